Context: an optimization exercise on an open-source flow, tuned for small area, a short achievable clock period and few clock cycles per item. The choices shown serve that exercise and are no tape-out recipe.
RTL that was checked went through simulation tests only; none was proved equivalent to the original.
The runs stand in the order in which they began. Some may have run side by side, so a run need not build on the results above it, and the first need not be the original design.
The series may have gaps, and a smaller design here may also do less where the tests do not look.
Only the layout flow was run in runs 1, 3 to 7, 9 to 11 and 13; the RTL was not checked for function there.
Power figures rest on the tool's default switching activity, not on a simulated workload.

$ cat flow/run.sh
#!/bin/bash
# synth_recipe.tcl (not shown) runs the flow's synth.tcl, then flattens the netlist and writes it again
# the make line also repeats each setting of config.mk as NAME=value (left out here)
make -C /OpenROAD-flow-scripts/flow DESIGN_CONFIG=/design/flow/config.mk WORK_HOME=/design/flow/orfs CLKGATE_MAP_FILE= SYNTH_SCRIPT=/design/flow/synth_recipe.tcl finish
$ cat flow/constraint.sdc
create_clock -name core_clock -period 10.0 [get_ports {clk}]
set_input_delay 2.0000 -clock core_clock [delete_from_list [all_inputs] [get_ports {clk}]]
set_output_delay 2.0000 -clock core_clock [all_outputs]
set_load 0.01 [all_outputs]
$ cat flow/design.v
module yce_lane_pipe #(
    parameter signed [15:0] K_B    = 16'sd25,
    parameter signed [15:0] K_G    = 16'sd129,
    parameter signed [15:0] K_R    = 16'sd66,
    parameter        [15:0] POST   = 16'd0       
) (
    input  wire [7:0]  b,
    input  wire [7:0]  g,
    input  wire [7:0]  r,
    output wire [7:0]  smp                       
);
    wire [15:0] m_b = {8'd0, b} * K_B;           
    wire [15:0] m_g = {8'd0, g} * K_G;
    wire [15:0] m_r = {8'd0, r} * K_R;
    wire [15:0] s   = m_b + m_g + m_r;           
    wire [15:0] a   = s + 16'd128;               
    wire [15:0] t   = $signed(a) >>> 8;          
    wire [15:0] o   = t + POST;                  
    assign smp = o[7:0];
endmodule
module yce_block_conv (
    input  wire         clk,
    input  wire         rst,             
    input  wire         in_valid,
    output wire         in_ready,
    input  wire         in_fmt,          
    input  wire         in_chroma,       
    input  wire [511:0] in_data,
    output reg          out_valid,
    input  wire         out_ready,
    output reg          out_chroma,
    output reg  [127:0] out_y,
    output reg  [63:0]  out_u,
    output reg  [63:0]  out_v
);
    reg         s1_valid;
    reg         s1_fmt;
    reg         s1_chroma;
    reg [511:0] s1_data;
    wire out_en = !out_valid || out_ready;
    wire s1_en  = !s1_valid || out_en;
    assign in_ready = s1_en;
    always @(posedge clk) begin
        if (rst) begin
            s1_valid <= 1'b0;
        end else if (s1_en) begin
            s1_valid <= in_valid;
        end
        if (s1_en && in_valid) begin
            s1_fmt    <= in_fmt;
            s1_chroma <= in_chroma;
            s1_data   <= in_data;
        end
    end
    wire [7:0] px_b [0:15];
    wire [7:0] px_g [0:15];
    wire [7:0] px_r [0:15];
    wire [127:0] y_bytes;
    wire [63:0]  u_bytes;
    wire [63:0]  v_bytes;
    genvar n;
    generate
        for (n = 0; n < 16; n = n + 1) begin : g_px
            assign px_b[n] = s1_fmt ? s1_data[8*(4*n+0) +: 8] : s1_data[8*(3*n+0) +: 8];
            assign px_g[n] = s1_fmt ? s1_data[8*(4*n+1) +: 8] : s1_data[8*(3*n+1) +: 8];
            assign px_r[n] = s1_fmt ? s1_data[8*(4*n+2) +: 8] : s1_data[8*(3*n+2) +: 8];
            wire [7:0] y_lane;
            yce_lane_pipe #(.K_B(16'sd25), .K_G(16'sd129), .K_R(16'sd66), .POST(16'd0))
                u_y (.b(px_b[n]), .g(px_g[n]), .r(px_r[n]), .smp(y_lane));
            assign y_bytes[8*n +: 8] = y_lane + 8'd16;       
            if (n % 2 == 0) begin : g_c
                yce_lane_pipe #(.K_B(16'sd112), .K_G(-16'sd74), .K_R(-16'sd38), .POST(16'd128))
                    u_u (.b(px_b[n]), .g(px_g[n]), .r(px_r[n]), .smp(u_bytes[8*(n/2) +: 8]));
                yce_lane_pipe #(.K_B(-16'sd18), .K_G(-16'sd94), .K_R(16'sd112), .POST(16'd128))
                    u_v (.b(px_b[n]), .g(px_g[n]), .r(px_r[n]), .smp(v_bytes[8*(n/2) +: 8]));
            end
        end
    endgenerate
    always @(posedge clk) begin
        if (rst) begin
            out_valid <= 1'b0;
        end else if (out_en) begin
            out_valid <= s1_valid;
        end
        if (out_en && s1_valid) begin
            out_chroma <= s1_chroma;
            out_y      <= y_bytes;
            out_u      <= s1_chroma ? u_bytes : 64'd0;
            out_v      <= s1_chroma ? v_bytes : 64'd0;
        end
    end
endmodule
$ cat flow/config.mk
export PLATFORM = sky130hd
export DESIGN_NAME = yce_block_conv
export DESIGN_NICKNAME = yce_block_conv
export VERILOG_FILES = /design/flow/design.v
export SDC_FILE = /design/flow/constraint.sdc
export NUM_CORES = 4
export LEC_CHECK = 0
export CAP_MARGIN = 20
export CORE_MARGIN = 2
export CORE_UTILIZATION = 40
export SLEW_MARGIN = 20
==> results of run 1 <==
[metrics by stage]
| stage | worst slack (ns) | cell area (um^2) | instances |
|---|---|---|---|
| floorplan | 0.7599 | 123100 | 11760 |
| global placement | 1.419 | 136000 | 16610 |
| detailed placement | 1.400 | 136000 | 16610 |
| CTS | 1.265 | 139000 | 16780 |
| global route | 0.7844 | 139000 | 16790 |
| finish | 1.430 | 139100 | 16800 |
[cells by family after synthesis]
group / synth area share, %
flip-flops: 18.06
buffers and inverters: 8.862
multiplexers: 3.351
AND/OR/NAND/NOR: 5.944
XOR/XNOR: 6.587
AO/OA/AOI/OAI: 6.783
adder cells (fa/ha/maj): 50.42
[sequential cells by signal, indices dropped and copies added (netlist names)]
| name | count |
|---|---|
| s1_fmt | 1 |
| out_chroma | 1 |
| s1_data | 480 |
| out_v | 64 |
| s1_valid | 1 |
| out_u | 64 |
| out_valid | 1 |
| out_y | 128 |
| s1_chroma | 1 |
[layout by cell type (no fill, tap or decap), types with 100 or more instances in the layout]
cell type,netlist,final
nand2_1,197,197
mux2_2,207,207
mux2i_1,168,162
xor2_1,226,226
nand3_1,100,100
nor2_1,438,438
nor3_1,190,190
clkdlybuf4s50_1,0,744
edfxtp_1,739,739
inv_1,2828,2827
ha_1,2697,2697
nor2b_1,109,108
a21o_1,147,147
fa_1,1415,1415
xnor2_1,671,671
o21ai_0,252,252
o21bai_1,106,106
a21oi_1,433,433
[worst min-delay path by stage]
stage | from | endpoint | slack, ns | cells after the start
5_1_grt | s1_valid | s1_valid | 0.57 | 2
6_report | s1_valid | out_valid | 0.53 | 2
3_3_place_gp | s1_valid | out_valid | 0.52 | 2
2_1_floorplan | s1_valid | out_valid | 0.48 | 2
3_5_place_dp | s1_valid | out_valid | 0.52 | 2
4_1_cts | s1_valid | out_valid | 0.53 | 2
[per-layer routing]
metal	part of all wire [%]	vias up	wire, um
met5	0.052	-	179
met4	4.1	28	14060
met3	5.4	312	18350
met2	45	1430	154200
met1	45	39950	154500
li1	-	40500	-
[layout make-up]
class	count	share of cell area, %
multi-input combinational	8130	64.72
tap	4100	3.688
timing repair buffer	807	5.767
clock inverter	59	0.3832
clock buffer	111	1.783
antenna	21	0.03778
sequential	741	15.98
inverter	2829	7.639
[critical path: cells and delay by family, from the launching register on]
family | cells | cell delay, ns
compound gates | 5 | 1.51
xor+xnor | 6 | 1.18
fa+ha+maj | 7 | 3.06
buf+inv | 5 | 1.12
flops | 1 | 0.46
mux | 1 | 0.47
simple gates | 3 | 0.53
==> impl_metrics.env, run 1 <==
export IMPL_drive_gt1_share_pct=4.007
export IMPL_crit_type="reg2reg"
export IMPL_ys_flop_type="edfxtp_1"
export IMPL_dr_first_iter_drc_count=4235
export IMPL_via_per_inst=4.894
export IMPL_ys_types=97
export IMPL_io_pins=777
export IMPL_grt_pass1_wl_um=513000
export IMPL_endpoint_kind="register"
export IMPL_clock_skew_ns=0.08137
export IMPL_portBuffers=744
export IMPL_post_drt_wl_per_cell_um=20.32
export IMPL_cts_root_buffer_cell="clkbuf_16"
export IMPL_seq_area_um2=22230
export IMPL_cts_setup_buffers=0
export IMPL_worst_r2r_path_depth=27
export IMPL_regToRegStartpoint="s1_fmt"
export IMPL_grtUsageMet2_pct=35.82
export IMPL_grtUsageMet3_pct=3.734
export IMPL_drv_slew=0
export IMPL_cpPeakStageDelay_ns=0.76
export IMPL_rsz0062_at_grt="false"
export IMPL_synth_area_leader_cell="ha_1"
export IMPL_ys_ff_latch=741
export IMPL_die_h_um=558.8
export IMPL_worstPathMaxFanout=38
export IMPL_grt_busiest_layer="met2"
export IMPL_multiInputGateArea_um2=90010
export IMPL_grt_pass1_vias=84670
export IMPL_arrival_ns=9.25
export IMPL_cts_resized=0
export IMPL_crit_end="out_u[15]"
export IMPL_cts_clk_slew_worst_paths_ns=0.06
export IMPL_synth_area_leaders="ha_1, fa_1, edfxtp_1"
export IMPL_rows=203
export IMPL_ys_warn_count=1
export IMPL_dp_hpwl_um=300000
export IMPL_synthCells=11760
export IMPL_wirelength_um=341300
export IMPL_clock_latency_ns=0.85
export IMPL_rr_endpoint="out_u[15]"
export IMPL_synth_top_cells_by_count="inv_1, ha_1, fa_1"
export IMPL_min_period_over_period_pct=85.70
export IMPL_antenna_found_initial=45
export IMPL_first_pass_iters=5
export IMPL_worst_pin_slew_ns=1.112
export IMPL_globalRouteMet1Util_pct=29.39
export IMPL_overflow=0
export IMPL_status="finished clean"
export IMPL_drv_cap=0
export IMPL_dieArea_um2=312200
export IMPL_critPathMostFrequentCell="xnor2_1"
export IMPL_synth_top_area_share_pct=27.41
export IMPL_synth_edf_count=739
export IMPL_drc=0
export IMPL_ant_nets=0
export IMPL_fin_crit_ns=8.570
export IMPL_utilization_pct=45.44
export IMPL_hold_class="reg2reg"
export IMPL_critical_path_slowest_cell="o311ai_0"
export IMPL_synth_most_common_cell="inv_1"
export IMPL_start_util_pct=40.23
export IMPL_timing_hold_ws_ns=0.5265
export IMPL_clock_fmax_mhz=116.7
export IMPL_clock_sinks=741
export IMPL_fillers=29020
export IMPL_syn2layout_area_growth_pct=12.96
export IMPL_core_um2=306100
export IMPL_relSlewSlack_pct=23.72
export IMPL_die_w_um=558.8
export IMPL_avgSynthCellArea_um2=10.47
export IMPL_grt_use_total_pct=22.05
export IMPL_numCtsBuffers=97
export IMPL_setup_tns_ns=0
export IMPL_hold_viol_final=0
export IMPL_clockBufferDepth=4
export IMPL_yosysSeqAreaShare_pct=18.06
export IMPL_gp_congestion=0.9397
export IMPL_crit_required_ns=10.68
export IMPL_synth_area_um2=123100
export IMPL_reg2reg_slack_ns=1.43
export IMPL_vias=82220
export IMPL_critical_path_startpoint="s1_fmt"
export IMPL_htreeDepth=3
export IMPL_final_nets=17240
export IMPL_setup_viol=0
export IMPL_ctsHoldBuffers=0
export IMPL_grt_max_degree=142
export IMPL_cts_tree="built"
export IMPL_startpoint_type="register"
export IMPL_synth_async_reset_ratio_pct=0
Power of run 1 is not shown: default switching activity piles up to over one toggle a cycle in this logic, so the estimate is an artifact.
==> inputs of run 2 (changes only) <==
==> flow/design.v (replaced) <==
module yce_fa (input wire a, input wire b, input wire c, output wire s, output wire co);
    assign s  = a ^ b ^ c;
    assign co = (a & b) | (a & c) | (b & c);
endmodule
module yce_ha (input wire a, input wire b, output wire s, output wire co);
    assign s  = a ^ b;
    assign co = a & b;
endmodule
module yce_lane_y (
    input  wire [7:0] b,
    input  wire [7:0] g,
    input  wire [7:0] r,
    output wire [7:0] smp
);
    wire s1 = ~(r[1] ^ r[6]);
    wire c2 = r[1] | r[6];
    wire s3, c4;
    yce_ha u_s3 (.a(r[3]), .b(g[4]), .s(s3), .co(c4));
    wire s5, c6;
    yce_fa u_s5 (.a(r[4]), .b(g[5]), .c(b[1]), .s(s5), .co(c6));
    wire s7, c8;
    yce_fa u_s7 (.a(r[0]), .b(r[5]), .c(g[6]), .s(s7), .co(c8));
    wire s9, c10;
    yce_ha u_s9 (.a(b[2]), .b(b[3]), .s(s9), .co(c10));
    wire s11, c12;
    yce_fa u_s11 (.a(g[0]), .b(g[7]), .c(b[3]), .s(s11), .co(c12));
    wire s13, c14;
    yce_fa u_s13 (.a(b[4]), .b(b[7]), .c(s1), .s(s13), .co(c14));
    wire s15, c16;
    yce_fa u_s15 (.a(r[2]), .b(r[7]), .c(g[1]), .s(s15), .co(c16));
    wire s17, c18;
    yce_fa u_s17 (.a(b[4]), .b(b[5]), .c(c2), .s(s17), .co(c18));
    wire s19, c20;
    yce_fa u_s19 (.a(r[3]), .b(g[2]), .c(b[5]), .s(s19), .co(c20));
    wire s21, c22;
    yce_ha u_s21 (.a(r[4]), .b(g[3]), .s(s21), .co(c22));
    wire s23, c24;
    yce_ha u_s23 (.a(r[2]), .b(g[3]), .s(s23), .co(c24));
    wire s25, c26;
    yce_fa u_s25 (.a(b[0]), .b(b[1]), .c(b[4]), .s(s25), .co(c26));
    wire s27, c28;
    yce_fa u_s27 (.a(b[2]), .b(b[5]), .c(c4), .s(s27), .co(c28));
    wire s29, c30;
    yce_fa u_s29 (.a(b[6]), .b(s9), .c(c6), .s(s29), .co(c30));
    wire s31, c32;
    yce_fa u_s31 (.a(c10), .b(c8), .c(s11), .s(s31), .co(c32));
    wire s33, c34;
    yce_fa u_s33 (.a(c12), .b(s15), .c(s17), .s(s33), .co(c34));
    wire s35, c36;
    yce_fa u_s35 (.a(b[6]), .b(c16), .c(s19), .s(s35), .co(c36));
    wire s37, c38;
    yce_fa u_s37 (.a(b[6]), .b(b[7]), .c(s21), .s(s37), .co(c38));
    wire s39, c40;
    yce_fa u_s39 (.a(r[5]), .b(g[4]), .c(b[7]), .s(s39), .co(c40));
    wire s41 = ~r[6];
    wire s42, c43;
    yce_ha u_s42 (.a(r[0]), .b(g[1]), .s(s42), .co(c43));
    wire s44, c45;
    yce_fa u_s44 (.a(r[1]), .b(g[2]), .c(b[2]), .s(s44), .co(c45));
    wire s46, c47;
    yce_fa u_s46 (.a(b[0]), .b(b[3]), .c(s23), .s(s46), .co(c47));
    wire s48, c49;
    yce_fa u_s48 (.a(c24), .b(s3), .c(s25), .s(s48), .co(c49));
    wire s50, c51;
    yce_fa u_s50 (.a(c26), .b(s5), .c(s27), .s(s50), .co(c51));
    wire s52, c53;
    yce_fa u_s52 (.a(s7), .b(c28), .c(s29), .s(s52), .co(c53));
    wire s54, c55;
    yce_fa u_s54 (.a(s13), .b(c30), .c(s31), .s(s54), .co(c55));
    wire s56, c57;
    yce_fa u_s56 (.a(c14), .b(c32), .c(s33), .s(s56), .co(c57));
    wire s58, c59;
    yce_fa u_s58 (.a(c18), .b(s35), .c(c34), .s(s58), .co(c59));
    wire s60, c61;
    yce_fa u_s60 (.a(c20), .b(s37), .c(c36), .s(s60), .co(c61));
    wire s62, c63;
    yce_fa u_s62 (.a(c22), .b(s39), .c(c38), .s(s62), .co(c63));
    wire s64, c65;
    yce_fa u_s64 (.a(g[5]), .b(s41), .c(c40), .s(s64), .co(c65));
    wire s66, c67;
    yce_fa u_s66 (.a(r[7]), .b(g[6]), .c(r[6]), .s(s66), .co(c67));
    wire [15:0] ra = {1'b0, g[7], s66, s64, s62, s60, s58, s56, s54, s52, s50, s48, s46, s44, b[1], g[0]};
    wire [15:0] rb = {1'b0, c67, c65, c63, c61, c59, c57, c55, c53, c51, c49, c47, c45, c43, s42, b[0]};
    wire [8:0] lo = {1'b0, ra[7:0]} + {1'b0, rb[7:0]};
    assign smp = ra[15:8] + rb[15:8] + {7'd0, lo[8]};
endmodule
module yce_lane_u (
    input  wire [7:0] b,
    input  wire [7:0] g,
    input  wire [7:0] r,
    output wire [7:0] smp
);
    wire s1, c2;
    yce_ha u_s1 (.a(~b[2]), .b(~r[1]), .s(s1), .co(c2));
    wire s3, c4;
    yce_fa u_s3 (.a(b[0]), .b(~b[3]), .c(~r[2]), .s(s3), .co(c4));
    wire s5, c6;
    yce_ha u_s5 (.a(~r[5]), .b(~r[6]), .s(s5), .co(c6));
    wire s7 = ~(b[1] ^ ~b[4]);
    wire c8 = b[1] | ~b[4];
    wire s9, c10;
    yce_fa u_s9 (.a(~r[3]), .b(~r[6]), .c(~r[7]), .s(s9), .co(c10));
    wire s11, c12;
    yce_ha u_s11 (.a(~g[2]), .b(~g[5]), .s(s11), .co(c12));
    wire s13, c14;
    yce_fa u_s13 (.a(b[2]), .b(~b[5]), .c(~r[4]), .s(s13), .co(c14));
    wire s15, c16;
    yce_ha u_s15 (.a(~r[7]), .b(~g[3]), .s(s15), .co(c16));
    wire s17, c18;
    yce_ha u_s17 (.a(b[3]), .b(~b[6]), .s(s17), .co(c18));
    wire s19, c20;
    yce_ha u_s19 (.a(~b[0]), .b(~r[2]), .s(s19), .co(c20));
    wire s21, c22;
    yce_fa u_s21 (.a(~b[1]), .b(~r[0]), .c(~r[3]), .s(s21), .co(c22));
    wire s23, c24;
    yce_ha u_s23 (.a(~r[4]), .b(~g[2]), .s(s23), .co(c24));
    wire s25, c26;
    yce_fa u_s25 (.a(~r[4]), .b(~r[5]), .c(~g[0]), .s(s25), .co(c26));
    wire s27, c28;
    yce_fa u_s27 (.a(~g[3]), .b(~g[5]), .c(s1), .s(s27), .co(c28));
    wire s29, c30;
    yce_fa u_s29 (.a(~g[1]), .b(~g[4]), .c(~g[6]), .s(s29), .co(c30));
    wire s31, c32;
    yce_fa u_s31 (.a(c2), .b(s5), .c(s3), .s(s31), .co(c32));
    wire s33, c34;
    yce_fa u_s33 (.a(~g[7]), .b(c6), .c(s7), .s(s33), .co(c34));
    wire s35, c36;
    yce_fa u_s35 (.a(s11), .b(c4), .c(s9), .s(s35), .co(c36));
    wire s37, c38;
    yce_fa u_s37 (.a(~g[6]), .b(c8), .c(c12), .s(s37), .co(c38));
    wire s39, c40;
    yce_fa u_s39 (.a(s15), .b(c10), .c(s13), .s(s39), .co(c40));
    wire s41, c42;
    yce_fa u_s41 (.a(~r[5]), .b(~g[4]), .c(~g[7]), .s(s41), .co(c42));
    wire s43, c44;
    yce_fa u_s43 (.a(c16), .b(s17), .c(c14), .s(s43), .co(c44));
    wire s45, c46;
    yce_fa u_s45 (.a(b[4]), .b(~b[7]), .c(~r[6]), .s(s45), .co(c46));
    wire s47, c48;
    yce_ha u_s47 (.a(~g[5]), .b(c18), .s(s47), .co(c48));
    wire s49, c50;
    yce_ha u_s49 (.a(b[5]), .b(~r[7]), .s(s49), .co(c50));
    wire s51, c52;
    yce_ha u_s51 (.a(~r[1]), .b(~r[2]), .s(s51), .co(c52));
    wire s53, c54;
    yce_fa u_s53 (.a(~r[3]), .b(~g[1]), .c(~g[3]), .s(s53), .co(c54));
    wire s55, c56;
    yce_fa u_s55 (.a(~g[4]), .b(c20), .c(s23), .s(s55), .co(c56));
    wire s57, c58;
    yce_fa u_s57 (.a(c24), .b(c22), .c(s25), .s(s57), .co(c58));
    wire s59, c60;
    yce_fa u_s59 (.a(c26), .b(s29), .c(c28), .s(s59), .co(c60));
    wire s61, c62;
    yce_fa u_s61 (.a(c30), .b(s33), .c(c32), .s(s61), .co(c62));
    wire s63, c64;
    yce_fa u_s63 (.a(s37), .b(c34), .c(c36), .s(s63), .co(c64));
    wire s65, c66;
    yce_fa u_s65 (.a(s41), .b(c38), .c(s43), .s(s65), .co(c66));
    wire s67, c68;
    yce_fa u_s67 (.a(c42), .b(s45), .c(s47), .s(s67), .co(c68));
    wire s69, c70;
    yce_fa u_s69 (.a(~g[6]), .b(s49), .c(c46), .s(s69), .co(c70));
    wire s71, c72;
    yce_ha u_s71 (.a(b[6]), .b(~g[7]), .s(s71), .co(c72));
    wire s73, c74;
    yce_ha u_s73 (.a(~r[0]), .b(~r[1]), .s(s73), .co(c74));
    wire s75, c76;
    yce_fa u_s75 (.a(~g[0]), .b(~g[2]), .c(s51), .s(s75), .co(c76));
    wire s77, c78;
    yce_fa u_s77 (.a(c52), .b(s19), .c(s53), .s(s77), .co(c78));
    wire s79, c80;
    yce_fa u_s79 (.a(c54), .b(s21), .c(s55), .s(s79), .co(c80));
    wire s81, c82;
    yce_fa u_s81 (.a(c56), .b(s27), .c(s57), .s(s81), .co(c82));
    wire s83, c84;
    yce_fa u_s83 (.a(c58), .b(s31), .c(s59), .s(s83), .co(c84));
    wire s85, c86;
    yce_fa u_s85 (.a(s35), .b(c60), .c(s61), .s(s85), .co(c86));
    wire s87, c88;
    yce_fa u_s87 (.a(s39), .b(c62), .c(s63), .s(s87), .co(c88));
    wire s89, c90;
    yce_fa u_s89 (.a(c40), .b(c64), .c(s65), .s(s89), .co(c90));
    wire s91, c92;
    yce_fa u_s91 (.a(c44), .b(s67), .c(c66), .s(s91), .co(c92));
    wire s93, c94;
    yce_fa u_s93 (.a(c48), .b(s69), .c(c68), .s(s93), .co(c94));
    wire s95, c96;
    yce_fa u_s95 (.a(c50), .b(s71), .c(c70), .s(s95), .co(c96));
    wire s97, c98;
    yce_ha u_s97 (.a(b[7]), .b(c72), .s(s97), .co(c98));
    wire [15:0] ra = {c98, s97, s95, s93, s91, s89, s87, s85, s83, s81, s79, s77, s75, ~g[1], ~r[0], 1'b0};
    wire [15:0] rb = {1'b0, c96, c94, c92, c90, c88, c86, c84, c82, c80, c78, c76, c74, s73, ~g[0], 1'b0};
    wire [8:0] lo = {1'b0, ra[7:0]} + {1'b0, rb[7:0]};
    assign smp = ra[15:8] + rb[15:8] + {7'd0, lo[8]};
endmodule
module yce_lane_v (
    input  wire [7:0] b,
    input  wire [7:0] g,
    input  wire [7:0] r,
    output wire [7:0] smp
);
    wire s1, c2;
    yce_ha u_s1 (.a(r[0]), .b(~r[3]), .s(s1), .co(c2));
    wire s3 = ~(r[1] ^ ~r[4]);
    wire c4 = r[1] | ~r[4];
    wire s5, c6;
    yce_ha u_s5 (.a(~g[1]), .b(g[3]), .s(s5), .co(c6));
    wire s7 = ~(r[2] ^ ~r[5]);
    wire c8 = r[2] | ~r[5];
    wire s9 = ~r[3];
    wire s10 = ~r[4];
    wire s11 = ~(~r[1] ^ g[0]);
    wire c12 = ~r[1] | g[0];
    wire s13, c14;
    yce_fa u_s13 (.a(~r[2]), .b(g[1]), .c(g[5]), .s(s13), .co(c14));
    wire s15, c16;
    yce_fa u_s15 (.a(~g[0]), .b(g[2]), .c(g[6]), .s(s15), .co(c16));
    wire s17, c18;
    yce_ha u_s17 (.a(~b[3]), .b(~b[6]), .s(s17), .co(c18));
    wire s19, c20;
    yce_fa u_s19 (.a(g[7]), .b(~b[4]), .c(~b[7]), .s(s19), .co(c20));
    wire s21, c22;
    yce_fa u_s21 (.a(c2), .b(s3), .c(s5), .s(s21), .co(c22));
    wire s23, c24;
    yce_fa u_s23 (.a(~g[2]), .b(g[4]), .c(~b[5]), .s(s23), .co(c24));
    wire s25, c26;
    yce_fa u_s25 (.a(c4), .b(c6), .c(s7), .s(s25), .co(c26));
    wire s27, c28;
    yce_fa u_s27 (.a(~r[6]), .b(~g[3]), .c(g[5]), .s(s27), .co(c28));
    wire s29, c30;
    yce_fa u_s29 (.a(~b[6]), .b(s9), .c(c8), .s(s29), .co(c30));
    wire s31, c32;
    yce_fa u_s31 (.a(~r[7]), .b(~g[4]), .c(g[6]), .s(s31), .co(c32));
    wire s33, c34;
    yce_fa u_s33 (.a(~b[7]), .b(r[3]), .c(s10), .s(s33), .co(c34));
    wire s35 = ~(r[5] ^ ~g[5]);
    wire c36 = r[5] | ~g[5];
    wire s37, c38;
    yce_ha u_s37 (.a(g[7]), .b(r[4]), .s(s37), .co(c38));
    wire s39, c40;
    yce_ha u_s39 (.a(~r[0]), .b(g[3]), .s(s39), .co(c40));
    wire s41, c42;
    yce_fa u_s41 (.a(g[4]), .b(~b[1]), .c(~b[4]), .s(s41), .co(c42));
    wire s43, c44;
    yce_fa u_s43 (.a(~b[2]), .b(~b[5]), .c(c12), .s(s43), .co(c44));
    wire s45, c46;
    yce_fa u_s45 (.a(s1), .b(s17), .c(c14), .s(s45), .co(c46));
    wire s47, c48;
    yce_fa u_s47 (.a(c18), .b(c16), .c(s19), .s(s47), .co(c48));
    wire s49, c50;
    yce_fa u_s49 (.a(c20), .b(s23), .c(c22), .s(s49), .co(c50));
    wire s51, c52;
    yce_fa u_s51 (.a(c24), .b(s27), .c(s29), .s(s51), .co(c52));
    wire s53, c54;
    yce_fa u_s53 (.a(c28), .b(s31), .c(s33), .s(s53), .co(c54));
    wire s55, c56;
    yce_fa u_s55 (.a(s35), .b(s37), .c(c32), .s(s55), .co(c56));
    wire s57, c58;
    yce_fa u_s57 (.a(r[6]), .b(~g[6]), .c(c36), .s(s57), .co(c58));
    wire s59 = ~r[7];
    wire s60 = ~g[0];
    wire s61, c62;
    yce_ha u_s61 (.a(g[1]), .b(~b[1]), .s(s61), .co(c62));
    wire s63, c64;
    yce_ha u_s63 (.a(g[2]), .b(~b[2]), .s(s63), .co(c64));
    wire s65, c66;
    yce_fa u_s65 (.a(~b[0]), .b(~b[3]), .c(s39), .s(s65), .co(c66));
    wire s67, c68;
    yce_fa u_s67 (.a(c40), .b(s11), .c(s41), .s(s67), .co(c68));
    wire s69, c70;
    yce_fa u_s69 (.a(c42), .b(s13), .c(s43), .s(s69), .co(c70));
    wire s71, c72;
    yce_fa u_s71 (.a(s15), .b(c44), .c(s45), .s(s71), .co(c72));
    wire s73, c74;
    yce_fa u_s73 (.a(s21), .b(c46), .c(s47), .s(s73), .co(c74));
    wire s75, c76;
    yce_fa u_s75 (.a(s25), .b(c48), .c(s49), .s(s75), .co(c76));
    wire s77, c78;
    yce_fa u_s77 (.a(c26), .b(c50), .c(s51), .s(s77), .co(c78));
    wire s79, c80;
    yce_fa u_s79 (.a(c30), .b(s53), .c(c52), .s(s79), .co(c80));
    wire s81, c82;
    yce_fa u_s81 (.a(c34), .b(s55), .c(c54), .s(s81), .co(c82));
    wire s83, c84;
    yce_fa u_s83 (.a(c38), .b(s57), .c(c56), .s(s83), .co(c84));
    wire s85, c86;
    yce_fa u_s85 (.a(~g[7]), .b(s59), .c(c58), .s(s85), .co(c86));
    wire s87 = ~r[7];
    wire [15:0] ra = {s87, s85, s83, s81, s79, s77, s75, s73, s71, s69, s67, s65, s63, s61, ~b[0], 1'b0};
    wire [15:0] rb = {c86, c84, c82, c80, c78, c76, c74, c72, c70, c68, c66, c64, c62, g[0], s60, 1'b0};
    wire [8:0] lo = {1'b0, ra[7:0]} + {1'b0, rb[7:0]};
    assign smp = ra[15:8] + rb[15:8] + {7'd0, lo[8]};
endmodule
module yce_block_conv (
    input  wire         clk,
    input  wire         rst,             
    input  wire         in_valid,
    output wire         in_ready,
    input  wire         in_fmt,          
    input  wire         in_chroma,       
    input  wire [511:0] in_data,
    output wire         out_valid,
    input  wire         out_ready,
    output wire         out_chroma,
    output wire [127:0] out_y,
    output wire [63:0]  out_u,
    output wire [63:0]  out_v
);
    reg         s_valid;                 
    reg         s_ready;                 
    reg  [1:0]  e_valid;                 
    reg         wr;                      
    reg         rd;                      
    reg         sel0, sel1, selc0, selc1;
    reg         e0_chroma, e1_chroma;
    reg         s_chroma;
    wire deliver = out_valid && out_ready;
    wire move    = s_valid && !(e_valid[0] && e_valid[1]);
    wire accept  = in_valid && s_ready;
    wire [1:0] e_valid_n = (e_valid & ~({1'b0, deliver} << rd))
                         | ({1'b0, move} << wr);
    wire       s_valid_n = accept || (s_valid && !move);
    wire       rd_n      = rd ^ deliver;
    wire       wr_n      = wr ^ move;
    wire       e0c_n     = (move && !wr) ? s_chroma : e0_chroma;
    wire       e1c_n     = (move &&  wr) ? s_chroma : e1_chroma;
    always @(posedge clk) begin
        if (rst) begin
            s_valid <= 1'b0;
            s_ready <= 1'b1;
            e_valid <= 2'b00;
            wr      <= 1'b0;
            rd      <= 1'b0;
            sel0    <= 1'b0;
            sel1    <= 1'b0;
            selc0   <= 1'b0;
            selc1   <= 1'b0;
        end else begin
            s_valid <= s_valid_n;
            s_ready <= !s_valid_n || !(e_valid_n[0] && e_valid_n[1]);
            e_valid <= e_valid_n;
            wr      <= wr_n;
            rd      <= rd_n;
            sel0    <= !rd_n;
            sel1    <=  rd_n;
            selc0   <= !rd_n && e0c_n;
            selc1   <=  rd_n && e1c_n;
        end
        e0_chroma <= e0c_n;
        e1_chroma <= e1c_n;
    end
    assign in_ready  = s_ready;
    assign out_valid = rd ? e_valid[1] : e_valid[0];
    reg [383:0] s_px;                    
    wire [383:0] in_px;
    genvar n;
    generate
        for (n = 0; n < 16; n = n + 1) begin : g_in
            assign in_px[24*n +: 24] = in_fmt ? in_data[32*n +: 24] : in_data[24*n +: 24];
        end
    endgenerate
    always @(posedge clk) begin
        if (s_ready) begin
            s_chroma <= in_chroma;
            s_px     <= in_px;
        end
    end
    wire [127:0] y_bytes;
    wire [63:0]  u_bytes;
    wire [63:0]  v_bytes;
    generate
        for (n = 0; n < 16; n = n + 1) begin : g_px
            wire [7:0] pb = s_px[24*n +: 8];
            wire [7:0] pg = s_px[24*n + 8 +: 8];
            wire [7:0] pr = s_px[24*n + 16 +: 8];
            yce_lane_y u_y (.b(pb), .g(pg), .r(pr), .smp(y_bytes[8*n +: 8]));
            if (n % 2 == 0) begin : g_c
                yce_lane_u u_u (.b(pb), .g(pg), .r(pr), .smp(u_bytes[8*(n/2) +: 8]));
                yce_lane_v u_v (.b(pb), .g(pg), .r(pr), .smp(v_bytes[8*(n/2) +: 8]));
            end
        end
    endgenerate
    reg [255:0] e0, e1;                  
    always @(posedge clk) begin
        if (move && !wr) e0 <= {v_bytes, u_bytes, y_bytes};
        if (move &&  wr) e1 <= {v_bytes, u_bytes, y_bytes};
    end
    assign out_chroma = (sel0 & e0_chroma) | (sel1 & e1_chroma);
    assign out_y = ({128{sel0}} & e0[127:0]) | ({128{sel1}} & e1[127:0]);
    assign out_u = ({64{selc0}} & e0[191:128]) | ({64{selc1}} & e1[191:128]);
    assign out_v = ({64{selc0}} & e0[255:192]) | ({64{selc1}} & e1[255:192]);
endmodule
==> run 2 against run 1 <==
Still clean; global-route usage increased by 1.1 points; sequential cell count increased by 167; critical path depth decreased by 24; first-iteration DRC count decreased by 39%; core utilization increased by 2.3 points; register-to-register slack improved by 3.3 ns; final area decreased by 36%; via count decreased by 43%; synthesized area decreased by 39%; die area decreased by 38%; critical path type is now reg2out.
==> impl_metrics.env, run 2 <==
export IMPL_start_util_pct=40.25
export IMPL_regToRegStartpoint="s_px[260]"
export IMPL_ctsHoldBuffers=0
export IMPL_antenna_found_initial=38
export IMPL_leakage_nw=39.81
export IMPL_largest_reg_flops=384
export IMPL_hold_viol_final=0
export IMPL_powerDensity_nw_per_um2=261.4
export IMPL_cts_resized=0
export IMPL_clock_sinks=908
export IMPL_die_h_um=438.7
export IMPL_whs_path_depth=1
export IMPL_portBuffers=744
export IMPL_gp_congestion=0.9188
export IMPL_clock_fmax_mhz=174.0
export IMPL_avgSynthCellArea_um2=12.70
export IMPL_critical_path_startpoint="sel0"
export IMPL_core_um2=187800
export IMPL_drive_gt1_share_pct=8.233
export IMPL_relSlewSlack_pct=27.75
export IMPL_yosysSeqAreaShare_pct=35.92
export IMPL_grt_max_degree=149
export IMPL_cts_setup_buffers=0
export IMPL_regMostFlops="s_px"
export IMPL_fin_crit_ns=5.747
export IMPL_min_period_over_period_pct=57.47
export IMPL_power_mw=23.42
export IMPL_reg_top3="s_px: 384 flops, e0: 256 flops, e1: 256 flops"
export IMPL_drc=0
export IMPL_rows=159
export IMPL_cts_tree="built"
export IMPL_ys_ff_latch=908
export IMPL_wirelength_um=219900
export IMPL_dr_first_iter_drc_count=2569
export IMPL_crit_type="reg2out"
export IMPL_worstPathMaxFanout=74
export IMPL_ys_flop_type="edfxtp_1"
export IMPL_setup_viol=0
export IMPL_vias=46580
export IMPL_vdd_ir_drop_max_mv=0.1980
export IMPL_synth_async_reset_ratio_pct=0
export IMPL_synth_area_leader_cell="edfxtp_1"
export IMPL_grt_use_total_pct=23.13
export IMPL_synthCells=5951
export IMPL_die_w_um=438.7
export IMPL_clock_skew_ns=0.02942
export IMPL_ys_warn_count=1
export IMPL_synth_area_um2=75600
export IMPL_worst_pin_slew_ns=1.084
export IMPL_ant_nets=0
export IMPL_dp_hpwl_um=180700
export IMPL_synth_top_area_share_pct=35.63
export IMPL_dieArea_um2=192500
export IMPL_endpoint_kind="primary output"
export IMPL_hp_start="e1_chroma"
export IMPL_via_per_inst=4.994
export IMPL_ys_types=44
export IMPL_cts_root_buffer_cell="clkbuf_16"
export IMPL_crit_required_ns=8.00
export IMPL_worst_r2r_path_depth=16
export IMPL_rsz0062_at_grt="false"
export IMPL_layout_commonest_cell="inv_1"
export IMPL_hold_class="reg2reg"
export IMPL_synth_top_cells_by_count="inv_1, fa_1, edfxtp_1"
export IMPL_syn2layout_area_growth_pct=18.49
export IMPL_post_drt_wl_per_cell_um=23.58
export IMPL_synth_area_leaders="edfxtp_1, fa_1, ha_1"
export IMPL_final_nets=8984
export IMPL_grt_pass1_vias=50250
export IMPL_grt_pass1_wl_um=326800
export IMPL_status="finished clean"
export IMPL_startpoint_type="register"
export IMPL_clockBufferDepth=3
export IMPL_io_pins=777
export IMPL_first_pass_iters=23
export IMPL_synth_edf_count=897
export IMPL_layout_common_cells="inv_1, fa_1, edfxtp_1, clkdlybuf4s50_1, ha_1"
export IMPL_drv_slew=0
export IMPL_cts_clk_slew_worst_paths_ns=0.06
export IMPL_overflow=0
export IMPL_synth_most_common_cell="inv_1"
export IMPL_drv_cap=0
export IMPL_clock_latency_ns=0.76
export IMPL_numCtsBuffers=105
export IMPL_arrival_ns=3.75
export IMPL_htreeDepth=3
export IMPL_setup_tns_ns=0
## run 2: cell count changes in the layout (fill, tap and decap cells not counted), sizes merged, moves of 256 or more
cell and delta:
a22o +256, fa -399, ha -1973, inv -1245
nor2 -392, xnor2 -569
## run 2: routing by layer
metal  vias up  track usage, %  share of wire [%]  wire, um
met1     24040           29.41                 41     91050
met2      1026           39.26                 50    109900
li1      21230               -                  -         -
met5         -               0              0.016        36
met3       277           2.794                3.9      8560
met4         6           10.97                4.7     10340
## run 2: critical path, cell delays in order, from the launching register on
cell and delay [ns]:
dfxtp_4 0.89, buf_4 0.90, a22o_1 0.49, clkdlybuf4s50_1 0.61
## run 2: kinds of logic after synthesis
kind of cell | after synthesis | synth area share [%]
and+or+nand+nor | 309 | 2.137
muxes | 366 | 5.447
adders and majority gates | 1740 | 38.89
xor gates and xnor gates | 151 | 1.749
AOI/OAI and AO/OA | 789 | 7.408
DFF | 908 | 35.92
buffers and inverters | 1688 | 8.449
## run 2: stage by stage
stage	util (%)	instance area [um^2]	hold slack, ns	instances	setup WS, ns
floorplan	-	75600	0.4697	5951	2.353
global placement	45.80	86010	0.4868	9114	4.744
detailed placement	45.80	86010	0.4960	9114	4.740
CTS	47.67	89530	0.5095	9309	4.161
global route	47.69	89560	0.5261	9322	4.142
finish	47.70	89570	0.5083	9327	4.253
## run 2: layout make-up
cell class | instances | area, um^2
Antenna cell | 18 | 45.04
Clock buffer | 125 | 2723
Clock inverter | 70 | 798.3
Fill cell | 16900 | 98230
Inverter | 1591 | 5972
Multi-Input combinational cell | 3355 | 42080
Sequential cell | 908 | 27170
Tap cell | 2495 | 3122
Timing Repair Buffer | 765 | 7660
## run 2: path summary, 6_finish.rpt
path               end  slack, ns
max          out_y[66]       4.25
min          e1_chroma       0.51
max reg2reg    e0[174]       4.75
min reg2reg  e1_chroma       0.51
## run 2: power breakdown
| group | internal (mW) | switching [mW] |
|---|---|---|
| sequential | 6.37 | 0.431 |
| combinational | 5.52 | 7.15 |
| clock | 2.29 | 1.66 |
| total | 14.2 | 9.24 |
Testbench counts for the RTL of run 2, summed over its fixed seeds: cycles 6,008, items 6,000.
==> inputs of run 3 (changes only) <==
--- a/flow/design.v
+++ b/flow/design.v
@@ -301,55 +301,15 @@
     input  wire [511:0] in_data,
-    output wire         out_valid,
+    output reg          out_valid,
     input  wire         out_ready,
-    output wire         out_chroma,
-    output wire [127:0] out_y,
-    output wire [63:0]  out_u,
-    output wire [63:0]  out_v
+    output reg          out_chroma,
+    output reg  [127:0] out_y,
+    output reg  [63:0]  out_u,
+    output reg  [63:0]  out_v
 );
-    reg         s_valid;                 
-    reg         s_ready;                 
-    reg  [1:0]  e_valid;                 
-    reg         wr;                      
-    reg         rd;                      
-    reg         sel0, sel1, selc0, selc1;
-    reg         e0_chroma, e1_chroma;
-    reg         s_chroma;
-    wire deliver = out_valid && out_ready;
-    wire move    = s_valid && !(e_valid[0] && e_valid[1]);
-    wire accept  = in_valid && s_ready;
-    wire [1:0] e_valid_n = (e_valid & ~({1'b0, deliver} << rd))
-                         | ({1'b0, move} << wr);
-    wire       s_valid_n = accept || (s_valid && !move);
-    wire       rd_n      = rd ^ deliver;
-    wire       wr_n      = wr ^ move;
-    wire       e0c_n     = (move && !wr) ? s_chroma : e0_chroma;
-    wire       e1c_n     = (move &&  wr) ? s_chroma : e1_chroma;
-    always @(posedge clk) begin
-        if (rst) begin
-            s_valid <= 1'b0;
-            s_ready <= 1'b1;
-            e_valid <= 2'b00;
-            wr      <= 1'b0;
-            rd      <= 1'b0;
-            sel0    <= 1'b0;
-            sel1    <= 1'b0;
-            selc0   <= 1'b0;
-            selc1   <= 1'b0;
-        end else begin
-            s_valid <= s_valid_n;
-            s_ready <= !s_valid_n || !(e_valid_n[0] && e_valid_n[1]);
-            e_valid <= e_valid_n;
-            wr      <= wr_n;
-            rd      <= rd_n;
-            sel0    <= !rd_n;
-            sel1    <=  rd_n;
-            selc0   <= !rd_n && e0c_n;
-            selc1   <=  rd_n && e1c_n;
-        end
-        e0_chroma <= e0c_n;
-        e1_chroma <= e1c_n;
-    end
-    assign in_ready  = s_ready;
-    assign out_valid = rd ? e_valid[1] : e_valid[0];
-    reg [383:0] s_px;                    
+    reg         s1_valid;
+    reg         s1_chroma;
+    reg [383:0] s1_px;                   
+    wire out_en = !out_valid || out_ready;
+    wire s1_en  = !s1_valid || out_en;
+    assign in_ready = s1_en;
     wire [383:0] in_px;
@@ -362,5 +322,10 @@
     always @(posedge clk) begin
-        if (s_ready) begin
-            s_chroma <= in_chroma;
-            s_px     <= in_px;
+        if (rst) begin
+            s1_valid <= 1'b0;
+        end else if (s1_en) begin
+            s1_valid <= in_valid;
+        end
+        if (s1_en && in_valid) begin
+            s1_chroma <= in_chroma;
+            s1_px     <= in_px;
         end
@@ -372,5 +337,5 @@
         for (n = 0; n < 16; n = n + 1) begin : g_px
-            wire [7:0] pb = s_px[24*n +: 8];
-            wire [7:0] pg = s_px[24*n + 8 +: 8];
-            wire [7:0] pr = s_px[24*n + 16 +: 8];
+            wire [7:0] pb = s1_px[24*n +: 8];
+            wire [7:0] pg = s1_px[24*n + 8 +: 8];
+            wire [7:0] pr = s1_px[24*n + 16 +: 8];
             yce_lane_y u_y (.b(pb), .g(pg), .r(pr), .smp(y_bytes[8*n +: 8]));
@@ -382,11 +347,15 @@
     endgenerate
-    reg [255:0] e0, e1;                  
     always @(posedge clk) begin
-        if (move && !wr) e0 <= {v_bytes, u_bytes, y_bytes};
-        if (move &&  wr) e1 <= {v_bytes, u_bytes, y_bytes};
+        if (rst) begin
+            out_valid <= 1'b0;
+        end else if (out_en) begin
+            out_valid <= s1_valid;
+        end
+        if (out_en && s1_valid) begin
+            out_chroma <= s1_chroma;
+            out_y      <= y_bytes;
+            out_u      <= s1_chroma ? u_bytes : 64'd0;
+            out_v      <= s1_chroma ? v_bytes : 64'd0;
+        end
     end
-    assign out_chroma = (sel0 & e0_chroma) | (sel1 & e1_chroma);
-    assign out_y = ({128{sel0}} & e0[127:0]) | ({128{sel1}} & e1[127:0]);
-    assign out_u = ({64{selc0}} & e0[191:128]) | ({64{selc1}} & e1[191:128]);
-    assign out_v = ({64{selc0}} & e0[255:192]) | ({64{selc1}} & e1[255:192]);
 endmodule
==> run 3 against run 2 <==
Still clean; synthesized area shrank 12%; clock-buffer cell count shrank 31; routed wire length shrank 11%; clock skew shrank 0.0070 ns; final area shrank 12%; non-clock buffer count shrank 11; worst setup slack gained 0.27 ns; core utilization grew 0.36 points; clock power shrank about 20%; sequential share of layout area shrank 5.9 points; die area shrank 12%; largest power group unchanged.
==> impl_metrics.env, run 3 <==
export IMPL_syn2layout_area_growth_pct=19.50
export IMPL_rows=149
export IMPL_final_nets=8542
export IMPL_grt_pass1_wl_um=290200
export IMPL_regMostFlops="s1_px"
export IMPL_vdd_ir_drop_max_mv=0.1563
export IMPL_fillers=14970
export IMPL_grtUsageMet2_pct=37.44
export IMPL_cts_root_buffer_cell="clkbuf_16"
export IMPL_gp_congestion=0.9468
export IMPL_drv_slew=0
export IMPL_startpoint_type="primary input"
export IMPL_numCtsBuffers=84
export IMPL_relSlewSlack_pct=32.15
export IMPL_crit_required_ns=8.00
export IMPL_drv_cap=0
export IMPL_synth_area_um2=66200
export IMPL_globalRouteMet1Util_pct=31.37
export IMPL_drc=0
export IMPL_first_pass_iters=7
export IMPL_worstPathMaxFanout=4
export IMPL_final_area_um2=79110
export IMPL_status="finished clean"
export IMPL_min_period_over_period_pct=54.75
export IMPL_vias=42350
export IMPL_io_pins=777
export IMPL_portBuffers=744
export IMPL_timing_hold_ws_ns=0.5339
export IMPL_dp_cells=8391
export IMPL_ys_flop_type="edfxtp_1"
export IMPL_setup_viol=0
export IMPL_utilization_pct=48.06
export IMPL_clock_skew_ns=0.02245
export IMPL_grt_max_degree=141
export IMPL_grtUsageMet3_pct=6.025
export IMPL_synth_top_cells_by_count="inv_1, fa_1, ha_1"
export IMPL_crit_chain="clkdlybuf4s50_1 > nor2b_1 > nand2_1 > clkdlybuf4s50_1"
export IMPL_post_drt_wl_per_cell_um=22.78
export IMPL_leakage_nw=36.37
export IMPL_clock_sinks=644
export IMPL_ys_types=51
export IMPL_hold_viol_final=0
export IMPL_die_w_um=410.8
export IMPL_layout_commonest_cell="inv_1"
export IMPL_cts_tree="built"
export IMPL_synth_area_leaders="fa_1, edfxtp_1, ha_1"
export IMPL_overflow=0
export IMPL_dr_first_iter_drc_count=2712
export IMPL_grt_busiest_layer="met2"
export IMPL_critical_path_slowest_cell="clkdlybuf4s50_1"
export IMPL_ys_ff_latch=644
export IMPL_cts_setup_buffers=0
export IMPL_dieArea_um2=168800
export IMPL_cts_clk_slew_worst_paths_ns=0.06
export IMPL_cts_resized=0
export IMPL_die_h_um=410.8
export IMPL_synth_edf_count=642
export IMPL_ant_nets=0
export IMPL_arrival_ns=3.47
export IMPL_rsz0062_at_grt="false"
export IMPL_antenna_found_initial=36
export IMPL_synth_area_leader_cell="fa_1"
export IMPL_ctsHoldBuffers=0
export IMPL_grt_use_total_pct=23.52
export IMPL_drive_gt1_share_pct=6.118
export IMPL_largest_reg_flops=384
export IMPL_clock_latency_ns=0.71
export IMPL_avgSynthCellArea_um2=12.01
export IMPL_worst_pin_slew_ns=1.018
export IMPL_grt_pass1_vias=45710
export IMPL_layout_common_cells="inv_1, fa_1, clkdlybuf4s50_1, ha_1, edfxtp_1"
export IMPL_cpPeakStageDelay_ns=0.50
export IMPL_crit_type="in2out"
export IMPL_setup_tns_ns=0
export IMPL_final_cells=8565
export IMPL_wirelength_um=195100
export IMPL_synthCells=5510
export IMPL_clock_fmax_mhz=182.6
export IMPL_ys_warn_count=1
export IMPL_via_per_inst=4.945
export IMPL_htreeDepth=3
export IMPL_synth_most_common_cell="inv_1"
export IMPL_hold_class="reg2reg"
export IMPL_core_um2=164600
export IMPL_powerDensity_nw_per_um2=226.8
export IMPL_postPlaceCellArea_um2=76250
export IMPL_reg_top3="s1_px: 384 flops, out_y: 128 flops"
export IMPL_yosysSeqAreaShare_pct=29.18
export IMPL_start_util_pct=40.22
export IMPL_synth_async_reset_ratio_pct=0
export IMPL_endpoint_kind="primary output"
export IMPL_synth_top_area_share_pct=30.72
export IMPL_dp_hpwl_um=162300
export IMPL_fin_crit_ns=5.475
export IMPL_clockBufferDepth=3
export IMPL_critPathMostFrequentCell="clkdlybuf4s50_1"
run 3: critical path, delay by kind of cell:
family	cells	cell delay (ns)
simple gates	2	0.48
buf+inv	2	1.00
run 3: layout make-up:
| cell class | count | area (um^2) | share of cell area, % |
|---|---|---|---|
| Multi-Input combinational cell | 3242 | 40710 | 51.46 |
| Sequential cell | 644 | 19320 | 24.42 |
| Timing Repair Buffer | 754 | 7615 | 9.626 |
| Inverter | 1562 | 5866 | 7.415 |
| Tap cell | 2189 | 2739 | 3.462 |
| Clock buffer | 94 | 2140 | 2.705 |
| Clock inverter | 62 | 674.4 | 0.8525 |
| Antenna cell | 18 | 45.04 | 0.05694 |
run 3: worst paths after layout:
| check | from | to | cells past startpoint | slack, ns |
|---|---|---|---|---|
| min reg2reg | s1_valid | out_valid | 2 | 0.53 |
| max reg2reg | s1_px[200] | out_v[39] | 14 | 4.61 |
| min | s1_valid | out_valid | 2 | 0.53 |
| max | out_ready | in_ready | 4 | 4.53 |
run 3: cell families (layout without fill, tap and decap cells):
| logic type | Yosys count | in the layout | synth area share, % |
|---|---|---|---|
| buf+inv | 1624 | 2472 | 9.336 |
| other cells | 0 | 18 | 0 |
| compound gates | 587 | 587 | 5.878 |
| fa+ha+maj | 1736 | 1736 | 44.33 |
| xor+xnor | 96 | 96 | 1.270 |
| flops | 644 | 644 | 29.18 |
| simple gates | 439 | 439 | 3.506 |
| mux | 384 | 384 | 6.498 |
run 3: through the flow:
| step | setup slack, ns | total power [mW] |
|---|---|---|
| finish | 4.525 | 17.94 |
| CTS | 4.493 | 18.22 |
| floorplan | 0.7599 | 11.48 |
| global route | 4.176 | 19.69 |
| global placement | 4.526 | 14.71 |
| detailed placement | 4.502 | 14.91 |
run 3: routing by layer:
metal / wire, um / vias up
met5: 65 / -
met4: 6072 / 12
met3: 16380 / 241
met2: 89700 / 1199
met1: 82850 / 21470
li1: - / 19430
run 3: where the power goes:
group / total (mW) / internal [mW] / switching [mW]
logic: 10.5 / 4.84 / 5.69
registers: 4.26 / 3.89 / 0.368
clock network: 3.15 / 1.80 / 1.35
==> inputs of run 4 (changes only) <==
==> flow/design.v (replaced) <==
module yce_fa (input wire a, input wire b, input wire c, output wire s, output wire co);
    assign s  = a ^ b ^ c;
    assign co = (a & b) | (a & c) | (b & c);
endmodule
module yce_ha (input wire a, input wire b, output wire s, output wire co);
    assign s  = a ^ b;
    assign co = a & b;
endmodule
module yce_block_conv (
    input  wire         clk,
    input  wire         rst,             
    input  wire         in_valid,
    output wire         in_ready,
    input  wire         in_fmt,          
    input  wire         in_chroma,       
    input  wire [511:0] in_data,
    output wire         out_valid,
    input  wire         out_ready,
    output wire         out_chroma,
    output wire [127:0] out_y,
    output wire [63:0]  out_u,
    output wire [63:0]  out_v
);
    reg         s_valid;                 
    reg         s_ready;                 
    reg  [1:0]  e_valid;                 
    reg         wr;                      
    reg         rd;                      
    reg         sel0, sel1, selc0, selc1;
    reg         e0_chroma, e1_chroma;
    reg         s_chroma;
    wire deliver = out_valid && out_ready;
    wire move    = s_valid && !(e_valid[0] && e_valid[1]);
    wire accept  = in_valid && s_ready;
    wire [1:0] e_valid_n = (e_valid & ~({1'b0, deliver} << rd))
                         | ({1'b0, move} << wr);
    wire       s_valid_n = accept || (s_valid && !move);
    wire       rd_n      = rd ^ deliver;
    wire       wr_n      = wr ^ move;
    wire       e0c_n     = (move && !wr) ? s_chroma : e0_chroma;
    wire       e1c_n     = (move &&  wr) ? s_chroma : e1_chroma;
    always @(posedge clk) begin
        if (rst) begin
            s_valid <= 1'b0;
            s_ready <= 1'b1;
            e_valid <= 2'b00;
            wr      <= 1'b0;
            rd      <= 1'b0;
            sel0    <= 1'b0;
            sel1    <= 1'b0;
            selc0   <= 1'b0;
            selc1   <= 1'b0;
        end else begin
            s_valid <= s_valid_n;
            s_ready <= !s_valid_n || !(e_valid_n[0] && e_valid_n[1]);
            e_valid <= e_valid_n;
            wr      <= wr_n;
            rd      <= rd_n;
            sel0    <= !rd_n;
            sel1    <=  rd_n;
            selc0   <= !rd_n && e0c_n;
            selc1   <=  rd_n && e1c_n;
        end
        e0_chroma <= e0c_n;
        e1_chroma <= e1c_n;
    end
    assign in_ready  = s_ready;
    assign out_valid = rd ? e_valid[1] : e_valid[0];
    reg [383:0] s_px;                    
    wire [383:0] in_px;
    genvar n;
    generate
        for (n = 0; n < 16; n = n + 1) begin : g_in
            assign in_px[24*n +: 24] = in_fmt ? in_data[32*n +: 24] : in_data[24*n +: 24];
        end
    endgenerate
    always @(posedge clk) begin
        if (s_ready) begin
            s_chroma <= in_chroma;
            s_px     <= in_px;
        end
    end
    wire [127:0] y_bytes;
    wire [63:0]  u_bytes;
    wire [63:0]  v_bytes;
    generate
        for (n = 0; n < 16; n = n + 1) begin : g_px
            wire [7:0] pb = s_px[24*n +: 8];
            wire [7:0] pg = s_px[24*n + 8 +: 8];
            wire [7:0] pr = s_px[24*n + 16 +: 8];
            wire [7:0] yb;
            wire y_s1, y_c2;
            yce_fa u_y_s1 (.a(pr[1]), .b(pr[6]), .c(pg[0]), .s(y_s1), .co(y_c2));
            wire y_s3, y_c4;
            yce_ha u_y_s3 (.a(pr[3]), .b(pg[4]), .s(y_s3), .co(y_c4));
            wire y_s5, y_c6;
            yce_fa u_y_s5 (.a(pr[4]), .b(pg[5]), .c(pb[1]), .s(y_s5), .co(y_c6));
            wire y_s7, y_c8;
            yce_fa u_y_s7 (.a(pr[0]), .b(pr[5]), .c(pg[6]), .s(y_s7), .co(y_c8));
            wire y_s9, y_c10;
            yce_ha u_y_s9 (.a(pb[2]), .b(pb[3]), .s(y_s9), .co(y_c10));
            wire y_s11, y_c12;
            yce_fa u_y_s11 (.a(pg[7]), .b(pb[3]), .c(pb[4]), .s(y_s11), .co(y_c12));
            wire y_s13, y_c14;
            yce_fa u_y_s13 (.a(pb[7]), .b(y_s1), .c(1'b1), .s(y_s13), .co(y_c14));
            wire y_s15, y_c16;
            yce_fa u_y_s15 (.a(pr[2]), .b(pr[7]), .c(pg[1]), .s(y_s15), .co(y_c16));
            wire y_s17, y_c18;
            yce_fa u_y_s17 (.a(pb[4]), .b(pb[5]), .c(y_c2), .s(y_s17), .co(y_c18));
            wire y_s19, y_c20;
            yce_fa u_y_s19 (.a(pr[3]), .b(pg[2]), .c(pb[5]), .s(y_s19), .co(y_c20));
            wire y_s21, y_c22;
            yce_ha u_y_s21 (.a(pr[4]), .b(pg[3]), .s(y_s21), .co(y_c22));
            wire y_s23, y_c24;
            yce_ha u_y_s23 (.a(pr[2]), .b(pg[3]), .s(y_s23), .co(y_c24));
            wire y_s25, y_c26;
            yce_fa u_y_s25 (.a(pb[0]), .b(pb[1]), .c(pb[4]), .s(y_s25), .co(y_c26));
            wire y_s27, y_c28;
            yce_fa u_y_s27 (.a(pb[2]), .b(pb[5]), .c(y_c4), .s(y_s27), .co(y_c28));
            wire y_s29, y_c30;
            yce_fa u_y_s29 (.a(pb[6]), .b(y_s9), .c(y_c6), .s(y_s29), .co(y_c30));
            wire y_s31, y_c32;
            yce_fa u_y_s31 (.a(y_c10), .b(y_c8), .c(y_s11), .s(y_s31), .co(y_c32));
            wire y_s33, y_c34;
            yce_fa u_y_s33 (.a(y_c12), .b(y_s15), .c(y_s17), .s(y_s33), .co(y_c34));
            wire y_s35, y_c36;
            yce_fa u_y_s35 (.a(pb[6]), .b(y_c16), .c(y_s19), .s(y_s35), .co(y_c36));
            wire y_s37, y_c38;
            yce_fa u_y_s37 (.a(pb[6]), .b(pb[7]), .c(y_s21), .s(y_s37), .co(y_c38));
            wire y_s39, y_c40;
            yce_fa u_y_s39 (.a(pr[5]), .b(pg[4]), .c(pb[7]), .s(y_s39), .co(y_c40));
            wire y_s41, y_c42;
            yce_ha u_y_s41 (.a(pr[6]), .b(pg[5]), .s(y_s41), .co(y_c42));
            wire y_s43, y_c44;
            yce_ha u_y_s43 (.a(pr[0]), .b(pg[1]), .s(y_s43), .co(y_c44));
            wire y_s45, y_c46;
            yce_fa u_y_s45 (.a(pr[1]), .b(pg[2]), .c(pb[2]), .s(y_s45), .co(y_c46));
            wire y_s47, y_c48;
            yce_fa u_y_s47 (.a(pb[0]), .b(pb[3]), .c(y_s23), .s(y_s47), .co(y_c48));
            wire y_s49, y_c50;
            yce_fa u_y_s49 (.a(y_c24), .b(y_s3), .c(y_s25), .s(y_s49), .co(y_c50));
            wire y_s51, y_c52;
            yce_fa u_y_s51 (.a(y_c26), .b(y_s5), .c(y_s27), .s(y_s51), .co(y_c52));
            wire y_s53, y_c54;
            yce_fa u_y_s53 (.a(y_s7), .b(y_c28), .c(y_s29), .s(y_s53), .co(y_c54));
            wire y_s55, y_c56;
            yce_fa u_y_s55 (.a(y_c30), .b(y_s13), .c(y_s31), .s(y_s55), .co(y_c56));
            wire y_s57, y_c58;
            yce_fa u_y_s57 (.a(y_c14), .b(y_c32), .c(y_s33), .s(y_s57), .co(y_c58));
            wire y_s59, y_c60;
            yce_fa u_y_s59 (.a(y_c18), .b(y_s35), .c(y_c34), .s(y_s59), .co(y_c60));
            wire y_s61, y_c62;
            yce_fa u_y_s61 (.a(y_c20), .b(y_s37), .c(y_c36), .s(y_s61), .co(y_c62));
            wire y_s63, y_c64;
            yce_fa u_y_s63 (.a(y_c22), .b(y_s39), .c(y_c38), .s(y_s63), .co(y_c64));
            wire y_s65, y_c66;
            yce_fa u_y_s65 (.a(y_s41), .b(y_c40), .c(1'b1), .s(y_s65), .co(y_c66));
            wire y_s67, y_c68;
            yce_fa u_y_s67 (.a(pr[7]), .b(pg[6]), .c(y_c42), .s(y_s67), .co(y_c68));
            wire y_s69, y_c70;
            yce_ha u_y_s69 (.a(pg[0]), .b(pb[0]), .s(y_s69), .co(y_c70));
            wire y_s71, y_c72;
            yce_ha u_y_s71 (.a(pb[1]), .b(y_s43), .s(y_s71), .co(y_c72));
            wire y_s73, y_c74;
            yce_ha u_y_s73 (.a(y_s45), .b(y_c44), .s(y_s73), .co(y_c74));
            wire y_s75, y_c76;
            yce_ha u_y_s75 (.a(y_s47), .b(y_c46), .s(y_s75), .co(y_c76));
            wire y_s77, y_c78;
            yce_ha u_y_s77 (.a(y_s49), .b(y_c48), .s(y_s77), .co(y_c78));
            wire y_s79, y_c80;
            yce_ha u_y_s79 (.a(y_s51), .b(y_c50), .s(y_s79), .co(y_c80));
            wire y_s81, y_c82;
            yce_ha u_y_s81 (.a(y_s53), .b(y_c52), .s(y_s81), .co(y_c82));
            wire y_s83, y_c84;
            yce_ha u_y_s83 (.a(y_s55), .b(y_c54), .s(y_s83), .co(y_c84));
            wire y_s85, y_c86;
            yce_ha u_y_s85 (.a(y_s57), .b(y_c56), .s(y_s85), .co(y_c86));
            wire y_s87, y_c88;
            yce_ha u_y_s87 (.a(y_s59), .b(y_c58), .s(y_s87), .co(y_c88));
            wire y_s89, y_c90;
            yce_ha u_y_s89 (.a(y_s61), .b(y_c60), .s(y_s89), .co(y_c90));
            wire y_s91, y_c92;
            yce_ha u_y_s91 (.a(y_s63), .b(y_c62), .s(y_s91), .co(y_c92));
            wire y_s93, y_c94;
            yce_ha u_y_s93 (.a(y_s65), .b(y_c64), .s(y_s93), .co(y_c94));
            wire y_s95, y_c96;
            yce_ha u_y_s95 (.a(y_s67), .b(y_c66), .s(y_s95), .co(y_c96));
            wire y_s97, y_c98;
            yce_ha u_y_s97 (.a(pg[7]), .b(y_c68), .s(y_s97), .co(y_c98));
            wire y_g99 = y_c84 | (y_s83 & y_c82);
            wire y_q100 = y_s83 & y_s81;
            wire y_g101 = y_c80 | (y_s79 & y_c78);
            wire y_q102 = y_s79 & y_s77;
            wire y_g103 = y_g99 | (y_q100 & y_g101);
            wire y_q104 = y_q100 & y_q102;
            wire y_g105 = y_c76 | (y_s75 & y_c74);
            wire y_q106 = y_s75 & y_s73;
            wire y_g107 = y_c72 | (y_s71 & y_c70);
            wire y_g108 = y_g105 | (y_q106 & y_g107);
            wire y_g109 = y_g103 | (y_q104 & y_g108);
            wire y_g110 = y_c86 | (y_s85 & y_g109);
            wire y_g111 = y_c88 | (y_s87 & y_c86);
            wire y_q112 = y_s87 & y_s85;
            wire y_g113 = y_g111 | (y_q112 & y_g109);
            wire y_g114 = y_c90 | (y_s89 & y_g111);
            wire y_q115 = y_s89 & y_q112;
            wire y_g116 = y_g114 | (y_q115 & y_g109);
            wire y_g117 = y_c92 | (y_s91 & y_c90);
            wire y_q118 = y_s91 & y_s89;
            wire y_g119 = y_g117 | (y_q118 & y_g111);
            wire y_q120 = y_q118 & y_q112;
            wire y_g121 = y_g119 | (y_q120 & y_g109);
            wire y_g122 = y_c94 | (y_s93 & y_g119);
            wire y_q123 = y_s93 & y_q120;
            wire y_g124 = y_g122 | (y_q123 & y_g109);
            wire y_g125 = y_c96 | (y_s95 & y_c94);
            wire y_q126 = y_s95 & y_s93;
            wire y_g127 = y_g125 | (y_q126 & y_g119);
            wire y_q128 = y_q126 & y_q120;
            wire y_g129 = y_g127 | (y_q128 & y_g109);
            wire y_g130 = y_c98 | (y_s97 & y_g125);
            wire y_q131 = y_s97 & y_q126;
            wire y_g132 = y_g130 | (y_q131 & y_g119);
            wire y_q133 = y_q131 & y_q120;
            wire y_g134 = y_g132 | (y_q133 & y_g109);
            wire y_o135 = y_s85 ^ y_g109;
            wire y_o136 = y_s87 ^ y_g110;
            wire y_o137 = y_s89 ^ y_g113;
            wire y_o138 = y_s91 ^ y_g116;
            wire y_o139 = y_s93 ^ y_g121;
            wire y_o140 = y_s95 ^ y_g124;
            wire y_o141 = y_s97 ^ y_g129;
            wire y_o142 = 1'b0 ^ y_g134;
            assign yb = {y_o142, y_o141, y_o140, y_o139, y_o138, y_o137, y_o136, y_o135};
            assign y_bytes[8*n +: 8] = yb;
            if (n % 2 == 0) begin : g_c
                wire [7:0] ub, vb;
                wire u_s1, u_c2;
                yce_ha u_u_s1 (.a(~pr[5]), .b(~pr[4]), .s(u_s1), .co(u_c2));
                wire u_s3, u_c4;
                yce_fa u_u_s3 (.a(~pr[6]), .b(~pr[5]), .c(~pr[2]), .s(u_s3), .co(u_c4));
                wire u_s5, u_c6;
                yce_ha u_u_s5 (.a(~pg[6]), .b(~pg[4]), .s(u_s5), .co(u_c6));
                wire u_s7, u_c8;
                yce_fa u_u_s7 (.a(~pr[7]), .b(~pr[6]), .c(~pr[3]), .s(u_s7), .co(u_c8));
                wire u_s9, u_c10;
                yce_fa u_u_s9 (.a(~pg[7]), .b(~pg[5]), .c(~pg[2]), .s(u_s9), .co(u_c10));
                wire u_s11, u_c12;
                yce_ha u_u_s11 (.a(~pb[4]), .b(pb[1]), .s(u_s11), .co(u_c12));
                wire u_s13, u_c14;
                yce_fa u_u_s13 (.a(~pr[7]), .b(~pr[4]), .c(~pg[6]), .s(u_s13), .co(u_c14));
                wire u_s15, u_c16;
                yce_ha u_u_s15 (.a(~pg[3]), .b(~pb[5]), .s(u_s15), .co(u_c16));
                wire u_s17, u_c18;
                yce_ha u_u_s17 (.a(~pr[5]), .b(~pg[7]), .s(u_s17), .co(u_c18));
                wire u_s19, u_c20;
                yce_ha u_u_s19 (.a(~pr[3]), .b(~pr[2]), .s(u_s19), .co(u_c20));
                wire u_s21, u_c22;
                yce_fa u_u_s21 (.a(~pr[4]), .b(~pr[3]), .c(~pr[0]), .s(u_s21), .co(u_c22));
                wire u_s23, u_c24;
                yce_ha u_u_s23 (.a(~pg[4]), .b(~pg[2]), .s(u_s23), .co(u_c24));
                wire u_s25, u_c26;
                yce_fa u_u_s25 (.a(~pr[1]), .b(~pg[5]), .c(~pg[3]), .s(u_s25), .co(u_c26));
                wire u_s27, u_c28;
                yce_fa u_u_s27 (.a(~pg[0]), .b(~pb[2]), .c(u_s1), .s(u_s27), .co(u_c28));
                wire u_s29, u_c30;
                yce_fa u_u_s29 (.a(~pg[1]), .b(~pb[3]), .c(pb[0]), .s(u_s29), .co(u_c30));
                wire u_s31, u_c32;
                yce_fa u_u_s31 (.a(u_c2), .b(u_s5), .c(u_s3), .s(u_s31), .co(u_c32));
                wire u_s33, u_c34;
                yce_fa u_u_s33 (.a(u_c6), .b(u_s11), .c(1'b1), .s(u_s33), .co(u_c34));
                wire u_s35, u_c36;
                yce_fa u_u_s35 (.a(u_c4), .b(u_s7), .c(u_s9), .s(u_s35), .co(u_c36));
                wire u_s37, u_c38;
                yce_fa u_u_s37 (.a(pb[2]), .b(u_c12), .c(u_s15), .s(u_s37), .co(u_c38));
                wire u_s39, u_c40;
                yce_fa u_u_s39 (.a(u_c8), .b(u_c10), .c(u_s13), .s(u_s39), .co(u_c40));
                wire u_s41, u_c42;
                yce_fa u_u_s41 (.a(~pg[4]), .b(~pb[6]), .c(pb[3]), .s(u_s41), .co(u_c42));
                wire u_s43, u_c44;
                yce_fa u_u_s43 (.a(u_c16), .b(u_s17), .c(u_c14), .s(u_s43), .co(u_c44));
                wire u_s45, u_c46;
                yce_fa u_u_s45 (.a(~pr[6]), .b(~pg[5]), .c(~pb[7]), .s(u_s45), .co(u_c46));
                wire u_s47, u_c48;
                yce_ha u_u_s47 (.a(pb[4]), .b(u_c18), .s(u_s47), .co(u_c48));
                wire u_s49, u_c50;
                yce_ha u_u_s49 (.a(~pr[7]), .b(~pg[6]), .s(u_s49), .co(u_c50));
                wire u_s51, u_c52;
                yce_ha u_u_s51 (.a(~pr[2]), .b(~pr[1]), .s(u_s51), .co(u_c52));
                wire u_s53, u_c54;
                yce_fa u_u_s53 (.a(~pg[3]), .b(~pg[1]), .c(~pb[0]), .s(u_s53), .co(u_c54));
                wire u_s55, u_c56;
                yce_fa u_u_s55 (.a(~pb[1]), .b(u_c20), .c(u_s23), .s(u_s55), .co(u_c56));
                wire u_s57, u_c58;
                yce_fa u_u_s57 (.a(u_c24), .b(u_c22), .c(u_s25), .s(u_s57), .co(u_c58));
                wire u_s59, u_c60;
                yce_fa u_u_s59 (.a(u_c26), .b(u_s29), .c(u_c28), .s(u_s59), .co(u_c60));
                wire u_s61, u_c62;
                yce_fa u_u_s61 (.a(u_c30), .b(u_s33), .c(u_c32), .s(u_s61), .co(u_c62));
                wire u_s63, u_c64;
                yce_fa u_u_s63 (.a(u_c34), .b(u_s37), .c(u_c36), .s(u_s63), .co(u_c64));
                wire u_s65, u_c66;
                yce_fa u_u_s65 (.a(u_s41), .b(u_c38), .c(u_s43), .s(u_s65), .co(u_c66));
                wire u_s67, u_c68;
                yce_fa u_u_s67 (.a(u_c42), .b(u_s45), .c(u_s47), .s(u_s67), .co(u_c68));
                wire u_s69, u_c70;
                yce_fa u_u_s69 (.a(pb[5]), .b(u_s49), .c(u_c46), .s(u_s69), .co(u_c70));
                wire u_s71, u_c72;
                yce_ha u_u_s71 (.a(~pg[7]), .b(pb[6]), .s(u_s71), .co(u_c72));
                wire u_s73, u_c74;
                yce_ha u_u_s73 (.a(~pr[1]), .b(~pr[0]), .s(u_s73), .co(u_c74));
                wire u_s75, u_c76;
                yce_fa u_u_s75 (.a(~pg[2]), .b(~pg[0]), .c(u_s51), .s(u_s75), .co(u_c76));
                wire u_s77, u_c78;
                yce_fa u_u_s77 (.a(u_c52), .b(u_s19), .c(u_s53), .s(u_s77), .co(u_c78));
                wire u_s79, u_c80;
                yce_fa u_u_s79 (.a(u_c54), .b(u_s21), .c(u_s55), .s(u_s79), .co(u_c80));
                wire u_s81, u_c82;
                yce_fa u_u_s81 (.a(u_c56), .b(u_s27), .c(u_s57), .s(u_s81), .co(u_c82));
                wire u_s83, u_c84;
                yce_fa u_u_s83 (.a(u_c58), .b(u_s31), .c(u_s59), .s(u_s83), .co(u_c84));
                wire u_s85, u_c86;
                yce_fa u_u_s85 (.a(u_s35), .b(u_c60), .c(u_s61), .s(u_s85), .co(u_c86));
                wire u_s87, u_c88;
                yce_fa u_u_s87 (.a(u_s39), .b(u_c62), .c(u_s63), .s(u_s87), .co(u_c88));
                wire u_s89, u_c90;
                yce_fa u_u_s89 (.a(u_c40), .b(u_c64), .c(u_s65), .s(u_s89), .co(u_c90));
                wire u_s91, u_c92;
                yce_fa u_u_s91 (.a(u_c44), .b(u_s67), .c(u_c66), .s(u_s91), .co(u_c92));
                wire u_s93, u_c94;
                yce_fa u_u_s93 (.a(u_c48), .b(u_s69), .c(u_c68), .s(u_s93), .co(u_c94));
                wire u_s95, u_c96;
                yce_fa u_u_s95 (.a(u_c50), .b(u_s71), .c(u_c70), .s(u_s95), .co(u_c96));
                wire u_s97, u_c98;
                yce_ha u_u_s97 (.a(pb[7]), .b(u_c72), .s(u_s97), .co(u_c98));
                wire u_s99, u_c100;
                yce_ha u_u_s99 (.a(~pr[0]), .b(~pg[0]), .s(u_s99), .co(u_c100));
                wire u_s101, u_c102;
                yce_ha u_u_s101 (.a(~pg[1]), .b(u_s73), .s(u_s101), .co(u_c102));
                wire u_s103, u_c104;
                yce_ha u_u_s103 (.a(u_s75), .b(u_c74), .s(u_s103), .co(u_c104));
                wire u_s105, u_c106;
                yce_ha u_u_s105 (.a(u_s77), .b(u_c76), .s(u_s105), .co(u_c106));
                wire u_s107, u_c108;
                yce_ha u_u_s107 (.a(u_s79), .b(u_c78), .s(u_s107), .co(u_c108));
                wire u_s109, u_c110;
                yce_ha u_u_s109 (.a(u_s81), .b(u_c80), .s(u_s109), .co(u_c110));
                wire u_s111, u_c112;
                yce_ha u_u_s111 (.a(u_s83), .b(u_c82), .s(u_s111), .co(u_c112));
                wire u_s113, u_c114;
                yce_ha u_u_s113 (.a(u_s85), .b(u_c84), .s(u_s113), .co(u_c114));
                wire u_s115, u_c116;
                yce_ha u_u_s115 (.a(u_s87), .b(u_c86), .s(u_s115), .co(u_c116));
                wire u_s117, u_c118;
                yce_ha u_u_s117 (.a(u_s89), .b(u_c88), .s(u_s117), .co(u_c118));
                wire u_s119, u_c120;
                yce_ha u_u_s119 (.a(u_s91), .b(u_c90), .s(u_s119), .co(u_c120));
                wire u_s121, u_c122;
                yce_ha u_u_s121 (.a(u_s93), .b(u_c92), .s(u_s121), .co(u_c122));
                wire u_s123, u_c124;
                yce_ha u_u_s123 (.a(u_s95), .b(u_c94), .s(u_s123), .co(u_c124));
                wire u_s125, u_c126;
                yce_ha u_u_s125 (.a(u_s97), .b(u_c96), .s(u_s125), .co(u_c126));
                wire u_g127 = u_c112 | (u_s111 & u_c110);
                wire u_q128 = u_s111 & u_s109;
                wire u_g129 = u_c108 | (u_s107 & u_c106);
                wire u_q130 = u_s107 & u_s105;
                wire u_g131 = u_g127 | (u_q128 & u_g129);
                wire u_q132 = u_q128 & u_q130;
                wire u_g133 = u_c104 | (u_s103 & u_c102);
                wire u_q134 = u_s103 & u_s101;
                wire u_g135 = u_g133 | (u_q134 & u_c100);
                wire u_g136 = u_g131 | (u_q132 & u_g135);
                wire u_g137 = u_c114 | (u_s113 & u_g136);
                wire u_g138 = u_c116 | (u_s115 & u_c114);
                wire u_q139 = u_s115 & u_s113;
                wire u_g140 = u_g138 | (u_q139 & u_g136);
                wire u_g141 = u_c118 | (u_s117 & u_g138);
                wire u_q142 = u_s117 & u_q139;
                wire u_g143 = u_g141 | (u_q142 & u_g136);
                wire u_g144 = u_c120 | (u_s119 & u_c118);
                wire u_q145 = u_s119 & u_s117;
                wire u_g146 = u_g144 | (u_q145 & u_g138);
                wire u_q147 = u_q145 & u_q139;
                wire u_g148 = u_g146 | (u_q147 & u_g136);
                wire u_g149 = u_c122 | (u_s121 & u_g146);
                wire u_q150 = u_s121 & u_q147;
                wire u_g151 = u_g149 | (u_q150 & u_g136);
                wire u_g152 = u_c124 | (u_s123 & u_c122);
                wire u_q153 = u_s123 & u_s121;
                wire u_g154 = u_g152 | (u_q153 & u_g146);
                wire u_q155 = u_q153 & u_q147;
                wire u_g156 = u_g154 | (u_q155 & u_g136);
                wire u_g157 = u_c126 | (u_s125 & u_g152);
                wire u_q158 = u_s125 & u_q153;
                wire u_g159 = u_g157 | (u_q158 & u_g146);
                wire u_q160 = u_q158 & u_q147;
                wire u_g161 = u_g159 | (u_q160 & u_g136);
                wire u_o162 = u_s113 ^ u_g136;
                wire u_o163 = u_s115 ^ u_g137;
                wire u_o164 = u_s117 ^ u_g140;
                wire u_o165 = u_s119 ^ u_g143;
                wire u_o166 = u_s121 ^ u_g148;
                wire u_o167 = u_s123 ^ u_g151;
                wire u_o168 = u_s125 ^ u_g156;
                wire u_o169 = u_c98 ^ u_g161;
                assign ub = {u_o169, u_o168, u_o167, u_o166, u_o165, u_o164, u_o163, u_o162};
                wire v_s1, v_c2;
                yce_ha u_v_s1 (.a(pr[3]), .b(~pr[0]), .s(v_s1), .co(v_c2));
                wire v_s3, v_c4;
                yce_fa u_v_s3 (.a(pr[4]), .b(~pr[1]), .c(~pg[7]), .s(v_s3), .co(v_c4));
                wire v_s5, v_c6;
                yce_ha u_v_s5 (.a(pr[5]), .b(~pr[2]), .s(v_s5), .co(v_c6));
                wire v_s7, v_c8;
                yce_ha u_v_s7 (.a(pr[6]), .b(~pr[3]), .s(v_s7), .co(v_c8));
                wire v_s9, v_c10;
                yce_ha u_v_s9 (.a(pr[7]), .b(~pr[4]), .s(v_s9), .co(v_c10));
                wire v_s11, v_c12;
                yce_ha u_v_s11 (.a(pr[1]), .b(~pg[4]), .s(v_s11), .co(v_c12));
                wire v_s13, v_c14;
                yce_fa u_v_s13 (.a(pr[2]), .b(~pg[5]), .c(pg[1]), .s(v_s13), .co(v_c14));
                wire v_s15, v_c16;
                yce_ha u_v_s15 (.a(pg[0]), .b(pb[5]), .s(v_s15), .co(v_c16));
                wire v_s17, v_c18;
                yce_fa u_v_s17 (.a(~pg[6]), .b(pg[2]), .c(pg[1]), .s(v_s17), .co(v_c18));
                wire v_s19, v_c20;
                yce_fa u_v_s19 (.a(pb[6]), .b(pb[3]), .c(v_s1), .s(v_s19), .co(v_c20));
                wire v_s21, v_c22;
                yce_fa u_v_s21 (.a(pg[3]), .b(pg[2]), .c(pb[7]), .s(v_s21), .co(v_c22));
                wire v_s23, v_c24;
                yce_fa u_v_s23 (.a(pb[4]), .b(v_c2), .c(v_s3), .s(v_s23), .co(v_c24));
                wire v_s25, v_c26;
                yce_fa u_v_s25 (.a(pg[4]), .b(pg[3]), .c(pb[5]), .s(v_s25), .co(v_c26));
                wire v_s27, v_c28;
                yce_fa u_v_s27 (.a(v_s5), .b(v_c4), .c(1'b1), .s(v_s27), .co(v_c28));
                wire v_s29, v_c30;
                yce_fa u_v_s29 (.a(pg[5]), .b(pg[4]), .c(pb[6]), .s(v_s29), .co(v_c30));
                wire v_s31, v_c32;
                yce_fa u_v_s31 (.a(v_c6), .b(v_s7), .c(1'b1), .s(v_s31), .co(v_c32));
                wire v_s33, v_c34;
                yce_fa u_v_s33 (.a(pg[6]), .b(pg[5]), .c(pb[7]), .s(v_s33), .co(v_c34));
                wire v_s35, v_c36;
                yce_fa u_v_s35 (.a(v_c8), .b(v_s9), .c(1'b1), .s(v_s35), .co(v_c36));
                wire v_s37, v_c38;
                yce_fa u_v_s37 (.a(~pr[5]), .b(pg[7]), .c(pg[6]), .s(v_s37), .co(v_c38));
                wire v_s39 = ~v_c10;
                wire v_s40, v_c41;
                yce_ha u_v_s40 (.a(~pr[6]), .b(pg[7]), .s(v_s40), .co(v_c41));
                wire v_s42, v_c43;
                yce_ha u_v_s42 (.a(pr[0]), .b(~pg[3]), .s(v_s42), .co(v_c43));
                wire v_s44, v_c45;
                yce_fa u_v_s44 (.a(pg[0]), .b(pb[4]), .c(pb[1]), .s(v_s44), .co(v_c45));
                wire v_s46, v_c47;
                yce_fa u_v_s46 (.a(pb[2]), .b(v_c12), .c(v_s15), .s(v_s46), .co(v_c47));
                wire v_s48, v_c49;
                yce_fa u_v_s48 (.a(v_c16), .b(v_c14), .c(v_s17), .s(v_s48), .co(v_c49));
                wire v_s50, v_c51;
                yce_fa u_v_s50 (.a(v_c18), .b(v_s21), .c(v_c20), .s(v_s50), .co(v_c51));
                wire v_s52, v_c53;
                yce_fa u_v_s52 (.a(v_c22), .b(v_s25), .c(v_s27), .s(v_s52), .co(v_c53));
                wire v_s54, v_c55;
                yce_fa u_v_s54 (.a(v_c26), .b(v_s29), .c(v_s31), .s(v_s54), .co(v_c55));
                wire v_s56, v_c57;
                yce_fa u_v_s56 (.a(v_c30), .b(v_s33), .c(v_c32), .s(v_s56), .co(v_c57));
                wire v_s58, v_c59;
                yce_fa u_v_s58 (.a(v_s39), .b(v_c34), .c(v_s37), .s(v_s58), .co(v_c59));
                wire v_s60, v_c61;
                yce_fa u_v_s60 (.a(v_c10), .b(v_s40), .c(1'b1), .s(v_s60), .co(v_c61));
                wire v_s62 = pr[7];
                wire v_s63, v_c64;
                yce_ha u_v_s63 (.a(pb[3]), .b(pb[0]), .s(v_s63), .co(v_c64));
                wire v_s65, v_c66;
                yce_fa u_v_s65 (.a(v_c43), .b(v_s11), .c(v_s44), .s(v_s65), .co(v_c66));
                wire v_s67, v_c68;
                yce_fa u_v_s67 (.a(v_c45), .b(v_s13), .c(v_s46), .s(v_s67), .co(v_c68));
                wire v_s69, v_c70;
                yce_fa u_v_s69 (.a(v_c47), .b(v_s19), .c(v_s48), .s(v_s69), .co(v_c70));
                wire v_s71, v_c72;
                yce_fa u_v_s71 (.a(v_c49), .b(v_s23), .c(v_s50), .s(v_s71), .co(v_c72));
                wire v_s73, v_c74;
                yce_fa u_v_s73 (.a(v_c24), .b(v_c51), .c(v_s52), .s(v_s73), .co(v_c74));
                wire v_s75, v_c76;
                yce_fa u_v_s75 (.a(v_c28), .b(v_s54), .c(v_c53), .s(v_s75), .co(v_c76));
                wire v_s77, v_c78;
                yce_fa u_v_s77 (.a(v_s35), .b(v_s56), .c(v_c55), .s(v_s77), .co(v_c78));
                wire v_s79, v_c80;
                yce_fa u_v_s79 (.a(v_c36), .b(v_s58), .c(v_c57), .s(v_s79), .co(v_c80));
                wire v_s81, v_c82;
                yce_fa u_v_s81 (.a(v_c38), .b(v_s60), .c(v_c59), .s(v_s81), .co(v_c82));
                wire v_s83, v_c84;
                yce_fa u_v_s83 (.a(v_s62), .b(v_c41), .c(v_c61), .s(v_s83), .co(v_c84));
                wire v_s85 = pr[7];
                wire v_s86, v_c87;
                yce_ha u_v_s86 (.a(~pg[0]), .b(pb[0]), .s(v_s86), .co(v_c87));
                wire v_s88, v_c89;
                yce_ha u_v_s88 (.a(~pg[1]), .b(pb[1]), .s(v_s88), .co(v_c89));
                wire v_s90, v_c91;
                yce_ha u_v_s90 (.a(~pg[2]), .b(pb[2]), .s(v_s90), .co(v_c91));
                wire v_s92, v_c93;
                yce_ha u_v_s92 (.a(v_s42), .b(v_s63), .s(v_s92), .co(v_c93));
                wire v_s94, v_c95;
                yce_ha u_v_s94 (.a(v_s65), .b(v_c64), .s(v_s94), .co(v_c95));
                wire v_s96, v_c97;
                yce_ha u_v_s96 (.a(v_s67), .b(v_c66), .s(v_s96), .co(v_c97));
                wire v_s98, v_c99;
                yce_ha u_v_s98 (.a(v_s69), .b(v_c68), .s(v_s98), .co(v_c99));
                wire v_s100, v_c101;
                yce_ha u_v_s100 (.a(v_s71), .b(v_c70), .s(v_s100), .co(v_c101));
                wire v_s102, v_c103;
                yce_ha u_v_s102 (.a(v_s73), .b(v_c72), .s(v_s102), .co(v_c103));
                wire v_s104, v_c105;
                yce_ha u_v_s104 (.a(v_s75), .b(v_c74), .s(v_s104), .co(v_c105));
                wire v_s106, v_c107;
                yce_ha u_v_s106 (.a(v_s77), .b(v_c76), .s(v_s106), .co(v_c107));
                wire v_s108, v_c109;
                yce_ha u_v_s108 (.a(v_s79), .b(v_c78), .s(v_s108), .co(v_c109));
                wire v_s110, v_c111;
                yce_ha u_v_s110 (.a(v_s81), .b(v_c80), .s(v_s110), .co(v_c111));
                wire v_s112, v_c113;
                yce_ha u_v_s112 (.a(v_s83), .b(v_c82), .s(v_s112), .co(v_c113));
                wire v_s114, v_c115;
                yce_ha u_v_s114 (.a(v_s85), .b(v_c84), .s(v_s114), .co(v_c115));
                wire v_g116 = v_c99 | (v_s98 & v_c97);
                wire v_q117 = v_s98 & v_s96;
                wire v_g118 = v_c95 | (v_s94 & v_c93);
                wire v_q119 = v_s94 & v_s92;
                wire v_g120 = v_g116 | (v_q117 & v_g118);
                wire v_q121 = v_q117 & v_q119;
                wire v_g122 = v_c91 | (v_s90 & v_c89);
                wire v_q123 = v_s90 & v_s88;
                wire v_g124 = v_g122 | (v_q123 & v_c87);
                wire v_g125 = v_g120 | (v_q121 & v_g124);
                wire v_g126 = v_c101 | (v_s100 & v_g125);
                wire v_g127 = v_c103 | (v_s102 & v_c101);
                wire v_q128 = v_s102 & v_s100;
                wire v_g129 = v_g127 | (v_q128 & v_g125);
                wire v_g130 = v_c105 | (v_s104 & v_g127);
                wire v_q131 = v_s104 & v_q128;
                wire v_g132 = v_g130 | (v_q131 & v_g125);
                wire v_g133 = v_c107 | (v_s106 & v_c105);
                wire v_q134 = v_s106 & v_s104;
                wire v_g135 = v_g133 | (v_q134 & v_g127);
                wire v_q136 = v_q134 & v_q128;
                wire v_g137 = v_g135 | (v_q136 & v_g125);
                wire v_g138 = v_c109 | (v_s108 & v_g135);
                wire v_q139 = v_s108 & v_q136;
                wire v_g140 = v_g138 | (v_q139 & v_g125);
                wire v_g141 = v_c111 | (v_s110 & v_c109);
                wire v_q142 = v_s110 & v_s108;
                wire v_g143 = v_g141 | (v_q142 & v_g135);
                wire v_q144 = v_q142 & v_q136;
                wire v_g145 = v_g143 | (v_q144 & v_g125);
                wire v_g146 = v_c113 | (v_s112 & v_g141);
                wire v_q147 = v_s112 & v_q142;
                wire v_g148 = v_g146 | (v_q147 & v_g135);
                wire v_q149 = v_q147 & v_q136;
                wire v_g150 = v_g148 | (v_q149 & v_g125);
                wire v_o151 = v_s100 ^ v_g125;
                wire v_o152 = v_s102 ^ v_g126;
                wire v_o153 = v_s104 ^ v_g129;
                wire v_o154 = v_s106 ^ v_g132;
                wire v_o155 = v_s108 ^ v_g137;
                wire v_o156 = v_s110 ^ v_g140;
                wire v_o157 = v_s112 ^ v_g145;
                wire v_o158 = v_s114 ^ v_g150;
                assign vb = ~{v_o158, v_o157, v_o156, v_o155, v_o154, v_o153, v_o152, v_o151};
                assign u_bytes[8*(n/2) +: 8] = ub;
                assign v_bytes[8*(n/2) +: 8] = vb;
            end
        end
    endgenerate
    reg [255:0] e0, e1;                  
    always @(posedge clk) begin
        if (move && !wr) e0 <= {v_bytes, u_bytes, y_bytes};
        if (move &&  wr) e1 <= {v_bytes, u_bytes, y_bytes};
    end
    assign out_chroma = (sel0 & e0_chroma) | (sel1 & e1_chroma);
    assign out_y = ({128{sel0}} & e0[127:0]) | ({128{sel1}} & e1[127:0]);
    assign out_u = ({64{selc0}} & e0[191:128]) | ({64{selc1}} & e1[191:128]);
    assign out_v = ({64{selc0}} & e0[255:192]) | ({64{selc1}} & e1[255:192]);
endmodule
==> flow/flow/run.sh (new file) <==
#!/bin/bash
# The standard layout (standard.sh: standard synthesis, floorplan,
# placement, CTS, routing), with timing repair aiming for 6.3 ns of setup
# slack at the design's 10 ns clock, i.e. the period the design can reach,
# instead of only 0 ns. Each tool's output is in standard_flow.log and in
# orfs/logs/.
set -euo pipefail
bash standard.sh SETUP_SLACK_MARGIN=6.3 finish > standard_flow.log 2>&1
==> flow/standard.sh (new file) <==
#!/bin/bash
# synth_recipe.tcl (not shown) runs the flow's synth.tcl, then flattens the netlist and writes it again
# the make line also repeats each setting of config.mk as NAME=value (left out here)
make -C /OpenROAD-flow-scripts/flow DESIGN_CONFIG=/design/flow/config.mk WORK_HOME=/design/flow/orfs CLKGATE_MAP_FILE= SYNTH_SCRIPT=/design/flow/synth_recipe.tcl "${@:-finish}"
--- a/flow/config.mk
+++ b/flow/config.mk
@@ -11 +11,2 @@
 export SLEW_MARGIN = 20
+export SYNTH_HIERARCHICAL = 1
removed: flow/run.sh
==> run 4 against run 3 <==
Synthesized area up 8.7%; core utilization increased by 7.6 points; sequential share of layout area grew 2.9 points; routed wire length increased by 29%; via count is 14% higher.
==> impl_metrics.env, run 4 <==
export IMPL_combPwrFrac_pct=67.0
export IMPL_vias=48270
export IMPL_fin_crit_ns=4.289
export IMPL_numCtsBuffers=106
export IMPL_syn2layout_area_growth_pct=38.19
export IMPL_ant_nets=0
export IMPL_synth_top_area_share_pct=37.44
export IMPL_setup_tns_ns=0
export IMPL_grt_use_total_pct=26.84
export IMPL_powerDensity_nw_per_um2=332.8
export IMPL_dieArea_um2=183300
export IMPL_cts_clk_slew_worst_paths_ns=0.06
export IMPL_rows=155
export IMPL_first_pass_iters=5
export IMPL_die_w_um=428.1
export IMPL_gp_congestion=0.9256
export IMPL_hold_class="reg2reg"
export IMPL_ys_flop_type="edfxtp_1"
export IMPL_final_cells=8812
export IMPL_vdd_ir_drop_max_mv=0.3261
export IMPL_ctsHoldBuffers=0
export IMPL_wirelength_um=250700
export IMPL_dp_cells=7932
export IMPL_ys_ff_latch=908
export IMPL_crit_required_ns=10.55
export IMPL_final_nets=8639
export IMPL_synth_area_leaders="edfxtp_1, fa_1, ha_1"
export IMPL_die_h_um=428.1
export IMPL_p_int_mw=19.55
export IMPL_grt_busiest_layer="met2"
export IMPL_dp_hpwl_um=170200
export IMPL_layout_commonest_cell="fa_1"
export IMPL_timing_hold_ws_ns=0.5422
export IMPL_clock_sinks=908
export IMPL_synthCells=4837
export IMPL_status="finished clean"
export IMPL_setup_viol=0
export IMPL_post_drt_wl_per_cell_um=28.45
export IMPL_synth_most_common_cell="fa_1"
export IMPL_endpoint_kind="register"
export IMPL_netSwitchingFraction_pct=40.92
export IMPL_drive_gt1_share_pct=35.77
export IMPL_cts_root_buffer_cell="clkbuf_16"
export IMPL_antenna_found_initial=40
export IMPL_grt_max_degree=146
export IMPL_seq_power_share_pct=21.0
export IMPL_synth_top_cells_by_count="fa_1, edfxtp_1, ha_1"
export IMPL_largest_reg_flops=384
export IMPL_portBuffers=744
export IMPL_clock_skew_ns=0.03413
export IMPL_clock_latency_ns=0.77
export IMPL_htreeDepth=3
export IMPL_overflow=0
export IMPL_hold_viol_final=0
export IMPL_globalRouteMet1Util_pct=32.97
export IMPL_drv_slew=0
export IMPL_clock_fmax_mhz=233.2
export IMPL_reg_top3="s_px: 384 flops, e0: 256 flops, e1: 256 flops"
export IMPL_synth_edf_count=897
export IMPL_grt_pass1_wl_um=356000
export IMPL_synth_async_reset_ratio_pct=0
export IMPL_worst_pin_slew_ns=1.114
export IMPL_core_um2=178600
export IMPL_grtUsageMet3_pct=4.591
export IMPL_regMostFlops="s_px"
export IMPL_rsz0062_at_grt="true"
export IMPL_ys_warn_count=7
export IMPL_synth_area_um2=71950
export IMPL_grt_pass1_vias=51570
export IMPL_relSlewSlack_pct=25.74
export IMPL_min_period_over_period_pct=42.89
export IMPL_start_util_pct=40.28
export IMPL_yosysSeqAreaShare_pct=37.75
export IMPL_arrival_ns=4.83
export IMPL_synth_area_leader_cell="edfxtp_1"
export IMPL_worstPathMaxFanout=3
export IMPL_grtUsageMet2_pct=45.12
export IMPL_layout_common_cells="fa_1, edfxtp_1, ha_1, clkdlybuf4s50_1, mux2_2"
export IMPL_cts_tree="built"
export IMPL_clockPowerShare_pct=12.1
export IMPL_avgSynthCellArea_um2=14.87
export IMPL_ys_types=63
export IMPL_crit_type="reg2reg"
export IMPL_clockBufferDepth=3
export IMPL_dr_first_iter_drc_count=3234
export IMPL_io_pins=777
export IMPL_via_per_inst=5.478
export IMPL_p_sw_mw=13.54
export IMPL_leakage_nw=39.54
export IMPL_startpoint_type="register"
export IMPL_drv_cap=0
export IMPL_drc=0
==> run 4: power groups by stage <==
stage          clock, mW  combinational [mW]  sequential (mW)
2_1_floorplan          0                10.0             6.90
3_3_place_gp           0                13.8             7.08
3_5_place_dp           0                14.1             7.10
4_1_cts             4.09                18.6             6.94
5_1_grt             4.22                24.0             7.01
6_report            3.99                22.2             6.93
==> run 4: cell families (layout without fill, tap and decap cells) <==
kind of cell / after synthesis / after routing / share of synthesized area, %
AOI/OAI and AO/OA: 868 / 868 / 8.701
xor gates and xnor gates: 182 / 182 / 2.216
adders and majority gates: 1772 / 1772 / 41.17
buffers and inverters: 387 / 1917 / 2.071
DFF: 908 / 908 / 37.75
muxes: 363 / 363 / 5.682
other: 1 / 91 / 0.005212
and+or+nand+nor: 356 / 356 / 2.412
==> run 4: area by class of cell <==
cell class,instances,area (um^2)
antenna,19,47.55
clock buffer,120,2726
clock inverter,77,792.0
fill,14160,79190
inverter,290,1221
multi-input combinational,3613,49460
sequential,908,27170
tap,2355,2947
timing repair buffer,1430,15060
==> run 4: repair_timing <==
action                     in CTS  in global routing
pin swaps                     483                364
gates cloned                   38                 10
setup endpoints to repair     699                893
gates resized for setup      2116                558
setup buffers                 466                150
==> run 4: Yosys stat by module (local to each module, per instance) <==
module,flip-flops and latches,cell area [um^2],cells inside,copies in the design
yce_fa,0,20.02,1,992
yce_block_conv,908,42780,3101,1
yce_ha,0,12.51,1,744
==> run 4: per-stage QoR <==
| stage | power [mW] | worst slack (ns) | cell area, um^2 | util (%) |
|---|---|---|---|---|
| final | 33.09 | 5.711 | 99420 | 55.66 |
| after global routing | 35.24 | 5.668 | 99410 | 55.65 |
| after floorplan | 16.92 | 5.136 | 72480 | - |
| after CTS | 29.63 | 5.756 | 95240 | 53.32 |
| after detailed placement | 21.19 | 4.811 | 82700 | 46.30 |
| after global placement | 20.84 | 4.832 | 82700 | 46.30 |
==> run 4: worst max-delay path, stage by stage (launching register included) <==
cell       delay, ns
edfxtp_1        0.49
inv_2           0.12
fa_2            0.35
fa_1            0.50
fa_1            0.46
fa_1            0.54
ha_4            0.22
a21o_4          0.22
o311ai_4        0.36
nor2_2          0.08
o311a_1         0.33
a2111oi_4       0.37
==> run 4: final timing paths <==
path	slack, ns	from	depth (start not counted)	end
worst min register to register	0.54	e1_chroma	1	e1_chroma
worst min-delay path	0.54	e1_chroma	1	e1_chroma
worst max-delay path	5.71	s_px[63]	11	e0[205]
worst max register to register	5.71	s_px[63]	11	e0[205]
==> run 4: routing by layer <==
layer,part of all wire [%],vias up
li1,-,20920
met1,39,25380
met2,49,1458
met3,5.0,495
met4,6.7,20
met5,0.049,-
==> inputs of run 5 (changes only) <==
==> flow/run.sh (new file) <==
#!/bin/bash
# synth_recipe.tcl (not shown) runs the flow's synth.tcl, then flattens the netlist and writes it again
# the make line also repeats each setting of config.mk as NAME=value (left out here)
make -C /OpenROAD-flow-scripts/flow DESIGN_CONFIG=/design/flow/config.mk WORK_HOME=/design/flow/orfs CLKGATE_MAP_FILE= SYNTH_SCRIPT=/design/flow/synth_recipe.tcl finish
removed: flow/flow/run.sh
removed: flow/standard.sh
==> run 5 against run 4 <==
Maximum frequency is 27% lower; sequential share of layout area is 4.3 points higher; sequential power is 1% higher; total power is 25% lower; synthesized area stayed put; combinational power is 38% lower; register-to-register slack worse by 0.56 ns; synthesized cell count stayed put; sequential cell count stayed put; non-clock buffer count is 665 lower; largest power group unchanged.
==> impl_metrics.env, run 5 <==
export IMPL_clock_fmax_mhz=170.9
export IMPL_drc=0
export IMPL_setup_tns_ns=0
export IMPL_clock_skew_ns=0.03989
export IMPL_vdd_ir_drop_max_mv=0.2785
export IMPL_first_pass_iters=5
export IMPL_drv_cap=0
export IMPL_seq_area_um2=27170
export IMPL_layout_common_cells="fa_1, edfxtp_1, ha_1, clkdlybuf4s50_1, mux2_2"
export IMPL_cts_root_buffer_cell="clkbuf_16"
export IMPL_relSlewSlack_pct=27.56
export IMPL_post_place_ws_ns=4.935
export IMPL_crit_type="reg2out"
export IMPL_startpoint_type="register"
export IMPL_powerDensity_nw_per_um2=287.9
export IMPL_crit_buf_inv=3
export IMPL_worst_r2r_path_depth=12
export IMPL_fillers=15540
export IMPL_grt_pass1_wl_um=316900
export IMPL_synth_async_reset_ratio_pct=0
export IMPL_min_period_over_period_pct=58.52
export IMPL_numCtsBuffers=108
export IMPL_synth_area_um2=71950
export IMPL_rows=155
export IMPL_dr_first_iter_drc_count=2707
export IMPL_hold_class="reg2reg"
export IMPL_start_util_pct=40.28
export IMPL_grt_pass1_vias=47880
export IMPL_ys_types=63
export IMPL_multiInputGateArea_um2=43590
export IMPL_ys_flop_type="edfxtp_1"
export IMPL_cts_clk_slew_worst_paths_ns=0.06
export IMPL_crit_family="buffers and inverters"
export IMPL_drive_gt1_share_pct=10.06
export IMPL_largest_reg_flops=384
export IMPL_ys_ff_latch=908
export IMPL_postPlaceCellArea_um2=82470
export IMPL_fin_crit_ns=5.852
export IMPL_syn2layout_area_growth_pct=19.57
export IMPL_core_um2=178600
export IMPL_leakage_nw=33.94
export IMPL_post_drt_wl_per_cell_um=26.09
export IMPL_ys_warn_count=7
export IMPL_worstPathMaxFanout=53
export IMPL_critical_path_slowest_cell="buf_4"
export IMPL_crit_chain="buf_4 > buf_4 > a22o_1 > clkdlybuf4s50_1"
export IMPL_clockBufferDepth=3
export IMPL_crit_end="out_v[55]"
export IMPL_clock_sinks=908
export IMPL_synth_top_area_share_pct=37.44
export IMPL_synth_most_common_cell="fa_1"
export IMPL_timing_hold_ws_ns=0.5226
export IMPL_via_per_inst=5.386
export IMPL_vias=43920
export IMPL_yosysSeqAreaShare_pct=37.75
export IMPL_final_area_um2=86020
export IMPL_synthCells=4837
export IMPL_final_cells=8153
export IMPL_synth_edf_count=897
export IMPL_layout_setup_ws_ns=4.148
export IMPL_arrival_ns=3.85
export IMPL_io_pins=777
export IMPL_dieArea_um2=183300
export IMPL_overflow=0
export IMPL_avgSynthCellArea_um2=14.87
export IMPL_portBuffers=744
export IMPL_critPathMostFrequentCell="buf_4"
export IMPL_regMostFlops="s_px"
export IMPL_dp_cells=7931
export IMPL_cts_setup_buffers=0
export IMPL_die_h_um=428.1
export IMPL_ctsHoldBuffers=0
export IMPL_antenna_found_initial=41
export IMPL_cts_tree="built"
export IMPL_crit_required_ns=8.00
export IMPL_grt_max_degree=152
export IMPL_wirelength_um=212700
export IMPL_synth_area_leaders="edfxtp_1, fa_1, ha_1"
export IMPL_final_nets=7976
export IMPL_gp_congestion=0.9306
export IMPL_hold_viol_final=0
export IMPL_cp_depth=4
export IMPL_endpoint_kind="primary output"
export IMPL_synth_top_cells_by_count="fa_1, edfxtp_1, ha_1"
export IMPL_reg2reg_slack_ns=5.15
export IMPL_worst_pin_slew_ns=1.087
export IMPL_grt_use_total_pct=23.46
export IMPL_dp_hpwl_um=171100
export IMPL_synth_area_leader_cell="edfxtp_1"
export IMPL_rsz0062_at_grt="false"
export IMPL_reg_top3="s_px: 384 flops, e0: 256 flops, e1: 256 flops"
export IMPL_cpPeakStageDelay_ns=0.72
export IMPL_cts_resized=0
export IMPL_clock_latency_ns=0.76
export IMPL_status="finished clean"
export IMPL_htreeDepth=3
export IMPL_setup_viol=0
export IMPL_drv_slew=0
export IMPL_layout_commonest_cell="fa_1"
export IMPL_regToRegStartpoint="s_px[63]"
export IMPL_die_w_um=428.1
export IMPL_ant_nets=0
export IMPL_rr_endpoint="e1[207]"
export IMPL_critical_path_startpoint="selc0"
-- run 5: through the flow --
stage,util (%),total power [mW]
final,48.16,24.77
after global routing,48.16,26.87
after CTS,48.13,24.99
after detailed placement,46.17,20.88
after global placement,46.17,20.55
after floorplan,-,16.68
-- run 5: logic make-up after synthesis --
family	Yosys count	share of synthesized area [%]
flops	908	37.75
xor+xnor	182	2.216
fa+ha+maj	1772	41.17
simple gates	356	2.412
other cells	1	0.005212
mux	363	5.682
compound gates	868	8.701
buf+inv	387	2.071
-- run 5: cell type report --
type / count / share of cell area (%)
Multi-Input combinational cell: 3613 / 50.67
Sequential cell: 908 / 31.59
Timing Repair Buffer: 765 / 8.919
Tap cell: 2355 / 3.425
Clock buffer: 122 / 3.203
Inverter: 290 / 1.265
Clock inverter: 78 / 0.8611
Antenna cell: 22 / 0.06400
-- run 5: worst min-delay path by stage --
stage                     startpoint        end  slack, ns  cells after the start
final                      e0_chroma  e0_chroma       0.52                      1
after global routing       e0_chroma  e0_chroma       0.55                      1
after CTS                  e1_chroma  e1_chroma       0.52                      1
after detailed placement   e1_chroma  e1_chroma       0.50                      1
after global placement     e0_chroma  e0_chroma       0.49                      1
after floorplan            e1_chroma  e1_chroma       0.47                      1
-- run 5: power by group --
part	total, mW	leakage [nW]	internal [mW]	switching [mW]
Clock	3.94	1.69	2.23	1.71
Sequential	7.01	8.87	6.53	0.481
Combinational	13.8	23.4	6.00	7.81
-- run 5: per-layer routing --
metal | up-vias | global-route usage [%] | wire (um)
met4 | 10 | 10.78 | 9901
li1 | 19580 | - | -
met2 | 1095 | 40.02 | 107100
met3 | 307 | 3.014 | 8276
met5 | - | 0 | 70
met1 | 22930 | 29.76 | 87340
-- run 5: Yosys stat by module (local to each module, per instance) --
module          flip-flops and latches  times used
yce_fa                               0         992
yce_block_conv                     908           1
yce_ha                               0         744
==> inputs of run 6 (changes only) <==
--- a/flow/design.v
+++ b/flow/design.v
@@ -16,8 +16,8 @@
     input  wire [511:0] in_data,
-    output wire         out_valid,
+    output reg          out_valid,
     input  wire         out_ready,
-    output wire         out_chroma,
-    output wire [127:0] out_y,
-    output wire [63:0]  out_u,
-    output wire [63:0]  out_v
+    output reg          out_chroma,
+    output reg  [127:0] out_y,
+    output reg  [63:0]  out_u,
+    output reg  [63:0]  out_v
 );
@@ -25,45 +25,23 @@
     reg         s_ready;                 
-    reg  [1:0]  e_valid;                 
-    reg         wr;                      
-    reg         rd;                      
-    reg         sel0, sel1, selc0, selc1;
-    reg         e0_chroma, e1_chroma;
-    reg         s_chroma;
-    wire deliver = out_valid && out_ready;
-    wire move    = s_valid && !(e_valid[0] && e_valid[1]);
-    wire accept  = in_valid && s_ready;
-    wire [1:0] e_valid_n = (e_valid & ~({1'b0, deliver} << rd))
-                         | ({1'b0, move} << wr);
-    wire       s_valid_n = accept || (s_valid && !move);
-    wire       rd_n      = rd ^ deliver;
-    wire       wr_n      = wr ^ move;
-    wire       e0c_n     = (move && !wr) ? s_chroma : e0_chroma;
-    wire       e1c_n     = (move &&  wr) ? s_chroma : e1_chroma;
+    reg         k_valid;                 
+    wire o_free    = !out_valid || out_ready;    
+    wire accept    = in_valid && s_ready;
+    wire o_valid_n = o_free ? (k_valid || s_valid) : 1'b1;
+    wire k_valid_n = k_valid ? !o_free : (s_valid && !o_free);
+    wire s_valid_n = accept || (s_valid && k_valid);
     always @(posedge clk) begin
         if (rst) begin
-            s_valid <= 1'b0;
-            s_ready <= 1'b1;
-            e_valid <= 2'b00;
-            wr      <= 1'b0;
-            rd      <= 1'b0;
-            sel0    <= 1'b0;
-            sel1    <= 1'b0;
-            selc0   <= 1'b0;
-            selc1   <= 1'b0;
+            s_valid   <= 1'b0;
+            s_ready   <= 1'b1;
+            k_valid   <= 1'b0;
+            out_valid <= 1'b0;
         end else begin
-            s_valid <= s_valid_n;
-            s_ready <= !s_valid_n || !(e_valid_n[0] && e_valid_n[1]);
-            e_valid <= e_valid_n;
-            wr      <= wr_n;
-            rd      <= rd_n;
-            sel0    <= !rd_n;
-            sel1    <=  rd_n;
-            selc0   <= !rd_n && e0c_n;
-            selc1   <=  rd_n && e1c_n;
+            s_valid   <= s_valid_n;
+            s_ready   <= !s_valid_n || !k_valid_n;
+            k_valid   <= k_valid_n;
+            out_valid <= o_valid_n;
         end
-        e0_chroma <= e0c_n;
-        e1_chroma <= e1c_n;
     end
-    assign in_ready  = s_ready;
-    assign out_valid = rd ? e_valid[1] : e_valid[0];
+    assign in_ready = s_ready;
+    reg         s_chroma;
     reg [383:0] s_px;                    
@@ -571,11 +549,23 @@
     endgenerate
-    reg [255:0] e0, e1;                  
+    wire [63:0] u_res = s_chroma ? u_bytes : 64'd0;
+    wire [63:0] v_res = s_chroma ? v_bytes : 64'd0;
+    reg         k_chroma;
+    reg [127:0] k_y;
+    reg [63:0]  k_u, k_v;
+    always @(posedge clk) begin
+        if (!k_valid) begin
+            k_chroma <= s_chroma;
+            k_y      <= y_bytes;
+            k_u      <= u_res;
+            k_v      <= v_res;
+        end
+    end
     always @(posedge clk) begin
-        if (move && !wr) e0 <= {v_bytes, u_bytes, y_bytes};
-        if (move &&  wr) e1 <= {v_bytes, u_bytes, y_bytes};
+        if (o_free) begin
+            out_chroma <= k_valid ? k_chroma : s_chroma;
+            out_y      <= k_valid ? k_y      : y_bytes;
+            out_u      <= k_valid ? k_u      : u_res;
+            out_v      <= k_valid ? k_v      : v_res;
+        end
     end
-    assign out_chroma = (sel0 & e0_chroma) | (sel1 & e1_chroma);
-    assign out_y = ({128{sel0}} & e0[127:0]) | ({128{sel1}} & e1[127:0]);
-    assign out_u = ({64{selc0}} & e0[191:128]) | ({64{selc1}} & e1[191:128]);
-    assign out_v = ({64{selc0}} & e0[255:192]) | ({64{selc1}} & e1[255:192]);
 endmodule
==> flow/flow/run.sh (new file) <==
#!/bin/bash
# The standard layout (standard.sh: standard synthesis, floorplan,
# placement, CTS, routing), with timing repair aiming for 6.3 ns of setup
# slack at the design's 10 ns clock, i.e. the period the design can reach,
# instead of only 0 ns. Each tool's output is in standard_flow.log and in
# orfs/logs/.
set -euo pipefail
bash standard.sh SETUP_SLACK_MARGIN=6.3 finish > standard_flow.log 2>&1
==> flow/standard.sh (new file) <==
#!/bin/bash
# synth_recipe.tcl (not shown) runs the flow's synth.tcl, then flattens the netlist and writes it again
# the make line also repeats each setting of config.mk as NAME=value (left out here)
make -C /OpenROAD-flow-scripts/flow DESIGN_CONFIG=/design/flow/config.mk WORK_HOME=/design/flow/orfs CLKGATE_MAP_FILE= SYNTH_SCRIPT=/design/flow/synth_recipe.tcl "${@:-finish}"
removed: flow/run.sh
==> run 6 against run 5 <==
Still clean on timing, DRC and antenna; synthesized area decreased by 2.7%; total power is 29% higher; combinational power rose by 56%; clock skew fell by 0.0065 ns; critical path depth is 11 higher; worst hold slack lost 0.078 ns; sequential cell count is 5 lower; critical endpoint is now out_u[60]; largest cell class unchanged.
==> impl_metrics.env, run 6 <==
export IMPL_crit_family="adder cells"
export IMPL_final_area_um2=93170
export IMPL_ys_flop_type="edfxtp_1"
export IMPL_crit_type="reg2reg"
export IMPL_numCtsBuffers=105
export IMPL_setup_viol=0
export IMPL_postPlaceCellArea_um2=81000
export IMPL_min_period_over_period_pct=43.12
export IMPL_clock_latency_ns=0.76
export IMPL_ys_ff_latch=903
export IMPL_vias=47840
export IMPL_cts_clk_slew_worst_paths_ns=0.06
export IMPL_portBuffers=744
export IMPL_synth_most_common_cell="fa_1"
export IMPL_gp_congestion=0.9281
export IMPL_ant_nets=0
export IMPL_hold_viol_final=0
export IMPL_status="finished clean"
export IMPL_reg_top3="s_px: 384 flops, k_y: 128 flops, out_y: 128 flops"
export IMPL_clock_skew_ns=0.03341
export IMPL_power_mw=31.99
export IMPL_crit_required_ns=10.51
export IMPL_ys_warn_count=7
export IMPL_final_cells=8932
export IMPL_powerDensity_nw_per_um2=343.3
export IMPL_layout_setup_ws_ns=5.688
export IMPL_grt_max_degree=155
export IMPL_ys_types=63
export IMPL_clock_fmax_mhz=231.9
export IMPL_yosysSeqAreaShare_pct=35.01
export IMPL_layout_commonest_cell="fa_1"
export IMPL_rows=153
export IMPL_die_w_um=422.3
export IMPL_post_place_ws_ns=5.067
export IMPL_synth_async_reset_ratio_pct=0
export IMPL_cts_tree="built"
export IMPL_layout_common_cells="fa_1, ha_1, edfxtp_1, clkdlybuf4s50_1, buf_4"
export IMPL_drive_gt1_share_pct=28.56
export IMPL_worst_pin_slew_ns=1.350
export IMPL_cpPeakStageDelay_ns=0.54
export IMPL_rsz0062_at_grt="true"
export IMPL_avgSynthCellArea_um2=13.61
export IMPL_synth_area_leader_cell="fa_1"
export IMPL_leakage_nw=37.56
export IMPL_drv_slew=0
export IMPL_dp_cells=8194
export IMPL_synthCells=5141
export IMPL_critical_path_slowest_cell="fa_1"
export IMPL_grt_pass1_vias=50940
export IMPL_hold_class="reg2reg"
export IMPL_dp_hpwl_um=176000
export IMPL_crit_chain="buf_6 > inv_6 > fa_1 > fa_2 > fa_1 > fa_1 > ha_4 > buf_6 > buf_6 > nand4_1 > a21o_1 > o211a_1 > a21boi_2 > or3_1 > a32o_2"
export IMPL_startpoint_type="register"
export IMPL_dieArea_um2=178300
export IMPL_synth_area_um2=69990
export IMPL_core_um2=173800
export IMPL_synth_top_area_share_pct=28.37
export IMPL_drv_cap=0
export IMPL_worstPathMaxFanout=3
export IMPL_crit_buf_inv=4
export IMPL_final_nets=8786
export IMPL_regMostFlops="s_px"
export IMPL_antenna_found_initial=45
export IMPL_grt_use_total_pct=25.74
export IMPL_endpoint_kind="register"
export IMPL_setup_tns_ns=0
export IMPL_wirelength_um=231300
export IMPL_drc=0
export IMPL_clock_sinks=903
export IMPL_overflow=0
export IMPL_io_pins=777
export IMPL_first_pass_iters=5
export IMPL_dr_first_iter_drc_count=3059
export IMPL_grt_pass1_wl_um=337400
export IMPL_htreeDepth=3
export IMPL_synth_top_cells_by_count="fa_1, ha_1, edfxtp_1"
export IMPL_die_h_um=422.3
export IMPL_start_util_pct=40.27
export IMPL_clockBufferDepth=3
export IMPL_ctsHoldBuffers=0
export IMPL_relSlewSlack_pct=9.993
export IMPL_cts_root_buffer_cell="clkbuf_16"
export IMPL_syn2layout_area_growth_pct=33.12
export IMPL_arrival_ns=4.82
export IMPL_synth_area_leaders="fa_1, edfxtp_1, ha_1"
export IMPL_synth_edf_count=642
export IMPL_vdd_ir_drop_max_mv=0.2218
export IMPL_via_per_inst=5.356
export IMPL_largest_reg_flops=384
export IMPL_post_drt_wl_per_cell_um=25.90
export IMPL_fin_crit_ns=4.312
run 6: worst reg2reg max path: cells and delay by family, from the launching register on:
| kind | cells | cell delay, ns |
|---|---|---|
| AO/OA/AOI/OAI | 4 | 0.74 |
| adder cells (fa/ha/maj) | 5 | 2.04 |
| buffers and inverters | 4 | 0.44 |
| flip-flops | 1 | 0.42 |
| AND/OR/NAND/NOR | 2 | 0.42 |
run 6: cell families (layout without fill, tap and decap cells):
kind of cell | count (synthesis) | in the layout | synth area share (%)
DFF | 903 | 903 | 35.01
adders and majority gates | 1768 | 1768 | 42.25
other | 1 | 89 | 0.005358
buffers and inverters | 373 | 1749 | 2.036
AOI/OAI and AO/OA | 807 | 807 | 7.955
and+or+nand+nor | 808 | 810 | 5.384
xor gates and xnor gates | 105 | 105 | 1.314
muxes | 376 | 376 | 6.049
run 6: path summary, 6_finish.rpt:
kind | startpoint | end | slack (ns) | cells past startpoint
worst min-delay path | k_u[56] | k_u[56] | 0.44 | 2
worst max register to register | s_px[358] | out_u[60] | 5.69 | 15
worst max-delay path | s_px[358] | out_u[60] | 5.69 | 15
worst min register to register | k_u[56] | k_u[56] | 0.44 | 2
run 6: modules after synthesis (local to each module, per instance):
| module | cell area, um^2 | flops+latches |
|---|---|---|
| yce_fa | 20.02 | 0 |
| yce_block_conv | 40820 | 903 |
| yce_ha | 12.51 | 0 |
run 6: power by group:
group          switching (mW)  internal (mW)
Sequential              0.560           5.78
Clock                    1.74           2.39
Combinational            11.2           10.3
Total                    13.5           18.5
run 6: cell type report:
class	instances	area, um^2
well taps	2325	2909
multi-input cells	3938	49080
clock buffers	136	2949
fillers	14820	80650
clock inverters	61	754.5
inverters	266	1061
diodes	17	42.54
flip-flops and latches	903	24510
repair buffers	1286	11870
run 6: what timing repair did:
action / CTS / global route
setup buffers: 398 / 124
endpoints found under the setup margin: 679 / 523
pin swaps: 359 / 293
resized for setup: 837 / 401
gates cloned: 1 / 1
run 6: layer usage:
layer	wire, um	track usage [%]	vias to the layer above
met3	10140	3.503	424
met2	110700	41.90	1286
met4	14030	13.33	12
met5	83	0	-
met1	96400	33.57	24750
li1	-	-	21370
run 6: stage by stage:
step,hold slack (ns),utilization (%)
2_1_floorplan,0.4197,-
3_3_place_gp,0.4423,46.60
3_5_place_dp,0.4426,46.60
4_1_cts,0.4530,51.94
5_1_grt,0.4620,53.59
6_report,0.4445,53.60
==> inputs of run 7 (changes only) <==
--- a/flow/design.v
+++ b/flow/design.v
@@ -23,26 +23,8 @@
 );
-    reg         s_valid;                 
-    reg         s_ready;                 
-    reg         k_valid;                 
-    wire o_free    = !out_valid || out_ready;    
-    wire accept    = in_valid && s_ready;
-    wire o_valid_n = o_free ? (k_valid || s_valid) : 1'b1;
-    wire k_valid_n = k_valid ? !o_free : (s_valid && !o_free);
-    wire s_valid_n = accept || (s_valid && k_valid);
-    always @(posedge clk) begin
-        if (rst) begin
-            s_valid   <= 1'b0;
-            s_ready   <= 1'b1;
-            k_valid   <= 1'b0;
-            out_valid <= 1'b0;
-        end else begin
-            s_valid   <= s_valid_n;
-            s_ready   <= !s_valid_n || !k_valid_n;
-            k_valid   <= k_valid_n;
-            out_valid <= o_valid_n;
-        end
-    end
-    assign in_ready = s_ready;
+    reg         s_valid;
     reg         s_chroma;
     reg [383:0] s_px;                    
+    wire out_en = !out_valid || out_ready;
+    wire s_en   = !s_valid || out_en;
+    assign in_ready = s_en;
     wire [383:0] in_px;
@@ -55,3 +37,8 @@
     always @(posedge clk) begin
-        if (s_ready) begin
+        if (rst) begin
+            s_valid <= 1'b0;
+        end else if (s_en) begin
+            s_valid <= in_valid;
+        end
+        if (s_en) begin
             s_chroma <= in_chroma;
@@ -137,77 +124,58 @@
             yce_fa u_y_s67 (.a(pr[7]), .b(pg[6]), .c(y_c42), .s(y_s67), .co(y_c68));
-            wire y_s69, y_c70;
-            yce_ha u_y_s69 (.a(pg[0]), .b(pb[0]), .s(y_s69), .co(y_c70));
-            wire y_s71, y_c72;
-            yce_ha u_y_s71 (.a(pb[1]), .b(y_s43), .s(y_s71), .co(y_c72));
-            wire y_s73, y_c74;
-            yce_ha u_y_s73 (.a(y_s45), .b(y_c44), .s(y_s73), .co(y_c74));
-            wire y_s75, y_c76;
-            yce_ha u_y_s75 (.a(y_s47), .b(y_c46), .s(y_s75), .co(y_c76));
+            wire y_r69 = pg[0] & pb[0];
+            wire y_r70 = (pb[1] & y_s43) | (pb[1] & y_r69) | (y_s43 & y_r69);
+            wire y_r71 = (y_s45 & y_c44) | (y_s45 & y_r70) | (y_c44 & y_r70);
+            wire y_r72 = (y_s47 & y_c46) | (y_s47 & y_r71) | (y_c46 & y_r71);
+            wire y_r73 = (y_s49 & y_c48) | (y_s49 & y_r72) | (y_c48 & y_r72);
+            wire y_r74 = (y_s51 & y_c50) | (y_s51 & y_r73) | (y_c50 & y_r73);
+            wire y_r75 = (y_s53 & y_c52) | (y_s53 & y_r74) | (y_c52 & y_r74);
+            wire y_r76 = (y_s55 & y_c54) | (y_s55 & y_r75) | (y_c54 & y_r75);
             wire y_s77, y_c78;
-            yce_ha u_y_s77 (.a(y_s49), .b(y_c48), .s(y_s77), .co(y_c78));
+            yce_ha u_y_s77 (.a(y_s57), .b(y_c56), .s(y_s77), .co(y_c78));
             wire y_s79, y_c80;
-            yce_ha u_y_s79 (.a(y_s51), .b(y_c50), .s(y_s79), .co(y_c80));
+            yce_ha u_y_s79 (.a(y_s59), .b(y_c58), .s(y_s79), .co(y_c80));
             wire y_s81, y_c82;
-            yce_ha u_y_s81 (.a(y_s53), .b(y_c52), .s(y_s81), .co(y_c82));
+            yce_ha u_y_s81 (.a(y_s61), .b(y_c60), .s(y_s81), .co(y_c82));
             wire y_s83, y_c84;
-            yce_ha u_y_s83 (.a(y_s55), .b(y_c54), .s(y_s83), .co(y_c84));
+            yce_ha u_y_s83 (.a(y_s63), .b(y_c62), .s(y_s83), .co(y_c84));
             wire y_s85, y_c86;
-            yce_ha u_y_s85 (.a(y_s57), .b(y_c56), .s(y_s85), .co(y_c86));
+            yce_ha u_y_s85 (.a(y_s65), .b(y_c64), .s(y_s85), .co(y_c86));
             wire y_s87, y_c88;
-            yce_ha u_y_s87 (.a(y_s59), .b(y_c58), .s(y_s87), .co(y_c88));
+            yce_ha u_y_s87 (.a(y_s67), .b(y_c66), .s(y_s87), .co(y_c88));
             wire y_s89, y_c90;
-            yce_ha u_y_s89 (.a(y_s61), .b(y_c60), .s(y_s89), .co(y_c90));
-            wire y_s91, y_c92;
-            yce_ha u_y_s91 (.a(y_s63), .b(y_c62), .s(y_s91), .co(y_c92));
-            wire y_s93, y_c94;
-            yce_ha u_y_s93 (.a(y_s65), .b(y_c64), .s(y_s93), .co(y_c94));
-            wire y_s95, y_c96;
-            yce_ha u_y_s95 (.a(y_s67), .b(y_c66), .s(y_s95), .co(y_c96));
-            wire y_s97, y_c98;
-            yce_ha u_y_s97 (.a(pg[7]), .b(y_c68), .s(y_s97), .co(y_c98));
-            wire y_g99 = y_c84 | (y_s83 & y_c82);
-            wire y_q100 = y_s83 & y_s81;
-            wire y_g101 = y_c80 | (y_s79 & y_c78);
-            wire y_q102 = y_s79 & y_s77;
-            wire y_g103 = y_g99 | (y_q100 & y_g101);
-            wire y_q104 = y_q100 & y_q102;
-            wire y_g105 = y_c76 | (y_s75 & y_c74);
-            wire y_q106 = y_s75 & y_s73;
-            wire y_g107 = y_c72 | (y_s71 & y_c70);
-            wire y_g108 = y_g105 | (y_q106 & y_g107);
-            wire y_g109 = y_g103 | (y_q104 & y_g108);
-            wire y_g110 = y_c86 | (y_s85 & y_g109);
-            wire y_g111 = y_c88 | (y_s87 & y_c86);
-            wire y_q112 = y_s87 & y_s85;
-            wire y_g113 = y_g111 | (y_q112 & y_g109);
-            wire y_g114 = y_c90 | (y_s89 & y_g111);
-            wire y_q115 = y_s89 & y_q112;
-            wire y_g116 = y_g114 | (y_q115 & y_g109);
-            wire y_g117 = y_c92 | (y_s91 & y_c90);
-            wire y_q118 = y_s91 & y_s89;
-            wire y_g119 = y_g117 | (y_q118 & y_g111);
-            wire y_q120 = y_q118 & y_q112;
-            wire y_g121 = y_g119 | (y_q120 & y_g109);
-            wire y_g122 = y_c94 | (y_s93 & y_g119);
-            wire y_q123 = y_s93 & y_q120;
-            wire y_g124 = y_g122 | (y_q123 & y_g109);
-            wire y_g125 = y_c96 | (y_s95 & y_c94);
-            wire y_q126 = y_s95 & y_s93;
-            wire y_g127 = y_g125 | (y_q126 & y_g119);
-            wire y_q128 = y_q126 & y_q120;
-            wire y_g129 = y_g127 | (y_q128 & y_g109);
-            wire y_g130 = y_c98 | (y_s97 & y_g125);
-            wire y_q131 = y_s97 & y_q126;
-            wire y_g132 = y_g130 | (y_q131 & y_g119);
-            wire y_q133 = y_q131 & y_q120;
-            wire y_g134 = y_g132 | (y_q133 & y_g109);
-            wire y_o135 = y_s85 ^ y_g109;
-            wire y_o136 = y_s87 ^ y_g110;
-            wire y_o137 = y_s89 ^ y_g113;
-            wire y_o138 = y_s91 ^ y_g116;
-            wire y_o139 = y_s93 ^ y_g121;
-            wire y_o140 = y_s95 ^ y_g124;
-            wire y_o141 = y_s97 ^ y_g129;
-            wire y_o142 = 1'b0 ^ y_g134;
-            assign yb = {y_o142, y_o141, y_o140, y_o139, y_o138, y_o137, y_o136, y_o135};
+            yce_ha u_y_s89 (.a(pg[7]), .b(y_c68), .s(y_s89), .co(y_c90));
+            wire y_g91 = y_c78 | (y_s77 & y_r76);
+            wire y_g92 = y_c80 | (y_s79 & y_c78);
+            wire y_q93 = y_s79 & y_s77;
+            wire y_g94 = y_g92 | (y_q93 & y_r76);
+            wire y_g95 = y_c82 | (y_s81 & y_g92);
+            wire y_q96 = y_s81 & y_q93;
+            wire y_g97 = y_g95 | (y_q96 & y_r76);
+            wire y_g98 = y_c84 | (y_s83 & y_c82);
+            wire y_q99 = y_s83 & y_s81;
+            wire y_g100 = y_g98 | (y_q99 & y_g92);
+            wire y_q101 = y_q99 & y_q93;
+            wire y_g102 = y_g100 | (y_q101 & y_r76);
+            wire y_g103 = y_c86 | (y_s85 & y_g100);
+            wire y_q104 = y_s85 & y_q101;
+            wire y_g105 = y_g103 | (y_q104 & y_r76);
+            wire y_g106 = y_c88 | (y_s87 & y_c86);
+            wire y_q107 = y_s87 & y_s85;
+            wire y_g108 = y_g106 | (y_q107 & y_g100);
+            wire y_q109 = y_q107 & y_q101;
+            wire y_g110 = y_g108 | (y_q109 & y_r76);
+            wire y_g111 = y_c90 | (y_s89 & y_g106);
+            wire y_q112 = y_s89 & y_q107;
+            wire y_g113 = y_g111 | (y_q112 & y_g100);
+            wire y_q114 = y_q112 & y_q101;
+            wire y_g115 = y_g113 | (y_q114 & y_r76);
+            wire y_o116 = y_s77 ^ y_r76;
+            wire y_o117 = y_s79 ^ y_g91;
+            wire y_o118 = y_s81 ^ y_g94;
+            wire y_o119 = y_s83 ^ y_g97;
+            wire y_o120 = y_s85 ^ y_g102;
+            wire y_o121 = y_s87 ^ y_g105;
+            wire y_o122 = y_s89 ^ y_g110;
+            wire y_o123 = 1'b0 ^ y_g115;
+            assign yb = {y_o123, y_o122, y_o121, y_o120, y_o119, y_o118, y_o117, y_o116};
             assign y_bytes[8*n +: 8] = yb;
@@ -470,76 +438,58 @@
                 wire v_s85 = pr[7];
-                wire v_s86, v_c87;
-                yce_ha u_v_s86 (.a(~pg[0]), .b(pb[0]), .s(v_s86), .co(v_c87));
-                wire v_s88, v_c89;
-                yce_ha u_v_s88 (.a(~pg[1]), .b(pb[1]), .s(v_s88), .co(v_c89));
-                wire v_s90, v_c91;
-                yce_ha u_v_s90 (.a(~pg[2]), .b(pb[2]), .s(v_s90), .co(v_c91));
-                wire v_s92, v_c93;
-                yce_ha u_v_s92 (.a(v_s42), .b(v_s63), .s(v_s92), .co(v_c93));
-                wire v_s94, v_c95;
-                yce_ha u_v_s94 (.a(v_s65), .b(v_c64), .s(v_s94), .co(v_c95));
-                wire v_s96, v_c97;
-                yce_ha u_v_s96 (.a(v_s67), .b(v_c66), .s(v_s96), .co(v_c97));
-                wire v_s98, v_c99;
-                yce_ha u_v_s98 (.a(v_s69), .b(v_c68), .s(v_s98), .co(v_c99));
-                wire v_s100, v_c101;
-                yce_ha u_v_s100 (.a(v_s71), .b(v_c70), .s(v_s100), .co(v_c101));
-                wire v_s102, v_c103;
-                yce_ha u_v_s102 (.a(v_s73), .b(v_c72), .s(v_s102), .co(v_c103));
-                wire v_s104, v_c105;
-                yce_ha u_v_s104 (.a(v_s75), .b(v_c74), .s(v_s104), .co(v_c105));
-                wire v_s106, v_c107;
-                yce_ha u_v_s106 (.a(v_s77), .b(v_c76), .s(v_s106), .co(v_c107));
-                wire v_s108, v_c109;
-                yce_ha u_v_s108 (.a(v_s79), .b(v_c78), .s(v_s108), .co(v_c109));
-                wire v_s110, v_c111;
-                yce_ha u_v_s110 (.a(v_s81), .b(v_c80), .s(v_s110), .co(v_c111));
-                wire v_s112, v_c113;
-                yce_ha u_v_s112 (.a(v_s83), .b(v_c82), .s(v_s112), .co(v_c113));
-                wire v_s114, v_c115;
-                yce_ha u_v_s114 (.a(v_s85), .b(v_c84), .s(v_s114), .co(v_c115));
-                wire v_g116 = v_c99 | (v_s98 & v_c97);
-                wire v_q117 = v_s98 & v_s96;
-                wire v_g118 = v_c95 | (v_s94 & v_c93);
-                wire v_q119 = v_s94 & v_s92;
-                wire v_g120 = v_g116 | (v_q117 & v_g118);
-                wire v_q121 = v_q117 & v_q119;
-                wire v_g122 = v_c91 | (v_s90 & v_c89);
-                wire v_q123 = v_s90 & v_s88;
-                wire v_g124 = v_g122 | (v_q123 & v_c87);
-                wire v_g125 = v_g120 | (v_q121 & v_g124);
-                wire v_g126 = v_c101 | (v_s100 & v_g125);
-                wire v_g127 = v_c103 | (v_s102 & v_c101);
-                wire v_q128 = v_s102 & v_s100;
-                wire v_g129 = v_g127 | (v_q128 & v_g125);
-                wire v_g130 = v_c105 | (v_s104 & v_g127);
-                wire v_q131 = v_s104 & v_q128;
-                wire v_g132 = v_g130 | (v_q131 & v_g125);
-                wire v_g133 = v_c107 | (v_s106 & v_c105);
-                wire v_q134 = v_s106 & v_s104;
-                wire v_g135 = v_g133 | (v_q134 & v_g127);
-                wire v_q136 = v_q134 & v_q128;
-                wire v_g137 = v_g135 | (v_q136 & v_g125);
-                wire v_g138 = v_c109 | (v_s108 & v_g135);
-                wire v_q139 = v_s108 & v_q136;
-                wire v_g140 = v_g138 | (v_q139 & v_g125);
-                wire v_g141 = v_c111 | (v_s110 & v_c109);
-                wire v_q142 = v_s110 & v_s108;
-                wire v_g143 = v_g141 | (v_q142 & v_g135);
-                wire v_q144 = v_q142 & v_q136;
-                wire v_g145 = v_g143 | (v_q144 & v_g125);
-                wire v_g146 = v_c113 | (v_s112 & v_g141);
-                wire v_q147 = v_s112 & v_q142;
-                wire v_g148 = v_g146 | (v_q147 & v_g135);
-                wire v_q149 = v_q147 & v_q136;
-                wire v_g150 = v_g148 | (v_q149 & v_g125);
-                wire v_o151 = v_s100 ^ v_g125;
-                wire v_o152 = v_s102 ^ v_g126;
-                wire v_o153 = v_s104 ^ v_g129;
-                wire v_o154 = v_s106 ^ v_g132;
-                wire v_o155 = v_s108 ^ v_g137;
-                wire v_o156 = v_s110 ^ v_g140;
-                wire v_o157 = v_s112 ^ v_g145;
-                wire v_o158 = v_s114 ^ v_g150;
-                assign vb = ~{v_o158, v_o157, v_o156, v_o155, v_o154, v_o153, v_o152, v_o151};
+                wire v_r86 = ~pg[0] & pb[0];
+                wire v_r87 = (~pg[1] & pb[1]) | (~pg[1] & v_r86) | (pb[1] & v_r86);
+                wire v_r88 = (~pg[2] & pb[2]) | (~pg[2] & v_r87) | (pb[2] & v_r87);
+                wire v_r89 = (v_s42 & v_s63) | (v_s42 & v_r88) | (v_s63 & v_r88);
+                wire v_r90 = (v_s65 & v_c64) | (v_s65 & v_r89) | (v_c64 & v_r89);
+                wire v_r91 = (v_s67 & v_c66) | (v_s67 & v_r90) | (v_c66 & v_r90);
+                wire v_r92 = (v_s69 & v_c68) | (v_s69 & v_r91) | (v_c68 & v_r91);
+                wire v_s93, v_c94;
+                yce_ha u_v_s93 (.a(v_s71), .b(v_c70), .s(v_s93), .co(v_c94));
+                wire v_s95, v_c96;
+                yce_ha u_v_s95 (.a(v_s73), .b(v_c72), .s(v_s95), .co(v_c96));
+                wire v_s97, v_c98;
+                yce_ha u_v_s97 (.a(v_s75), .b(v_c74), .s(v_s97), .co(v_c98));
+                wire v_s99, v_c100;
+                yce_ha u_v_s99 (.a(v_s77), .b(v_c76), .s(v_s99), .co(v_c100));
+                wire v_s101, v_c102;
+                yce_ha u_v_s101 (.a(v_s79), .b(v_c78), .s(v_s101), .co(v_c102));
+                wire v_s103, v_c104;
+                yce_ha u_v_s103 (.a(v_s81), .b(v_c80), .s(v_s103), .co(v_c104));
+                wire v_s105, v_c106;
+                yce_ha u_v_s105 (.a(v_s83), .b(v_c82), .s(v_s105), .co(v_c106));
+                wire v_p107 = v_s85 ^ v_c84;
+                wire v_g108 = v_c94 | (v_s93 & v_r92);
+                wire v_g109 = v_c96 | (v_s95 & v_c94);
+                wire v_q110 = v_s95 & v_s93;
+                wire v_g111 = v_g109 | (v_q110 & v_r92);
+                wire v_g112 = v_c98 | (v_s97 & v_g109);
+                wire v_q113 = v_s97 & v_q110;
+                wire v_g114 = v_g112 | (v_q113 & v_r92);
+                wire v_g115 = v_c100 | (v_s99 & v_c98);
+                wire v_q116 = v_s99 & v_s97;
+                wire v_g117 = v_g115 | (v_q116 & v_g109);
+                wire v_q118 = v_q116 & v_q110;
+                wire v_g119 = v_g117 | (v_q118 & v_r92);
+                wire v_g120 = v_c102 | (v_s101 & v_g117);
+                wire v_q121 = v_s101 & v_q118;
+                wire v_g122 = v_g120 | (v_q121 & v_r92);
+                wire v_g123 = v_c104 | (v_s103 & v_c102);
+                wire v_q124 = v_s103 & v_s101;
+                wire v_g125 = v_g123 | (v_q124 & v_g117);
+                wire v_q126 = v_q124 & v_q118;
+                wire v_g127 = v_g125 | (v_q126 & v_r92);
+                wire v_g128 = v_c106 | (v_s105 & v_g123);
+                wire v_q129 = v_s105 & v_q124;
+                wire v_g130 = v_g128 | (v_q129 & v_g117);
+                wire v_q131 = v_q129 & v_q118;
+                wire v_g132 = v_g130 | (v_q131 & v_r92);
+                wire v_o133 = v_s93 ^ v_r92;
+                wire v_o134 = v_s95 ^ v_g108;
+                wire v_o135 = v_s97 ^ v_g111;
+                wire v_o136 = v_s99 ^ v_g114;
+                wire v_o137 = v_s101 ^ v_g119;
+                wire v_o138 = v_s103 ^ v_g122;
+                wire v_o139 = v_s105 ^ v_g127;
+                wire v_o140 = v_p107 ^ v_g132;
+                assign vb = ~{v_o140, v_o139, v_o138, v_o137, v_o136, v_o135, v_o134, v_o133};
                 assign u_bytes[8*(n/2) +: 8] = ub;
@@ -549,21 +499,13 @@
     endgenerate
-    wire [63:0] u_res = s_chroma ? u_bytes : 64'd0;
-    wire [63:0] v_res = s_chroma ? v_bytes : 64'd0;
-    reg         k_chroma;
-    reg [127:0] k_y;
-    reg [63:0]  k_u, k_v;
     always @(posedge clk) begin
-        if (!k_valid) begin
-            k_chroma <= s_chroma;
-            k_y      <= y_bytes;
-            k_u      <= u_res;
-            k_v      <= v_res;
+        if (rst) begin
+            out_valid <= 1'b0;
+        end else if (out_en) begin
+            out_valid <= s_valid;
         end
-    end
-    always @(posedge clk) begin
-        if (o_free) begin
-            out_chroma <= k_valid ? k_chroma : s_chroma;
-            out_y      <= k_valid ? k_y      : y_bytes;
-            out_u      <= k_valid ? k_u      : u_res;
-            out_v      <= k_valid ? k_v      : v_res;
+        if (out_en) begin
+            out_chroma <= s_chroma;
+            out_y      <= y_bytes;
+            out_u      <= s_chroma ? u_bytes : 64'd0;
+            out_v      <= s_chroma ? v_bytes : 64'd0;
         end
==> flow/flow/run.sh (replaced) <==
#!/bin/bash
# The standard layout (standard.sh: standard synthesis, floorplan,
# placement, CTS, routing) with two changes to how it is made:
#  * timing repair aims for 5.7 ns of setup slack at the design's 10 ns
#    clock (a 4.3 ns period, which is what the design can reach) instead of
#    only 0 ns;
#  * the buffers that the flow puts on every input and output port are
#    sky130_fd_sc_hd__buf_1 instead of the cell buffer_ports picks by itself
#    (clkdlybuf4s50_1); repair may resize them as for any other cell.
# Each tool's output is in standard_flow.log and in orfs/logs/.
set -euo pipefail
bash standard.sh SETUP_SLACK_MARGIN=5.7 "BUFFER_PORTS_ARGS=-buffer_cell sky130_fd_sc_hd__buf_1" finish > standard_flow.log 2>&1
==> run 7 against run 6 <==
Sequential cell count decreased by 259; still clean; final area decreased by 23%; critical endpoint is now in_ready; non-clock buffer count decreased by 205; critical path type is now in2out; largest cell class unchanged; worst hold slack improved by 0.22 ns; synthesized area decreased by 14%; first-iteration DRC count decreased by 1.8%; global-route usage decreased by 1.5 points.
==> impl_metrics.env, run 7 <==
export IMPL_drv_slew=0
export IMPL_dp_cells=7083
export IMPL_layout_common_cells="fa_1, buf_1, edfxtp_1, ha_1, mux2_2"
export IMPL_grt_use_total_pct=24.19
export IMPL_drv_cap=0
export IMPL_die_w_um=392.2
export IMPL_arrival_ns=2.57
export IMPL_wirelength_um=186200
export IMPL_critPathMostFrequentCell="buf_6"
export IMPL_synth_edf_count=642
export IMPL_die_h_um=392.2
export IMPL_rsz0062_at_grt="true"
export IMPL_synth_compound_area_share_pct=7.467
export IMPL_synthCells=4289
export IMPL_clock_fmax_mhz=218.8
export IMPL_synth_most_common_cell="fa_1"
export IMPL_synth_top_cells_by_count="fa_1, edfxtp_1, ha_1"
export IMPL_reg2reg_slack_ns=5.68
export IMPL_ctsHoldBuffers=0
export IMPL_hold_viol_final=0
export IMPL_layout_setup_ws_ns=5.430
export IMPL_drc=0
export IMPL_multiInputGateArea_um2=40840
export IMPL_endpoint_kind="primary output"
export IMPL_grt_pass1_vias=42170
export IMPL_ys_warn_count=7
export IMPL_overflow=0
export IMPL_cts_tree="built"
export IMPL_dr_first_iter_drc_count=3003
export IMPL_hold_class="reg2reg"
export IMPL_ys_types=66
export IMPL_io_pins=777
export IMPL_regMostFlops="s_px"
export IMPL_leakage_nw=28.97
export IMPL_setup_tns_ns=0
export IMPL_postPlaceCellArea_um2=65860
export IMPL_synth_area_um2=60290
export IMPL_antenna_found_initial=33
export IMPL_clockBufferDepth=3
export IMPL_synth_top_area_share_pct=32.94
export IMPL_final_nets=7564
export IMPL_avgSynthCellArea_um2=14.06
export IMPL_synth_fa_ha_area_share_pct=45.33
export IMPL_crit_type="in2out"
export IMPL_post_place_ws_ns=5.196
export IMPL_gp_congestion=0.9163
export IMPL_critical_path_slowest_cell="nor2b_4"
export IMPL_timing_hold_ws_ns=0.6694
export IMPL_ys_ff_latch=644
export IMPL_synth_async_reset_ratio_pct=0
export IMPL_reg_top3="s_px: 384 flops, out_y: 128 flops"
export IMPL_min_period_over_period_pct=45.70
export IMPL_clock_sinks=644
export IMPL_grt_pass1_wl_um=270700
export IMPL_cts_clk_slew_worst_paths_ns=0.06
export IMPL_core_um2=149800
export IMPL_relSlewSlack_pct=34.60
export IMPL_vias=40590
export IMPL_worstPathMaxFanout=2
export IMPL_crit_chain="buf_6 > nor2b_4 > nand2_8 > buf_6"
export IMPL_grt_max_degree=142
export IMPL_final_area_um2=71890
export IMPL_vdd_ir_drop_max_mv=0.2137
export IMPL_setup_viol=0
export IMPL_numCtsBuffers=80
export IMPL_dp_hpwl_um=147800
export IMPL_start_util_pct=40.25
export IMPL_startpoint_type="primary input"
export IMPL_clock_latency_ns=0.69
export IMPL_synth_area_leader_cell="fa_1"
export IMPL_crit_required_ns=8.00
export IMPL_synth_area_leaders="fa_1, edfxtp_1, ha_1"
export IMPL_largest_reg_flops=384
export IMPL_fin_crit_ns=4.570
export IMPL_first_pass_iters=6
export IMPL_clock_skew_ns=0.01987
export IMPL_rows=142
export IMPL_dieArea_um2=153800
export IMPL_ys_flop_type="edfxtp_1"
export IMPL_status="finished clean"
export IMPL_syn2layout_area_growth_pct=19.24
export IMPL_power_mw=20.98
export IMPL_post_drt_wl_per_cell_um=24.62
export IMPL_synthMuxAreaShare_pct=6.757
export IMPL_via_per_inst=5.366
export IMPL_layout_commonest_cell="fa_1"
export IMPL_yosys_area_share_simple_pct=4.852
export IMPL_synth_comb_area_leader="adder cells"
export IMPL_yosysSeqAreaShare_pct=32.04
export IMPL_powerDensity_nw_per_um2=291.9
export IMPL_seq_area_um2=19320
export IMPL_worst_pin_slew_ns=0.9810
export IMPL_yosys_area_share_xor_xnor_pct=1.642
export IMPL_fillers=13280
export IMPL_cpPeakStageDelay_ns=0.17
export IMPL_drive_gt1_share_pct=18.61
export IMPL_utilization_pct=48.00
export IMPL_crit_buf_inv=2
export IMPL_final_cells=7564
export IMPL_portBuffers=744
export IMPL_ant_nets=0
export IMPL_cts_root_buffer_cell="clkbuf_16"
export IMPL_crit_family="simple AND/OR/NAND/NOR gates"
export IMPL_htreeDepth=3
## run 7: cell count changes in the layout (fill, tap and decap cells not counted), moves of 151 or more
cell / previous run / this run
buf_1: 0 / 741
clkdlybuf4s50_1: 572 / 0
dfxtp_1: 259 / 2
dlygate4sd2_1: 165 / 0
nand2_1: 252 / 101
## run 7: cell families (layout without fill, tap and decap cells)
group	Yosys count	after routing
multiplexers	362	362
other	1	84
AND/OR/NAND/NOR	609	610
AO/OA/AOI/OAI	662	662
XOR/XNOR	113	113
flip-flops	644	644
buffers and inverters	306	1481
adder cells (fa/ha/maj)	1592	1592
## run 7: repair_timing
action                     4_1_cts  5_1_grt
gates resized for setup         77      154
setup endpoints to repair       75       99
pin swaps                       18       93
gates cloned                     1        0
setup buffers                   92      228
## run 7: per-module statistics from Yosys, one instance, submodules excluded
module | cells inside | flops+latches | cell area, um^2
yce_ha | 1 | 0 | 12.51
yce_fa | 1 | 0 | 20.02
yce_block_conv | 2745 | 644 | 33520
## run 7: final timing paths
check                               start   endpoint  cells past startpoint
worst max-delay path            out_ready   in_ready                      4
worst min-delay path              s_valid  out_valid                      2
worst max register to register  s_px[209]  out_y[71]                     12
worst min register to register    s_valid  out_valid                      2
## run 7: final cells by class
class                   count  area share, %
multi-input cells        3411          56.80
flip-flops and latches    644          26.87
repair buffers           1081          7.519
well taps                2016          3.509
clock buffers              90          2.955
inverters                 252          1.380
clock inverters            58         0.9190
diodes                     12        0.04177
## run 7: routing by layer
metal	global-route usage [%]	share of wire, %	routed length, um
met3	5.554	8.4	15610
met5	0	0.071	132
met2	37.29	46	84790
met1	33.86	43	80090
met4	7.713	3.0	5600
## run 7: worst min-delay path, delay by kind of cell, from the launching register on
family | cells | cell delay, ns
flip-flops | 1 | 0.43
AND/OR/NAND/NOR | 2 | 0.19
## run 7: power by group
group / switching, mW / internal (mW)
logic: 7.36 / 5.91
registers: 0.445 / 4.14
clock network: 1.28 / 1.85
==> inputs of run 8 (changes only) <==
--- a/flow/design.v
+++ b/flow/design.v
@@ -124,58 +124,77 @@
             yce_fa u_y_s67 (.a(pr[7]), .b(pg[6]), .c(y_c42), .s(y_s67), .co(y_c68));
-            wire y_r69 = pg[0] & pb[0];
-            wire y_r70 = (pb[1] & y_s43) | (pb[1] & y_r69) | (y_s43 & y_r69);
-            wire y_r71 = (y_s45 & y_c44) | (y_s45 & y_r70) | (y_c44 & y_r70);
-            wire y_r72 = (y_s47 & y_c46) | (y_s47 & y_r71) | (y_c46 & y_r71);
-            wire y_r73 = (y_s49 & y_c48) | (y_s49 & y_r72) | (y_c48 & y_r72);
-            wire y_r74 = (y_s51 & y_c50) | (y_s51 & y_r73) | (y_c50 & y_r73);
-            wire y_r75 = (y_s53 & y_c52) | (y_s53 & y_r74) | (y_c52 & y_r74);
-            wire y_r76 = (y_s55 & y_c54) | (y_s55 & y_r75) | (y_c54 & y_r75);
+            wire y_s69, y_c70;
+            yce_ha u_y_s69 (.a(pg[0]), .b(pb[0]), .s(y_s69), .co(y_c70));
+            wire y_s71, y_c72;
+            yce_ha u_y_s71 (.a(pb[1]), .b(y_s43), .s(y_s71), .co(y_c72));
+            wire y_s73, y_c74;
+            yce_ha u_y_s73 (.a(y_s45), .b(y_c44), .s(y_s73), .co(y_c74));
+            wire y_s75, y_c76;
+            yce_ha u_y_s75 (.a(y_s47), .b(y_c46), .s(y_s75), .co(y_c76));
             wire y_s77, y_c78;
-            yce_ha u_y_s77 (.a(y_s57), .b(y_c56), .s(y_s77), .co(y_c78));
+            yce_ha u_y_s77 (.a(y_s49), .b(y_c48), .s(y_s77), .co(y_c78));
             wire y_s79, y_c80;
-            yce_ha u_y_s79 (.a(y_s59), .b(y_c58), .s(y_s79), .co(y_c80));
+            yce_ha u_y_s79 (.a(y_s51), .b(y_c50), .s(y_s79), .co(y_c80));
             wire y_s81, y_c82;
-            yce_ha u_y_s81 (.a(y_s61), .b(y_c60), .s(y_s81), .co(y_c82));
+            yce_ha u_y_s81 (.a(y_s53), .b(y_c52), .s(y_s81), .co(y_c82));
             wire y_s83, y_c84;
-            yce_ha u_y_s83 (.a(y_s63), .b(y_c62), .s(y_s83), .co(y_c84));
+            yce_ha u_y_s83 (.a(y_s55), .b(y_c54), .s(y_s83), .co(y_c84));
             wire y_s85, y_c86;
-            yce_ha u_y_s85 (.a(y_s65), .b(y_c64), .s(y_s85), .co(y_c86));
+            yce_ha u_y_s85 (.a(y_s57), .b(y_c56), .s(y_s85), .co(y_c86));
             wire y_s87, y_c88;
-            yce_ha u_y_s87 (.a(y_s67), .b(y_c66), .s(y_s87), .co(y_c88));
+            yce_ha u_y_s87 (.a(y_s59), .b(y_c58), .s(y_s87), .co(y_c88));
             wire y_s89, y_c90;
-            yce_ha u_y_s89 (.a(pg[7]), .b(y_c68), .s(y_s89), .co(y_c90));
-            wire y_g91 = y_c78 | (y_s77 & y_r76);
-            wire y_g92 = y_c80 | (y_s79 & y_c78);
-            wire y_q93 = y_s79 & y_s77;
-            wire y_g94 = y_g92 | (y_q93 & y_r76);
-            wire y_g95 = y_c82 | (y_s81 & y_g92);
-            wire y_q96 = y_s81 & y_q93;
-            wire y_g97 = y_g95 | (y_q96 & y_r76);
-            wire y_g98 = y_c84 | (y_s83 & y_c82);
-            wire y_q99 = y_s83 & y_s81;
-            wire y_g100 = y_g98 | (y_q99 & y_g92);
-            wire y_q101 = y_q99 & y_q93;
-            wire y_g102 = y_g100 | (y_q101 & y_r76);
-            wire y_g103 = y_c86 | (y_s85 & y_g100);
-            wire y_q104 = y_s85 & y_q101;
-            wire y_g105 = y_g103 | (y_q104 & y_r76);
-            wire y_g106 = y_c88 | (y_s87 & y_c86);
-            wire y_q107 = y_s87 & y_s85;
-            wire y_g108 = y_g106 | (y_q107 & y_g100);
-            wire y_q109 = y_q107 & y_q101;
-            wire y_g110 = y_g108 | (y_q109 & y_r76);
-            wire y_g111 = y_c90 | (y_s89 & y_g106);
-            wire y_q112 = y_s89 & y_q107;
-            wire y_g113 = y_g111 | (y_q112 & y_g100);
-            wire y_q114 = y_q112 & y_q101;
-            wire y_g115 = y_g113 | (y_q114 & y_r76);
-            wire y_o116 = y_s77 ^ y_r76;
-            wire y_o117 = y_s79 ^ y_g91;
-            wire y_o118 = y_s81 ^ y_g94;
-            wire y_o119 = y_s83 ^ y_g97;
-            wire y_o120 = y_s85 ^ y_g102;
-            wire y_o121 = y_s87 ^ y_g105;
-            wire y_o122 = y_s89 ^ y_g110;
-            wire y_o123 = 1'b0 ^ y_g115;
-            assign yb = {y_o123, y_o122, y_o121, y_o120, y_o119, y_o118, y_o117, y_o116};
+            yce_ha u_y_s89 (.a(y_s61), .b(y_c60), .s(y_s89), .co(y_c90));
+            wire y_s91, y_c92;
+            yce_ha u_y_s91 (.a(y_s63), .b(y_c62), .s(y_s91), .co(y_c92));
+            wire y_s93, y_c94;
+            yce_ha u_y_s93 (.a(y_s65), .b(y_c64), .s(y_s93), .co(y_c94));
+            wire y_s95, y_c96;
+            yce_ha u_y_s95 (.a(y_s67), .b(y_c66), .s(y_s95), .co(y_c96));
+            wire y_s97, y_c98;
+            yce_ha u_y_s97 (.a(pg[7]), .b(y_c68), .s(y_s97), .co(y_c98));
+            wire y_g99 = y_c84 | (y_s83 & y_c82);
+            wire y_q100 = y_s83 & y_s81;
+            wire y_g101 = y_c80 | (y_s79 & y_c78);
+            wire y_q102 = y_s79 & y_s77;
+            wire y_g103 = y_g99 | (y_q100 & y_g101);
+            wire y_q104 = y_q100 & y_q102;
+            wire y_g105 = y_c76 | (y_s75 & y_c74);
+            wire y_q106 = y_s75 & y_s73;
+            wire y_g107 = y_c72 | (y_s71 & y_c70);
+            wire y_g108 = y_g105 | (y_q106 & y_g107);
+            wire y_g109 = y_g103 | (y_q104 & y_g108);
+            wire y_g110 = y_c86 | (y_s85 & y_g109);
+            wire y_g111 = y_c88 | (y_s87 & y_c86);
+            wire y_q112 = y_s87 & y_s85;
+            wire y_g113 = y_g111 | (y_q112 & y_g109);
+            wire y_g114 = y_c90 | (y_s89 & y_g111);
+            wire y_q115 = y_s89 & y_q112;
+            wire y_g116 = y_g114 | (y_q115 & y_g109);
+            wire y_g117 = y_c92 | (y_s91 & y_c90);
+            wire y_q118 = y_s91 & y_s89;
+            wire y_g119 = y_g117 | (y_q118 & y_g111);
+            wire y_q120 = y_q118 & y_q112;
+            wire y_g121 = y_g119 | (y_q120 & y_g109);
+            wire y_g122 = y_c94 | (y_s93 & y_g119);
+            wire y_q123 = y_s93 & y_q120;
+            wire y_g124 = y_g122 | (y_q123 & y_g109);
+            wire y_g125 = y_c96 | (y_s95 & y_c94);
+            wire y_q126 = y_s95 & y_s93;
+            wire y_g127 = y_g125 | (y_q126 & y_g119);
+            wire y_q128 = y_q126 & y_q120;
+            wire y_g129 = y_g127 | (y_q128 & y_g109);
+            wire y_g130 = y_c98 | (y_s97 & y_g125);
+            wire y_q131 = y_s97 & y_q126;
+            wire y_g132 = y_g130 | (y_q131 & y_g119);
+            wire y_q133 = y_q131 & y_q120;
+            wire y_g134 = y_g132 | (y_q133 & y_g109);
+            wire y_o135 = y_s85 ^ y_g109;
+            wire y_o136 = y_s87 ^ y_g110;
+            wire y_o137 = y_s89 ^ y_g113;
+            wire y_o138 = y_s91 ^ y_g116;
+            wire y_o139 = y_s93 ^ y_g121;
+            wire y_o140 = y_s95 ^ y_g124;
+            wire y_o141 = y_s97 ^ y_g129;
+            wire y_o142 = 1'b0 ^ y_g134;
+            assign yb = {y_o142, y_o141, y_o140, y_o139, y_o138, y_o137, y_o136, y_o135};
             assign y_bytes[8*n +: 8] = yb;
@@ -438,58 +457,76 @@
                 wire v_s85 = pr[7];
-                wire v_r86 = ~pg[0] & pb[0];
-                wire v_r87 = (~pg[1] & pb[1]) | (~pg[1] & v_r86) | (pb[1] & v_r86);
-                wire v_r88 = (~pg[2] & pb[2]) | (~pg[2] & v_r87) | (pb[2] & v_r87);
-                wire v_r89 = (v_s42 & v_s63) | (v_s42 & v_r88) | (v_s63 & v_r88);
-                wire v_r90 = (v_s65 & v_c64) | (v_s65 & v_r89) | (v_c64 & v_r89);
-                wire v_r91 = (v_s67 & v_c66) | (v_s67 & v_r90) | (v_c66 & v_r90);
-                wire v_r92 = (v_s69 & v_c68) | (v_s69 & v_r91) | (v_c68 & v_r91);
-                wire v_s93, v_c94;
-                yce_ha u_v_s93 (.a(v_s71), .b(v_c70), .s(v_s93), .co(v_c94));
-                wire v_s95, v_c96;
-                yce_ha u_v_s95 (.a(v_s73), .b(v_c72), .s(v_s95), .co(v_c96));
-                wire v_s97, v_c98;
-                yce_ha u_v_s97 (.a(v_s75), .b(v_c74), .s(v_s97), .co(v_c98));
-                wire v_s99, v_c100;
-                yce_ha u_v_s99 (.a(v_s77), .b(v_c76), .s(v_s99), .co(v_c100));
-                wire v_s101, v_c102;
-                yce_ha u_v_s101 (.a(v_s79), .b(v_c78), .s(v_s101), .co(v_c102));
-                wire v_s103, v_c104;
-                yce_ha u_v_s103 (.a(v_s81), .b(v_c80), .s(v_s103), .co(v_c104));
-                wire v_s105, v_c106;
-                yce_ha u_v_s105 (.a(v_s83), .b(v_c82), .s(v_s105), .co(v_c106));
-                wire v_p107 = v_s85 ^ v_c84;
-                wire v_g108 = v_c94 | (v_s93 & v_r92);
-                wire v_g109 = v_c96 | (v_s95 & v_c94);
-                wire v_q110 = v_s95 & v_s93;
-                wire v_g111 = v_g109 | (v_q110 & v_r92);
-                wire v_g112 = v_c98 | (v_s97 & v_g109);
-                wire v_q113 = v_s97 & v_q110;
-                wire v_g114 = v_g112 | (v_q113 & v_r92);
-                wire v_g115 = v_c100 | (v_s99 & v_c98);
-                wire v_q116 = v_s99 & v_s97;
-                wire v_g117 = v_g115 | (v_q116 & v_g109);
-                wire v_q118 = v_q116 & v_q110;
-                wire v_g119 = v_g117 | (v_q118 & v_r92);
-                wire v_g120 = v_c102 | (v_s101 & v_g117);
-                wire v_q121 = v_s101 & v_q118;
-                wire v_g122 = v_g120 | (v_q121 & v_r92);
-                wire v_g123 = v_c104 | (v_s103 & v_c102);
-                wire v_q124 = v_s103 & v_s101;
-                wire v_g125 = v_g123 | (v_q124 & v_g117);
-                wire v_q126 = v_q124 & v_q118;
-                wire v_g127 = v_g125 | (v_q126 & v_r92);
-                wire v_g128 = v_c106 | (v_s105 & v_g123);
-                wire v_q129 = v_s105 & v_q124;
-                wire v_g130 = v_g128 | (v_q129 & v_g117);
-                wire v_q131 = v_q129 & v_q118;
-                wire v_g132 = v_g130 | (v_q131 & v_r92);
-                wire v_o133 = v_s93 ^ v_r92;
-                wire v_o134 = v_s95 ^ v_g108;
-                wire v_o135 = v_s97 ^ v_g111;
-                wire v_o136 = v_s99 ^ v_g114;
-                wire v_o137 = v_s101 ^ v_g119;
-                wire v_o138 = v_s103 ^ v_g122;
-                wire v_o139 = v_s105 ^ v_g127;
-                wire v_o140 = v_p107 ^ v_g132;
-                assign vb = ~{v_o140, v_o139, v_o138, v_o137, v_o136, v_o135, v_o134, v_o133};
+                wire v_s86, v_c87;
+                yce_ha u_v_s86 (.a(~pg[0]), .b(pb[0]), .s(v_s86), .co(v_c87));
+                wire v_s88, v_c89;
+                yce_ha u_v_s88 (.a(~pg[1]), .b(pb[1]), .s(v_s88), .co(v_c89));
+                wire v_s90, v_c91;
+                yce_ha u_v_s90 (.a(~pg[2]), .b(pb[2]), .s(v_s90), .co(v_c91));
+                wire v_s92, v_c93;
+                yce_ha u_v_s92 (.a(v_s42), .b(v_s63), .s(v_s92), .co(v_c93));
+                wire v_s94, v_c95;
+                yce_ha u_v_s94 (.a(v_s65), .b(v_c64), .s(v_s94), .co(v_c95));
+                wire v_s96, v_c97;
+                yce_ha u_v_s96 (.a(v_s67), .b(v_c66), .s(v_s96), .co(v_c97));
+                wire v_s98, v_c99;
+                yce_ha u_v_s98 (.a(v_s69), .b(v_c68), .s(v_s98), .co(v_c99));
+                wire v_s100, v_c101;
+                yce_ha u_v_s100 (.a(v_s71), .b(v_c70), .s(v_s100), .co(v_c101));
+                wire v_s102, v_c103;
+                yce_ha u_v_s102 (.a(v_s73), .b(v_c72), .s(v_s102), .co(v_c103));
+                wire v_s104, v_c105;
+                yce_ha u_v_s104 (.a(v_s75), .b(v_c74), .s(v_s104), .co(v_c105));
+                wire v_s106, v_c107;
+                yce_ha u_v_s106 (.a(v_s77), .b(v_c76), .s(v_s106), .co(v_c107));
+                wire v_s108, v_c109;
+                yce_ha u_v_s108 (.a(v_s79), .b(v_c78), .s(v_s108), .co(v_c109));
+                wire v_s110, v_c111;
+                yce_ha u_v_s110 (.a(v_s81), .b(v_c80), .s(v_s110), .co(v_c111));
+                wire v_s112, v_c113;
+                yce_ha u_v_s112 (.a(v_s83), .b(v_c82), .s(v_s112), .co(v_c113));
+                wire v_s114, v_c115;
+                yce_ha u_v_s114 (.a(v_s85), .b(v_c84), .s(v_s114), .co(v_c115));
+                wire v_g116 = v_c99 | (v_s98 & v_c97);
+                wire v_q117 = v_s98 & v_s96;
+                wire v_g118 = v_c95 | (v_s94 & v_c93);
+                wire v_q119 = v_s94 & v_s92;
+                wire v_g120 = v_g116 | (v_q117 & v_g118);
+                wire v_q121 = v_q117 & v_q119;
+                wire v_g122 = v_c91 | (v_s90 & v_c89);
+                wire v_q123 = v_s90 & v_s88;
+                wire v_g124 = v_g122 | (v_q123 & v_c87);
+                wire v_g125 = v_g120 | (v_q121 & v_g124);
+                wire v_g126 = v_c101 | (v_s100 & v_g125);
+                wire v_g127 = v_c103 | (v_s102 & v_c101);
+                wire v_q128 = v_s102 & v_s100;
+                wire v_g129 = v_g127 | (v_q128 & v_g125);
+                wire v_g130 = v_c105 | (v_s104 & v_g127);
+                wire v_q131 = v_s104 & v_q128;
+                wire v_g132 = v_g130 | (v_q131 & v_g125);
+                wire v_g133 = v_c107 | (v_s106 & v_c105);
+                wire v_q134 = v_s106 & v_s104;
+                wire v_g135 = v_g133 | (v_q134 & v_g127);
+                wire v_q136 = v_q134 & v_q128;
+                wire v_g137 = v_g135 | (v_q136 & v_g125);
+                wire v_g138 = v_c109 | (v_s108 & v_g135);
+                wire v_q139 = v_s108 & v_q136;
+                wire v_g140 = v_g138 | (v_q139 & v_g125);
+                wire v_g141 = v_c111 | (v_s110 & v_c109);
+                wire v_q142 = v_s110 & v_s108;
+                wire v_g143 = v_g141 | (v_q142 & v_g135);
+                wire v_q144 = v_q142 & v_q136;
+                wire v_g145 = v_g143 | (v_q144 & v_g125);
+                wire v_g146 = v_c113 | (v_s112 & v_g141);
+                wire v_q147 = v_s112 & v_q142;
+                wire v_g148 = v_g146 | (v_q147 & v_g135);
+                wire v_q149 = v_q147 & v_q136;
+                wire v_g150 = v_g148 | (v_q149 & v_g125);
+                wire v_o151 = v_s100 ^ v_g125;
+                wire v_o152 = v_s102 ^ v_g126;
+                wire v_o153 = v_s104 ^ v_g129;
+                wire v_o154 = v_s106 ^ v_g132;
+                wire v_o155 = v_s108 ^ v_g137;
+                wire v_o156 = v_s110 ^ v_g140;
+                wire v_o157 = v_s112 ^ v_g145;
+                wire v_o158 = v_s114 ^ v_g150;
+                assign vb = ~{v_o158, v_o157, v_o156, v_o155, v_o154, v_o153, v_o152, v_o151};
                 assign u_bytes[8*(n/2) +: 8] = ub;
==> flow/flow/run.sh (replaced) <==
#!/bin/bash
# The standard layout (standard.sh: standard synthesis, floorplan,
# placement, CTS, routing), with timing repair aiming for 5.7 ns of setup
# slack at the design's 10 ns clock, i.e. the period the design can reach,
# instead of only 0 ns. Each tool's output is in standard_flow.log and in
# orfs/logs/.
set -euo pipefail
bash standard.sh SETUP_SLACK_MARGIN=5.7 finish > standard_flow.log 2>&1
==> run 8 against run 7 <==
Worst hold slack better by 0.12 ns; clock-buffer cell count is 5 higher; synthesized area is 2.5% higher; worst setup slack better by 0.087 ns; non-clock buffer count is 68 lower; combinational power is 8% higher; critical path depth stayed put; synthesized cell count is 0.89% higher; largest power group unchanged; register-to-register slack better by 0.04 ns; highest routed layer unchanged; final area is 7.6% higher; sequential cell count stayed put; global-route usage is 0.39 points lower.
==> impl_metrics.env, run 8 <==
export IMPL_status="finished clean"
export IMPL_synth_area_leader_cell="fa_1"
export IMPL_post_drt_wl_per_cell_um=24.70
export IMPL_critical_path_slowest_cell="nor2b_4"
export IMPL_first_pass_iters=5
export IMPL_grt_pass1_vias=42650
export IMPL_grt_max_degree=137
export IMPL_grt_pass1_wl_um=274100
export IMPL_crit_required_ns=8.00
export IMPL_hold_class="reg2reg"
export IMPL_layout_common_cells="fa_1, ha_1, clkdlybuf4s50_1, edfxtp_1, mux2_2"
export IMPL_leakage_nw=32.00
export IMPL_clock_sinks=644
export IMPL_ys_flop_type="edfxtp_1"
export IMPL_syn2layout_area_growth_pct=25.18
export IMPL_portBuffers=744
export IMPL_relSlewSlack_pct=26.49
export IMPL_die_w_um=397.1
export IMPL_endpoint_kind="primary output"
export IMPL_critPathMostFrequentCell="buf_6"
export IMPL_drv_slew=0
export IMPL_worst_pin_slew_ns=1.103
export IMPL_ys_types=54
export IMPL_clock_skew_ns=0.04717
export IMPL_utilization_pct=50.34
export IMPL_yosysSeqAreaShare_pct=31.26
export IMPL_setup_viol=0
export IMPL_arrival_ns=2.48
export IMPL_drv_cap=0
export IMPL_dieArea_um2=157700
export IMPL_dp_hpwl_um=149400
export IMPL_crit_chain="buf_6 > nor2b_4 > nand2_8 > buf_6"
export IMPL_overflow=0
export IMPL_clockPowerShare_pct=13.9
export IMPL_worstPathMaxFanout=2
export IMPL_io_pins=777
export IMPL_numCtsBuffers=80
export IMPL_power_mw=21.96
export IMPL_cts_tree="built"
export IMPL_cts_clk_slew_worst_paths_ns=0.06
export IMPL_dr_first_iter_drc_count=2473
export IMPL_startpoint_type="primary input"
export IMPL_via_per_inst=5.243
export IMPL_htreeDepth=3
export IMPL_reg_top3="s_px: 384 flops, out_y: 128 flops"
export IMPL_die_h_um=397.1
export IMPL_antenna_found_initial=28
export IMPL_core_um2=153700
export IMPL_synth_async_reset_ratio_pct=0
export IMPL_synth_most_common_cell="fa_1"
export IMPL_regMostFlops="s_px"
export IMPL_clock_fmax_mhz=223.1
export IMPL_p_int_mw=12.86
export IMPL_setup_tns_ns=0
export IMPL_rsz0062_at_grt="true"
export IMPL_drive_gt1_share_pct=17.11
export IMPL_grt_use_total_pct=23.81
export IMPL_fin_crit_ns=4.483
export IMPL_rows=144
export IMPL_final_nets=7725
export IMPL_largest_reg_flops=384
export IMPL_drc=0
export IMPL_ant_nets=0
export IMPL_start_util_pct=40.21
export IMPL_layout_commonest_cell="fa_1"
export IMPL_vdd_ir_drop_max_mv=0.2062
export IMPL_clock_latency_ns=0.71
export IMPL_ys_warn_count=7
export IMPL_min_period_over_period_pct=44.83
export IMPL_crit_type="in2out"
export IMPL_ctsHoldBuffers=0
export IMPL_combPwrFrac_pct=65.0
export IMPL_avgSynthCellArea_um2=14.28
export IMPL_seq_power_share_pct=21.1
export IMPL_final_cells=7550
export IMPL_dp_cells=7145
export IMPL_timing_hold_ws_ns=0.7868
export IMPL_post_place_ws_ns=4.255
export IMPL_synth_edf_count=642
export IMPL_vias=39590
export IMPL_wirelength_um=186500
export IMPL_layout_setup_ws_ns=5.517
export IMPL_synth_area_leaders="fa_1, edfxtp_1, ha_1"
export IMPL_cpPeakStageDelay_ns=0.16
export IMPL_postPlaceCellArea_um2=72030
export IMPL_powerDensity_nw_per_um2=283.9
export IMPL_synth_top_cells_by_count="fa_1, ha_1, edfxtp_1"
export IMPL_clockBufferDepth=3
export IMPL_p_sw_mw=9.097
export IMPL_hold_viol_final=0
export IMPL_final_area_um2=77370
export IMPL_ys_ff_latch=644
export IMPL_cts_root_buffer_cell="clkbuf_16"
export IMPL_synth_top_area_share_pct=32.13
export IMPL_synth_area_um2=61800
export IMPL_netSwitchingFraction_pct=41.43
export IMPL_synthCells=4327
export IMPL_gp_congestion=0.9200
-- run 8: changes by cell type after synthesis, sizes merged, moves of 27 or more --
cell	delta
ha	+192
o21ai	-100
a21o	+55
xnor2	+47
and3	-40
nor2	-38
a211oi	+34
a31oi	-32
mux2i	+29
a22oi	-27
nor3	-27
xor2	-27
-- run 8: worst paths after layout --
kind                  start        end  slack (ns)  depth (start not counted)
setup reg to reg  s_px[213]  out_v[38]        5.72                         12
hold / removal     s_px[39]  out_y[15]        0.79                          2
setup / recovery  out_ready   in_ready        5.52                          4
hold reg to reg    s_px[39]  out_y[15]        0.79                          2
-- run 8: final cells by class --
cell class,instances,area (um^2)
Sequential cell,644,19320
Inverter,243,972.2
Clock inverter,49,613.1
Fill cell,13310,76320
Tap cell,2044,2557
Timing Repair Buffer,1013,9509
Multi-Input combinational cell,3457,42280
Clock buffer,95,2100
Antenna cell,5,12.51
-- run 8: cell families after synthesis --
logic type	count (synthesis)	share of synthesized area, %
multiplexers	391	7.061
AND/OR/NAND/NOR	572	4.460
XOR/XNOR	133	1.885
adder cells (fa/ha/maj)	1768	47.84
buffers and inverters	300	1.822
flip-flops	644	31.26
AO/OA/AOI/OAI	518	5.666
other	1	0.006068
-- run 8: critical path, delay by kind of cell --
family        cells  cell delay (ns)
simple gates      2             0.24
buf+inv           2             0.24
-- run 8: repair_timing --
action / in CTS / in global routing
gates resized for setup: 87 / 122
pin swaps: 15 / 40
hold endpoints to repair: 0 / 0
setup buffers: 124 / 129
gates cloned: 3 / 0
setup endpoints to repair: 174 / 108
-- run 8: per-module statistics from Yosys, one instance, submodules excluded --
module          flops+latches  area (um^2)  copies in the design  cells inside
yce_block_conv            644        32640                     1          2591
yce_fa                      0        20.02                   992             1
yce_ha                      0        12.51                   744             1
-- run 8: per-layer routing --
| metal | share of wire [%] | up-vias | global-route usage (%) |
|---|---|---|---|
| li1 | - | 17730 | - |
| met5 | 0.087 | - | 0 |
| met4 | 2.8 | 24 | 6.586 |
| met1 | 42 | 20360 | 32.24 |
| met2 | 46 | 1231 | 37.80 |
| met3 | 8.3 | 244 | 6.270 |
-- run 8: power groups by stage --
stage | sequential (mW) | combinational (mW) | clock, mW
floorplan | 4.82 | 9.08 | 0
CTS | 4.65 | 13.7 | 3.14
global placement | 4.75 | 13.2 | 0
global route | 4.69 | 16.1 | 3.23
finish | 4.62 | 14.3 | 3.05
detailed placement | 4.74 | 13.4 | 0
Testbench counts for the RTL of run 8, summed over its fixed seeds: cycles 6,008, items 6,000.
==> inputs of run 9 (changes only) <==
--- a/flow/design.v
+++ b/flow/design.v
@@ -26,4 +26,5 @@
     reg [383:0] s_px;                    
+    reg         not_full;
     wire out_en = !out_valid || out_ready;
-    wire s_en   = !s_valid || out_en;
+    wire s_en   = not_full || out_ready;       
     assign in_ready = s_en;
@@ -36,7 +37,11 @@
     endgenerate
+    wire s_valid_n   = s_en ? in_valid : s_valid;
+    wire out_valid_n = out_en ? s_valid : out_valid;
     always @(posedge clk) begin
         if (rst) begin
-            s_valid <= 1'b0;
-        end else if (s_en) begin
-            s_valid <= in_valid;
+            s_valid  <= 1'b0;
+            not_full <= 1'b1;
+        end else begin
+            s_valid  <= s_valid_n;
+            not_full <= !(s_valid_n && out_valid_n);
         end
@@ -124,77 +129,58 @@
             yce_fa u_y_s67 (.a(pr[7]), .b(pg[6]), .c(y_c42), .s(y_s67), .co(y_c68));
-            wire y_s69, y_c70;
-            yce_ha u_y_s69 (.a(pg[0]), .b(pb[0]), .s(y_s69), .co(y_c70));
-            wire y_s71, y_c72;
-            yce_ha u_y_s71 (.a(pb[1]), .b(y_s43), .s(y_s71), .co(y_c72));
-            wire y_s73, y_c74;
-            yce_ha u_y_s73 (.a(y_s45), .b(y_c44), .s(y_s73), .co(y_c74));
-            wire y_s75, y_c76;
-            yce_ha u_y_s75 (.a(y_s47), .b(y_c46), .s(y_s75), .co(y_c76));
+            wire y_r69 = pg[0] & pb[0];
+            wire y_r70 = (pb[1] & y_s43) | (pb[1] & y_r69) | (y_s43 & y_r69);
+            wire y_r71 = (y_s45 & y_c44) | (y_s45 & y_r70) | (y_c44 & y_r70);
+            wire y_r72 = (y_s47 & y_c46) | (y_s47 & y_r71) | (y_c46 & y_r71);
+            wire y_r73 = (y_s49 & y_c48) | (y_s49 & y_r72) | (y_c48 & y_r72);
+            wire y_r74 = (y_s51 & y_c50) | (y_s51 & y_r73) | (y_c50 & y_r73);
+            wire y_r75 = (y_s53 & y_c52) | (y_s53 & y_r74) | (y_c52 & y_r74);
+            wire y_r76 = (y_s55 & y_c54) | (y_s55 & y_r75) | (y_c54 & y_r75);
             wire y_s77, y_c78;
-            yce_ha u_y_s77 (.a(y_s49), .b(y_c48), .s(y_s77), .co(y_c78));
+            yce_ha u_y_s77 (.a(y_s57), .b(y_c56), .s(y_s77), .co(y_c78));
             wire y_s79, y_c80;
-            yce_ha u_y_s79 (.a(y_s51), .b(y_c50), .s(y_s79), .co(y_c80));
+            yce_ha u_y_s79 (.a(y_s59), .b(y_c58), .s(y_s79), .co(y_c80));
             wire y_s81, y_c82;
-            yce_ha u_y_s81 (.a(y_s53), .b(y_c52), .s(y_s81), .co(y_c82));
+            yce_ha u_y_s81 (.a(y_s61), .b(y_c60), .s(y_s81), .co(y_c82));
             wire y_s83, y_c84;
-            yce_ha u_y_s83 (.a(y_s55), .b(y_c54), .s(y_s83), .co(y_c84));
+            yce_ha u_y_s83 (.a(y_s63), .b(y_c62), .s(y_s83), .co(y_c84));
             wire y_s85, y_c86;
-            yce_ha u_y_s85 (.a(y_s57), .b(y_c56), .s(y_s85), .co(y_c86));
+            yce_ha u_y_s85 (.a(y_s65), .b(y_c64), .s(y_s85), .co(y_c86));
             wire y_s87, y_c88;
-            yce_ha u_y_s87 (.a(y_s59), .b(y_c58), .s(y_s87), .co(y_c88));
+            yce_ha u_y_s87 (.a(y_s67), .b(y_c66), .s(y_s87), .co(y_c88));
             wire y_s89, y_c90;
-            yce_ha u_y_s89 (.a(y_s61), .b(y_c60), .s(y_s89), .co(y_c90));
-            wire y_s91, y_c92;
-            yce_ha u_y_s91 (.a(y_s63), .b(y_c62), .s(y_s91), .co(y_c92));
-            wire y_s93, y_c94;
-            yce_ha u_y_s93 (.a(y_s65), .b(y_c64), .s(y_s93), .co(y_c94));
-            wire y_s95, y_c96;
-            yce_ha u_y_s95 (.a(y_s67), .b(y_c66), .s(y_s95), .co(y_c96));
-            wire y_s97, y_c98;
-            yce_ha u_y_s97 (.a(pg[7]), .b(y_c68), .s(y_s97), .co(y_c98));
-            wire y_g99 = y_c84 | (y_s83 & y_c82);
-            wire y_q100 = y_s83 & y_s81;
-            wire y_g101 = y_c80 | (y_s79 & y_c78);
-            wire y_q102 = y_s79 & y_s77;
-            wire y_g103 = y_g99 | (y_q100 & y_g101);
-            wire y_q104 = y_q100 & y_q102;
-            wire y_g105 = y_c76 | (y_s75 & y_c74);
-            wire y_q106 = y_s75 & y_s73;
-            wire y_g107 = y_c72 | (y_s71 & y_c70);
-            wire y_g108 = y_g105 | (y_q106 & y_g107);
-            wire y_g109 = y_g103 | (y_q104 & y_g108);
-            wire y_g110 = y_c86 | (y_s85 & y_g109);
-            wire y_g111 = y_c88 | (y_s87 & y_c86);
-            wire y_q112 = y_s87 & y_s85;
-            wire y_g113 = y_g111 | (y_q112 & y_g109);
-            wire y_g114 = y_c90 | (y_s89 & y_g111);
-            wire y_q115 = y_s89 & y_q112;
-            wire y_g116 = y_g114 | (y_q115 & y_g109);
-            wire y_g117 = y_c92 | (y_s91 & y_c90);
-            wire y_q118 = y_s91 & y_s89;
-            wire y_g119 = y_g117 | (y_q118 & y_g111);
-            wire y_q120 = y_q118 & y_q112;
-            wire y_g121 = y_g119 | (y_q120 & y_g109);
-            wire y_g122 = y_c94 | (y_s93 & y_g119);
-            wire y_q123 = y_s93 & y_q120;
-            wire y_g124 = y_g122 | (y_q123 & y_g109);
-            wire y_g125 = y_c96 | (y_s95 & y_c94);
-            wire y_q126 = y_s95 & y_s93;
-            wire y_g127 = y_g125 | (y_q126 & y_g119);
-            wire y_q128 = y_q126 & y_q120;
-            wire y_g129 = y_g127 | (y_q128 & y_g109);
-            wire y_g130 = y_c98 | (y_s97 & y_g125);
-            wire y_q131 = y_s97 & y_q126;
-            wire y_g132 = y_g130 | (y_q131 & y_g119);
-            wire y_q133 = y_q131 & y_q120;
-            wire y_g134 = y_g132 | (y_q133 & y_g109);
-            wire y_o135 = y_s85 ^ y_g109;
-            wire y_o136 = y_s87 ^ y_g110;
-            wire y_o137 = y_s89 ^ y_g113;
-            wire y_o138 = y_s91 ^ y_g116;
-            wire y_o139 = y_s93 ^ y_g121;
-            wire y_o140 = y_s95 ^ y_g124;
-            wire y_o141 = y_s97 ^ y_g129;
-            wire y_o142 = 1'b0 ^ y_g134;
-            assign yb = {y_o142, y_o141, y_o140, y_o139, y_o138, y_o137, y_o136, y_o135};
+            yce_ha u_y_s89 (.a(pg[7]), .b(y_c68), .s(y_s89), .co(y_c90));
+            wire y_g91 = y_c78 | (y_s77 & y_r76);
+            wire y_g92 = y_c80 | (y_s79 & y_c78);
+            wire y_q93 = y_s79 & y_s77;
+            wire y_g94 = y_g92 | (y_q93 & y_r76);
+            wire y_g95 = y_c82 | (y_s81 & y_g92);
+            wire y_q96 = y_s81 & y_q93;
+            wire y_g97 = y_g95 | (y_q96 & y_r76);
+            wire y_g98 = y_c84 | (y_s83 & y_c82);
+            wire y_q99 = y_s83 & y_s81;
+            wire y_g100 = y_g98 | (y_q99 & y_g92);
+            wire y_q101 = y_q99 & y_q93;
+            wire y_g102 = y_g100 | (y_q101 & y_r76);
+            wire y_g103 = y_c86 | (y_s85 & y_g100);
+            wire y_q104 = y_s85 & y_q101;
+            wire y_g105 = y_g103 | (y_q104 & y_r76);
+            wire y_g106 = y_c88 | (y_s87 & y_c86);
+            wire y_q107 = y_s87 & y_s85;
+            wire y_g108 = y_g106 | (y_q107 & y_g100);
+            wire y_q109 = y_q107 & y_q101;
+            wire y_g110 = y_g108 | (y_q109 & y_r76);
+            wire y_g111 = y_c90 | (y_s89 & y_g106);
+            wire y_q112 = y_s89 & y_q107;
+            wire y_g113 = y_g111 | (y_q112 & y_g100);
+            wire y_q114 = y_q112 & y_q101;
+            wire y_g115 = y_g113 | (y_q114 & y_r76);
+            wire y_o116 = y_s77 ^ y_r76;
+            wire y_o117 = y_s79 ^ y_g91;
+            wire y_o118 = y_s81 ^ y_g94;
+            wire y_o119 = y_s83 ^ y_g97;
+            wire y_o120 = y_s85 ^ y_g102;
+            wire y_o121 = y_s87 ^ y_g105;
+            wire y_o122 = y_s89 ^ y_g110;
+            wire y_o123 = 1'b0 ^ y_g115;
+            assign yb = {y_o123, y_o122, y_o121, y_o120, y_o119, y_o118, y_o117, y_o116};
             assign y_bytes[8*n +: 8] = yb;
@@ -457,76 +443,58 @@
                 wire v_s85 = pr[7];
-                wire v_s86, v_c87;
-                yce_ha u_v_s86 (.a(~pg[0]), .b(pb[0]), .s(v_s86), .co(v_c87));
-                wire v_s88, v_c89;
-                yce_ha u_v_s88 (.a(~pg[1]), .b(pb[1]), .s(v_s88), .co(v_c89));
-                wire v_s90, v_c91;
-                yce_ha u_v_s90 (.a(~pg[2]), .b(pb[2]), .s(v_s90), .co(v_c91));
-                wire v_s92, v_c93;
-                yce_ha u_v_s92 (.a(v_s42), .b(v_s63), .s(v_s92), .co(v_c93));
-                wire v_s94, v_c95;
-                yce_ha u_v_s94 (.a(v_s65), .b(v_c64), .s(v_s94), .co(v_c95));
-                wire v_s96, v_c97;
-                yce_ha u_v_s96 (.a(v_s67), .b(v_c66), .s(v_s96), .co(v_c97));
-                wire v_s98, v_c99;
-                yce_ha u_v_s98 (.a(v_s69), .b(v_c68), .s(v_s98), .co(v_c99));
-                wire v_s100, v_c101;
-                yce_ha u_v_s100 (.a(v_s71), .b(v_c70), .s(v_s100), .co(v_c101));
-                wire v_s102, v_c103;
-                yce_ha u_v_s102 (.a(v_s73), .b(v_c72), .s(v_s102), .co(v_c103));
-                wire v_s104, v_c105;
-                yce_ha u_v_s104 (.a(v_s75), .b(v_c74), .s(v_s104), .co(v_c105));
-                wire v_s106, v_c107;
-                yce_ha u_v_s106 (.a(v_s77), .b(v_c76), .s(v_s106), .co(v_c107));
-                wire v_s108, v_c109;
-                yce_ha u_v_s108 (.a(v_s79), .b(v_c78), .s(v_s108), .co(v_c109));
-                wire v_s110, v_c111;
-                yce_ha u_v_s110 (.a(v_s81), .b(v_c80), .s(v_s110), .co(v_c111));
-                wire v_s112, v_c113;
-                yce_ha u_v_s112 (.a(v_s83), .b(v_c82), .s(v_s112), .co(v_c113));
-                wire v_s114, v_c115;
-                yce_ha u_v_s114 (.a(v_s85), .b(v_c84), .s(v_s114), .co(v_c115));
-                wire v_g116 = v_c99 | (v_s98 & v_c97);
-                wire v_q117 = v_s98 & v_s96;
-                wire v_g118 = v_c95 | (v_s94 & v_c93);
-                wire v_q119 = v_s94 & v_s92;
-                wire v_g120 = v_g116 | (v_q117 & v_g118);
-                wire v_q121 = v_q117 & v_q119;
-                wire v_g122 = v_c91 | (v_s90 & v_c89);
-                wire v_q123 = v_s90 & v_s88;
-                wire v_g124 = v_g122 | (v_q123 & v_c87);
-                wire v_g125 = v_g120 | (v_q121 & v_g124);
-                wire v_g126 = v_c101 | (v_s100 & v_g125);
-                wire v_g127 = v_c103 | (v_s102 & v_c101);
-                wire v_q128 = v_s102 & v_s100;
-                wire v_g129 = v_g127 | (v_q128 & v_g125);
-                wire v_g130 = v_c105 | (v_s104 & v_g127);
-                wire v_q131 = v_s104 & v_q128;
-                wire v_g132 = v_g130 | (v_q131 & v_g125);
-                wire v_g133 = v_c107 | (v_s106 & v_c105);
-                wire v_q134 = v_s106 & v_s104;
-                wire v_g135 = v_g133 | (v_q134 & v_g127);
-                wire v_q136 = v_q134 & v_q128;
-                wire v_g137 = v_g135 | (v_q136 & v_g125);
-                wire v_g138 = v_c109 | (v_s108 & v_g135);
-                wire v_q139 = v_s108 & v_q136;
-                wire v_g140 = v_g138 | (v_q139 & v_g125);
-                wire v_g141 = v_c111 | (v_s110 & v_c109);
-                wire v_q142 = v_s110 & v_s108;
-                wire v_g143 = v_g141 | (v_q142 & v_g135);
-                wire v_q144 = v_q142 & v_q136;
-                wire v_g145 = v_g143 | (v_q144 & v_g125);
-                wire v_g146 = v_c113 | (v_s112 & v_g141);
-                wire v_q147 = v_s112 & v_q142;
-                wire v_g148 = v_g146 | (v_q147 & v_g135);
-                wire v_q149 = v_q147 & v_q136;
-                wire v_g150 = v_g148 | (v_q149 & v_g125);
-                wire v_o151 = v_s100 ^ v_g125;
-                wire v_o152 = v_s102 ^ v_g126;
-                wire v_o153 = v_s104 ^ v_g129;
-                wire v_o154 = v_s106 ^ v_g132;
-                wire v_o155 = v_s108 ^ v_g137;
-                wire v_o156 = v_s110 ^ v_g140;
-                wire v_o157 = v_s112 ^ v_g145;
-                wire v_o158 = v_s114 ^ v_g150;
-                assign vb = ~{v_o158, v_o157, v_o156, v_o155, v_o154, v_o153, v_o152, v_o151};
+                wire v_r86 = ~pg[0] & pb[0];
+                wire v_r87 = (~pg[1] & pb[1]) | (~pg[1] & v_r86) | (pb[1] & v_r86);
+                wire v_r88 = (~pg[2] & pb[2]) | (~pg[2] & v_r87) | (pb[2] & v_r87);
+                wire v_r89 = (v_s42 & v_s63) | (v_s42 & v_r88) | (v_s63 & v_r88);
+                wire v_r90 = (v_s65 & v_c64) | (v_s65 & v_r89) | (v_c64 & v_r89);
+                wire v_r91 = (v_s67 & v_c66) | (v_s67 & v_r90) | (v_c66 & v_r90);
+                wire v_r92 = (v_s69 & v_c68) | (v_s69 & v_r91) | (v_c68 & v_r91);
+                wire v_s93, v_c94;
+                yce_ha u_v_s93 (.a(v_s71), .b(v_c70), .s(v_s93), .co(v_c94));
+                wire v_s95, v_c96;
+                yce_ha u_v_s95 (.a(v_s73), .b(v_c72), .s(v_s95), .co(v_c96));
+                wire v_s97, v_c98;
+                yce_ha u_v_s97 (.a(v_s75), .b(v_c74), .s(v_s97), .co(v_c98));
+                wire v_s99, v_c100;
+                yce_ha u_v_s99 (.a(v_s77), .b(v_c76), .s(v_s99), .co(v_c100));
+                wire v_s101, v_c102;
+                yce_ha u_v_s101 (.a(v_s79), .b(v_c78), .s(v_s101), .co(v_c102));
+                wire v_s103, v_c104;
+                yce_ha u_v_s103 (.a(v_s81), .b(v_c80), .s(v_s103), .co(v_c104));
+                wire v_s105, v_c106;
+                yce_ha u_v_s105 (.a(v_s83), .b(v_c82), .s(v_s105), .co(v_c106));
+                wire v_p107 = v_s85 ^ v_c84;
+                wire v_g108 = v_c94 | (v_s93 & v_r92);
+                wire v_g109 = v_c96 | (v_s95 & v_c94);
+                wire v_q110 = v_s95 & v_s93;
+                wire v_g111 = v_g109 | (v_q110 & v_r92);
+                wire v_g112 = v_c98 | (v_s97 & v_g109);
+                wire v_q113 = v_s97 & v_q110;
+                wire v_g114 = v_g112 | (v_q113 & v_r92);
+                wire v_g115 = v_c100 | (v_s99 & v_c98);
+                wire v_q116 = v_s99 & v_s97;
+                wire v_g117 = v_g115 | (v_q116 & v_g109);
+                wire v_q118 = v_q116 & v_q110;
+                wire v_g119 = v_g117 | (v_q118 & v_r92);
+                wire v_g120 = v_c102 | (v_s101 & v_g117);
+                wire v_q121 = v_s101 & v_q118;
+                wire v_g122 = v_g120 | (v_q121 & v_r92);
+                wire v_g123 = v_c104 | (v_s103 & v_c102);
+                wire v_q124 = v_s103 & v_s101;
+                wire v_g125 = v_g123 | (v_q124 & v_g117);
+                wire v_q126 = v_q124 & v_q118;
+                wire v_g127 = v_g125 | (v_q126 & v_r92);
+                wire v_g128 = v_c106 | (v_s105 & v_g123);
+                wire v_q129 = v_s105 & v_q124;
+                wire v_g130 = v_g128 | (v_q129 & v_g117);
+                wire v_q131 = v_q129 & v_q118;
+                wire v_g132 = v_g130 | (v_q131 & v_r92);
+                wire v_o133 = v_s93 ^ v_r92;
+                wire v_o134 = v_s95 ^ v_g108;
+                wire v_o135 = v_s97 ^ v_g111;
+                wire v_o136 = v_s99 ^ v_g114;
+                wire v_o137 = v_s101 ^ v_g119;
+                wire v_o138 = v_s103 ^ v_g122;
+                wire v_o139 = v_s105 ^ v_g127;
+                wire v_o140 = v_p107 ^ v_g132;
+                assign vb = ~{v_o140, v_o139, v_o138, v_o137, v_o136, v_o135, v_o134, v_o133};
                 assign u_bytes[8*(n/2) +: 8] = ub;
==> flow/flow/run.sh (replaced) <==
#!/bin/bash
# The standard layout (standard.sh: standard synthesis, floorplan,
# placement, CTS, routing) with two changes to how it is made:
#  * timing repair aims for 5.7 ns of setup slack at the design's 10 ns
#    clock (a 4.3 ns period, which is what the design can reach) instead of
#    only 0 ns;
#  * the buffers that the flow puts on every input and output port are
#    sky130_fd_sc_hd__buf_1 instead of the cell buffer_ports picks by itself
#    (clkdlybuf4s50_1); repair may resize them as for any other cell.
# Each tool's output is in standard_flow.log and in orfs/logs/.
set -euo pipefail
bash standard.sh SETUP_SLACK_MARGIN=5.7 "BUFFER_PORTS_ARGS=-buffer_cell sky130_fd_sc_hd__buf_1" finish > standard_flow.log 2>&1
==> run 9 against run 8 <==
Worst setup slack worse by 0.056 ns; still clean on timing, DRC and antenna; clock skew down 0.013 ns; non-clock buffer count up 21; global-route usage up 0.071 points; maximum frequency down 1.2%; total power down 0.57%; synthesized cell count down 0.16%; critical path type unchanged; cell count about the same; die area down 1.2%; combinational power down 3%.
==> impl_metrics.env, run 9 <==
export IMPL_startpoint_type="primary input"
export IMPL_rows=143
export IMPL_drc=0
export IMPL_combPwrFrac_pct=63.6
export IMPL_regMostFlops="s_px"
export IMPL_wirelength_um=185600
export IMPL_synthCells=4320
export IMPL_synth_most_common_cell="fa_1"
export IMPL_ys_warn_count=7
export IMPL_synth_area_leader_cell="fa_1"
export IMPL_start_util_pct=40.24
export IMPL_clock_latency_ns=0.71
export IMPL_rr_endpoint="out_u[55]"
export IMPL_post_place_ws_ns=4.869
export IMPL_cts_clk_slew_worst_paths_ns=0.06
export IMPL_clock_sinks=645
export IMPL_dr_first_iter_drc_count=2525
export IMPL_setup_viol=0
export IMPL_avgSynthCellArea_um2=14.13
export IMPL_dieArea_um2=155800
export IMPL_drive_gt1_share_pct=19.45
export IMPL_portBuffers=744
export IMPL_dp_hpwl_um=149000
export IMPL_syn2layout_area_growth_pct=18.76
export IMPL_io_pins=777
export IMPL_final_nets=7549
export IMPL_die_h_um=394.7
export IMPL_grt_max_degree=140
export IMPL_via_per_inst=5.338
export IMPL_htreeDepth=3
export IMPL_seq_power_share_pct=21.5
export IMPL_power_mw=21.84
export IMPL_drv_cap=0
export IMPL_synth_compound_area_share_pct=7.385
export IMPL_synth_edf_count=642
export IMPL_powerDensity_nw_per_um2=301.1
export IMPL_synth_async_reset_ratio_pct=0
export IMPL_reg_top3="s_px: 384 flops, out_y: 128 flops"
export IMPL_synthMuxAreaShare_pct=6.787
export IMPL_core_um2=151700
export IMPL_synth_comb_area_leader="adder cells"
export IMPL_first_pass_iters=5
export IMPL_ys_flop_type="edfxtp_1"
export IMPL_layout_setup_ws_ns=5.461
export IMPL_hp_start="s_valid"
export IMPL_layout_commonest_cell="fa_1"
export IMPL_largest_reg_flops=384
export IMPL_synth_top_area_share_pct=32.53
export IMPL_fin_crit_ns=4.539
export IMPL_min_period_over_period_pct=45.39
export IMPL_layout_common_cells="fa_1, buf_1, edfxtp_1, ha_1, mux2_2"
export IMPL_synth_area_um2=61060
export IMPL_netSwitchingFraction_pct=43.17
export IMPL_worstPathMaxFanout=2
export IMPL_synth_top_cells_by_count="fa_1, edfxtp_1, ha_1"
export IMPL_crit_type="in2out"
export IMPL_hold_viol_final=0
export IMPL_hold_class="reg2reg"
export IMPL_yosys_area_share_simple_pct=5.553
export IMPL_arrival_ns=2.54
export IMPL_p_sw_mw=9.427
export IMPL_setup_tns_ns=0
export IMPL_synth_area_leaders="fa_1, edfxtp_1, ha_1"
export IMPL_regToRegStartpoint="s_px[310]"
export IMPL_hold_end="s_valid"
export IMPL_vdd_ir_drop_max_mv=0.1808
export IMPL_cts_root_buffer_cell="clkbuf_16"
export IMPL_cts_tree="built"
export IMPL_numCtsBuffers=84
export IMPL_endpoint_kind="primary output"
export IMPL_relSlewSlack_pct=31.28
export IMPL_p_int_mw=12.41
export IMPL_clockBufferDepth=3
export IMPL_overflow=0
export IMPL_rsz0062_at_grt="true"
export IMPL_vias=40340
export IMPL_die_w_um=394.7
export IMPL_clockPowerShare_pct=14.9
export IMPL_grt_pass1_vias=42630
export IMPL_drv_slew=0
export IMPL_fillers=13620
export IMPL_antenna_found_initial=18
export IMPL_ys_ff_latch=645
export IMPL_clock_skew_ns=0.03423
export IMPL_post_drt_wl_per_cell_um=24.56
export IMPL_gp_congestion=0.9250
export IMPL_status="finished clean"
export IMPL_whs_path_depth=2
export IMPL_grt_use_total_pct=23.88
export IMPL_reg2reg_slack_ns=5.68
export IMPL_yosys_area_share_xor_xnor_pct=1.879
export IMPL_synth_fa_ha_area_share_pct=45.01
export IMPL_leakage_nw=29.00
export IMPL_ys_types=71
export IMPL_timing_hold_ws_ns=0.4940
export IMPL_clock_fmax_mhz=220.3
export IMPL_grt_pass1_wl_um=275300
export IMPL_crit_required_ns=8.00
export IMPL_worst_r2r_path_depth=13
export IMPL_worst_pin_slew_ns=1.031
export IMPL_ant_nets=0
export IMPL_yosysSeqAreaShare_pct=31.67
[run 9: changes by cell type in the layout (fill, tap and decap cells not counted), moves of 22 or more]
cell / previous run / this run
maj3_1: 0 / 28
o22ai_1: 32 / 7
o21ai_0: 40 / 93
o21bai_1: 39 / 17
xor2_1: 23 / 73
buf_1: 0 / 741
clkdlybuf4s50_1: 741 / 0
nand2_1: 120 / 161
xnor2_1: 109 / 57
and3_1: 1 / 29
a21o_1: 90 / 38
a31oi_1: 2 / 32
ha_1: 756 / 566
[run 9: power by group through the flow]
stage	clock (mW)	sequential (mW)	combinational [mW]
2_1_floorplan	0	4.85	9.35
3_5_place_dp	0	4.82	12.8
3_3_place_gp	0	4.83	12.6
5_1_grt	3.42	4.76	15.7
4_1_cts	3.33	4.74	13.1
6_report	3.25	4.70	13.9
[run 9: layer usage]
metal,GRT usage (%),vias up,routed length [um]
li1,-,18000,-
met1,32.70,20880,79460
met2,38.64,1235,87820
met3,5.107,207,13390
met4,6.080,18,4776
met5,0,-,118
[run 9: through the flow]
stage | utilization (%) | area [um^2] | cells
2_1_floorplan | - | 61350 | 4391
3_3_place_gp | 43.92 | 66640 | 7122
3_5_place_dp | 43.92 | 66640 | 7122
4_1_cts | 46.36 | 70330 | 7361
5_1_grt | 47.78 | 72500 | 7552
6_report | 47.79 | 72510 | 7557
[run 9: timing repair]
| item | CTS | global route |
|---|---|---|
| gates resized for setup | 75 | 178 |
| pin swaps | 8 | 66 |
| hold buffers | 0 | 0 |
| setup buffers | 87 | 190 |
| endpoints found under the setup margin | 192 | 254 |
| endpoints found under the hold margin | 0 | 0 |
[run 9: Yosys stat by module (local to each module, per instance)]
module	cells	cell area, um^2
yce_block_conv	2776	34290
yce_fa	1	20.02
yce_ha	1	12.51
[run 9: area by class of cell]
type | instances | area (um^2) | share of cell area [%]
diodes | 6 | 15.01 | 0.02071
clock buffers | 93 | 2157 | 2.975
clock inverters | 59 | 774.5 | 1.068
inverters | 222 | 888.4 | 1.225
multi-input cells | 3468 | 41710 | 57.51
flip-flops and latches | 645 | 19340 | 26.67
well taps | 2030 | 2540 | 3.503
repair buffers | 1034 | 5094 | 7.025
[run 9: cells by family (layout without fill, tap and decap cells)]
group                      after synthesis  count (layout)
other                                    1              78
buffers and inverters                  278            1408
DFF                                    645             645
AOI/OAI and AO/OA                      607             607
adders and majority gates             1607            1607
xor gates and xnor gates               131             131
and+or+nand+nor                        682             682
muxes                                  369             369
[run 9: how the worst max path moves through the flow]
stage / slack (ns) / cells after the start / endpoint / start
finish: 5.46 / 4 / in_ready / out_ready
global route: 5.43 / 4 / in_ready / out_ready
CTS: 5.45 / 4 / in_ready / out_ready
detailed placement: 4.87 / 6 / s_px[344] / out_ready
global placement: 4.89 / 6 / s_px[345] / out_ready
floorplan: 1.68 / 2 / in_ready / out_ready
[run 9: critical path: stages]
cell	delay, ns
buf_8	0.10
nor2_4	0.12
clkinvlp_4	0.13
buf_12	0.16
==> inputs of run 10 (changes only) <==
==> flow/design.v (replaced) <==
module yce_fa (input wire a, input wire b, input wire c, output wire s, output wire co);
    assign s  = a ^ b ^ c;
    assign co = (a & b) | (a & c) | (b & c);
endmodule
module yce_ha (input wire a, input wire b, output wire s, output wire co);
    assign s  = a ^ b;
    assign co = a & b;
endmodule
module yce_block_conv (
    input  wire         clk,
    input  wire         rst,             
    input  wire         in_valid,
    output wire         in_ready,
    input  wire         in_fmt,          
    input  wire         in_chroma,       
    input  wire [511:0] in_data,
    output reg          out_valid,
    input  wire         out_ready,
    output reg          out_chroma,
    output reg  [127:0] out_y,
    output reg  [63:0]  out_u,
    output reg  [63:0]  out_v
);
    reg         s_valid;
    reg         s_chroma;
    reg [383:0] s_px;                    
    reg         not_full;
    wire out_en = !out_valid || out_ready;
    wire s_en   = not_full || out_ready;       
    assign in_ready = s_en;
    wire [383:0] in_px;
    genvar n;
    generate
        for (n = 0; n < 16; n = n + 1) begin : g_in
            assign in_px[24*n +: 24] = in_fmt ? in_data[32*n +: 24] : in_data[24*n +: 24];
        end
    endgenerate
    wire s_valid_n   = s_en ? in_valid : s_valid;
    wire out_valid_n = out_en ? s_valid : out_valid;
    always @(posedge clk) begin
        if (rst) begin
            s_valid  <= 1'b0;
            not_full <= 1'b1;
        end else begin
            s_valid  <= s_valid_n;
            not_full <= !(s_valid_n && out_valid_n);
        end
        if (s_en) begin
            s_chroma <= in_chroma;
            s_px     <= in_px;
        end
    end
    wire [127:0] y_bytes;
    wire [63:0]  u_bytes;
    wire [63:0]  v_bytes;
    generate
        for (n = 0; n < 16; n = n + 1) begin : g_px
            wire [7:0] pb = s_px[24*n +: 8];
            wire [7:0] pg = s_px[24*n + 8 +: 8];
            wire [7:0] pr = s_px[24*n + 16 +: 8];
            wire [7:0] yb;
            wire y_s1, y_c2;
            yce_fa u_y_s1 (.a(pr[1]), .b(pr[6]), .c(pg[0]), .s(y_s1), .co(y_c2));
            wire y_s3, y_c4;
            yce_ha u_y_s3 (.a(pr[3]), .b(pg[4]), .s(y_s3), .co(y_c4));
            wire y_s5, y_c6;
            yce_fa u_y_s5 (.a(pr[4]), .b(pg[5]), .c(pb[1]), .s(y_s5), .co(y_c6));
            wire y_s7, y_c8;
            yce_fa u_y_s7 (.a(pr[0]), .b(pr[5]), .c(pg[6]), .s(y_s7), .co(y_c8));
            wire y_s9, y_c10;
            yce_ha u_y_s9 (.a(pb[2]), .b(pb[3]), .s(y_s9), .co(y_c10));
            wire y_s11, y_c12;
            yce_fa u_y_s11 (.a(pg[7]), .b(pb[3]), .c(pb[4]), .s(y_s11), .co(y_c12));
            wire y_s13, y_c14;
            yce_fa u_y_s13 (.a(pb[7]), .b(y_s1), .c(1'b1), .s(y_s13), .co(y_c14));
            wire y_s15, y_c16;
            yce_fa u_y_s15 (.a(pr[2]), .b(pr[7]), .c(pg[1]), .s(y_s15), .co(y_c16));
            wire y_s17, y_c18;
            yce_fa u_y_s17 (.a(pb[4]), .b(pb[5]), .c(y_c2), .s(y_s17), .co(y_c18));
            wire y_s19, y_c20;
            yce_fa u_y_s19 (.a(pr[3]), .b(pg[2]), .c(pb[5]), .s(y_s19), .co(y_c20));
            wire y_s21, y_c22;
            yce_ha u_y_s21 (.a(pr[4]), .b(pg[3]), .s(y_s21), .co(y_c22));
            wire y_s23, y_c24;
            yce_ha u_y_s23 (.a(pr[2]), .b(pg[3]), .s(y_s23), .co(y_c24));
            wire y_s25, y_c26;
            yce_fa u_y_s25 (.a(pb[0]), .b(pb[1]), .c(pb[4]), .s(y_s25), .co(y_c26));
            wire y_s27, y_c28;
            yce_fa u_y_s27 (.a(pb[2]), .b(pb[5]), .c(y_c4), .s(y_s27), .co(y_c28));
            wire y_s29, y_c30;
            yce_fa u_y_s29 (.a(pb[6]), .b(y_s9), .c(y_c6), .s(y_s29), .co(y_c30));
            wire y_s31, y_c32;
            yce_fa u_y_s31 (.a(y_c10), .b(y_c8), .c(y_s11), .s(y_s31), .co(y_c32));
            wire y_s33, y_c34;
            yce_fa u_y_s33 (.a(y_c12), .b(y_s15), .c(y_s17), .s(y_s33), .co(y_c34));
            wire y_s35, y_c36;
            yce_fa u_y_s35 (.a(pb[6]), .b(y_c16), .c(y_s19), .s(y_s35), .co(y_c36));
            wire y_s37, y_c38;
            yce_fa u_y_s37 (.a(pb[6]), .b(pb[7]), .c(y_s21), .s(y_s37), .co(y_c38));
            wire y_s39, y_c40;
            yce_fa u_y_s39 (.a(pr[5]), .b(pg[4]), .c(pb[7]), .s(y_s39), .co(y_c40));
            wire y_s41 = ~pr[6];
            wire y_s42, y_c43;
            yce_ha u_y_s42 (.a(pr[0]), .b(pg[1]), .s(y_s42), .co(y_c43));
            wire y_s44, y_c45;
            yce_fa u_y_s44 (.a(pr[1]), .b(pg[2]), .c(pb[2]), .s(y_s44), .co(y_c45));
            wire y_s46, y_c47;
            yce_fa u_y_s46 (.a(pb[0]), .b(pb[3]), .c(y_s23), .s(y_s46), .co(y_c47));
            wire y_s48, y_c49;
            yce_fa u_y_s48 (.a(y_c24), .b(y_s3), .c(y_s25), .s(y_s48), .co(y_c49));
            wire y_s50, y_c51;
            yce_fa u_y_s50 (.a(y_c26), .b(y_s5), .c(y_s27), .s(y_s50), .co(y_c51));
            wire y_s52, y_c53;
            yce_fa u_y_s52 (.a(y_s7), .b(y_c28), .c(y_s29), .s(y_s52), .co(y_c53));
            wire y_s54, y_c55;
            yce_fa u_y_s54 (.a(y_c30), .b(y_s13), .c(y_s31), .s(y_s54), .co(y_c55));
            wire y_s56, y_c57;
            yce_fa u_y_s56 (.a(y_c14), .b(y_c32), .c(y_s33), .s(y_s56), .co(y_c57));
            wire y_s58, y_c59;
            yce_fa u_y_s58 (.a(y_c18), .b(y_s35), .c(y_c34), .s(y_s58), .co(y_c59));
            wire y_s60, y_c61;
            yce_fa u_y_s60 (.a(y_c20), .b(y_s37), .c(y_c36), .s(y_s60), .co(y_c61));
            wire y_s62, y_c63;
            yce_fa u_y_s62 (.a(y_c22), .b(y_s39), .c(y_c38), .s(y_s62), .co(y_c63));
            wire y_s64, y_c65;
            yce_fa u_y_s64 (.a(pg[5]), .b(y_s41), .c(y_c40), .s(y_s64), .co(y_c65));
            wire y_s66, y_c67;
            yce_fa u_y_s66 (.a(pr[7]), .b(pg[6]), .c(pr[6]), .s(y_s66), .co(y_c67));
            wire y_r68 = pg[0] & pb[0];
            wire y_r69 = (pb[1] & y_s42) | (pb[1] & y_r68) | (y_s42 & y_r68);
            wire y_r70 = (y_s44 & y_c43) | (y_s44 & y_r69) | (y_c43 & y_r69);
            wire y_r71 = (y_s46 & y_c45) | (y_s46 & y_r70) | (y_c45 & y_r70);
            wire y_r72 = (y_s48 & y_c47) | (y_s48 & y_r71) | (y_c47 & y_r71);
            wire y_r73 = (y_s50 & y_c49) | (y_s50 & y_r72) | (y_c49 & y_r72);
            wire y_r74 = (y_s52 & y_c51) | (y_s52 & y_r73) | (y_c51 & y_r73);
            wire y_r75 = (y_s54 & y_c53) | (y_s54 & y_r74) | (y_c53 & y_r74);
            wire y_s76, y_c77;
            yce_ha u_y_s76 (.a(y_s56), .b(y_c55), .s(y_s76), .co(y_c77));
            wire y_s78, y_c79;
            yce_ha u_y_s78 (.a(y_s58), .b(y_c57), .s(y_s78), .co(y_c79));
            wire y_s80, y_c81;
            yce_ha u_y_s80 (.a(y_s60), .b(y_c59), .s(y_s80), .co(y_c81));
            wire y_s82, y_c83;
            yce_ha u_y_s82 (.a(y_s62), .b(y_c61), .s(y_s82), .co(y_c83));
            wire y_s84, y_c85;
            yce_ha u_y_s84 (.a(y_s64), .b(y_c63), .s(y_s84), .co(y_c85));
            wire y_s86, y_c87;
            yce_ha u_y_s86 (.a(y_s66), .b(y_c65), .s(y_s86), .co(y_c87));
            wire y_s88, y_c89;
            yce_ha u_y_s88 (.a(pg[7]), .b(y_c67), .s(y_s88), .co(y_c89));
            wire y_g90 = y_c77 | (y_s76 & y_r75);
            wire y_g91 = y_c79 | (y_s78 & y_c77);
            wire y_q92 = y_s78 & y_s76;
            wire y_g93 = y_g91 | (y_q92 & y_r75);
            wire y_g94 = y_c81 | (y_s80 & y_g91);
            wire y_q95 = y_s80 & y_q92;
            wire y_g96 = y_g94 | (y_q95 & y_r75);
            wire y_g97 = y_c83 | (y_s82 & y_c81);
            wire y_q98 = y_s82 & y_s80;
            wire y_g99 = y_g97 | (y_q98 & y_g91);
            wire y_q100 = y_q98 & y_q92;
            wire y_g101 = y_g99 | (y_q100 & y_r75);
            wire y_g102 = y_c85 | (y_s84 & y_g99);
            wire y_q103 = y_s84 & y_q100;
            wire y_g104 = y_g102 | (y_q103 & y_r75);
            wire y_g105 = y_c87 | (y_s86 & y_c85);
            wire y_q106 = y_s86 & y_s84;
            wire y_g107 = y_g105 | (y_q106 & y_g99);
            wire y_q108 = y_q106 & y_q100;
            wire y_g109 = y_g107 | (y_q108 & y_r75);
            wire y_g110 = y_c89 | (y_s88 & y_g105);
            wire y_q111 = y_s88 & y_q106;
            wire y_g112 = y_g110 | (y_q111 & y_g99);
            wire y_q113 = y_q111 & y_q100;
            wire y_g114 = y_g112 | (y_q113 & y_r75);
            wire y_o115 = y_s76 ^ y_r75;
            wire y_o116 = y_s78 ^ y_g90;
            wire y_o117 = y_s80 ^ y_g93;
            wire y_o118 = y_s82 ^ y_g96;
            wire y_o119 = y_s84 ^ y_g101;
            wire y_o120 = y_s86 ^ y_g104;
            wire y_o121 = y_s88 ^ y_g109;
            wire y_o122 = 1'b0 ^ y_g114;
            assign yb = {y_o122, y_o121, y_o120, y_o119, y_o118, y_o117, y_o116, y_o115};
            assign y_bytes[8*n +: 8] = yb;
            if (n % 2 == 0) begin : g_c
                wire [7:0] ub, vb;
                wire u_s1, u_c2;
                yce_ha u_u_s1 (.a(~pr[5]), .b(~pr[4]), .s(u_s1), .co(u_c2));
                wire u_s3, u_c4;
                yce_fa u_u_s3 (.a(~pr[6]), .b(~pr[5]), .c(~pr[2]), .s(u_s3), .co(u_c4));
                wire u_s5, u_c6;
                yce_ha u_u_s5 (.a(~pg[6]), .b(~pg[4]), .s(u_s5), .co(u_c6));
                wire u_s7, u_c8;
                yce_fa u_u_s7 (.a(~pr[7]), .b(~pr[6]), .c(~pr[3]), .s(u_s7), .co(u_c8));
                wire u_s9, u_c10;
                yce_fa u_u_s9 (.a(~pg[7]), .b(~pg[5]), .c(~pg[2]), .s(u_s9), .co(u_c10));
                wire u_s11 = pb[4];
                wire u_s12, u_c13;
                yce_fa u_u_s12 (.a(~pr[7]), .b(~pr[4]), .c(~pg[6]), .s(u_s12), .co(u_c13));
                wire u_s14, u_c15;
                yce_ha u_u_s14 (.a(~pg[3]), .b(~pb[5]), .s(u_s14), .co(u_c15));
                wire u_s16, u_c17;
                yce_ha u_u_s16 (.a(~pr[5]), .b(~pg[7]), .s(u_s16), .co(u_c17));
                wire u_s18, u_c19;
                yce_ha u_u_s18 (.a(~pr[3]), .b(~pr[2]), .s(u_s18), .co(u_c19));
                wire u_s20, u_c21;
                yce_fa u_u_s20 (.a(~pr[4]), .b(~pr[3]), .c(~pr[0]), .s(u_s20), .co(u_c21));
                wire u_s22, u_c23;
                yce_ha u_u_s22 (.a(~pg[4]), .b(~pg[2]), .s(u_s22), .co(u_c23));
                wire u_s24, u_c25;
                yce_fa u_u_s24 (.a(~pr[1]), .b(~pg[5]), .c(~pg[3]), .s(u_s24), .co(u_c25));
                wire u_s26, u_c27;
                yce_fa u_u_s26 (.a(~pg[0]), .b(~pb[2]), .c(u_s1), .s(u_s26), .co(u_c27));
                wire u_s28, u_c29;
                yce_fa u_u_s28 (.a(~pg[1]), .b(~pb[3]), .c(pb[0]), .s(u_s28), .co(u_c29));
                wire u_s30, u_c31;
                yce_fa u_u_s30 (.a(u_c2), .b(u_s5), .c(u_s3), .s(u_s30), .co(u_c31));
                wire u_s32, u_c33;
                yce_fa u_u_s32 (.a(pb[1]), .b(u_s11), .c(u_c6), .s(u_s32), .co(u_c33));
                wire u_s34, u_c35;
                yce_fa u_u_s34 (.a(u_c4), .b(u_s7), .c(u_s9), .s(u_s34), .co(u_c35));
                wire u_s36, u_c37;
                yce_fa u_u_s36 (.a(pb[2]), .b(~pb[4]), .c(u_s14), .s(u_s36), .co(u_c37));
                wire u_s38, u_c39;
                yce_fa u_u_s38 (.a(u_c8), .b(u_c10), .c(u_s12), .s(u_s38), .co(u_c39));
                wire u_s40, u_c41;
                yce_fa u_u_s40 (.a(~pg[4]), .b(~pb[6]), .c(pb[3]), .s(u_s40), .co(u_c41));
                wire u_s42, u_c43;
                yce_fa u_u_s42 (.a(u_c15), .b(u_s16), .c(u_c13), .s(u_s42), .co(u_c43));
                wire u_s44, u_c45;
                yce_fa u_u_s44 (.a(~pr[6]), .b(~pg[5]), .c(~pb[7]), .s(u_s44), .co(u_c45));
                wire u_s46, u_c47;
                yce_ha u_u_s46 (.a(pb[4]), .b(u_c17), .s(u_s46), .co(u_c47));
                wire u_s48, u_c49;
                yce_ha u_u_s48 (.a(~pr[7]), .b(~pg[6]), .s(u_s48), .co(u_c49));
                wire u_s50, u_c51;
                yce_ha u_u_s50 (.a(~pr[2]), .b(~pr[1]), .s(u_s50), .co(u_c51));
                wire u_s52, u_c53;
                yce_fa u_u_s52 (.a(~pg[3]), .b(~pg[1]), .c(~pb[0]), .s(u_s52), .co(u_c53));
                wire u_s54, u_c55;
                yce_fa u_u_s54 (.a(~pb[1]), .b(u_c19), .c(u_s22), .s(u_s54), .co(u_c55));
                wire u_s56, u_c57;
                yce_fa u_u_s56 (.a(u_c23), .b(u_c21), .c(u_s24), .s(u_s56), .co(u_c57));
                wire u_s58, u_c59;
                yce_fa u_u_s58 (.a(u_c25), .b(u_s28), .c(u_c27), .s(u_s58), .co(u_c59));
                wire u_s60, u_c61;
                yce_fa u_u_s60 (.a(u_c29), .b(u_s32), .c(u_c31), .s(u_s60), .co(u_c61));
                wire u_s62, u_c63;
                yce_fa u_u_s62 (.a(u_c33), .b(u_s36), .c(u_c35), .s(u_s62), .co(u_c63));
                wire u_s64, u_c65;
                yce_fa u_u_s64 (.a(u_s40), .b(u_c37), .c(u_s42), .s(u_s64), .co(u_c65));
                wire u_s66, u_c67;
                yce_fa u_u_s66 (.a(u_c41), .b(u_s44), .c(u_s46), .s(u_s66), .co(u_c67));
                wire u_s68, u_c69;
                yce_fa u_u_s68 (.a(pb[5]), .b(u_s48), .c(u_c45), .s(u_s68), .co(u_c69));
                wire u_s70, u_c71;
                yce_ha u_u_s70 (.a(~pg[7]), .b(pb[6]), .s(u_s70), .co(u_c71));
                wire u_s72, u_c73;
                yce_ha u_u_s72 (.a(~pr[1]), .b(~pr[0]), .s(u_s72), .co(u_c73));
                wire u_s74, u_c75;
                yce_fa u_u_s74 (.a(~pg[2]), .b(~pg[0]), .c(u_s50), .s(u_s74), .co(u_c75));
                wire u_s76, u_c77;
                yce_fa u_u_s76 (.a(u_c51), .b(u_s18), .c(u_s52), .s(u_s76), .co(u_c77));
                wire u_s78, u_c79;
                yce_fa u_u_s78 (.a(u_c53), .b(u_s20), .c(u_s54), .s(u_s78), .co(u_c79));
                wire u_s80, u_c81;
                yce_fa u_u_s80 (.a(u_c55), .b(u_s26), .c(u_s56), .s(u_s80), .co(u_c81));
                wire u_s82, u_c83;
                yce_fa u_u_s82 (.a(u_c57), .b(u_s30), .c(u_s58), .s(u_s82), .co(u_c83));
                wire u_s84, u_c85;
                yce_fa u_u_s84 (.a(u_s34), .b(u_c59), .c(u_s60), .s(u_s84), .co(u_c85));
                wire u_s86, u_c87;
                yce_fa u_u_s86 (.a(u_s38), .b(u_c61), .c(u_s62), .s(u_s86), .co(u_c87));
                wire u_s88, u_c89;
                yce_fa u_u_s88 (.a(u_c39), .b(u_c63), .c(u_s64), .s(u_s88), .co(u_c89));
                wire u_s90, u_c91;
                yce_fa u_u_s90 (.a(u_c43), .b(u_s66), .c(u_c65), .s(u_s90), .co(u_c91));
                wire u_s92, u_c93;
                yce_fa u_u_s92 (.a(u_c47), .b(u_s68), .c(u_c67), .s(u_s92), .co(u_c93));
                wire u_s94, u_c95;
                yce_fa u_u_s94 (.a(u_c49), .b(u_s70), .c(u_c69), .s(u_s94), .co(u_c95));
                wire u_s96, u_c97;
                yce_ha u_u_s96 (.a(pb[7]), .b(u_c71), .s(u_s96), .co(u_c97));
                wire u_s98, u_c99;
                yce_ha u_u_s98 (.a(~pr[0]), .b(~pg[0]), .s(u_s98), .co(u_c99));
                wire u_s100, u_c101;
                yce_ha u_u_s100 (.a(~pg[1]), .b(u_s72), .s(u_s100), .co(u_c101));
                wire u_s102, u_c103;
                yce_ha u_u_s102 (.a(u_s74), .b(u_c73), .s(u_s102), .co(u_c103));
                wire u_s104, u_c105;
                yce_ha u_u_s104 (.a(u_s76), .b(u_c75), .s(u_s104), .co(u_c105));
                wire u_s106, u_c107;
                yce_ha u_u_s106 (.a(u_s78), .b(u_c77), .s(u_s106), .co(u_c107));
                wire u_s108, u_c109;
                yce_ha u_u_s108 (.a(u_s80), .b(u_c79), .s(u_s108), .co(u_c109));
                wire u_s110, u_c111;
                yce_ha u_u_s110 (.a(u_s82), .b(u_c81), .s(u_s110), .co(u_c111));
                wire u_s112, u_c113;
                yce_ha u_u_s112 (.a(u_s84), .b(u_c83), .s(u_s112), .co(u_c113));
                wire u_s114, u_c115;
                yce_ha u_u_s114 (.a(u_s86), .b(u_c85), .s(u_s114), .co(u_c115));
                wire u_s116, u_c117;
                yce_ha u_u_s116 (.a(u_s88), .b(u_c87), .s(u_s116), .co(u_c117));
                wire u_s118, u_c119;
                yce_ha u_u_s118 (.a(u_s90), .b(u_c89), .s(u_s118), .co(u_c119));
                wire u_s120, u_c121;
                yce_ha u_u_s120 (.a(u_s92), .b(u_c91), .s(u_s120), .co(u_c121));
                wire u_s122, u_c123;
                yce_ha u_u_s122 (.a(u_s94), .b(u_c93), .s(u_s122), .co(u_c123));
                wire u_s124, u_c125;
                yce_ha u_u_s124 (.a(u_s96), .b(u_c95), .s(u_s124), .co(u_c125));
                wire u_g126 = u_c111 | (u_s110 & u_c109);
                wire u_q127 = u_s110 & u_s108;
                wire u_g128 = u_c107 | (u_s106 & u_c105);
                wire u_q129 = u_s106 & u_s104;
                wire u_g130 = u_g126 | (u_q127 & u_g128);
                wire u_q131 = u_q127 & u_q129;
                wire u_g132 = u_c103 | (u_s102 & u_c101);
                wire u_q133 = u_s102 & u_s100;
                wire u_g134 = u_g132 | (u_q133 & u_c99);
                wire u_g135 = u_g130 | (u_q131 & u_g134);
                wire u_g136 = u_c113 | (u_s112 & u_g135);
                wire u_g137 = u_c115 | (u_s114 & u_c113);
                wire u_q138 = u_s114 & u_s112;
                wire u_g139 = u_g137 | (u_q138 & u_g135);
                wire u_g140 = u_c117 | (u_s116 & u_g137);
                wire u_q141 = u_s116 & u_q138;
                wire u_g142 = u_g140 | (u_q141 & u_g135);
                wire u_g143 = u_c119 | (u_s118 & u_c117);
                wire u_q144 = u_s118 & u_s116;
                wire u_g145 = u_g143 | (u_q144 & u_g137);
                wire u_q146 = u_q144 & u_q138;
                wire u_g147 = u_g145 | (u_q146 & u_g135);
                wire u_g148 = u_c121 | (u_s120 & u_g145);
                wire u_q149 = u_s120 & u_q146;
                wire u_g150 = u_g148 | (u_q149 & u_g135);
                wire u_g151 = u_c123 | (u_s122 & u_c121);
                wire u_q152 = u_s122 & u_s120;
                wire u_g153 = u_g151 | (u_q152 & u_g145);
                wire u_q154 = u_q152 & u_q146;
                wire u_g155 = u_g153 | (u_q154 & u_g135);
                wire u_g156 = u_c125 | (u_s124 & u_g151);
                wire u_q157 = u_s124 & u_q152;
                wire u_g158 = u_g156 | (u_q157 & u_g145);
                wire u_q159 = u_q157 & u_q146;
                wire u_g160 = u_g158 | (u_q159 & u_g135);
                wire u_o161 = u_s112 ^ u_g135;
                wire u_o162 = u_s114 ^ u_g136;
                wire u_o163 = u_s116 ^ u_g139;
                wire u_o164 = u_s118 ^ u_g142;
                wire u_o165 = u_s120 ^ u_g147;
                wire u_o166 = u_s122 ^ u_g150;
                wire u_o167 = u_s124 ^ u_g155;
                wire u_o168 = u_c97 ^ u_g160;
                assign ub = {u_o168, u_o167, u_o166, u_o165, u_o164, u_o163, u_o162, u_o161};
                wire v_s1, v_c2;
                yce_ha u_v_s1 (.a(pr[3]), .b(~pr[0]), .s(v_s1), .co(v_c2));
                wire v_s3, v_c4;
                yce_fa u_v_s3 (.a(pr[4]), .b(~pr[1]), .c(~pg[7]), .s(v_s3), .co(v_c4));
                wire v_s5 = ~pr[5];
                wire v_s6 = ~pr[6];
                wire v_s7 = ~pr[7];
                wire v_s8, v_c9;
                yce_ha u_v_s8 (.a(pr[1]), .b(~pg[4]), .s(v_s8), .co(v_c9));
                wire v_s10, v_c11;
                yce_fa u_v_s10 (.a(pr[2]), .b(~pg[5]), .c(pg[1]), .s(v_s10), .co(v_c11));
                wire v_s12, v_c13;
                yce_ha u_v_s12 (.a(pg[0]), .b(pb[5]), .s(v_s12), .co(v_c13));
                wire v_s14, v_c15;
                yce_fa u_v_s14 (.a(~pg[6]), .b(pg[2]), .c(pg[1]), .s(v_s14), .co(v_c15));
                wire v_s16, v_c17;
                yce_fa u_v_s16 (.a(pb[6]), .b(pb[3]), .c(v_s1), .s(v_s16), .co(v_c17));
                wire v_s18, v_c19;
                yce_fa u_v_s18 (.a(pg[3]), .b(pg[2]), .c(pb[7]), .s(v_s18), .co(v_c19));
                wire v_s20, v_c21;
                yce_fa u_v_s20 (.a(pb[4]), .b(v_c2), .c(v_s3), .s(v_s20), .co(v_c21));
                wire v_s22, v_c23;
                yce_fa u_v_s22 (.a(~pr[2]), .b(pg[4]), .c(pg[3]), .s(v_s22), .co(v_c23));
                wire v_s24, v_c25;
                yce_fa u_v_s24 (.a(pb[5]), .b(v_s5), .c(v_c4), .s(v_s24), .co(v_c25));
                wire v_s26, v_c27;
                yce_fa u_v_s26 (.a(~pr[3]), .b(pg[5]), .c(pg[4]), .s(v_s26), .co(v_c27));
                wire v_s28, v_c29;
                yce_fa u_v_s28 (.a(pb[6]), .b(pr[5]), .c(v_s6), .s(v_s28), .co(v_c29));
                wire v_s30, v_c31;
                yce_fa u_v_s30 (.a(~pr[4]), .b(pg[6]), .c(pg[5]), .s(v_s30), .co(v_c31));
                wire v_s32, v_c33;
                yce_fa u_v_s32 (.a(pb[7]), .b(pr[6]), .c(v_s7), .s(v_s32), .co(v_c33));
                wire v_s34, v_c35;
                yce_fa u_v_s34 (.a(~pr[5]), .b(pg[7]), .c(pg[6]), .s(v_s34), .co(v_c35));
                wire v_s36 = ~pr[7];
                wire v_s37 = pr[6];
                wire v_s38, v_c39;
                yce_ha u_v_s38 (.a(pr[0]), .b(~pg[3]), .s(v_s38), .co(v_c39));
                wire v_s40, v_c41;
                yce_fa u_v_s40 (.a(pg[0]), .b(pb[4]), .c(pb[1]), .s(v_s40), .co(v_c41));
                wire v_s42, v_c43;
                yce_fa u_v_s42 (.a(pb[2]), .b(v_c9), .c(v_s12), .s(v_s42), .co(v_c43));
                wire v_s44, v_c45;
                yce_fa u_v_s44 (.a(v_c13), .b(v_c11), .c(v_s14), .s(v_s44), .co(v_c45));
                wire v_s46, v_c47;
                yce_fa u_v_s46 (.a(v_c15), .b(v_s18), .c(v_c17), .s(v_s46), .co(v_c47));
                wire v_s48, v_c49;
                yce_fa u_v_s48 (.a(v_c19), .b(v_s22), .c(v_s24), .s(v_s48), .co(v_c49));
                wire v_s50, v_c51;
                yce_fa u_v_s50 (.a(v_c23), .b(v_s26), .c(v_s28), .s(v_s50), .co(v_c51));
                wire v_s52, v_c53;
                yce_fa u_v_s52 (.a(v_c27), .b(v_c29), .c(v_s30), .s(v_s52), .co(v_c53));
                wire v_s54, v_c55;
                yce_fa u_v_s54 (.a(v_s36), .b(v_c31), .c(v_c33), .s(v_s54), .co(v_c55));
                wire v_s56, v_c57;
                yce_fa u_v_s56 (.a(pg[7]), .b(pr[7]), .c(v_s37), .s(v_s56), .co(v_c57));
                wire v_s58 = pr[7];
                wire v_s59, v_c60;
                yce_ha u_v_s59 (.a(pb[3]), .b(pb[0]), .s(v_s59), .co(v_c60));
                wire v_s61, v_c62;
                yce_fa u_v_s61 (.a(v_c39), .b(v_s8), .c(v_s40), .s(v_s61), .co(v_c62));
                wire v_s63, v_c64;
                yce_fa u_v_s63 (.a(v_c41), .b(v_s10), .c(v_s42), .s(v_s63), .co(v_c64));
                wire v_s65, v_c66;
                yce_fa u_v_s65 (.a(v_c43), .b(v_s16), .c(v_s44), .s(v_s65), .co(v_c66));
                wire v_s67, v_c68;
                yce_fa u_v_s67 (.a(v_c45), .b(v_s20), .c(v_s46), .s(v_s67), .co(v_c68));
                wire v_s69, v_c70;
                yce_fa u_v_s69 (.a(v_c21), .b(v_c47), .c(v_s48), .s(v_s69), .co(v_c70));
                wire v_s71, v_c72;
                yce_fa u_v_s71 (.a(v_c25), .b(v_s50), .c(v_c49), .s(v_s71), .co(v_c72));
                wire v_s73, v_c74;
                yce_fa u_v_s73 (.a(v_s32), .b(v_c51), .c(v_s52), .s(v_s73), .co(v_c74));
                wire v_s75, v_c76;
                yce_fa u_v_s75 (.a(v_s34), .b(v_c53), .c(v_s54), .s(v_s75), .co(v_c76));
                wire v_s77, v_c78;
                yce_fa u_v_s77 (.a(v_c35), .b(v_s56), .c(v_c55), .s(v_s77), .co(v_c78));
                wire v_s79, v_c80;
                yce_fa u_v_s79 (.a(~pr[6]), .b(v_s58), .c(v_c57), .s(v_s79), .co(v_c80));
                wire v_s81 = pr[7];
                wire v_r82 = ~pg[0] & pb[0];
                wire v_r83 = (~pg[1] & pb[1]) | (~pg[1] & v_r82) | (pb[1] & v_r82);
                wire v_r84 = (~pg[2] & pb[2]) | (~pg[2] & v_r83) | (pb[2] & v_r83);
                wire v_r85 = (v_s38 & v_s59) | (v_s38 & v_r84) | (v_s59 & v_r84);
                wire v_r86 = (v_s61 & v_c60) | (v_s61 & v_r85) | (v_c60 & v_r85);
                wire v_r87 = (v_s63 & v_c62) | (v_s63 & v_r86) | (v_c62 & v_r86);
                wire v_r88 = (v_s65 & v_c64) | (v_s65 & v_r87) | (v_c64 & v_r87);
                wire v_s89, v_c90;
                yce_ha u_v_s89 (.a(v_s67), .b(v_c66), .s(v_s89), .co(v_c90));
                wire v_s91, v_c92;
                yce_ha u_v_s91 (.a(v_s69), .b(v_c68), .s(v_s91), .co(v_c92));
                wire v_s93, v_c94;
                yce_ha u_v_s93 (.a(v_s71), .b(v_c70), .s(v_s93), .co(v_c94));
                wire v_s95, v_c96;
                yce_ha u_v_s95 (.a(v_s73), .b(v_c72), .s(v_s95), .co(v_c96));
                wire v_s97, v_c98;
                yce_ha u_v_s97 (.a(v_s75), .b(v_c74), .s(v_s97), .co(v_c98));
                wire v_s99, v_c100;
                yce_ha u_v_s99 (.a(v_s77), .b(v_c76), .s(v_s99), .co(v_c100));
                wire v_s101, v_c102;
                yce_ha u_v_s101 (.a(v_s79), .b(v_c78), .s(v_s101), .co(v_c102));
                wire v_p103 = v_s81 ^ v_c80;
                wire v_g104 = v_c90 | (v_s89 & v_r88);
                wire v_g105 = v_c92 | (v_s91 & v_c90);
                wire v_q106 = v_s91 & v_s89;
                wire v_g107 = v_g105 | (v_q106 & v_r88);
                wire v_g108 = v_c94 | (v_s93 & v_g105);
                wire v_q109 = v_s93 & v_q106;
                wire v_g110 = v_g108 | (v_q109 & v_r88);
                wire v_g111 = v_c96 | (v_s95 & v_c94);
                wire v_q112 = v_s95 & v_s93;
                wire v_g113 = v_g111 | (v_q112 & v_g105);
                wire v_q114 = v_q112 & v_q106;
                wire v_g115 = v_g113 | (v_q114 & v_r88);
                wire v_g116 = v_c98 | (v_s97 & v_g113);
                wire v_q117 = v_s97 & v_q114;
                wire v_g118 = v_g116 | (v_q117 & v_r88);
                wire v_g119 = v_c100 | (v_s99 & v_c98);
                wire v_q120 = v_s99 & v_s97;
                wire v_g121 = v_g119 | (v_q120 & v_g113);
                wire v_q122 = v_q120 & v_q114;
                wire v_g123 = v_g121 | (v_q122 & v_r88);
                wire v_g124 = v_c102 | (v_s101 & v_g119);
                wire v_q125 = v_s101 & v_q120;
                wire v_g126 = v_g124 | (v_q125 & v_g113);
                wire v_q127 = v_q125 & v_q114;
                wire v_g128 = v_g126 | (v_q127 & v_r88);
                wire v_o129 = v_s89 ^ v_r88;
                wire v_o130 = v_s91 ^ v_g104;
                wire v_o131 = v_s93 ^ v_g107;
                wire v_o132 = v_s95 ^ v_g110;
                wire v_o133 = v_s97 ^ v_g115;
                wire v_o134 = v_s99 ^ v_g118;
                wire v_o135 = v_s101 ^ v_g123;
                wire v_o136 = v_p103 ^ v_g128;
                assign vb = ~{v_o136, v_o135, v_o134, v_o133, v_o132, v_o131, v_o130, v_o129};
                assign u_bytes[8*(n/2) +: 8] = ub;
                assign v_bytes[8*(n/2) +: 8] = vb;
            end
        end
    endgenerate
    always @(posedge clk) begin
        if (rst) begin
            out_valid <= 1'b0;
        end else if (out_en) begin
            out_valid <= s_valid;
        end
        if (out_en) begin
            out_chroma <= s_chroma;
            out_y      <= y_bytes;
            out_u      <= s_chroma ? u_bytes : 64'd0;
            out_v      <= s_chroma ? v_bytes : 64'd0;
        end
    end
endmodule
--- a/flow/config.mk
+++ b/flow/config.mk
@@ -9,3 +9,4 @@
 export CORE_MARGIN = 2
-export CORE_UTILIZATION = 40
+export CORE_UTILIZATION = 60
+export PLACE_DENSITY = 0.72
 export SLEW_MARGIN = 20
==> run 10 against run 9 <==
Critical path type unchanged; global-route usage increased by 9.6 points; sequential power about the same; final area decreased by 3.2%; clock power decreased by 8.9%; worst hold slack improved by 0.035 ns; largest power group unchanged; synthesized cell count decreased by 1.3%; via count increased by 0.90%; worst setup slack got worse by 0.045 ns; cell count decreased by 12%; sequential cell count unchanged.
==> impl_metrics.env, run 10 <==
export IMPL_cp_depth=4
export IMPL_powerDensity_nw_per_um2=305.5
export IMPL_relSlewSlack_pct=29.02
export IMPL_numCtsBuffers=77
export IMPL_synth_async_reset_ratio_pct=0
export IMPL_final_nets=7342
export IMPL_start_util_pct=60.44
export IMPL_status="finished clean"
export IMPL_die_w_um=321.2
export IMPL_overflow=0
export IMPL_worstPathMaxFanout=3
export IMPL_synth_area_um2=60360
export IMPL_clock_skew_ns=0.02949
export IMPL_cpPeakStageDelay_ns=0.19
export IMPL_gp_congestion=0.9649
export IMPL_wirelength_um=172400
export IMPL_synth_area_leaders="fa_1, edfxtp_1, ha_1"
export IMPL_clock_fmax_mhz=218.1
export IMPL_drive_gt1_share_pct=19.43
export IMPL_crit_chain="buf_8 > nor2_4 > clkinvlp_4 > buf_8"
export IMPL_clockBufferDepth=3
export IMPL_crit_type="in2out"
export IMPL_synth_top_area_share_pct=32.90
export IMPL_critical_path_startpoint="out_ready"
export IMPL_rows=116
export IMPL_regToRegStartpoint="s_px[167]"
export IMPL_synth_top_cells_by_count="fa_1, edfxtp_1, ha_1"
export IMPL_worst_pin_slew_ns=1.065
export IMPL_setup_viol=0
export IMPL_crit_required_ns=8.00
export IMPL_ys_ff_latch=645
export IMPL_portBuffers=744
export IMPL_clock_sinks=645
export IMPL_critPathMostFrequentCell="buf_8"
export IMPL_setup_tns_ns=0
export IMPL_die_h_um=321.2
export IMPL_ant_nets=0
export IMPL_ys_types=71
export IMPL_yosysSeqAreaShare_pct=32.04
export IMPL_crit_buf_inv=3
export IMPL_hp_start="s_valid"
export IMPL_layout_setup_ws_ns=5.416
export IMPL_startpoint_type="primary input"
export IMPL_grt_pass1_vias=42240
export IMPL_synthCells=4264
export IMPL_syn2layout_area_growth_pct=16.35
export IMPL_worst_r2r_path_depth=11
export IMPL_via_per_inst=6.099
export IMPL_cts_root_buffer_cell="clkbuf_16"
export IMPL_min_period_over_period_pct=45.84
export IMPL_grt_use_total_pct=33.45
export IMPL_drv_slew=0
export IMPL_rsz0062_at_grt="true"
export IMPL_regMostFlops="s_px"
export IMPL_synth_edf_count=642
export IMPL_grt_max_degree=151
export IMPL_ctsHoldBuffers=0
export IMPL_vdd_ir_drop_max_mv=0.2635
export IMPL_dp_hpwl_um=136000
export IMPL_whs_path_depth=2
export IMPL_hold_viol_final=0
export IMPL_arrival_ns=2.58
export IMPL_core_um2=99860
export IMPL_post_drt_wl_per_cell_um=25.83
export IMPL_first_pass_iters=6
export IMPL_drv_cap=0
export IMPL_dr_first_iter_drc_count=3256
export IMPL_cts_clk_slew_worst_paths_ns=0.06
export IMPL_critical_path_slowest_cell="buf_8"
export IMPL_grt_pass1_wl_um=253200
export IMPL_htreeDepth=3
export IMPL_synth_most_common_cell="fa_1"
export IMPL_dieArea_um2=103100
export IMPL_endpoint_kind="primary output"
export IMPL_hold_class="reg2reg"
export IMPL_drc=0
export IMPL_post_place_ws_ns=4.314
export IMPL_crit_family="buffers and inverters"
export IMPL_leakage_nw=27.99
export IMPL_largest_reg_flops=384
export IMPL_synth_area_leader_cell="fa_1"
export IMPL_avgSynthCellArea_um2=14.15
export IMPL_vias=40700
export IMPL_layout_common_cells="fa_1, buf_1, edfxtp_1, ha_1, mux2_2"
export IMPL_reg_top3="s_px: 384 flops, out_y: 128 flops"
export IMPL_ys_flop_type="edfxtp_1"
export IMPL_io_pins=777
export IMPL_cts_tree="built"
export IMPL_clock_latency_ns=0.68
export IMPL_layout_commonest_cell="fa_1"
export IMPL_fin_crit_ns=4.584
export IMPL_ys_warn_count=7
export IMPL_antenna_found_initial=18
-- run 10: cell types whose count changed in the layout (fill, tap and decap cells not counted), sizes merged --
| cell | previous run | this run |
|---|---|---|
| clkbuf | 94 | 88 |
| ha | 584 | 528 |
| clkinvlp | 9 | 24 |
| diode | 6 | 8 |
| clkinv | 28 | 29 |
| conb | 72 | 16 |
| bufinv | 13 | 11 |
| buf | 1033 | 1000 |
| inv | 231 | 214 |
-- run 10: logic make-up (layout without fill, tap and decap cells) --
logic type	count (synthesis)	after routing	synth area share, %
buffers and inverters	278	1366	1.729
muxes	369	369	6.866
AOI/OAI and AO/OA	607	607	7.471
DFF	645	645	32.04
other	1	24	0.006213
and+or+nand+nor	682	682	5.618
adders and majority gates	1551	1551	44.37
xor gates and xnor gates	131	131	1.901
-- run 10: per-stage QoR --
stage | cells | util, % | total power, mW | cell area [um^2] | hold WS [ns]
final | 6673 | 70.33 | 21.45 | 70230 | 0.5285
after floorplan | 4279 | - | 13.96 | 60440 | 0.4244
after global placement | 6278 | 64.89 | 17.01 | 64800 | 0.4746
after global routing | 6668 | 70.32 | 23.16 | 70210 | 0.5516
after detailed placement | 6278 | 64.89 | 17.32 | 64800 | 0.4864
after CTS | 6497 | 68.38 | 20.70 | 68290 | 0.5105
-- run 10: cell type report --
class / instances / area (um^2)
multi-input combinational: 3356 / 40850
fill: 6962 / 29630
sequential: 645 / 19340
timing repair buffer: 1001 / 4832
clock buffer: 87 / 1986
tap: 1298 / 1624
inverter: 222 / 915.9
clock inverter: 55 / 655.6
antenna: 8 / 20.02
timing repair inverter: 1 / 5.005
-- run 10: final timing paths --
kind          endpoint  slack [ns]
max           in_ready        5.42
min            s_valid        0.53
max reg2reg  out_u[31]        5.72
min reg2reg    s_valid        0.53
-- run 10: per-layer routing --
layer | track usage, % | routed length, um | vias up
met4 | 15.48 | 8801 | 16
met1 | 43.28 | 65010 | 20770
met5 | 0 | 103 | -
li1 | - | - | 17640
met3 | 8.884 | 16430 | 387
met2 | 53.12 | 82040 | 1892
-- run 10: report_power, final --
group / switching, mW / internal [mW] / total, mW / leakage [nW]
Sequential: 0.509 / 4.19 / 4.70 / 6.88
Clock: 1.22 / 1.73 / 2.96 / 1.27
Combinational: 7.62 / 6.18 / 13.8 / 19.8
-- run 10: what timing repair did --
| action | in CTS | in global routing |
|---|---|---|
| endpoints found under the hold margin | 0 | 0 |
| gates resized for setup | 100 | 156 |
| pin swaps | 22 | 61 |
| setup buffers | 76 | 168 |
| endpoints found under the setup margin | 195 | 220 |
| gates cloned | 1 | 0 |
-- run 10: worst reg2reg max path: cells and delay by family (launching register included) --
family	cells	cell delay (ns)
flops	1	0.45
buf+inv	1	0.22
simple gates	2	0.41
xor+xnor	1	0.24
fa+ha+maj	5	2.05
compound gates	2	0.63
-- run 10: per-module statistics from Yosys, one instance, submodules excluded --
module	copies in the design	area, um^2	flip-flops and latches	cells
yce_block_conv	1	34290	645	2776
yce_fa	992	20.02	0	1
yce_ha	496	12.51	0	1
==> inputs of run 11 (changes only) <==
--- a/flow/design.v
+++ b/flow/design.v
@@ -26,5 +26,4 @@
     reg [383:0] s_px;                    
-    reg         not_full;
     wire out_en = !out_valid || out_ready;
-    wire s_en   = not_full || out_ready;       
+    wire s_en   = !s_valid || out_en;
     assign in_ready = s_en;
@@ -37,11 +36,7 @@
     endgenerate
-    wire s_valid_n   = s_en ? in_valid : s_valid;
-    wire out_valid_n = out_en ? s_valid : out_valid;
     always @(posedge clk) begin
         if (rst) begin
-            s_valid  <= 1'b0;
-            not_full <= 1'b1;
-        end else begin
-            s_valid  <= s_valid_n;
-            not_full <= !(s_valid_n && out_valid_n);
+            s_valid <= 1'b0;
+        end else if (s_en) begin
+            s_valid <= in_valid;
         end
==> flow/flow/run.sh (replaced) <==
#!/bin/bash
# The standard layout (standard.sh: standard synthesis, floorplan,
# placement, CTS, routing) with two changes to how it is made:
#  * timing repair aims for 5.45 ns of setup slack at the design's 10 ns
#    clock (a 4.55 ns period, which is what the design can reach) instead of
#    only 0 ns;
#  * the buffers that the flow puts on every input and output port are
#    sky130_fd_sc_hd__buf_1 instead of the cell buffer_ports picks by itself
#    (clkdlybuf4s50_1); repair may resize them as for any other cell.
# Each tool's output is in standard_flow.log and in orfs/logs/.
set -euo pipefail
bash standard.sh SETUP_SLACK_MARGIN=5.45 "BUFFER_PORTS_ARGS=-buffer_cell sky130_fd_sc_hd__buf_1" finish > standard_flow.log 2>&1
--- a/flow/config.mk
+++ b/flow/config.mk
@@ -9,4 +9,3 @@
 export CORE_MARGIN = 2
-export CORE_UTILIZATION = 60
-export PLACE_DENSITY = 0.72
+export CORE_UTILIZATION = 40
 export SLEW_MARGIN = 20
==> run 11 against run 10 <==
Worst setup slack better by 0.0036 ns; worst hold slack better by 0.24 ns; synthesized cell count is 0.73% lower; largest cell class unchanged.
==> impl_metrics.env, run 11 <==
export IMPL_endpoint_kind="primary output"
export IMPL_cts_root_buffer_cell="clkbuf_16"
export IMPL_relSlewSlack_pct=30.90
export IMPL_ys_warn_count=7
export IMPL_cts_clk_slew_worst_paths_ns=0.06
export IMPL_core_um2=147800
export IMPL_overflow=0
export IMPL_min_period_over_period_pct=45.81
export IMPL_numCtsBuffers=82
export IMPL_grt_pass1_wl_um=267300
export IMPL_cts_tree="built"
export IMPL_rows=141
export IMPL_post_place_ws_ns=4.852
export IMPL_synthCells=4233
export IMPL_synth_async_reset_ratio_pct=0
export IMPL_die_w_um=390.0
export IMPL_grt_pass1_vias=41430
export IMPL_grt_max_degree=136
export IMPL_drc=0
export IMPL_syn2layout_area_growth_pct=15.68
export IMPL_fillers=13290
export IMPL_synth_most_common_cell="fa_1"
export IMPL_regMostFlops="s_px"
export IMPL_layout_commonest_cell="fa_1"
export IMPL_status="finished clean"
export IMPL_clock_latency_ns=0.70
export IMPL_fin_crit_ns=4.581
export IMPL_post_drt_wl_per_cell_um=25.16
export IMPL_largest_reg_flops=384
export IMPL_drv_slew=0
export IMPL_wirelength_um=181200
export IMPL_htreeDepth=3
export IMPL_powerDensity_nw_per_um2=284.3
export IMPL_avgSynthCellArea_um2=14.08
export IMPL_vias=39400
export IMPL_ys_flop_type="edfxtp_1"
export IMPL_ant_nets=0
export IMPL_arrival_ns=2.58
export IMPL_dp_hpwl_um=146800
export IMPL_ys_ff_latch=644
export IMPL_clock_sinks=644
export IMPL_layout_common_cells="fa_1, buf_1, edfxtp_1, ha_1, mux2_2"
export IMPL_drive_gt1_share_pct=14.58
export IMPL_antenna_found_initial=38
export IMPL_dr_first_iter_drc_count=2854
export IMPL_reg_top3="s_px: 384 flops, out_y: 128 flops"
export IMPL_hold_viol_final=0
export IMPL_synth_area_leader_cell="fa_1"
export IMPL_utilization_pct=46.63
export IMPL_io_pins=777
export IMPL_grt_use_total_pct=24.03
export IMPL_synth_top_area_share_pct=33.33
export IMPL_start_util_pct=40.31
export IMPL_drv_cap=0
export IMPL_yosysSeqAreaShare_pct=32.42
export IMPL_final_nets=7233
export IMPL_synth_area_leaders="fa_1, edfxtp_1, ha_1"
export IMPL_vdd_ir_drop_max_mv=0.2356
export IMPL_gp_congestion=0.9252
export IMPL_ys_types=66
export IMPL_leakage_nw=27.39
export IMPL_clockBufferDepth=3
export IMPL_die_h_um=390.0
export IMPL_final_area_um2=68940
export IMPL_synth_area_um2=59590
export IMPL_setup_tns_ns=0
export IMPL_portBuffers=744
export IMPL_rsz0062_at_grt="true"
export IMPL_clock_skew_ns=0.02810
export IMPL_power_mw=19.60
export IMPL_setup_viol=0
export IMPL_worstPathMaxFanout=2
export IMPL_synth_edf_count=642
export IMPL_postPlaceCellArea_um2=64850
export IMPL_startpoint_type="primary input"
export IMPL_crit_type="in2out"
export IMPL_synth_top_cells_by_count="fa_1, edfxtp_1, ha_1"
export IMPL_layout_setup_ws_ns=5.419
export IMPL_via_per_inst=5.471
export IMPL_first_pass_iters=6
export IMPL_hold_class="reg2reg"
export IMPL_worst_pin_slew_ns=1.037
export IMPL_clock_fmax_mhz=218.3
export IMPL_crit_required_ns=8.00
export IMPL_dieArea_um2=152100
run 11: path summary, 6_finish.rpt:
kind | startpoint | to | slack [ns] | cells past startpoint
setup reg to reg | s_px[164] | out_v[30] | 5.62 | 11
hold reg to reg | s_px[327] | out_y[111] | 0.77 | 2
setup / recovery | out_ready | in_ready | 5.42 | 4
hold / removal | s_px[327] | out_y[111] | 0.77 | 2
run 11: report_power, final:
group | leakage [nW] | switching, mW | internal (mW)
combinational | 19.2 | 6.68 | 5.26
clock | 1.29 | 1.31 | 1.70
sequential | 6.89 | 0.518 | 4.13
total | 27.4 | 8.50 | 11.1
run 11: per-stage QoR:
| stage | instances | hold slack [ns] |
|---|---|---|
| finish | 7202 | 0.7668 |
| global route | 7196 | 0.7975 |
| global placement | 6883 | 0.5736 |
| detailed placement | 6883 | 0.5888 |
| floorplan | 4248 | 0.4244 |
| CTS | 7070 | 0.7675 |
run 11: timing repair:
item / CTS / global route
endpoints found under the setup margin: 24 / 165
endpoints found under the hold margin: 0 / 0
gates resized for setup: 31 / 42
gates cloned: 2 / 0
setup buffers: 36 / 120
hold buffers: 0 / 0
pin swaps: 1 / 10
run 11: final cells by class:
class                      count  area, um^2  share of cell area [%]
antenna                       12       30.03                 0.04356
clock buffer                  94        2118                   3.073
clock inverter                55       569.3                  0.8258
inverter                     252       994.7                   1.443
multi-input combinational   3300       39350                   57.07
sequential                   644       19320                   28.02
tap                         1930        2415                   3.503
timing repair buffer         915        4145                   6.013
run 11: per-module statistics from Yosys (local to each module, per instance):
module	flip-flops and latches	times used	area [um^2]	cells
yce_block_conv	644	1	33520	2745
yce_fa	0	992	20.02	1
yce_ha	0	496	12.51	1
run 11: critical path, stage by stage:
cell	delay, ns
buf_6	0.10
nor2b_4	0.16
nand2_8	0.12
buf_6	0.18
run 11: cell families after synthesis:
group	Yosys count	share of synthesized area, %
multiplexers	362	6.837
other	1	0.006293
buffers and inverters	306	1.928
AND/OR/NAND/NOR	609	4.909
XOR/XNOR	113	1.661
flip-flops	644	32.42
adder cells (fa/ha/maj)	1536	44.69
AO/OA/AOI/OAI	662	7.555
run 11: layer usage:
layer | track usage (%) | share of wire (%) | routed length [um] | vias up
met2 | 37.20 | 46 | 82620 | 1445
met1 | 34.16 | 43 | 78570 | 20340
li1 | - | - | - | 17350
met3 | 4.783 | 7.8 | 14120 | 250
met4 | 7.343 | 3.2 | 5836 | 12
met5 | 0 | 0.049 | 88 | -
==> inputs of run 12 (changes only) <==
--- a/flow/design.v
+++ b/flow/design.v
@@ -26,5 +26,6 @@
     reg [383:0] s_px;                    
+    reg         not_full;
     wire out_en = !out_valid || out_ready;
     wire s_en   = !s_valid || out_en;
-    assign in_ready = s_en;
+    assign in_ready = not_full || out_ready;   
     wire [383:0] in_px;
@@ -36,7 +37,11 @@
     endgenerate
+    wire s_valid_n   = s_en ? in_valid : s_valid;
+    wire out_valid_n = out_en ? s_valid : out_valid;
     always @(posedge clk) begin
         if (rst) begin
-            s_valid <= 1'b0;
-        end else if (s_en) begin
-            s_valid <= in_valid;
+            s_valid  <= 1'b0;
+            not_full <= 1'b1;
+        end else begin
+            s_valid  <= s_valid_n;
+            not_full <= !(s_valid_n && out_valid_n);
         end
==> flow/flow/run.sh (replaced) <==
#!/bin/bash
# The standard layout (standard.sh: standard synthesis, floorplan,
# placement, CTS, routing) with two changes to how it is made:
#  * timing repair aims for 5.6 ns of setup slack at the design's 10 ns
#    clock (a 4.4 ns period, which is what the design can reach) instead of
#    only 0 ns;
#  * the buffers that the flow puts on every input and output port are
#    sky130_fd_sc_hd__buf_1 instead of the cell buffer_ports picks by itself
#    (clkdlybuf4s50_1); repair may resize them as for any other cell.
# Each tool's output is in standard_flow.log and in orfs/logs/.
set -euo pipefail
bash standard.sh SETUP_SLACK_MARGIN=5.6 "BUFFER_PORTS_ARGS=-buffer_cell sky130_fd_sc_hd__buf_1" finish > standard_flow.log 2>&1
--- a/flow/config.mk
+++ b/flow/config.mk
@@ -9,3 +9,4 @@
 export CORE_MARGIN = 2
-export CORE_UTILIZATION = 40
+export CORE_UTILIZATION = 60
+export PLACE_DENSITY = 0.72
 export SLEW_MARGIN = 20
==> run 12 against run 11 <==
Worst hold slack lost 0.18 ns; largest power group unchanged; first-iteration DRC count up 2.7%; non-clock buffer count increased by 35; die area fell by 32%; synthesized cell count is 0.71% higher; register-to-register slack worse by 0.07 ns; sequential power about the same; critical endpoint is now out_u[7]; global-route usage up 8.9 points; combinational power increased by 7%; total power increased by 3.0%; maximum frequency is 3.0% higher; clock power down 5%.
==> impl_metrics.env, run 12 <==
export IMPL_status="finished clean"
export IMPL_powerDensity_nw_per_um2=292.0
export IMPL_drv_slew=0
export IMPL_hold_viol_final=0
export IMPL_post_drt_wl_per_cell_um=25.40
export IMPL_synthCells=4263
export IMPL_arrival_ns=4.83
export IMPL_largest_reg_flops=384
export IMPL_ys_flop_type="edfxtp_1"
export IMPL_via_per_inst=6.057
export IMPL_synth_area_leaders="fa_1, edfxtp_1, ha_1"
export IMPL_syn2layout_area_growth_pct=14.59
export IMPL_cts_tree="built"
export IMPL_synth_most_common_cell="fa_1"
export IMPL_ys_types=71
export IMPL_core_um2=99860
export IMPL_synth_edf_count=642
export IMPL_leakage_nw=27.67
export IMPL_dr_first_iter_drc_count=2932
export IMPL_ant_nets=0
export IMPL_cts_root_buffer_cell="clkbuf_16"
export IMPL_htreeDepth=3
export IMPL_portBuffers=744
export IMPL_relSlewSlack_pct=28.87
export IMPL_worstPathMaxFanout=4
export IMPL_grt_max_degree=153
export IMPL_drv_cap=0
export IMPL_reg_top3="s_px: 384 flops, out_y: 128 flops"
export IMPL_wl_met3_um=15200
export IMPL_crit_chain="clkinvlp_4 > buf_6 > fa_1 > fa_1 > fa_1 > fa_1 > ha_2 > or3_1 > o31a_1 > a211oi_2 > xor2_1 > nor2_1"
export IMPL_endpoint_kind="register"
export IMPL_grt_pass1_wl_um=249800
export IMPL_clock_sinks=645
export IMPL_grt_use_total_pct=32.98
export IMPL_startpoint_type="register"
export IMPL_start_util_pct=60.44
export IMPL_clock_fmax_mhz=224.8
export IMPL_first_pass_iters=5
export IMPL_cpPeakStageDelay_ns=0.51
export IMPL_synth_top_cells_by_count="fa_1, edfxtp_1, ha_1"
export IMPL_critPathMostFrequentCell="fa_1"
export IMPL_numCtsBuffers=76
export IMPL_avgSynthCellArea_um2=14.16
export IMPL_dieArea_um2=103100
export IMPL_fin_crit_ns=4.448
export IMPL_yosysSeqAreaShare_pct=32.04
export IMPL_vias=40090
export IMPL_gp_congestion=0.9532
export IMPL_drc=0
export IMPL_crit_required_ns=10.38
export IMPL_ys_ff_latch=645
export IMPL_overflow=0
export IMPL_worst_pin_slew_ns=1.067
export IMPL_grt_pass1_vias=41460
export IMPL_layout_common_cells="fa_1, buf_1, edfxtp_1, ha_1, mux2_2"
export IMPL_wl_met2_um=79240
export IMPL_clock_latency_ns=0.69
export IMPL_layout_commonest_cell="fa_1"
export IMPL_utilization_pct=69.26
export IMPL_antenna_found_initial=14
export IMPL_clockBufferDepth=3
export IMPL_final_nets=7288
export IMPL_synth_async_reset_ratio_pct=0
export IMPL_die_h_um=321.2
export IMPL_rows=116
export IMPL_regMostFlops="s_px"
export IMPL_min_period_over_period_pct=44.48
export IMPL_maxUsedRoutingLayer="met5"
export IMPL_wirelength_um=168100
export IMPL_crit_type="reg2reg"
export IMPL_dp_hpwl_um=134300
export IMPL_power_mw=20.20
export IMPL_setup_viol=0
export IMPL_synth_top_area_share_pct=32.90
export IMPL_synth_area_um2=60360
export IMPL_io_pins=777
export IMPL_ctsHoldBuffers=0
export IMPL_vdd_ir_drop_max_mv=0.2165
export IMPL_fillers=7076
export IMPL_ys_warn_count=7
export IMPL_synth_area_leader_cell="fa_1"
export IMPL_critical_path_slowest_cell="fa_1"
export IMPL_setup_tns_ns=0
export IMPL_clock_skew_ns=0.04047
export IMPL_cts_clk_slew_worst_paths_ns=0.06
export IMPL_rsz0062_at_grt="true"
export IMPL_die_w_um=321.2
export IMPL_drt_met1_wl_um=65630
export IMPL_drive_gt1_share_pct=17.20
export IMPL_hold_class="reg2reg"
run 12: changes by cell type after synthesis, sizes merged, moves of 23 or more:
cell	change
o21ai	-47
xor2	+23
a2111oi	+27
inv	-31
nand2	+58
a21oi	-25
a211oi	+35
nand3	+27
a222oi	-24
nor2	-26
run 12: layout make-up:
cell class	count	area, um^2	share of cell area [%]
Timing Repair Buffer	950	4390	6.348
Inverter	221	895.9	1.295
Clock inverter	52	560.5	0.8105
Multi-Input combinational cell	3356	40380	58.38
Antenna cell	7	17.52	0.02533
Sequential cell	645	19340	27.96
Clock buffer	90	1954	2.826
Tap cell	1298	1624	2.348
run 12: power by group:
part / internal [mW] / switching [mW] / leakage [nW]
clock network: 1.63 / 1.22 / 1.22
logic: 5.67 / 7.05 / 19.6
registers: 4.16 / 0.475 / 6.89
run 12: Yosys stat by module, one instance, submodules excluded:
module / copies in the design / cell area (um^2)
yce_ha: 496 / 12.51
yce_fa: 992 / 20.02
yce_block_conv: 1 / 34290
run 12: path summary, 6_finish.rpt:
kind                            depth (start not counted)  startpoint       end  slack (ns)
worst max-delay path                                   12    s_px[23]  out_u[7]        5.55
worst min-delay path                                    1     s_valid  not_full        0.59
worst max register to register                         12    s_px[23]  out_u[7]        5.55
worst min register to register                          1     s_valid  not_full        0.59
run 12: metrics by stage:
step,instances,instance area [um^2],setup slack (ns),hold WS [ns]
floorplan,4278,60430,3.567,0.4244
global placement,6278,64780,5.376,0.5753
detailed placement,6278,64780,5.268,0.5829
CTS,6477,67810,5.538,0.5924
global route,6615,69150,5.427,0.6334
finish,6619,69160,5.552,0.5911
run 12: worst max-delay path: cells and delay by family, from the launching register on:
kind                       cells  cell delay [ns]
and+or+nand+nor                2             0.40
adders and majority gates      5             2.04
buffers and inverters          2             0.40
xor gates and xnor gates       1             0.22
AOI/OAI and AO/OA              2             0.63
DFF                            1             0.47
run 12: routing by layer:
layer / global-route usage (%) / vias to the layer above
met1: 43.56 / 20450
li1: - / 17540
met4: 13.71 / 8
met3: 8.368 / 365
met2: 52.45 / 1734
met5: 0 / -
run 12: what timing repair did:
| item | CTS | global route |
|---|---|---|
| setup buffers | 57 | 135 |
| resized for setup | 38 | 109 |
| pin swaps | 1 | 23 |
| endpoints found under the setup margin | 70 | 120 |
run 12: kinds of logic after synthesis:
family	synth area share [%]
adders and majority gates	44.37
other	0.006213
AOI/OAI and AO/OA	7.471
and+or+nand+nor	5.622
buffers and inverters	1.723
muxes	6.866
xor gates and xnor gates	1.901
DFF	32.04
Testbench counts for the RTL of run 12, summed over its fixed seeds: cycles 6,008, items 6,000.
==> inputs of run 13 (changes only) <==
--- a/flow/design.v
+++ b/flow/design.v
@@ -4,2 +4,5 @@
 endmodule
+module yce_ao (input wire g, input wire p, input wire c, output wire y);
+    assign y = g | (p & c);
+endmodule
 module yce_ha (input wire a, input wire b, output wire s, output wire co);
@@ -150,27 +153,43 @@
             yce_ha u_y_s88 (.a(pg[7]), .b(y_c67), .s(y_s88), .co(y_c89));
-            wire y_g90 = y_c77 | (y_s76 & y_r75);
-            wire y_g91 = y_c79 | (y_s78 & y_c77);
+            wire y_g90;
+            yce_ao u_y_g90 (.g(y_c77), .p(y_s76), .c(y_r75), .y(y_g90));
+            wire y_g91;
+            yce_ao u_y_g91 (.g(y_c79), .p(y_s78), .c(y_c77), .y(y_g91));
             wire y_q92 = y_s78 & y_s76;
-            wire y_g93 = y_g91 | (y_q92 & y_r75);
-            wire y_g94 = y_c81 | (y_s80 & y_g91);
+            wire y_g93;
+            yce_ao u_y_g93 (.g(y_g91), .p(y_q92), .c(y_r75), .y(y_g93));
+            wire y_g94;
+            yce_ao u_y_g94 (.g(y_c81), .p(y_s80), .c(y_g91), .y(y_g94));
             wire y_q95 = y_s80 & y_q92;
-            wire y_g96 = y_g94 | (y_q95 & y_r75);
-            wire y_g97 = y_c83 | (y_s82 & y_c81);
+            wire y_g96;
+            yce_ao u_y_g96 (.g(y_g94), .p(y_q95), .c(y_r75), .y(y_g96));
+            wire y_g97;
+            yce_ao u_y_g97 (.g(y_c83), .p(y_s82), .c(y_c81), .y(y_g97));
             wire y_q98 = y_s82 & y_s80;
-            wire y_g99 = y_g97 | (y_q98 & y_g91);
+            wire y_g99;
+            yce_ao u_y_g99 (.g(y_g97), .p(y_q98), .c(y_g91), .y(y_g99));
             wire y_q100 = y_q98 & y_q92;
-            wire y_g101 = y_g99 | (y_q100 & y_r75);
-            wire y_g102 = y_c85 | (y_s84 & y_g99);
+            wire y_g101;
+            yce_ao u_y_g101 (.g(y_g99), .p(y_q100), .c(y_r75), .y(y_g101));
+            wire y_g102;
+            yce_ao u_y_g102 (.g(y_c85), .p(y_s84), .c(y_g99), .y(y_g102));
             wire y_q103 = y_s84 & y_q100;
-            wire y_g104 = y_g102 | (y_q103 & y_r75);
-            wire y_g105 = y_c87 | (y_s86 & y_c85);
+            wire y_g104;
+            yce_ao u_y_g104 (.g(y_g102), .p(y_q103), .c(y_r75), .y(y_g104));
+            wire y_g105;
+            yce_ao u_y_g105 (.g(y_c87), .p(y_s86), .c(y_c85), .y(y_g105));
             wire y_q106 = y_s86 & y_s84;
-            wire y_g107 = y_g105 | (y_q106 & y_g99);
+            wire y_g107;
+            yce_ao u_y_g107 (.g(y_g105), .p(y_q106), .c(y_g99), .y(y_g107));
             wire y_q108 = y_q106 & y_q100;
-            wire y_g109 = y_g107 | (y_q108 & y_r75);
-            wire y_g110 = y_c89 | (y_s88 & y_g105);
+            wire y_g109;
+            yce_ao u_y_g109 (.g(y_g107), .p(y_q108), .c(y_r75), .y(y_g109));
+            wire y_g110;
+            yce_ao u_y_g110 (.g(y_c89), .p(y_s88), .c(y_g105), .y(y_g110));
             wire y_q111 = y_s88 & y_q106;
-            wire y_g112 = y_g110 | (y_q111 & y_g99);
+            wire y_g112;
+            yce_ao u_y_g112 (.g(y_g110), .p(y_q111), .c(y_g99), .y(y_g112));
             wire y_q113 = y_q111 & y_q100;
-            wire y_g114 = y_g112 | (y_q113 & y_r75);
+            wire y_g114;
+            yce_ao u_y_g114 (.g(y_g112), .p(y_q113), .c(y_r75), .y(y_g114));
             wire y_o115 = y_s76 ^ y_r75;
@@ -312,37 +331,59 @@
                 yce_ha u_u_s124 (.a(u_s96), .b(u_c95), .s(u_s124), .co(u_c125));
-                wire u_g126 = u_c111 | (u_s110 & u_c109);
+                wire u_g126;
+                yce_ao u_u_g126 (.g(u_c111), .p(u_s110), .c(u_c109), .y(u_g126));
                 wire u_q127 = u_s110 & u_s108;
-                wire u_g128 = u_c107 | (u_s106 & u_c105);
+                wire u_g128;
+                yce_ao u_u_g128 (.g(u_c107), .p(u_s106), .c(u_c105), .y(u_g128));
                 wire u_q129 = u_s106 & u_s104;
-                wire u_g130 = u_g126 | (u_q127 & u_g128);
+                wire u_g130;
+                yce_ao u_u_g130 (.g(u_g126), .p(u_q127), .c(u_g128), .y(u_g130));
                 wire u_q131 = u_q127 & u_q129;
-                wire u_g132 = u_c103 | (u_s102 & u_c101);
+                wire u_g132;
+                yce_ao u_u_g132 (.g(u_c103), .p(u_s102), .c(u_c101), .y(u_g132));
                 wire u_q133 = u_s102 & u_s100;
-                wire u_g134 = u_g132 | (u_q133 & u_c99);
-                wire u_g135 = u_g130 | (u_q131 & u_g134);
-                wire u_g136 = u_c113 | (u_s112 & u_g135);
-                wire u_g137 = u_c115 | (u_s114 & u_c113);
+                wire u_g134;
+                yce_ao u_u_g134 (.g(u_g132), .p(u_q133), .c(u_c99), .y(u_g134));
+                wire u_g135;
+                yce_ao u_u_g135 (.g(u_g130), .p(u_q131), .c(u_g134), .y(u_g135));
+                wire u_g136;
+                yce_ao u_u_g136 (.g(u_c113), .p(u_s112), .c(u_g135), .y(u_g136));
+                wire u_g137;
+                yce_ao u_u_g137 (.g(u_c115), .p(u_s114), .c(u_c113), .y(u_g137));
                 wire u_q138 = u_s114 & u_s112;
-                wire u_g139 = u_g137 | (u_q138 & u_g135);
-                wire u_g140 = u_c117 | (u_s116 & u_g137);
+                wire u_g139;
+                yce_ao u_u_g139 (.g(u_g137), .p(u_q138), .c(u_g135), .y(u_g139));
+                wire u_g140;
+                yce_ao u_u_g140 (.g(u_c117), .p(u_s116), .c(u_g137), .y(u_g140));
                 wire u_q141 = u_s116 & u_q138;
-                wire u_g142 = u_g140 | (u_q141 & u_g135);
-                wire u_g143 = u_c119 | (u_s118 & u_c117);
+                wire u_g142;
+                yce_ao u_u_g142 (.g(u_g140), .p(u_q141), .c(u_g135), .y(u_g142));
+                wire u_g143;
+                yce_ao u_u_g143 (.g(u_c119), .p(u_s118), .c(u_c117), .y(u_g143));
                 wire u_q144 = u_s118 & u_s116;
-                wire u_g145 = u_g143 | (u_q144 & u_g137);
+                wire u_g145;
+                yce_ao u_u_g145 (.g(u_g143), .p(u_q144), .c(u_g137), .y(u_g145));
                 wire u_q146 = u_q144 & u_q138;
-                wire u_g147 = u_g145 | (u_q146 & u_g135);
-                wire u_g148 = u_c121 | (u_s120 & u_g145);
+                wire u_g147;
+                yce_ao u_u_g147 (.g(u_g145), .p(u_q146), .c(u_g135), .y(u_g147));
+                wire u_g148;
+                yce_ao u_u_g148 (.g(u_c121), .p(u_s120), .c(u_g145), .y(u_g148));
                 wire u_q149 = u_s120 & u_q146;
-                wire u_g150 = u_g148 | (u_q149 & u_g135);
-                wire u_g151 = u_c123 | (u_s122 & u_c121);
+                wire u_g150;
+                yce_ao u_u_g150 (.g(u_g148), .p(u_q149), .c(u_g135), .y(u_g150));
+                wire u_g151;
+                yce_ao u_u_g151 (.g(u_c123), .p(u_s122), .c(u_c121), .y(u_g151));
                 wire u_q152 = u_s122 & u_s120;
-                wire u_g153 = u_g151 | (u_q152 & u_g145);
+                wire u_g153;
+                yce_ao u_u_g153 (.g(u_g151), .p(u_q152), .c(u_g145), .y(u_g153));
                 wire u_q154 = u_q152 & u_q146;
-                wire u_g155 = u_g153 | (u_q154 & u_g135);
-                wire u_g156 = u_c125 | (u_s124 & u_g151);
+                wire u_g155;
+                yce_ao u_u_g155 (.g(u_g153), .p(u_q154), .c(u_g135), .y(u_g155));
+                wire u_g156;
+                yce_ao u_u_g156 (.g(u_c125), .p(u_s124), .c(u_g151), .y(u_g156));
                 wire u_q157 = u_s124 & u_q152;
-                wire u_g158 = u_g156 | (u_q157 & u_g145);
+                wire u_g158;
+                yce_ao u_u_g158 (.g(u_g156), .p(u_q157), .c(u_g145), .y(u_g158));
                 wire u_q159 = u_q157 & u_q146;
-                wire u_g160 = u_g158 | (u_q159 & u_g135);
+                wire u_g160;
+                yce_ao u_u_g160 (.g(u_g158), .p(u_q159), .c(u_g135), .y(u_g160));
                 wire u_o161 = u_s112 ^ u_g135;
@@ -459,27 +500,43 @@
                 wire v_p103 = v_s81 ^ v_c80;
-                wire v_g104 = v_c90 | (v_s89 & v_r88);
-                wire v_g105 = v_c92 | (v_s91 & v_c90);
+                wire v_g104;
+                yce_ao u_v_g104 (.g(v_c90), .p(v_s89), .c(v_r88), .y(v_g104));
+                wire v_g105;
+                yce_ao u_v_g105 (.g(v_c92), .p(v_s91), .c(v_c90), .y(v_g105));
                 wire v_q106 = v_s91 & v_s89;
-                wire v_g107 = v_g105 | (v_q106 & v_r88);
-                wire v_g108 = v_c94 | (v_s93 & v_g105);
+                wire v_g107;
+                yce_ao u_v_g107 (.g(v_g105), .p(v_q106), .c(v_r88), .y(v_g107));
+                wire v_g108;
+                yce_ao u_v_g108 (.g(v_c94), .p(v_s93), .c(v_g105), .y(v_g108));
                 wire v_q109 = v_s93 & v_q106;
-                wire v_g110 = v_g108 | (v_q109 & v_r88);
-                wire v_g111 = v_c96 | (v_s95 & v_c94);
+                wire v_g110;
+                yce_ao u_v_g110 (.g(v_g108), .p(v_q109), .c(v_r88), .y(v_g110));
+                wire v_g111;
+                yce_ao u_v_g111 (.g(v_c96), .p(v_s95), .c(v_c94), .y(v_g111));
                 wire v_q112 = v_s95 & v_s93;
-                wire v_g113 = v_g111 | (v_q112 & v_g105);
+                wire v_g113;
+                yce_ao u_v_g113 (.g(v_g111), .p(v_q112), .c(v_g105), .y(v_g113));
                 wire v_q114 = v_q112 & v_q106;
-                wire v_g115 = v_g113 | (v_q114 & v_r88);
-                wire v_g116 = v_c98 | (v_s97 & v_g113);
+                wire v_g115;
+                yce_ao u_v_g115 (.g(v_g113), .p(v_q114), .c(v_r88), .y(v_g115));
+                wire v_g116;
+                yce_ao u_v_g116 (.g(v_c98), .p(v_s97), .c(v_g113), .y(v_g116));
                 wire v_q117 = v_s97 & v_q114;
-                wire v_g118 = v_g116 | (v_q117 & v_r88);
-                wire v_g119 = v_c100 | (v_s99 & v_c98);
+                wire v_g118;
+                yce_ao u_v_g118 (.g(v_g116), .p(v_q117), .c(v_r88), .y(v_g118));
+                wire v_g119;
+                yce_ao u_v_g119 (.g(v_c100), .p(v_s99), .c(v_c98), .y(v_g119));
                 wire v_q120 = v_s99 & v_s97;
-                wire v_g121 = v_g119 | (v_q120 & v_g113);
+                wire v_g121;
+                yce_ao u_v_g121 (.g(v_g119), .p(v_q120), .c(v_g113), .y(v_g121));
                 wire v_q122 = v_q120 & v_q114;
-                wire v_g123 = v_g121 | (v_q122 & v_r88);
-                wire v_g124 = v_c102 | (v_s101 & v_g119);
+                wire v_g123;
+                yce_ao u_v_g123 (.g(v_g121), .p(v_q122), .c(v_r88), .y(v_g123));
+                wire v_g124;
+                yce_ao u_v_g124 (.g(v_c102), .p(v_s101), .c(v_g119), .y(v_g124));
                 wire v_q125 = v_s101 & v_q120;
-                wire v_g126 = v_g124 | (v_q125 & v_g113);
+                wire v_g126;
+                yce_ao u_v_g126 (.g(v_g124), .p(v_q125), .c(v_g113), .y(v_g126));
                 wire v_q127 = v_q125 & v_q114;
-                wire v_g128 = v_g126 | (v_q127 & v_r88);
+                wire v_g128;
+                yce_ao u_v_g128 (.g(v_g126), .p(v_q127), .c(v_r88), .y(v_g128));
                 wire v_o129 = v_s89 ^ v_r88;
==> run 13 against run 12 <==
Routed wire length increased by 2.2%; synthesized cell count rose by 2.1%; via count hardly changed; clock power up 2%; clock-buffer cell count shrank 7; global-route usage grew 0.16 points; total power up 5.6%; final area rose by 1.3%; non-clock buffer count shrank 43; first-iteration DRC count is 8.9% higher; sequential power increased by 1%; cell count increased by 1.8%.
==> impl_metrics.env, run 13 <==
export IMPL_io_pins=777
export IMPL_synthCells=4352
export IMPL_worstPathMaxFanout=2
export IMPL_grt_max_degree=142
export IMPL_layout_commonest_cell="fa_1"
export IMPL_final_area_um2=70030
export IMPL_die_h_um=324.8
export IMPL_rsz0062_at_grt="true"
export IMPL_numCtsBuffers=77
export IMPL_vdd_ir_drop_max_mv=0.2195
export IMPL_seq_area_um2=19340
export IMPL_grt_pass1_wl_um=259800
export IMPL_regMostFlops="s_px"
export IMPL_ys_flop_type="edfxtp_1"
export IMPL_ant_nets=0
export IMPL_gp_congestion=0.9699
export IMPL_yosys_area_share_xor_xnor_pct=3.405
export IMPL_first_pass_iters=6
export IMPL_synth_most_common_cell="fa_1"
export IMPL_setup_tns_ns=0
export IMPL_crit_type="in2out"
export IMPL_layout_common_cells="fa_1, buf_1, edfxtp_1, a21o_1, ha_1"
export IMPL_yosys_area_share_simple_pct=5.288
export IMPL_status="finished clean"
export IMPL_synthMuxAreaShare_pct=6.697
export IMPL_synth_area_leaders="fa_1, edfxtp_1, ha_1"
export IMPL_synth_top_cells_by_count="fa_1, edfxtp_1, a21o_1"
export IMPL_min_period_over_period_pct=44.32
export IMPL_dp_hpwl_um=139000
export IMPL_htreeDepth=3
export IMPL_grt_pass1_vias=42180
export IMPL_reg_top3="s_px: 384 flops, out_y: 128 flops"
export IMPL_hold_viol_final=0
export IMPL_via_per_inst=5.947
export IMPL_cts_root_buffer_cell="clkbuf_16"
export IMPL_powerDensity_nw_per_um2=304.5
export IMPL_avgSynthCellArea_um2=14.18
export IMPL_dieArea_um2=105500
export IMPL_relSlewSlack_pct=26.98
export IMPL_arrival_ns=2.43
export IMPL_clock_sinks=645
export IMPL_fillers=7473
export IMPL_hold_end="out_valid"
export IMPL_endpoint_kind="primary output"
export IMPL_synth_comb_area_leader="adder cells"
export IMPL_overflow=0
export IMPL_fin_crit_ns=4.432
export IMPL_clock_skew_ns=0.03314
export IMPL_synth_area_leader_cell="fa_1"
export IMPL_ys_ff_latch=645
export IMPL_start_util_pct=60.59
export IMPL_postPlaceCellArea_um2=66190
export IMPL_startpoint_type="primary input"
export IMPL_drv_slew=0
export IMPL_clock_latency_ns=0.69
export IMPL_worst_r2r_path_depth=12
export IMPL_synth_top_area_share_pct=32.17
export IMPL_drc=0
export IMPL_multiInputGateArea_um2=41460
export IMPL_dr_first_iter_drc_count=3194
export IMPL_setup_viol=0
export IMPL_cts_tree="built"
export IMPL_reg2reg_slack_ns=5.72
export IMPL_synth_compound_area_share_pct=9.287
export IMPL_final_nets=7304
export IMPL_worst_pin_slew_ns=1.095
export IMPL_largest_reg_flops=384
export IMPL_grt_use_total_pct=33.14
export IMPL_ys_warn_count=7
export IMPL_core_um2=101900
export IMPL_synth_fa_ha_area_share_pct=42.35
export IMPL_antenna_found_initial=28
export IMPL_synth_edf_count=642
export IMPL_crit_required_ns=8.00
export IMPL_ctsHoldBuffers=0
export IMPL_cts_clk_slew_worst_paths_ns=0.06
export IMPL_clock_fmax_mhz=225.6
export IMPL_drive_gt1_share_pct=13.18
export IMPL_drv_cap=0
export IMPL_ys_types=33
export IMPL_yosysSeqAreaShare_pct=31.33
export IMPL_vias=40060
export IMPL_portBuffers=744
export IMPL_syn2layout_area_growth_pct=13.45
export IMPL_whs_path_depth=2
export IMPL_die_w_um=324.8
export IMPL_clockBufferDepth=3
export IMPL_rr_endpoint="out_u[51]"
export IMPL_regToRegStartpoint="s_px[309]"
export IMPL_synth_area_um2=61730
export IMPL_hold_class="reg2reg"
export IMPL_leakage_nw=31.58
export IMPL_hp_start="s_valid"
export IMPL_wirelength_um=171800
export IMPL_synth_async_reset_ratio_pct=0
export IMPL_post_drt_wl_per_cell_um=25.50
export IMPL_rows=117
## run 13: cell count changes in the layout (fill, tap and decap cells not counted), moves of 80 or more
cell and delta:
a21oi_1 -80, xor2_1 +112, nor2_1 -159, nand2_1 -118, and3_1 +139, and2_1 +245, a21o_1 +523
## run 13: through the flow
| step | power, mW | worst slack [ns] | util [%] | instances | hold WS, ns |
|---|---|---|---|---|---|
| floorplan | 14.82 | 3.550 | - | 4367 | 0.4206 |
| global placement | 17.99 | 5.469 | 64.97 | 6434 | 0.5821 |
| detailed placement | 18.22 | 5.438 | 64.97 | 6434 | 0.5935 |
| CTS | 21.33 | 5.572 | 67.80 | 6603 | 0.6070 |
| global route | 23.14 | 5.563 | 68.72 | 6731 | 0.6452 |
| finish | 21.32 | 5.568 | 68.74 | 6736 | 0.6108 |
## run 13: worst max-delay path by stage
stage | startpoint | endpoint | cells past startpoint
2_1_floorplan | out_ready | out_chroma | 2
3_3_place_gp | out_ready | in_ready | 3
3_5_place_dp | s_px[214] | out_u[39] | 12
4_1_cts | out_ready | in_ready | 3
5_1_grt | out_ready | in_ready | 3
6_report | out_ready | in_ready | 3
## run 13: per-module statistics from Yosys (local to each module, per instance)
module / cell area [um^2] / copies in the design / flip-flops and latches
yce_ao: 7.507 / 560 / 0
yce_fa: 20.02 / 992 / 0
yce_ha: 12.51 / 496 / 0
yce_block_conv: 31460 / 1 / 645
## run 13: logic make-up after synthesis
group,after synthesis
compound gates,787
flops,645
buf+inv,256
other cells,1
simple gates,559
mux,368
fa+ha+maj,1496
xor+xnor,240
## run 13: where the power goes
group / leakage, nW / switching (mW) / internal (mW)
sequential: 6.90 / 0.490 / 4.19
clock: 1.26 / 1.24 / 1.67
combinational: 23.4 / 7.34 / 6.39
## run 13: critical path, cell delays in order
cell   delay (ns)
buf_8        0.10
or2_4        0.22
buf_6        0.12
## run 13: layout make-up
class | count | share of cell area (%)
timing repair buffer | 907 | 5.839
clock inverter | 56 | 0.9362
multi-input combinational | 3466 | 59.21
clock buffer | 83 | 2.783
inverter | 201 | 1.142
antenna | 10 | 0.03573
sequential | 645 | 27.61
tap | 1368 | 2.444
## run 13: metal layers
metal / vias to the layer above / part of all wire (%) / routed length, um / GRT usage [%]
met4: 26 / 3.9 / 6747 / 11.16
met1: 20580 / 40 / 68220 / 43.72
met2: 1578 / 48 / 82390 / 53.93
met3: 316 / 8.3 / 14260 / 8.378
met5: - / 0.091 / 156 / 0
li1: 17560 / - / - / -
## run 13: what timing repair did
item                                    CTS  global route
setup buffers                            30           123
gates resized for setup                  19            25
endpoints found under the setup margin   29            54
pin swaps                                 1             1
==> inputs of run 14 (changes only) <==
==> flow/design.v: back to that of run 12 <==
==> flow/flow/run.sh (replaced) <==
#!/bin/bash
# The standard layout (standard.sh: standard synthesis, floorplan,
# placement, CTS, routing) with two changes to how it is made:
#  * timing repair aims for 5.45 ns of setup slack at the design's 10 ns
#    clock (a 4.55 ns period, which is what the design can reach) instead of
#    only 0 ns;
#  * the buffers that the flow puts on every input and output port are
#    sky130_fd_sc_hd__buf_1 instead of the cell buffer_ports picks by itself
#    (clkdlybuf4s50_1); repair may resize them as for any other cell.
# Each tool's output is in standard_flow.log and in orfs/logs/.
set -euo pipefail
bash standard.sh SETUP_SLACK_MARGIN=5.45 "BUFFER_PORTS_ARGS=-buffer_cell sky130_fd_sc_hd__buf_1" finish > standard_flow.log 2>&1
==> run 14 against run 13 <==
Still clean; clock power shrank 2%; total power down 6.9%; final area decreased by 2.4%; register-to-register slack worse by 0.21 ns; maximum frequency shrank 2.0%.
==> impl_metrics.env, run 14 <==
export IMPL_numCtsBuffers=76
export IMPL_hp_start="s_valid"
export IMPL_leakage_nw=27.30
export IMPL_avgSynthCellArea_um2=14.16
export IMPL_clock_skew_ns=0.03991
export IMPL_ys_ff_latch=645
export IMPL_die_h_um=321.2
export IMPL_vdd_ir_drop_max_mv=0.2206
export IMPL_wirelength_um=165800
export IMPL_combPwrFrac_pct=62.2
export IMPL_htreeDepth=3
export IMPL_crit_required_ns=8.00
export IMPL_status="finished clean"
export IMPL_powerDensity_nw_per_um2=290.6
export IMPL_ys_flop_type="edfxtp_1"
export IMPL_first_pass_iters=5
export IMPL_io_pins=777
export IMPL_synth_edf_count=642
export IMPL_netSwitchingFraction_pct=43.21
export IMPL_whs_path_depth=2
export IMPL_synth_top_cells_by_count="fa_1, edfxtp_1, ha_1"
export IMPL_rows=116
export IMPL_cts_root_buffer_cell="clkbuf_16"
export IMPL_reg_top3="s_px: 384 flops, out_y: 128 flops"
export IMPL_p_sw_mw=8.578
export IMPL_crit_chain="clkbuf_2 > or2_2 > clkbuf_2"
export IMPL_ant_nets=0
export IMPL_die_w_um=321.2
export IMPL_drv_slew=0
export IMPL_crit_buf_inv=2
export IMPL_final_nets=7215
export IMPL_seq_power_share_pct=23.4
export IMPL_clockBufferDepth=3
export IMPL_synth_area_um2=60360
export IMPL_regMostFlops="s_px"
export IMPL_min_period_over_period_pct=45.21
export IMPL_layout_common_cells="fa_1, buf_1, edfxtp_1, ha_1, mux2_2"
export IMPL_ys_types=71
export IMPL_drv_cap=0
export IMPL_antenna_found_initial=13
export IMPL_synth_async_reset_ratio_pct=0
export IMPL_critPathMostFrequentCell="clkbuf_2"
export IMPL_crit_type="in2out"
export IMPL_cts_clk_slew_worst_paths_ns=0.06
export IMPL_clock_latency_ns=0.70
export IMPL_dp_hpwl_um=134300
export IMPL_worstPathMaxFanout=2
export IMPL_clock_fmax_mhz=221.2
export IMPL_p_int_mw=11.27
export IMPL_critical_path_slowest_cell="or2_2"
export IMPL_regToRegStartpoint="s_px[22]"
export IMPL_hold_class="reg2reg"
export IMPL_dieArea_um2=103100
export IMPL_arrival_ns=2.52
export IMPL_power_mw=19.85
export IMPL_rr_endpoint="out_u[7]"
export IMPL_gp_congestion=0.9532
export IMPL_post_drt_wl_per_cell_um=25.34
export IMPL_crit_family="simple AND/OR/NAND/NOR gates"
export IMPL_reg2reg_slack_ns=5.51
export IMPL_fin_crit_ns=4.521
export IMPL_drc=0
export IMPL_hold_viol_final=0
export IMPL_ys_warn_count=7
export IMPL_synth_top_area_share_pct=32.90
export IMPL_relSlewSlack_pct=27.89
export IMPL_clock_sinks=645
export IMPL_layout_commonest_cell="fa_1"
export IMPL_synth_area_leader_cell="fa_1"
export IMPL_synthCells=4263
export IMPL_grt_pass1_vias=41220
export IMPL_via_per_inst=6.077
export IMPL_overflow=0
export IMPL_timing_hold_ws_ns=0.5977
export IMPL_yosysSeqAreaShare_pct=32.04
export IMPL_cpPeakStageDelay_ns=0.29
export IMPL_drive_gt1_share_pct=14.69
export IMPL_fillers=7143
export IMPL_worst_r2r_path_depth=11
export IMPL_vias=39770
export IMPL_hold_end="out_valid"
export IMPL_setup_viol=0
export IMPL_grt_use_total_pct=32.79
export IMPL_clockPowerShare_pct=14.4
export IMPL_worst_pin_slew_ns=1.082
export IMPL_synth_most_common_cell="fa_1"
export IMPL_rsz0062_at_grt="true"
export IMPL_grt_max_degree=153
export IMPL_portBuffers=744
export IMPL_setup_tns_ns=0
export IMPL_syn2layout_area_growth_pct=13.20
export IMPL_dr_first_iter_drc_count=3026
export IMPL_startpoint_type="primary input"
export IMPL_synth_area_leaders="fa_1, edfxtp_1, ha_1"
export IMPL_ctsHoldBuffers=0
export IMPL_largest_reg_flops=384
export IMPL_endpoint_kind="primary output"
export IMPL_start_util_pct=60.44
export IMPL_cts_tree="built"
export IMPL_core_um2=99860
export IMPL_grt_pass1_wl_um=248600
run 14: cell types whose count changed after synthesis, sizes merged, moves of 42 or more:
cell    change
a21o      -523
a21oi      +88
and2      -242
and3      -139
clkbuf     +42
nand2     +118
nor2      +159
nor3       +52
o21ai      +49
or3        +55
xor2      -111
run 14: logic make-up after synthesis:
| family | Yosys count | share of synthesized area (%) |
|---|---|---|
| fa+ha+maj | 1551 | 44.37 |
| simple gates | 682 | 5.622 |
| flops | 645 | 32.04 |
| compound gates | 607 | 7.471 |
| mux | 369 | 6.866 |
| buf+inv | 277 | 1.723 |
| xor+xnor | 131 | 1.901 |
| other cells | 1 | 0.006213 |
run 14: Yosys stat by module, one instance, submodules excluded:
module / cells / flops+latches
yce_fa: 1 / 0
yce_ha: 1 / 0
yce_block_conv: 2775 / 645
run 14: worst max path at each step:
stage,cells past startpoint,startpoint,to
floorplan,2,out_ready,out_chroma
global placement,12,s_px[214],out_u[39]
detailed placement,12,s_px[22],out_u[7]
CTS,12,s_px[22],out_u[7]
global route,11,s_px[22],out_u[7]
finish,3,out_ready,in_ready
run 14: per-stage QoR:
| stage | cells | worst slack (ns) | utilization, % | cell area [um^2] |
|---|---|---|---|---|
| 2_1_floorplan | 4278 | 3.567 | - | 60430 |
| 3_3_place_gp | 6278 | 5.376 | 64.88 | 64780 |
| 3_5_place_dp | 6278 | 5.268 | 64.88 | 64780 |
| 4_1_cts | 6440 | 5.365 | 67.56 | 67460 |
| 5_1_grt | 6541 | 5.331 | 68.41 | 68320 |
| 6_report | 6544 | 5.479 | 68.42 | 68320 |
run 14: tightest hold or removal path, cell delays in order, from the launching register on:
cell,delay (ns)
dfxtp_1,0.39
nor2_1,0.13
nor2_1,0.04
run 14: power by group through the flow:
stage / logic (mW) / registers (mW) / clock network [mW]
after global routing: 13.9 / 4.71 / 2.99
after detailed placement: 12.0 / 4.72 / 0
after CTS: 12.2 / 4.67 / 2.90
after global placement: 11.8 / 4.72 / 0
final: 12.3 / 4.65 / 2.85
after floorplan: 8.78 / 4.80 / 0
run 14: repair_timing:
action	in CTS	in global routing
resized for setup	6	47
setup buffers	20	99
setup endpoints to repair	22	81
pin swaps	0	2
run 14: layer usage:
metal,vias to the layer above,share of wire (%),track usage [%]
li1,17410,-,-
met1,20310,40,43.97
met5,-,0.025,0
met4,6,4.7,13.70
met3,326,8.7,7.405
met2,1717,47,52.08
run 14: layout make-up:
cell class	instances	area, um^2	share of cell area, %
flip-flops and latches	645	19340	28.30
repair buffers	877	3822	5.595
well taps	1298	1624	2.377
clock buffers	90	1954	2.860
clock inverters	52	560.5	0.8204
multi-input cells	3356	40130	58.74
inverters	221	880.8	1.289
diodes	5	12.51	0.01831
Testbench counts for the RTL of run 14, summed over its fixed seeds: cycles 6,008, items 6,000.
==> inputs of run 15 (changes only) <==
--- a/flow/config.mk
+++ b/flow/config.mk
@@ -13 +13,2 @@
 export SYNTH_HIERARCHICAL = 1
+export TNS_END_PERCENT = 10
==> run 15 against run 14 <==
Cell count shrank 0.24%; first-iteration DRC count shrank 2.1%; register-to-register slack lost 0.05 ns; synthesized area is the same; synthesized cell count is the same; core utilization shrank 0.19 points; largest cell class unchanged.
==> impl_metrics.env, run 15 <==
export IMPL_status="finished clean"
export IMPL_clock_sinks=645
export IMPL_die_w_um=321.2
export IMPL_clock_latency_ns=0.70
export IMPL_seq_power_share_pct=23.5
export IMPL_via_per_inst=6.072
export IMPL_synth_most_common_cell="fa_1"
export IMPL_netSwitchingFraction_pct=43.18
export IMPL_dr_first_iter_drc_count=2961
export IMPL_setup_tns_ns=0
export IMPL_yosysSeqAreaShare_pct=32.04
export IMPL_core_um2=99860
export IMPL_cts_clk_slew_worst_paths_ns=0.06
export IMPL_regMostFlops="s_px"
export IMPL_ys_types=71
export IMPL_overflow=0
export IMPL_synth_compound_area_share_pct=7.471
export IMPL_reg_top3="s_px: 384 flops, out_y: 128 flops"
export IMPL_worst_pin_slew_ns=1.073
export IMPL_crit_buf_inv=0
export IMPL_synth_top_area_share_pct=32.90
export IMPL_start_util_pct=60.44
export IMPL_largest_reg_flops=384
export IMPL_rows=116
export IMPL_crit_family="adder cells"
export IMPL_cpPeakStageDelay_ns=0.61
export IMPL_synthMuxAreaShare_pct=6.866
export IMPL_clock_skew_ns=0.04131
export IMPL_synth_async_reset_ratio_pct=0
export IMPL_grt_pass1_wl_um=248100
export IMPL_yosys_area_share_simple_pct=5.622
export IMPL_arrival_ns=4.94
export IMPL_synthCells=4263
export IMPL_synth_edf_count=642
export IMPL_io_pins=777
export IMPL_min_period_over_period_pct=45.41
export IMPL_ys_warn_count=7
export IMPL_cts_tree="built"
export IMPL_critPathMostFrequentCell="fa_1"
export IMPL_whs_path_depth=2
export IMPL_crit_chain="fa_1 > fa_1 > fa_1 > fa_1 > ha_1 > nand2_1 > a2111oi_1 > o2111ai_1 > nand2_1 > nor4_1 > o21bai_1"
export IMPL_synth_fa_ha_area_share_pct=44.37
export IMPL_cts_root_buffer_cell="clkbuf_16"
export IMPL_startpoint_type="register"
export IMPL_relSlewSlack_pct=28.45
export IMPL_wirelength_um=165400
export IMPL_antenna_found_initial=12
export IMPL_hold_end="out_valid"
export IMPL_post_drt_wl_per_cell_um=25.33
export IMPL_drive_gt1_share_pct=14.00
export IMPL_synth_area_leaders="fa_1, edfxtp_1, ha_1"
export IMPL_clock_fmax_mhz=220.2
export IMPL_layout_common_cells="fa_1, buf_1, edfxtp_1, ha_1, mux2_2"
export IMPL_final_nets=7195
export IMPL_rr_endpoint="out_y[95]"
export IMPL_grt_pass1_vias=41130
export IMPL_leakage_nw=27.22
export IMPL_layout_commonest_cell="fa_1"
export IMPL_grt_max_degree=153
export IMPL_fillers=7156
export IMPL_setup_viol=0
export IMPL_ctsHoldBuffers=0
export IMPL_synth_comb_area_leader="adder cells"
export IMPL_p_sw_mw=8.548
export IMPL_vdd_ir_drop_max_mv=0.2188
export IMPL_regToRegStartpoint="s_px[281]"
export IMPL_powerDensity_nw_per_um2=290.5
export IMPL_hold_viol_final=0
export IMPL_timing_hold_ws_ns=0.5987
export IMPL_syn2layout_area_growth_pct=12.88
export IMPL_vias=39640
export IMPL_ant_nets=0
export IMPL_drc=0
export IMPL_reg2reg_slack_ns=5.46
export IMPL_numCtsBuffers=76
export IMPL_crit_type="reg2reg"
export IMPL_synth_area_leader_cell="fa_1"
export IMPL_gp_congestion=0.9532
export IMPL_clockPowerShare_pct=14.4
export IMPL_ys_flop_type="edfxtp_1"
export IMPL_p_int_mw=11.25
export IMPL_critical_path_slowest_cell="a2111oi_1"
export IMPL_portBuffers=744
export IMPL_ys_ff_latch=645
export IMPL_dieArea_um2=103100
export IMPL_worstPathMaxFanout=4
export IMPL_grt_use_total_pct=32.73
export IMPL_worst_r2r_path_depth=11
export IMPL_drv_slew=0
export IMPL_synth_area_um2=60360
export IMPL_drv_cap=0
export IMPL_hold_class="reg2reg"
export IMPL_fin_crit_ns=4.541
export IMPL_crit_required_ns=10.40
export IMPL_yosys_area_share_xor_xnor_pct=1.901
export IMPL_rsz0062_at_grt="true"
export IMPL_clockBufferDepth=3
export IMPL_die_h_um=321.2
export IMPL_htreeDepth=3
export IMPL_synth_top_cells_by_count="fa_1, edfxtp_1, ha_1"
export IMPL_first_pass_iters=5
export IMPL_combPwrFrac_pct=62.1
export IMPL_endpoint_kind="register"
export IMPL_hp_start="s_valid"
export IMPL_dp_hpwl_um=134300
export IMPL_avgSynthCellArea_um2=14.16
==> run 15: cell counts after synthesis <==
Identical to the previous run, type by type.
==> run 15: worst min-delay path, stage by stage (launching register included) <==
cell and delay, ns:
dfxtp_1 0.39, nor2_1 0.13, nor2_1 0.04
==> run 15: worst max-delay path by stage <==
stage / startpoint / end / slack (ns) / cells after the start
after floorplan: out_ready / out_chroma / 3.57 / 2
after global placement: s_px[214] / out_u[39] / 5.38 / 12
after detailed placement: s_px[22] / out_u[7] / 5.27 / 12
after CTS: s_px[255] / out_v[46] / 5.34 / 11
after global routing: s_px[118] / out_u[23] / 5.30 / 12
final: s_px[281] / out_y[95] / 5.46 / 11
==> run 15: per-stage QoR <==
stage | instance area, um^2 | setup slack, ns | util, % | total power, mW | std cells
final | 68130 | 5.459 | 68.23 | 19.79 | 6528
after CTS | 67370 | 5.343 | 67.47 | 19.78 | 6429
after global placement | 64780 | 5.376 | 64.88 | 16.48 | 6278
after detailed placement | 64780 | 5.268 | 64.88 | 16.76 | 6278
after floorplan | 60430 | 3.567 | - | 13.58 | 4278
after global routing | 68110 | 5.305 | 68.21 | 21.53 | 6521
==> run 15: routing by layer <==
layer	up-vias	global-route usage [%]	routed length (um)
met3	320	7.361	14380
met5	-	0	37
met2	1719	52.08	78060
met4	6	13.50	7601
li1	17360	-	-
met1	20230	43.91	65290
==> run 15: logic make-up (layout without fill, tap and decap cells) <==
| logic type | after synthesis | in the layout |
|---|---|---|
| other | 1 | 25 |
| xor gates and xnor gates | 131 | 131 |
| AOI/OAI and AO/OA | 607 | 607 |
| adders and majority gates | 1551 | 1551 |
| muxes | 369 | 369 |
| DFF | 645 | 645 |
| and+or+nand+nor | 682 | 682 |
| buffers and inverters | 277 | 1220 |
==> run 15: modules after synthesis (local to each module, per instance) <==
module,times used,flip-flops and latches
yce_ha,496,0
yce_block_conv,1,645
yce_fa,992,0
==> run 15: power groups by stage <==
stage | Sequential, mW | Combinational, mW | Clock [mW]
global route | 4.72 | 13.8 | 2.99
detailed placement | 4.72 | 12.0 | 0
global placement | 4.72 | 11.8 | 0
CTS | 4.67 | 12.2 | 2.90
floorplan | 4.80 | 8.78 | 0
finish | 4.66 | 12.3 | 2.85
==> run 15: layout make-up <==
type                       count  area, um^2  share of cell area (%)
antenna                        9       22.52                 0.03306
clock buffer                  90        1954                   2.869
clock inverter                52       560.5                  0.8227
inverter                     221       873.3                   1.282
multi-input combinational   3356       40090                   58.84
sequential                   645       19340                   28.38
tap                         1298        1624                   2.384
timing repair buffer         857        3670                   5.386
==> run 15: repair_timing <==
item	CTS	global route
cloned	0	0
setup endpoints to repair	22	87
setup buffers	9	90
gates resized for setup	3	26
==> inputs of run 16 (changes only) <==
--- a/flow/config.mk
+++ b/flow/config.mk
@@ -7,2 +7,3 @@
 export LEC_CHECK = 0
+export ABC_AREA = 1
 export CAP_MARGIN = 20
@@ -13,2 +14 @@
 export SYNTH_HIERARCHICAL = 1
-export TNS_END_PERCENT = 10
==> run 16 against run 15 <==
Global-route usage up 2.1 points; synthesized area is 4.2% higher; die area rose by 4.2%; worst hold slack worse by 0.081 ns; still clean; clock-buffer cell count up 4; clock skew is 0.010 ns lower; core utilization is 0.85 points lower; routed wire length increased by 11%; worst setup slack gained 0.031 ns.
==> impl_metrics.env, run 16 <==
export IMPL_power_mw=20.74
export IMPL_layout_commonest_cell="fa_1"
export IMPL_regMostFlops="s_px"
export IMPL_rows=118
export IMPL_grt_max_degree=221
export IMPL_clockPowerShare_pct=13.2
export IMPL_synth_area_um2=62900
export IMPL_overflow=0
export IMPL_wirelength_um=182900
export IMPL_setup_tns_ns=0
export IMPL_final_cells=8106
export IMPL_post_drt_wl_per_cell_um=22.57
export IMPL_start_util_pct=60.60
export IMPL_grtUsageMet3_pct=7.301
export IMPL_leakage_nw=31.76
export IMPL_grt_use_total_pct=34.87
export IMPL_drc=0
export IMPL_p_sw_mw=9.887
export IMPL_layout_common_cells="fa_1, nand2_1, inv_1, buf_1, edfxtp_1"
export IMPL_fillers=8086
export IMPL_drv_slew=0
export IMPL_dieArea_um2=107400
export IMPL_synth_top_area_share_pct=31.57
export IMPL_avgSynthCellArea_um2=10.72
export IMPL_grtUsageMet2_pct=55.72
export IMPL_critical_path_startpoint="out_ready"
export IMPL_synth_area_leader_cell="fa_1"
export IMPL_regToRegStartpoint="s_px[310]"
export IMPL_clockBufferDepth=3
export IMPL_synth_async_reset_ratio_pct=0
export IMPL_cts_tree="built"
export IMPL_relSlewSlack_pct=23.96
export IMPL_fin_crit_ns=4.510
export IMPL_dr_first_iter_drc_count=3794
export IMPL_dp_hpwl_um=152100
export IMPL_portBuffers=744
export IMPL_cts_root_buffer_cell="clkbuf_16"
export IMPL_clock_latency_ns=0.66
export IMPL_clock_skew_ns=0.03124
export IMPL_clock_fmax_mhz=221.7
export IMPL_ys_warn_count=7
export IMPL_ys_flop_type="edfxtp_1"
export IMPL_status="finished clean"
export IMPL_worstPathMaxFanout=2
export IMPL_synth_top_cells_by_count="fa_1, nand2_1, inv_1"
export IMPL_drv_cap=0
export IMPL_gp_congestion=0.9745
export IMPL_vias=45670
export IMPL_synthCells=5866
export IMPL_yosysSeqAreaShare_pct=30.75
export IMPL_grt_pass1_vias=46940
export IMPL_powerDensity_nw_per_um2=296.5
export IMPL_synth_most_common_cell="fa_1"
export IMPL_reg_top3="s_px: 384 flops, out_y: 128 flops"
export IMPL_seq_power_share_pct=22.7
export IMPL_hold_viol_final=0
export IMPL_globalRouteMet1Util_pct=46.10
export IMPL_arrival_ns=2.51
export IMPL_crit_required_ns=8.00
export IMPL_drive_gt1_share_pct=6.827
export IMPL_grt_busiest_layer="met2"
export IMPL_ys_ff_latch=645
export IMPL_grt_pass1_wl_um=276000
export IMPL_endpoint_kind="primary output"
export IMPL_via_per_inst=5.634
export IMPL_startpoint_type="primary input"
export IMPL_setup_viol=0
export IMPL_die_h_um=327.8
export IMPL_core_um2=103800
export IMPL_htreeDepth=3
export IMPL_clock_sinks=645
export IMPL_min_period_over_period_pct=45.10
export IMPL_first_pass_iters=5
export IMPL_rsz0062_at_grt="false"
export IMPL_worst_pin_slew_ns=1.141
export IMPL_whs_path_depth=2
export IMPL_worst_r2r_path_depth=13
export IMPL_io_pins=777
export IMPL_crit_type="in2out"
export IMPL_netSwitchingFraction_pct=47.68
export IMPL_syn2layout_area_growth_pct=11.19
export IMPL_die_w_um=327.8
export IMPL_vdd_ir_drop_max_mv=0.1938
export IMPL_p_int_mw=10.85
export IMPL_synth_edf_count=642
export IMPL_cts_clk_slew_worst_paths_ns=0.05
export IMPL_synth_area_leaders="fa_1, edfxtp_1, ha_1"
export IMPL_ys_types=43
export IMPL_largest_reg_flops=384
export IMPL_hold_class="reg2reg"
export IMPL_ant_nets=0
export IMPL_antenna_found_initial=12
export IMPL_numCtsBuffers=77
export IMPL_final_nets=8704
export IMPL_ctsHoldBuffers=0
export IMPL_hp_start="s_valid"
export IMPL_dp_cells=7936
export IMPL_timing_hold_ws_ns=0.5175
export IMPL_combPwrFrac_pct=64.1
[run 16: cells by family (layout without fill, tap and decap cells)]
logic type	count (synthesis)	in the layout	synth area share, %
multiplexers	60	60	1.074
flip-flops	645	645	30.75
other	1	19	0.005962
AO/OA/AOI/OAI	800	800	7.661
XOR/XNOR	24	24	0.3342
AND/OR/NAND/NOR	1788	1788	11.83
buffers and inverters	1028	1870	6.274
adder cells (fa/ha/maj)	1520	1520	42.08
[run 16: Yosys stat by module, one instance, submodules excluded]
module          flops+latches  times used
yce_fa                      0         992
yce_ha                      0         496
yce_block_conv            645           1
[run 16: final cells by class]
type / count / area (um^2) / share of cell area (%)
antenna: 3 / 7.507 / 0.01073
inverter: 941 / 3570 / 5.104
tap: 1380 / 1727 / 2.469
sequential: 645 / 19340 / 27.65
clock buffer: 94 / 2076 / 2.968
multi-input combinational: 4208 / 39700 / 56.77
timing repair buffer: 793 / 3188 / 4.558
clock inverter: 42 / 331.6 / 0.4741
[run 16: layer usage]
metal  wire, um  vias to the layer above
li1           -                    20810
met5        104                        -
met2      85610                     1979
met1      70960                    22490
met3      16620                      373
met4       9630                       16
[run 16: worst paths after layout]
check / end / slack, ns
setup / recovery: in_ready / 5.49
hold / removal: out_valid / 0.52
setup reg to reg: out_u[55] / 5.58
hold reg to reg: out_valid / 0.52
[run 16: power by group through the flow]
stage | sequential [mW] | clock, mW | combinational, mW
global placement | 4.76 | 0 | 12.7
CTS | 4.71 | 2.79 | 13.2
detailed placement | 4.75 | 0 | 13.1
finish | 4.70 | 2.74 | 13.3
global route | 4.75 | 2.88 | 15.1
floorplan | 4.75 | 0 | 9.63
[run 16: worst max-delay path, stage by stage]
cell   delay, ns
buf_4       0.14
or2_4       0.25
buf_6       0.12
[run 16: repair_timing]
action                                  in CTS  in global routing
endpoints found under the setup margin       1                  7
gates resized for setup                      5                  6
setup buffers                                0                 31
[run 16: per-stage QoR]
stage | setup WS [ns] | area (um^2) | utilization, %
global placement | 5.108 | 67260 | 64.80
finish | 5.490 | 69940 | 67.38
floorplan | 3.853 | 62980 | -
CTS | 5.491 | 69680 | 67.13
global route | 5.437 | 69930 | 67.38
detailed placement | 5.094 | 67260 | 64.80
==> inputs of run 17 (changes only) <==
==> flow/flow/run.sh (replaced) <==
#!/bin/bash
# The standard layout (standard.sh: standard synthesis, floorplan,
# placement, CTS, routing) with two changes to how it is made:
#  * timing repair aims for 5.3 ns of setup slack at the design's 10 ns
#    clock (a 4.7 ns period, which is what the design can reach) instead of
#    only 0 ns;
#  * the buffers that the flow puts on every input and output port are
#    sky130_fd_sc_hd__buf_1 instead of the cell buffer_ports picks by itself
#    (clkdlybuf4s50_1); repair may resize them as for any other cell.
# Each tool's output is in standard_flow.log and in orfs/logs/.
set -euo pipefail
bash standard.sh SETUP_SLACK_MARGIN=5.3 "BUFFER_PORTS_ARGS=-buffer_cell sky130_fd_sc_hd__buf_1" finish > standard_flow.log 2>&1
--- a/flow/config.mk
+++ b/flow/config.mk
@@ -7,3 +7,2 @@
 export LEC_CHECK = 0
-export ABC_AREA = 1
 export CAP_MARGIN = 20
==> run 17 against run 16 <==
Sequential power fell by 0.9%; synthesized cell count decreased by 27%; largest cell class unchanged; clock power increased by 4%; clock skew increased by 0.0078 ns; still clean; highest routed layer unchanged; critical path depth up 9; worst setup slack got worse by 0.034 ns; critical endpoint is now out_u[39]; routed wire length is 9.9% lower.
==> impl_metrics.env, run 17 <==
export IMPL_status="finished clean"
export IMPL_crit_required_ns=10.38
export IMPL_vias=39450
export IMPL_multiInputGateArea_um2=40070
export IMPL_ys_ff_latch=645
export IMPL_syn2layout_area_growth_pct=12.59
export IMPL_ctsHoldBuffers=0
export IMPL_powerDensity_nw_per_um2=290.6
export IMPL_synth_area_leader_cell="fa_1"
export IMPL_post_place_ws_ns=5.268
export IMPL_die_w_um=321.2
export IMPL_clock_fmax_mhz=220.1
export IMPL_drv_slew=0
export IMPL_largest_reg_flops=384
export IMPL_synthCells=4263
export IMPL_relSlewSlack_pct=28.81
export IMPL_seq_area_um2=19340
export IMPL_clockPowerShare_pct=14.4
export IMPL_worst_pin_slew_ns=1.068
export IMPL_ys_flop_type="edfxtp_1"
export IMPL_die_h_um=321.2
export IMPL_endpoint_kind="register"
export IMPL_core_um2=99860
export IMPL_drv_cap=0
export IMPL_grt_pass1_vias=41070
export IMPL_layout_setup_ws_ns=5.456
export IMPL_vdd_ir_drop_max_mv=0.2193
export IMPL_p_sw_mw=8.523
export IMPL_fillers=7176
export IMPL_io_pins=777
export IMPL_avgSynthCellArea_um2=14.16
export IMPL_grt_max_degree=153
export IMPL_synth_edf_count=642
export IMPL_combPwrFrac_pct=62.0
export IMPL_worstPathMaxFanout=5
export IMPL_reg_top3="s_px: 384 flops, out_y: 128 flops"
export IMPL_regMostFlops="s_px"
export IMPL_wirelength_um=164800
export IMPL_numCtsBuffers=76
export IMPL_clock_latency_ns=0.69
export IMPL_dp_hpwl_um=134300
export IMPL_seq_power_share_pct=23.6
export IMPL_rsz0062_at_grt="true"
export IMPL_cts_root_buffer_cell="clkbuf_16"
export IMPL_ant_nets=0
export IMPL_min_period_over_period_pct=45.44
export IMPL_htreeDepth=3
export IMPL_antenna_found_initial=13
export IMPL_setup_viol=0
export IMPL_startpoint_type="register"
export IMPL_cts_clk_slew_worst_paths_ns=0.06
export IMPL_p_int_mw=11.22
export IMPL_first_pass_iters=6
export IMPL_gp_congestion=0.9532
export IMPL_leakage_nw=27.15
export IMPL_synth_most_common_cell="fa_1"
export IMPL_synth_top_cells_by_count="fa_1, edfxtp_1, ha_1"
export IMPL_ys_types=71
export IMPL_via_per_inst=6.064
export IMPL_portBuffers=744
export IMPL_synth_area_leaders="fa_1, edfxtp_1, ha_1"
export IMPL_rows=116
export IMPL_drive_gt1_share_pct=13.43
export IMPL_postPlaceCellArea_um2=64780
export IMPL_post_drt_wl_per_cell_um=25.33
export IMPL_netSwitchingFraction_pct=43.16
export IMPL_overflow=0
export IMPL_final_nets=7177
export IMPL_hold_viol_final=0
export IMPL_drc=0
export IMPL_clockBufferDepth=3
export IMPL_dieArea_um2=103100
export IMPL_layout_commonest_cell="fa_1"
export IMPL_hold_class="reg2reg"
export IMPL_grt_use_total_pct=32.68
export IMPL_final_area_um2=67950
export IMPL_arrival_ns=4.92
export IMPL_clock_skew_ns=0.03907
export IMPL_grt_pass1_wl_um=247800
export IMPL_crit_type="reg2reg"
export IMPL_synth_async_reset_ratio_pct=0
export IMPL_dr_first_iter_drc_count=3049
export IMPL_yosysSeqAreaShare_pct=32.04
export IMPL_synth_area_um2=60360
export IMPL_ys_warn_count=7
export IMPL_fin_crit_ns=4.544
export IMPL_layout_common_cells="fa_1, buf_1, edfxtp_1, ha_1, mux2_2"
export IMPL_clock_sinks=645
export IMPL_setup_tns_ns=0
export IMPL_start_util_pct=60.44
export IMPL_cts_tree="built"
export IMPL_synth_top_area_share_pct=32.90
==> run 17: changes by cell type after synthesis, sizes merged, moves of 42 or more <==
| cell | before | now |
|---|---|---|
| nand3 | 298 | 54 |
| xor2 | 8 | 73 |
| nand2 | 1023 | 160 |
| mux2 | 60 | 360 |
| or3 | 0 | 55 |
| buf | 65 | 0 |
| o21ai | 198 | 98 |
| inv | 941 | 221 |
| a21oi | 407 | 121 |
| nor2 | 425 | 194 |
| xnor2 | 16 | 58 |
==> run 17: kinds of logic after synthesis <==
kind of cell	share of synthesized area, %
DFF	32.04
xor gates and xnor gates	1.901
muxes	6.866
other	0.006213
AOI/OAI and AO/OA	7.471
adders and majority gates	44.37
and+or+nand+nor	5.622
buffers and inverters	1.723
==> run 17: worst paths after layout <==
kind	startpoint	end	slack [ns]	cells past startpoint
max	s_px[207]	out_u[39]	5.46	12
min	s_valid	out_valid	0.60	2
max reg2reg	s_px[207]	out_u[39]	5.46	12
min reg2reg	s_valid	out_valid	0.60	2
==> run 17: repair_timing <==
| action | in CTS | in global routing |
|---|---|---|
| endpoints found under the setup margin | 1 | 40 |
| resized for setup | 1 | 10 |
| setup buffers | 2 | 79 |
| pin swaps | 0 | 0 |
==> run 17: per-module statistics from Yosys, one instance, submodules excluded <==
| module | cell area [um^2] | cells inside | flip-flops and latches | times used |
|---|---|---|---|---|
| yce_block_conv | 34290 | 2775 | 645 | 1 |
| yce_fa | 20.02 | 1 | 0 | 992 |
| yce_ha | 12.51 | 1 | 0 | 496 |
==> run 17: metal layers <==
metal  GRT usage [%]  share of wire (%)  vias up  wire length, um
li1                -                  -    17330                -
met1           43.82                 40    20170            65480
met2           51.98                 47     1648            77910
met3           7.468                8.5      308            13970
met4           13.39                4.5        6             7407
met5               0              0.025        -               41
==> run 17: power groups by stage <==
stage	sequential, mW	combinational (mW)	clock [mW]
finish	4.66	12.2	2.85
global route	4.72	13.8	2.99
CTS	4.68	12.2	2.90
detailed placement	4.72	12.0	0
global placement	4.72	11.8	0
floorplan	4.80	8.78	0
==> run 17: layout make-up <==
| cell class | instances | share of cell area (%) |
|---|---|---|
| multi-input cells | 3356 | 58.96 |
| flip-flops and latches | 645 | 28.46 |
| repair buffers | 839 | 5.202 |
| clock buffers | 90 | 2.876 |
| well taps | 1298 | 2.390 |
| inverters | 221 | 1.269 |
| clock inverters | 52 | 0.8249 |
| diodes | 5 | 0.01841 |
==> run 17: metrics by stage <==
stage          instances  total power [mW]  util [%]  hold WS (ns)
2_1_floorplan       4278             13.58         -        0.4244
3_3_place_gp        6278             16.48     64.88        0.5753
3_5_place_dp        6278             16.76     64.88        0.5829
4_1_cts             6422             19.77     67.41        0.5926
5_1_grt             6503             21.49     68.04        0.6213
6_report            6506             19.75     68.05        0.5964
==> run 17: critical path: stages (launching register included) <==
cell	delay, ns
edfxtp_1	0.57
inv_1	0.24
fa_1	0.53
fa_1	0.40
fa_1	0.52
fa_1	0.43
ha_1	0.36
nand3_1	0.11
nor3_1	0.06
o31a_1	0.41
a211oi_1	0.29
xor2_1	0.25
nor2_1	0.08
==> inputs of run 18 (changes only) <==
==> flow/flow/run.sh (replaced) <==
#!/bin/bash
# The standard layout (standard.sh: standard synthesis, floorplan,
# placement, CTS, routing) with two changes to how it is made:
#  * timing repair aims for 5.45 ns of setup slack at the design's 10 ns
#    clock (a 4.55 ns period, which is what the design can reach) instead of
#    only 0 ns;
#  * the buffers that the flow puts on every input and output port are
#    sky130_fd_sc_hd__buf_1 instead of the cell buffer_ports picks by itself
#    (clkdlybuf4s50_1); repair may resize them as for any other cell.
# Each tool's output is in standard_flow.log and in orfs/logs/.
set -euo pipefail
bash standard.sh SETUP_SLACK_MARGIN=5.45 "BUFFER_PORTS_ARGS=-buffer_cell sky130_fd_sc_hd__buf_1" finish > standard_flow.log 2>&1
--- a/flow/config.mk
+++ b/flow/config.mk
@@ -10,2 +10,4 @@
 export CORE_UTILIZATION = 60
+export CTS_CLUSTER_DIAMETER = 70
+export CTS_CLUSTER_SIZE = 30
 export PLACE_DENSITY = 0.72
==> run 18 against run 17 <==
Still clean on timing, DRC and antenna; final area barely moved; via count barely moved; clock power fell by 15%; critical path depth fell by 9; combinational power barely moved; critical path type is now in2out.
==> impl_metrics.env, run 18 <==
export IMPL_grt_pass1_wl_um=247200
export IMPL_crit_required_ns=8.00
export IMPL_yosysSeqAreaShare_pct=32.04
export IMPL_reg_top3="s_px: 384 flops, out_y: 128 flops"
export IMPL_whs_path_depth=2
export IMPL_critPathMostFrequentCell="clkbuf_2"
export IMPL_layout_common_cells="fa_1, buf_1, edfxtp_1, ha_1, mux2_2"
export IMPL_worstPathMaxFanout=2
export IMPL_leakage_nw=27.15
export IMPL_dp_hpwl_um=134300
export IMPL_powerDensity_nw_per_um2=285.7
export IMPL_status="finished clean"
export IMPL_layout_commonest_cell="fa_1"
export IMPL_synth_area_leader_cell="fa_1"
export IMPL_rr_endpoint="out_v[21]"
export IMPL_arrival_ns=2.52
export IMPL_ant_nets=0
export IMPL_rsz0062_at_grt="true"
export IMPL_cpPeakStageDelay_ns=0.29
export IMPL_synth_area_um2=60360
export IMPL_die_h_um=321.2
export IMPL_htreeDepth=2
export IMPL_gp_congestion=0.9532
export IMPL_largest_reg_flops=384
export IMPL_grt_use_total_pct=32.50
export IMPL_grt_pass1_vias=40890
export IMPL_cts_tree="built"
export IMPL_clock_sinks=645
export IMPL_synth_edf_count=642
export IMPL_vias=39480
export IMPL_crit_family="simple AND/OR/NAND/NOR gates"
export IMPL_via_per_inst=6.059
export IMPL_first_pass_iters=5
export IMPL_regMostFlops="s_px"
export IMPL_cp_depth=3
export IMPL_crit_type="in2out"
export IMPL_drv_slew=0
export IMPL_numCtsBuffers=54
export IMPL_io_pins=777
export IMPL_power_mw=19.42
export IMPL_min_period_over_period_pct=45.21
export IMPL_avgSynthCellArea_um2=14.16
export IMPL_start_util_pct=60.44
export IMPL_wirelength_um=164600
export IMPL_ys_types=71
export IMPL_synth_top_cells_by_count="fa_1, edfxtp_1, ha_1"
export IMPL_critical_path_slowest_cell="or2_2"
export IMPL_timing_hold_ws_ns=0.5963
export IMPL_rows=116
export IMPL_die_w_um=321.2
export IMPL_portBuffers=744
export IMPL_startpoint_type="primary input"
export IMPL_clock_skew_ns=0.03050
export IMPL_grt_max_degree=153
export IMPL_hold_class="reg2reg"
export IMPL_crit_buf_inv=2
export IMPL_cts_clk_slew_worst_paths_ns=0.09
export IMPL_fillers=7186
export IMPL_setup_viol=0
export IMPL_regToRegStartpoint="s_px[113]"
export IMPL_synth_most_common_cell="fa_1"
export IMPL_final_area_um2=67970
export IMPL_relSlewSlack_pct=28.18
export IMPL_ys_flop_type="edfxtp_1"
export IMPL_ys_ff_latch=645
export IMPL_worst_r2r_path_depth=11
export IMPL_clock_latency_ns=0.69
export IMPL_synth_area_leaders="fa_1, edfxtp_1, ha_1"
export IMPL_reg2reg_slack_ns=5.56
export IMPL_fin_crit_ns=4.521
export IMPL_clockBufferDepth=3
export IMPL_dieArea_um2=103100
export IMPL_drc=0
export IMPL_dr_first_iter_drc_count=3045
export IMPL_synth_async_reset_ratio_pct=0
export IMPL_synth_top_area_share_pct=32.90
export IMPL_syn2layout_area_growth_pct=12.61
export IMPL_hp_start="s_valid"
export IMPL_core_um2=99860
export IMPL_endpoint_kind="primary output"
export IMPL_post_drt_wl_per_cell_um=25.25
export IMPL_clock_fmax_mhz=221.2
export IMPL_synthCells=4263
export IMPL_drive_gt1_share_pct=14.58
export IMPL_overflow=0
export IMPL_drv_cap=0
export IMPL_antenna_found_initial=16
export IMPL_final_nets=7207
export IMPL_setup_tns_ns=0
export IMPL_cts_root_buffer_cell="clkbuf_16"
export IMPL_worst_pin_slew_ns=1.077
export IMPL_crit_chain="clkbuf_2 > or2_2 > clkbuf_2"
export IMPL_utilization_pct=68.07
export IMPL_hold_viol_final=0
export IMPL_postPlaceCellArea_um2=64780
export IMPL_hold_end="out_valid"
export IMPL_vdd_ir_drop_max_mv=0.2037
export IMPL_ys_warn_count=7
## run 18: cell counts after synthesis
No cell type changed its count.
## run 18: metrics by stage
stage                     std cells  setup WS [ns]
after CTS                      6395          5.362
after global routing           6514          5.362
final                          6517          5.479
after global placement         6278          5.376
after detailed placement       6278          5.268
after floorplan                4278          3.567
## run 18: modules after synthesis (local to each module, per instance)
module          cells inside  flip-flops and latches
yce_block_conv          2775                     645
yce_fa                     1                       0
yce_ha                     1                       0
## run 18: kinds of logic after synthesis
kind of cell    count (synthesis)  share of synthesized area, %
fa+ha+maj                    1551                         44.37
simple gates                  682                         5.622
flops                         645                         32.04
compound gates                607                         7.471
mux                           369                         6.866
buf+inv                       277                         1.723
xor+xnor                      131                         1.901
other cells                     1                      0.006213
## run 18: repair_timing
item / in CTS / in global routing
endpoints found under the setup margin: 19 / 82
hold buffers: 0 / 0
setup buffers: 17 / 116
pin swaps: 0 / 0
gates resized for setup: 5 / 45
## run 18: power by group
part / switching, mW / leakage, nW / internal (mW)
sequential: 0.493 / 6.89 / 4.15
combinational: 6.86 / 19.3 / 5.49
clock: 1.28 / 0.989 / 1.16
## run 18: final cells by class
cell class                 count  area [um^2]  share of cell area, %
sequential                   645        19340                  28.45
tap                         1298         1624                  2.389
clock inverter                45        688.2                  1.012
clock buffer                  55         1376                  2.025
antenna                        6        15.01                0.02209
inverter                     221        877.1                  1.290
timing repair buffer         891         3928                  5.778
multi-input combinational   3356        40120                  59.03
## run 18: tightest hold or removal path: stages, from the launching register on
cell	delay [ns]
dfxtp_1	0.39
nor2_1	0.13
nor2_1	0.04
## run 18: how the worst max path moves through the flow
stage,endpoint,slack [ns],start
final,in_ready,5.48,out_ready
after global routing,out_y[85],5.36,s_px[257]
after CTS,out_u[7],5.36,s_px[22]
after detailed placement,out_u[7],5.27,s_px[22]
after global placement,out_u[39],5.38,s_px[214]
after floorplan,out_chroma,3.57,out_ready
## run 18: metal layers
layer  share of wire, %  vias to the layer above  GRT usage (%)
li1                   -                    17370              -
met1                 40                    20180          44.01
met2                 47                     1631          51.54
met3                8.6                      298          6.851
met4                4.6                        6          13.55
met5              0.022                        -              0

[afterwards: timing with drivers on the ports]
How much do the figures lean on ideal ports? The routed layouts below were timed once more, with nothing changed but the port constraints.
Step 1, drivers: a clkbuf_16 drives clk and a buf_2 each remaining input, both assumed.
Step 2, shift: input delay + t, output delay - t, t = (earliest + latest rising clock arrival at the registers) / 2. This alone moves slack from input paths to output paths.
Three values: ideal ports, drivers, drivers and shift; two values: the first two.
| run | t, ns | setup slack, ns | pins driven straight from the clock port |
|---|---|---|---|
| run 1 | 0.920 | 1.430 / 1.430 / 1.430 | 1 |
| run 2 | 0.827 | 4.253 / 4.169 / 4.753 | 1 |
| run 3 | 0.772 | 4.525 / 4.503 / 4.503 | 1 |
| run 4 | 0.839 | 5.711 / 5.711 / 5.611 | 1 |
| run 5 | 0.825 | 4.148 / 4.064 / 4.889 | 1 |
| run 6 | 0.824 | 5.688 / 5.688 / 5.629 | 1 |
| run 7 | 0.760 | 5.430 / 5.387 / 5.154 | 1 |
| run 8 | 0.767 | 5.517 / 5.485 / 5.258 | 1 |
| run 9 | 0.778 | 5.461 / 5.418 / 5.216 | 1 |
| run 10 | 0.735 | 5.416 / 5.374 / 5.078 | 1 |
| run 11 | 0.770 | 5.419 / 5.388 / 4.830 | 1 |
| run 12 | 0.748 | 5.552 / 5.526 / 5.526 | 1 |
| run 13 | 0.742 | 5.568 / 5.530 / 5.515 | 1 |
| run 14 | 0.751 | 5.479 / 5.456 / 5.456 | 1 |
| run 15 | 0.751 | 5.459 / 5.447 / 5.447 | 1 |
| run 16 | 0.720 | 5.490 / 5.468 / 5.037 | 1 |
| run 17 | 0.750 | 5.456 / 5.448 / 5.448 | 1 |
| run 18 | 0.749 | 5.479 / 5.455 / 5.455 | 1 |
After both steps setup and hold are still met in every run listed. The setup slack of run 11, which loses most, moves by -0.031 ns with the drivers and by -0.589 ns with both steps.
